This design comes from an exercise in tuning for small area on the open sky130 flow, not from production work. RTL that was checked went through simulation tests only; none was proved equivalent to the original. The runs stand in the order in which they began. Some may have run side by side, so a run need not build on the results above it, and the first need not be the original design. Not every run is shown, and edits may drop behaviour that the tests do not exercise. Only the layout flow was run in runs 1 to 3, 5 and 6; the RTL was not checked for function there. No activity file was given, so power comes from the tool's default toggle rates.

### flow/constraint.sdc
create_clock -name core_clock -period 10.0 [get_ports {clk}]
set_input_delay 2.0000 -clock core_clock [delete_from_list [all_inputs] [get_ports {clk}]]
set_output_delay 2.0000 -clock core_clock [all_outputs]
set_load 0.01 [all_outputs]
### flow/run.sh
#!/bin/bash
# synth_recipe.tcl (not shown) runs the flow's synth.tcl, then flattens the netlist and writes it again
# the make line also repeats each setting of config.mk as NAME=value (left out here)
make -C /OpenROAD-flow-scripts/flow DESIGN_CONFIG=/design/flow/config.mk WORK_HOME=/design/flow/orfs CLKGATE_MAP_FILE= SYNTH_SCRIPT=/design/flow/synth_recipe.tcl finish
### flow/design.v
module fcdmx_chase_rom (
    input  wire [7:0] tbl,
    input  wire [7:0] idx,
    output reg  [7:0] q
);
    always @* begin
        case ({tbl, idx})
            16'h0000: q = 8'h20;
            16'h0001: q = 8'h10;
            16'h0002: q = 8'h08;
            16'h0003: q = 8'h04;
            16'h0004: q = 8'h02;
            16'h0005: q = 8'h01;
            16'h0006: q = 8'hFF;
            16'h0100: q = 8'h21;
            16'h0101: q = 8'h12;
            16'h0102: q = 8'h0C;
            16'h0103: q = 8'hFF;
            16'h0200: q = 8'h01;
            16'h0201: q = 8'h02;
            16'h0202: q = 8'h04;
            16'h0203: q = 8'h08;
            16'h0204: q = 8'h10;
            16'h0205: q = 8'h20;
            16'h0206: q = 8'hFF;
            16'h0300: q = 8'h20;
            16'h0301: q = 8'h10;
            16'h0302: q = 8'h08;
            16'h0303: q = 8'h04;
            16'h0304: q = 8'h02;
            16'h0305: q = 8'h01;
            16'h0306: q = 8'h02;
            16'h0307: q = 8'h04;
            16'h0308: q = 8'h08;
            16'h0309: q = 8'h10;
            16'h030A: q = 8'hFF;
            16'h0400: q = 8'h20;
            16'h0401: q = 8'h30;
            16'h0402: q = 8'h38;
            16'h0403: q = 8'h3C;
            16'h0404: q = 8'h3E;
            16'h0405: q = 8'h3F;
            16'h0406: q = 8'h1F;
            16'h0407: q = 8'h0F;
            16'h0408: q = 8'h07;
            16'h0409: q = 8'h03;
            16'h040A: q = 8'h01;
            16'h040B: q = 8'h00;
            16'h040C: q = 8'hFF;
            16'h0500: q = 8'h2A;
            16'h0501: q = 8'h15;
            16'h0502: q = 8'hFF;
            16'h0600: q = 8'h30;
            16'h0601: q = 8'h18;
            16'h0602: q = 8'h0C;
            16'h0603: q = 8'h06;
            16'h0604: q = 8'h03;
            16'h0605: q = 8'h21;
            16'h0606: q = 8'hFF;
            16'h0700: q = 8'h3F;
            16'h0701: q = 8'h00;
            16'h0702: q = 8'hFF;
            16'h0800: q = 8'h0C;
            16'h0801: q = 8'h1E;
            16'h0802: q = 8'h3F;
            16'h0803: q = 8'h1E;
            16'h0804: q = 8'h0C;
            16'h0805: q = 8'h00;
            16'h0806: q = 8'hFF;
            16'h0900: q = 8'h24;
            16'h0901: q = 8'h12;
            16'h0902: q = 8'h09;
            16'h0903: q = 8'hFF;
            16'h0A00: q = 8'h38;
            16'h0A01: q = 8'h07;
            16'h0A02: q = 8'hFF;
            16'h0B00: q = 8'h20;
            16'h0B01: q = 8'hFF;
            16'h0C00: q = 8'h21;
            16'h0C01: q = 8'h0C;
            16'h0C02: q = 8'h35;
            16'h0C03: q = 8'h3C;
            16'h0C04: q = 8'h09;
            16'h0C05: q = 8'h30;
            16'h0C06: q = 8'h11;
            16'h0C07: q = 8'h28;
            16'h0C08: q = 8'h0A;
            16'h0C09: q = 8'h09;
            16'h0C0A: q = 8'h13;
            16'h0C0B: q = 8'h2F;
            16'h0C0C: q = 8'h00;
            16'h0C0D: q = 8'h35;
            16'h0C0E: q = 8'h2E;
            16'h0C0F: q = 8'h1E;
            16'h0C10: q = 8'h04;
            16'h0C11: q = 8'h36;
            16'h0C12: q = 8'h1E;
            16'h0C13: q = 8'h04;
            16'h0C14: q = 8'h1A;
            16'h0C15: q = 8'h2A;
            16'h0C16: q = 8'h0B;
            16'h0C17: q = 8'h14;
            16'h0C18: q = 8'hFF;
            16'h0D00: q = 8'h20;
            16'h0D01: q = 8'h28;
            16'h0D02: q = 8'h2A;
            16'h0D03: q = 8'h2B;
            16'h0D04: q = 8'h2B;
            16'h0D05: q = 8'h0B;
            16'h0D06: q = 8'h03;
            16'h0D07: q = 8'h01;
            16'h0D08: q = 8'h00;
            16'h0D09: q = 8'h01;
            16'h0D0A: q = 8'h03;
            16'h0D0B: q = 8'h07;
            16'h0D0C: q = 8'h0F;
            16'h0D0D: q = 8'h1F;
            16'h0D0E: q = 8'h3F;
            16'h0D0F: q = 8'h3E;
            16'h0D10: q = 8'h3C;
            16'h0D11: q = 8'h38;
            16'h0D12: q = 8'h30;
            16'h0D13: q = 8'h20;
            16'h0D14: q = 8'hFF;
            16'h0E00: q = 8'h31;
            16'h0E01: q = 8'h3E;
            16'h0E02: q = 8'h08;
            16'h0E03: q = 8'h02;
            16'h0E04: q = 8'h35;
            16'h0E05: q = 8'h05;
            16'h0E06: q = 8'h02;
            16'h0E07: q = 8'h30;
            16'h0E08: q = 8'h23;
            16'h0E09: q = 8'h19;
            16'h0E0A: q = 8'h03;
            16'h0E0B: q = 8'h0C;
            16'h0E0C: q = 8'h26;
            16'h0E0D: q = 8'h10;
            16'h0E0E: q = 8'h38;
            16'h0E0F: q = 8'h21;
            16'h0E10: q = 8'h11;
            16'h0E11: q = 8'h1D;
            16'h0E12: q = 8'h2C;
            16'h0E13: q = 8'h1E;
            16'h0E14: q = 8'h10;
            16'h0E15: q = 8'h2D;
            16'h0E16: q = 8'h14;
            16'h0E17: q = 8'h15;
            16'h0E18: q = 8'h32;
            16'h0E19: q = 8'h16;
            16'h0E1A: q = 8'h3D;
            16'h0E1B: q = 8'h35;
            16'h0E1C: q = 8'h0A;
            16'h0E1D: q = 8'h2E;
            16'h0E1E: q = 8'h3F;
            16'h0E1F: q = 8'hFF;
            16'h0F00: q = 8'h01;
            16'h0F01: q = 8'h03;
            16'h0F02: q = 8'h06;
            16'h0F03: q = 8'h0C;
            16'h0F04: q = 8'h18;
            16'h0F05: q = 8'h30;
            16'h0F06: q = 8'h20;
            16'h0F07: q = 8'h30;
            16'h0F08: q = 8'h18;
            16'h0F09: q = 8'h0C;
            16'h0F0A: q = 8'h06;
            16'h0F0B: q = 8'h03;
            16'h0F0C: q = 8'hFF;
            default: q = 8'hFF;
        endcase
    end
endmodule
module fcdmx_sig_rom (
    input  wire [7:0]  sid,
    input  wire [7:0]  idx,
    output reg  [31:0] q
);
    always @* begin
        case ({sid, idx})
            16'h0100: q = 32'h00000040;
            16'h0101: q = 32'h0003003F;
            16'h0102: q = 32'h00020000;
            16'h0103: q = 32'h0003003F;
            16'h0104: q = 32'h00020000;
            16'h0105: q = 32'h000000C0;
            16'h0200: q = 32'h00000040;
            16'h0201: q = 32'h00040030;
            16'h0202: q = 32'h00040000;
            16'h0203: q = 32'h00040030;
            16'h0204: q = 32'h00040000;
            16'h0205: q = 32'h000000C0;
            16'h0300: q = 32'h00000080;
            16'h0301: q = 32'h0002000C;
            16'h0302: q = 32'h00020000;
            16'h0303: q = 32'h000000C0;
            16'h0400: q = 32'h00000040;
            16'h0401: q = 32'h0002002A;
            16'h0402: q = 32'h00020015;
            16'h0403: q = 32'h0002002A;
            16'h0404: q = 32'h00020015;
            16'h0405: q = 32'h00010000;
            16'h0406: q = 32'h000000C0;
            16'h0500: q = 32'h00000080;
            16'h0501: q = 32'h0001003F;
            16'h0502: q = 32'h00010000;
            16'h0503: q = 32'h000000C0;
            16'h0600: q = 32'h00000080;
            16'h0601: q = 32'h00050001;
            16'h0602: q = 32'h00050000;
            16'h0603: q = 32'h000000C0;
            16'h0700: q = 32'h00000040;
            16'h0701: q = 32'h00030003;
            16'h0702: q = 32'h000000C0;
            16'h0800: q = 32'h00000040;
            16'h0801: q = 32'h00030007;
            16'h0802: q = 32'h0006000F;
            16'h0803: q = 32'h0009001F;
            16'h0804: q = 32'h000000C0;
            16'h0900: q = 32'h00000040;
            16'h0901: q = 32'h00020038;
            16'h0902: q = 32'h00020007;
            16'h0903: q = 32'h00000000;
            16'h0904: q = 32'h0001003F;
            16'h0905: q = 32'h012C0021;
            16'h0906: q = 32'h00280012;
            16'h0907: q = 32'h000C000C;
            16'h0908: q = 32'h000C0012;
            16'h0909: q = 32'h000C0021;
            16'h090A: q = 32'h00070000;
            16'h090B: q = 32'h0041003F;
            16'h090C: q = 32'h00000000;
            16'h090D: q = 32'h0001002D;
            16'h090E: q = 32'h0002001E;
            16'h090F: q = 32'h000000C0;
            default: q = 32'h000000C0;
        endcase
    end
endmodule
module fcdmx_busdrv (
    input  wire       clk,
    input  wire       rst,
    input  wire       start,
    input  wire [5:0] value,
    output reg        bus_clk,
    output reg        bus_dat,
    output reg        bus_lat
);
    localparam W_BUS = 8;
    localparam S_IDLE  = 3'd0;
    localparam S_DAT   = 3'd1;
    localparam S_CLKH  = 3'd2;
    localparam S_CLKL  = 3'd3;
    localparam S_LATH  = 3'd4;
    localparam S_LATL  = 3'd5;
    reg [2:0]       state;
    reg [W_BUS-1:0] shreg;
    reg [3:0]       bits_left;
    always @(posedge clk) begin
        if (rst) begin
            state     <= S_IDLE;
            shreg     <= {W_BUS{1'b0}};
            bits_left <= 4'd0;
            bus_clk   <= 1'b0;
            bus_dat   <= 1'b0;
            bus_lat   <= 1'b0;
        end else begin
            case (state)
                S_IDLE: begin
                    if (start) begin
                        shreg     <= {{(W_BUS-6){1'b0}}, value};
                        bits_left <= W_BUS;
                        state     <= S_DAT;
                    end
                end
                S_DAT: begin
                    bus_dat   <= shreg[W_BUS-1];
                    shreg     <= {shreg[W_BUS-2:0], 1'b0};
                    bits_left <= bits_left - 4'd1;
                    state     <= S_CLKH;
                end
                S_CLKH: begin
                    bus_clk <= 1'b1;
                    state   <= S_CLKL;
                end
                S_CLKL: begin
                    bus_clk <= 1'b0;
                    state   <= (bits_left == 4'd0) ? S_LATH : S_DAT;
                end
                S_LATH: begin
                    bus_lat <= 1'b1;
                    state   <= S_LATL;
                end
                S_LATL: begin
                    bus_lat <= 1'b0;
                    state   <= S_IDLE;
                end
                default: state <= S_IDLE;
            endcase
        end
    end
endmodule
module fcdmx_seq (
    input  wire        clk,
    input  wire        rst,
    input  wire        tick,
    input  wire [1:0]  fg_op,
    input  wire [15:0] cmd,
    input  wire        win_valid,
    input  wire [79:0] win,
    output wire        bus_clk,
    output wire        bus_dat,
    output wire        bus_lat
);
    localparam NCHASE      = 16;
    localparam NSIG        = 9;
    localparam RESET_SPEED = 8'd2;
    localparam FG_BEGIN = 2'b01;
    localparam FG_APPLY = 2'b10;
    localparam FG_END   = 2'b11;
    reg        guard;
    reg [7:0]  sig_id;
    reg [7:0]  sig_idx;
    reg [15:0] sig_cnt;
    reg        held;
    reg [5:0]  held_val;
    reg        on;
    reg        off_done;
    reg        stopped;
    reg [7:0]  seq;
    reg [7:0]  chase_idx;
    reg [7:0]  chase_cnt;
    reg [7:0]  speed;
    reg        last_valid;
    reg [5:0]  last_bus;
    wire [31:0] sig_e;       
    wire [31:0] sig_e1;      
    wire [31:0] sig_tag;     
    wire [7:0]  chase_e;     
    wire [7:0]  chase_e0;    
    fcdmx_sig_rom u_sig_rom_e   (.sid(sig_id), .idx(sig_idx), .q(sig_e));
    fcdmx_sig_rom u_sig_rom_e1  (.sid(sig_id), .idx(8'd1),    .q(sig_e1));
    fcdmx_sig_rom u_sig_rom_tag (.sid(sig_id), .idx(8'd0),    .q(sig_tag));
    wire sig_active  = (sig_id != 8'd0);
    wire sig_bound   = (sig_cnt <= 16'd1);
    wire sig_is_end  = (sig_e[7:6] == 2'b11);
    wire sig_is_loop = (sig_tag[7:6] == 2'b10);
    wire oneshot_end = sig_active && sig_bound && sig_is_end && !sig_is_loop;
    wire [7:0] chase_rd_idx = oneshot_end ? 8'd0 : chase_idx;
    fcdmx_chase_rom u_chase_rom_e  (.tbl(seq), .idx(chase_rd_idx), .q(chase_e));
    fcdmx_chase_rom u_chase_rom_e0 (.tbl(seq), .idx(8'd0),         .q(chase_e0));
    reg        t_wr;
    reg [5:0]  t_val;
    reg [7:0]  t_sig_id;
    reg [7:0]  t_sig_idx;
    reg [15:0] t_sig_cnt;
    reg [7:0]  t_chase_idx;
    reg [7:0]  t_chase_cnt;
    reg        t_off_done;
    reg        t_normal;
    always @* begin
        t_wr        = 1'b0;
        t_val       = 6'd0;
        t_sig_id    = sig_id;
        t_sig_idx   = sig_idx;
        t_sig_cnt   = sig_cnt;
        t_chase_idx = chase_idx;
        t_chase_cnt = chase_cnt;
        t_off_done  = off_done;
        t_normal    = !sig_active;
        if (sig_active) begin
            if (!sig_bound) begin
                t_sig_cnt = sig_cnt - 16'd1;
            end else if (sig_is_end && !sig_is_loop) begin
                t_sig_id    = 8'd0;
                t_chase_idx = 8'd0;
                t_chase_cnt = 8'd0;
                t_off_done  = 1'b0;
                t_normal    = 1'b1;
            end else if (sig_is_end) begin
                t_wr      = 1'b1;
                t_val     = sig_e1[5:0];
                t_sig_cnt = sig_e1[31:16];
                t_sig_idx = 8'd2;
            end else begin
                t_wr      = 1'b1;
                t_val     = sig_e[5:0];
                t_sig_cnt = sig_e[31:16];
                t_sig_idx = sig_idx + 8'd1;
            end
        end
        if (t_normal) begin
            if (held) begin
                if (!last_valid || last_bus != held_val) begin
                    t_wr  = 1'b1;
                    t_val = held_val;
                end
            end else if (!on) begin
                if (!t_off_done) begin
                    t_wr       = 1'b1;
                    t_val      = 6'd0;
                    t_off_done = 1'b1;
                end
            end else if (!stopped) begin
                if (t_chase_cnt > 8'd1) begin
                    t_chase_cnt = t_chase_cnt - 8'd1;
                end else begin
                    if (chase_e[7:6] != 2'b00) begin
                        t_val       = chase_e0[5:0];
                        t_chase_idx = 8'd1;
                    end else begin
                        t_val       = chase_e[5:0];
                        t_chase_idx = t_chase_idx + 8'd1;
                    end
                    t_wr        = 1'b1;
                    t_chase_cnt = speed;
                end
            end
        end
    end
    wire [3:0] op  = cmd[15:12];
    wire [3:0] rsv = cmd[11:8];
    wire [7:0] x   = cmd[7:0];
    wire c_setspeed = (op == 4'h1) && (rsv == 4'h0);
    wire c_setseq   = (op == 4'h2) && (rsv == 4'h0);
    wire c_setpat   = (op == 4'h3) && (rsv == 4'h0) && (x[7:6] == 2'b00);
    wire c_clrpat   = (op == 4'h4) && (rsv == 4'h0) && (x == 8'h00);
    wire c_signal   = (op == 4'h5) && (rsv == 4'h0);
    wire c_on       = (op == 4'h6) && (rsv == 4'h0) && (x == 8'h00);
    wire c_off      = (op == 4'h7) && (rsv == 4'h0) && (x == 8'h00);
    wire c_stop     = (op == 4'h8) && (rsv == 4'h0) && (x[7:1] == 7'd0);
    wire [7:0] win_master = win[7:0];
    wire [7:0] win_sel    = win[31:24];
    wire [5:0] win_mask   = {win[39], win[47], win[55], win[63], win[71], win[79]};
    wire [7:0] win_speed  = ((8'd255 - win_sel) / 8'd14) + 8'd2;
    wire d_masteroff = (win_master == 8'd0);
    wire d_auto      = !d_masteroff && (win_sel != 8'd0);
    wire d_manual    = !d_masteroff && (win_sel == 8'd0);
    wire do_tick = tick && !guard;
    always @(posedge clk) begin
        if (rst) begin
            guard      <= 1'b0;
            sig_id     <= 8'd0;
            sig_idx    <= 8'd0;
            sig_cnt    <= 16'd0;
            held       <= 1'b0;
            held_val   <= 6'd0;
            on         <= 1'b0;
            off_done   <= 1'b0;
            stopped    <= 1'b0;
            seq        <= 8'd0;
            chase_idx  <= 8'd0;
            chase_cnt  <= 8'd0;
            speed      <= RESET_SPEED;
            last_valid <= 1'b0;
            last_bus   <= 6'd0;
        end else if (tick) begin
            if (do_tick) begin
                sig_id    <= t_sig_id;
                sig_idx   <= t_sig_idx;
                sig_cnt   <= t_sig_cnt;
                chase_idx <= t_chase_idx;
                chase_cnt <= t_chase_cnt;
                off_done  <= t_off_done;
                if (t_wr) begin
                    last_bus   <= t_val;
                    last_valid <= 1'b1;
                end
            end
        end else if (fg_op == FG_BEGIN) begin
            guard <= 1'b1;
        end else if (fg_op == FG_END) begin
            guard <= 1'b0;
        end else if (fg_op == FG_APPLY) begin
            if (c_setspeed) begin
                speed <= (x == 8'd0) ? 8'd1 : x;
            end
            if (c_setseq && x < NCHASE) begin
                seq       <= x;
                chase_idx <= 8'd0;
                chase_cnt <= 8'd0;
            end
            if (c_setpat) begin
                held     <= 1'b1;
                held_val <= x[5:0];
            end
            if (c_clrpat && held) begin
                held      <= 1'b0;
                chase_cnt <= 8'd0;
                off_done  <= 1'b0;
            end
            if (c_signal) begin
                if (x == 8'd0) begin
                    if (sig_active) begin
                        sig_id    <= 8'd0;
                        chase_idx <= 8'd0;
                        chase_cnt <= 8'd0;
                        off_done  <= 1'b0;
                    end
                end else if (x <= NSIG) begin
                    sig_id  <= x;
                    sig_idx <= 8'd1;
                    sig_cnt <= 16'd0;
                end
            end
            if (c_on && !on) begin
                on        <= 1'b1;
                chase_cnt <= 8'd0;
                off_done  <= 1'b0;
            end
            if (c_off && on) begin
                on       <= 1'b0;
                off_done <= 1'b0;
            end
            if (c_stop) begin
                stopped <= x[0];
            end
        end else if (win_valid) begin
            if (d_masteroff) begin
                held     <= 1'b1;
                held_val <= 6'd0;
                if (on) begin
                    on       <= 1'b0;
                    off_done <= 1'b0;
                end
            end
            if (d_auto) begin
                speed <= win_speed;
                if (!on) begin
                    on        <= 1'b1;
                    chase_cnt <= 8'd0;
                    off_done  <= 1'b0;
                end
                if (held) begin
                    held      <= 1'b0;
                    chase_cnt <= 8'd0;
                    off_done  <= 1'b0;
                end
            end
            if (d_manual) begin
                held     <= 1'b1;
                held_val <= win_mask;
            end
        end
    end
    fcdmx_busdrv u_busdrv (
        .clk     (clk),
        .rst     (rst),
        .start   (do_tick && t_wr),
        .value   (t_val),
        .bus_clk (bus_clk),
        .bus_dat (bus_dat),
        .bus_lat (bus_lat)
    );
endmodule
### flow/config.mk
export PLATFORM = sky130hd
export DESIGN_NAME = fcdmx_seq
export DESIGN_NICKNAME = fcdmx_seq
export VERILOG_FILES = /design/flow/design.v
export SDC_FILE = /design/flow/constraint.sdc
export NUM_CORES = 4
export LEC_CHECK = 0
export CAP_MARGIN = 20
export CORE_MARGIN = 2
export CORE_UTILIZATION = 40
export SLEW_MARGIN = 20
==> notes.md, run 1 <==
Drt:
- Across all layers, the routed design uses 10500 vias.
- The number of detailed-routing iterations run before antenna repair is 6.
- Wires add up to 33.7 mm.
- After detailed routing, the average wire length per cell comes to 20.9 µm.
- The remaining design rule violation count is 0.
- Using the TritonRoute via totals, the vias-per-cell ratio works out to 6.54.
- Once detail routing completed, the nets flagged for antenna violations numbered 0.
- The first routing iteration left 1165 violations.

Pwr:
- The worst supply voltage drop on vdd is 0.0839 mV.
- The analysis attributes to cell leakage a power of 3.45 nW.
- The power per standard cell area is 98.7 mW/mm².

STA:
- The routed design could run at a clock period as short as 5240 ps.
- Across the routed clock network, the largest skew measured is 10.2 ps.
- The final clock period utilization by the worst path is 52.4%.
- The post-route worst setup slack is 4760 ps.
- The count of pins over their slew limit is 0.
- Derived from the worst setup path, the maximum achievable clock frequency is 191 MHz.
- The number of hold violations in the final report was 0.
- At the pin with the least slew margin, the transition time is 1220 ps.
- Setup violations remaining at the end of the flow were counted as 0.
- Setup total negative slack on the finished layout was measured at 0 ps.
- Setup repair after global routing left no endpoint under its margin.
- Hold is met by 462 ps.
- The worst pin sits at a relative slew slack of 16.7%.

GRT:
- The via count of the first global-routing pass is 9610.
- The first global-routing pass estimated 53.4 mm of wire.
- The maximum number of pins on one net before global-route repair is 86.
- Global routing used 27.6% of the available tracks.
- The initial antenna violation count is 0.
- Summed over all layers, the global routing overflow is 0.

Clock network:
- The buffer levels on the longest clock path is 2.
- The CTS sink count is 100.
- Buffers inserted to repair hold after CTS numbered 0.
- Clock-pin slew was measured on the worst setup and hold paths at 70 ps.
- Post-CTS repair changed the size of 0 cells.
- The post-CTS setup buffer count is 0.
- The total clock buffers created by CTS is 9.
- The H-tree was split into 3 levels.
- The cell chosen for the clock root is sky130_fd_sc_hd__clkbuf_16.
- The clock reaches the later pin of the worst-skew pair after 360 ps.
- The TritonCTS clock tree is done.

Logic synthesis:
- The mean instance size in the synthesized netlist is 6.82 µm².
- By count the netlist is led by sky130_fd_sc_hd__nor2_1 (178), sky130_fd_sc_hd__nand2_1 (150), sky130_fd_sc_hd__dfxtp_1 (100).
- The sequential fraction of the synthesis area is 21.9%.
- The proportion of netlist area held by the largest area contributor is 21.9%.
- The synthesized design contains 0 enable-type register cells.
- The area of the mapped netlist is 0.00915 mm².
- The dominant cell by count in the synthesized netlist is sky130_fd_sc_hd__nor2_1.
- The cell accounting for the most synthesized area is sky130_fd_sc_hd__dfxtp_1.
- The synthesized netlist devotes 38.5% of its cell area to simple gates.
- The warning count from the yosys run is 4.
- The total nets after synthesis is 1457.
- The dominant combinational cell family by area after synthesis is simple AND/OR/NAND/NOR gates.
- The synthesized netlist devotes 2.97% of its cell area to XOR and XNOR gates.
- After synthesis, the share of cell area in mux cells is 1.45%.
- By area the synthesized netlist is led by sky130_fd_sc_hd__dfxtp_1 (22%), sky130_fd_sc_hd__nor2_1 (7.3%), sky130_fd_sc_hd__nand2_1 (6.2%).
- The cell count after synthesis came out at 1343.
- The commonest register cell after synthesis is sky130_fd_sc_hd__dfxtp_1.
- The adder and majority cell fraction of the synthesized area is 1.75%.
- For this run, asynchronously set or reset flops after synthesis account for 0%.
- The compound-cell area share of the yosys netlist is 28.0%.
- The distinct cell type count after synthesis is 90.
- The number of synthesized register bits is 100.

Finish:
- For this run, the share of the core covered by cells in the final layout is 44.5%.
- The proportion of layout cells with a drive suffix above 1 is 5.96%.
- The finished cells cover 0.0100 mm².
- Relative to the synthesized area, the layout overhead comes to 9.73%.
- The number of nets in the layout is 1434.

Die:
- During I/O placement, the number of pins put on the boundary was 105.
- The die is 155 µm wide.
- The effective utilization at floorplan is 40.6%.
- The height of the chip is 155 µm.
- The core box area is 0.0226 mm².
- The floorplan has 55 rows.
- The die covers 0.0241 mm².

Critical path:
- The worst-case register-to-register setup slack is 4760 ps.
- The critical path class is register to register.
- The type of origin of the critical path is a register.
- Data on the critical path is required at its endpoint by 10280 ps.
- Data on the critical path arrives at its endpoint at 5520 ps.
- STA classifies the critical path endpoint as a register.
- The maximum net fanout on the critical path is 19.

Min path:
- The worst hold path belongs to the class register to register.

Placement:
- The number of port buffers is 46.
- The HPWL after detailed placement is 25.1 mm.
- Summing all placed instances gives a cell area of 0.00972 mm².
- Prior to clock tree synthesis, the placed netlist has a worst setup slack of 4670 ps.
- At the end of routability-driven placement, the weighted congestion stood at 1.02.

Job:
- The count of maximum capacitance violations is 0.

Run status:
- The flow ran to the end and the layout has no timing, DRC or antenna violations.
stage by stage:
stage               cells  total power, mW
floorplan            1343            0.565
global placement     1594            0.627
detailed placement   1594            0.629
CTS                  1610             1.00
global route         1610             1.04
finish               1611            0.991
flip-flops by register name, summed over array words and instances (netlist names), 3 cells and up:
signal and flops:
sig_cnt 16, chase_cnt 8, chase_idx 8, seq 8, sig_id 8, sig_idx 8
speed 8, u_busdrv.shreg 8, held_val 6, last_bus 6, u_busdrv.bits_left 4, u_busdrv.state 3
worst paths after layout:
kind                startpoint                end  depth (start not counted)
max                 sig_idx[0]  u_busdrv.shreg[0]                         17
min          u_busdrv.shreg[5]  u_busdrv.shreg[6]                          2
max reg2reg         sig_idx[0]  u_busdrv.shreg[0]                         17
min reg2reg  u_busdrv.shreg[5]  u_busdrv.shreg[6]                          2
metal layers:
| metal | up-vias | wire (µm) | track usage, % |
|---|---|---|---|
| li1 | 5011 | - | - |
| met1 | 4902 | 14900 | 37.9 |
| met5 | - | 0 | 0 |
| met2 | 523 | 14700 | 42.8 |
| met4 | 0 | 1320 | 11.8 |
| met3 | 99 | 2710 | 4.87 |
critical path: stages, from the launching register on:
cell and delay [ps]:
sky130_fd_sc_hd__dfxtp_1 440, sky130_fd_sc_hd__ha_1 480, sky130_fd_sc_hd__or3b_1 550, sky130_fd_sc_hd__a2111oi_2 700, sky130_fd_sc_hd__a21oi_1 110, sky130_fd_sc_hd__nand4_2 220, sky130_fd_sc_hd__or3_1 140, sky130_fd_sc_hd__buf_4 250
sky130_fd_sc_hd__nand2_1 140, sky130_fd_sc_hd__ha_1 260, sky130_fd_sc_hd__nor2_1 330, sky130_fd_sc_hd__o21ai_0 130, sky130_fd_sc_hd__o211ai_1 210, sky130_fd_sc_hd__nand2_1 390, sky130_fd_sc_hd__nand2_1 380, sky130_fd_sc_hd__and3_1 200
sky130_fd_sc_hd__a21oi_1 40, sky130_fd_sc_hd__a21oi_1 160
kinds of logic (layout without fill, tap and decap cells):
| group | Yosys count | in the layout |
|---|---|---|
| buffers and inverters | 122 | 104 |
| and+or+nand+nor | 694 | 694 |
| muxes | 13 | 13 |
| DFF | 100 | 100 |
| adders and majority gates | 13 | 13 |
| AOI/OAI and AO/OA | 370 | 370 |
| other | 0 | 1 |
| xor gates and xnor gates | 31 | 31 |
area by class of cell:
cell class | instances | area (µm²)
fillers | 2380 | 12500
multi-input cells | 1121 | 6680
flip-flops and latches | 100 | 2000
repair buffers | 67 | 613
well taps | 285 | 357
clock buffers | 9 | 225
clock inverters | 7 | 82.6
inverters | 21 | 78.8
diodes | 1 | 2.50
cells in the final DEF, fill, tap and decap left out, types with 13 or more instances in the layout:
cell / instances
sky130_fd_sc_hd__nand2b_1: 32
sky130_fd_sc_hd__nand3_1: 68
sky130_fd_sc_hd__nor3_1: 63
sky130_fd_sc_hd__nor2b_1: 15
sky130_fd_sc_hd__and3_1: 13
sky130_fd_sc_hd__nor2_1: 178
sky130_fd_sc_hd__or4_1: 15
sky130_fd_sc_hd__nand4_1: 22
sky130_fd_sc_hd__buf_4: 21
sky130_fd_sc_hd__a31oi_1: 19
sky130_fd_sc_hd__a22oi_1: 21
sky130_fd_sc_hd__nor4_1: 39
sky130_fd_sc_hd__o211ai_1: 14
sky130_fd_sc_hd__and2_1: 22
sky130_fd_sc_hd__a21oi_1: 85
sky130_fd_sc_hd__nand2_1: 150
sky130_fd_sc_hd__a211oi_1: 15
sky130_fd_sc_hd__xor2_1: 14
sky130_fd_sc_hd__inv_1: 21
sky130_fd_sc_hd__xnor2_1: 17
sky130_fd_sc_hd__dfxtp_1: 100
sky130_fd_sc_hd__o21ai_0: 67
sky130_fd_sc_hd__clkdlybuf4s50_1: 45
where the power goes:
group / internal, mW / total [mW] / leakage [nW] / switching, mW
clock network: 0.198 / 0.369 / 0.149 / 0.171
registers: 0.414 / 0.431 / 0.809 / 0.0171
logic: 0.0739 / 0.191 / 2.49 / 0.117
==> run 2, diff against run 1 <==
==> flow/design.v (replaced) <==
module fcdmx_chase_rom (
    input  wire [3:0] tbl,
    input  wire [4:0] idx,
    output reg  [5:0] pat,
    output reg        last
);
    always @* begin
        case ({tbl, idx})
            9'h000: {last, pat} = 7'h20;
            9'h001: {last, pat} = 7'h10;
            9'h002: {last, pat} = 7'h08;
            9'h003: {last, pat} = 7'h04;
            9'h004: {last, pat} = 7'h02;
            9'h005: {last, pat} = 7'h41;
            9'h020: {last, pat} = 7'h21;
            9'h021: {last, pat} = 7'h12;
            9'h022: {last, pat} = 7'h4C;
            9'h040: {last, pat} = 7'h01;
            9'h041: {last, pat} = 7'h02;
            9'h042: {last, pat} = 7'h04;
            9'h043: {last, pat} = 7'h08;
            9'h044: {last, pat} = 7'h10;
            9'h045: {last, pat} = 7'h60;
            9'h060: {last, pat} = 7'h20;
            9'h061: {last, pat} = 7'h10;
            9'h062: {last, pat} = 7'h08;
            9'h063: {last, pat} = 7'h04;
            9'h064: {last, pat} = 7'h02;
            9'h065: {last, pat} = 7'h01;
            9'h066: {last, pat} = 7'h02;
            9'h067: {last, pat} = 7'h04;
            9'h068: {last, pat} = 7'h08;
            9'h069: {last, pat} = 7'h50;
            9'h080: {last, pat} = 7'h20;
            9'h081: {last, pat} = 7'h30;
            9'h082: {last, pat} = 7'h38;
            9'h083: {last, pat} = 7'h3C;
            9'h084: {last, pat} = 7'h3E;
            9'h085: {last, pat} = 7'h3F;
            9'h086: {last, pat} = 7'h1F;
            9'h087: {last, pat} = 7'h0F;
            9'h088: {last, pat} = 7'h07;
            9'h089: {last, pat} = 7'h03;
            9'h08A: {last, pat} = 7'h01;
            9'h08B: {last, pat} = 7'h40;
            9'h0A0: {last, pat} = 7'h2A;
            9'h0A1: {last, pat} = 7'h55;
            9'h0C0: {last, pat} = 7'h30;
            9'h0C1: {last, pat} = 7'h18;
            9'h0C2: {last, pat} = 7'h0C;
            9'h0C3: {last, pat} = 7'h06;
            9'h0C4: {last, pat} = 7'h03;
            9'h0C5: {last, pat} = 7'h61;
            9'h0E0: {last, pat} = 7'h3F;
            9'h0E1: {last, pat} = 7'h40;
            9'h100: {last, pat} = 7'h0C;
            9'h101: {last, pat} = 7'h1E;
            9'h102: {last, pat} = 7'h3F;
            9'h103: {last, pat} = 7'h1E;
            9'h104: {last, pat} = 7'h0C;
            9'h105: {last, pat} = 7'h40;
            9'h120: {last, pat} = 7'h24;
            9'h121: {last, pat} = 7'h12;
            9'h122: {last, pat} = 7'h49;
            9'h140: {last, pat} = 7'h38;
            9'h141: {last, pat} = 7'h47;
            9'h160: {last, pat} = 7'h60;
            9'h180: {last, pat} = 7'h21;
            9'h181: {last, pat} = 7'h0C;
            9'h182: {last, pat} = 7'h35;
            9'h183: {last, pat} = 7'h3C;
            9'h184: {last, pat} = 7'h09;
            9'h185: {last, pat} = 7'h30;
            9'h186: {last, pat} = 7'h11;
            9'h187: {last, pat} = 7'h28;
            9'h188: {last, pat} = 7'h0A;
            9'h189: {last, pat} = 7'h09;
            9'h18A: {last, pat} = 7'h13;
            9'h18B: {last, pat} = 7'h2F;
            9'h18C: {last, pat} = 7'h00;
            9'h18D: {last, pat} = 7'h35;
            9'h18E: {last, pat} = 7'h2E;
            9'h18F: {last, pat} = 7'h1E;
            9'h190: {last, pat} = 7'h04;
            9'h191: {last, pat} = 7'h36;
            9'h192: {last, pat} = 7'h1E;
            9'h193: {last, pat} = 7'h04;
            9'h194: {last, pat} = 7'h1A;
            9'h195: {last, pat} = 7'h2A;
            9'h196: {last, pat} = 7'h0B;
            9'h197: {last, pat} = 7'h54;
            9'h1A0: {last, pat} = 7'h20;
            9'h1A1: {last, pat} = 7'h28;
            9'h1A2: {last, pat} = 7'h2A;
            9'h1A3: {last, pat} = 7'h2B;
            9'h1A4: {last, pat} = 7'h2B;
            9'h1A5: {last, pat} = 7'h0B;
            9'h1A6: {last, pat} = 7'h03;
            9'h1A7: {last, pat} = 7'h01;
            9'h1A8: {last, pat} = 7'h00;
            9'h1A9: {last, pat} = 7'h01;
            9'h1AA: {last, pat} = 7'h03;
            9'h1AB: {last, pat} = 7'h07;
            9'h1AC: {last, pat} = 7'h0F;
            9'h1AD: {last, pat} = 7'h1F;
            9'h1AE: {last, pat} = 7'h3F;
            9'h1AF: {last, pat} = 7'h3E;
            9'h1B0: {last, pat} = 7'h3C;
            9'h1B1: {last, pat} = 7'h38;
            9'h1B2: {last, pat} = 7'h30;
            9'h1B3: {last, pat} = 7'h60;
            9'h1C0: {last, pat} = 7'h31;
            9'h1C1: {last, pat} = 7'h3E;
            9'h1C2: {last, pat} = 7'h08;
            9'h1C3: {last, pat} = 7'h02;
            9'h1C4: {last, pat} = 7'h35;
            9'h1C5: {last, pat} = 7'h05;
            9'h1C6: {last, pat} = 7'h02;
            9'h1C7: {last, pat} = 7'h30;
            9'h1C8: {last, pat} = 7'h23;
            9'h1C9: {last, pat} = 7'h19;
            9'h1CA: {last, pat} = 7'h03;
            9'h1CB: {last, pat} = 7'h0C;
            9'h1CC: {last, pat} = 7'h26;
            9'h1CD: {last, pat} = 7'h10;
            9'h1CE: {last, pat} = 7'h38;
            9'h1CF: {last, pat} = 7'h21;
            9'h1D0: {last, pat} = 7'h11;
            9'h1D1: {last, pat} = 7'h1D;
            9'h1D2: {last, pat} = 7'h2C;
            9'h1D3: {last, pat} = 7'h1E;
            9'h1D4: {last, pat} = 7'h10;
            9'h1D5: {last, pat} = 7'h2D;
            9'h1D6: {last, pat} = 7'h14;
            9'h1D7: {last, pat} = 7'h15;
            9'h1D8: {last, pat} = 7'h32;
            9'h1D9: {last, pat} = 7'h16;
            9'h1DA: {last, pat} = 7'h3D;
            9'h1DB: {last, pat} = 7'h35;
            9'h1DC: {last, pat} = 7'h0A;
            9'h1DD: {last, pat} = 7'h2E;
            9'h1DE: {last, pat} = 7'h7F;
            9'h1E0: {last, pat} = 7'h01;
            9'h1E1: {last, pat} = 7'h03;
            9'h1E2: {last, pat} = 7'h06;
            9'h1E3: {last, pat} = 7'h0C;
            9'h1E4: {last, pat} = 7'h18;
            9'h1E5: {last, pat} = 7'h30;
            9'h1E6: {last, pat} = 7'h20;
            9'h1E7: {last, pat} = 7'h30;
            9'h1E8: {last, pat} = 7'h18;
            9'h1E9: {last, pat} = 7'h0C;
            9'h1EA: {last, pat} = 7'h06;
            9'h1EB: {last, pat} = 7'h43;
            default: {last, pat} = 7'h0;
        endcase
    end
endmodule
module fcdmx_sig_rom (
    input  wire [5:0]  a,
    output reg  [5:0]  pat,
    output reg  [8:0]  dur,
    output reg  [1:0]  kind
);
    always @* begin
        case (a)
            6'd1: begin pat = 6'h3F; dur = 9'd3; kind = 2'd0; end
            6'd2: begin pat = 6'h00; dur = 9'd2; kind = 2'd0; end
            6'd3: begin pat = 6'h3F; dur = 9'd3; kind = 2'd0; end
            6'd4: begin pat = 6'h00; dur = 9'd2; kind = 2'd1; end
            6'd5: begin pat = 6'h30; dur = 9'd4; kind = 2'd0; end
            6'd6: begin pat = 6'h00; dur = 9'd4; kind = 2'd0; end
            6'd7: begin pat = 6'h30; dur = 9'd4; kind = 2'd0; end
            6'd8: begin pat = 6'h00; dur = 9'd4; kind = 2'd1; end
            6'd9: begin pat = 6'h2A; dur = 9'd2; kind = 2'd0; end
            6'd10: begin pat = 6'h15; dur = 9'd2; kind = 2'd0; end
            6'd11: begin pat = 6'h2A; dur = 9'd2; kind = 2'd0; end
            6'd12: begin pat = 6'h15; dur = 9'd2; kind = 2'd0; end
            6'd13: begin pat = 6'h00; dur = 9'd1; kind = 2'd1; end
            6'd14: begin pat = 6'h03; dur = 9'd3; kind = 2'd1; end
            6'd15: begin pat = 6'h07; dur = 9'd3; kind = 2'd0; end
            6'd16: begin pat = 6'h0F; dur = 9'd6; kind = 2'd0; end
            6'd17: begin pat = 6'h1F; dur = 9'd9; kind = 2'd1; end
            6'd18: begin pat = 6'h38; dur = 9'd2; kind = 2'd0; end
            6'd19: begin pat = 6'h07; dur = 9'd2; kind = 2'd0; end
            6'd20: begin pat = 6'h00; dur = 9'd0; kind = 2'd0; end
            6'd21: begin pat = 6'h3F; dur = 9'd1; kind = 2'd0; end
            6'd22: begin pat = 6'h21; dur = 9'd300; kind = 2'd0; end
            6'd23: begin pat = 6'h12; dur = 9'd40; kind = 2'd0; end
            6'd24: begin pat = 6'h0C; dur = 9'd12; kind = 2'd0; end
            6'd25: begin pat = 6'h12; dur = 9'd12; kind = 2'd0; end
            6'd26: begin pat = 6'h21; dur = 9'd12; kind = 2'd0; end
            6'd27: begin pat = 6'h00; dur = 9'd7; kind = 2'd0; end
            6'd28: begin pat = 6'h3F; dur = 9'd65; kind = 2'd0; end
            6'd29: begin pat = 6'h00; dur = 9'd0; kind = 2'd0; end
            6'd30: begin pat = 6'h2D; dur = 9'd1; kind = 2'd0; end
            6'd31: begin pat = 6'h1E; dur = 9'd2; kind = 2'd1; end
            6'd32: begin pat = 6'h0C; dur = 9'd2; kind = 2'd0; end
            6'd33: begin pat = 6'h00; dur = 9'd2; kind = 2'd2; end
            6'd34: begin pat = 6'h3F; dur = 9'd1; kind = 2'd0; end
            6'd35: begin pat = 6'h00; dur = 9'd1; kind = 2'd2; end
            6'd36: begin pat = 6'h01; dur = 9'd5; kind = 2'd0; end
            6'd37: begin pat = 6'h00; dur = 9'd5; kind = 2'd2; end
            default: begin pat = 6'h0; dur = 9'h0; kind = 2'h0; end
        endcase
    end
endmodule
module fcdmx_sig_start (
    input  wire [3:0] x,
    output reg  [5:0] a
);
    always @* begin
        case (x)
            4'd1: a = 6'd1;
            4'd2: a = 6'd5;
            4'd3: a = 6'd32;
            4'd4: a = 6'd9;
            4'd5: a = 6'd34;
            4'd6: a = 6'd36;
            4'd7: a = 6'd14;
            4'd8: a = 6'd15;
            4'd9: a = 6'd18;
            default: a = 6'h0;
        endcase
    end
endmodule
module fcdmx_busdrv (
    input  wire       clk,
    input  wire       rst,
    input  wire       start,
    input  wire [5:0] value,
    output wire       bus_clk,
    output wire       bus_dat,
    output wire       bus_lat
);
    reg [5:0] c;
    always @(posedge clk) begin
        if (rst)
            c <= 6'd33;
        else if (start)
            c <= 6'd0;
        else if (!(c[5] && c[0]))
            c <= c + 6'd1;
    end
    reg dat;
    always @* begin
        case (c[4:2])
            3'd2: dat = value[5];
            3'd3: dat = value[4];
            3'd4: dat = value[3];
            3'd5: dat = value[2];
            3'd6: dat = value[1];
            3'd7: dat = value[0];
            default: dat = 1'b0;
        endcase
        if (c[5]) dat = value[0];
    end
    assign bus_dat = dat;
    assign bus_clk = !c[5] && !c[1] && c[0];
    assign bus_lat = c[5] && !c[0];
endmodule
module fcdmx_seq (
    input  wire        clk,
    input  wire        rst,
    input  wire        tick,
    input  wire [1:0]  fg_op,
    input  wire [15:0] cmd,
    input  wire        win_valid,
    input  wire [79:0] win,
    output wire        bus_clk,
    output wire        bus_dat,
    output wire        bus_lat
);
    reg        guard;
    reg        sa;
    reg [5:0]  ptr;
    reg [8:0]  cnt;
    reg        held;
    reg [5:0]  held_val;
    reg        on;
    reg        off_done;
    reg        stopped;
    reg [3:0]  seq;
    reg [7:0]  speed;
    reg        last_valid;
    reg [5:0]  last_bus;
    wire [5:0] c_pat;
    wire       c_last;
    wire [5:0] s_pat;
    wire [8:0] s_dur;
    wire [1:0] s_kind;
    wire [5:0] s_start;
    fcdmx_chase_rom u_chase (.tbl(seq), .idx(ptr[4:0]), .pat(c_pat), .last(c_last));
    fcdmx_sig_rom   u_sig   (.a(ptr), .pat(s_pat), .dur(s_dur), .kind(s_kind));
    fcdmx_sig_start u_start (.x(cmd[3:0]), .a(s_start));
    wire cnt_run  = |cnt[8:1];
    wire sig_play = sa && !cnt_run && (ptr != 6'd0);
    wire normal   = !sa || (!cnt_run && (ptr == 6'd0));
    wire n_held   = normal && held;
    wire n_off    = normal && !held && !on;
    wire n_chase  = normal && !held && on && !stopped;
    wire cnt_dec  = cnt_run && (sa || n_chase);
    wire c_step   = n_chase && !cnt_run;
    wire wr = sig_play
           || (n_held && (!last_valid || last_bus != held_val))
           || (n_off && !off_done)
           || c_step;
    wire [5:0] wval = sig_play ? s_pat :
                      held     ? held_val :
                      !on      ? 6'd0 : c_pat;
    wire [5:0] ptr_inc = ptr + 6'd1;
    wire [5:0] s_next  = (s_kind == 2'd1) ? 6'd0 :
                         (s_kind == 2'd2) ? {ptr[5:1], ~ptr[0]} : ptr_inc;
    wire       apply = (fg_op == 2'b10);
    wire [3:0] op    = cmd[15:12];
    wire [7:0] x     = cmd[7:0];
    wire       rz    = (cmd[11:8] == 4'h0);
    wire       xz    = (x == 8'h00);
    wire c_setspeed = apply && rz && (op == 4'h1);
    wire c_setseq   = apply && rz && (op == 4'h2) && (x[7:4] == 4'h0);
    wire c_setpat   = apply && rz && (op == 4'h3) && (x[7:6] == 2'b00);
    wire c_clrpat   = apply && rz && (op == 4'h4) && xz && held;
    wire c_sigoff   = apply && rz && (op == 4'h5) && xz && sa;
    wire c_sigon    = apply && rz && (op == 4'h5) && !xz && (x <= 8'd9);
    wire c_on       = apply && rz && (op == 4'h6) && xz && !on;
    wire c_off      = apply && rz && (op == 4'h7) && xz && on;
    wire c_stop     = apply && rz && (op == 4'h8) && (x[7:1] == 7'd0);
    wire [7:0] win_sel   = win[31:24];
    wire [5:0] win_mask  = {win[39], win[47], win[55], win[63], win[71], win[79]};
    wire       d_master  = win_valid && (win[7:0] == 8'd0);
    wire       d_auto    = win_valid && (win[7:0] != 8'd0) && (win_sel != 8'd0);
    wire       d_manual  = win_valid && (win[7:0] != 8'd0) && (win_sel == 8'd0);
    wire [4:0] win_speed;
    fcdmx_dmx_speed u_dspeed (.sel(win_sel), .s(win_speed));
    wire cnt_clr = c_clrpat || c_on || (d_auto && (!on || held));
    wire idx_clr = c_setseq;
    wire do_tick = tick && !guard;
    always @(posedge clk) begin
        if (rst) begin
            guard      <= 1'b0;
            sa         <= 1'b0;
            ptr        <= 6'd0;
            held       <= 1'b0;
            on         <= 1'b0;
            off_done   <= 1'b0;
            stopped    <= 1'b0;
            seq        <= 4'd0;
            speed      <= 8'd2;
            last_valid <= 1'b0;
            last_bus   <= 6'd0;
        end else begin
            if (fg_op[0])
                guard <= !fg_op[1];
            if (do_tick) begin
                if (normal) sa <= 1'b0;
                if (sig_play) ptr <= s_next;
                else if (c_step) ptr <= c_last ? 6'd0 : ptr_inc;
                if (n_off) off_done <= 1'b1;
                if (wr) begin
                    last_bus   <= wval;
                    last_valid <= 1'b1;
                end
            end
            if (c_setspeed) speed <= xz ? 8'd1 : x;
            if (d_auto)     speed <= {3'd0, win_speed};
            if (c_setseq)   seq <= x[3:0];
            if (c_setpat)   held_val <= x[5:0];
            if (d_manual)   held_val <= win_mask;
            if (d_master)   held_val <= 6'd0;
            if (c_setpat || d_master || d_manual) held <= 1'b1;
            if (c_clrpat || d_auto) held <= 1'b0;
            if (c_on || d_auto) on <= 1'b1;
            if (c_off || (d_master && on)) on <= 1'b0;
            if (c_clrpat || c_on || c_off || c_sigon ||
                (d_master && on) || (d_auto && (!on || held)))
                off_done <= 1'b0;
            if (c_stop) stopped <= x[0];
            if (c_sigon) begin
                sa  <= 1'b1;
                ptr <= s_start;
            end
            if (c_sigoff) begin
                sa  <= 1'b0;
                ptr <= 6'd0;
            end
            if (idx_clr && !sa) ptr <= 6'd0;
        end
    end
    always @(posedge clk) begin
        if (do_tick && sig_play)
            cnt <= s_dur;
        else if (do_tick && c_step)
            cnt <= {1'b0, speed};
        else if (do_tick && cnt_dec)
            cnt <= cnt - 9'd1;
        else if (c_sigon || c_sigoff || ((cnt_clr || idx_clr) && !sa))
            cnt <= 9'd0;
    end
    fcdmx_busdrv u_busdrv (
        .clk     (clk),
        .rst     (rst),
        .start   (do_tick && wr),
        .value   (last_bus),
        .bus_clk (bus_clk),
        .bus_dat (bus_dat),
        .bus_lat (bus_lat)
    );
endmodule
module fcdmx_dmx_speed (
    input  wire [7:0] sel,
    output wire [4:0] s
);
    wire [7:0] n = ~sel;
    assign s = (n >= 8'd252) ? 5'd20 :
               (n >= 8'd238) ? 5'd19 :
               (n >= 8'd224) ? 5'd18 :
               (n >= 8'd210) ? 5'd17 :
               (n >= 8'd196) ? 5'd16 :
               (n >= 8'd182) ? 5'd15 :
               (n >= 8'd168) ? 5'd14 :
               (n >= 8'd154) ? 5'd13 :
               (n >= 8'd140) ? 5'd12 :
               (n >= 8'd126) ? 5'd11 :
               (n >= 8'd112) ? 5'd10 :
               (n >= 8'd98)  ? 5'd9  :
               (n >= 8'd84)  ? 5'd8  :
               (n >= 8'd70)  ? 5'd7  :
               (n >= 8'd56)  ? 5'd6  :
               (n >= 8'd42)  ? 5'd5  :
               (n >= 8'd28)  ? 5'd4  :
               (n >= 8'd14)  ? 5'd3  : 5'd2;
endmodule
--- a/flow/config.mk
+++ b/flow/config.mk
@@ -7,5 +7,6 @@
 export LEC_CHECK = 0
+export ABC_AREA = 1
 export CAP_MARGIN = 20
 export CORE_MARGIN = 2
-export CORE_UTILIZATION = 40
+export CORE_UTILIZATION = 60
 export SLEW_MARGIN = 20
==> run 2 against run 1 <==
Compared with the run above:
- non-clock buffer count fell by 17
- first-iteration DRC count fell by 31%
- largest power group unchanged
- still clean
- wire length down 40%
- hold slack improved by 20 ps
- design area is 38% lower
- total power is 53% lower
==> notes.md, run 2 <==
STA:
- The clock skew after layout is 8.96 ps (was 10.2 ps).
- The final-report setup violation count is 0 (unchanged).
- The sum of negative setup slack is 0 ps (unchanged).
- The relative slew slack was 34.4% (was 16.7%).
- The count of pins over their slew limit was 0 (unchanged).
- The post-layout minimum cycle time is 4910 ps (was 5240 ps).
- The maximum clock frequency is 204 MHz (was 191 MHz).
- Setup repair after global routing missed its margin: no (unchanged).
- The slew at the pin closest to its max-slew limit came to 983 ps (was 1220 ps).
- The number of hold violations in the final report came to 0 (unchanged).
- The post-route worst setup slack was 5090 ps (was 4760 ps).
- The final clock period utilization by the worst path is 49.1% (was 52.4%).

Clock network:
- The depth of the CTS H-tree is 2 (was 3).
- The clock latency reported for the late side of the worst-skew pair was 320 ps (was 360 ps).
- The quantity of hold-fixing buffers added after cts is 0 (unchanged).
- The number of cells upsized or downsized after cts was 0 (unchanged).
- The buffer levels on the longest clock path is 2 (unchanged).
- The cell chosen for the clock root is sky130_fd_sc_hd__clkbuf_8 (was sky130_fd_sc_hd__clkbuf_16).
- The TritonCTS clock tree is done (unchanged).
- The CTS sink count is 52 (was 100).
- The post-CTS clock slew at the launch and capture registers of the worst setup and hold paths is 100 ps (was 70 ps).
- The total clock buffers created by CTS is 5 (was 9).
- The post-CTS setup buffer count is 0 (unchanged).

Critical path:
- The required time reported for the critical path endpoint is 9970 ps (was 10280 ps).
- The worst-case register-to-register setup slack was 6650 ps (was 4760 ps).
- The critical path class is primary input to register (was register to register).
- The startpoint of the most critical setup path was cmd[1] (was sig_idx[0]).
- The startpoint of the most critical register-to-register path is ptr[1] (was sig_idx[0]).
- The endpoint class of the critical path was a register (unchanged).
- The most frequent cell on the critical path is sky130_fd_sc_hd__nand2_1.
- The worst-path cell with the longest stage delay is sky130_fd_sc_hd__clkdlybuf4s50_1 (was sky130_fd_sc_hd__a2111oi_2).
- The buffer and inverter count on the worst path came to 4 (was 1).
- The family of cells with the greatest summed delay on the critical path is buffers and inverters (was simple AND/OR/NAND/NOR gates).
- Series of cell instances along the critical path: clkdlybuf4s50_1 > inv_1 > ha_1 > nand2_1 > nor2_1 > nand2_1 > inv_1 > nand2_1 > o41ai_1 > inv_1 > o21ai_0 > nand2_1 > nand3_1 (was ha_1 > or3b_1 > a2111oi_2 > a21oi_1 > nand4_2 > or3_1 > buf_4 > nand2_1 > ha_1 > nor2_1 > o21ai_0 > o211ai_1 > nand2_1 > nand2_1 > and3_1 > a21oi_1 > a21oi_1).
- The logic depth of the worst register-to-register path is 11 (was 17).
- The type of origin of the critical path is a primary input (was register).
- The worst path arrival time came to 4880 ps (was 5520 ps).
- The maximum net fanout on the critical path is 9 (was 19).
- The endpoint of the most critical register-to-register path is cnt[2] (was u_busdrv.shreg[0]).
- The largest incremental delay on the critical path is 490 ps (was 700 ps).

Finish:
- The proportion of layout cells with a drive suffix above 1 is 6.96% (was 5.96%).
- The end-of-flow core utilization is 67.9% (was 44.5%).
- The largest registers in the layout are cnt (9), speed (8).
- Leading cell types in the layout, fill and taps excluded: sky130_fd_sc_hd__nand2_1 (193), sky130_fd_sc_hd__inv_1 (102), sky130_fd_sc_hd__nor2_1 (99), sky130_fd_sc_hd__a21oi_1 (81), sky130_fd_sc_hd__o21ai_0 (80) (was sky130_fd_sc_hd__nor2_1 (178), sky130_fd_sc_hd__nand2_1 (150), sky130_fd_sc_hd__dfxtp_1 (100), sky130_fd_sc_hd__a21oi_1 (85), sky130_fd_sc_hd__nand3_1 (68)).
- The register with the most flip-flops is cnt (was sig_cnt).
- The area of the multi-input gates is 0.00386 mm² (was 0.00668 mm²).
- The growth of design area from synthesis to finish was 10.4% (was 9.73%).
- The count of inserted antenna diode cells is 0 (was 1).
- The number of nets in the layout is 1075 (was 1434).
- The area occupied by registers is 0.00119 mm² (was 0.00200 mm²).
- The commonest non-fill, non-tap cell in the layout is sky130_fd_sc_hd__nand2_1 (was sky130_fd_sc_hd__nor2_1).
- The number of flip-flops in the largest register is 9 (was 16).
- The final-layout fill cell count is 790 (was 2380).

Drt:
- The violation count after the first detailed-routing iteration is 805 (was 1165).
- The remaining design rule violation count is 0 (unchanged).
- The total wirelength of the detailed-routed design is 20.3 mm (was 33.7 mm).
- The mean routed wirelength per cell is 19.2 µm (was 20.9 µm).
- The routed via count divided by cell count was 6.59 (was 6.54).
- The via count is 6983 (was 10500).
- The number of detailed-routing iterations run before antenna repair is 9 (was 6).
- The count of nets left with antenna violations after detail routing came to 0 (unchanged).

Pwr:
- The internal cell power is 329 µW (was 686 µW).
- The proportion of power drawn by flip-flops and latches came to 49.7% (was 43.5%).
- The worst supply voltage drop on vdd is 0.119 mV (was 0.0839 mV).
- The net load switching power is 137 µW (was 305 µW).
- The switching share of power is 29.5% (was 30.8%).
- The sum of internal, switching and leakage power is 466 µW (was 991 µW).
- The clock share of power came to 29.8% (was 37.2%).
- The power per standard cell area is 74.6 mW/mm² (was 98.7 mW/mm²).
- The portion of total power attributed to combinational logic came to 20.4% (was 19.3%).
- The leakage power figure is 2.76 nW (was 3.45 nW).

Job:
- The count of maximum capacitance violations was 0 (unchanged).

GRT:
- The via count of the first global-routing pass is 6419 (was 9610).
- The total congestion overflow is 0 (unchanged).
- The initial antenna violation count is 0 (unchanged).
- The maximum number of pins on one net before global-route repair is 33 (was 86).
- The global-route wire length before repair is 32.7 mm (was 53.4 mm).
- The total routing usage reported by global routing is 40.1% (was 27.6%).

Logic synthesis:
- The proportion of netlist area held by the largest area contributor is 13.1% (was 21.9%).
- The cell accounting for the most synthesized area is sky130_fd_sc_hd__dfxtp_1 (unchanged).
- The number of instances in the synthesized netlist is 922 (was 1343).
- Most frequent cells after synthesis: sky130_fd_sc_hd__nand2_1 (193), sky130_fd_sc_hd__inv_1 (102), sky130_fd_sc_hd__nor2_1 (99) (was sky130_fd_sc_hd__nor2_1 (178), sky130_fd_sc_hd__nand2_1 (150), sky130_fd_sc_hd__dfxtp_1 (100)).
- The mean instance size in the synthesized netlist came to 6.14 µm² (was 6.82 µm²).
- The total nets after synthesis was 1050 (was 1457).
- Ranking of synthesized cells by area: sky130_fd_sc_hd__dfxtp_1 (13%), sky130_fd_sc_hd__nand2_1 (13%), sky130_fd_sc_hd__edfxtp_1 (8.0%) (was sky130_fd_sc_hd__dfxtp_1 (22%), sky130_fd_sc_hd__nor2_1 (7.3%), sky130_fd_sc_hd__nand2_1 (6.2%)).
- The commonest register cell after synthesis is sky130_fd_sc_hd__dfxtp_1 (unchanged).
- The post-synthesis async set-or-reset flop share is 0% (unchanged).
- The dominant cell by count in the synthesized netlist was sky130_fd_sc_hd__nand2_1 (was sky130_fd_sc_hd__nor2_1).
- The sequential fraction of the synthesis area is 21.0% (was 21.9%).
- The distinct cell type count after synthesis is 60 (was 90).
- The count of flip-flops with a built-in enable after synthesis is 15 (was 0).
- The number of synthesized register bits is 52 (was 100).
- The area of the mapped netlist is 0.00566 mm² (was 0.00915 mm²).
- The warning count from the yosys run is 5 (was 4).

Die:
- The core box area is 0.00920 mm² (was 0.0226 mm²).
- The effective utilization at floorplan is 61.5% (was 40.6%).
- The total I/O pin count is 105 (unchanged).
- The die span in x was 101 µm (was 155 µm).
- The height of the chip is 101 µm (was 155 µm).
- The total number of placement rows was 35 (was 55).
- The full die area is 0.0102 mm² (was 0.0241 mm²).

Placement:
- The placed wire-length estimate was 15.3 mm (was 25.1 mm).
- The routability congestion estimate is 1.04 (was 1.02).
- The post-place setup slack came to 5070 ps (was 4670 ps).
- The number of port buffers is 46 (unchanged).

Min path:
- The hold path depth is 2 (unchanged).
- The end of the worst hold path is last_valid (was u_busdrv.shreg[6]).
- The class of the tightest hold or removal check is register to register (unchanged).
- The source of the worst hold timing path was last_valid (was u_busdrv.shreg[5]).

Run status:
- Result of the run: finished clean (unchanged).
## run 2: worst max-delay path by stage
stage / depth (start not counted) / end / slack, ps
global route: 13 / cnt[6] / 4930
global placement: 13 / cnt[2] / 5170
CTS: 13 / cnt[2] / 5200
floorplan: 11 / cnt[0] / 6110
detailed placement: 13 / cnt[2] / 5070
finish: 13 / cnt[2] / 5090
## run 2: through the flow
step / cells / cell area [µm²] / hold WS [ps]
final: 1059 / 6250 / 482
after global routing: 1059 / 6250 / 500
after CTS: 1059 / 6250 / 466
after detailed placement: 1051 / 6140 / 445
after global placement: 1051 / 6140 / 442
after floorplan: 922 / 5660 / 427
## run 2: power by group through the flow
stage / Combinational, mW / Clock [mW] / Sequential, mW
final: 0.0952 / 0.139 / 0.232
after global routing: 0.105 / 0.145 / 0.232
after CTS: 0.0928 / 0.137 / 0.231
after detailed placement: 0.0918 / 0 / 0.236
after global placement: 0.0887 / 0 / 0.235
after floorplan: 0.0558 / 0 / 0.234
## run 2: final cells by class
cell class / instances / share of cell area (%)
multi-input combinational: 717 / 61.8
sequential: 52 / 19.1
timing repair buffer: 50 / 7.85
inverter: 121 / 7.39
tap: 111 / 2.22
clock buffer: 7 / 1.56
clock inverter: 1 / 0.140
## run 2: cell families (layout without fill, tap and decap cells)
family	count (synthesis)	in the layout	synth area share, %
buffers and inverters	153	179	10.8
AOI/OAI and AO/OA	258	258	27.1
DFF	52	52	21.0
adders and majority gates	26	26	5.75
and+or+nand+nor	422	422	33.6
xor gates and xnor gates	11	11	1.70
## run 2: layer usage
layer | GRT usage [%] | share of wire [%]
met5 | 0 | 0
met4 | 23.2 | 6.0
met3 | 6.17 | 10
met2 | 66.5 | 47
met1 | 49.5 | 36
## run 2: worst register-to-register path, cell delays in order, from the launching register on
cell and delay (ps):
sky130_fd_sc_hd__dfxtp_1 660, sky130_fd_sc_hd__inv_1 330, sky130_fd_sc_hd__ha_1 360, sky130_fd_sc_hd__inv_1 260
sky130_fd_sc_hd__nor3_4 110, sky130_fd_sc_hd__nor3_4 440, sky130_fd_sc_hd__inv_2 160, sky130_fd_sc_hd__nor2_2 130
sky130_fd_sc_hd__inv_2 80, sky130_fd_sc_hd__nand2_2 100, sky130_fd_sc_hd__nor2_2 60, sky130_fd_sc_hd__nand3_1 330
==> run 3, diff against run 2 <==
--- a/flow/design.v
+++ b/flow/design.v
@@ -1 +1,189 @@
+module fcdmx_next (
+    input  wire        rst,
+    input  wire        tick,
+    input  wire [1:0]  fg_op,
+    input  wire [15:0] cmd,
+    input  wire        win_valid,
+    input  wire [7:0]  win_master,
+    input  wire [7:0]  win_sel,
+    input  wire [5:0]  win_mask,
+    input  wire        guard,
+    input  wire        sa,
+    input  wire [5:0]  ptr,
+    input  wire [8:0]  cnt,
+    input  wire        held,
+    input  wire [5:0]  held_val,
+    input  wire        on,
+    input  wire        off_done,
+    input  wire        stopped,
+    input  wire [3:0]  seq,
+    input  wire [7:0]  speed,
+    input  wire        last_valid,
+    input  wire [5:0]  last_bus,
+    input  wire [2:0]  bus_bit,
+    input  wire [1:0]  bus_ph,
+    output reg         guard_d,
+    output reg         sa_d,
+    output reg  [5:0]  ptr_d,
+    output reg  [8:0]  cnt_d,
+    output reg         held_d,
+    output reg  [5:0]  held_val_d,
+    output reg         on_d,
+    output reg         off_done_d,
+    output reg         stopped_d,
+    output reg  [3:0]  seq_d,
+    output reg  [7:0]  speed_d,
+    output reg         last_valid_d,
+    output reg  [5:0]  last_bus_d,
+    output reg  [2:0]  bus_bit_d,
+    output reg  [1:0]  bus_ph_d,
+    output wire        bus_clk,
+    output wire        bus_dat,
+    output wire        bus_lat
+);
+    wire [5:0] c_pat;
+    wire       c_last;
+    wire [5:0] s_pat;
+    wire [8:0] s_dur;
+    wire [1:0] s_kind;
+    wire [5:0] s_start;
+    wire [4:0] win_speed;
+    fcdmx_chase_rom u_chase  (.tbl(seq), .idx(ptr[4:0]), .pat(c_pat), .last(c_last));
+    fcdmx_sig_rom   u_sig    (.a(ptr), .pat(s_pat), .dur(s_dur), .kind(s_kind));
+    fcdmx_sig_start u_start  (.x(cmd[3:0]), .a(s_start));
+    fcdmx_dmx_speed u_dspeed (.sel(win_sel), .s(win_speed));
+    wire cnt_run  = |cnt[8:1];
+    wire sig_play = sa && !cnt_run && (ptr != 6'd0);
+    wire normal   = !sa || (!cnt_run && (ptr == 6'd0));
+    wire n_held   = normal && held;
+    wire n_off    = normal && !held && !on;
+    wire n_chase  = normal && !held && on && !stopped;
+    wire cnt_dec  = cnt_run && (sa || n_chase);
+    wire c_step   = n_chase && !cnt_run;
+    wire wr = sig_play
+           || (n_held && (!last_valid || last_bus != held_val))
+           || (n_off && !off_done)
+           || c_step;
+    wire [5:0] wval = sig_play ? s_pat :
+                      held     ? held_val :
+                      !on      ? 6'd0 : c_pat;
+    wire [5:0] ptr_inc = ptr + 6'd1;
+    wire [5:0] s_next  = (s_kind == 2'd1) ? 6'd0 :
+                         (s_kind == 2'd2) ? {ptr[5:1], ~ptr[0]} : ptr_inc;
+    wire do_tick = tick && !guard;
+    wire       apply = (fg_op == 2'b10);
+    wire [3:0] op    = cmd[15:12];
+    wire [7:0] x     = cmd[7:0];
+    wire       rz    = (cmd[11:8] == 4'h0);
+    wire       xz    = (x == 8'h00);
+    wire c_setspeed = apply && rz && (op == 4'h1);
+    wire c_setseq   = apply && rz && (op == 4'h2) && (x[7:4] == 4'h0);
+    wire c_setpat   = apply && rz && (op == 4'h3) && (x[7:6] == 2'b00);
+    wire c_clrpat   = apply && rz && (op == 4'h4) && xz && held;
+    wire c_sigoff   = apply && rz && (op == 4'h5) && xz && sa;
+    wire c_sigon    = apply && rz && (op == 4'h5) && !xz && (x <= 8'd9);
+    wire c_on       = apply && rz && (op == 4'h6) && xz && !on;
+    wire c_off      = apply && rz && (op == 4'h7) && xz && on;
+    wire c_stop     = apply && rz && (op == 4'h8) && (x[7:1] == 7'd0);
+    wire d_master = win_valid && (win_master == 8'd0);
+    wire d_auto   = win_valid && (win_master != 8'd0) && (win_sel != 8'd0);
+    wire d_manual = win_valid && (win_master != 8'd0) && (win_sel == 8'd0);
+    wire cnt_clr = c_clrpat || c_on || (d_auto && (!on || held)) || c_setseq;
+    reg bit_val;
+    always @* begin
+        case (bus_bit)
+            3'd2: bit_val = last_bus[5];
+            3'd3: bit_val = last_bus[4];
+            3'd4: bit_val = last_bus[3];
+            3'd5: bit_val = last_bus[2];
+            3'd6: bit_val = last_bus[1];
+            3'd7: bit_val = last_bus[0];
+            default: bit_val = 1'b0;
+        endcase
+    end
+    assign bus_dat = bit_val;
+    assign bus_clk = (bus_ph == 2'd1);
+    assign bus_lat = (bus_ph == 2'd2) && (bus_bit == 3'd7);
+    always @* begin
+        guard_d      = guard;
+        sa_d         = sa;
+        ptr_d        = ptr;
+        cnt_d        = cnt;
+        held_d       = held;
+        held_val_d   = held_val;
+        on_d         = on;
+        off_done_d   = off_done;
+        stopped_d    = stopped;
+        seq_d        = seq;
+        speed_d      = speed;
+        last_valid_d = last_valid;
+        last_bus_d   = last_bus;
+        bus_bit_d    = bus_bit;
+        bus_ph_d     = bus_ph;
+        if (bus_ph == 2'd2) begin
+            bus_ph_d  = (bus_bit == 3'd7) ? 2'd3 : 2'd0;
+            bus_bit_d = (bus_bit == 3'd7) ? 3'd7 : bus_bit + 3'd1;
+        end else if (bus_ph != 2'd3) begin
+            bus_ph_d  = bus_ph + 2'd1;
+        end
+        if (fg_op[0])
+            guard_d = !fg_op[1];
+        if (do_tick) begin
+            if (normal) sa_d = 1'b0;
+            if (sig_play) ptr_d = s_next;
+            else if (c_step) ptr_d = c_last ? 6'd0 : ptr_inc;
+            if (sig_play) cnt_d = s_dur;
+            else if (c_step) cnt_d = {1'b0, speed};
+            else if (cnt_dec) cnt_d = cnt - 9'd1;
+            if (n_off) off_done_d = 1'b1;
+            if (wr) begin
+                last_bus_d   = wval;
+                last_valid_d = 1'b1;
+                bus_bit_d    = 3'd0;
+                bus_ph_d     = 2'd0;
+            end
+        end
+        if (c_setspeed) speed_d = xz ? 8'd1 : x;
+        if (d_auto)     speed_d = {3'd0, win_speed};
+        if (c_setseq)   seq_d = x[3:0];
+        if (c_setpat)   held_val_d = x[5:0];
+        if (d_manual)   held_val_d = win_mask;
+        if (d_master)   held_val_d = 6'd0;
+        if (c_setpat || d_master || d_manual) held_d = 1'b1;
+        if (c_clrpat || d_auto) held_d = 1'b0;
+        if (c_on || d_auto) on_d = 1'b1;
+        if (c_off || (d_master && on)) on_d = 1'b0;
+        if (c_clrpat || c_on || c_off || c_sigon ||
+            (d_master && on) || (d_auto && (!on || held)))
+            off_done_d = 1'b0;
+        if (c_stop) stopped_d = x[0];
+        if (cnt_clr && !sa) cnt_d = 9'd0;
+        if (c_setseq && !sa) ptr_d = 6'd0;
+        if (c_sigon) begin
+            sa_d  = 1'b1;
+            ptr_d = s_start;
+            cnt_d = 9'd0;
+        end
+        if (c_sigoff) begin
+            sa_d  = 1'b0;
+            ptr_d = 6'd0;
+            cnt_d = 9'd0;
+        end
+        if (rst) begin
+            guard_d      = 1'b0;
+            sa_d         = 1'b0;
+            ptr_d        = 6'd0;
+            held_d       = 1'b0;
+            on_d         = 1'b0;
+            off_done_d   = 1'b0;
+            stopped_d    = 1'b0;
+            seq_d        = 4'd0;
+            speed_d      = 8'd2;
+            last_valid_d = 1'b0;
+            last_bus_d[0] = 1'b0;
+            bus_bit_d    = 3'd7;
+            bus_ph_d     = 2'd3;
+        end
+    end
+endmodule
 module fcdmx_chase_rom (
@@ -226,36 +414,25 @@
 endmodule
-module fcdmx_busdrv (
-    input  wire       clk,
-    input  wire       rst,
-    input  wire       start,
-    input  wire [5:0] value,
-    output wire       bus_clk,
-    output wire       bus_dat,
-    output wire       bus_lat
+module fcdmx_dmx_speed (
+    input  wire [7:0] sel,
+    output wire [4:0] s
 );
-    reg [5:0] c;
-    always @(posedge clk) begin
-        if (rst)
-            c <= 6'd33;
-        else if (start)
-            c <= 6'd0;
-        else if (!(c[5] && c[0]))
-            c <= c + 6'd1;
-    end
-    reg dat;
-    always @* begin
-        case (c[4:2])
-            3'd2: dat = value[5];
-            3'd3: dat = value[4];
-            3'd4: dat = value[3];
-            3'd5: dat = value[2];
-            3'd6: dat = value[1];
-            3'd7: dat = value[0];
-            default: dat = 1'b0;
-        endcase
-        if (c[5]) dat = value[0];
-    end
-    assign bus_dat = dat;
-    assign bus_clk = !c[5] && !c[1] && c[0];
-    assign bus_lat = c[5] && !c[0];
+    wire [7:0] n = ~sel;
+    assign s = (n >= 8'd252) ? 5'd20 :
+               (n >= 8'd238) ? 5'd19 :
+               (n >= 8'd224) ? 5'd18 :
+               (n >= 8'd210) ? 5'd17 :
+               (n >= 8'd196) ? 5'd16 :
+               (n >= 8'd182) ? 5'd15 :
+               (n >= 8'd168) ? 5'd14 :
+               (n >= 8'd154) ? 5'd13 :
+               (n >= 8'd140) ? 5'd12 :
+               (n >= 8'd126) ? 5'd11 :
+               (n >= 8'd112) ? 5'd10 :
+               (n >= 8'd98)  ? 5'd9  :
+               (n >= 8'd84)  ? 5'd8  :
+               (n >= 8'd70)  ? 5'd7  :
+               (n >= 8'd56)  ? 5'd6  :
+               (n >= 8'd42)  ? 5'd5  :
+               (n >= 8'd28)  ? 5'd4  :
+               (n >= 8'd14)  ? 5'd3  : 5'd2;
 endmodule
@@ -286,147 +463,50 @@
     reg [5:0]  last_bus;
-    wire [5:0] c_pat;
-    wire       c_last;
-    wire [5:0] s_pat;
-    wire [8:0] s_dur;
-    wire [1:0] s_kind;
-    wire [5:0] s_start;
-    fcdmx_chase_rom u_chase (.tbl(seq), .idx(ptr[4:0]), .pat(c_pat), .last(c_last));
-    fcdmx_sig_rom   u_sig   (.a(ptr), .pat(s_pat), .dur(s_dur), .kind(s_kind));
-    fcdmx_sig_start u_start (.x(cmd[3:0]), .a(s_start));
-    wire cnt_run  = |cnt[8:1];
-    wire sig_play = sa && !cnt_run && (ptr != 6'd0);
-    wire normal   = !sa || (!cnt_run && (ptr == 6'd0));
-    wire n_held   = normal && held;
-    wire n_off    = normal && !held && !on;
-    wire n_chase  = normal && !held && on && !stopped;
-    wire cnt_dec  = cnt_run && (sa || n_chase);
-    wire c_step   = n_chase && !cnt_run;
-    wire wr = sig_play
-           || (n_held && (!last_valid || last_bus != held_val))
-           || (n_off && !off_done)
-           || c_step;
-    wire [5:0] wval = sig_play ? s_pat :
-                      held     ? held_val :
-                      !on      ? 6'd0 : c_pat;
-    wire [5:0] ptr_inc = ptr + 6'd1;
-    wire [5:0] s_next  = (s_kind == 2'd1) ? 6'd0 :
-                         (s_kind == 2'd2) ? {ptr[5:1], ~ptr[0]} : ptr_inc;
-    wire       apply = (fg_op == 2'b10);
-    wire [3:0] op    = cmd[15:12];
-    wire [7:0] x     = cmd[7:0];
-    wire       rz    = (cmd[11:8] == 4'h0);
-    wire       xz    = (x == 8'h00);
-    wire c_setspeed = apply && rz && (op == 4'h1);
-    wire c_setseq   = apply && rz && (op == 4'h2) && (x[7:4] == 4'h0);
-    wire c_setpat   = apply && rz && (op == 4'h3) && (x[7:6] == 2'b00);
-    wire c_clrpat   = apply && rz && (op == 4'h4) && xz && held;
-    wire c_sigoff   = apply && rz && (op == 4'h5) && xz && sa;
-    wire c_sigon    = apply && rz && (op == 4'h5) && !xz && (x <= 8'd9);
-    wire c_on       = apply && rz && (op == 4'h6) && xz && !on;
-    wire c_off      = apply && rz && (op == 4'h7) && xz && on;
-    wire c_stop     = apply && rz && (op == 4'h8) && (x[7:1] == 7'd0);
-    wire [7:0] win_sel   = win[31:24];
-    wire [5:0] win_mask  = {win[39], win[47], win[55], win[63], win[71], win[79]};
-    wire       d_master  = win_valid && (win[7:0] == 8'd0);
-    wire       d_auto    = win_valid && (win[7:0] != 8'd0) && (win_sel != 8'd0);
-    wire       d_manual  = win_valid && (win[7:0] != 8'd0) && (win_sel == 8'd0);
-    wire [4:0] win_speed;
-    fcdmx_dmx_speed u_dspeed (.sel(win_sel), .s(win_speed));
-    wire cnt_clr = c_clrpat || c_on || (d_auto && (!on || held));
-    wire idx_clr = c_setseq;
-    wire do_tick = tick && !guard;
-    always @(posedge clk) begin
-        if (rst) begin
-            guard      <= 1'b0;
-            sa         <= 1'b0;
-            ptr        <= 6'd0;
-            held       <= 1'b0;
-            on         <= 1'b0;
-            off_done   <= 1'b0;
-            stopped    <= 1'b0;
-            seq        <= 4'd0;
-            speed      <= 8'd2;
-            last_valid <= 1'b0;
-            last_bus   <= 6'd0;
-        end else begin
-            if (fg_op[0])
-                guard <= !fg_op[1];
-            if (do_tick) begin
-                if (normal) sa <= 1'b0;
-                if (sig_play) ptr <= s_next;
-                else if (c_step) ptr <= c_last ? 6'd0 : ptr_inc;
-                if (n_off) off_done <= 1'b1;
-                if (wr) begin
-                    last_bus   <= wval;
-                    last_valid <= 1'b1;
-                end
-            end
-            if (c_setspeed) speed <= xz ? 8'd1 : x;
-            if (d_auto)     speed <= {3'd0, win_speed};
-            if (c_setseq)   seq <= x[3:0];
-            if (c_setpat)   held_val <= x[5:0];
-            if (d_manual)   held_val <= win_mask;
-            if (d_master)   held_val <= 6'd0;
-            if (c_setpat || d_master || d_manual) held <= 1'b1;
-            if (c_clrpat || d_auto) held <= 1'b0;
-            if (c_on || d_auto) on <= 1'b1;
-            if (c_off || (d_master && on)) on <= 1'b0;
-            if (c_clrpat || c_on || c_off || c_sigon ||
-                (d_master && on) || (d_auto && (!on || held)))
-                off_done <= 1'b0;
-            if (c_stop) stopped <= x[0];
-            if (c_sigon) begin
-                sa  <= 1'b1;
-                ptr <= s_start;
-            end
-            if (c_sigoff) begin
-                sa  <= 1'b0;
-                ptr <= 6'd0;
-            end
-            if (idx_clr && !sa) ptr <= 6'd0;
-        end
-    end
+    reg [2:0]  bus_bit;
+    reg [1:0]  bus_ph;
+    wire        guard_d;
+    wire        sa_d;
+    wire [5:0]  ptr_d;
+    wire [8:0]  cnt_d;
+    wire        held_d;
+    wire [5:0]  held_val_d;
+    wire        on_d;
+    wire        off_done_d;
+    wire        stopped_d;
+    wire [3:0]  seq_d;
+    wire [7:0]  speed_d;
+    wire        last_valid_d;
+    wire [5:0]  last_bus_d;
+    wire [2:0]  bus_bit_d;
+    wire [1:0]  bus_ph_d;
+    fcdmx_next u_next (
+        .rst(rst), .tick(tick), .fg_op(fg_op), .cmd(cmd), .win_valid(win_valid),
+        .win_master(win[7:0]), .win_sel(win[31:24]),
+        .win_mask({win[39], win[47], win[55], win[63], win[71], win[79]}),
+        .guard(guard), .sa(sa), .ptr(ptr), .cnt(cnt), .held(held), .held_val(held_val),
+        .on(on), .off_done(off_done), .stopped(stopped), .seq(seq), .speed(speed),
+        .last_valid(last_valid), .last_bus(last_bus), .bus_bit(bus_bit), .bus_ph(bus_ph),
+        .guard_d(guard_d), .sa_d(sa_d), .ptr_d(ptr_d), .cnt_d(cnt_d), .held_d(held_d),
+        .held_val_d(held_val_d), .on_d(on_d), .off_done_d(off_done_d),
+        .stopped_d(stopped_d), .seq_d(seq_d), .speed_d(speed_d),
+        .last_valid_d(last_valid_d), .last_bus_d(last_bus_d),
+        .bus_bit_d(bus_bit_d), .bus_ph_d(bus_ph_d),
+        .bus_clk(bus_clk), .bus_dat(bus_dat), .bus_lat(bus_lat)
+    );
     always @(posedge clk) begin
-        if (do_tick && sig_play)
-            cnt <= s_dur;
-        else if (do_tick && c_step)
-            cnt <= {1'b0, speed};
-        else if (do_tick && cnt_dec)
-            cnt <= cnt - 9'd1;
-        else if (c_sigon || c_sigoff || ((cnt_clr || idx_clr) && !sa))
-            cnt <= 9'd0;
+        guard      <= guard_d;
+        sa         <= sa_d;
+        ptr        <= ptr_d;
+        cnt        <= cnt_d;
+        held       <= held_d;
+        held_val   <= held_val_d;
+        on         <= on_d;
+        off_done   <= off_done_d;
+        stopped    <= stopped_d;
+        seq        <= seq_d;
+        speed      <= speed_d;
+        last_valid <= last_valid_d;
+        last_bus   <= last_bus_d;
+        bus_bit    <= bus_bit_d;
+        bus_ph     <= bus_ph_d;
     end
-    fcdmx_busdrv u_busdrv (
-        .clk     (clk),
-        .rst     (rst),
-        .start   (do_tick && wr),
-        .value   (last_bus),
-        .bus_clk (bus_clk),
-        .bus_dat (bus_dat),
-        .bus_lat (bus_lat)
-    );
-endmodule
-module fcdmx_dmx_speed (
-    input  wire [7:0] sel,
-    output wire [4:0] s
-);
-    wire [7:0] n = ~sel;
-    assign s = (n >= 8'd252) ? 5'd20 :
-               (n >= 8'd238) ? 5'd19 :
-               (n >= 8'd224) ? 5'd18 :
-               (n >= 8'd210) ? 5'd17 :
-               (n >= 8'd196) ? 5'd16 :
-               (n >= 8'd182) ? 5'd15 :
-               (n >= 8'd168) ? 5'd14 :
-               (n >= 8'd154) ? 5'd13 :
-               (n >= 8'd140) ? 5'd12 :
-               (n >= 8'd126) ? 5'd11 :
-               (n >= 8'd112) ? 5'd10 :
-               (n >= 8'd98)  ? 5'd9  :
-               (n >= 8'd84)  ? 5'd8  :
-               (n >= 8'd70)  ? 5'd7  :
-               (n >= 8'd56)  ? 5'd6  :
-               (n >= 8'd42)  ? 5'd5  :
-               (n >= 8'd28)  ? 5'd4  :
-               (n >= 8'd14)  ? 5'd3  : 5'd2;
 endmodule
==> flow/flow/run.sh (new file) <==
#!/bin/bash
set -e
cp standard.sh standard_sh.log
export BUFFER_PORTS_ARGS="-buffer_cell sky130_fd_sc_hd__buf_1"
bash standard.sh > standard.log 2>&1
==> flow/standard.sh (new file) <==
#!/bin/bash
# synth_recipe.tcl (not shown) runs the flow's synth.tcl, then flattens the netlist and writes it again
# the make line also repeats each setting of config.mk as NAME=value (left out here)
make -C /OpenROAD-flow-scripts/flow DESIGN_CONFIG=/design/flow/config.mk WORK_HOME=/design/flow/orfs CLKGATE_MAP_FILE= SYNTH_SCRIPT=/design/flow/synth_recipe.tcl "${@:-finish}"
removed: flow/run.sh
==> run 3 against run 2 <==
Compared with the run above:
- area after synthesis down 3.4%
- design area shrank 7.7%
- final cell count down 1.4%
- sequential cell count is 1 lower
- sequential share of layout area is 0.50 points lower
- first-iteration DRC count grew 39%
- hold slack got worse by 14 ps
- utilization shrank 2.1 points
- sequential power grew 2%
- highest routed layer unchanged
==> notes.md, run 3 <==
Finish:
- Leading cell types in the layout, fill and taps excluded: sky130_fd_sc_hd__nand2_1 (161), sky130_fd_sc_hd__inv_1 (121), sky130_fd_sc_hd__o21ai_0 (110), sky130_fd_sc_hd__nor2_1 (102), sky130_fd_sc_hd__a21oi_1 (79) (was sky130_fd_sc_hd__nand2_1 (193), sky130_fd_sc_hd__inv_1 (102), sky130_fd_sc_hd__nor2_1 (99), sky130_fd_sc_hd__a21oi_1 (81), sky130_fd_sc_hd__o21ai_0 (80)).
- Biggest regs: cnt (9), speed (8) (unchanged).
- The proportion of layout cells with a drive suffix above 1 came to 2.99% (was 6.96%).
- The register with the most flip-flops is cnt (unchanged).
- The final-layout fill cell count came to 798 (was 790).
- The number of flip-flops in the largest register was 9 (unchanged).
- The count of inserted antenna diode cells is 0 (unchanged).
- The growth of design area from synthesis to finish is 5.49% (was 10.4%).
- The end-of-flow core utilization is 65.8% (was 67.9%).
- The number of nets in the layout is 1066 (was 1075).
- The post-layout instance count excluding filler cells is 1044 (was 1059).
- The commonest non-fill, non-tap cell in the layout was sky130_fd_sc_hd__nand2_1 (unchanged).

Logic synthesis:
- The distinct cell type count after synthesis is 51 (was 60).
- The mean instance size in the synthesized netlist is 5.98 µm² (was 6.14 µm²).
- The post-synthesis async set-or-reset flop share came to 0% (unchanged).
- The proportion of netlist area held by the largest area contributor is 16.8% (was 13.1%).
- The area of the mapped netlist came to 0.00547 mm² (was 0.00566 mm²).
- The adder and majority cell fraction of the synthesized area is 6.64% (was 5.75%).
- The compound-cell area share of the yosys netlist is 30.4% (was 27.1%).
- The dominant cell by count in the synthesized netlist is sky130_fd_sc_hd__nand2_1 (unchanged).
- The portion of netlist area occupied by mux cells came to 0% (unchanged).
- The post-synthesis xor/xnor area fraction is 1.28% (was 1.70%).
- The number of instances in the synthesized netlist is 914 (was 922).
- The count of flip-flops with a built-in enable after synthesis is 5 (was 15).
- The warning count from the yosys run is 5 (unchanged).
- The sequential fraction of the synthesis area is 19.6% (was 21.0%).
- The simple-gate share of the synthesized area was 31.0% (was 33.6%).
- The cell accounting for the most synthesized area was sky130_fd_sc_hd__dfxtp_1 (unchanged).
- Most frequent cells after synthesis: sky130_fd_sc_hd__nand2_1 (161), sky130_fd_sc_hd__inv_1 (121), sky130_fd_sc_hd__o21ai_0 (110) (was sky130_fd_sc_hd__nand2_1 (193), sky130_fd_sc_hd__inv_1 (102), sky130_fd_sc_hd__nor2_1 (99)).
- The total nets after synthesis is 1045 (was 1050).
- The dominant combinational cell family by area after synthesis was simple AND/OR/NAND/NOR gates (unchanged).
- Ranking of synthesized cells by area: sky130_fd_sc_hd__dfxtp_1 (17%), sky130_fd_sc_hd__nand2_1 (11%), sky130_fd_sc_hd__o21ai_0 (10%) (was sky130_fd_sc_hd__dfxtp_1 (13%), sky130_fd_sc_hd__nand2_1 (13%), sky130_fd_sc_hd__edfxtp_1 (8.0%)).
- The number of synthesized register bits is 51 (was 52).
- The commonest register cell after synthesis is sky130_fd_sc_hd__dfxtp_1 (unchanged).

Drt:
- The length of routed met3 wiring was 3.13 mm (was 2.11 mm).
- The wire length on met2 is 8.38 mm (was 9.57 mm).
- The violation count after the first detailed-routing iteration is 1121 (was 805).
- The routed via count divided by cell count is 6.78 (was 6.59).
- The total wirelength of the detailed-routed design was 19.9 mm (was 20.3 mm).
- The top layer used by detailed routing is met4 (unchanged).
- The number of detailed-routing iterations run before antenna repair was 9 (unchanged).
- The remaining design rule violation count is 0 (unchanged).
- The met1 routed wirelength after detailed routing was 7.61 mm (was 7.39 mm).
- The via count is 7080 (was 6983).
- The mean routed wirelength per cell came to 19.1 µm (was 19.2 µm).
- The count of nets left with antenna violations after detail routing was 0 (unchanged).

Clock network:
- The post-CTS clock slew at the launch and capture registers of the worst setup and hold paths is 110 ps (was 100 ps).
- The depth of the CTS H-tree was 2 (unchanged).
- The number of cells upsized or downsized after cts is 0 (unchanged).
- The clock latency reported for the late side of the worst-skew pair was 330 ps (was 320 ps).
- The post-CTS setup buffer count was 0 (unchanged).
- The quantity of hold-fixing buffers added after cts was 0 (unchanged).
- The TritonCTS clock tree is done (unchanged).
- The buffer levels on the longest clock path is 2 (unchanged).
- The cell chosen for the clock root is sky130_fd_sc_hd__clkbuf_8 (unchanged).
- The total clock buffers created by CTS is 5 (unchanged).
- The CTS sink count came to 51 (was 52).

Min path:
- The source of the worst hold timing path is speed[7] (was last_valid).
- The hold path depth is 2 (unchanged).
- The end of the worst hold path is speed[7] (was last_valid).
- The class of the tightest hold or removal check is register to register (unchanged).

GRT:
- The via count of the first global-routing pass is 6371 (was 6419).
- The total congestion overflow was 0 (unchanged).
- The maximum number of pins on one net before global-route repair is 34 (was 33).
- The global-route wire length before repair is 31.4 mm (was 32.7 mm).
- The initial antenna violation count is 0 (unchanged).
- The total routing usage reported by global routing is 39.3% (was 40.1%).

Die:
- The total number of placement rows is 34 (was 35).
- The full die area is 0.00989 mm² (was 0.0102 mm²).
- The total I/O pin count is 105 (unchanged).
- The effective utilization at floorplan is 62.4% (was 61.5%).
- The core box area is 0.00876 mm² (was 0.00920 mm²).
- The die span in x came to 99.5 µm (was 101 µm).
- The height of the chip is 99.5 µm (was 101 µm).

Critical path:
- Series of cell instances along the critical path: buf_1 > inv_1 > ha_1 > o21ai_0 > inv_1 > nor2_1 > inv_1 > nand4_1 > o21ai_0 > a21oi_1 > nand4_1 > a21oi_1 (was clkdlybuf4s50_1 > inv_1 > ha_1 > nand2_1 > nor2_1 > nand2_1 > inv_1 > nand2_1 > o41ai_1 > inv_1 > o21ai_0 > nand2_1 > nand3_1).
- The family of cells with the greatest summed delay on the critical path was compound AO/OA/AOI/OAI gates (was buffers and inverters).
- The largest incremental delay on the critical path is 410 ps (was 490 ps).
- The most frequent cell on the critical path is sky130_fd_sc_hd__inv_1 (was sky130_fd_sc_hd__nand2_1).
- The logic depth of the worst register-to-register path is 14 (was 11).
- The endpoint class of the critical path is a register (unchanged).
- The buffer and inverter count on the worst path is 4 (unchanged).
- The startpoint of the most critical register-to-register path is ptr[3] (was ptr[1]).
- The worst-case register-to-register setup slack came to 6250 ps (was 6650 ps).
- The endpoint of the most critical register-to-register path is last_bus[0] (was cnt[2]).
- The maximum net fanout on the critical path is 6 (was 9).
- The critical path class is primary input to register (unchanged).
- The worst-path cell with the longest stage delay is sky130_fd_sc_hd__a21oi_1 (was sky130_fd_sc_hd__clkdlybuf4s50_1).
- The worst path arrival time is 4400 ps (was 4880 ps).
- The type of origin of the critical path is a primary input (unchanged).
- The required time reported for the critical path endpoint is 10260 ps (was 9970 ps).

STA:
- The number of hold violations in the final report was 0 (unchanged).
- The post-layout minimum cycle time was 4140 ps (was 4910 ps).
- The relative slew slack is 35.2% (was 34.4%).
- The maximum clock frequency is 242 MHz (was 204 MHz).
- The final-report setup violation count is 0 (unchanged).
- The sum of negative setup slack was 0 ps (unchanged).
- The count of pins over their slew limit was 0 (unchanged).
- The final clock period utilization by the worst path is 41.4% (was 49.1%).
- Setup repair after global routing missed its margin: no (unchanged).
- The clock skew after layout is 16.3 ps (was 8.96 ps).
- The slew at the pin closest to its max-slew limit came to 971 ps (was 983 ps).

Placement:
- The number of port buffers is 46 (unchanged).
- The routability congestion estimate came to 1.04 (about the same).
- The placed wire-length estimate is 15.0 mm (was 15.3 mm).
- The number of instances in the placed design is 1036 (was 1051).

Job:
- The count of maximum capacitance violations is 0 (unchanged).

Pwr:
- The sum of internal, switching and leakage power came to 583 µW (was 466 µW).
- The power per standard cell area is 101 mW/mm² (was 74.6 mW/mm²).
- The worst supply voltage drop on vdd is 0.0623 mV (was 0.119 mV).
- The leakage power figure is 2.50 nW (was 2.76 nW).

Run status:
- Result of the run: finished clean (unchanged).
run 3: final cells by class:
type | instances | area, µm² | area share [%]
sequential | 51 | 1070 | 18.6
multi-input combinational | 704 | 3800 | 65.9
inverter | 124 | 465 | 8.07
tap | 108 | 135 | 2.34
clock buffer | 5 | 68.8 | 1.19
clock inverter | 3 | 28.8 | 0.499
timing repair buffer | 49 | 195 | 3.38
run 3: where the power goes:
| group | total, mW | leakage [nW] | switching (mW) | internal, mW |
|---|---|---|---|---|
| Combinational | 0.215 | 2.03 | 0.147 | 0.0679 |
| Sequential | 0.237 | 0.425 | 0.0156 | 0.222 |
| Clock | 0.131 | 0.0502 | 0.0787 | 0.0520 |
| Total | 0.583 | 2.50 | 0.242 | 0.342 |
run 3: logic make-up after synthesis:
kind of cell             Yosys count
AND/OR/NAND/NOR                  382
flip-flops                        51
buffers and inverters            159
adder cells (fa/ha/maj)           29
AO/OA/AOI/OAI                    285
XOR/XNOR                           8
run 3: worst max path at each step:
stage / end / start / depth (start not counted)
global route: ptr[5] / cmd[0] / 12
CTS: ptr[4] / cmd[0] / 12
floorplan: ptr[1] / cmd[0] / 11
global placement: ptr[2] / cmd[1] / 12
detailed placement: ptr[4] / cmd[0] / 12
finish: ptr[2] / cmd[0] / 12
run 3: metal layers:
metal / GRT usage [%] / up-vias
met5: 0 / -
met4: 15.8 / 0
met3: 13.3 / 111
met2: 58.3 / 599
met1: 52.5 / 3159
li1: - / 3211
run 3: worst reg2reg max path, cell delays in order (launching register included):
cell and delay, ps:
sky130_fd_sc_hd__dfxtp_1 310, sky130_fd_sc_hd__buf_4 240, sky130_fd_sc_hd__nor2_1 790, sky130_fd_sc_hd__inv_2 300
sky130_fd_sc_hd__nor3_2 410, sky130_fd_sc_hd__nand2_1 150, sky130_fd_sc_hd__nand2_1 220, sky130_fd_sc_hd__nand3_2 300
sky130_fd_sc_hd__nand2_1 170, sky130_fd_sc_hd__inv_1 70, sky130_fd_sc_hd__nand3_1 80, sky130_fd_sc_hd__nand2_1 130
sky130_fd_sc_hd__inv_2 220, sky130_fd_sc_hd__nand3_1 120, sky130_fd_sc_hd__a21oi_1 160
run 3: through the flow:
step | area (µm²) | worst slack, ps | hold slack [ps]
after global routing | 5770 | 5580 | 493
after CTS | 5760 | 5930 | 468
after global placement | 5660 | 5670 | 445
after detailed placement | 5660 | 5600 | 453
final | 5770 | 5860 | 468
after floorplan | 5470 | 6420 | 424
==> run 4, diff against run 3 <==
==> flow/design.v (replaced) <==
module fcdmx_next (
    input wire rst,
    input wire tick,
    input wire [1:0] fg_op,
    input wire [15:0] cmd,
    input wire win_valid,
    input wire [7:0] win_master,
    input wire [7:0] win_sel,
    input wire [5:0] win_mask,
    input wire guard,
    input wire sa,
    input wire [5:0] ptr,
    input wire [8:0] cnt,
    input wire held,
    input wire [5:0] held_val,
    input wire on,
    input wire off_done,
    input wire stopped,
    input wire [3:0] seq,
    input wire [7:0] speed,
    input wire last_valid,
    input wire [5:0] last_bus,
    input wire [2:0] bus_bit,
    input wire [1:0] bus_ph,
    output wire guard_d,
    output wire sa_d,
    output wire [5:0] ptr_d,
    output wire [8:0] cnt_d,
    output wire held_d,
    output wire [5:0] held_val_d,
    output wire on_d,
    output wire off_done_d,
    output wire stopped_d,
    output wire [3:0] seq_d,
    output wire [7:0] speed_d,
    output wire last_valid_d,
    output wire [5:0] last_bus_d,
    output wire [2:0] bus_bit_d,
    output wire [1:0] bus_ph_d,
    output wire bus_clk,
    output wire bus_dat,
    output wire bus_lat
);
    fcdmx_next_flat u_flat (
        .rst(rst),
        .tick(tick),
        .\fg_op[0]  (fg_op[0]),
        .\fg_op[1]  (fg_op[1]),
        .\cmd[0]  (cmd[0]),
        .\cmd[1]  (cmd[1]),
        .\cmd[2]  (cmd[2]),
        .\cmd[3]  (cmd[3]),
        .\cmd[4]  (cmd[4]),
        .\cmd[5]  (cmd[5]),
        .\cmd[6]  (cmd[6]),
        .\cmd[7]  (cmd[7]),
        .\cmd[8]  (cmd[8]),
        .\cmd[9]  (cmd[9]),
        .\cmd[10]  (cmd[10]),
        .\cmd[11]  (cmd[11]),
        .\cmd[12]  (cmd[12]),
        .\cmd[13]  (cmd[13]),
        .\cmd[14]  (cmd[14]),
        .\cmd[15]  (cmd[15]),
        .win_valid(win_valid),
        .\win_master[0]  (win_master[0]),
        .\win_master[1]  (win_master[1]),
        .\win_master[2]  (win_master[2]),
        .\win_master[3]  (win_master[3]),
        .\win_master[4]  (win_master[4]),
        .\win_master[5]  (win_master[5]),
        .\win_master[6]  (win_master[6]),
        .\win_master[7]  (win_master[7]),
        .\win_sel[0]  (win_sel[0]),
        .\win_sel[1]  (win_sel[1]),
        .\win_sel[2]  (win_sel[2]),
        .\win_sel[3]  (win_sel[3]),
        .\win_sel[4]  (win_sel[4]),
        .\win_sel[5]  (win_sel[5]),
        .\win_sel[6]  (win_sel[6]),
        .\win_sel[7]  (win_sel[7]),
        .\win_mask[0]  (win_mask[0]),
        .\win_mask[1]  (win_mask[1]),
        .\win_mask[2]  (win_mask[2]),
        .\win_mask[3]  (win_mask[3]),
        .\win_mask[4]  (win_mask[4]),
        .\win_mask[5]  (win_mask[5]),
        .guard(guard),
        .sa(sa),
        .\ptr[0]  (ptr[0]),
        .\ptr[1]  (ptr[1]),
        .\ptr[2]  (ptr[2]),
        .\ptr[3]  (ptr[3]),
        .\ptr[4]  (ptr[4]),
        .\ptr[5]  (ptr[5]),
        .\cnt[0]  (cnt[0]),
        .\cnt[1]  (cnt[1]),
        .\cnt[2]  (cnt[2]),
        .\cnt[3]  (cnt[3]),
        .\cnt[4]  (cnt[4]),
        .\cnt[5]  (cnt[5]),
        .\cnt[6]  (cnt[6]),
        .\cnt[7]  (cnt[7]),
        .\cnt[8]  (cnt[8]),
        .held(held),
        .\held_val[0]  (held_val[0]),
        .\held_val[1]  (held_val[1]),
        .\held_val[2]  (held_val[2]),
        .\held_val[3]  (held_val[3]),
        .\held_val[4]  (held_val[4]),
        .\held_val[5]  (held_val[5]),
        .on(on),
        .off_done(off_done),
        .stopped(stopped),
        .\seq[0]  (seq[0]),
        .\seq[1]  (seq[1]),
        .\seq[2]  (seq[2]),
        .\seq[3]  (seq[3]),
        .\speed[0]  (speed[0]),
        .\speed[1]  (speed[1]),
        .\speed[2]  (speed[2]),
        .\speed[3]  (speed[3]),
        .\speed[4]  (speed[4]),
        .\speed[5]  (speed[5]),
        .\speed[6]  (speed[6]),
        .\speed[7]  (speed[7]),
        .last_valid(last_valid),
        .\last_bus[0]  (last_bus[0]),
        .\last_bus[1]  (last_bus[1]),
        .\last_bus[2]  (last_bus[2]),
        .\last_bus[3]  (last_bus[3]),
        .\last_bus[4]  (last_bus[4]),
        .\last_bus[5]  (last_bus[5]),
        .\bus_bit[0]  (bus_bit[0]),
        .\bus_bit[1]  (bus_bit[1]),
        .\bus_bit[2]  (bus_bit[2]),
        .\bus_ph[0]  (bus_ph[0]),
        .\bus_ph[1]  (bus_ph[1]),
        .guard_d(guard_d),
        .sa_d(sa_d),
        .\ptr_d[0]  (ptr_d[0]),
        .\ptr_d[1]  (ptr_d[1]),
        .\ptr_d[2]  (ptr_d[2]),
        .\ptr_d[3]  (ptr_d[3]),
        .\ptr_d[4]  (ptr_d[4]),
        .\ptr_d[5]  (ptr_d[5]),
        .\cnt_d[0]  (cnt_d[0]),
        .\cnt_d[1]  (cnt_d[1]),
        .\cnt_d[2]  (cnt_d[2]),
        .\cnt_d[3]  (cnt_d[3]),
        .\cnt_d[4]  (cnt_d[4]),
        .\cnt_d[5]  (cnt_d[5]),
        .\cnt_d[6]  (cnt_d[6]),
        .\cnt_d[7]  (cnt_d[7]),
        .\cnt_d[8]  (cnt_d[8]),
        .held_d(held_d),
        .\held_val_d[0]  (held_val_d[0]),
        .\held_val_d[1]  (held_val_d[1]),
        .\held_val_d[2]  (held_val_d[2]),
        .\held_val_d[3]  (held_val_d[3]),
        .\held_val_d[4]  (held_val_d[4]),
        .\held_val_d[5]  (held_val_d[5]),
        .on_d(on_d),
        .off_done_d(off_done_d),
        .stopped_d(stopped_d),
        .\seq_d[0]  (seq_d[0]),
        .\seq_d[1]  (seq_d[1]),
        .\seq_d[2]  (seq_d[2]),
        .\seq_d[3]  (seq_d[3]),
        .\speed_d[0]  (speed_d[0]),
        .\speed_d[1]  (speed_d[1]),
        .\speed_d[2]  (speed_d[2]),
        .\speed_d[3]  (speed_d[3]),
        .\speed_d[4]  (speed_d[4]),
        .\speed_d[5]  (speed_d[5]),
        .\speed_d[6]  (speed_d[6]),
        .\speed_d[7]  (speed_d[7]),
        .last_valid_d(last_valid_d),
        .\last_bus_d[0]  (last_bus_d[0]),
        .\last_bus_d[1]  (last_bus_d[1]),
        .\last_bus_d[2]  (last_bus_d[2]),
        .\last_bus_d[3]  (last_bus_d[3]),
        .\last_bus_d[4]  (last_bus_d[4]),
        .\last_bus_d[5]  (last_bus_d[5]),
        .\bus_bit_d[0]  (bus_bit_d[0]),
        .\bus_bit_d[1]  (bus_bit_d[1]),
        .\bus_bit_d[2]  (bus_bit_d[2]),
        .\bus_ph_d[0]  (bus_ph_d[0]),
        .\bus_ph_d[1]  (bus_ph_d[1]),
        .bus_clk(bus_clk),
        .bus_dat(bus_dat),
        .bus_lat(bus_lat)
    );
endmodule
module fcdmx_next_flat ( 
    rst, tick, \fg_op[0] , \fg_op[1] , \cmd[0] , \cmd[1] , \cmd[2] ,
    \cmd[3] , \cmd[4] , \cmd[5] , \cmd[6] , \cmd[7] , \cmd[8] , \cmd[9] ,
    \cmd[10] , \cmd[11] , \cmd[12] , \cmd[13] , \cmd[14] , \cmd[15] ,
    win_valid, \win_master[0] , \win_master[1] , \win_master[2] ,
    \win_master[3] , \win_master[4] , \win_master[5] , \win_master[6] ,
    \win_master[7] , \win_sel[0] , \win_sel[1] , \win_sel[2] ,
    \win_sel[3] , \win_sel[4] , \win_sel[5] , \win_sel[6] , \win_sel[7] ,
    \win_mask[0] , \win_mask[1] , \win_mask[2] , \win_mask[3] ,
    \win_mask[4] , \win_mask[5] , guard, sa, \ptr[0] , \ptr[1] , \ptr[2] ,
    \ptr[3] , \ptr[4] , \ptr[5] , \cnt[0] , \cnt[1] , \cnt[2] , \cnt[3] ,
    \cnt[4] , \cnt[5] , \cnt[6] , \cnt[7] , \cnt[8] , held, \held_val[0] ,
    \held_val[1] , \held_val[2] , \held_val[3] , \held_val[4] ,
    \held_val[5] , on, off_done, stopped, \seq[0] , \seq[1] , \seq[2] ,
    \seq[3] , \speed[0] , \speed[1] , \speed[2] , \speed[3] , \speed[4] ,
    \speed[5] , \speed[6] , \speed[7] , last_valid, \last_bus[0] ,
    \last_bus[1] , \last_bus[2] , \last_bus[3] , \last_bus[4] ,
    \last_bus[5] , \bus_bit[0] , \bus_bit[1] , \bus_bit[2] , \bus_ph[0] ,
    \bus_ph[1] ,
    guard_d, sa_d, \ptr_d[0] , \ptr_d[1] , \ptr_d[2] , \ptr_d[3] ,
    \ptr_d[4] , \ptr_d[5] , \cnt_d[0] , \cnt_d[1] , \cnt_d[2] , \cnt_d[3] ,
    \cnt_d[4] , \cnt_d[5] , \cnt_d[6] , \cnt_d[7] , \cnt_d[8] , held_d,
    \held_val_d[0] , \held_val_d[1] , \held_val_d[2] , \held_val_d[3] ,
    \held_val_d[4] , \held_val_d[5] , on_d, off_done_d, stopped_d,
    \seq_d[0] , \seq_d[1] , \seq_d[2] , \seq_d[3] , \speed_d[0] ,
    \speed_d[1] , \speed_d[2] , \speed_d[3] , \speed_d[4] , \speed_d[5] ,
    \speed_d[6] , \speed_d[7] , last_valid_d, \last_bus_d[0] ,
    \last_bus_d[1] , \last_bus_d[2] , \last_bus_d[3] , \last_bus_d[4] ,
    \last_bus_d[5] , \bus_bit_d[0] , \bus_bit_d[1] , \bus_bit_d[2] ,
    \bus_ph_d[0] , \bus_ph_d[1] , bus_clk, bus_dat, bus_lat  );
  input  rst, tick, \fg_op[0] , \fg_op[1] , \cmd[0] , \cmd[1] , \cmd[2] ,
    \cmd[3] , \cmd[4] , \cmd[5] , \cmd[6] , \cmd[7] , \cmd[8] , \cmd[9] ,
    \cmd[10] , \cmd[11] , \cmd[12] , \cmd[13] , \cmd[14] , \cmd[15] ,
    win_valid, \win_master[0] , \win_master[1] , \win_master[2] ,
    \win_master[3] , \win_master[4] , \win_master[5] , \win_master[6] ,
    \win_master[7] , \win_sel[0] , \win_sel[1] , \win_sel[2] ,
    \win_sel[3] , \win_sel[4] , \win_sel[5] , \win_sel[6] , \win_sel[7] ,
    \win_mask[0] , \win_mask[1] , \win_mask[2] , \win_mask[3] ,
    \win_mask[4] , \win_mask[5] , guard, sa, \ptr[0] , \ptr[1] , \ptr[2] ,
    \ptr[3] , \ptr[4] , \ptr[5] , \cnt[0] , \cnt[1] , \cnt[2] , \cnt[3] ,
    \cnt[4] , \cnt[5] , \cnt[6] , \cnt[7] , \cnt[8] , held, \held_val[0] ,
    \held_val[1] , \held_val[2] , \held_val[3] , \held_val[4] ,
    \held_val[5] , on, off_done, stopped, \seq[0] , \seq[1] , \seq[2] ,
    \seq[3] , \speed[0] , \speed[1] , \speed[2] , \speed[3] , \speed[4] ,
    \speed[5] , \speed[6] , \speed[7] , last_valid, \last_bus[0] ,
    \last_bus[1] , \last_bus[2] , \last_bus[3] , \last_bus[4] ,
    \last_bus[5] , \bus_bit[0] , \bus_bit[1] , \bus_bit[2] , \bus_ph[0] ,
    \bus_ph[1] ;
  output guard_d, sa_d, \ptr_d[0] , \ptr_d[1] , \ptr_d[2] , \ptr_d[3] ,
    \ptr_d[4] , \ptr_d[5] , \cnt_d[0] , \cnt_d[1] , \cnt_d[2] , \cnt_d[3] ,
    \cnt_d[4] , \cnt_d[5] , \cnt_d[6] , \cnt_d[7] , \cnt_d[8] , held_d,
    \held_val_d[0] , \held_val_d[1] , \held_val_d[2] , \held_val_d[3] ,
    \held_val_d[4] , \held_val_d[5] , on_d, off_done_d, stopped_d,
    \seq_d[0] , \seq_d[1] , \seq_d[2] , \seq_d[3] , \speed_d[0] ,
    \speed_d[1] , \speed_d[2] , \speed_d[3] , \speed_d[4] , \speed_d[5] ,
    \speed_d[6] , \speed_d[7] , last_valid_d, \last_bus_d[0] ,
    \last_bus_d[1] , \last_bus_d[2] , \last_bus_d[3] , \last_bus_d[4] ,
    \last_bus_d[5] , \bus_bit_d[0] , \bus_bit_d[1] , \bus_bit_d[2] ,
    \bus_ph_d[0] , \bus_ph_d[1] , bus_clk, bus_dat, bus_lat;
  wire new_n149, new_n150, new_n151, new_n153, new_n154, new_n155, new_n156,
    new_n157, new_n158, new_n159, new_n160, new_n161, new_n162, new_n163,
    new_n164, new_n165, new_n166, new_n167, new_n168, new_n169, new_n170,
    new_n171, new_n172, new_n173, new_n174, new_n175, new_n176, new_n177,
    new_n178, new_n179, new_n180, new_n181, new_n182, new_n183, new_n184,
    new_n185, new_n186, new_n187, new_n188, new_n189, new_n190, new_n191,
    new_n193, new_n194, new_n195, new_n196, new_n197, new_n198, new_n199,
    new_n200, new_n201, new_n202, new_n203, new_n204, new_n205, new_n206,
    new_n207, new_n208, new_n209, new_n210, new_n211, new_n212, new_n213,
    new_n214, new_n215, new_n216, new_n217, new_n218, new_n219, new_n220,
    new_n221, new_n222, new_n223, new_n224, new_n225, new_n226, new_n227,
    new_n228, new_n229, new_n230, new_n231, new_n232, new_n233, new_n234,
    new_n235, new_n236, new_n237, new_n238, new_n239, new_n240, new_n241,
    new_n242, new_n243, new_n244, new_n245, new_n246, new_n247, new_n248,
    new_n249, new_n250, new_n251, new_n252, new_n253, new_n254, new_n255,
    new_n256, new_n257, new_n258, new_n259, new_n260, new_n261, new_n262,
    new_n263, new_n264, new_n265, new_n266, new_n267, new_n268, new_n269,
    new_n270, new_n271, new_n272, new_n273, new_n274, new_n275, new_n276,
    new_n277, new_n278, new_n279, new_n280, new_n281, new_n282, new_n283,
    new_n284, new_n285, new_n286, new_n287, new_n288, new_n289, new_n290,
    new_n291, new_n292, new_n293, new_n294, new_n295, new_n296, new_n297,
    new_n298, new_n299, new_n300, new_n301, new_n302, new_n303, new_n304,
    new_n305, new_n306, new_n307, new_n308, new_n309, new_n310, new_n311,
    new_n312, new_n313, new_n314, new_n315, new_n316, new_n317, new_n318,
    new_n319, new_n320, new_n321, new_n322, new_n323, new_n324, new_n325,
    new_n326, new_n327, new_n328, new_n329, new_n330, new_n331, new_n332,
    new_n333, new_n334, new_n335, new_n336, new_n337, new_n338, new_n339,
    new_n340, new_n341, new_n342, new_n343, new_n344, new_n345, new_n346,
    new_n347, new_n348, new_n349, new_n350, new_n351, new_n352, new_n353,
    new_n354, new_n355, new_n356, new_n357, new_n358, new_n359, new_n360,
    new_n361, new_n362, new_n363, new_n364, new_n365, new_n366, new_n367,
    new_n368, new_n369, new_n370, new_n371, new_n372, new_n373, new_n374,
    new_n375, new_n376, new_n377, new_n378, new_n379, new_n380, new_n381,
    new_n382, new_n384, new_n385, new_n386, new_n387, new_n388, new_n389,
    new_n390, new_n391, new_n392, new_n393, new_n394, new_n395, new_n396,
    new_n397, new_n398, new_n399, new_n401, new_n402, new_n403, new_n404,
    new_n405, new_n406, new_n407, new_n409, new_n410, new_n411, new_n412,
    new_n413, new_n414, new_n416, new_n417, new_n418, new_n419, new_n420,
    new_n422, new_n423, new_n424, new_n425, new_n426, new_n427, new_n428,
    new_n429, new_n431, new_n432, new_n433, new_n434, new_n435, new_n436,
    new_n437, new_n438, new_n439, new_n440, new_n441, new_n442, new_n443,
    new_n444, new_n445, new_n446, new_n447, new_n448, new_n449, new_n450,
    new_n451, new_n452, new_n453, new_n454, new_n455, new_n456, new_n457,
    new_n458, new_n459, new_n460, new_n461, new_n462, new_n463, new_n464,
    new_n465, new_n466, new_n467, new_n468, new_n469, new_n470, new_n471,
    new_n472, new_n473, new_n474, new_n475, new_n476, new_n477, new_n478,
    new_n479, new_n480, new_n481, new_n482, new_n483, new_n485, new_n486,
    new_n487, new_n488, new_n489, new_n490, new_n491, new_n492, new_n493,
    new_n494, new_n495, new_n496, new_n497, new_n498, new_n499, new_n500,
    new_n501, new_n503, new_n504, new_n505, new_n506, new_n507, new_n508,
    new_n509, new_n510, new_n511, new_n512, new_n513, new_n514, new_n515,
    new_n516, new_n518, new_n519, new_n520, new_n521, new_n522, new_n523,
    new_n524, new_n525, new_n526, new_n528, new_n529, new_n530, new_n531,
    new_n532, new_n534, new_n535, new_n536, new_n537, new_n538, new_n539,
    new_n540, new_n542, new_n543, new_n544, new_n545, new_n546, new_n547,
    new_n548, new_n549, new_n551, new_n552, new_n553, new_n554, new_n555,
    new_n557, new_n558, new_n559, new_n561, new_n562, new_n563, new_n564,
    new_n565, new_n566, new_n567, new_n568, new_n569, new_n570, new_n571,
    new_n572, new_n574, new_n575, new_n576, new_n577, new_n578, new_n580,
    new_n581, new_n582, new_n583, new_n585, new_n586, new_n587, new_n588,
    new_n590, new_n591, new_n592, new_n593, new_n595, new_n596, new_n597,
    new_n598, new_n600, new_n601, new_n602, new_n603, new_n605, new_n606,
    new_n607, new_n608, new_n609, new_n610, new_n611, new_n613, new_n614,
    new_n615, new_n616, new_n617, new_n619, new_n620, new_n621, new_n622,
    new_n623, new_n624, new_n625, new_n627, new_n628, new_n629, new_n630,
    new_n632, new_n633, new_n635, new_n636, new_n638, new_n639, new_n641,
    new_n642, new_n643, new_n644, new_n645, new_n646, new_n647, new_n648,
    new_n649, new_n650, new_n651, new_n652, new_n653, new_n654, new_n655,
    new_n656, new_n657, new_n658, new_n659, new_n660, new_n661, new_n662,
    new_n663, new_n664, new_n665, new_n666, new_n667, new_n668, new_n669,
    new_n670, new_n672, new_n673, new_n674, new_n675, new_n676, new_n677,
    new_n678, new_n679, new_n680, new_n681, new_n683, new_n684, new_n685,
    new_n686, new_n687, new_n688, new_n689, new_n690, new_n692, new_n693,
    new_n694, new_n695, new_n696, new_n697, new_n698, new_n699, new_n701,
    new_n702, new_n703, new_n704, new_n706, new_n707, new_n709, new_n710,
    new_n712, new_n713, new_n715, new_n716, new_n717, new_n718, new_n719,
    new_n720, new_n721, new_n722, new_n723, new_n724, new_n725, new_n726,
    new_n727, new_n728, new_n729, new_n730, new_n731, new_n732, new_n733,
    new_n734, new_n735, new_n736, new_n737, new_n738, new_n739, new_n740,
    new_n741, new_n742, new_n743, new_n744, new_n746, new_n747, new_n748,
    new_n749, new_n750, new_n751, new_n752, new_n753, new_n754, new_n755,
    new_n756, new_n757, new_n758, new_n759, new_n760, new_n761, new_n762,
    new_n763, new_n764, new_n765, new_n766, new_n767, new_n768, new_n769,
    new_n770, new_n771, new_n772, new_n773, new_n774, new_n775, new_n776,
    new_n777, new_n778, new_n779, new_n780, new_n781, new_n782, new_n783,
    new_n784, new_n785, new_n786, new_n787, new_n788, new_n789, new_n790,
    new_n791, new_n792, new_n793, new_n794, new_n795, new_n796, new_n797,
    new_n798, new_n799, new_n800, new_n801, new_n802, new_n803, new_n804,
    new_n805, new_n806, new_n807, new_n808, new_n810, new_n811, new_n812,
    new_n813, new_n814, new_n815, new_n816, new_n817, new_n818, new_n819,
    new_n820, new_n821, new_n822, new_n823, new_n824, new_n825, new_n826,
    new_n827, new_n828, new_n829, new_n830, new_n831, new_n832, new_n833,
    new_n834, new_n835, new_n836, new_n837, new_n838, new_n839, new_n840,
    new_n841, new_n842, new_n843, new_n844, new_n845, new_n846, new_n847,
    new_n848, new_n849, new_n850, new_n851, new_n852, new_n853, new_n854,
    new_n855, new_n856, new_n857, new_n858, new_n859, new_n860, new_n861,
    new_n862, new_n863, new_n865, new_n866, new_n867, new_n868, new_n869,
    new_n870, new_n871, new_n872, new_n873, new_n874, new_n875, new_n876,
    new_n877, new_n878, new_n879, new_n880, new_n881, new_n882, new_n883,
    new_n884, new_n885, new_n886, new_n887, new_n888, new_n889, new_n890,
    new_n891, new_n892, new_n893, new_n894, new_n895, new_n896, new_n897,
    new_n898, new_n899, new_n900, new_n901, new_n902, new_n903, new_n904,
    new_n905, new_n906, new_n907, new_n908, new_n909, new_n910, new_n911,
    new_n912, new_n913, new_n914, new_n916, new_n917, new_n918, new_n919,
    new_n920, new_n921, new_n922, new_n923, new_n924, new_n925, new_n926,
    new_n927, new_n928, new_n929, new_n930, new_n931, new_n932, new_n933,
    new_n934, new_n935, new_n936, new_n937, new_n938, new_n939, new_n940,
    new_n941, new_n942, new_n943, new_n944, new_n945, new_n946, new_n947,
    new_n948, new_n949, new_n950, new_n951, new_n952, new_n953, new_n954,
    new_n955, new_n956, new_n957, new_n958, new_n959, new_n960, new_n961,
    new_n962, new_n963, new_n964, new_n965, new_n966, new_n968, new_n969,
    new_n970, new_n971, new_n972, new_n973, new_n974, new_n975, new_n976,
    new_n977, new_n978, new_n979, new_n980, new_n981, new_n982, new_n983,
    new_n984, new_n985, new_n986, new_n987, new_n988, new_n989, new_n990,
    new_n991, new_n992, new_n993, new_n994, new_n995, new_n996, new_n997,
    new_n998, new_n999, new_n1000, new_n1001, new_n1003, new_n1004,
    new_n1005, new_n1006, new_n1007, new_n1008, new_n1009, new_n1010,
    new_n1011, new_n1012, new_n1013, new_n1014, new_n1015, new_n1016,
    new_n1017, new_n1018, new_n1019, new_n1020, new_n1021, new_n1022,
    new_n1023, new_n1024, new_n1025, new_n1026, new_n1027, new_n1028,
    new_n1029, new_n1030, new_n1031, new_n1032, new_n1033, new_n1034,
    new_n1035, new_n1036, new_n1037, new_n1038, new_n1039, new_n1041,
    new_n1042, new_n1043, new_n1044, new_n1046, new_n1047, new_n1048,
    new_n1049, new_n1051, new_n1052, new_n1053, new_n1054, new_n1055,
    new_n1057, new_n1060, new_n1061, new_n1063, new_n1065, new_n1066,
    new_n1067, new_n1068, new_n1069, new_n1070, new_n1071, new_n1072,
    new_n1073, new_n1074, new_n1075, new_n1076, new_n1077, new_n1078,
    new_n1079;
  assign new_n149 = \fg_op[0]  & \fg_op[1] ;
  assign new_n150 = ~\fg_op[0]  & ~guard;
  assign new_n151 = ~rst & ~new_n150;
  assign guard_d = ~new_n149 & new_n151;
  assign new_n153 = ~\fg_op[0]  & \fg_op[1] ;
  assign new_n154 = ~\cmd[8]  & ~\cmd[9] ;
  assign new_n155 = ~\cmd[10]  & ~\cmd[11] ;
  assign new_n156 = new_n154 & new_n155;
  assign new_n157 = new_n153 & new_n156;
  assign new_n158 = ~\cmd[6]  & ~\cmd[7] ;
  assign new_n159 = ~\cmd[4]  & ~\cmd[5] ;
  assign new_n160 = new_n158 & new_n159;
  assign new_n161 = new_n157 & new_n160;
  assign new_n162 = ~\cmd[15]  & new_n161;
  assign new_n163 = \cmd[14]  & new_n162;
  assign new_n164 = \cmd[12]  & new_n163;
  assign new_n165 = ~\cmd[13]  & new_n164;
  assign new_n166 = ~\cmd[3]  & new_n165;
  assign new_n167 = sa & ~new_n166;
  assign new_n168 = tick & ~guard;
  assign new_n169 = ~\cnt[3]  & ~\cnt[6] ;
  assign new_n170 = ~\cnt[7]  & ~\cnt[8] ;
  assign new_n171 = new_n169 & new_n170;
  assign new_n172 = ~\cnt[4]  & ~\cnt[5] ;
  assign new_n173 = ~\cnt[1]  & ~\cnt[2] ;
  assign new_n174 = new_n172 & new_n173;
  assign new_n175 = new_n171 & new_n174;
  assign new_n176 = ~\ptr[5]  & new_n175;
  assign new_n177 = ~\ptr[2]  & ~\ptr[3] ;
  assign new_n178 = ~\ptr[0]  & ~\ptr[1] ;
  assign new_n179 = ~\ptr[4]  & new_n178;
  assign new_n180 = new_n177 & new_n179;
  assign new_n181 = new_n176 & new_n180;
  assign new_n182 = sa & ~new_n181;
  assign new_n183 = new_n168 & ~new_n182;
  assign new_n184 = new_n167 & ~new_n183;
  assign new_n185 = ~\cmd[1]  & ~\cmd[2] ;
  assign new_n186 = ~\cmd[3]  & new_n185;
  assign new_n187 = ~\cmd[0]  & new_n186;
  assign new_n188 = \cmd[3]  & ~new_n185;
  assign new_n189 = ~new_n187 & ~new_n188;
  assign new_n190 = new_n165 & new_n189;
  assign new_n191 = ~new_n184 & ~new_n190;
  assign sa_d = ~rst & ~new_n191;
  assign new_n193 = \seq[2]  & \seq[3] ;
  assign new_n194 = \ptr[0]  & ~\ptr[1] ;
  assign new_n195 = \ptr[2]  & \ptr[4] ;
  assign new_n196 = new_n194 & new_n195;
  assign new_n197 = ~\ptr[2]  & ~\ptr[4] ;
  assign new_n198 = ~\ptr[3]  & new_n197;
  assign new_n199 = ~\seq[0]  & ~\seq[1] ;
  assign new_n200 = new_n198 & new_n199;
  assign new_n201 = \ptr[1]  & new_n200;
  assign new_n202 = \ptr[0]  & \ptr[3] ;
  assign new_n203 = ~\ptr[1]  & \ptr[3] ;
  assign new_n204 = \ptr[1]  & new_n177;
  assign new_n205 = ~new_n203 & ~new_n204;
  assign new_n206 = ~new_n202 & new_n205;
  assign new_n207 = \ptr[0]  & \ptr[1] ;
  assign new_n208 = ~new_n178 & ~new_n207;
  assign new_n209 = ~\ptr[2]  & \ptr[4] ;
  assign new_n210 = ~new_n208 & ~new_n209;
  assign new_n211 = ~new_n206 & new_n210;
  assign new_n212 = \seq[1]  & ~new_n211;
  assign new_n213 = \ptr[1]  & \ptr[2] ;
  assign new_n214 = ~\ptr[3]  & \ptr[4] ;
  assign new_n215 = ~\seq[0]  & new_n207;
  assign new_n216 = ~\ptr[1]  & ~\ptr[2] ;
  assign new_n217 = ~\ptr[0]  & new_n216;
  assign new_n218 = ~new_n215 & ~new_n217;
  assign new_n219 = new_n214 & ~new_n218;
  assign new_n220 = \ptr[2]  & \ptr[3] ;
  assign new_n221 = ~\ptr[4]  & new_n220;
  assign new_n222 = \seq[0]  & new_n221;
  assign new_n223 = ~new_n219 & ~new_n222;
  assign new_n224 = new_n213 & ~new_n223;
  assign new_n225 = ~\ptr[4]  & ~\seq[0] ;
  assign new_n226 = new_n208 & new_n225;
  assign new_n227 = \ptr[1]  & ~\ptr[4] ;
  assign new_n228 = new_n220 & new_n227;
  assign new_n229 = \ptr[0]  & new_n197;
  assign new_n230 = ~new_n228 & ~new_n229;
  assign new_n231 = new_n226 & new_n230;
  assign new_n232 = \ptr[0]  & new_n221;
  assign new_n233 = ~\ptr[3]  & new_n209;
  assign new_n234 = new_n208 & new_n233;
  assign new_n235 = ~new_n232 & ~new_n234;
  assign new_n236 = ~new_n231 & new_n235;
  assign new_n237 = ~new_n224 & new_n236;
  assign new_n238 = ~new_n212 & ~new_n237;
  assign new_n239 = ~\seq[0]  & new_n212;
  assign new_n240 = \seq[0]  & ~\seq[1] ;
  assign new_n241 = new_n233 & new_n240;
  assign new_n242 = \ptr[3]  & new_n197;
  assign new_n243 = \seq[0]  & \seq[1] ;
  assign new_n244 = new_n242 & new_n243;
  assign new_n245 = ~\ptr[3]  & new_n199;
  assign new_n246 = new_n195 & new_n245;
  assign new_n247 = ~new_n244 & ~new_n246;
  assign new_n248 = ~new_n241 & new_n247;
  assign new_n249 = new_n178 & ~new_n248;
  assign new_n250 = ~new_n239 & ~new_n249;
  assign new_n251 = ~new_n238 & new_n250;
  assign new_n252 = ~new_n214 & ~new_n216;
  assign new_n253 = \ptr[0]  & ~new_n252;
  assign new_n254 = \seq[1]  & ~new_n203;
  assign new_n255 = ~new_n253 & new_n254;
  assign new_n256 = ~new_n237 & new_n255;
  assign new_n257 = ~new_n251 & ~new_n256;
  assign new_n258 = ~new_n201 & ~new_n257;
  assign new_n259 = ~new_n196 & ~new_n258;
  assign new_n260 = \ptr[4]  & new_n220;
  assign new_n261 = new_n259 & new_n260;
  assign new_n262 = new_n193 & ~new_n261;
  assign new_n263 = new_n207 & ~new_n248;
  assign new_n264 = new_n262 & ~new_n263;
  assign new_n265 = \ptr[2]  & \seq[0] ;
  assign new_n266 = new_n194 & new_n209;
  assign new_n267 = \ptr[2]  & ~\ptr[3] ;
  assign new_n268 = \ptr[1]  & new_n267;
  assign new_n269 = \ptr[4]  & new_n268;
  assign new_n270 = ~new_n266 & ~new_n269;
  assign new_n271 = ~\ptr[2]  & \ptr[3] ;
  assign new_n272 = \ptr[4]  & new_n271;
  assign new_n273 = ~\ptr[0]  & \ptr[1] ;
  assign new_n274 = \ptr[4]  & new_n273;
  assign new_n275 = ~new_n272 & ~new_n274;
  assign new_n276 = new_n270 & ~new_n275;
  assign new_n277 = \ptr[0]  & ~\ptr[4] ;
  assign new_n278 = ~new_n196 & ~new_n277;
  assign new_n279 = ~new_n213 & new_n277;
  assign new_n280 = ~new_n278 & ~new_n279;
  assign new_n281 = \seq[1]  & ~new_n280;
  assign new_n282 = ~new_n276 & new_n281;
  assign new_n283 = ~new_n265 & ~new_n282;
  assign new_n284 = ~new_n179 & ~new_n283;
  assign new_n285 = \ptr[3]  & \seq[0] ;
  assign new_n286 = ~new_n284 & ~new_n285;
  assign new_n287 = ~\ptr[3]  & ~\ptr[4] ;
  assign new_n288 = new_n216 & new_n287;
  assign new_n289 = ~new_n228 & ~new_n288;
  assign new_n290 = ~new_n286 & new_n289;
  assign new_n291 = ~\ptr[0]  & new_n197;
  assign new_n292 = \ptr[3]  & new_n291;
  assign new_n293 = new_n207 & ~new_n209;
  assign new_n294 = ~new_n271 & new_n293;
  assign new_n295 = ~new_n292 & ~new_n294;
  assign new_n296 = ~new_n226 & new_n277;
  assign new_n297 = new_n295 & new_n296;
  assign new_n298 = ~new_n290 & new_n297;
  assign new_n299 = ~\seq[0]  & \seq[1] ;
  assign new_n300 = ~\ptr[4]  & new_n267;
  assign new_n301 = \ptr[0]  & new_n300;
  assign new_n302 = ~\ptr[1]  & new_n301;
  assign new_n303 = new_n299 & new_n302;
  assign new_n304 = ~\seq[3]  & ~new_n303;
  assign new_n305 = \seq[2]  & new_n304;
  assign new_n306 = ~new_n298 & new_n305;
  assign new_n307 = ~held & on;
  assign new_n308 = ~stopped & new_n307;
  assign new_n309 = ~new_n182 & ~new_n308;
  assign new_n310 = new_n168 & ~new_n309;
  assign new_n311 = new_n175 & new_n310;
  assign new_n312 = ~new_n182 & new_n311;
  assign new_n313 = new_n198 & new_n273;
  assign new_n314 = ~\ptr[1]  & new_n300;
  assign new_n315 = ~new_n313 & ~new_n314;
  assign new_n316 = ~\ptr[0]  & ~\ptr[3] ;
  assign new_n317 = \ptr[4]  & ~new_n273;
  assign new_n318 = ~new_n240 & ~new_n317;
  assign new_n319 = new_n316 & new_n318;
  assign new_n320 = ~\ptr[4]  & \seq[0] ;
  assign new_n321 = ~new_n202 & new_n320;
  assign new_n322 = ~new_n291 & new_n321;
  assign new_n323 = new_n227 & new_n271;
  assign new_n324 = \ptr[0]  & new_n203;
  assign new_n325 = ~\seq[1]  & ~new_n324;
  assign new_n326 = ~new_n323 & new_n325;
  assign new_n327 = ~new_n322 & new_n326;
  assign new_n328 = ~new_n319 & new_n327;
  assign new_n329 = ~new_n315 & new_n328;
  assign new_n330 = ~\seq[2]  & \seq[3] ;
  assign new_n331 = new_n180 & new_n243;
  assign new_n332 = new_n330 & ~new_n331;
  assign new_n333 = ~\ptr[1]  & new_n177;
  assign new_n334 = new_n277 & new_n333;
  assign new_n335 = new_n299 & new_n334;
  assign new_n336 = new_n332 & ~new_n335;
  assign new_n337 = new_n229 & new_n243;
  assign new_n338 = new_n203 & new_n337;
  assign new_n339 = ~\seq[2]  & ~new_n338;
  assign new_n340 = new_n304 & new_n339;
  assign new_n341 = ~new_n336 & ~new_n340;
  assign new_n342 = ~new_n329 & ~new_n341;
  assign new_n343 = new_n312 & ~new_n342;
  assign new_n344 = ~new_n306 & new_n343;
  assign new_n345 = ~new_n264 & new_n344;
  assign new_n346 = ~\cmd[12]  & \cmd[13] ;
  assign new_n347 = ~\cmd[14]  & new_n346;
  assign new_n348 = new_n162 & new_n347;
  assign new_n349 = ~sa & ~new_n348;
  assign new_n350 = ~new_n167 & ~new_n349;
  assign new_n351 = ~new_n190 & ~new_n350;
  assign new_n352 = new_n195 & new_n207;
  assign new_n353 = ~new_n266 & ~new_n352;
  assign new_n354 = \ptr[1]  & new_n260;
  assign new_n355 = ~\ptr[1]  & \ptr[4] ;
  assign new_n356 = ~new_n202 & ~new_n316;
  assign new_n357 = new_n355 & new_n356;
  assign new_n358 = ~new_n354 & ~new_n357;
  assign new_n359 = ~new_n353 & ~new_n358;
  assign new_n360 = ~new_n267 & ~new_n271;
  assign new_n361 = new_n179 & ~new_n360;
  assign new_n362 = new_n208 & new_n221;
  assign new_n363 = ~new_n361 & ~new_n362;
  assign new_n364 = ~new_n359 & new_n363;
  assign new_n365 = sa & new_n168;
  assign new_n366 = new_n176 & new_n365;
  assign new_n367 = ~new_n364 & new_n366;
  assign new_n368 = ~rst & ~new_n367;
  assign new_n369 = new_n351 & new_n368;
  assign new_n370 = ~new_n345 & new_n369;
  assign new_n371 = \ptr[0]  & new_n311;
  assign new_n372 = ~\ptr[0]  & ~new_n311;
  assign new_n373 = ~new_n371 & ~new_n372;
  assign new_n374 = new_n370 & new_n373;
  assign new_n375 = ~\cmd[0]  & ~\cmd[1] ;
  assign new_n376 = \cmd[0]  & \cmd[1] ;
  assign new_n377 = ~new_n375 & ~new_n376;
  assign new_n378 = \cmd[2]  & new_n377;
  assign new_n379 = ~\cmd[0]  & ~new_n378;
  assign new_n380 = ~new_n186 & ~new_n379;
  assign new_n381 = ~rst & ~new_n380;
  assign new_n382 = new_n190 & new_n381;
  assign \ptr_d[0]  = new_n374 | new_n382;
  assign new_n384 = new_n213 & new_n371;
  assign new_n385 = new_n370 & ~new_n384;
  assign new_n386 = sa & \ptr[5] ;
  assign new_n387 = new_n287 & new_n386;
  assign new_n388 = new_n371 & ~new_n387;
  assign new_n389 = \ptr[1]  & new_n388;
  assign new_n390 = ~\ptr[1]  & ~new_n388;
  assign new_n391 = ~new_n389 & ~new_n390;
  assign new_n392 = new_n385 & new_n391;
  assign new_n393 = ~rst & new_n166;
  assign new_n394 = \cmd[2]  & new_n393;
  assign new_n395 = \cmd[0]  & new_n394;
  assign new_n396 = ~rst & \cmd[3] ;
  assign new_n397 = new_n185 & new_n396;
  assign new_n398 = new_n165 & new_n397;
  assign new_n399 = ~new_n395 & ~new_n398;
  assign \ptr_d[1]  = new_n392 | ~new_n399;
  assign new_n401 = ~\ptr[2]  & ~new_n389;
  assign new_n402 = new_n385 & ~new_n401;
  assign new_n403 = \cmd[0]  & ~\cmd[2] ;
  assign new_n404 = \cmd[1]  & ~new_n403;
  assign new_n405 = new_n393 & new_n404;
  assign new_n406 = ~\cmd[0]  & new_n398;
  assign new_n407 = ~new_n405 & ~new_n406;
  assign \ptr_d[2]  = new_n402 | ~new_n407;
  assign new_n409 = ~\ptr[3]  & new_n385;
  assign new_n410 = \ptr[3]  & new_n384;
  assign new_n411 = new_n370 & ~new_n410;
  assign new_n412 = ~new_n377 & new_n394;
  assign new_n413 = ~new_n406 & ~new_n412;
  assign new_n414 = ~new_n411 & new_n413;
  assign \ptr_d[3]  = ~new_n409 & ~new_n414;
  assign new_n416 = \ptr[4]  & new_n370;
  assign new_n417 = ~new_n370 & ~new_n398;
  assign new_n418 = new_n414 & ~new_n417;
  assign new_n419 = ~new_n416 & ~new_n418;
  assign new_n420 = new_n414 & new_n416;
  assign \ptr_d[4]  = ~new_n419 & ~new_n420;
  assign new_n422 = \cmd[1]  & new_n403;
  assign new_n423 = ~new_n378 & ~new_n422;
  assign new_n424 = new_n393 & ~new_n423;
  assign new_n425 = \ptr[4]  & new_n410;
  assign new_n426 = ~\ptr[5]  & ~new_n425;
  assign new_n427 = \ptr[5]  & new_n425;
  assign new_n428 = ~new_n426 & ~new_n427;
  assign new_n429 = new_n370 & new_n428;
  assign \ptr_d[5]  = new_n424 | new_n429;
  assign new_n431 = new_n163 & new_n187;
  assign new_n432 = new_n346 & new_n431;
  assign new_n433 = ~on & new_n432;
  assign new_n434 = ~\win_master[4]  & ~\win_master[5] ;
  assign new_n435 = ~\win_master[6]  & ~\win_master[7] ;
  assign new_n436 = new_n434 & new_n435;
  assign new_n437 = ~\win_master[0]  & ~\win_master[1] ;
  assign new_n438 = ~\win_master[2]  & ~\win_master[3] ;
  assign new_n439 = new_n437 & new_n438;
  assign new_n440 = new_n436 & new_n439;
  assign new_n441 = win_valid & ~new_n440;
  assign new_n442 = ~\win_sel[2]  & ~\win_sel[5] ;
  assign new_n443 = ~\win_sel[3]  & ~\win_sel[6] ;
  assign new_n444 = new_n442 & new_n443;
  assign new_n445 = ~\win_sel[1]  & new_n444;
  assign new_n446 = ~\win_sel[4]  & ~\win_sel[7] ;
  assign new_n447 = ~\win_sel[0]  & new_n446;
  assign new_n448 = new_n445 & new_n447;
  assign new_n449 = new_n441 & ~new_n448;
  assign new_n450 = ~new_n307 & new_n449;
  assign new_n451 = ~\cmd[12]  & ~\cmd[13] ;
  assign new_n452 = held & new_n451;
  assign new_n453 = new_n431 & new_n452;
  assign new_n454 = ~new_n450 & ~new_n453;
  assign new_n455 = ~new_n433 & new_n454;
  assign new_n456 = ~new_n167 & ~new_n455;
  assign new_n457 = new_n351 & ~new_n456;
  assign new_n458 = \speed[0]  & new_n312;
  assign new_n459 = \cnt[0]  & ~new_n310;
  assign new_n460 = ~new_n209 & ~new_n221;
  assign new_n461 = ~new_n202 & ~new_n227;
  assign new_n462 = ~new_n355 & ~new_n461;
  assign new_n463 = ~new_n460 & new_n462;
  assign new_n464 = ~\ptr[0]  & new_n260;
  assign new_n465 = \ptr[0]  & ~\ptr[3] ;
  assign new_n466 = ~new_n197 & ~new_n355;
  assign new_n467 = new_n465 & ~new_n466;
  assign new_n468 = ~new_n464 & ~new_n467;
  assign new_n469 = ~new_n463 & new_n468;
  assign new_n470 = new_n366 & ~new_n469;
  assign new_n471 = new_n168 & new_n386;
  assign new_n472 = new_n175 & new_n471;
  assign new_n473 = ~new_n213 & new_n287;
  assign new_n474 = ~new_n216 & new_n473;
  assign new_n475 = new_n472 & new_n474;
  assign new_n476 = ~sa & ~new_n308;
  assign new_n477 = ~\cnt[0]  & new_n168;
  assign new_n478 = ~new_n476 & new_n477;
  assign new_n479 = ~new_n175 & new_n478;
  assign new_n480 = ~new_n475 & ~new_n479;
  assign new_n481 = ~new_n470 & new_n480;
  assign new_n482 = ~new_n459 & new_n481;
  assign new_n483 = ~new_n458 & new_n482;
  assign \cnt_d[0]  = new_n457 & ~new_n483;
  assign new_n485 = \speed[1]  & new_n312;
  assign new_n486 = ~\cnt[1]  & new_n479;
  assign new_n487 = new_n209 & new_n316;
  assign new_n488 = ~new_n204 & ~new_n229;
  assign new_n489 = ~new_n487 & new_n488;
  assign new_n490 = ~new_n207 & ~new_n227;
  assign new_n491 = \ptr[3]  & ~new_n490;
  assign new_n492 = \ptr[2]  & new_n179;
  assign new_n493 = ~new_n491 & ~new_n492;
  assign new_n494 = new_n489 & new_n493;
  assign new_n495 = new_n366 & ~new_n494;
  assign new_n496 = new_n288 & new_n472;
  assign new_n497 = \cnt[1]  & ~new_n478;
  assign new_n498 = ~new_n496 & ~new_n497;
  assign new_n499 = ~new_n495 & new_n498;
  assign new_n500 = ~new_n486 & new_n499;
  assign new_n501 = ~new_n485 & new_n500;
  assign \cnt_d[1]  = new_n457 & ~new_n501;
  assign new_n503 = \speed[2]  & new_n312;
  assign new_n504 = new_n217 & ~new_n287;
  assign new_n505 = new_n267 & new_n273;
  assign new_n506 = ~new_n272 & ~new_n505;
  assign new_n507 = ~new_n301 & new_n506;
  assign new_n508 = ~new_n504 & new_n507;
  assign new_n509 = new_n366 & ~new_n508;
  assign new_n510 = ~\cnt[2]  & ~new_n509;
  assign new_n511 = ~new_n486 & ~new_n510;
  assign new_n512 = new_n314 & new_n472;
  assign new_n513 = ~\cnt[2]  & new_n486;
  assign new_n514 = ~new_n512 & ~new_n513;
  assign new_n515 = ~new_n511 & new_n514;
  assign new_n516 = ~new_n503 & new_n515;
  assign \cnt_d[2]  = new_n457 & ~new_n516;
  assign new_n518 = \speed[3]  & new_n312;
  assign new_n519 = ~\cnt[3]  & new_n513;
  assign new_n520 = ~\ptr[0]  & new_n272;
  assign new_n521 = new_n270 & ~new_n520;
  assign new_n522 = new_n366 & ~new_n521;
  assign new_n523 = \cnt[3]  & ~new_n513;
  assign new_n524 = ~new_n522 & ~new_n523;
  assign new_n525 = ~new_n519 & new_n524;
  assign new_n526 = ~new_n518 & new_n525;
  assign \cnt_d[3]  = new_n457 & ~new_n526;
  assign new_n528 = \speed[4]  & new_n312;
  assign new_n529 = \cnt[4]  & ~new_n519;
  assign new_n530 = ~\cnt[4]  & new_n519;
  assign new_n531 = ~new_n529 & ~new_n530;
  assign new_n532 = ~new_n528 & new_n531;
  assign \cnt_d[4]  = new_n457 & ~new_n532;
  assign new_n534 = \speed[5]  & new_n312;
  assign new_n535 = \cnt[5]  & ~new_n530;
  assign new_n536 = new_n269 & new_n366;
  assign new_n537 = new_n172 & new_n519;
  assign new_n538 = ~new_n536 & ~new_n537;
  assign new_n539 = ~new_n535 & new_n538;
  assign new_n540 = ~new_n534 & new_n539;
  assign \cnt_d[5]  = new_n457 & ~new_n540;
  assign new_n542 = \speed[6]  & new_n312;
  assign new_n543 = ~\cnt[6]  & new_n537;
  assign new_n544 = \cnt[6]  & ~new_n537;
  assign new_n545 = new_n178 & new_n260;
  assign new_n546 = new_n366 & new_n545;
  assign new_n547 = ~new_n544 & ~new_n546;
  assign new_n548 = ~new_n543 & new_n547;
  assign new_n549 = ~new_n542 & new_n548;
  assign \cnt_d[6]  = new_n457 & ~new_n549;
  assign new_n551 = ~\cnt[7]  & new_n543;
  assign new_n552 = \cnt[7]  & ~new_n543;
  assign new_n553 = \speed[7]  & new_n312;
  assign new_n554 = ~new_n552 & ~new_n553;
  assign new_n555 = ~new_n551 & new_n554;
  assign \cnt_d[7]  = new_n457 & ~new_n555;
  assign new_n557 = \cnt[8]  & ~new_n551;
  assign new_n558 = ~\ptr[0]  & new_n536;
  assign new_n559 = ~new_n557 & ~new_n558;
  assign \cnt_d[8]  = new_n457 & ~new_n559;
  assign new_n561 = new_n441 & new_n448;
  assign new_n562 = win_valid & new_n440;
  assign new_n563 = ~new_n561 & ~new_n562;
  assign new_n564 = \cmd[12]  & ~\cmd[14] ;
  assign new_n565 = ~\cmd[15]  & new_n564;
  assign new_n566 = new_n157 & new_n565;
  assign new_n567 = \cmd[13]  & new_n158;
  assign new_n568 = new_n566 & new_n567;
  assign new_n569 = new_n563 & ~new_n568;
  assign new_n570 = ~held & new_n569;
  assign new_n571 = ~rst & ~new_n449;
  assign new_n572 = ~new_n453 & new_n571;
  assign held_d = ~new_n570 & new_n572;
  assign new_n574 = \held_val[0]  & new_n569;
  assign new_n575 = new_n563 & new_n568;
  assign new_n576 = \cmd[0]  & new_n575;
  assign new_n577 = \win_mask[0]  & new_n561;
  assign new_n578 = ~new_n576 & ~new_n577;
  assign \held_val_d[0]  = new_n574 | ~new_n578;
  assign new_n580 = \cmd[1]  & new_n575;
  assign new_n581 = \held_val[1]  & new_n569;
  assign new_n582 = \win_mask[1]  & new_n561;
  assign new_n583 = ~new_n581 & ~new_n582;
  assign \held_val_d[1]  = new_n580 | ~new_n583;
  assign new_n585 = \cmd[2]  & new_n575;
  assign new_n586 = \held_val[2]  & new_n569;
  assign new_n587 = \win_mask[2]  & new_n561;
  assign new_n588 = ~new_n586 & ~new_n587;
  assign \held_val_d[2]  = new_n585 | ~new_n588;
  assign new_n590 = \cmd[3]  & new_n575;
  assign new_n591 = \held_val[3]  & new_n569;
  assign new_n592 = \win_mask[3]  & new_n561;
  assign new_n593 = ~new_n591 & ~new_n592;
  assign \held_val_d[3]  = new_n590 | ~new_n593;
  assign new_n595 = \cmd[4]  & new_n575;
  assign new_n596 = \held_val[4]  & new_n569;
  assign new_n597 = \win_mask[4]  & new_n561;
  assign new_n598 = ~new_n596 & ~new_n597;
  assign \held_val_d[4]  = new_n595 | ~new_n598;
  assign new_n600 = \held_val[5]  & new_n569;
  assign new_n601 = \cmd[5]  & new_n575;
  assign new_n602 = \win_mask[5]  & new_n561;
  assign new_n603 = ~new_n601 & ~new_n602;
  assign \held_val_d[5]  = new_n600 | ~new_n603;
  assign new_n605 = \cmd[13]  & new_n187;
  assign new_n606 = new_n164 & new_n605;
  assign new_n607 = ~new_n562 & ~new_n606;
  assign new_n608 = on & ~new_n607;
  assign new_n609 = ~rst & ~new_n608;
  assign new_n610 = ~on & ~new_n449;
  assign new_n611 = ~new_n432 & new_n610;
  assign on_d = new_n609 & ~new_n611;
  assign new_n613 = ~held & ~on;
  assign new_n614 = new_n183 & new_n613;
  assign new_n615 = ~off_done & ~new_n614;
  assign new_n616 = ~new_n190 & ~new_n615;
  assign new_n617 = new_n455 & new_n616;
  assign off_done_d = new_n609 & new_n617;
  assign new_n619 = new_n161 & new_n186;
  assign new_n620 = ~\cmd[14]  & \cmd[15] ;
  assign new_n621 = new_n451 & new_n620;
  assign new_n622 = new_n619 & new_n621;
  assign new_n623 = ~\cmd[0]  & new_n622;
  assign new_n624 = ~stopped & ~new_n622;
  assign new_n625 = ~rst & ~new_n624;
  assign stopped_d = ~new_n623 & new_n625;
  assign new_n627 = ~rst & ~new_n348;
  assign new_n628 = \seq[0]  & new_n627;
  assign new_n629 = ~rst & new_n348;
  assign new_n630 = \cmd[0]  & new_n629;
  assign \seq_d[0]  = new_n628 | new_n630;
  assign new_n632 = \seq[1]  & new_n627;
  assign new_n633 = \cmd[1]  & new_n629;
  assign \seq_d[1]  = new_n632 | new_n633;
  assign new_n635 = \seq[2]  & new_n627;
  assign new_n636 = \cmd[2]  & new_n629;
  assign \seq_d[2]  = new_n635 | new_n636;
  assign new_n638 = \seq[3]  & new_n627;
  assign new_n639 = \cmd[3]  & new_n629;
  assign \seq_d[3]  = new_n638 | new_n639;
  assign new_n641 = ~\cmd[13]  & new_n566;
  assign new_n642 = ~rst & new_n641;
  assign new_n643 = ~new_n449 & new_n642;
  assign new_n644 = ~\cmd[0]  & ~new_n619;
  assign new_n645 = new_n643 & ~new_n644;
  assign new_n646 = ~rst & ~new_n641;
  assign new_n647 = ~new_n449 & new_n646;
  assign new_n648 = \speed[0]  & new_n647;
  assign new_n649 = ~\win_sel[1]  & ~\win_sel[4] ;
  assign new_n650 = \win_sel[3]  & \win_sel[6] ;
  assign new_n651 = \win_sel[2]  & \win_sel[5] ;
  assign new_n652 = ~new_n443 & new_n651;
  assign new_n653 = ~new_n650 & ~new_n652;
  assign new_n654 = ~new_n649 & ~new_n653;
  assign new_n655 = \win_sel[4]  & \win_sel[7] ;
  assign new_n656 = ~new_n446 & ~new_n655;
  assign new_n657 = \win_sel[1]  & \win_sel[7] ;
  assign new_n658 = ~new_n650 & ~new_n657;
  assign new_n659 = ~new_n442 & ~new_n443;
  assign new_n660 = ~new_n658 & new_n659;
  assign new_n661 = ~new_n656 & ~new_n660;
  assign new_n662 = ~new_n654 & new_n661;
  assign new_n663 = ~new_n653 & new_n656;
  assign new_n664 = ~new_n445 & ~new_n663;
  assign new_n665 = ~new_n662 & new_n664;
  assign new_n666 = new_n444 & new_n446;
  assign new_n667 = new_n441 & ~new_n666;
  assign new_n668 = ~rst & new_n667;
  assign new_n669 = ~new_n665 & new_n668;
  assign new_n670 = ~new_n648 & ~new_n669;
  assign \speed_d[0]  = new_n645 | ~new_n670;
  assign new_n672 = ~new_n655 & ~new_n663;
  assign new_n673 = \win_sel[5]  & ~new_n672;
  assign new_n674 = ~\win_sel[5]  & new_n672;
  assign new_n675 = ~new_n673 & ~new_n674;
  assign new_n676 = new_n667 & ~new_n675;
  assign new_n677 = ~\cmd[1]  & new_n642;
  assign new_n678 = ~rst & new_n449;
  assign new_n679 = ~\speed[1]  & new_n646;
  assign new_n680 = ~new_n678 & ~new_n679;
  assign new_n681 = ~new_n677 & new_n680;
  assign \speed_d[1]  = new_n676 | new_n681;
  assign new_n683 = ~\win_sel[6]  & ~new_n673;
  assign new_n684 = \win_sel[6]  & new_n673;
  assign new_n685 = ~new_n683 & ~new_n684;
  assign new_n686 = new_n667 & ~new_n685;
  assign new_n687 = \speed[2]  & new_n646;
  assign new_n688 = \cmd[2]  & new_n642;
  assign new_n689 = ~new_n678 & ~new_n688;
  assign new_n690 = ~new_n687 & new_n689;
  assign \speed_d[2]  = ~new_n686 & ~new_n690;
  assign new_n692 = ~\win_sel[7]  & new_n683;
  assign new_n693 = new_n667 & ~new_n692;
  assign new_n694 = \win_sel[7]  & ~new_n683;
  assign new_n695 = ~rst & ~new_n694;
  assign new_n696 = new_n693 & new_n695;
  assign new_n697 = \speed[3]  & new_n647;
  assign new_n698 = \cmd[3]  & new_n643;
  assign new_n699 = ~new_n697 & ~new_n698;
  assign \speed_d[3]  = new_n696 | ~new_n699;
  assign new_n701 = \speed[4]  & new_n646;
  assign new_n702 = \cmd[4]  & new_n642;
  assign new_n703 = ~new_n678 & ~new_n702;
  assign new_n704 = ~new_n701 & new_n703;
  assign \speed_d[4]  = ~new_n693 & ~new_n704;
  assign new_n706 = \speed[5]  & new_n647;
  assign new_n707 = \cmd[5]  & new_n643;
  assign \speed_d[5]  = new_n706 | new_n707;
  assign new_n709 = \speed[6]  & new_n647;
  assign new_n710 = \cmd[6]  & new_n643;
  assign \speed_d[6]  = new_n709 | new_n710;
  assign new_n712 = \speed[7]  & new_n647;
  assign new_n713 = \cmd[7]  & new_n643;
  assign \speed_d[7]  = new_n712 | new_n713;
  assign new_n715 = ~off_done & new_n614;
  assign new_n716 = ~\held_val[3]  & \last_bus[3] ;
  assign new_n717 = last_valid & ~new_n716;
  assign new_n718 = ~\held_val[1]  & \last_bus[1] ;
  assign new_n719 = ~\held_val[0]  & \last_bus[0] ;
  assign new_n720 = ~new_n718 & ~new_n719;
  assign new_n721 = \held_val[4]  & ~\last_bus[4] ;
  assign new_n722 = ~\held_val[2]  & \last_bus[2] ;
  assign new_n723 = ~new_n721 & ~new_n722;
  assign new_n724 = new_n720 & new_n723;
  assign new_n725 = new_n717 & new_n724;
  assign new_n726 = \held_val[0]  & ~\last_bus[0] ;
  assign new_n727 = \held_val[2]  & ~\last_bus[2] ;
  assign new_n728 = \held_val[5]  & ~\last_bus[5] ;
  assign new_n729 = ~new_n727 & ~new_n728;
  assign new_n730 = ~new_n726 & new_n729;
  assign new_n731 = ~\held_val[5]  & \last_bus[5] ;
  assign new_n732 = \held_val[1]  & ~\last_bus[1] ;
  assign new_n733 = ~new_n731 & ~new_n732;
  assign new_n734 = \held_val[3]  & ~\last_bus[3] ;
  assign new_n735 = ~\held_val[4]  & \last_bus[4] ;
  assign new_n736 = ~new_n734 & ~new_n735;
  assign new_n737 = new_n733 & new_n736;
  assign new_n738 = new_n730 & new_n737;
  assign new_n739 = new_n725 & new_n738;
  assign new_n740 = held & ~new_n739;
  assign new_n741 = new_n183 & new_n740;
  assign new_n742 = ~new_n715 & ~new_n741;
  assign new_n743 = ~new_n311 & new_n742;
  assign new_n744 = ~last_valid & new_n743;
  assign last_valid_d = ~rst & ~new_n744;
  assign new_n746 = ~\ptr[1]  & new_n199;
  assign new_n747 = ~new_n243 & ~new_n746;
  assign new_n748 = ~\ptr[0]  & new_n300;
  assign new_n749 = ~new_n747 & new_n748;
  assign new_n750 = ~\seq[0]  & new_n300;
  assign new_n751 = ~new_n749 & new_n750;
  assign new_n752 = new_n199 & new_n242;
  assign new_n753 = ~new_n207 & new_n752;
  assign new_n754 = \ptr[0]  & ~new_n240;
  assign new_n755 = ~\ptr[0]  & ~new_n243;
  assign new_n756 = new_n288 & ~new_n755;
  assign new_n757 = ~new_n754 & new_n756;
  assign new_n758 = \seq[2]  & ~new_n757;
  assign new_n759 = ~new_n753 & new_n758;
  assign new_n760 = ~new_n751 & new_n759;
  assign new_n761 = ~new_n240 & ~new_n299;
  assign new_n762 = new_n302 & new_n761;
  assign new_n763 = new_n180 & ~new_n761;
  assign new_n764 = ~\seq[2]  & ~\seq[3] ;
  assign new_n765 = ~new_n763 & new_n764;
  assign new_n766 = ~new_n762 & new_n765;
  assign new_n767 = \seq[3]  & ~new_n313;
  assign new_n768 = ~new_n335 & new_n767;
  assign new_n769 = ~new_n766 & ~new_n768;
  assign new_n770 = ~new_n760 & new_n769;
  assign new_n771 = ~new_n198 & new_n243;
  assign new_n772 = new_n264 & new_n771;
  assign new_n773 = new_n220 & new_n282;
  assign new_n774 = new_n334 & ~new_n761;
  assign new_n775 = \ptr[4]  & ~new_n205;
  assign new_n776 = new_n193 & ~new_n775;
  assign new_n777 = ~new_n774 & new_n776;
  assign new_n778 = ~new_n328 & new_n777;
  assign new_n779 = ~new_n773 & new_n778;
  assign new_n780 = ~new_n772 & new_n779;
  assign new_n781 = ~new_n770 & ~new_n780;
  assign new_n782 = new_n197 & new_n215;
  assign new_n783 = new_n195 & new_n316;
  assign new_n784 = ~\ptr[3]  & new_n227;
  assign new_n785 = ~new_n783 & ~new_n784;
  assign new_n786 = ~new_n782 & new_n785;
  assign new_n787 = \seq[1]  & ~new_n786;
  assign new_n788 = new_n307 & ~new_n787;
  assign new_n789 = ~new_n781 & new_n788;
  assign new_n790 = held & \held_val[0] ;
  assign new_n791 = ~new_n312 & new_n742;
  assign new_n792 = ~new_n790 & ~new_n791;
  assign new_n793 = ~new_n789 & new_n792;
  assign new_n794 = ~\last_bus[0]  & new_n743;
  assign new_n795 = ~new_n273 & new_n360;
  assign new_n796 = ~new_n206 & ~new_n795;
  assign new_n797 = \ptr[4]  & ~new_n178;
  assign new_n798 = new_n267 & ~new_n797;
  assign new_n799 = ~new_n324 & ~new_n798;
  assign new_n800 = ~new_n352 & new_n799;
  assign new_n801 = ~new_n796 & new_n800;
  assign new_n802 = new_n366 & ~new_n801;
  assign new_n803 = ~new_n313 & new_n472;
  assign new_n804 = new_n178 & new_n300;
  assign new_n805 = new_n803 & ~new_n804;
  assign new_n806 = ~rst & ~new_n805;
  assign new_n807 = ~new_n802 & new_n806;
  assign new_n808 = ~new_n794 & new_n807;
  assign \last_bus_d[0]  = ~new_n793 & new_n808;
  assign new_n810 = ~\ptr[1]  & new_n752;
  assign new_n811 = ~new_n299 & ~new_n810;
  assign new_n812 = new_n203 & ~new_n277;
  assign new_n813 = ~new_n811 & new_n812;
  assign new_n814 = ~new_n215 & ~new_n225;
  assign new_n815 = ~\ptr[3]  & ~new_n814;
  assign new_n816 = new_n207 & new_n267;
  assign new_n817 = ~\ptr[1]  & ~\ptr[4] ;
  assign new_n818 = ~new_n265 & new_n817;
  assign new_n819 = ~new_n217 & ~new_n818;
  assign new_n820 = ~new_n816 & new_n819;
  assign new_n821 = ~new_n815 & new_n820;
  assign new_n822 = \ptr[0]  & ~new_n285;
  assign new_n823 = new_n197 & ~new_n822;
  assign new_n824 = ~\ptr[4]  & ~\seq[1] ;
  assign new_n825 = ~new_n245 & ~new_n824;
  assign new_n826 = ~new_n823 & new_n825;
  assign new_n827 = new_n821 & ~new_n826;
  assign new_n828 = \ptr[0]  & new_n177;
  assign new_n829 = ~new_n505 & ~new_n828;
  assign new_n830 = new_n826 & ~new_n829;
  assign new_n831 = ~new_n821 & new_n830;
  assign new_n832 = ~new_n827 & ~new_n831;
  assign new_n833 = ~new_n813 & new_n832;
  assign new_n834 = new_n262 & new_n833;
  assign new_n835 = \seq[0]  & new_n180;
  assign new_n836 = new_n199 & new_n300;
  assign new_n837 = \seq[2]  & ~new_n836;
  assign new_n838 = ~\seq[3]  & new_n837;
  assign new_n839 = ~new_n835 & new_n838;
  assign new_n840 = new_n299 & new_n474;
  assign new_n841 = ~new_n810 & ~new_n840;
  assign new_n842 = new_n237 & ~new_n841;
  assign new_n843 = new_n839 & ~new_n842;
  assign new_n844 = ~new_n178 & new_n200;
  assign new_n845 = new_n330 & ~new_n844;
  assign new_n846 = ~new_n749 & new_n764;
  assign new_n847 = ~new_n845 & ~new_n846;
  assign new_n848 = ~new_n774 & ~new_n847;
  assign new_n849 = new_n307 & ~new_n848;
  assign new_n850 = ~new_n843 & new_n849;
  assign new_n851 = ~new_n834 & new_n850;
  assign new_n852 = held & \held_val[1] ;
  assign new_n853 = ~new_n791 & ~new_n852;
  assign new_n854 = ~new_n851 & new_n853;
  assign new_n855 = ~\last_bus[1]  & new_n743;
  assign new_n856 = ~new_n229 & ~new_n333;
  assign new_n857 = new_n366 & new_n856;
  assign new_n858 = ~new_n228 & ~new_n352;
  assign new_n859 = ~new_n253 & new_n858;
  assign new_n860 = ~new_n545 & new_n859;
  assign new_n861 = new_n857 & new_n860;
  assign new_n862 = ~new_n803 & ~new_n861;
  assign new_n863 = ~new_n855 & new_n862;
  assign \last_bus_d[1]  = ~new_n854 & new_n863;
  assign new_n865 = new_n207 & new_n271;
  assign new_n866 = ~new_n178 & ~new_n462;
  assign new_n867 = ~new_n865 & ~new_n866;
  assign new_n868 = ~new_n492 & new_n867;
  assign new_n869 = ~\seq[0]  & ~new_n868;
  assign new_n870 = \seq[1]  & \seq[3] ;
  assign new_n871 = ~\ptr[2]  & \seq[0] ;
  assign new_n872 = ~new_n178 & new_n871;
  assign new_n873 = new_n867 & new_n872;
  assign new_n874 = new_n870 & ~new_n873;
  assign new_n875 = ~new_n869 & new_n874;
  assign new_n876 = new_n177 & new_n225;
  assign new_n877 = ~new_n749 & ~new_n876;
  assign new_n878 = new_n332 & ~new_n763;
  assign new_n879 = new_n877 & new_n878;
  assign new_n880 = new_n799 & ~new_n841;
  assign new_n881 = ~new_n757 & new_n838;
  assign new_n882 = ~new_n880 & new_n881;
  assign new_n883 = new_n313 & ~new_n761;
  assign new_n884 = new_n243 & ~new_n273;
  assign new_n885 = new_n784 & new_n884;
  assign new_n886 = new_n764 & ~new_n885;
  assign new_n887 = ~new_n883 & new_n886;
  assign new_n888 = ~new_n882 & ~new_n887;
  assign new_n889 = ~new_n879 & new_n888;
  assign new_n890 = ~new_n875 & new_n889;
  assign new_n891 = \ptr[0]  & new_n201;
  assign new_n892 = ~new_n890 & ~new_n891;
  assign new_n893 = ~new_n178 & ~new_n195;
  assign new_n894 = ~new_n871 & new_n893;
  assign new_n895 = new_n360 & new_n894;
  assign new_n896 = new_n202 & new_n227;
  assign new_n897 = ~\seq[1]  & new_n193;
  assign new_n898 = ~new_n896 & new_n897;
  assign new_n899 = ~new_n895 & new_n898;
  assign new_n900 = new_n223 & new_n899;
  assign new_n901 = new_n307 & ~new_n900;
  assign new_n902 = ~new_n892 & new_n901;
  assign new_n903 = held & \held_val[2] ;
  assign new_n904 = ~new_n791 & ~new_n903;
  assign new_n905 = ~new_n902 & new_n904;
  assign new_n906 = ~\last_bus[2]  & new_n743;
  assign new_n907 = new_n242 & new_n273;
  assign new_n908 = new_n366 & ~new_n907;
  assign new_n909 = ~new_n324 & new_n795;
  assign new_n910 = new_n358 & ~new_n909;
  assign new_n911 = new_n908 & new_n910;
  assign new_n912 = ~new_n180 & new_n803;
  assign new_n913 = ~new_n911 & ~new_n912;
  assign new_n914 = ~new_n906 & new_n913;
  assign \last_bus_d[2]  = ~new_n905 & new_n914;
  assign new_n916 = ~\ptr[4]  & ~new_n208;
  assign new_n917 = ~new_n274 & ~new_n916;
  assign new_n918 = ~\ptr[3]  & ~new_n917;
  assign new_n919 = ~\seq[0]  & ~new_n230;
  assign new_n920 = ~\ptr[1]  & ~new_n287;
  assign new_n921 = ~new_n360 & new_n920;
  assign new_n922 = new_n761 & ~new_n921;
  assign new_n923 = ~new_n919 & new_n922;
  assign new_n924 = ~new_n918 & new_n923;
  assign new_n925 = ~new_n316 & ~new_n466;
  assign new_n926 = ~\ptr[1]  & ~new_n925;
  assign new_n927 = new_n295 & ~new_n926;
  assign new_n928 = new_n299 & ~new_n927;
  assign new_n929 = new_n271 & ~new_n318;
  assign new_n930 = ~new_n199 & new_n268;
  assign new_n931 = \ptr[4]  & \seq[0] ;
  assign new_n932 = ~new_n216 & new_n931;
  assign new_n933 = ~new_n180 & ~new_n932;
  assign new_n934 = ~new_n930 & new_n933;
  assign new_n935 = ~new_n929 & new_n934;
  assign new_n936 = ~new_n928 & new_n935;
  assign new_n937 = ~new_n924 & new_n936;
  assign new_n938 = \seq[1]  & new_n937;
  assign new_n939 = \ptr[1]  & new_n870;
  assign new_n940 = ~new_n313 & new_n877;
  assign new_n941 = ~new_n939 & ~new_n940;
  assign new_n942 = ~new_n938 & new_n941;
  assign new_n943 = ~\ptr[1]  & ~\seq[3] ;
  assign new_n944 = ~\seq[2]  & ~new_n943;
  assign new_n945 = ~new_n942 & new_n944;
  assign new_n946 = new_n193 & ~new_n937;
  assign new_n947 = ~new_n207 & ~new_n249;
  assign new_n948 = \seq[1]  & ~new_n947;
  assign new_n949 = ~new_n313 & new_n764;
  assign new_n950 = ~new_n948 & new_n949;
  assign new_n951 = ~\seq[0]  & new_n313;
  assign new_n952 = ~new_n201 & ~new_n335;
  assign new_n953 = ~new_n951 & new_n952;
  assign new_n954 = new_n839 & new_n953;
  assign new_n955 = new_n307 & ~new_n954;
  assign new_n956 = ~new_n950 & new_n955;
  assign new_n957 = ~new_n946 & new_n956;
  assign new_n958 = ~new_n945 & new_n957;
  assign new_n959 = held & \held_val[3] ;
  assign new_n960 = ~new_n791 & ~new_n959;
  assign new_n961 = ~new_n958 & new_n960;
  assign new_n962 = ~\last_bus[3]  & new_n743;
  assign new_n963 = new_n358 & ~new_n487;
  assign new_n964 = new_n857 & new_n963;
  assign new_n965 = ~new_n912 & ~new_n964;
  assign new_n966 = ~new_n962 & new_n965;
  assign \last_bus_d[3]  = ~new_n961 & new_n966;
  assign new_n968 = new_n300 & new_n884;
  assign new_n969 = new_n193 & ~new_n968;
  assign new_n970 = ~new_n259 & new_n969;
  assign new_n971 = ~\seq[1]  & new_n334;
  assign new_n972 = new_n288 & new_n299;
  assign new_n973 = ~new_n207 & ~new_n837;
  assign new_n974 = ~\seq[3]  & ~new_n201;
  assign new_n975 = ~new_n331 & new_n974;
  assign new_n976 = ~new_n973 & new_n975;
  assign new_n977 = ~new_n845 & ~new_n976;
  assign new_n978 = ~new_n972 & ~new_n977;
  assign new_n979 = \ptr[0]  & new_n845;
  assign new_n980 = new_n299 & new_n804;
  assign new_n981 = ~new_n337 & new_n764;
  assign new_n982 = ~new_n980 & new_n981;
  assign new_n983 = ~new_n979 & ~new_n982;
  assign new_n984 = ~new_n978 & new_n983;
  assign new_n985 = ~new_n971 & ~new_n984;
  assign new_n986 = new_n307 & ~new_n985;
  assign new_n987 = ~new_n970 & new_n986;
  assign new_n988 = held & \held_val[4] ;
  assign new_n989 = ~new_n791 & ~new_n988;
  assign new_n990 = ~new_n987 & new_n989;
  assign new_n991 = ~\last_bus[4]  & new_n743;
  assign new_n992 = ~new_n274 & ~new_n288;
  assign new_n993 = new_n177 & ~new_n992;
  assign new_n994 = ~new_n209 & new_n465;
  assign new_n995 = new_n178 & new_n220;
  assign new_n996 = ~new_n994 & ~new_n995;
  assign new_n997 = new_n353 & new_n996;
  assign new_n998 = ~new_n993 & new_n997;
  assign new_n999 = new_n908 & new_n998;
  assign new_n1000 = ~new_n803 & ~new_n999;
  assign new_n1001 = ~new_n991 & new_n1000;
  assign \last_bus_d[4]  = ~new_n990 & new_n1001;
  assign new_n1003 = new_n243 & new_n300;
  assign new_n1004 = new_n290 & ~new_n1003;
  assign new_n1005 = new_n243 & ~new_n290;
  assign new_n1006 = new_n221 & new_n273;
  assign new_n1007 = new_n199 & ~new_n1006;
  assign new_n1008 = ~new_n1005 & ~new_n1007;
  assign new_n1009 = ~new_n279 & ~new_n465;
  assign new_n1010 = ~\ptr[1]  & ~new_n229;
  assign new_n1011 = ~new_n916 & ~new_n1010;
  assign new_n1012 = ~new_n1009 & ~new_n1011;
  assign new_n1013 = ~\seq[1]  & new_n197;
  assign new_n1014 = new_n316 & new_n1013;
  assign new_n1015 = ~new_n1012 & ~new_n1014;
  assign new_n1016 = ~new_n1008 & new_n1015;
  assign new_n1017 = ~new_n1004 & ~new_n1016;
  assign new_n1018 = new_n193 & ~new_n1017;
  assign new_n1019 = ~new_n304 & new_n313;
  assign new_n1020 = \seq[2]  & new_n473;
  assign new_n1021 = ~new_n1019 & ~new_n1020;
  assign new_n1022 = new_n199 & ~new_n1021;
  assign new_n1023 = ~\seq[2]  & new_n299;
  assign new_n1024 = new_n180 & ~new_n1023;
  assign new_n1025 = new_n304 & ~new_n1024;
  assign new_n1026 = ~new_n878 & ~new_n1025;
  assign new_n1027 = ~new_n1022 & ~new_n1026;
  assign new_n1028 = new_n307 & ~new_n1027;
  assign new_n1029 = ~new_n1018 & new_n1028;
  assign new_n1030 = held & \held_val[5] ;
  assign new_n1031 = ~new_n791 & ~new_n1030;
  assign new_n1032 = ~new_n1029 & new_n1031;
  assign new_n1033 = ~\last_bus[5]  & new_n743;
  assign new_n1034 = ~new_n220 & ~new_n278;
  assign new_n1035 = ~new_n464 & new_n992;
  assign new_n1036 = ~new_n1034 & new_n1035;
  assign new_n1037 = new_n366 & new_n1036;
  assign new_n1038 = ~new_n803 & ~new_n1037;
  assign new_n1039 = ~new_n1033 & new_n1038;
  assign \last_bus_d[5]  = ~new_n1032 & new_n1039;
  assign new_n1041 = ~rst & ~new_n743;
  assign new_n1042 = ~\bus_ph[0]  & \bus_ph[1] ;
  assign new_n1043 = \bus_bit[0]  & new_n1042;
  assign new_n1044 = \bus_bit[1]  & new_n1043;
  assign bus_lat = \bus_bit[2]  & new_n1044;
  assign new_n1046 = ~rst & ~bus_lat;
  assign new_n1047 = ~\bus_bit[0]  & ~new_n1042;
  assign new_n1048 = ~new_n1043 & ~new_n1047;
  assign new_n1049 = new_n1046 & ~new_n1048;
  assign \bus_bit_d[0]  = ~new_n1041 & ~new_n1049;
  assign new_n1051 = ~rst & ~\bus_bit[1] ;
  assign new_n1052 = ~new_n1043 & new_n1051;
  assign new_n1053 = ~rst & ~\bus_bit[2] ;
  assign new_n1054 = new_n1044 & new_n1053;
  assign new_n1055 = ~new_n1052 & ~new_n1054;
  assign \bus_bit_d[1]  = ~new_n1041 & new_n1055;
  assign new_n1057 = ~new_n1044 & new_n1053;
  assign \bus_bit_d[2]  = ~new_n1041 & ~new_n1057;
  assign bus_clk = \bus_ph[0]  & ~\bus_ph[1] ;
  assign new_n1060 = ~new_n1042 & ~bus_clk;
  assign new_n1061 = new_n1046 & ~new_n1060;
  assign \bus_ph_d[0]  = ~new_n1041 & ~new_n1061;
  assign new_n1063 = ~\bus_ph[0]  & new_n1046;
  assign \bus_ph_d[1]  = ~new_n1041 & ~new_n1063;
  assign new_n1065 = ~\last_bus[0]  & \bus_bit[0] ;
  assign new_n1066 = ~\last_bus[1]  & ~\bus_bit[0] ;
  assign new_n1067 = \bus_bit[2]  & ~new_n1066;
  assign new_n1068 = ~new_n1065 & new_n1067;
  assign new_n1069 = ~\last_bus[4]  & \bus_bit[0] ;
  assign new_n1070 = ~\last_bus[5]  & ~\bus_bit[0] ;
  assign new_n1071 = ~\bus_bit[2]  & ~new_n1070;
  assign new_n1072 = ~new_n1069 & new_n1071;
  assign new_n1073 = ~new_n1068 & ~new_n1072;
  assign new_n1074 = \bus_bit[1]  & ~new_n1073;
  assign new_n1075 = ~\last_bus[3]  & ~\bus_bit[0] ;
  assign new_n1076 = ~\last_bus[2]  & \bus_bit[0] ;
  assign new_n1077 = ~\bus_bit[1]  & \bus_bit[2] ;
  assign new_n1078 = ~new_n1076 & new_n1077;
  assign new_n1079 = ~new_n1075 & new_n1078;
  assign bus_dat = new_n1074 | new_n1079;
endmodule
module fcdmx_seq (
    input  wire        clk,
    input  wire        rst,
    input  wire        tick,
    input  wire [1:0]  fg_op,
    input  wire [15:0] cmd,
    input  wire        win_valid,
    input  wire [79:0] win,
    output wire        bus_clk,
    output wire        bus_dat,
    output wire        bus_lat
);
    reg        guard;
    reg        sa;
    reg [5:0]  ptr;
    reg [8:0]  cnt;
    reg        held;
    reg [5:0]  held_val;
    reg        on;
    reg        off_done;
    reg        stopped;
    reg [3:0]  seq;
    reg [7:0]  speed;
    reg        last_valid;
    reg [5:0]  last_bus;
    reg [2:0]  bus_bit;
    reg [1:0]  bus_ph;
    wire        guard_d;
    wire        sa_d;
    wire [5:0]  ptr_d;
    wire [8:0]  cnt_d;
    wire        held_d;
    wire [5:0]  held_val_d;
    wire        on_d;
    wire        off_done_d;
    wire        stopped_d;
    wire [3:0]  seq_d;
    wire [7:0]  speed_d;
    wire        last_valid_d;
    wire [5:0]  last_bus_d;
    wire [2:0]  bus_bit_d;
    wire [1:0]  bus_ph_d;
    fcdmx_next u_next (
        .rst(rst), .tick(tick), .fg_op(fg_op), .cmd(cmd), .win_valid(win_valid),
        .win_master(win[7:0]), .win_sel(win[31:24]),
        .win_mask({win[39], win[47], win[55], win[63], win[71], win[79]}),
        .guard(guard), .sa(sa), .ptr(ptr), .cnt(cnt), .held(held), .held_val(held_val),
        .on(on), .off_done(off_done), .stopped(stopped), .seq(seq), .speed(speed),
        .last_valid(last_valid), .last_bus(last_bus), .bus_bit(bus_bit), .bus_ph(bus_ph),
        .guard_d(guard_d), .sa_d(sa_d), .ptr_d(ptr_d), .cnt_d(cnt_d), .held_d(held_d),
        .held_val_d(held_val_d), .on_d(on_d), .off_done_d(off_done_d),
        .stopped_d(stopped_d), .seq_d(seq_d), .speed_d(speed_d),
        .last_valid_d(last_valid_d), .last_bus_d(last_bus_d),
        .bus_bit_d(bus_bit_d), .bus_ph_d(bus_ph_d),
        .bus_clk(bus_clk), .bus_dat(bus_dat), .bus_lat(bus_lat)
    );
    always @(posedge clk) begin
        guard      <= guard_d;
        sa         <= sa_d;
        ptr        <= ptr_d;
        cnt        <= cnt_d;
        held       <= held_d;
        held_val   <= held_val_d;
        on         <= on_d;
        off_done   <= off_done_d;
        stopped    <= stopped_d;
        seq        <= seq_d;
        speed      <= speed_d;
        last_valid <= last_valid_d;
        last_bus   <= last_bus_d;
        bus_bit    <= bus_bit_d;
        bus_ph     <= bus_ph_d;
    end
endmodule
==> run 4 against run 3 <==
Compared with the run above:
- highest routed layer unchanged
- final cell count is 12% lower
- largest cell class unchanged
- still clean on timing, DRC and antenna
- design area decreased by 11%
- wire length fell by 14%
==> notes.md, run 4 <==
Logic synthesis:
- The cell accounting for the most synthesized area was sky130_fd_sc_hd__dfxtp_1 (unchanged).
- The commonest register cell after synthesis is sky130_fd_sc_hd__dfxtp_1 (unchanged).
- The number of synthesized register bits is 51 (unchanged).
- The area of the mapped netlist is 0.00480 mm² (was 0.00547 mm²).
- The post-synthesis async set-or-reset flop share is 0% (unchanged).
- The count of flip-flops with a built-in enable after synthesis is 0 (was 5).
- The proportion of netlist area held by the largest area contributor came to 21.3% (was 16.8%).
- The distinct cell type count after synthesis is 51 (unchanged).
- Ranking of synthesized cells by area: sky130_fd_sc_hd__dfxtp_1 (21%), sky130_fd_sc_hd__nand2_1 (13%), sky130_fd_sc_hd__inv_1 (8.9%) (was sky130_fd_sc_hd__dfxtp_1 (17%), sky130_fd_sc_hd__nand2_1 (11%), sky130_fd_sc_hd__o21ai_0 (10%)).
- The dominant cell by count in the synthesized netlist is sky130_fd_sc_hd__nand2_1 (unchanged).
- The sequential fraction of the synthesis area is 21.3% (was 19.6%).
- Most frequent cells after synthesis: sky130_fd_sc_hd__nand2_1 (165), sky130_fd_sc_hd__inv_1 (114), sky130_fd_sc_hd__nor2_1 (92) (was sky130_fd_sc_hd__nand2_1 (161), sky130_fd_sc_hd__inv_1 (121), sky130_fd_sc_hd__o21ai_0 (110)).
- The number of instances in the synthesized netlist was 783 (was 914).
- The warning count from the yosys run was 1 (was 5).
- The mean instance size in the synthesized netlist is 6.14 µm² (was 5.98 µm²).
- The total nets after synthesis is 910 (was 1045).

Die:
- The total I/O pin count came to 105 (unchanged).
- The full die area is 0.00874 mm² (was 0.00989 mm²).
- The core box area is 0.00773 mm² (was 0.00876 mm²).
- The height of the chip is 93.5 µm (was 99.5 µm).
- The effective utilization at floorplan is 62.2% (was 62.4%).
- The die span in x is 93.5 µm (was 99.5 µm).
- The total number of placement rows was 32 (was 34).

Finish:
- The register with the most flip-flops is cnt (unchanged).
- Leading cell types in the layout, fill and taps excluded: sky130_fd_sc_hd__nand2_1 (165), sky130_fd_sc_hd__inv_1 (114), sky130_fd_sc_hd__nor2_1 (92), sky130_fd_sc_hd__o21ai_0 (51), sky130_fd_sc_hd__dfxtp_1 (51) (was sky130_fd_sc_hd__nand2_1 (161), sky130_fd_sc_hd__inv_1 (121), sky130_fd_sc_hd__o21ai_0 (110), sky130_fd_sc_hd__nor2_1 (102), sky130_fd_sc_hd__a21oi_1 (79)).
- The proportion of layout cells with a drive suffix above 1 came to 7.32% (was 2.99%).
- Biggest regs: cnt (9), speed (8) (unchanged).
- The end-of-flow core utilization is 66.1% (was 65.8%).
- The commonest non-fill, non-tap cell in the layout is sky130_fd_sc_hd__nand2_1 (unchanged).
- The post-layout instance count excluding filler cells came to 922 (was 1044).
- The number of nets in the layout is 946 (was 1066).
- The growth of design area from synthesis to finish is 6.38% (was 5.49%).
- The finished layout cell area came to 0.00511 mm² (was 0.00577 mm²).
- The count of inserted antenna diode cells is 0 (unchanged).
- The number of flip-flops in the largest register is 9 (unchanged).

Clock network:
- The cell chosen for the clock root is sky130_fd_sc_hd__clkbuf_8 (unchanged).
- The TritonCTS clock tree is done (unchanged).
- The depth of the CTS H-tree is 2 (unchanged).
- The number of cells upsized or downsized after cts is 0 (unchanged).
- The post-CTS clock slew at the launch and capture registers of the worst setup and hold paths is 90 ps (was 110 ps).
- The total clock buffers created by CTS was 5 (unchanged).
- The buffer levels on the longest clock path is 2 (unchanged).
- The CTS sink count came to 51 (unchanged).
- The clock latency reported for the late side of the worst-skew pair was 310 ps (was 330 ps).
- The post-CTS setup buffer count is 0 (unchanged).
- The quantity of hold-fixing buffers added after cts was 0 (unchanged).

Job:
- The count of maximum capacitance violations is 0 (unchanged).

Placement:
- The routability congestion estimate is 1.06 (was 1.04).
- The instance area after placement is 0.00499 mm² (was 0.00566 mm²).
- The placed wire-length estimate came to 13.0 mm (was 15.0 mm).
- The number of port buffers came to 46 (unchanged).
- The number of instances in the placed design is 914 (was 1036).

STA:
- The final-report setup violation count is 0 (unchanged).
- The count of pins over their slew limit is 0 (unchanged).
- The final clock period utilization by the worst path is 37.2% (was 41.4%).
- The clock skew after layout was 8.47 ps (was 16.3 ps).
- The slew at the pin closest to its max-slew limit is 958 ps (was 971 ps).
- The relative slew slack is 36.1% (was 35.2%).
- The post-layout minimum cycle time is 3720 ps (was 4140 ps).
- The worst hold margin is 478 ps (was 468 ps).
- Setup repair after global routing missed its margin: no (unchanged).
- The number of hold violations in the final report came to 0 (unchanged).
- The sum of negative setup slack came to 0 ps (unchanged).
- The maximum clock frequency was 269 MHz (was 242 MHz).

Drt:
- The number of detailed-routing iterations run before antenna repair is 5 (was 9).
- The via count is 5975 (was 7080).
- The mean routed wirelength per cell was 18.7 µm (was 19.1 µm).
- The routed via count divided by cell count is 6.48 (was 6.78).
- The violation count after the first detailed-routing iteration is 568 (was 1121).
- The total wirelength of the detailed-routed design is 17.3 mm (was 19.9 mm).
- The count of nets left with antenna violations after detail routing came to 0 (unchanged).
- The remaining design rule violation count is 0 (unchanged).

GRT:
- The initial antenna violation count was 0 (unchanged).
- The total routing usage reported by global routing is 40.2% (was 39.3%).
- The global-route wire length before repair came to 27.6 mm (was 31.4 mm).
- The via count of the first global-routing pass is 5583 (was 6371).
- The maximum number of pins on one net before global-route repair is 24 (was 34).
- The total congestion overflow came to 0 (unchanged).

Run status:
- Result of the run: finished clean (unchanged).

Critical path:
- The worst-path cell with the longest stage delay was sky130_fd_sc_hd__nor3_2 (was sky130_fd_sc_hd__a21oi_1).
- The endpoint class of the critical path is a register (unchanged).
- The worst path arrival time is 3880 ps (was 4400 ps).
- The maximum net fanout on the critical path came to 4 (was 6).
- The type of origin of the critical path is a primary input (unchanged).
- The buffer and inverter count on the worst path came to 2 (was 4).
- The required time reported for the critical path endpoint is 10160 ps (was 10260 ps).
- The family of cells with the greatest summed delay on the critical path is simple AND/OR/NAND/NOR gates (was compound AO/OA/AOI/OAI gates).
- The largest incremental delay on the critical path came to 240 ps (was 410 ps).
- Series of cell instances along the critical path: buf_1 > nor2_2 > nand3_1 > nor2_1 > nand3_1 > nor3_2 > nand2_1 > nand2_1 > nand2_1 > nand2_1 > nor2_1 > nand2_4 > inv_1 > nand2_1 > o31ai_1 (was buf_1 > inv_1 > ha_1 > o21ai_0 > inv_1 > nor2_1 > inv_1 > nand4_1 > o21ai_0 > a21oi_1 > nand4_1 > a21oi_1).
- The critical path class is primary input to register (unchanged).
- The most frequent cell on the critical path is sky130_fd_sc_hd__nand2_1 (was sky130_fd_sc_hd__inv_1).

Pwr:
- The worst supply voltage drop on vdd came to 0.157 mV (was 0.0623 mV).
- The leakage power figure is 2.28 nW (was 2.50 nW).
- The power per standard cell area came to 149 mW/mm² (was 101 mW/mm²).

Min path:
- The class of the tightest hold or removal check is register to register (unchanged).
[run 4: cell count changes after synthesis, sizes merged, moves of 6 or more]
| cell | before | now |
|---|---|---|
| a31oi | 27 | 12 |
| nand2 | 162 | 178 |
| nand3 | 61 | 50 |
| o21ai | 110 | 54 |
| nor3 | 16 | 22 |
| buf | 7 | 14 |
| xor2 | 7 | 1 |
| clkbuf | 28 | 5 |
| a21oi | 80 | 51 |
| nand4 | 23 | 15 |
[run 4: worst register-to-register path: cells and delay by family, from the launching register on]
kind                     cells  cell delay (ps)
AO/OA/AOI/OAI                2              270
XOR/XNOR                     1              180
adder cells (fa/ha/maj)      2              710
buffers and inverters        2              650
flip-flops                   1              770
AND/OR/NAND/NOR              5              860
[run 4: cells by family after synthesis]
group                    count (synthesis)  share of synthesized area, %
adder cells (fa/ha/maj)                 25                          6.51
AO/OA/AOI/OAI                          180                          23.0
multiplexers                             1                         0.208
flip-flops                              51                          21.3
buffers and inverters                  143                          12.3
AND/OR/NAND/NOR                        382                          36.6
XOR/XNOR                                 1                         0.182
[run 4: area by class of cell]
| cell class | instances | area (µm²) |
|---|---|---|
| Clock buffer | 6 | 82.6 |
| Clock inverter | 2 | 35.0 |
| Fill cell | 686 | 2620 |
| Inverter | 124 | 465 |
| Multi-Input combinational cell | 589 | 3190 |
| Sequential cell | 51 | 1020 |
| Tap cell | 102 | 128 |
| Timing Repair Buffer | 48 | 188 |
[run 4: through the flow]
| stage | worst slack, ps | power [mW] |
|---|---|---|
| floorplan | 6570 | 0.509 |
| global placement | 6180 | 0.590 |
| detailed placement | 6100 | 0.601 |
| CTS | 6370 | 0.750 |
| global route | 6100 | 0.809 |
| finish | 6280 | 0.763 |
[run 4: final timing paths]
check	depth (start not counted)	startpoint	endpoint	slack [ps]
max	15	cmd[7]	ptr[0]	6280
min	2	speed[4]	cnt[4]	480
max reg2reg	12	ptr[3]	ptr[5]	6490
min reg2reg	2	speed[4]	cnt[4]	480
[run 4: where the power goes]
part	switching, mW	total (mW)	internal (mW)
Sequential	0.0343	0.277	0.243
Clock	0.0665	0.148	0.0810
Combinational	0.232	0.338	0.106
[run 4: layer usage]
layer / GRT usage, % / vias up / part of all wire, %
met5: 0 / - / 0
met4: 26.1 / 0 / 7.7
met3: 5.48 / 127 / 11
met2: 69.5 / 482 / 46
met1: 46.2 / 2655 / 35
li1: - / 2711 / -
--- run 5: outline of the changes from run 4 ---
flow/design.v: 1388 -> 1404 lines; modules unchanged: 0
  fcdmx_next: edited, 194 -> 198 lines
  fcdmx_next_flat: edited, 1120 -> 1132 lines, shown in part
  fcdmx_seq: edited, 74 -> 74 lines
==> module fcdmx_next, changes in run 5 <==
@@ -11,3 +11,3 @@
     input wire sa,
-    input wire [5:0] ptr,
+    input wire [7:0] ptr,
     input wire [8:0] cnt,
@@ -26,3 +26,3 @@
     output wire sa_d,
-    output wire [5:0] ptr_d,
+    output wire [7:0] ptr_d,
     output wire [8:0] cnt_d,
@@ -95,2 +95,4 @@
         .\ptr[5]  (ptr[5]),
+        .\ptr[6]  (ptr[6]),
+        .\ptr[7]  (ptr[7]),
         .\cnt[0]  (cnt[0]),
@@ -146,2 +148,4 @@
         .\ptr_d[5]  (ptr_d[5]),
+        .\ptr_d[6]  (ptr_d[6]),
+        .\ptr_d[7]  (ptr_d[7]),
         .\cnt_d[0]  (cnt_d[0]),
==> module fcdmx_next_flat, changes in run 5, first 27 of 2182 lines <==
@@ -10,22 +10,23 @@
     \win_mask[4] , \win_mask[5] , guard, sa, \ptr[0] , \ptr[1] , \ptr[2] ,
-    \ptr[3] , \ptr[4] , \ptr[5] , \cnt[0] , \cnt[1] , \cnt[2] , \cnt[3] ,
-    \cnt[4] , \cnt[5] , \cnt[6] , \cnt[7] , \cnt[8] , held, \held_val[0] ,
-    \held_val[1] , \held_val[2] , \held_val[3] , \held_val[4] ,
-    \held_val[5] , on, off_done, stopped, \seq[0] , \seq[1] , \seq[2] ,
-    \seq[3] , \speed[0] , \speed[1] , \speed[2] , \speed[3] , \speed[4] ,
-    \speed[5] , \speed[6] , \speed[7] , last_valid, \last_bus[0] ,
-    \last_bus[1] , \last_bus[2] , \last_bus[3] , \last_bus[4] ,
-    \last_bus[5] , \bus_bit[0] , \bus_bit[1] , \bus_bit[2] , \bus_ph[0] ,
-    \bus_ph[1] ,
+    \ptr[3] , \ptr[4] , \ptr[5] , \ptr[6] , \ptr[7] , \cnt[0] , \cnt[1] ,
+    \cnt[2] , \cnt[3] , \cnt[4] , \cnt[5] , \cnt[6] , \cnt[7] , \cnt[8] ,
+    held, \held_val[0] , \held_val[1] , \held_val[2] , \held_val[3] ,
+    \held_val[4] , \held_val[5] , on, off_done, stopped, \seq[0] ,
+    \seq[1] , \seq[2] , \seq[3] , \speed[0] , \speed[1] , \speed[2] ,
+    \speed[3] , \speed[4] , \speed[5] , \speed[6] , \speed[7] , last_valid,
+    \last_bus[0] , \last_bus[1] , \last_bus[2] , \last_bus[3] ,
+    \last_bus[4] , \last_bus[5] , \bus_bit[0] , \bus_bit[1] , \bus_bit[2] ,
+    \bus_ph[0] , \bus_ph[1] ,
     guard_d, sa_d, \ptr_d[0] , \ptr_d[1] , \ptr_d[2] , \ptr_d[3] ,
-    \ptr_d[4] , \ptr_d[5] , \cnt_d[0] , \cnt_d[1] , \cnt_d[2] , \cnt_d[3] ,
-    \cnt_d[4] , \cnt_d[5] , \cnt_d[6] , \cnt_d[7] , \cnt_d[8] , held_d,
-    \held_val_d[0] , \held_val_d[1] , \held_val_d[2] , \held_val_d[3] ,
-    \held_val_d[4] , \held_val_d[5] , on_d, off_done_d, stopped_d,
-    \seq_d[0] , \seq_d[1] , \seq_d[2] , \seq_d[3] , \speed_d[0] ,
-    \speed_d[1] , \speed_d[2] , \speed_d[3] , \speed_d[4] , \speed_d[5] ,
==> module fcdmx_seq, changes in run 5 <==
@@ -14,3 +14,3 @@
     reg        sa;
-    reg [5:0]  ptr;
+    reg [7:0]  ptr;
     reg [8:0]  cnt;
@@ -29,3 +29,3 @@
     wire        sa_d;
-    wire [5:0]  ptr_d;
+    wire [7:0]  ptr_d;
     wire [8:0]  cnt_d;
==> flow/flow/run.sh (replaced) <==
#!/bin/bash
set -e
export BUFFER_PORTS_ARGS="-buffer_cell sky130_fd_sc_hd__buf_1"
export CTS_ARGS="-sink_clustering_enable -repair_clock_nets -dont_use_dummy_load"
bash standard.sh > standard.log 2>&1
==> run 5 against run 4 <==
Compared with the run above:
- still clean
- sequential power is essentially flat
- clock skew grew 10 ps
- clock power shrank 25%
- utilization shrank 0.68 points
- register-to-register slack gained 210 ps
- sequential cell count grew 2
- combinational power shrank 26%
- total power shrank 16%
- global-route usage shrank 0.22 points
- setup slack lost 840 ps
- critical path depth grew 3
- critical path type unchanged
==> notes.md, run 5 <==
Drt:
- The number of detailed-routing iterations run before antenna repair is 19 (was 5).
- The via count is 6060 (was 5975).
- The routed via count divided by cell count came to 6.28 (was 6.48).
- The violation count after the first detailed-routing iteration is 880 (was 568).
- The met1 routed wirelength after detailed routing was 6.36 mm (was 6.12 mm).
- The wire length on met2 is 7.49 mm (was 7.95 mm).
- The remaining design rule violation count came to 0 (unchanged).
- The length of routed met3 wiring is 2.11 mm (was 1.85 mm).
- The top layer used by detailed routing is met4 (unchanged).
- The total wirelength of the detailed-routed design is 17.0 mm (was 17.3 mm).
- The count of nets left with antenna violations after detail routing is 0 (unchanged).
- The mean routed wirelength per cell is 17.6 µm (was 18.7 µm).

Critical path:
- The worst-case register-to-register setup slack is 6700 ps (was 6490 ps).
- The maximum net fanout on the critical path is 3 (was 4).
- The type of origin of the critical path is a primary input (unchanged).
- The startpoint of the most critical register-to-register path is ptr[2] (was ptr[3]).
- The required time reported for the critical path endpoint is 10180 ps (was 10160 ps).
- The logic depth of the worst register-to-register path was 13 (was 12).
- The worst path arrival time is 4730 ps (was 3880 ps).
- The critical path class is primary input to register (unchanged).
- The endpoint of the most critical register-to-register path is ptr[5] (unchanged).
- The endpoint class of the critical path is a register (unchanged).

Clock network:
- The buffer levels on the longest clock path is 2 (unchanged).
- The CTS sink count is 53 (was 51).
- The post-CTS setup buffer count was 0 (unchanged).
- The TritonCTS clock tree is done (unchanged).
- The total clock buffers created by CTS is 5 (unchanged).
- The post-CTS clock slew at the launch and capture registers of the worst setup and hold paths is 90 ps (about the same).
- The clock latency reported for the late side of the worst-skew pair is 310 ps (about the same).
- The number of cells upsized or downsized after cts is 0 (unchanged).
- The depth of the CTS H-tree is 2 (unchanged).
- The cell chosen for the clock root is sky130_fd_sc_hd__clkbuf_8 (unchanged).
- The quantity of hold-fixing buffers added after cts came to 0 (unchanged).

GRT:
- The total routing usage reported by global routing came to 40.0% (was 40.2%).
- The via count of the first global-routing pass came to 5617 (was 5583).
- The initial antenna violation count came to 0 (unchanged).
- The total congestion overflow is 0 (unchanged).
- The maximum number of pins on one net before global-route repair is 25 (was 24).
- The global-route wire length before repair is 27.3 mm (was 27.6 mm).

Finish:
- The growth of design area from synthesis to finish was 6.27% (was 6.38%).
- The number of flip-flops in the largest register is 9 (unchanged).
- The commonest non-fill, non-tap cell in the layout is sky130_fd_sc_hd__nand2_1 (unchanged).
- The number of nets in the layout came to 985 (was 946).
- Leading cell types in the layout, fill and taps excluded: sky130_fd_sc_hd__nand2_1 (204), sky130_fd_sc_hd__nor2_1 (121), sky130_fd_sc_hd__inv_1 (116), sky130_fd_sc_hd__nand3_1 (63), sky130_fd_sc_hd__o21ai_0 (62) (was sky130_fd_sc_hd__nand2_1 (165), sky130_fd_sc_hd__inv_1 (114), sky130_fd_sc_hd__nor2_1 (92), sky130_fd_sc_hd__o21ai_0 (51), sky130_fd_sc_hd__dfxtp_1 (51)).
- Biggest regs: cnt (9), ptr (8), speed (8) (was cnt (9), speed (8)).
- The register with the most flip-flops is cnt (unchanged).
- The finished layout cell area is 0.00501 mm² (was 0.00511 mm²).
- The count of inserted antenna diode cells came to 0 (unchanged).
- The proportion of layout cells with a drive suffix above 1 came to 3.94% (was 7.32%).

Pwr:
- The worst supply voltage drop on vdd came to 0.0907 mV (was 0.157 mV).
- The leakage power figure is 2.34 nW (was 2.28 nW).
- The power per standard cell area is 128 mW/mm² (was 149 mW/mm²).

Die:
- The effective utilization at floorplan came to 61.6% (was 62.2%).
- The height of the chip is 92.6 µm (was 93.5 µm).
- The total I/O pin count is 105 (unchanged).
- The total number of placement rows was 32 (unchanged).
- The core box area is 0.00765 mm² (was 0.00773 mm²).
- The die span in x is 92.6 µm (was 93.5 µm).
- The full die area is 0.00858 mm² (was 0.00874 mm²).

Logic synthesis:
- The cell accounting for the most synthesized area is sky130_fd_sc_hd__dfxtp_1 (unchanged).
- Ranking of synthesized cells by area: sky130_fd_sc_hd__dfxtp_1 (23%), sky130_fd_sc_hd__nand2_1 (16%), sky130_fd_sc_hd__nor2_1 (9.6%) (was sky130_fd_sc_hd__dfxtp_1 (21%), sky130_fd_sc_hd__nand2_1 (13%), sky130_fd_sc_hd__inv_1 (8.9%)).
- The number of instances in the synthesized netlist came to 827 (was 783).
- The proportion of netlist area held by the largest area contributor is 22.5% (was 21.3%).
- The count of flip-flops with a built-in enable after synthesis is 0 (unchanged).
- The mean instance size in the synthesized netlist is 5.70 µm² (was 6.14 µm²).
- The area of the mapped netlist is 0.00471 mm² (was 0.00480 mm²).
- The warning count from the yosys run was 1 (unchanged).
- The dominant cell by count in the synthesized netlist is sky130_fd_sc_hd__nand2_1 (unchanged).
- The commonest register cell after synthesis was sky130_fd_sc_hd__dfxtp_1 (unchanged).
- The sequential fraction of the synthesis area is 22.5% (was 21.3%).
- The post-synthesis async set-or-reset flop share is 0% (unchanged).
- The total nets after synthesis is 947 (was 910).
- The number of synthesized register bits is 53 (was 51).
- The distinct cell type count after synthesis is 44 (was 51).
- Most frequent cells after synthesis: sky130_fd_sc_hd__nand2_1 (204), sky130_fd_sc_hd__nor2_1 (121), sky130_fd_sc_hd__inv_1 (116) (was sky130_fd_sc_hd__nand2_1 (165), sky130_fd_sc_hd__inv_1 (114), sky130_fd_sc_hd__nor2_1 (92)).

STA:
- The slew at the pin closest to its max-slew limit is 925 ps (was 958 ps).
- The post-layout minimum cycle time is 4550 ps (was 3720 ps).
- The worst hold margin was 495 ps (was 478 ps).
- The final-report setup violation count came to 0 (unchanged).
- The clock skew after layout came to 18.8 ps (was 8.47 ps).
- The post-route worst setup slack is 5450 ps (was 6280 ps).
- The relative slew slack was 38.2% (was 36.1%).
- The number of hold violations in the final report was 0 (unchanged).
- The sum of negative setup slack came to 0 ps (unchanged).
- The maximum clock frequency was 220 MHz (was 269 MHz).
- The count of pins over their slew limit is 0 (unchanged).
- The final clock period utilization by the worst path is 45.5% (was 37.2%).
- Setup repair after global routing missed its margin: no (unchanged).

Placement:
- The routability congestion estimate is 1.18 (was 1.06).
- The post-place setup slack is 5210 ps (was 6100 ps).
- The placed wire-length estimate was 13.0 mm (about the same).
- The number of port buffers is 46 (unchanged).
- The instance area after placement is 0.00494 mm² (was 0.00499 mm²).

Min path:
- The source of the worst hold timing path is speed[5] (was speed[4]).
- The class of the tightest hold or removal check is register to register (unchanged).
- The end of the worst hold path is speed[5] (was cnt[4]).
- The hold path depth is 2 (unchanged).

Run status:
- Result of the run: finished clean (unchanged).

Job:
- The count of maximum capacitance violations came to 0 (unchanged).
[run 5: changes by cell type after synthesis, moves of 9 or more]
cell	delta
sky130_fd_sc_hd__nor2_1	+29
sky130_fd_sc_hd__nand2_1	+39
sky130_fd_sc_hd__o22ai_1	-9
sky130_fd_sc_hd__nand3_1	+21
sky130_fd_sc_hd__o21ai_0	+11
[run 5: worst max-delay path: stages]
cell and delay, ps:
sky130_fd_sc_hd__buf_1 60, sky130_fd_sc_hd__inv_1 30, sky130_fd_sc_hd__nor2_1 230, sky130_fd_sc_hd__inv_1 100, sky130_fd_sc_hd__a2111oi_0 620, sky130_fd_sc_hd__ha_1 280
sky130_fd_sc_hd__inv_1 50, sky130_fd_sc_hd__nor2_1 90, sky130_fd_sc_hd__inv_1 70, sky130_fd_sc_hd__nor2_1 120, sky130_fd_sc_hd__inv_1 70, sky130_fd_sc_hd__nor2_1 130
sky130_fd_sc_hd__inv_1 80, sky130_fd_sc_hd__nor2_1 130, sky130_fd_sc_hd__inv_1 90, sky130_fd_sc_hd__or2_2 300, sky130_fd_sc_hd__o21ai_0 170, sky130_fd_sc_hd__a21oi_1 90
[run 5: kinds of logic (layout without fill, tap and decap cells)]
family,after synthesis,after routing,synth area share [%]
AOI/OAI and AO/OA,167,167,20.9
adders and majority gates,18,18,4.78
buffers and inverters,147,183,12.2
DFF,53,53,22.5
and+or+nand+nor,442,442,39.6
[run 5: worst max path at each step]
stage,startpoint,to,cells past startpoint
6_report,tick,cnt[8],18
5_1_grt,tick,cnt[8],18
4_1_cts,tick,cnt[8],18
3_5_place_dp,tick,cnt[8],18
3_3_place_gp,tick,cnt[8],18
2_1_floorplan,tick,cnt[8],17
[run 5: layout make-up]
| class | count | area [µm²] |
|---|---|---|
| Clock buffer | 5 | 68.8 |
| Fill cell | 722 | 2640 |
| Inverter | 130 | 488 |
| Multi-Input combinational cell | 627 | 3070 |
| Sequential cell | 53 | 1060 |
| Tap cell | 102 | 128 |
| Timing Repair Buffer | 48 | 188 |
[run 5: per-layer routing]
layer,track usage (%),up-vias
met3,9.44,112
met2,65.3,469
met5,0,-
met4,20.1,0
met1,49.1,2667
li1,-,2812
[run 5: report_power, final]
| group | switching (mW) | internal (mW) | total (mW) | leakage [nW] |
|---|---|---|---|---|
| combinational | 0.168 | 0.0821 | 0.250 | 1.87 |
| sequential | 0.0317 | 0.247 | 0.278 | 0.433 |
| clock | 0.0654 | 0.0454 | 0.111 | 0.0359 |
| total | 0.265 | 0.374 | 0.639 | 2.34 |
[run 5: per-stage QoR]
step | power [mW] | instances | util [%]
after floorplan | 0.450 | 827 | -
after global placement | 0.509 | 960 | 64.6
after detailed placement | 0.522 | 960 | 64.6
after CTS | 0.627 | 965 | 65.5
after global routing | 0.681 | 965 | 65.5
final | 0.639 | 965 | 65.5
==> run 6, diff against run 5 <==
==> flow/flow/run.sh (replaced) <==
#!/bin/bash
set -e
export BUFFER_PORTS_ARGS="-buffer_cell sky130_fd_sc_hd__buf_1"
export CTS_ARGS="-sink_clustering_enable -repair_clock_nets -dont_use_dummy_load -buf_list sky130_fd_sc_hd__clkbuf_16 -root_buf sky130_fd_sc_hd__clkbuf_16 -sink_clustering_size 60 -sink_clustering_max_diameter 500"
bash standard.sh > standard.log 2>&1
==> run 6 against run 5 <==
Compared with the run above:
- still clean on timing, DRC and antenna
- combinational power about the same
- final cell count unchanged
- register-to-register slack about the same
- count of clock-buffer cells in the layout unchanged
- first-iteration DRC count down 5.9%
- sequential share of layout area down 0.24 points
==> notes.md, run 6 <==
STA:
- The maximum clock frequency is 217 MHz (was 220 MHz).
- The number of hold violations in the final report is 0 (unchanged).
- The count of pins over their slew limit is 0 (unchanged).
- The worst hold margin is 486 ps (was 495 ps).
- The sum of negative setup slack came to 0 ps (unchanged).
- The final-report setup violation count is 0 (unchanged).
- Setup repair after global routing missed its margin: no (unchanged).
- The relative slew slack is 38.8% (was 38.2%).
- The slew at the pin closest to its max-slew limit is 916 ps (was 925 ps).
- The final clock period utilization by the worst path is 46.0% (was 45.5%).
- The clock skew after layout is 13.8 ps (was 18.8 ps).
- The post-layout minimum cycle time is 4600 ps (was 4550 ps).

Drt:
- The remaining design rule violation count was 0 (unchanged).
- The mean routed wirelength per cell is 17.6 µm (about the same).
- The via count is 6089 (was 6060).
- The violation count after the first detailed-routing iteration is 828 (was 880).
- The number of detailed-routing iterations run before antenna repair is 11 (was 19).
- The count of nets left with antenna violations after detail routing is 0 (unchanged).
- The routed via count divided by cell count is 6.31 (was 6.28).
- The total wirelength of the detailed-routed design came to 17.0 mm (about the same).

Critical path:
- The most frequent cell on the critical path was sky130_fd_sc_hd__inv_1 (unchanged).
- The endpoint class of the critical path is a register (unchanged).
- The worst path arrival time came to 4760 ps (was 4730 ps).
- The logic depth of the worst register-to-register path is 12 (was 13).
- The endpoint of the most critical register-to-register path is ptr[5] (unchanged).
- The critical path depth in cells was 18 (unchanged).
- The type of origin of the critical path is a primary input (unchanged).
- The family of cells with the greatest summed delay on the critical path is simple AND/OR/NAND/NOR gates (unchanged).
- The required time reported for the critical path endpoint was 10160 ps (was 10180 ps).
- The maximum net fanout on the critical path is 3 (unchanged).
- The worst-path cell with the longest stage delay is sky130_fd_sc_hd__a2111oi_0 (unchanged).
- Series of cell instances along the critical path: buf_1 > inv_1 > nor2_1 > inv_1 > a2111oi_0 > ha_1 > inv_1 > nor2_1 > inv_1 > nor2_1 > inv_1 > nor2_1 > inv_1 > nor2_1 > inv_1 > or2_2 > o21ai_0 > a21oi_1 (unchanged).
- The largest incremental delay on the critical path came to 620 ps (about the same).
- The startpoint of the most critical register-to-register path is ptr[4] (was ptr[2]).
- The critical path class is primary input to register (unchanged).
- The buffer and inverter count on the worst path is 8 (unchanged).
- The startpoint of the most critical setup path is tick (unchanged).
- The worst-case register-to-register setup slack was 6700 ps (about the same).

Finish:
- The commonest non-fill, non-tap cell in the layout is sky130_fd_sc_hd__nand2_1 (unchanged).
- The proportion of layout cells with a drive suffix above 1 is 3.94% (unchanged).
- The count of inserted antenna diode cells is 0 (unchanged).
- The growth of design area from synthesis to finish was 7.46% (was 6.27%).
- Leading cell types in the layout, fill and taps excluded: sky130_fd_sc_hd__nand2_1 (204), sky130_fd_sc_hd__nor2_1 (121), sky130_fd_sc_hd__inv_1 (116), sky130_fd_sc_hd__nand3_1 (63), sky130_fd_sc_hd__o21ai_0 (62) (unchanged).
- The register with the most flip-flops is cnt (unchanged).
- The number of flip-flops in the largest register came to 9 (unchanged).
- Biggest regs: cnt (9), ptr (8), speed (8) (unchanged).
- The number of nets in the layout came to 985 (unchanged).

Pwr:
- The leakage power figure is 2.37 nW (was 2.34 nW).
- The proportion of power drawn by flip-flops and latches is 40.5% (was 43.5%).
- The worst supply voltage drop on vdd is 0.0994 mV (was 0.0907 mV).
- The net load switching power is 271 µW (was 265 µW).
- The switching share of power came to 39.3% (was 41.5%).
- The internal cell power came to 418 µW (was 374 µW).
- The clock share of power is 23.0% (was 17.3%).
- The sum of internal, switching and leakage power was 688 µW (was 639 µW).
- The power per standard cell area is 136 mW/mm² (was 128 mW/mm²).
- The portion of total power attributed to combinational logic is 36.4% (was 39.1%).

Placement:
- The number of port buffers is 46 (unchanged).
- The routability congestion estimate is 1.18 (unchanged).
- The placed wire-length estimate was 13.0 mm (unchanged).

Logic synthesis:
- Ranking of synthesized cells by area: sky130_fd_sc_hd__dfxtp_1 (23%), sky130_fd_sc_hd__nand2_1 (16%), sky130_fd_sc_hd__nor2_1 (9.6%) (unchanged).
- The count of flip-flops with a built-in enable after synthesis is 0 (unchanged).
- The post-synthesis async set-or-reset flop share is 0% (unchanged).
- The distinct cell type count after synthesis was 44 (unchanged).
- The area of the mapped netlist is 0.00471 mm² (unchanged).
- The number of instances in the synthesized netlist was 827 (unchanged).
- The dominant cell by count in the synthesized netlist is sky130_fd_sc_hd__nand2_1 (unchanged).
- The proportion of netlist area held by the largest area contributor is 22.5% (unchanged).
- The sequential fraction of the synthesis area is 22.5% (unchanged).
- The mean instance size in the synthesized netlist came to 5.70 µm² (unchanged).
- Most frequent cells after synthesis: sky130_fd_sc_hd__nand2_1 (204), sky130_fd_sc_hd__nor2_1 (121), sky130_fd_sc_hd__inv_1 (116) (unchanged).
- The cell accounting for the most synthesized area is sky130_fd_sc_hd__dfxtp_1 (unchanged).
- The warning count from the yosys run was 1 (unchanged).
- The total nets after synthesis is 947 (unchanged).
- The number of synthesized register bits was 53 (unchanged).
- The commonest register cell after synthesis is sky130_fd_sc_hd__dfxtp_1 (unchanged).

Die:
- The total number of placement rows came to 32 (unchanged).
- The full die area is 0.00858 mm² (unchanged).
- The die span in x is 92.6 µm (unchanged).
- The total I/O pin count is 105 (unchanged).
- The height of the chip is 92.6 µm (unchanged).
- The core box area is 0.00765 mm² (unchanged).
- The effective utilization at floorplan is 61.6% (unchanged).

Min path:
- The end of the worst hold path is speed[5] (unchanged).
- The source of the worst hold timing path is speed[5] (unchanged).
- The hold path depth is 2 (unchanged).
- The class of the tightest hold or removal check was register to register (unchanged).

Job:
- The count of maximum capacitance violations came to 0 (unchanged).

Clock network:
- The number of cells upsized or downsized after cts is 0 (unchanged).
- The buffer levels on the longest clock path was 2 (unchanged).
- The CTS sink count is 53 (unchanged).
- The post-CTS clock slew at the launch and capture registers of the worst setup and hold paths came to 60 ps (was 90 ps).
- The cell chosen for the clock root is sky130_fd_sc_hd__clkbuf_16 (was sky130_fd_sc_hd__clkbuf_8).
- The quantity of hold-fixing buffers added after cts is 0 (unchanged).
- The TritonCTS clock tree was done (unchanged).
- The clock latency reported for the late side of the worst-skew pair came to 290 ps (was 310 ps).
- The depth of the CTS H-tree is 2 (unchanged).
- The total clock buffers created by CTS was 5 (unchanged).
- The post-CTS setup buffer count is 0 (unchanged).

GRT:
- The global-route wire length before repair is 27.4 mm (was 27.3 mm).
- The via count of the first global-routing pass is 5646 (was 5617).
- The maximum number of pins on one net before global-route repair was 25 (unchanged).
- The total congestion overflow was 0 (unchanged).
- The total routing usage reported by global routing is 40.3% (was 40.0%).
- The initial antenna violation count is 0 (unchanged).

Run status:
- Result of the run: finished clean (unchanged).
run 6: final cells by class:
type,instances,area (µm²)
Tap cell,102,128
Sequential cell,53,1060
Clock buffer,5,125
Fill cell,712,2580
Multi-Input combinational cell,627,3070
Inverter,130,488
Timing Repair Buffer,48,188
run 6: how the worst max path moves through the flow:
stage                     slack (ps)  endpoint
after floorplan                 5880    cnt[8]
after global routing            5030    cnt[8]
after CTS                       5500    cnt[8]
final                           5400    cnt[8]
after global placement          5490    cnt[8]
after detailed placement        5210    cnt[8]
run 6: cells by family after synthesis:
| kind of cell | count (synthesis) | synth area share [%] |
|---|---|---|
| AOI/OAI and AO/OA | 167 | 20.9 |
| adders and majority gates | 18 | 4.78 |
| buffers and inverters | 147 | 12.2 |
| DFF | 53 | 22.5 |
| and+or+nand+nor | 442 | 39.6 |
run 6: power by group through the flow:
stage | logic (mW) | clock network, mW | registers, mW
after CTS | 0.242 | 0.159 | 0.277
final | 0.251 | 0.159 | 0.279
after floorplan | 0.180 | 0 | 0.270
after global placement | 0.229 | 0 | 0.279
after detailed placement | 0.241 | 0 | 0.281
after global routing | 0.281 | 0.168 | 0.282
run 6: per-stage QoR:
step / worst slack [ps] / area, µm² / util, % / cells
finish: 5400 / 5060 / 66.2 / 965
global route: 5030 / 5060 / 66.2 / 965
CTS: 5500 / 5060 / 66.2 / 965
detailed placement: 5210 / 4940 / 64.6 / 960
global placement: 5490 / 4940 / 64.6 / 960
floorplan: 5880 / 4710 / - / 827
run 6: per-layer routing:
| layer | GRT usage [%] | part of all wire, % | vias to the layer above |
|---|---|---|---|
| met4 | 20.0 | 6.2 | 0 |
| met3 | 9.28 | 12 | 115 |
| met5 | 0 | 0 | - |
| li1 | - | - | 2809 |
| met2 | 66.2 | 45 | 461 |
| met1 | 49.3 | 37 | 2704 |
run 6: tightest hold or removal path: stages, from the launching register on:
cell	delay (ps)
sky130_fd_sc_hd__dfxtp_1	300
sky130_fd_sc_hd__inv_1	70
sky130_fd_sc_hd__o31ai_1	70
==> run 7: too many edits to list; what changed since run 6 <==
flow/design.v: 1404 -> 1400 lines; modules unchanged: 2
  fcdmx_next_flat: edited, 1132 -> 1128 lines, shown in part
==> module fcdmx_next_flat, changes in run 7, first 26 of 1817 lines <==
@@ -88,9 +88,9 @@
     new_n337, new_n338, new_n339, new_n340, new_n341, new_n342, new_n343,
-    new_n344, new_n345, new_n346, new_n347, new_n348, new_n349, new_n350,
+    new_n344, new_n345, new_n347, new_n348, new_n349, new_n350, new_n351,
     new_n352, new_n353, new_n354, new_n355, new_n356, new_n357, new_n358,
-    new_n359, new_n360, new_n361, new_n362, new_n363, new_n364, new_n365,
-    new_n366, new_n367, new_n368, new_n369, new_n371, new_n372, new_n373,
-    new_n374, new_n375, new_n376, new_n377, new_n378, new_n379, new_n380,
+    new_n359, new_n360, new_n361, new_n362, new_n363, new_n364, new_n366,
+    new_n367, new_n368, new_n369, new_n370, new_n371, new_n372, new_n373,
+    new_n374, new_n375, new_n376, new_n377, new_n378, new_n380, new_n381,
     new_n382, new_n383, new_n384, new_n385, new_n386, new_n387, new_n388,
-    new_n389, new_n390, new_n391, new_n392, new_n393, new_n394, new_n396,
+    new_n389, new_n390, new_n391, new_n392, new_n394, new_n395, new_n396,
     new_n397, new_n398, new_n399, new_n400, new_n401, new_n402, new_n403,
@@ -107,3 +107,3 @@
     new_n478, new_n479, new_n480, new_n481, new_n482, new_n483, new_n484,
-    new_n485, new_n486, new_n487, new_n488, new_n490, new_n491, new_n492,
+    new_n485, new_n486, new_n487, new_n488, new_n489, new_n490, new_n492,
     new_n493, new_n494, new_n495, new_n496, new_n497, new_n498, new_n499,
@@ -126,4 +126,4 @@
     new_n629, new_n630, new_n631, new_n632, new_n633, new_n634, new_n635,
-    new_n637, new_n638, new_n639, new_n641, new_n642, new_n643, new_n645,
-    new_n646, new_n647, new_n649, new_n650, new_n651, new_n653, new_n654,
+    new_n637, new_n638, new_n639, new_n640, new_n642, new_n643, new_n645,
+    new_n646, new_n648, new_n649, new_n651, new_n652, new_n653, new_n654,
==> flow/flow/run.sh (replaced) <==
#!/bin/bash
set -e
export BUFFER_PORTS_ARGS="-buffer_cell sky130_fd_sc_hd__buf_1"
export CTS_ARGS="-sink_clustering_enable -repair_clock_nets -dont_use_dummy_load"
bash standard.sh > standard.log 2>&1
==> run 7 against run 6 <==
Compared with the run above:
- critical endpoint is now cnt[7]
- largest cell class unchanged
- sequential power shrank 3%
- non-clock buffer count is the same
- critical path type unchanged
- register-to-register slack lost 150 ps
- wire length grew 1.2%
- via count shrank 2.6%
- sequential share of layout area grew 0.56 points
==> notes.md, run 7 <==
Run status:
- Result of the run: finished clean (unchanged).

Logic synthesis:
- The distinct cell type count after synthesis is 45 (was 44).
- The post-synthesis async set-or-reset flop share was 0% (unchanged).
- The total nets after synthesis was 934 (was 947).
- The mean instance size in the synthesized netlist is 5.68 µm² (was 5.70 µm²).
- The commonest register cell after synthesis was sky130_fd_sc_hd__dfxtp_1 (unchanged).
- The proportion of netlist area held by the largest area contributor is 23.0% (was 22.5%).
- The number of instances in the synthesized netlist is 814 (was 827).
- The area of the mapped netlist was 0.00462 mm² (was 0.00471 mm²).
- The warning count from the yosys run was 1 (unchanged).
- The dominant cell by count in the synthesized netlist is sky130_fd_sc_hd__nand2_1 (unchanged).
- The number of synthesized register bits is 53 (unchanged).
- The sequential fraction of the synthesis area came to 23.0% (was 22.5%).
- Ranking of synthesized cells by area: sky130_fd_sc_hd__dfxtp_1 (23%), sky130_fd_sc_hd__nand2_1 (18%), sky130_fd_sc_hd__inv_1 (9.7%) (was sky130_fd_sc_hd__dfxtp_1 (23%), sky130_fd_sc_hd__nand2_1 (16%), sky130_fd_sc_hd__nor2_1 (9.6%)).
- The cell accounting for the most synthesized area is sky130_fd_sc_hd__dfxtp_1 (unchanged).
- Most frequent cells after synthesis: sky130_fd_sc_hd__nand2_1 (216), sky130_fd_sc_hd__inv_1 (120), sky130_fd_sc_hd__nor2_1 (116) (was sky130_fd_sc_hd__nand2_1 (204), sky130_fd_sc_hd__nor2_1 (121), sky130_fd_sc_hd__inv_1 (116)).
- The count of flip-flops with a built-in enable after synthesis is 0 (unchanged).

Pwr:
- The clock share of power came to 18.1% (was 23.0%).
- The power per standard cell area is 128 mW/mm² (was 136 mW/mm²).
- The net load switching power is 258 µW (was 271 µW).
- The proportion of power drawn by flip-flops and latches is 42.9% (was 40.5%).
- The leakage power figure is 2.39 nW (was 2.37 nW).
- The internal cell power was 374 µW (was 418 µW).
- The worst supply voltage drop on vdd is 0.128 mV (was 0.0994 mV).
- The portion of total power attributed to combinational logic came to 39.0% (was 36.4%).
- The switching share of power is 40.9% (was 39.3%).

STA:
- The count of pins over their slew limit is 0 (unchanged).
- The slew at the pin closest to its max-slew limit is 849 ps (was 916 ps).
- The clock skew after layout is 28.2 ps (was 13.8 ps).
- The number of hold violations in the final report is 0 (unchanged).
- Setup repair after global routing missed its margin: no (unchanged).
- The maximum clock frequency is 234 MHz (was 217 MHz).
- The relative slew slack is 43.3% (was 38.8%).
- The sum of negative setup slack is 0 ps (unchanged).
- The final-report setup violation count came to 0 (unchanged).
- The final clock period utilization by the worst path is 42.7% (was 46.0%).
- The post-layout minimum cycle time was 4270 ps (was 4600 ps).

Placement:
- The placed wire-length estimate is 13.2 mm (was 13.0 mm).
- The routability congestion estimate is 1.12 (was 1.18).
- The number of port buffers is 46 (unchanged).

Critical path:
- The type of origin of the critical path is a primary input (unchanged).
- The required time reported for the critical path endpoint was 10200 ps (was 10160 ps).
- The critical path class is primary input to register (unchanged).
- The maximum net fanout on the critical path is 4 (was 3).
- The worst path arrival time was 4470 ps (was 4760 ps).
- The endpoint class of the critical path is a register (unchanged).

Die:
- The effective utilization at floorplan is 60.8% (was 61.6%).
- The die span in x came to 91.8 µm (was 92.6 µm).
- The total number of placement rows is 32 (unchanged).
- The core box area is 0.00761 mm² (was 0.00765 mm²).
- The full die area is 0.00842 mm² (was 0.00858 mm²).
- The height of the chip is 91.8 µm (was 92.6 µm).
- The total I/O pin count is 105 (unchanged).

GRT:
- The total congestion overflow is 0 (unchanged).
- The initial antenna violation count is 0 (unchanged).
- The global-route wire length before repair is 27.3 mm (was 27.4 mm).
- The total routing usage reported by global routing is 40.6% (was 40.3%).
- The via count of the first global-routing pass was 5536 (was 5646).
- The maximum number of pins on one net before global-route repair is 22 (was 25).

Finish:
- The growth of design area from synthesis to finish is 6.69% (was 7.46%).
- Leading cell types in the layout, fill and taps excluded: sky130_fd_sc_hd__nand2_1 (216), sky130_fd_sc_hd__inv_1 (120), sky130_fd_sc_hd__nor2_1 (116), sky130_fd_sc_hd__o21ai_0 (69), sky130_fd_sc_hd__dfxtp_1 (53) (was sky130_fd_sc_hd__nand2_1 (204), sky130_fd_sc_hd__nor2_1 (121), sky130_fd_sc_hd__inv_1 (116), sky130_fd_sc_hd__nand3_1 (63), sky130_fd_sc_hd__o21ai_0 (62)).
- The register with the most flip-flops was cnt (unchanged).
- The proportion of layout cells with a drive suffix above 1 was 1.76% (was 3.94%).
- The end-of-flow core utilization is 64.8% (was 66.2%).
- The count of inserted antenna diode cells is 0 (unchanged).
- The number of nets in the layout is 972 (was 985).
- The number of flip-flops in the largest register was 9 (unchanged).
- Biggest regs: cnt (9), ptr (8), speed (8) (unchanged).
- The commonest non-fill, non-tap cell in the layout is sky130_fd_sc_hd__nand2_1 (unchanged).
- The final-layout fill cell count is 724 (was 712).

Clock network:
- The depth of the CTS H-tree was 2 (unchanged).
- The total clock buffers created by CTS is 5 (unchanged).
- The CTS sink count came to 53 (unchanged).
- The cell chosen for the clock root is sky130_fd_sc_hd__clkbuf_8 (was sky130_fd_sc_hd__clkbuf_16).
- The post-CTS clock slew at the launch and capture registers of the worst setup and hold paths is 90 ps (was 60 ps).
- The quantity of hold-fixing buffers added after cts was 0 (unchanged).
- The clock latency reported for the late side of the worst-skew pair was 310 ps (was 290 ps).
- The buffer levels on the longest clock path came to 2 (unchanged).
- The TritonCTS clock tree is done (unchanged).
- The post-CTS setup buffer count was 0 (unchanged).
- The number of cells upsized or downsized after cts is 0 (unchanged).

Drt:
- The count of nets left with antenna violations after detail routing is 0 (unchanged).
- The total wirelength of the detailed-routed design was 17.2 mm (was 17.0 mm).
- The remaining design rule violation count is 0 (unchanged).
- The via count is 5933 (was 6089).
- The routed via count divided by cell count is 6.23 (was 6.31).
- The mean routed wirelength per cell is 18.1 µm (was 17.6 µm).
- The number of detailed-routing iterations run before antenna repair is 7 (was 11).
- The violation count after the first detailed-routing iteration is 954 (was 828).

Job:
- The count of maximum capacitance violations is 0 (unchanged).

Min path:
- The class of the tightest hold or removal check is register to register (unchanged).
-- run 7: per-stage QoR --
step                      instance area [µm²]  hold slack (ps)  std cells  power (mW)  setup slack (ps)
after global placement                   4860              461        947       0.497              5640
after detailed placement                 4860              467        947       0.509              5540
after floorplan                          4620              438        814       0.441              6000
after CTS                                4930              480        952       0.623              5780
after global routing                     4930              506        952       0.669              5440
final                                    4930              476        952       0.632              5730
-- run 7: final timing paths --
path | from | to | slack [ps] | cells past startpoint
hold / removal | speed[7] | speed[7] | 480 | 2
setup / recovery | tick | cnt[7] | 5730 | 19
setup reg to reg | ptr[4] | ptr[0] | 6550 | 14
hold reg to reg | speed[7] | speed[7] | 480 | 2
-- run 7: layer usage --
layer	vias to the layer above	part of all wire [%]	wire length [µm]	global-route usage [%]
li1	2763	-	-	-
met1	2599	38	6480	51.8
met2	455	44	7640	64.3
met3	116	11	1880	7.48
met4	0	7.0	1210	23.0
met5	-	0	0	0
-- run 7: logic make-up (layout without fill, tap and decap cells) --
kind of cell	after synthesis	count (layout)	synth area share [%]
compound gates	176	176	22.4
xor+xnor	2	2	0.379
fa+ha+maj	18	18	4.87
buf+inv	140	176	11.6
flops	53	53	23.0
simple gates	425	425	37.8
-- run 7: power by group through the flow --
stage / registers [mW] / clock network [mW] / logic [mW]
floorplan: 0.268 / 0 / 0.173
global placement: 0.273 / 0 / 0.225
detailed placement: 0.275 / 0 / 0.234
CTS: 0.270 / 0.116 / 0.238
global route: 0.275 / 0.123 / 0.271
finish: 0.271 / 0.114 / 0.246
-- run 7: layout make-up --
| cell class | instances | area (µm²) | share of cell area, % |
|---|---|---|---|
| Clock buffer | 5 | 68.8 | 1.40 |
| Inverter | 123 | 462 | 9.36 |
| Multi-Input combinational cell | 621 | 3020 | 61.3 |
| Sequential cell | 53 | 1060 | 21.5 |
| Tap cell | 102 | 128 | 2.59 |
| Timing Repair Buffer | 48 | 188 | 3.81 |
-- run 7: critical path, cell delays in order --
cell and delay (ps):
sky130_fd_sc_hd__buf_1 70, sky130_fd_sc_hd__inv_1 50, sky130_fd_sc_hd__nor2_1 140, sky130_fd_sc_hd__inv_1 100
sky130_fd_sc_hd__nor4_1 480, sky130_fd_sc_hd__ha_1 250, sky130_fd_sc_hd__inv_1 50, sky130_fd_sc_hd__nor2_1 80
sky130_fd_sc_hd__inv_1 70, sky130_fd_sc_hd__nor2_1 120, sky130_fd_sc_hd__inv_1 70, sky130_fd_sc_hd__nor2_1 100
sky130_fd_sc_hd__inv_1 80, sky130_fd_sc_hd__nor2_1 90, sky130_fd_sc_hd__inv_1 70, sky130_fd_sc_hd__or2_2 300
sky130_fd_sc_hd__xnor2_1 160, sky130_fd_sc_hd__a21oi_1 130, sky130_fd_sc_hd__nor2_1 60
==> run 8, diff against run 7 <==
==> flow/design.v (replaced) <==
module fcdmx_next (
    input wire rst,
    input wire tick,
    input wire [1:0] fg_op,
    input wire [15:0] cmd,
    input wire win_valid,
    input wire [7:0] win_master,
    input wire [7:0] win_sel,
    input wire [5:0] win_mask,
    input wire guard,
    input wire sa,
    input wire [7:0] ptr,
    input wire [8:0] cnt,
    input wire held,
    input wire [5:0] held_val,
    input wire on,
    input wire off_done,
    input wire stopped,
    input wire [3:0] seq,
    input wire [7:0] speed,
    input wire last_valid,
    input wire [5:0] last_bus,
    input wire [2:0] bus_bit,
    input wire [1:0] bus_ph,
    output wire guard_d,
    output wire sa_d,
    output wire [7:0] ptr_d,
    output wire [8:0] cnt_d,
    output wire held_d,
    output wire [5:0] held_val_d,
    output wire on_d,
    output wire off_done_d,
    output wire stopped_d,
    output wire [3:0] seq_d,
    output wire [7:0] speed_d,
    output wire last_valid_d,
    output wire [5:0] last_bus_d,
    output wire [2:0] bus_bit_d,
    output wire [1:0] bus_ph_d,
    output wire bus_clk,
    output wire bus_dat,
    output wire bus_lat
);
    fcdmx_next_flat u_flat (
        .rst(rst),
        .tick(tick),
        .\fg_op[0]  (fg_op[0]),
        .\fg_op[1]  (fg_op[1]),
        .\cmd[0]  (cmd[0]),
        .\cmd[1]  (cmd[1]),
        .\cmd[2]  (cmd[2]),
        .\cmd[3]  (cmd[3]),
        .\cmd[4]  (cmd[4]),
        .\cmd[5]  (cmd[5]),
        .\cmd[6]  (cmd[6]),
        .\cmd[7]  (cmd[7]),
        .\cmd[8]  (cmd[8]),
        .\cmd[9]  (cmd[9]),
        .\cmd[10]  (cmd[10]),
        .\cmd[11]  (cmd[11]),
        .\cmd[12]  (cmd[12]),
        .\cmd[13]  (cmd[13]),
        .\cmd[14]  (cmd[14]),
        .\cmd[15]  (cmd[15]),
        .win_valid(win_valid),
        .\win_master[0]  (win_master[0]),
        .\win_master[1]  (win_master[1]),
        .\win_master[2]  (win_master[2]),
        .\win_master[3]  (win_master[3]),
        .\win_master[4]  (win_master[4]),
        .\win_master[5]  (win_master[5]),
        .\win_master[6]  (win_master[6]),
        .\win_master[7]  (win_master[7]),
        .\win_sel[0]  (win_sel[0]),
        .\win_sel[1]  (win_sel[1]),
        .\win_sel[2]  (win_sel[2]),
        .\win_sel[3]  (win_sel[3]),
        .\win_sel[4]  (win_sel[4]),
        .\win_sel[5]  (win_sel[5]),
        .\win_sel[6]  (win_sel[6]),
        .\win_sel[7]  (win_sel[7]),
        .\win_mask[0]  (win_mask[0]),
        .\win_mask[1]  (win_mask[1]),
        .\win_mask[2]  (win_mask[2]),
        .\win_mask[3]  (win_mask[3]),
        .\win_mask[4]  (win_mask[4]),
        .\win_mask[5]  (win_mask[5]),
        .guard(guard),
        .sa(sa),
        .\ptr[0]  (ptr[0]),
        .\ptr[1]  (ptr[1]),
        .\ptr[2]  (ptr[2]),
        .\ptr[3]  (ptr[3]),
        .\ptr[4]  (ptr[4]),
        .\ptr[5]  (ptr[5]),
        .\ptr[6]  (ptr[6]),
        .\ptr[7]  (ptr[7]),
        .\cnt[0]  (cnt[0]),
        .\cnt[1]  (cnt[1]),
        .\cnt[2]  (cnt[2]),
        .\cnt[3]  (cnt[3]),
        .\cnt[4]  (cnt[4]),
        .\cnt[5]  (cnt[5]),
        .\cnt[6]  (cnt[6]),
        .\cnt[7]  (cnt[7]),
        .\cnt[8]  (cnt[8]),
        .held(held),
        .\held_val[0]  (held_val[0]),
        .\held_val[1]  (held_val[1]),
        .\held_val[2]  (held_val[2]),
        .\held_val[3]  (held_val[3]),
        .\held_val[4]  (held_val[4]),
        .\held_val[5]  (held_val[5]),
        .on(on),
        .off_done(off_done),
        .stopped(stopped),
        .\seq[0]  (seq[0]),
        .\seq[1]  (seq[1]),
        .\seq[2]  (seq[2]),
        .\seq[3]  (seq[3]),
        .\speed[0]  (speed[0]),
        .\speed[1]  (speed[1]),
        .\speed[2]  (speed[2]),
        .\speed[3]  (speed[3]),
        .\speed[4]  (speed[4]),
        .\speed[5]  (speed[5]),
        .\speed[6]  (speed[6]),
        .\speed[7]  (speed[7]),
        .last_valid(last_valid),
        .\last_bus[0]  (last_bus[0]),
        .\last_bus[1]  (last_bus[1]),
        .\last_bus[2]  (last_bus[2]),
        .\last_bus[3]  (last_bus[3]),
        .\last_bus[4]  (last_bus[4]),
        .\last_bus[5]  (last_bus[5]),
        .\bus_bit[0]  (bus_bit[0]),
        .\bus_bit[1]  (bus_bit[1]),
        .\bus_bit[2]  (bus_bit[2]),
        .\bus_ph[0]  (bus_ph[0]),
        .\bus_ph[1]  (bus_ph[1]),
        .guard_d(guard_d),
        .sa_d(sa_d),
        .\ptr_d[0]  (ptr_d[0]),
        .\ptr_d[1]  (ptr_d[1]),
        .\ptr_d[2]  (ptr_d[2]),
        .\ptr_d[3]  (ptr_d[3]),
        .\ptr_d[4]  (ptr_d[4]),
        .\ptr_d[5]  (ptr_d[5]),
        .\ptr_d[6]  (ptr_d[6]),
        .\ptr_d[7]  (ptr_d[7]),
        .\cnt_d[0]  (cnt_d[0]),
        .\cnt_d[1]  (cnt_d[1]),
        .\cnt_d[2]  (cnt_d[2]),
        .\cnt_d[3]  (cnt_d[3]),
        .\cnt_d[4]  (cnt_d[4]),
        .\cnt_d[5]  (cnt_d[5]),
        .\cnt_d[6]  (cnt_d[6]),
        .\cnt_d[7]  (cnt_d[7]),
        .\cnt_d[8]  (cnt_d[8]),
        .held_d(held_d),
        .\held_val_d[0]  (held_val_d[0]),
        .\held_val_d[1]  (held_val_d[1]),
        .\held_val_d[2]  (held_val_d[2]),
        .\held_val_d[3]  (held_val_d[3]),
        .\held_val_d[4]  (held_val_d[4]),
        .\held_val_d[5]  (held_val_d[5]),
        .on_d(on_d),
        .off_done_d(off_done_d),
        .stopped_d(stopped_d),
        .\seq_d[0]  (seq_d[0]),
        .\seq_d[1]  (seq_d[1]),
        .\seq_d[2]  (seq_d[2]),
        .\seq_d[3]  (seq_d[3]),
        .\speed_d[0]  (speed_d[0]),
        .\speed_d[1]  (speed_d[1]),
        .\speed_d[2]  (speed_d[2]),
        .\speed_d[3]  (speed_d[3]),
        .\speed_d[4]  (speed_d[4]),
        .\speed_d[5]  (speed_d[5]),
        .\speed_d[6]  (speed_d[6]),
        .\speed_d[7]  (speed_d[7]),
        .last_valid_d(last_valid_d),
        .\last_bus_d[0]  (last_bus_d[0]),
        .\last_bus_d[1]  (last_bus_d[1]),
        .\last_bus_d[2]  (last_bus_d[2]),
        .\last_bus_d[3]  (last_bus_d[3]),
        .\last_bus_d[4]  (last_bus_d[4]),
        .\last_bus_d[5]  (last_bus_d[5]),
        .\bus_bit_d[0]  (bus_bit_d[0]),
        .\bus_bit_d[1]  (bus_bit_d[1]),
        .\bus_bit_d[2]  (bus_bit_d[2]),
        .\bus_ph_d[0]  (bus_ph_d[0]),
        .\bus_ph_d[1]  (bus_ph_d[1]),
        .bus_clk(bus_clk),
        .bus_dat(bus_dat),
        .bus_lat(bus_lat)
    );
endmodule
module fcdmx_next_flat ( 
    rst, tick, \fg_op[0] , \fg_op[1] , \cmd[0] , \cmd[1] , \cmd[2] ,
    \cmd[3] , \cmd[4] , \cmd[5] , \cmd[6] , \cmd[7] , \cmd[8] , \cmd[9] ,
    \cmd[10] , \cmd[11] , \cmd[12] , \cmd[13] , \cmd[14] , \cmd[15] ,
    win_valid, \win_master[0] , \win_master[1] , \win_master[2] ,
    \win_master[3] , \win_master[4] , \win_master[5] , \win_master[6] ,
    \win_master[7] , \win_sel[0] , \win_sel[1] , \win_sel[2] ,
    \win_sel[3] , \win_sel[4] , \win_sel[5] , \win_sel[6] , \win_sel[7] ,
    \win_mask[0] , \win_mask[1] , \win_mask[2] , \win_mask[3] ,
    \win_mask[4] , \win_mask[5] , guard, sa, \ptr[0] , \ptr[1] , \ptr[2] ,
    \ptr[3] , \ptr[4] , \ptr[5] , \ptr[6] , \ptr[7] , \cnt[0] , \cnt[1] ,
    \cnt[2] , \cnt[3] , \cnt[4] , \cnt[5] , \cnt[6] , \cnt[7] , \cnt[8] ,
    held, \held_val[0] , \held_val[1] , \held_val[2] , \held_val[3] ,
    \held_val[4] , \held_val[5] , on, off_done, stopped, \seq[0] ,
    \seq[1] , \seq[2] , \seq[3] , \speed[0] , \speed[1] , \speed[2] ,
    \speed[3] , \speed[4] , \speed[5] , \speed[6] , \speed[7] , last_valid,
    \last_bus[0] , \last_bus[1] , \last_bus[2] , \last_bus[3] ,
    \last_bus[4] , \last_bus[5] , \bus_bit[0] , \bus_bit[1] , \bus_bit[2] ,
    \bus_ph[0] , \bus_ph[1] ,
    guard_d, sa_d, \ptr_d[0] , \ptr_d[1] , \ptr_d[2] , \ptr_d[3] ,
    \ptr_d[4] , \ptr_d[5] , \ptr_d[6] , \ptr_d[7] , \cnt_d[0] , \cnt_d[1] ,
    \cnt_d[2] , \cnt_d[3] , \cnt_d[4] , \cnt_d[5] , \cnt_d[6] , \cnt_d[7] ,
    \cnt_d[8] , held_d, \held_val_d[0] , \held_val_d[1] , \held_val_d[2] ,
    \held_val_d[3] , \held_val_d[4] , \held_val_d[5] , on_d, off_done_d,
    stopped_d, \seq_d[0] , \seq_d[1] , \seq_d[2] , \seq_d[3] ,
    \speed_d[0] , \speed_d[1] , \speed_d[2] , \speed_d[3] , \speed_d[4] ,
    \speed_d[5] , \speed_d[6] , \speed_d[7] , last_valid_d,
    \last_bus_d[0] , \last_bus_d[1] , \last_bus_d[2] , \last_bus_d[3] ,
    \last_bus_d[4] , \last_bus_d[5] , \bus_bit_d[0] , \bus_bit_d[1] ,
    \bus_bit_d[2] , \bus_ph_d[0] , \bus_ph_d[1] , bus_clk, bus_dat,
    bus_lat  );
  input  rst, tick, \fg_op[0] , \fg_op[1] , \cmd[0] , \cmd[1] , \cmd[2] ,
    \cmd[3] , \cmd[4] , \cmd[5] , \cmd[6] , \cmd[7] , \cmd[8] , \cmd[9] ,
    \cmd[10] , \cmd[11] , \cmd[12] , \cmd[13] , \cmd[14] , \cmd[15] ,
    win_valid, \win_master[0] , \win_master[1] , \win_master[2] ,
    \win_master[3] , \win_master[4] , \win_master[5] , \win_master[6] ,
    \win_master[7] , \win_sel[0] , \win_sel[1] , \win_sel[2] ,
    \win_sel[3] , \win_sel[4] , \win_sel[5] , \win_sel[6] , \win_sel[7] ,
    \win_mask[0] , \win_mask[1] , \win_mask[2] , \win_mask[3] ,
    \win_mask[4] , \win_mask[5] , guard, sa, \ptr[0] , \ptr[1] , \ptr[2] ,
    \ptr[3] , \ptr[4] , \ptr[5] , \ptr[6] , \ptr[7] , \cnt[0] , \cnt[1] ,
    \cnt[2] , \cnt[3] , \cnt[4] , \cnt[5] , \cnt[6] , \cnt[7] , \cnt[8] ,
    held, \held_val[0] , \held_val[1] , \held_val[2] , \held_val[3] ,
    \held_val[4] , \held_val[5] , on, off_done, stopped, \seq[0] ,
    \seq[1] , \seq[2] , \seq[3] , \speed[0] , \speed[1] , \speed[2] ,
    \speed[3] , \speed[4] , \speed[5] , \speed[6] , \speed[7] , last_valid,
    \last_bus[0] , \last_bus[1] , \last_bus[2] , \last_bus[3] ,
    \last_bus[4] , \last_bus[5] , \bus_bit[0] , \bus_bit[1] , \bus_bit[2] ,
    \bus_ph[0] , \bus_ph[1] ;
  output guard_d, sa_d, \ptr_d[0] , \ptr_d[1] , \ptr_d[2] , \ptr_d[3] ,
    \ptr_d[4] , \ptr_d[5] , \ptr_d[6] , \ptr_d[7] , \cnt_d[0] , \cnt_d[1] ,
    \cnt_d[2] , \cnt_d[3] , \cnt_d[4] , \cnt_d[5] , \cnt_d[6] , \cnt_d[7] ,
    \cnt_d[8] , held_d, \held_val_d[0] , \held_val_d[1] , \held_val_d[2] ,
    \held_val_d[3] , \held_val_d[4] , \held_val_d[5] , on_d, off_done_d,
    stopped_d, \seq_d[0] , \seq_d[1] , \seq_d[2] , \seq_d[3] ,
    \speed_d[0] , \speed_d[1] , \speed_d[2] , \speed_d[3] , \speed_d[4] ,
    \speed_d[5] , \speed_d[6] , \speed_d[7] , last_valid_d,
    \last_bus_d[0] , \last_bus_d[1] , \last_bus_d[2] , \last_bus_d[3] ,
    \last_bus_d[4] , \last_bus_d[5] , \bus_bit_d[0] , \bus_bit_d[1] ,
    \bus_bit_d[2] , \bus_ph_d[0] , \bus_ph_d[1] , bus_clk, bus_dat,
    bus_lat;
  wire new_n153, new_n154, new_n155, new_n157, new_n158, new_n159, new_n160,
    new_n161, new_n162, new_n163, new_n164, new_n165, new_n166, new_n167,
    new_n168, new_n169, new_n170, new_n171, new_n172, new_n173, new_n174,
    new_n175, new_n176, new_n177, new_n178, new_n179, new_n180, new_n181,
    new_n182, new_n183, new_n184, new_n185, new_n186, new_n187, new_n188,
    new_n189, new_n190, new_n191, new_n192, new_n193, new_n194, new_n195,
    new_n196, new_n198, new_n199, new_n200, new_n201, new_n202, new_n203,
    new_n204, new_n205, new_n206, new_n207, new_n208, new_n209, new_n210,
    new_n211, new_n212, new_n213, new_n214, new_n215, new_n216, new_n217,
    new_n218, new_n219, new_n220, new_n221, new_n222, new_n223, new_n224,
    new_n225, new_n226, new_n227, new_n228, new_n229, new_n230, new_n231,
    new_n232, new_n233, new_n234, new_n235, new_n236, new_n237, new_n238,
    new_n239, new_n240, new_n241, new_n242, new_n243, new_n244, new_n245,
    new_n246, new_n247, new_n248, new_n249, new_n250, new_n251, new_n252,
    new_n253, new_n254, new_n255, new_n256, new_n257, new_n258, new_n259,
    new_n260, new_n261, new_n262, new_n263, new_n264, new_n265, new_n266,
    new_n267, new_n268, new_n269, new_n270, new_n271, new_n272, new_n273,
    new_n274, new_n275, new_n276, new_n277, new_n278, new_n279, new_n280,
    new_n281, new_n282, new_n283, new_n284, new_n285, new_n286, new_n287,
    new_n288, new_n289, new_n290, new_n291, new_n292, new_n293, new_n294,
    new_n295, new_n296, new_n297, new_n298, new_n299, new_n300, new_n301,
    new_n302, new_n303, new_n304, new_n305, new_n306, new_n307, new_n308,
    new_n309, new_n310, new_n311, new_n312, new_n313, new_n314, new_n315,
    new_n316, new_n317, new_n318, new_n319, new_n320, new_n321, new_n322,
    new_n323, new_n324, new_n325, new_n326, new_n327, new_n328, new_n329,
    new_n330, new_n331, new_n332, new_n333, new_n334, new_n335, new_n336,
    new_n337, new_n338, new_n339, new_n340, new_n341, new_n342, new_n343,
    new_n344, new_n345, new_n346, new_n347, new_n349, new_n350, new_n351,
    new_n352, new_n353, new_n354, new_n355, new_n356, new_n357, new_n358,
    new_n359, new_n360, new_n361, new_n362, new_n363, new_n364, new_n365,
    new_n366, new_n367, new_n369, new_n370, new_n371, new_n372, new_n373,
    new_n374, new_n375, new_n376, new_n377, new_n378, new_n379, new_n380,
    new_n382, new_n383, new_n384, new_n385, new_n386, new_n387, new_n388,
    new_n389, new_n390, new_n391, new_n392, new_n393, new_n394, new_n396,
    new_n397, new_n398, new_n399, new_n400, new_n401, new_n402, new_n403,
    new_n404, new_n405, new_n407, new_n408, new_n409, new_n410, new_n411,
    new_n412, new_n413, new_n414, new_n415, new_n416, new_n417, new_n419,
    new_n420, new_n421, new_n422, new_n423, new_n424, new_n425, new_n427,
    new_n428, new_n429, new_n430, new_n431, new_n433, new_n434, new_n435,
    new_n436, new_n437, new_n438, new_n439, new_n440, new_n441, new_n442,
    new_n443, new_n444, new_n445, new_n446, new_n447, new_n448, new_n449,
    new_n450, new_n451, new_n452, new_n453, new_n454, new_n455, new_n456,
    new_n457, new_n458, new_n459, new_n460, new_n461, new_n462, new_n463,
    new_n464, new_n465, new_n466, new_n467, new_n468, new_n469, new_n470,
    new_n471, new_n472, new_n473, new_n474, new_n475, new_n476, new_n477,
    new_n478, new_n479, new_n480, new_n481, new_n482, new_n483, new_n484,
    new_n485, new_n486, new_n487, new_n488, new_n490, new_n491, new_n492,
    new_n493, new_n494, new_n495, new_n496, new_n497, new_n498, new_n499,
    new_n500, new_n501, new_n502, new_n503, new_n504, new_n505, new_n506,
    new_n507, new_n508, new_n510, new_n511, new_n512, new_n513, new_n514,
    new_n515, new_n516, new_n517, new_n518, new_n519, new_n520, new_n521,
    new_n522, new_n523, new_n525, new_n526, new_n527, new_n528, new_n529,
    new_n530, new_n531, new_n532, new_n533, new_n534, new_n535, new_n536,
    new_n538, new_n539, new_n540, new_n541, new_n542, new_n544, new_n545,
    new_n546, new_n547, new_n548, new_n549, new_n550, new_n552, new_n553,
    new_n554, new_n555, new_n556, new_n557, new_n558, new_n559, new_n561,
    new_n562, new_n563, new_n564, new_n565, new_n567, new_n568, new_n569,
    new_n570, new_n571, new_n573, new_n574, new_n575, new_n576, new_n577,
    new_n578, new_n579, new_n580, new_n581, new_n583, new_n584, new_n585,
    new_n586, new_n587, new_n589, new_n590, new_n591, new_n592, new_n594,
    new_n595, new_n596, new_n597, new_n599, new_n600, new_n601, new_n602,
    new_n604, new_n605, new_n606, new_n607, new_n609, new_n610, new_n611,
    new_n612, new_n614, new_n615, new_n616, new_n617, new_n618, new_n619,
    new_n621, new_n622, new_n623, new_n624, new_n625, new_n627, new_n628,
    new_n629, new_n630, new_n631, new_n632, new_n633, new_n634, new_n636,
    new_n637, new_n638, new_n639, new_n641, new_n642, new_n644, new_n645,
    new_n647, new_n648, new_n650, new_n651, new_n652, new_n653, new_n654,
    new_n655, new_n656, new_n657, new_n658, new_n659, new_n660, new_n661,
    new_n662, new_n663, new_n664, new_n665, new_n666, new_n667, new_n668,
    new_n669, new_n670, new_n671, new_n672, new_n673, new_n674, new_n675,
    new_n676, new_n677, new_n679, new_n680, new_n681, new_n682, new_n683,
    new_n684, new_n685, new_n686, new_n688, new_n689, new_n690, new_n691,
    new_n692, new_n693, new_n694, new_n695, new_n697, new_n698, new_n699,
    new_n700, new_n701, new_n702, new_n703, new_n704, new_n705, new_n706,
    new_n708, new_n709, new_n710, new_n711, new_n713, new_n714, new_n716,
    new_n717, new_n719, new_n720, new_n722, new_n723, new_n724, new_n725,
    new_n726, new_n727, new_n728, new_n729, new_n730, new_n731, new_n732,
    new_n733, new_n734, new_n735, new_n736, new_n737, new_n738, new_n739,
    new_n740, new_n741, new_n742, new_n743, new_n744, new_n745, new_n746,
    new_n747, new_n748, new_n749, new_n750, new_n751, new_n753, new_n754,
    new_n755, new_n756, new_n757, new_n758, new_n759, new_n760, new_n761,
    new_n762, new_n763, new_n764, new_n765, new_n766, new_n767, new_n768,
    new_n769, new_n770, new_n771, new_n772, new_n773, new_n774, new_n775,
    new_n776, new_n777, new_n778, new_n779, new_n780, new_n781, new_n782,
    new_n783, new_n784, new_n785, new_n786, new_n787, new_n788, new_n789,
    new_n790, new_n791, new_n792, new_n793, new_n794, new_n795, new_n796,
    new_n797, new_n798, new_n800, new_n801, new_n802, new_n803, new_n804,
    new_n805, new_n806, new_n807, new_n808, new_n809, new_n810, new_n811,
    new_n812, new_n813, new_n814, new_n815, new_n816, new_n817, new_n818,
    new_n819, new_n820, new_n821, new_n822, new_n823, new_n824, new_n825,
    new_n826, new_n827, new_n828, new_n829, new_n830, new_n831, new_n832,
    new_n833, new_n834, new_n835, new_n836, new_n837, new_n838, new_n839,
    new_n840, new_n841, new_n842, new_n843, new_n844, new_n845, new_n846,
    new_n847, new_n848, new_n849, new_n850, new_n851, new_n852, new_n853,
    new_n854, new_n855, new_n856, new_n857, new_n859, new_n860, new_n861,
    new_n862, new_n863, new_n864, new_n865, new_n866, new_n867, new_n868,
    new_n869, new_n870, new_n871, new_n872, new_n873, new_n874, new_n875,
    new_n876, new_n877, new_n878, new_n879, new_n880, new_n881, new_n882,
    new_n883, new_n884, new_n885, new_n886, new_n887, new_n888, new_n889,
    new_n890, new_n891, new_n892, new_n893, new_n894, new_n895, new_n896,
    new_n897, new_n898, new_n899, new_n900, new_n901, new_n902, new_n903,
    new_n904, new_n905, new_n906, new_n907, new_n908, new_n910, new_n911,
    new_n912, new_n913, new_n914, new_n915, new_n916, new_n917, new_n918,
    new_n919, new_n920, new_n921, new_n922, new_n923, new_n924, new_n925,
    new_n926, new_n927, new_n928, new_n929, new_n930, new_n931, new_n932,
    new_n933, new_n934, new_n935, new_n936, new_n937, new_n938, new_n939,
    new_n940, new_n941, new_n942, new_n943, new_n944, new_n945, new_n946,
    new_n947, new_n948, new_n949, new_n950, new_n951, new_n952, new_n954,
    new_n955, new_n956, new_n957, new_n958, new_n959, new_n960, new_n961,
    new_n962, new_n963, new_n964, new_n965, new_n966, new_n967, new_n968,
    new_n969, new_n970, new_n971, new_n972, new_n973, new_n974, new_n975,
    new_n976, new_n977, new_n978, new_n979, new_n980, new_n981, new_n982,
    new_n983, new_n984, new_n985, new_n986, new_n987, new_n988, new_n989,
    new_n990, new_n991, new_n992, new_n993, new_n994, new_n995, new_n996,
    new_n997, new_n998, new_n1000, new_n1001, new_n1002, new_n1003,
    new_n1004, new_n1005, new_n1006, new_n1007, new_n1008, new_n1009,
    new_n1010, new_n1011, new_n1012, new_n1013, new_n1014, new_n1015,
    new_n1016, new_n1017, new_n1018, new_n1019, new_n1020, new_n1021,
    new_n1022, new_n1023, new_n1024, new_n1025, new_n1026, new_n1027,
    new_n1028, new_n1029, new_n1030, new_n1031, new_n1032, new_n1033,
    new_n1034, new_n1035, new_n1036, new_n1037, new_n1038, new_n1039,
    new_n1040, new_n1041, new_n1042, new_n1043, new_n1044, new_n1045,
    new_n1047, new_n1048, new_n1049, new_n1051, new_n1052, new_n1053,
    new_n1054, new_n1056, new_n1057, new_n1058, new_n1059, new_n1060,
    new_n1062, new_n1065, new_n1066, new_n1068, new_n1070, new_n1071,
    new_n1072, new_n1073, new_n1074, new_n1075, new_n1076, new_n1077,
    new_n1078, new_n1079, new_n1080, new_n1081, new_n1082, new_n1083,
    new_n1084;
  assign new_n153 = \fg_op[0]  & \fg_op[1] ;
  assign new_n154 = ~\fg_op[0]  & ~guard;
  assign new_n155 = ~rst & ~new_n154;
  assign guard_d = ~new_n153 & new_n155;
  assign new_n157 = ~\cmd[1]  & ~\cmd[2] ;
  assign new_n158 = \cmd[0]  & \cmd[2] ;
  assign new_n159 = ~\cmd[0]  & ~\cmd[2] ;
  assign new_n160 = ~new_n158 & ~new_n159;
  assign new_n161 = ~\cmd[1]  & new_n160;
  assign new_n162 = \cmd[1]  & ~new_n160;
  assign new_n163 = ~\cmd[3]  & ~new_n162;
  assign new_n164 = ~new_n161 & new_n163;
  assign new_n165 = new_n157 & new_n164;
  assign new_n166 = ~\fg_op[0]  & \fg_op[1] ;
  assign new_n167 = ~\cmd[8]  & ~\cmd[9] ;
  assign new_n168 = ~\cmd[10]  & ~\cmd[11] ;
  assign new_n169 = new_n167 & new_n168;
  assign new_n170 = new_n166 & new_n169;
  assign new_n171 = ~\cmd[13]  & new_n170;
  assign new_n172 = ~\cmd[6]  & ~\cmd[7] ;
  assign new_n173 = ~\cmd[4]  & ~\cmd[5] ;
  assign new_n174 = new_n172 & new_n173;
  assign new_n175 = \cmd[12]  & ~\cmd[15] ;
  assign new_n176 = \cmd[14]  & new_n175;
  assign new_n177 = new_n174 & new_n176;
  assign new_n178 = \cmd[3]  & ~new_n157;
  assign new_n179 = new_n177 & ~new_n178;
  assign new_n180 = new_n171 & new_n179;
  assign new_n181 = ~new_n165 & new_n180;
  assign new_n182 = \ptr[6]  & \ptr[7] ;
  assign new_n183 = ~\cnt[3]  & ~\cnt[6] ;
  assign new_n184 = ~\cnt[7]  & ~\cnt[8] ;
  assign new_n185 = new_n183 & new_n184;
  assign new_n186 = ~\cnt[4]  & ~\cnt[5] ;
  assign new_n187 = ~\cnt[1]  & ~\cnt[2] ;
  assign new_n188 = new_n186 & new_n187;
  assign new_n189 = new_n185 & new_n188;
  assign new_n190 = ~new_n182 & new_n189;
  assign new_n191 = sa & ~new_n190;
  assign new_n192 = tick & ~guard;
  assign new_n193 = ~new_n191 & new_n192;
  assign new_n194 = sa & ~new_n180;
  assign new_n195 = ~new_n193 & new_n194;
  assign new_n196 = ~new_n181 & ~new_n195;
  assign sa_d = ~rst & ~new_n196;
  assign new_n198 = ~\seq[0]  & ~\seq[1] ;
  assign new_n199 = \seq[0]  & \seq[1] ;
  assign new_n200 = ~new_n198 & ~new_n199;
  assign new_n201 = \seq[2]  & \seq[3] ;
  assign new_n202 = new_n200 & new_n201;
  assign new_n203 = ~sa & new_n165;
  assign new_n204 = new_n180 & ~new_n203;
  assign new_n205 = ~held & on;
  assign new_n206 = ~stopped & new_n205;
  assign new_n207 = ~new_n191 & ~new_n206;
  assign new_n208 = new_n189 & new_n192;
  assign new_n209 = ~new_n207 & new_n208;
  assign new_n210 = ~\ptr[0]  & ~\ptr[2] ;
  assign new_n211 = ~\ptr[1]  & new_n210;
  assign new_n212 = ~\ptr[4]  & ~new_n211;
  assign new_n213 = ~\ptr[1]  & ~\ptr[3] ;
  assign new_n214 = \ptr[2]  & new_n213;
  assign new_n215 = \ptr[1]  & ~\ptr[4] ;
  assign new_n216 = \ptr[0]  & ~\ptr[3] ;
  assign new_n217 = new_n215 & new_n216;
  assign new_n218 = ~new_n214 & ~new_n217;
  assign new_n219 = new_n212 & new_n218;
  assign new_n220 = ~\ptr[6]  & ~new_n219;
  assign new_n221 = \ptr[7]  & ~new_n220;
  assign new_n222 = ~\ptr[1]  & \ptr[3] ;
  assign new_n223 = \ptr[1]  & \ptr[3] ;
  assign new_n224 = \ptr[2]  & new_n223;
  assign new_n225 = ~new_n211 & ~new_n224;
  assign new_n226 = \ptr[4]  & ~new_n225;
  assign new_n227 = ~new_n222 & new_n226;
  assign new_n228 = ~new_n217 & ~new_n227;
  assign new_n229 = \ptr[2]  & ~\ptr[4] ;
  assign new_n230 = new_n222 & new_n229;
  assign new_n231 = new_n228 & ~new_n230;
  assign new_n232 = ~\ptr[5]  & \ptr[6] ;
  assign new_n233 = ~new_n231 & new_n232;
  assign new_n234 = new_n221 & ~new_n233;
  assign new_n235 = new_n209 & ~new_n234;
  assign new_n236 = ~\ptr[0]  & \ptr[2] ;
  assign new_n237 = ~\ptr[3]  & new_n215;
  assign new_n238 = \ptr[4]  & ~\ptr[5] ;
  assign new_n239 = new_n213 & new_n238;
  assign new_n240 = ~new_n237 & ~new_n239;
  assign new_n241 = new_n236 & ~new_n240;
  assign new_n242 = \ptr[0]  & \ptr[3] ;
  assign new_n243 = \ptr[5]  & new_n242;
  assign new_n244 = \ptr[4]  & new_n243;
  assign new_n245 = ~\ptr[2]  & \ptr[5] ;
  assign new_n246 = ~\ptr[3]  & ~\ptr[4] ;
  assign new_n247 = new_n245 & new_n246;
  assign new_n248 = ~new_n244 & ~new_n247;
  assign new_n249 = ~\ptr[4]  & ~\ptr[5] ;
  assign new_n250 = new_n222 & new_n249;
  assign new_n251 = \ptr[0]  & ~\ptr[2] ;
  assign new_n252 = new_n250 & new_n251;
  assign new_n253 = \ptr[5]  & new_n222;
  assign new_n254 = new_n229 & new_n253;
  assign new_n255 = ~new_n252 & ~new_n254;
  assign new_n256 = new_n248 & new_n255;
  assign new_n257 = ~new_n241 & new_n256;
  assign new_n258 = \ptr[0]  & \ptr[1] ;
  assign new_n259 = \ptr[4]  & \ptr[5] ;
  assign new_n260 = ~\ptr[3]  & new_n259;
  assign new_n261 = new_n258 & new_n260;
  assign new_n262 = new_n213 & new_n249;
  assign new_n263 = ~new_n261 & ~new_n262;
  assign new_n264 = \ptr[2]  & ~new_n263;
  assign new_n265 = \ptr[0]  & new_n264;
  assign new_n266 = new_n257 & ~new_n265;
  assign new_n267 = \ptr[6]  & new_n153;
  assign new_n268 = new_n224 & new_n267;
  assign new_n269 = ~new_n266 & new_n268;
  assign new_n270 = ~new_n235 & ~new_n269;
  assign new_n271 = \ptr[6]  & ~\ptr[7] ;
  assign new_n272 = \ptr[1]  & ~\ptr[3] ;
  assign new_n273 = ~\ptr[0]  & new_n272;
  assign new_n274 = new_n238 & new_n273;
  assign new_n275 = ~\ptr[2]  & new_n274;
  assign new_n276 = new_n271 & ~new_n275;
  assign new_n277 = \ptr[0]  & ~new_n215;
  assign new_n278 = ~\ptr[6]  & \ptr[7] ;
  assign new_n279 = ~new_n277 & new_n278;
  assign new_n280 = ~new_n276 & ~new_n279;
  assign new_n281 = ~\ptr[4]  & \ptr[5] ;
  assign new_n282 = \ptr[2]  & new_n273;
  assign new_n283 = new_n281 & new_n282;
  assign new_n284 = ~new_n280 & ~new_n283;
  assign new_n285 = \ptr[3]  & ~new_n258;
  assign new_n286 = new_n259 & new_n285;
  assign new_n287 = new_n223 & new_n281;
  assign new_n288 = ~new_n286 & ~new_n287;
  assign new_n289 = new_n251 & ~new_n288;
  assign new_n290 = new_n224 & new_n238;
  assign new_n291 = ~\ptr[6]  & ~\ptr[7] ;
  assign new_n292 = new_n213 & new_n245;
  assign new_n293 = \ptr[0]  & \ptr[4] ;
  assign new_n294 = ~new_n215 & ~new_n293;
  assign new_n295 = new_n292 & ~new_n294;
  assign new_n296 = new_n291 & ~new_n295;
  assign new_n297 = ~new_n290 & new_n296;
  assign new_n298 = ~new_n289 & new_n297;
  assign new_n299 = ~new_n257 & ~new_n298;
  assign new_n300 = \ptr[3]  & new_n215;
  assign new_n301 = ~\ptr[5]  & ~new_n300;
  assign new_n302 = new_n236 & ~new_n301;
  assign new_n303 = ~new_n213 & ~new_n229;
  assign new_n304 = new_n302 & ~new_n303;
  assign new_n305 = \ptr[3]  & ~\ptr[5] ;
  assign new_n306 = new_n211 & new_n305;
  assign new_n307 = \ptr[5]  & new_n210;
  assign new_n308 = \ptr[4]  & new_n223;
  assign new_n309 = new_n307 & new_n308;
  assign new_n310 = new_n291 & ~new_n309;
  assign new_n311 = ~new_n306 & new_n310;
  assign new_n312 = ~new_n304 & new_n311;
  assign new_n313 = ~new_n265 & new_n312;
  assign new_n314 = ~new_n299 & new_n313;
  assign new_n315 = ~new_n284 & ~new_n314;
  assign new_n316 = ~new_n270 & new_n315;
  assign new_n317 = ~\cmd[12]  & new_n174;
  assign new_n318 = ~\cmd[15]  & new_n317;
  assign new_n319 = \cmd[13]  & new_n170;
  assign new_n320 = ~\cmd[14]  & new_n319;
  assign new_n321 = new_n318 & new_n320;
  assign new_n322 = ~new_n182 & new_n321;
  assign new_n323 = new_n316 & ~new_n322;
  assign new_n324 = ~new_n204 & new_n323;
  assign new_n325 = ~new_n202 & new_n324;
  assign new_n326 = \seq[1]  & \seq[3] ;
  assign new_n327 = new_n325 & new_n326;
  assign new_n328 = ~new_n316 & ~new_n322;
  assign new_n329 = \ptr[0]  & new_n209;
  assign new_n330 = ~\ptr[0]  & ~new_n209;
  assign new_n331 = ~new_n329 & ~new_n330;
  assign new_n332 = new_n328 & ~new_n331;
  assign new_n333 = ~rst & ~new_n181;
  assign new_n334 = ~\seq[1]  & ~\seq[2] ;
  assign new_n335 = ~\seq[3]  & new_n334;
  assign new_n336 = new_n323 & new_n335;
  assign new_n337 = new_n333 & ~new_n336;
  assign new_n338 = ~new_n332 & new_n337;
  assign new_n339 = ~new_n327 & new_n338;
  assign new_n340 = ~rst & new_n204;
  assign new_n341 = \cmd[1]  & \cmd[2] ;
  assign new_n342 = \cmd[0]  & new_n341;
  assign new_n343 = new_n340 & new_n342;
  assign new_n344 = \cmd[0]  & \cmd[3] ;
  assign new_n345 = ~new_n165 & ~new_n344;
  assign new_n346 = new_n340 & ~new_n345;
  assign new_n347 = ~new_n343 & ~new_n346;
  assign \ptr_d[0]  = new_n339 | ~new_n347;
  assign new_n349 = ~\cmd[1]  & new_n340;
  assign new_n350 = ~new_n160 & new_n349;
  assign new_n351 = \seq[3]  & ~new_n200;
  assign new_n352 = \seq[0]  & ~\seq[3] ;
  assign new_n353 = ~\seq[2]  & new_n352;
  assign new_n354 = \seq[1]  & \seq[2] ;
  assign new_n355 = ~\seq[0]  & new_n354;
  assign new_n356 = ~new_n201 & ~new_n355;
  assign new_n357 = ~new_n353 & new_n356;
  assign new_n358 = ~new_n351 & new_n357;
  assign new_n359 = new_n323 & new_n358;
  assign new_n360 = \ptr[5]  & new_n182;
  assign new_n361 = new_n329 & ~new_n360;
  assign new_n362 = \ptr[1]  & new_n361;
  assign new_n363 = ~\ptr[1]  & ~new_n361;
  assign new_n364 = ~new_n362 & ~new_n363;
  assign new_n365 = new_n328 & ~new_n364;
  assign new_n366 = new_n333 & ~new_n365;
  assign new_n367 = ~new_n359 & new_n366;
  assign \ptr_d[1]  = new_n350 | new_n367;
  assign new_n369 = ~new_n159 & ~new_n341;
  assign new_n370 = new_n340 & ~new_n369;
  assign new_n371 = \ptr[2]  & new_n362;
  assign new_n372 = ~\ptr[2]  & ~new_n362;
  assign new_n373 = ~new_n371 & ~new_n372;
  assign new_n374 = new_n328 & ~new_n373;
  assign new_n375 = ~new_n352 & ~new_n354;
  assign new_n376 = \seq[3]  & new_n334;
  assign new_n377 = new_n375 & ~new_n376;
  assign new_n378 = new_n323 & new_n377;
  assign new_n379 = new_n333 & ~new_n378;
  assign new_n380 = ~new_n374 & new_n379;
  assign \ptr_d[2]  = new_n370 | new_n380;
  assign new_n382 = \seq[0]  & new_n201;
  assign new_n383 = new_n200 & ~new_n377;
  assign new_n384 = ~new_n382 & ~new_n383;
  assign new_n385 = new_n323 & ~new_n384;
  assign new_n386 = ~\ptr[3]  & ~new_n371;
  assign new_n387 = \ptr[2]  & \ptr[3] ;
  assign new_n388 = new_n362 & new_n387;
  assign new_n389 = ~new_n386 & ~new_n388;
  assign new_n390 = new_n328 & ~new_n389;
  assign new_n391 = ~new_n385 & ~new_n390;
  assign new_n392 = new_n337 & new_n391;
  assign new_n393 = ~\cmd[0]  & new_n349;
  assign new_n394 = ~new_n343 & ~new_n393;
  assign \ptr_d[3]  = new_n392 | ~new_n394;
  assign new_n396 = ~\ptr[4]  & ~new_n388;
  assign new_n397 = \ptr[4]  & new_n388;
  assign new_n398 = ~new_n396 & ~new_n397;
  assign new_n399 = new_n328 & ~new_n398;
  assign new_n400 = ~\seq[0]  & ~\seq[2] ;
  assign new_n401 = ~new_n326 & new_n400;
  assign new_n402 = new_n375 & ~new_n401;
  assign new_n403 = new_n323 & ~new_n402;
  assign new_n404 = new_n333 & ~new_n403;
  assign new_n405 = ~new_n399 & new_n404;
  assign \ptr_d[4]  = new_n346 | new_n405;
  assign new_n407 = new_n164 & new_n340;
  assign new_n408 = ~\ptr[5]  & ~new_n397;
  assign new_n409 = new_n259 & new_n388;
  assign new_n410 = ~new_n408 & ~new_n409;
  assign new_n411 = new_n328 & ~new_n410;
  assign new_n412 = \seq[2]  & ~new_n198;
  assign new_n413 = ~\seq[3]  & ~new_n412;
  assign new_n414 = ~new_n382 & ~new_n413;
  assign new_n415 = new_n323 & ~new_n414;
  assign new_n416 = new_n333 & ~new_n415;
  assign new_n417 = ~new_n411 & new_n416;
  assign \ptr_d[5]  = new_n407 | new_n417;
  assign new_n419 = ~new_n204 & ~new_n321;
  assign new_n420 = ~new_n316 & new_n419;
  assign new_n421 = \ptr[6]  & new_n409;
  assign new_n422 = ~\ptr[6]  & ~new_n409;
  assign new_n423 = ~new_n421 & ~new_n422;
  assign new_n424 = new_n420 & ~new_n423;
  assign new_n425 = ~rst & ~new_n325;
  assign \ptr_d[6]  = ~new_n424 & new_n425;
  assign new_n427 = \seq[1]  & new_n382;
  assign new_n428 = new_n324 & ~new_n427;
  assign new_n429 = ~\ptr[7]  & new_n420;
  assign new_n430 = ~new_n421 & new_n429;
  assign new_n431 = ~rst & ~new_n430;
  assign \ptr_d[7]  = ~new_n428 & new_n431;
  assign new_n433 = ~\win_master[4]  & ~\win_master[5] ;
  assign new_n434 = ~\win_master[6]  & ~\win_master[7] ;
  assign new_n435 = new_n433 & new_n434;
  assign new_n436 = ~\win_master[0]  & ~\win_master[1] ;
  assign new_n437 = ~\win_master[2]  & ~\win_master[3] ;
  assign new_n438 = new_n436 & new_n437;
  assign new_n439 = new_n435 & new_n438;
  assign new_n440 = win_valid & ~new_n439;
  assign new_n441 = ~\win_sel[3]  & ~\win_sel[6] ;
  assign new_n442 = ~\win_sel[2]  & ~\win_sel[5] ;
  assign new_n443 = new_n441 & new_n442;
  assign new_n444 = ~\win_sel[4]  & ~\win_sel[7] ;
  assign new_n445 = new_n443 & new_n444;
  assign new_n446 = ~\win_sel[0]  & ~\win_sel[1] ;
  assign new_n447 = new_n445 & new_n446;
  assign new_n448 = new_n440 & ~new_n447;
  assign new_n449 = \cmd[14]  & new_n318;
  assign new_n450 = new_n165 & new_n449;
  assign new_n451 = new_n171 & new_n450;
  assign new_n452 = ~new_n448 & ~new_n451;
  assign new_n453 = held & ~new_n452;
  assign new_n454 = new_n319 & new_n450;
  assign new_n455 = ~new_n448 & ~new_n454;
  assign new_n456 = ~on & ~new_n455;
  assign new_n457 = ~new_n453 & ~new_n456;
  assign new_n458 = new_n419 & new_n457;
  assign new_n459 = ~new_n194 & ~new_n458;
  assign new_n460 = ~new_n191 & new_n209;
  assign new_n461 = \speed[0]  & new_n460;
  assign new_n462 = new_n192 & ~new_n207;
  assign new_n463 = \cnt[0]  & ~new_n462;
  assign new_n464 = new_n191 & new_n208;
  assign new_n465 = ~\ptr[1]  & ~\ptr[2] ;
  assign new_n466 = \ptr[0]  & \ptr[2] ;
  assign new_n467 = ~new_n307 & ~new_n466;
  assign new_n468 = new_n222 & ~new_n467;
  assign new_n469 = ~\ptr[5]  & ~new_n468;
  assign new_n470 = ~new_n465 & ~new_n469;
  assign new_n471 = ~\ptr[3]  & new_n210;
  assign new_n472 = ~\ptr[5]  & new_n471;
  assign new_n473 = ~\ptr[0]  & new_n387;
  assign new_n474 = ~new_n472 & ~new_n473;
  assign new_n475 = ~\ptr[4]  & ~new_n474;
  assign new_n476 = new_n239 & ~new_n277;
  assign new_n477 = ~\ptr[2]  & new_n308;
  assign new_n478 = ~new_n476 & ~new_n477;
  assign new_n479 = ~new_n475 & new_n478;
  assign new_n480 = ~new_n470 & new_n479;
  assign new_n481 = new_n464 & ~new_n480;
  assign new_n482 = ~sa & ~new_n206;
  assign new_n483 = ~\cnt[0]  & new_n192;
  assign new_n484 = ~new_n189 & new_n483;
  assign new_n485 = ~new_n482 & new_n484;
  assign new_n486 = ~new_n481 & ~new_n485;
  assign new_n487 = ~new_n463 & new_n486;
  assign new_n488 = ~new_n461 & new_n487;
  assign \cnt_d[0]  = ~new_n459 & ~new_n488;
  assign new_n490 = \speed[1]  & new_n460;
  assign new_n491 = \ptr[2]  & ~new_n242;
  assign new_n492 = new_n249 & ~new_n491;
  assign new_n493 = ~\ptr[5]  & ~new_n216;
  assign new_n494 = new_n465 & ~new_n493;
  assign new_n495 = ~new_n492 & ~new_n494;
  assign new_n496 = \ptr[1]  & ~\ptr[2] ;
  assign new_n497 = ~new_n387 & ~new_n496;
  assign new_n498 = ~\ptr[1]  & \ptr[2] ;
  assign new_n499 = ~new_n251 & ~new_n498;
  assign new_n500 = ~\ptr[5]  & new_n499;
  assign new_n501 = ~new_n497 & new_n500;
  assign new_n502 = new_n495 & ~new_n501;
  assign new_n503 = new_n464 & ~new_n502;
  assign new_n504 = \cnt[1]  & ~new_n485;
  assign new_n505 = ~\cnt[1]  & new_n485;
  assign new_n506 = ~new_n504 & ~new_n505;
  assign new_n507 = ~new_n503 & new_n506;
  assign new_n508 = ~new_n490 & new_n507;
  assign \cnt_d[1]  = ~new_n459 & ~new_n508;
  assign new_n510 = \speed[2]  & new_n460;
  assign new_n511 = ~\cnt[2]  & new_n505;
  assign new_n512 = ~\ptr[2]  & ~\ptr[5] ;
  assign new_n513 = \ptr[4]  & new_n512;
  assign new_n514 = new_n285 & new_n513;
  assign new_n515 = new_n229 & ~new_n285;
  assign new_n516 = \ptr[2]  & ~new_n493;
  assign new_n517 = ~new_n515 & ~new_n516;
  assign new_n518 = ~new_n514 & new_n517;
  assign new_n519 = new_n464 & ~new_n518;
  assign new_n520 = \cnt[2]  & ~new_n505;
  assign new_n521 = ~new_n519 & ~new_n520;
  assign new_n522 = ~new_n511 & new_n521;
  assign new_n523 = ~new_n510 & new_n522;
  assign \cnt_d[2]  = ~new_n459 & ~new_n523;
  assign new_n525 = \speed[3]  & new_n460;
  assign new_n526 = new_n238 & new_n464;
  assign new_n527 = ~\ptr[2]  & \ptr[3] ;
  assign new_n528 = ~new_n466 & ~new_n527;
  assign new_n529 = ~new_n499 & new_n528;
  assign new_n530 = new_n497 & ~new_n529;
  assign new_n531 = new_n526 & new_n530;
  assign new_n532 = ~\cnt[3]  & new_n511;
  assign new_n533 = \cnt[3]  & ~new_n511;
  assign new_n534 = ~new_n532 & ~new_n533;
  assign new_n535 = ~new_n531 & new_n534;
  assign new_n536 = ~new_n525 & new_n535;
  assign \cnt_d[3]  = ~new_n459 & ~new_n536;
  assign new_n538 = ~\cnt[4]  & new_n532;
  assign new_n539 = \cnt[4]  & ~new_n532;
  assign new_n540 = \speed[4]  & new_n460;
  assign new_n541 = ~new_n539 & ~new_n540;
  assign new_n542 = ~new_n538 & new_n541;
  assign \cnt_d[4]  = ~new_n459 & ~new_n542;
  assign new_n544 = new_n373 & new_n531;
  assign new_n545 = \cnt[5]  & ~new_n538;
  assign new_n546 = \speed[5]  & new_n460;
  assign new_n547 = new_n186 & new_n532;
  assign new_n548 = ~new_n546 & ~new_n547;
  assign new_n549 = ~new_n545 & new_n548;
  assign new_n550 = ~new_n544 & new_n549;
  assign \cnt_d[5]  = ~new_n459 & ~new_n550;
  assign new_n552 = \cnt[6]  & ~new_n547;
  assign new_n553 = ~\cnt[6]  & new_n547;
  assign new_n554 = \speed[6]  & new_n460;
  assign new_n555 = new_n223 & new_n251;
  assign new_n556 = new_n526 & new_n555;
  assign new_n557 = ~new_n554 & ~new_n556;
  assign new_n558 = ~new_n553 & new_n557;
  assign new_n559 = ~new_n552 & new_n558;
  assign \cnt_d[6]  = ~new_n459 & ~new_n559;
  assign new_n561 = ~\cnt[7]  & new_n553;
  assign new_n562 = \cnt[7]  & ~new_n553;
  assign new_n563 = \speed[7]  & new_n460;
  assign new_n564 = ~new_n562 & ~new_n563;
  assign new_n565 = ~new_n561 & new_n564;
  assign \cnt_d[7]  = ~new_n459 & ~new_n565;
  assign new_n567 = \cnt[8]  & ~new_n561;
  assign new_n568 = new_n238 & new_n466;
  assign new_n569 = new_n213 & new_n568;
  assign new_n570 = new_n464 & new_n569;
  assign new_n571 = ~new_n567 & ~new_n570;
  assign \cnt_d[8]  = ~new_n459 & ~new_n571;
  assign new_n573 = new_n440 & new_n447;
  assign new_n574 = win_valid & new_n439;
  assign new_n575 = ~new_n573 & ~new_n574;
  assign new_n576 = new_n172 & new_n175;
  assign new_n577 = new_n320 & new_n576;
  assign new_n578 = new_n575 & ~new_n577;
  assign new_n579 = ~new_n448 & ~new_n578;
  assign new_n580 = ~held & ~new_n579;
  assign new_n581 = ~rst & ~new_n580;
  assign held_d = ~new_n453 & new_n581;
  assign new_n583 = \held_val[0]  & new_n578;
  assign new_n584 = new_n575 & new_n577;
  assign new_n585 = \cmd[0]  & new_n584;
  assign new_n586 = \win_mask[0]  & new_n573;
  assign new_n587 = ~new_n585 & ~new_n586;
  assign \held_val_d[0]  = new_n583 | ~new_n587;
  assign new_n589 = \cmd[1]  & new_n584;
  assign new_n590 = \held_val[1]  & new_n578;
  assign new_n591 = \win_mask[1]  & new_n573;
  assign new_n592 = ~new_n590 & ~new_n591;
  assign \held_val_d[1]  = new_n589 | ~new_n592;
  assign new_n594 = \held_val[2]  & new_n578;
  assign new_n595 = \cmd[2]  & new_n584;
  assign new_n596 = \win_mask[2]  & new_n573;
  assign new_n597 = ~new_n595 & ~new_n596;
  assign \held_val_d[2]  = new_n594 | ~new_n597;
  assign new_n599 = \cmd[3]  & new_n584;
  assign new_n600 = \held_val[3]  & new_n578;
  assign new_n601 = \win_mask[3]  & new_n573;
  assign new_n602 = ~new_n600 & ~new_n601;
  assign \held_val_d[3]  = new_n599 | ~new_n602;
  assign new_n604 = \held_val[4]  & new_n578;
  assign new_n605 = \cmd[4]  & new_n584;
  assign new_n606 = \win_mask[4]  & new_n573;
  assign new_n607 = ~new_n605 & ~new_n606;
  assign \held_val_d[4]  = new_n604 | ~new_n607;
  assign new_n609 = \cmd[5]  & new_n584;
  assign new_n610 = \held_val[5]  & new_n578;
  assign new_n611 = \win_mask[5]  & new_n573;
  assign new_n612 = ~new_n610 & ~new_n611;
  assign \held_val_d[5]  = new_n609 | ~new_n612;
  assign new_n614 = ~on & new_n455;
  assign new_n615 = new_n177 & new_n319;
  assign new_n616 = new_n165 & new_n615;
  assign new_n617 = ~new_n574 & ~new_n616;
  assign new_n618 = on & ~new_n617;
  assign new_n619 = ~rst & ~new_n618;
  assign on_d = ~new_n614 & new_n619;
  assign new_n621 = ~held & ~on;
  assign new_n622 = new_n193 & new_n621;
  assign new_n623 = ~off_done & ~new_n622;
  assign new_n624 = new_n333 & ~new_n623;
  assign new_n625 = ~new_n618 & new_n624;
  assign off_done_d = new_n457 & new_n625;
  assign new_n627 = ~\cmd[14]  & new_n171;
  assign new_n628 = ~\cmd[3]  & \cmd[15] ;
  assign new_n629 = new_n157 & new_n628;
  assign new_n630 = new_n317 & new_n629;
  assign new_n631 = new_n627 & new_n630;
  assign new_n632 = ~\cmd[0]  & new_n631;
  assign new_n633 = ~stopped & ~new_n631;
  assign new_n634 = ~rst & ~new_n633;
  assign stopped_d = ~new_n632 & new_n634;
  assign new_n636 = ~rst & ~new_n321;
  assign new_n637 = \seq[0]  & new_n636;
  assign new_n638 = ~rst & new_n321;
  assign new_n639 = \cmd[0]  & new_n638;
  assign \seq_d[0]  = new_n637 | new_n639;
  assign new_n641 = \seq[1]  & new_n636;
  assign new_n642 = \cmd[1]  & new_n638;
  assign \seq_d[1]  = new_n641 | new_n642;
  assign new_n644 = \seq[2]  & new_n636;
  assign new_n645 = \cmd[2]  & new_n638;
  assign \seq_d[2]  = new_n644 | new_n645;
  assign new_n647 = \seq[3]  & new_n636;
  assign new_n648 = \cmd[3]  & new_n638;
  assign \seq_d[3]  = new_n647 | new_n648;
  assign new_n650 = new_n175 & new_n627;
  assign new_n651 = ~new_n448 & ~new_n650;
  assign new_n652 = \speed[0]  & new_n651;
  assign new_n653 = ~new_n448 & new_n650;
  assign new_n654 = \cmd[0]  & new_n653;
  assign new_n655 = new_n440 & ~new_n445;
  assign new_n656 = \win_sel[3]  & \win_sel[6] ;
  assign new_n657 = ~new_n442 & new_n656;
  assign new_n658 = new_n444 & ~new_n657;
  assign new_n659 = ~new_n443 & ~new_n658;
  assign new_n660 = \win_sel[2]  & \win_sel[5] ;
  assign new_n661 = ~new_n441 & new_n660;
  assign new_n662 = ~new_n656 & ~new_n661;
  assign new_n663 = ~new_n443 & new_n662;
  assign new_n664 = \win_sel[1]  & ~new_n663;
  assign new_n665 = ~new_n659 & ~new_n664;
  assign new_n666 = \win_sel[4]  & \win_sel[7] ;
  assign new_n667 = ~new_n444 & ~new_n662;
  assign new_n668 = ~new_n666 & ~new_n667;
  assign new_n669 = \win_sel[1]  & ~new_n442;
  assign new_n670 = new_n662 & ~new_n669;
  assign new_n671 = ~new_n441 & new_n666;
  assign new_n672 = ~new_n670 & new_n671;
  assign new_n673 = ~new_n668 & ~new_n672;
  assign new_n674 = ~new_n665 & ~new_n673;
  assign new_n675 = new_n655 & ~new_n674;
  assign new_n676 = ~new_n654 & ~new_n675;
  assign new_n677 = ~new_n652 & new_n676;
  assign \speed_d[0]  = ~rst & ~new_n677;
  assign new_n679 = \cmd[1]  & new_n653;
  assign new_n680 = ~rst & ~new_n679;
  assign new_n681 = \win_sel[5]  & ~new_n668;
  assign new_n682 = ~\win_sel[5]  & new_n668;
  assign new_n683 = ~new_n681 & ~new_n682;
  assign new_n684 = new_n655 & ~new_n683;
  assign new_n685 = \speed[1]  & new_n651;
  assign new_n686 = ~new_n684 & ~new_n685;
  assign \speed_d[1]  = ~new_n680 | ~new_n686;
  assign new_n688 = ~\win_sel[6]  & ~new_n681;
  assign new_n689 = \win_sel[6]  & new_n681;
  assign new_n690 = ~new_n688 & ~new_n689;
  assign new_n691 = new_n655 & ~new_n690;
  assign new_n692 = ~\speed[2]  & new_n651;
  assign new_n693 = ~\cmd[2]  & new_n653;
  assign new_n694 = ~rst & ~new_n693;
  assign new_n695 = ~new_n692 & new_n694;
  assign \speed_d[2]  = ~new_n691 & new_n695;
  assign new_n697 = ~\win_sel[7]  & new_n688;
  assign new_n698 = new_n440 & ~new_n697;
  assign new_n699 = \win_sel[7]  & ~new_n688;
  assign new_n700 = ~rst & ~new_n699;
  assign new_n701 = new_n698 & new_n700;
  assign new_n702 = ~rst & new_n651;
  assign new_n703 = \speed[3]  & new_n702;
  assign new_n704 = ~rst & new_n653;
  assign new_n705 = \cmd[3]  & new_n704;
  assign new_n706 = ~new_n703 & ~new_n705;
  assign \speed_d[3]  = new_n701 | ~new_n706;
  assign new_n708 = ~\speed[4]  & new_n651;
  assign new_n709 = ~\cmd[4]  & new_n653;
  assign new_n710 = ~rst & ~new_n709;
  assign new_n711 = ~new_n708 & new_n710;
  assign \speed_d[4]  = ~new_n698 & new_n711;
  assign new_n713 = \speed[5]  & new_n702;
  assign new_n714 = \cmd[5]  & new_n704;
  assign \speed_d[5]  = new_n713 | new_n714;
  assign new_n716 = \speed[6]  & new_n702;
  assign new_n717 = \cmd[6]  & new_n704;
  assign \speed_d[6]  = new_n716 | new_n717;
  assign new_n719 = \speed[7]  & new_n702;
  assign new_n720 = \cmd[7]  & new_n704;
  assign \speed_d[7]  = new_n719 | new_n720;
  assign new_n722 = ~off_done & new_n622;
  assign new_n723 = ~\held_val[2]  & ~\last_bus[2] ;
  assign new_n724 = \held_val[2]  & \last_bus[2] ;
  assign new_n725 = ~new_n723 & ~new_n724;
  assign new_n726 = ~\held_val[3]  & \last_bus[3] ;
  assign new_n727 = last_valid & ~new_n726;
  assign new_n728 = \held_val[3]  & ~\last_bus[3] ;
  assign new_n729 = ~\held_val[0]  & \last_bus[0] ;
  assign new_n730 = ~new_n728 & ~new_n729;
  assign new_n731 = new_n727 & new_n730;
  assign new_n732 = ~new_n725 & new_n731;
  assign new_n733 = \held_val[0]  & ~\last_bus[0] ;
  assign new_n734 = ~\held_val[4]  & \last_bus[4] ;
  assign new_n735 = \held_val[4]  & ~\last_bus[4] ;
  assign new_n736 = ~new_n734 & ~new_n735;
  assign new_n737 = ~new_n733 & new_n736;
  assign new_n738 = ~\held_val[5]  & \last_bus[5] ;
  assign new_n739 = ~\held_val[1]  & \last_bus[1] ;
  assign new_n740 = ~new_n738 & ~new_n739;
  assign new_n741 = \held_val[5]  & ~\last_bus[5] ;
  assign new_n742 = \held_val[1]  & ~\last_bus[1] ;
  assign new_n743 = ~new_n741 & ~new_n742;
  assign new_n744 = new_n740 & new_n743;
  assign new_n745 = new_n737 & new_n744;
  assign new_n746 = new_n732 & new_n745;
  assign new_n747 = held & ~new_n746;
  assign new_n748 = new_n193 & new_n747;
  assign new_n749 = ~new_n209 & ~new_n748;
  assign new_n750 = ~new_n722 & new_n749;
  assign new_n751 = ~last_valid & new_n750;
  assign last_valid_d = ~rst & ~new_n751;
  assign new_n753 = ~rst & ~new_n750;
  assign new_n754 = new_n266 & new_n298;
  assign new_n755 = \ptr[1]  & new_n251;
  assign new_n756 = ~\ptr[3]  & ~new_n755;
  assign new_n757 = ~\ptr[4]  & ~new_n756;
  assign new_n758 = ~\ptr[0]  & ~new_n215;
  assign new_n759 = ~new_n757 & ~new_n758;
  assign new_n760 = new_n278 & ~new_n759;
  assign new_n761 = ~new_n207 & ~new_n760;
  assign new_n762 = ~new_n754 & new_n761;
  assign new_n763 = \ptr[4]  & new_n387;
  assign new_n764 = ~new_n243 & ~new_n763;
  assign new_n765 = new_n242 & new_n764;
  assign new_n766 = new_n182 & ~new_n476;
  assign new_n767 = ~\ptr[1]  & new_n568;
  assign new_n768 = ~new_n472 & ~new_n767;
  assign new_n769 = new_n766 & new_n768;
  assign new_n770 = ~new_n765 & new_n769;
  assign new_n771 = \ptr[1]  & new_n307;
  assign new_n772 = ~new_n302 & ~new_n771;
  assign new_n773 = new_n770 & new_n772;
  assign new_n774 = new_n214 & ~new_n249;
  assign new_n775 = ~new_n472 & ~new_n774;
  assign new_n776 = \ptr[3]  & ~\ptr[4] ;
  assign new_n777 = ~\ptr[1]  & ~new_n776;
  assign new_n778 = new_n245 & ~new_n777;
  assign new_n779 = ~\ptr[0]  & ~new_n387;
  assign new_n780 = new_n249 & ~new_n779;
  assign new_n781 = ~new_n778 & ~new_n780;
  assign new_n782 = new_n775 & new_n781;
  assign new_n783 = ~new_n243 & ~new_n300;
  assign new_n784 = ~new_n755 & new_n783;
  assign new_n785 = ~new_n283 & new_n784;
  assign new_n786 = new_n782 & new_n785;
  assign new_n787 = ~new_n262 & ~new_n287;
  assign new_n788 = \ptr[0]  & ~new_n787;
  assign new_n789 = new_n271 & ~new_n788;
  assign new_n790 = ~new_n786 & new_n789;
  assign new_n791 = ~new_n773 & ~new_n790;
  assign new_n792 = new_n762 & new_n791;
  assign new_n793 = held & \held_val[0] ;
  assign new_n794 = ~new_n762 & new_n793;
  assign new_n795 = ~new_n792 & ~new_n794;
  assign new_n796 = new_n753 & ~new_n795;
  assign new_n797 = ~rst & \last_bus[0] ;
  assign new_n798 = new_n750 & new_n797;
  assign \last_bus_d[0]  = new_n796 | new_n798;
  assign new_n800 = ~new_n258 & ~new_n498;
  assign new_n801 = ~new_n527 & new_n800;
  assign new_n802 = \ptr[0]  & ~\ptr[1] ;
  assign new_n803 = new_n249 & ~new_n802;
  assign new_n804 = new_n756 & new_n803;
  assign new_n805 = ~new_n801 & new_n804;
  assign new_n806 = \ptr[5]  & new_n466;
  assign new_n807 = new_n294 & new_n806;
  assign new_n808 = ~new_n767 & ~new_n807;
  assign new_n809 = new_n258 & ~new_n527;
  assign new_n810 = new_n513 & new_n809;
  assign new_n811 = new_n259 & new_n273;
  assign new_n812 = ~new_n810 & ~new_n811;
  assign new_n813 = new_n808 & new_n812;
  assign new_n814 = ~new_n805 & new_n813;
  assign new_n815 = ~new_n231 & new_n814;
  assign new_n816 = ~new_n266 & new_n802;
  assign new_n817 = ~new_n282 & ~new_n816;
  assign new_n818 = ~new_n815 & new_n817;
  assign new_n819 = ~\ptr[5]  & ~new_n818;
  assign new_n820 = ~new_n260 & new_n467;
  assign new_n821 = ~new_n223 & ~new_n251;
  assign new_n822 = ~new_n820 & ~new_n821;
  assign new_n823 = new_n271 & ~new_n568;
  assign new_n824 = new_n210 & new_n281;
  assign new_n825 = new_n229 & new_n242;
  assign new_n826 = new_n238 & new_n465;
  assign new_n827 = ~new_n825 & ~new_n826;
  assign new_n828 = ~new_n824 & new_n827;
  assign new_n829 = new_n823 & new_n828;
  assign new_n830 = ~new_n822 & new_n829;
  assign new_n831 = ~new_n819 & new_n830;
  assign new_n832 = ~\ptr[3]  & new_n307;
  assign new_n833 = new_n298 & ~new_n832;
  assign new_n834 = new_n814 & new_n833;
  assign new_n835 = ~new_n831 & ~new_n834;
  assign new_n836 = ~new_n216 & ~new_n300;
  assign new_n837 = ~\ptr[2]  & ~new_n258;
  assign new_n838 = ~new_n301 & new_n837;
  assign new_n839 = ~new_n836 & new_n838;
  assign new_n840 = ~new_n835 & ~new_n839;
  assign new_n841 = ~new_n223 & ~new_n779;
  assign new_n842 = new_n210 & new_n223;
  assign new_n843 = new_n238 & ~new_n842;
  assign new_n844 = ~new_n841 & new_n843;
  assign new_n845 = \ptr[5]  & ~new_n496;
  assign new_n846 = \ptr[6]  & ~new_n845;
  assign new_n847 = new_n210 & ~new_n238;
  assign new_n848 = ~new_n224 & ~new_n847;
  assign new_n849 = ~new_n825 & new_n848;
  assign new_n850 = new_n846 & ~new_n849;
  assign new_n851 = ~new_n844 & ~new_n850;
  assign new_n852 = new_n221 & new_n851;
  assign new_n853 = new_n209 & ~new_n852;
  assign new_n854 = ~new_n840 & new_n853;
  assign new_n855 = \last_bus[1]  & new_n750;
  assign new_n856 = \held_val[1]  & new_n748;
  assign new_n857 = ~new_n855 & ~new_n856;
  assign \last_bus_d[1]  = new_n854 | ~new_n857;
  assign new_n859 = ~new_n294 & ~new_n825;
  assign new_n860 = ~new_n230 & ~new_n859;
  assign new_n861 = \ptr[7]  & ~new_n860;
  assign new_n862 = ~new_n770 & ~new_n861;
  assign new_n863 = ~\ptr[5]  & new_n223;
  assign new_n864 = ~new_n210 & new_n863;
  assign new_n865 = ~new_n213 & new_n568;
  assign new_n866 = ~new_n864 & ~new_n865;
  assign new_n867 = ~new_n307 & new_n866;
  assign new_n868 = \ptr[6]  & ~new_n867;
  assign new_n869 = ~new_n471 & ~new_n868;
  assign new_n870 = ~new_n862 & new_n869;
  assign new_n871 = ~new_n274 & ~new_n292;
  assign new_n872 = \ptr[5]  & ~new_n229;
  assign new_n873 = new_n802 & new_n872;
  assign new_n874 = new_n249 & new_n755;
  assign new_n875 = ~new_n873 & ~new_n874;
  assign new_n876 = new_n871 & new_n875;
  assign new_n877 = ~new_n283 & new_n876;
  assign new_n878 = ~\ptr[0]  & new_n250;
  assign new_n879 = ~new_n287 & ~new_n555;
  assign new_n880 = ~new_n878 & new_n879;
  assign new_n881 = new_n779 & ~new_n880;
  assign new_n882 = ~new_n229 & new_n243;
  assign new_n883 = ~new_n764 & ~new_n882;
  assign new_n884 = ~\ptr[2]  & new_n260;
  assign new_n885 = new_n291 & ~new_n884;
  assign new_n886 = ~new_n883 & new_n885;
  assign new_n887 = ~new_n881 & new_n886;
  assign new_n888 = new_n877 & new_n887;
  assign new_n889 = ~new_n247 & new_n276;
  assign new_n890 = ~new_n222 & ~new_n251;
  assign new_n891 = \ptr[5]  & ~new_n890;
  assign new_n892 = ~new_n277 & new_n891;
  assign new_n893 = new_n245 & new_n272;
  assign new_n894 = ~new_n250 & ~new_n893;
  assign new_n895 = ~new_n290 & new_n894;
  assign new_n896 = ~new_n236 & ~new_n527;
  assign new_n897 = new_n249 & ~new_n498;
  assign new_n898 = ~new_n896 & new_n897;
  assign new_n899 = ~new_n286 & ~new_n898;
  assign new_n900 = new_n895 & new_n899;
  assign new_n901 = ~new_n892 & new_n900;
  assign new_n902 = new_n889 & new_n901;
  assign new_n903 = new_n209 & ~new_n902;
  assign new_n904 = ~new_n888 & new_n903;
  assign new_n905 = ~new_n870 & new_n904;
  assign new_n906 = \held_val[2]  & new_n748;
  assign new_n907 = \last_bus[2]  & new_n750;
  assign new_n908 = ~new_n906 & ~new_n907;
  assign \last_bus_d[2]  = new_n905 | ~new_n908;
  assign new_n910 = new_n466 & new_n863;
  assign new_n911 = ~new_n847 & ~new_n910;
  assign new_n912 = new_n766 & new_n911;
  assign new_n913 = \ptr[2]  & new_n258;
  assign new_n914 = ~new_n281 & ~new_n913;
  assign new_n915 = ~new_n215 & ~new_n528;
  assign new_n916 = ~new_n914 & new_n915;
  assign new_n917 = ~new_n878 & ~new_n916;
  assign new_n918 = new_n886 & new_n917;
  assign new_n919 = ~new_n912 & ~new_n918;
  assign new_n920 = new_n238 & ~new_n866;
  assign new_n921 = ~new_n238 & ~new_n273;
  assign new_n922 = ~new_n307 & new_n921;
  assign new_n923 = ~new_n495 & ~new_n922;
  assign new_n924 = ~new_n920 & ~new_n923;
  assign new_n925 = ~new_n919 & new_n924;
  assign new_n926 = new_n216 & new_n229;
  assign new_n927 = \ptr[3]  & new_n238;
  assign new_n928 = ~new_n499 & new_n927;
  assign new_n929 = ~new_n926 & ~new_n928;
  assign new_n930 = ~\ptr[2]  & new_n262;
  assign new_n931 = ~\ptr[5]  & new_n473;
  assign new_n932 = ~new_n930 & ~new_n931;
  assign new_n933 = new_n929 & new_n932;
  assign new_n934 = \ptr[2]  & \ptr[5] ;
  assign new_n935 = ~new_n513 & ~new_n934;
  assign new_n936 = ~new_n242 & new_n777;
  assign new_n937 = ~new_n935 & ~new_n936;
  assign new_n938 = new_n260 & new_n467;
  assign new_n939 = new_n880 & ~new_n938;
  assign new_n940 = ~new_n937 & new_n939;
  assign new_n941 = new_n933 & new_n940;
  assign new_n942 = new_n271 & ~new_n941;
  assign new_n943 = ~new_n214 & new_n821;
  assign new_n944 = ~\ptr[4]  & ~new_n555;
  assign new_n945 = ~new_n943 & new_n944;
  assign new_n946 = new_n278 & ~new_n945;
  assign new_n947 = new_n209 & ~new_n946;
  assign new_n948 = ~new_n942 & new_n947;
  assign new_n949 = ~new_n925 & new_n948;
  assign new_n950 = \held_val[3]  & new_n748;
  assign new_n951 = \last_bus[3]  & new_n750;
  assign new_n952 = ~new_n950 & ~new_n951;
  assign \last_bus_d[3]  = new_n949 | ~new_n952;
  assign new_n954 = ~new_n223 & ~new_n896;
  assign new_n955 = ~\ptr[4]  & ~\ptr[6] ;
  assign new_n956 = ~new_n809 & new_n955;
  assign new_n957 = ~new_n954 & new_n956;
  assign new_n958 = \ptr[7]  & ~new_n957;
  assign new_n959 = new_n213 & ~new_n228;
  assign new_n960 = ~new_n802 & new_n927;
  assign new_n961 = new_n291 & ~new_n960;
  assign new_n962 = ~new_n253 & ~new_n961;
  assign new_n963 = new_n251 & new_n262;
  assign new_n964 = ~new_n468 & ~new_n963;
  assign new_n965 = new_n259 & new_n801;
  assign new_n966 = new_n237 & new_n516;
  assign new_n967 = ~new_n965 & ~new_n966;
  assign new_n968 = new_n964 & new_n967;
  assign new_n969 = ~new_n962 & new_n968;
  assign new_n970 = ~new_n959 & new_n969;
  assign new_n971 = ~new_n958 & ~new_n970;
  assign new_n972 = ~new_n475 & new_n512;
  assign new_n973 = new_n779 & ~new_n972;
  assign new_n974 = \ptr[0]  & new_n898;
  assign new_n975 = ~new_n826 & ~new_n927;
  assign new_n976 = ~new_n285 & ~new_n975;
  assign new_n977 = ~new_n226 & ~new_n976;
  assign new_n978 = ~new_n974 & new_n977;
  assign new_n979 = ~new_n973 & new_n978;
  assign new_n980 = new_n846 & ~new_n979;
  assign new_n981 = ~new_n971 & ~new_n980;
  assign new_n982 = ~new_n771 & ~new_n825;
  assign new_n983 = new_n281 & ~new_n982;
  assign new_n984 = new_n529 & new_n891;
  assign new_n985 = ~new_n236 & ~new_n272;
  assign new_n986 = ~\ptr[5]  & ~new_n222;
  assign new_n987 = ~new_n985 & new_n986;
  assign new_n988 = new_n242 & new_n512;
  assign new_n989 = new_n921 & ~new_n988;
  assign new_n990 = ~new_n987 & new_n989;
  assign new_n991 = ~new_n984 & new_n990;
  assign new_n992 = ~new_n983 & new_n991;
  assign new_n993 = new_n889 & ~new_n992;
  assign new_n994 = new_n209 & ~new_n993;
  assign new_n995 = ~new_n981 & new_n994;
  assign new_n996 = \last_bus[4]  & new_n750;
  assign new_n997 = \held_val[4]  & new_n748;
  assign new_n998 = ~new_n996 & ~new_n997;
  assign \last_bus_d[4]  = new_n995 | ~new_n998;
  assign new_n1000 = ~\ptr[0]  & new_n760;
  assign new_n1001 = ~new_n958 & ~new_n1000;
  assign new_n1002 = new_n498 & new_n955;
  assign new_n1003 = ~new_n238 & ~new_n779;
  assign new_n1004 = new_n846 & ~new_n1003;
  assign new_n1005 = ~new_n1002 & ~new_n1004;
  assign new_n1006 = new_n238 & ~new_n802;
  assign new_n1007 = ~new_n214 & new_n1006;
  assign new_n1008 = ~new_n765 & new_n1007;
  assign new_n1009 = ~new_n1005 & ~new_n1008;
  assign new_n1010 = ~new_n1001 & ~new_n1009;
  assign new_n1011 = new_n308 & ~new_n466;
  assign new_n1012 = new_n216 & new_n249;
  assign new_n1013 = ~new_n863 & ~new_n927;
  assign new_n1014 = ~new_n1012 & new_n1013;
  assign new_n1015 = ~new_n1011 & new_n1014;
  assign new_n1016 = ~new_n281 & ~new_n466;
  assign new_n1017 = ~new_n210 & ~new_n1016;
  assign new_n1018 = new_n213 & ~new_n493;
  assign new_n1019 = ~new_n1017 & new_n1018;
  assign new_n1020 = new_n222 & new_n1017;
  assign new_n1021 = ~new_n1019 & ~new_n1020;
  assign new_n1022 = new_n1015 & new_n1021;
  assign new_n1023 = \ptr[1]  & ~new_n237;
  assign new_n1024 = ~new_n259 & ~new_n1023;
  assign new_n1025 = new_n210 & ~new_n1024;
  assign new_n1026 = ~new_n264 & ~new_n1025;
  assign new_n1027 = new_n1022 & new_n1026;
  assign new_n1028 = new_n271 & ~new_n1027;
  assign new_n1029 = ~new_n254 & ~new_n928;
  assign new_n1030 = ~new_n1011 & new_n1029;
  assign new_n1031 = new_n806 & ~new_n1023;
  assign new_n1032 = new_n296 & ~new_n1031;
  assign new_n1033 = new_n1030 & new_n1032;
  assign new_n1034 = ~new_n262 & ~new_n286;
  assign new_n1035 = new_n210 & ~new_n1034;
  assign new_n1036 = ~new_n224 & ~new_n282;
  assign new_n1037 = new_n249 & ~new_n1036;
  assign new_n1038 = ~new_n1035 & ~new_n1037;
  assign new_n1039 = new_n1033 & new_n1038;
  assign new_n1040 = new_n209 & ~new_n1039;
  assign new_n1041 = ~new_n1028 & new_n1040;
  assign new_n1042 = ~new_n1010 & new_n1041;
  assign new_n1043 = \last_bus[5]  & new_n750;
  assign new_n1044 = \held_val[5]  & new_n748;
  assign new_n1045 = ~new_n1043 & ~new_n1044;
  assign \last_bus_d[5]  = new_n1042 | ~new_n1045;
  assign new_n1047 = ~\bus_ph[0]  & \bus_ph[1] ;
  assign new_n1048 = \bus_bit[0]  & new_n1047;
  assign new_n1049 = \bus_bit[1]  & new_n1048;
  assign bus_lat = \bus_bit[2]  & new_n1049;
  assign new_n1051 = ~rst & ~bus_lat;
  assign new_n1052 = ~\bus_bit[0]  & ~new_n1047;
  assign new_n1053 = ~new_n1048 & ~new_n1052;
  assign new_n1054 = new_n1051 & ~new_n1053;
  assign \bus_bit_d[0]  = ~new_n753 & ~new_n1054;
  assign new_n1056 = ~rst & ~\bus_bit[1] ;
  assign new_n1057 = ~new_n1048 & new_n1056;
  assign new_n1058 = ~rst & ~\bus_bit[2] ;
  assign new_n1059 = new_n1049 & new_n1058;
  assign new_n1060 = ~new_n1057 & ~new_n1059;
  assign \bus_bit_d[1]  = ~new_n753 & new_n1060;
  assign new_n1062 = ~new_n1049 & new_n1058;
  assign \bus_bit_d[2]  = ~new_n753 & ~new_n1062;
  assign bus_clk = \bus_ph[0]  & ~\bus_ph[1] ;
  assign new_n1065 = ~new_n1047 & ~bus_clk;
  assign new_n1066 = new_n1051 & ~new_n1065;
  assign \bus_ph_d[0]  = ~new_n753 & ~new_n1066;
  assign new_n1068 = ~\bus_ph[0]  & new_n1051;
  assign \bus_ph_d[1]  = ~new_n753 & ~new_n1068;
  assign new_n1070 = ~\last_bus[0]  & \bus_bit[0] ;
  assign new_n1071 = ~\last_bus[1]  & ~\bus_bit[0] ;
  assign new_n1072 = \bus_bit[1]  & ~new_n1071;
  assign new_n1073 = ~new_n1070 & new_n1072;
  assign new_n1074 = ~\last_bus[2]  & \bus_bit[0] ;
  assign new_n1075 = ~\last_bus[3]  & ~\bus_bit[0] ;
  assign new_n1076 = ~\bus_bit[1]  & ~new_n1075;
  assign new_n1077 = ~new_n1074 & new_n1076;
  assign new_n1078 = ~new_n1073 & ~new_n1077;
  assign new_n1079 = \bus_bit[2]  & ~new_n1078;
  assign new_n1080 = ~\last_bus[5]  & ~\bus_bit[0] ;
  assign new_n1081 = ~\last_bus[4]  & \bus_bit[0] ;
  assign new_n1082 = \bus_bit[1]  & ~\bus_bit[2] ;
  assign new_n1083 = ~new_n1081 & new_n1082;
  assign new_n1084 = ~new_n1080 & new_n1083;
  assign bus_dat = new_n1079 | new_n1084;
endmodule
module fcdmx_seq (
    input  wire        clk,
    input  wire        rst,
    input  wire        tick,
    input  wire [1:0]  fg_op,
    input  wire [15:0] cmd,
    input  wire        win_valid,
    input  wire [79:0] win,
    output wire        bus_clk,
    output wire        bus_dat,
    output wire        bus_lat
);
    reg        guard;
    reg        sa;
    reg [7:0]  ptr;
    reg [8:0]  cnt;
    reg        held;
    reg [5:0]  held_val;
    reg        on;
    reg        off_done;
    reg        stopped;
    reg [3:0]  seq;
    reg [7:0]  speed;
    reg        last_valid;
    reg [5:0]  last_bus;
    reg [2:0]  bus_bit;
    reg [1:0]  bus_ph;
    wire        guard_d;
    wire        sa_d;
    wire [7:0]  ptr_d;
    wire [8:0]  cnt_d;
    wire        held_d;
    wire [5:0]  held_val_d;
    wire        on_d;
    wire        off_done_d;
    wire        stopped_d;
    wire [3:0]  seq_d;
    wire [7:0]  speed_d;
    wire        last_valid_d;
    wire [5:0]  last_bus_d;
    wire [2:0]  bus_bit_d;
    wire [1:0]  bus_ph_d;
    fcdmx_next u_next (
        .rst(rst), .tick(tick), .fg_op(fg_op), .cmd(cmd), .win_valid(win_valid),
        .win_master(win[7:0]), .win_sel(win[31:24]),
        .win_mask({win[39], win[47], win[55], win[63], win[71], win[79]}),
        .guard(guard), .sa(sa), .ptr(ptr), .cnt(cnt), .held(held), .held_val(held_val),
        .on(on), .off_done(off_done), .stopped(stopped), .seq(seq), .speed(speed),
        .last_valid(last_valid), .last_bus(last_bus), .bus_bit(bus_bit), .bus_ph(bus_ph),
        .guard_d(guard_d), .sa_d(sa_d), .ptr_d(ptr_d), .cnt_d(cnt_d), .held_d(held_d),
        .held_val_d(held_val_d), .on_d(on_d), .off_done_d(off_done_d),
        .stopped_d(stopped_d), .seq_d(seq_d), .speed_d(speed_d),
        .last_valid_d(last_valid_d), .last_bus_d(last_bus_d),
        .bus_bit_d(bus_bit_d), .bus_ph_d(bus_ph_d),
        .bus_clk(bus_clk), .bus_dat(bus_dat), .bus_lat(bus_lat)
    );
    always @(posedge clk) begin
        guard      <= guard_d;
        sa         <= sa_d;
        ptr        <= ptr_d;
        cnt        <= cnt_d;
        held       <= held_d;
        held_val   <= held_val_d;
        on         <= on_d;
        off_done   <= off_done_d;
        stopped    <= stopped_d;
        seq        <= seq_d;
        speed      <= speed_d;
        last_valid <= last_valid_d;
        last_bus   <= last_bus_d;
        bus_bit    <= bus_bit_d;
        bus_ph     <= bus_ph_d;
    end
endmodule
==> run 8 against run 7 <==
Compared with the run above:
- wire length is 4.1% lower
- clock skew decreased by 9.9 ps
- via count grew 1.2%
- first-iteration DRC count up 14%
- design area decreased by 1.2%
- largest cell class unchanged
==> notes.md, run 8 <==
Run status:
- Result of the run: finished clean (unchanged).

Clock network:
- The number of cells upsized or downsized after cts is 0 (unchanged).
- The cell chosen for the clock root was sky130_fd_sc_hd__clkbuf_8 (unchanged).
- The TritonCTS clock tree is done (unchanged).
- The total clock buffers created by CTS is 5 (unchanged).
- The buffer levels on the longest clock path is 2 (unchanged).
- The depth of the CTS H-tree is 2 (unchanged).
- The quantity of hold-fixing buffers added after cts came to 0 (unchanged).
- The CTS sink count is 53 (unchanged).
- The post-CTS setup buffer count is 0 (unchanged).
- The post-CTS clock slew at the launch and capture registers of the worst setup and hold paths was 90 ps (about the same).
- The clock latency reported for the late side of the worst-skew pair is 300 ps (was 310 ps).

GRT:
- The initial antenna violation count came to 0 (unchanged).
- The via count of the first global-routing pass came to 5513 (was 5536).
- The maximum number of pins on one net before global-route repair is 21 (was 22).
- The total congestion overflow was 0 (unchanged).
- The total routing usage reported by global routing came to 39.0% (was 40.6%).
- The global-route wire length before repair came to 26.1 mm (was 27.3 mm).

Logic synthesis:
- The cell accounting for the most synthesized area is sky130_fd_sc_hd__dfxtp_1 (unchanged).
- The count of flip-flops with a built-in enable after synthesis came to 0 (unchanged).
- The proportion of netlist area held by the largest area contributor was 23.2% (was 23.0%).
- The post-synthesis async set-or-reset flop share is 0% (unchanged).
- The number of synthesized register bits is 53 (unchanged).
- The sequential fraction of the synthesis area is 23.2% (was 23.0%).
- Ranking of synthesized cells by area: sky130_fd_sc_hd__dfxtp_1 (23%), sky130_fd_sc_hd__nand2_1 (17%), sky130_fd_sc_hd__nor2_1 (9.8%) (was sky130_fd_sc_hd__dfxtp_1 (23%), sky130_fd_sc_hd__nand2_1 (18%), sky130_fd_sc_hd__inv_1 (9.7%)).
- The number of instances in the synthesized netlist is 808 (was 814).
- The commonest register cell after synthesis is sky130_fd_sc_hd__dfxtp_1 (unchanged).
- The dominant cell by count in the synthesized netlist was sky130_fd_sc_hd__nand2_1 (unchanged).
- The warning count from the yosys run is 1 (unchanged).
- The total nets after synthesis came to 923 (was 934).
- The distinct cell type count after synthesis is 40 (was 45).
- Most frequent cells after synthesis: sky130_fd_sc_hd__nand2_1 (213), sky130_fd_sc_hd__nor2_1 (120), sky130_fd_sc_hd__inv_1 (110) (was sky130_fd_sc_hd__nand2_1 (216), sky130_fd_sc_hd__inv_1 (120), sky130_fd_sc_hd__nor2_1 (116)).
- The area of the mapped netlist is 0.00457 mm² (was 0.00462 mm²).
- The mean instance size in the synthesized netlist is 5.66 µm² (was 5.68 µm²).

Pwr:
- The power per standard cell area is 128 mW/mm² (about the same).
- The sum of internal, switching and leakage power is 623 µW (was 632 µW).
- The leakage power figure is 2.35 nW (was 2.39 nW).
- The worst supply voltage drop on vdd is 0.0894 mV (was 0.128 mV).

Finish:
- The number of flip-flops in the largest register is 9 (unchanged).
- The growth of design area from synthesis to finish is 6.54% (was 6.69%).
- Leading cell types in the layout, fill and taps excluded: sky130_fd_sc_hd__nand2_1 (213), sky130_fd_sc_hd__nor2_1 (120), sky130_fd_sc_hd__inv_1 (110), sky130_fd_sc_hd__o21ai_0 (62) (was sky130_fd_sc_hd__nand2_1 (216), sky130_fd_sc_hd__inv_1 (120), sky130_fd_sc_hd__nor2_1 (116), sky130_fd_sc_hd__o21ai_0 (69), sky130_fd_sc_hd__dfxtp_1 (53)).
- The proportion of layout cells with a drive suffix above 1 was 2.49% (was 1.76%).
- Biggest regs: cnt (9), ptr (8), speed (8) (unchanged).
- The post-layout instance count excluding filler cells is 944 (was 952).
- The final-layout fill cell count is 647 (was 724).
- The area of the multi-input gates is 0.00300 mm² (was 0.00302 mm²).
- The end-of-flow core utilization came to 66.5% (was 64.8%).
- The register with the most flip-flops is cnt (unchanged).
- The count of inserted antenna diode cells is 0 (unchanged).
- The commonest non-fill, non-tap cell in the layout is sky130_fd_sc_hd__nand2_1 (unchanged).
- The number of nets in the layout is 962 (was 972).
- The area occupied by registers is 0.00106 mm² (unchanged).

STA:
- The count of pins over their slew limit is 0 (unchanged).
- The relative slew slack is 50.4% (was 43.3%).
- The post-route worst setup slack is 5690 ps (was 5730 ps).
- The post-layout minimum cycle time came to 4310 ps (was 4270 ps).
- The final-report setup violation count is 0 (unchanged).
- The maximum clock frequency is 232 MHz (was 234 MHz).
- The slew at the pin closest to its max-slew limit is 743 ps (was 849 ps).
- The clock skew after layout came to 18.4 ps (was 28.2 ps).
- Setup repair after global routing missed its margin: no (unchanged).
- The sum of negative setup slack is 0 ps (unchanged).
- The number of hold violations in the final report is 0 (unchanged).
- The final clock period utilization by the worst path is 43.1% (was 42.7%).

Die:
- The total number of placement rows came to 31 (was 32).
- The height of the chip is 91.3 µm (was 91.8 µm).
- The core box area is 0.00733 mm² (was 0.00761 mm²).
- The full die area was 0.00834 mm² (was 0.00842 mm²).
- The die span in x was 91.3 µm (was 91.8 µm).
- The total I/O pin count was 105 (unchanged).
- The effective utilization at floorplan came to 62.4% (was 60.8%).

Critical path:
- The startpoint of the most critical register-to-register path is ptr[5] (was ptr[4]).
- The worst-case register-to-register setup slack was 6780 ps (was 6550 ps).
- The required time reported for the critical path endpoint is 10180 ps (was 10200 ps).
- The type of origin of the critical path is a primary input (unchanged).
- The maximum net fanout on the critical path was 3 (was 4).
- The logic depth of the worst register-to-register path is 13 (was 14).
- The critical path class is primary input to register (unchanged).
- The worst path arrival time was 4490 ps (was 4470 ps).
- The endpoint class of the critical path is a register (unchanged).
- The endpoint of the most critical register-to-register path is ptr[4] (was ptr[0]).

Drt:
- The via count came to 6002 (was 5933).
- The remaining design rule violation count is 0 (unchanged).
- The mean routed wirelength per cell is 17.5 µm (was 18.1 µm).
- The violation count after the first detailed-routing iteration came to 1084 (was 954).
- The count of nets left with antenna violations after detail routing is 0 (unchanged).
- The total wirelength of the detailed-routed design is 16.5 mm (was 17.2 mm).
- The routed via count divided by cell count is 6.36 (was 6.23).
- The number of detailed-routing iterations run before antenna repair is 14 (was 7).

Placement:
- The number of instances in the placed design was 939 (was 947).
- The number of port buffers is 46 (unchanged).
- The routability congestion estimate was 1.12 (about the same).
- The post-place setup slack is 5440 ps (was 5540 ps).
- The placed wire-length estimate is 12.7 mm (was 13.2 mm).

Min path:
- The end of the worst hold path is last_valid (was speed[7]).
- The hold path depth is 2 (unchanged).
- The class of the tightest hold or removal check is register to register (unchanged).
- The source of the worst hold timing path is last_valid (was speed[7]).

Job:
- The count of maximum capacitance violations is 0 (unchanged).
run 8: metrics by stage:
step           hold slack (ps)  area, µm²
2_1_floorplan              428       4570
3_3_place_gp               447       4800
3_5_place_dp               456       4800
4_1_cts                    471       4870
5_1_grt                    495       4870
6_report                   469       4870
run 8: worst max-delay path, stage by stage:
cell	delay [ps]
sky130_fd_sc_hd__buf_1	60
sky130_fd_sc_hd__inv_1	30
sky130_fd_sc_hd__nor2_1	190
sky130_fd_sc_hd__inv_1	110
sky130_fd_sc_hd__a2111oi_0	560
sky130_fd_sc_hd__ha_1	260
sky130_fd_sc_hd__inv_1	50
sky130_fd_sc_hd__nor2_1	140
sky130_fd_sc_hd__ha_1	200
sky130_fd_sc_hd__nand2_1	100
sky130_fd_sc_hd__nor2_1	160
sky130_fd_sc_hd__inv_1	80
sky130_fd_sc_hd__nor2_1	100
sky130_fd_sc_hd__inv_1	80
sky130_fd_sc_hd__nor2_1	80
sky130_fd_sc_hd__inv_1	60
sky130_fd_sc_hd__a32oi_1	150
sky130_fd_sc_hd__nor2_1	60
run 8: cell families (layout without fill, tap and decap cells):
logic type	Yosys count	in the layout	synth area share (%)
flops	53	53	23.2
buf+inv	133	170	11.3
compound gates	171	171	21.9
xor+xnor	4	4	0.766
fa+ha+maj	13	13	3.56
simple gates	434	434	39.3
run 8: per-layer routing:
metal / vias to the layer above / GRT usage [%] / routed length [µm]
li1: 2759 / - / -
met1: 2583 / 48.0 / 5940
met2: 521 / 63.3 / 7240
met3: 139 / 9.21 / 2220
met4: 0 / 20.2 / 1100
met5: - / 0 / 0
run 8: power by group:
part           leakage, nW  switching [mW]  internal [mW]
sequential           0.432          0.0316          0.244
clock               0.0359          0.0651         0.0454
combinational         1.88           0.155         0.0810
total                 2.35           0.252          0.371
run 8: worst max path at each step:
stage,startpoint,to,slack (ps)
4_1_cts,tick,cnt[8],5730
2_1_floorplan,tick,cnt[8],5960
6_report,tick,cnt[8],5690
3_5_place_dp,tick,cnt[8],5440
5_1_grt,tick,cnt[8],5440
3_3_place_gp,tick,cnt[8],5550
run 8: cell type report:
cell class                      count  share of cell area [%]
Sequential cell                    53                    21.8
Timing Repair Buffer               47                    3.70
Clock buffer                        5                    1.41
Multi-Input combinational cell    622                    61.5
Inverter                          118                    9.09
Tap cell                           99                    2.54
==> run 9, diff against run 8 <==
--- a/flow/flow/run.sh
+++ b/flow/flow/run.sh
@@ -1,3 +1,17 @@
 #!/bin/bash
+# The standard layout (standard.sh) with three changes:
+#  * synthesis maps the logic with an area-oriented ABC script
+#    (flow/abc_area.script: &dch, then &nf with delay relaxed) in place of
+#    ORFS's abc_area.script; everything else in synthesis is unchanged, so
+#    the registers are those of the standard synthesis;
+#  * the port buffers are the smallest buffer cell (buf_1);
+#  * the clock tree has no dummy loads.
+# ORFS's scripts folder is copied into this work folder with only
+# abc_area.script replaced. Each tool's output is in standard.log and in
+# orfs/logs/.
 set -e
+rm -rf scripts_area
+cp -r "$FLOW_HOME/scripts" scripts_area
+cp flow/abc_area.script scripts_area/abc_area.script
+export SCRIPTS_DIR="$PWD/scripts_area"
 export BUFFER_PORTS_ARGS="-buffer_cell sky130_fd_sc_hd__buf_1"
==> flow/flow/abc_area.script (new file) <==
strash; &get -n; &dch; &nf -R 1000; &put; topo; dnsize -c
==> run 9 against run 8 <==
Compared with the run above:
- still clean on timing, DRC and antenna
- clock skew rose by 10 ps
- design area fell by 4.9%
- count of clock-buffer cells in the layout did not move
- first-iteration DRC count fell by 9.4%
- area after synthesis fell by 8.0%
- maximum frequency fell by 4.4%
- largest cell class unchanged
- largest power group unchanged
==> notes.md, run 9 <==
Die:
- The core box area is 0.00679 mm² (was 0.00733 mm²).
- The effective utilization at floorplan is 61.9% (was 62.4%).
- The full die area came to 0.00770 mm² (was 0.00834 mm²).
- The total number of placement rows is 30 (was 31).
- The total I/O pin count is 105 (unchanged).
- The height of the chip came to 87.7 µm (was 91.3 µm).
- The die span in x came to 87.7 µm (was 91.3 µm).

Finish:
- The post-layout instance count excluding filler cells came to 778 (was 944).
- The commonest non-fill, non-tap cell in the layout is sky130_fd_sc_hd__nor2_1 (was sky130_fd_sc_hd__nand2_1).
- The count of inserted antenna diode cells is 0 (unchanged).
- The number of nets in the layout is 799 (was 962).
- The number of flip-flops in the largest register came to 9 (unchanged).
- The growth of design area from synthesis to finish came to 10.2% (was 6.54%).
- The proportion of layout cells with a drive suffix above 1 is 2.20% (was 2.49%).
- The register with the most flip-flops is cnt (unchanged).
- Leading cell types in the layout, fill and taps excluded: sky130_fd_sc_hd__nor2_1 (98), sky130_fd_sc_hd__nand2_1 (94), sky130_fd_sc_hd__dfxtp_1 (53), sky130_fd_sc_hd__a21oi_1 (52), sky130_fd_sc_hd__buf_1 (46) (was sky130_fd_sc_hd__nand2_1 (213), sky130_fd_sc_hd__nor2_1 (120), sky130_fd_sc_hd__inv_1 (110), sky130_fd_sc_hd__o21ai_0 (62)).
- Biggest regs: cnt (9), ptr (8), speed (8) (unchanged).

Drt:
- The top layer used by detailed routing is met4 (unchanged).
- The routed via count divided by cell count was 7.14 (was 6.36).
- The length of routed met3 wiring is 1.82 mm (was 2.22 mm).
- The count of nets left with antenna violations after detail routing is 0 (unchanged).
- The total wirelength of the detailed-routed design is 14.8 mm (was 16.5 mm).
- The mean routed wirelength per cell is 19.0 µm (was 17.5 µm).
- The met1 routed wirelength after detailed routing is 5.51 mm (was 5.94 mm).
- The number of detailed-routing iterations run before antenna repair is 7 (was 14).
- The violation count after the first detailed-routing iteration is 982 (was 1084).
- The remaining design rule violation count came to 0 (unchanged).
- The wire length on met2 is 6.46 mm (was 7.24 mm).
- The via count is 5554 (was 6002).

Critical path:
- The worst path arrival time was 4630 ps (was 4490 ps).
- The type of origin of the critical path was a primary input (unchanged).
- Series of cell instances along the critical path: buf_1 > xnor2_1 > a21oi_1 > o21ai_0 > nor3_1 > nand3_1 > o21ai_0 > nand2_1 > o21ai_0 > nor2_1 > a21oi_1 > a41oi_1 (was buf_1 > inv_1 > nor2_1 > inv_1 > a2111oi_0 > ha_1 > inv_1 > nor2_1 > ha_1 > nand2_1 > nor2_1 > inv_1 > nor2_1 > inv_1 > nor2_1 > inv_1 > a32oi_1 > nor2_1).
- The maximum net fanout on the critical path is 9 (was 3).
- The critical path class was primary input to register (unchanged).
- The endpoint class of the critical path is a register (unchanged).
- The required time reported for the critical path endpoint came to 10130 ps (was 10180 ps).
- The largest incremental delay on the critical path is 530 ps (was 560 ps).
- The worst-path cell with the longest stage delay is sky130_fd_sc_hd__a21oi_1 (was sky130_fd_sc_hd__a2111oi_0).
- The most frequent cell on the critical path is sky130_fd_sc_hd__o21ai_0.

Clock network:
- The post-CTS clock slew at the launch and capture registers of the worst setup and hold paths is 110 ps (was 90 ps).
- The number of cells upsized or downsized after cts is 0 (unchanged).
- The clock latency reported for the late side of the worst-skew pair was 310 ps (was 300 ps).
- The TritonCTS clock tree was done (unchanged).
- The depth of the CTS H-tree is 2 (unchanged).
- The buffer levels on the longest clock path was 2 (unchanged).
- The post-CTS setup buffer count is 0 (unchanged).
- The cell chosen for the clock root is sky130_fd_sc_hd__clkbuf_8 (unchanged).
- The CTS sink count is 53 (unchanged).
- The quantity of hold-fixing buffers added after cts is 0 (unchanged).
- The total clock buffers created by CTS is 5 (unchanged).

STA:
- The worst hold margin was 472 ps (was 469 ps).
- The final-report setup violation count is 0 (unchanged).
- The post-layout minimum cycle time is 4510 ps (was 4310 ps).
- The number of hold violations in the final report came to 0 (unchanged).
- Setup repair after global routing missed its margin: no (unchanged).
- The count of pins over their slew limit is 0 (unchanged).
- The maximum clock frequency was 222 MHz (was 232 MHz).
- The post-route worst setup slack is 5490 ps (was 5690 ps).
- The final clock period utilization by the worst path is 45.1% (was 43.1%).
- The clock skew after layout is 28.9 ps (was 18.4 ps).
- The sum of negative setup slack is 0 ps (unchanged).
- The slew at the pin closest to its max-slew limit came to 1010 ps (was 743 ps).
- The relative slew slack came to 32.4% (was 50.4%).

Placement:
- The post-place setup slack is 5340 ps (was 5440 ps).
- The routability congestion estimate is 1.13 (was 1.12).
- The placed wire-length estimate came to 11.0 mm (was 12.7 mm).
- The number of instances in the placed design is 773 (was 939).
- The number of port buffers is 46 (unchanged).

Logic synthesis:
- The distinct cell type count after synthesis is 52 (was 40).
- The sequential fraction of the synthesis area is 25.2% (was 23.2%).
- The number of synthesized register bits was 53 (unchanged).
- Most frequent cells after synthesis: sky130_fd_sc_hd__nor2_1 (98), sky130_fd_sc_hd__nand2_1 (94), sky130_fd_sc_hd__dfxtp_1 (53) (was sky130_fd_sc_hd__nand2_1 (213), sky130_fd_sc_hd__nor2_1 (120), sky130_fd_sc_hd__inv_1 (110)).
- The dominant cell by count in the synthesized netlist is sky130_fd_sc_hd__nor2_1 (was sky130_fd_sc_hd__nand2_1).
- Ranking of synthesized cells by area: sky130_fd_sc_hd__dfxtp_1 (25%), sky130_fd_sc_hd__nor2_1 (8.7%), sky130_fd_sc_hd__nand2_1 (8.4%) (was sky130_fd_sc_hd__dfxtp_1 (23%), sky130_fd_sc_hd__nand2_1 (17%), sky130_fd_sc_hd__nor2_1 (9.8%)).
- The commonest register cell after synthesis is sky130_fd_sc_hd__dfxtp_1 (unchanged).
- The warning count from the yosys run is 1 (unchanged).
- The cell accounting for the most synthesized area was sky130_fd_sc_hd__dfxtp_1 (unchanged).
- The post-synthesis async set-or-reset flop share was 0% (unchanged).
- The count of flip-flops with a built-in enable after synthesis is 0 (unchanged).
- The number of instances in the synthesized netlist came to 622 (was 808).
- The proportion of netlist area held by the largest area contributor was 25.2% (was 23.2%).
- The area of the mapped netlist came to 0.00421 mm² (was 0.00457 mm²).
- The total nets after synthesis was 737 (was 923).
- The mean instance size in the synthesized netlist was 6.76 µm² (was 5.66 µm²).

Pwr:
- The leakage power figure is 1.67 nW (was 2.35 nW).
- The worst supply voltage drop on vdd is 0.0669 mV (was 0.0894 mV).
- The power per standard cell area is 122 mW/mm² (was 128 mW/mm²).

GRT:
- The total routing usage reported by global routing is 38.2% (was 39.0%).
- The via count of the first global-routing pass came to 4990 (was 5513).
- The maximum number of pins on one net before global-route repair is 38 (was 21).
- The global-route wire length before repair is 23.3 mm (was 26.1 mm).
- The initial antenna violation count is 0 (unchanged).
- The total congestion overflow is 0 (unchanged).

Min path:
- The class of the tightest hold or removal check is register to register (unchanged).

Run status:
- Result of the run: finished clean (unchanged).

Job:
- The count of maximum capacitance violations is 0 (unchanged).
-- run 9: cell count changes after synthesis, moves of 10 or more --
cell                       change
sky130_fd_sc_hd__a31oi_1      +10
sky130_fd_sc_hd__inv_1       -110
sky130_fd_sc_hd__nand3_1      -30
sky130_fd_sc_hd__nor2b_1      +15
sky130_fd_sc_hd__nor4_1       +17
sky130_fd_sc_hd__clkinv_1     +27
sky130_fd_sc_hd__a211oi_1     +12
sky130_fd_sc_hd__nor2_1       -22
sky130_fd_sc_hd__o21ai_0      -17
sky130_fd_sc_hd__nand4_1      -16
sky130_fd_sc_hd__nand2_1     -119
-- run 9: critical path: cells and delay by family --
kind            cells  cell delay [ps]
compound gates      6             1310
xor+xnor            1              200
buf+inv             1              400
simple gates        4              720
-- run 9: worst paths after layout --
check,slack (ps),depth (start not counted),start,end
worst max register to register,6420,10,ptr[0],ptr[0]
worst min-delay path,470,2,speed[7],cnt[7]
worst min register to register,470,2,speed[7],cnt[7]
worst max-delay path,5490,12,cmd[2],cnt[5]
-- run 9: cell type report --
cell class	count	area, µm²
timing repair buffer	55	240
multi-input combinational	541	3040
inverter	28	105
clock buffer	5	68.8
tap	96	120
fill	568	2160
sequential	53	1060
-- run 9: routing by layer --
metal / track usage [%] / up-vias
li1: - / 2476
met1: 46.4 / 2457
met2: 60.7 / 497
met3: 9.90 / 124
met4: 23.1 / 0
met5: 0 / -
-- run 9: report_power, final --
| group | internal [mW] | switching (mW) |
|---|---|---|
| combinational | 0.0711 | 0.108 |
| clock | 0.0454 | 0.0656 |
| sequential | 0.241 | 0.0328 |
-- run 9: kinds of logic (layout without fill, tap and decap cells) --
| logic type | Yosys count | after routing | synth area share, % |
|---|---|---|---|
| AOI/OAI and AO/OA | 208 | 208 | 32.2 |
| adders and majority gates | 13 | 13 | 3.87 |
| DFF | 53 | 53 | 25.2 |
| buffers and inverters | 28 | 88 | 2.50 |
| muxes | 3 | 3 | 1.01 |
| xor gates and xnor gates | 8 | 8 | 1.67 |
| and+or+nand+nor | 309 | 309 | 33.5 |
-- run 9: per-stage QoR --
stage	power, mW	instance area [µm²]	util (%)
finish	0.564	4640	68.2
CTS	0.556	4640	68.2
global placement	0.440	4570	67.2
floorplan	0.391	4210	-
global route	0.593	4640	68.2
detailed placement	0.450	4570	67.2
==> run 10: too many edits to list; what changed since run 9 <==
flow/design.v: 1395 -> 1392 lines; modules unchanged: 2
  fcdmx_next_flat: edited, 1123 -> 1120 lines, shown in part
==> module fcdmx_next_flat, changes in run 10, first 26 of 1919 lines <==
@@ -88,7 +88,7 @@
     new_n337, new_n338, new_n339, new_n340, new_n341, new_n342, new_n343,
-    new_n344, new_n345, new_n346, new_n347, new_n349, new_n350, new_n351,
+    new_n344, new_n345, new_n346, new_n347, new_n348, new_n349, new_n350,
     new_n352, new_n353, new_n354, new_n355, new_n356, new_n357, new_n358,
     new_n359, new_n360, new_n361, new_n362, new_n363, new_n364, new_n365,
-    new_n366, new_n367, new_n369, new_n370, new_n371, new_n372, new_n373,
-    new_n374, new_n375, new_n376, new_n377, new_n378, new_n379, new_n380,
+    new_n366, new_n367, new_n368, new_n369, new_n371, new_n372, new_n373,
+    new_n374, new_n375, new_n376, new_n377, new_n378, new_n379, new_n381,
     new_n382, new_n383, new_n384, new_n385, new_n386, new_n387, new_n388,
@@ -107,3 +107,3 @@
     new_n478, new_n479, new_n480, new_n481, new_n482, new_n483, new_n484,
-    new_n485, new_n486, new_n487, new_n488, new_n490, new_n491, new_n492,
+    new_n485, new_n486, new_n487, new_n488, new_n489, new_n490, new_n492,
     new_n493, new_n494, new_n495, new_n496, new_n497, new_n498, new_n499,
@@ -112,18 +112,18 @@
     new_n515, new_n516, new_n517, new_n518, new_n519, new_n520, new_n521,
-    new_n522, new_n523, new_n525, new_n526, new_n527, new_n528, new_n529,
-    new_n530, new_n531, new_n532, new_n533, new_n534, new_n535, new_n536,
-    new_n538, new_n539, new_n540, new_n541, new_n542, new_n544, new_n545,
-    new_n546, new_n547, new_n548, new_n549, new_n550, new_n552, new_n553,
-    new_n554, new_n555, new_n556, new_n557, new_n558, new_n559, new_n561,
-    new_n562, new_n563, new_n564, new_n565, new_n567, new_n568, new_n569,
-    new_n570, new_n571, new_n573, new_n574, new_n575, new_n576, new_n577,
-    new_n578, new_n579, new_n580, new_n581, new_n583, new_n584, new_n585,
--- a/flow/flow/run.sh
+++ b/flow/flow/run.sh
@@ -3,5 +3,7 @@
 #  * synthesis maps the logic with an area-oriented ABC script
-#    (flow/abc_area.script: &dch, then &nf with delay relaxed) in place of
-#    ORFS's abc_area.script; everything else in synthesis is unchanged, so
-#    the registers are those of the standard synthesis;
+#    (flow/abc_area.script: &dch, then &nf with delay relaxed and more
+#    cuts and area rounds) in place of
+#    ORFS's abc_area.script, and leaves adders to ABC (no ADDER_MAP_FILE,
+#    so no half/full adder cells); everything else in synthesis is
+#    unchanged, so the registers are those of the standard synthesis;
 #  * the port buffers are the smallest buffer cell (buf_1);
@@ -16,2 +18,3 @@
 export SCRIPTS_DIR="$PWD/scripts_area"
+export ADDER_MAP_FILE=
 export BUFFER_PORTS_ARGS="-buffer_cell sky130_fd_sc_hd__buf_1"
==> flow/flow/abc_area.script (replaced) <==
strash; &get -n; &dch; &nf -R 1000 -F 8 -A 4 -p -C 32; &put; topo; dnsize -c
==> run 10 against run 9 <==
Compared with the run above:
- critical endpoint is now cnt[0]
- design area shrank 3.4%
- first-iteration DRC count fell by 9.0%
- non-clock buffer count unchanged
- via count shrank 3.0%
- clock power about the same
- critical path type unchanged
- setup slack gained 210 ps
==> notes.md, run 10 <==
Run status:
- Result of the run: finished clean (unchanged).

Logic synthesis:
- The post-synthesis async set-or-reset flop share is 0% (unchanged).
- The dominant combinational cell family by area after synthesis is compound AO/OA/AOI/OAI gates (was simple AND/OR/NAND/NOR gates).
- Most frequent cells after synthesis: sky130_fd_sc_hd__nor2_1 (79), sky130_fd_sc_hd__nand2_1 (59), sky130_fd_sc_hd__dfxtp_1 (53) (was sky130_fd_sc_hd__nor2_1 (98), sky130_fd_sc_hd__nand2_1 (94), sky130_fd_sc_hd__dfxtp_1 (53)).
- The adder and majority cell fraction of the synthesized area is 0% (was 3.87%).
- The sequential fraction of the synthesis area was 26.1% (was 25.2%).
- The number of synthesized register bits is 53 (unchanged).
- The count of flip-flops with a built-in enable after synthesis came to 0 (unchanged).
- The mean instance size in the synthesized netlist came to 7.01 µm² (was 6.76 µm²).
- The total nets after synthesis came to 683 (was 737).
- The post-synthesis xor/xnor area fraction is 3.01% (was 1.67%).
- The cell accounting for the most synthesized area is sky130_fd_sc_hd__dfxtp_1 (unchanged).
- The proportion of netlist area held by the largest area contributor is 26.1% (was 25.2%).
- The compound-cell area share of the yosys netlist came to 35.4% (was 32.2%).
- Ranking of synthesized cells by area: sky130_fd_sc_hd__dfxtp_1 (26%), sky130_fd_sc_hd__nor2_1 (7.3%), sky130_fd_sc_hd__a21oi_1 (6.4%) (was sky130_fd_sc_hd__dfxtp_1 (25%), sky130_fd_sc_hd__nor2_1 (8.7%), sky130_fd_sc_hd__nand2_1 (8.4%)).
- The portion of netlist area occupied by mux cells is 0.553% (was 1.01%).
- The dominant cell by count in the synthesized netlist is sky130_fd_sc_hd__nor2_1 (unchanged).
- The distinct cell type count after synthesis came to 51 (was 52).
- The simple-gate share of the synthesized area is 33.0% (was 33.5%).
- The warning count from the yosys run came to 1 (unchanged).
- The area of the mapped netlist is 0.00407 mm² (was 0.00421 mm²).
- The commonest register cell after synthesis is sky130_fd_sc_hd__dfxtp_1 (unchanged).
- The number of instances in the synthesized netlist is 581 (was 622).

Critical path:
- The required time reported for the critical path endpoint came to 10120 ps (was 10130 ps).
- The worst path arrival time is 4420 ps (was 4630 ps).
- The critical path class is primary input to register (unchanged).
- The maximum net fanout on the critical path is 10 (was 9).
- The type of origin of the critical path is a primary input (unchanged).
- The endpoint class of the critical path is a register (unchanged).

GRT:
- The met2 demand-to-capacity share in global routing is 67.0% (was 60.7%).
- The global-route wire length before repair is 24.3 mm (was 23.3 mm).
- The maximum number of pins on one net before global-route repair is 42 (was 38).
- The initial antenna violation count is 0 (unchanged).
- The via count of the first global-routing pass is 4941 (was 4990).
- The met3 capacity usage during global routing came to 8.19% (was 9.90%).
- The total routing usage reported by global routing is 41.5% (was 38.2%).
- The total congestion overflow is 0 (unchanged).
- The most used routing layer is met2 (unchanged).
- The met1 track utilization from global routing is 50.7% (was 46.4%).

Drt:
- The remaining design rule violation count was 0 (unchanged).
- The via count came to 5385 (was 5554).
- The total wirelength of the detailed-routed design is 15.7 mm (was 14.8 mm).
- The mean routed wirelength per cell is 21.8 µm (was 19.0 µm).
- The count of nets left with antenna violations after detail routing came to 0 (unchanged).
- The violation count after the first detailed-routing iteration is 894 (was 982).
- The routed via count divided by cell count was 7.47 (was 7.14).
- The number of detailed-routing iterations run before antenna repair came to 6 (was 7).

Pwr:
- The power per standard cell area is 132 mW/mm² (was 122 mW/mm²).
- The worst supply voltage drop on vdd is 0.0702 mV (was 0.0669 mV).
- The leakage power figure is 1.53 nW (was 1.67 nW).

STA:
- The clock skew after layout is 35.8 ps (was 28.9 ps).
- The number of hold violations in the final report was 0 (unchanged).
- The relative slew slack came to 36.6% (was 32.4%).
- The final clock period utilization by the worst path is 42.9% (was 45.1%).
- Setup repair after global routing missed its margin: no (unchanged).
- The post-layout minimum cycle time was 4290 ps (was 4510 ps).
- The final-report setup violation count came to 0 (unchanged).
- The count of pins over their slew limit is 0 (unchanged).
- The slew at the pin closest to its max-slew limit was 950 ps (was 1010 ps).
- The maximum clock frequency came to 233 MHz (was 222 MHz).
- The sum of negative setup slack is 0 ps (unchanged).
- The post-route worst setup slack is 5710 ps (was 5490 ps).

Clock network:
- The clock latency reported for the late side of the worst-skew pair is 320 ps (was 310 ps).
- The quantity of hold-fixing buffers added after cts is 0 (unchanged).
- The TritonCTS clock tree is done (unchanged).
- The buffer levels on the longest clock path came to 2 (unchanged).
- The post-CTS setup buffer count is 0 (unchanged).
- The depth of the CTS H-tree is 2 (unchanged).
- The CTS sink count came to 53 (unchanged).
- The post-CTS clock slew at the launch and capture registers of the worst setup and hold paths is 110 ps (about the same).
- The cell chosen for the clock root was sky130_fd_sc_hd__clkbuf_8 (unchanged).
- The number of cells upsized or downsized after cts is 0 (unchanged).
- The total clock buffers created by CTS is 5 (unchanged).

Placement:
- The post-place setup slack is 5480 ps (was 5340 ps).
- The number of port buffers is 46 (unchanged).
- The routability congestion estimate is 1.12 (was 1.13).
- The placed wire-length estimate is 11.4 mm (was 11.0 mm).

Finish:
- The proportion of layout cells with a drive suffix above 1 is 2.34% (was 2.20%).
- The final-layout fill cell count is 553 (was 568).
- The number of nets in the layout is 745 (was 799).
- Biggest regs: cnt (9), ptr (8), speed (8) (unchanged).
- The number of flip-flops in the largest register is 9 (unchanged).
- The commonest non-fill, non-tap cell in the layout is sky130_fd_sc_hd__nor2_1 (unchanged).
- The count of inserted antenna diode cells came to 0 (unchanged).
- The growth of design area from synthesis to finish came to 10.1% (was 10.2%).
- Leading cell types in the layout, fill and taps excluded: sky130_fd_sc_hd__nor2_1 (79), sky130_fd_sc_hd__nand2_1 (59), sky130_fd_sc_hd__dfxtp_1 (53), sky130_fd_sc_hd__a21oi_1 (52), sky130_fd_sc_hd__o21ai_0 (49) (was sky130_fd_sc_hd__nor2_1 (98), sky130_fd_sc_hd__nand2_1 (94), sky130_fd_sc_hd__dfxtp_1 (53), sky130_fd_sc_hd__a21oi_1 (52), sky130_fd_sc_hd__buf_1 (46)).
- The register with the most flip-flops is cnt (unchanged).

Die:
- The height of the chip is 86.4 µm (was 87.7 µm).
- The core box area is 0.00668 mm² (was 0.00679 mm²).
- The total number of placement rows was 30 (unchanged).
- The die span in x is 86.4 µm (was 87.7 µm).
- The total I/O pin count is 105 (unchanged).
- The full die area is 0.00746 mm² (was 0.00770 mm²).
- The effective utilization at floorplan is 60.9% (was 61.9%).

Min path:
- The class of the tightest hold or removal check is register to register (unchanged).

Job:
- The count of maximum capacitance violations is 0 (unchanged).
==> run 10: cell types whose count changed in the layout (fill, tap and decap cells not counted), moves of 8 or more <==
cell,change
sky130_fd_sc_hd__a222oi_1,+9
sky130_fd_sc_hd__ha_1,-13
sky130_fd_sc_hd__nand2_1,-35
sky130_fd_sc_hd__nor2_1,-19
sky130_fd_sc_hd__nor3_1,+8
==> run 10: final timing paths <==
path	endpoint	slack (ps)	from	depth (start not counted)
setup / recovery	cnt[0]	5710	cmd[1]	9
hold / removal	bus_ph[1]	480	bus_ph[0]	2
setup reg to reg	ptr[0]	6170	ptr[4]	11
hold reg to reg	bus_ph[1]	480	bus_ph[0]	2
==> run 10: layout make-up <==
class	count	area, µm²	share of cell area (%)
multi-input cells	507	2930	65.4
repair buffers	55	240	5.36
flip-flops and latches	53	1060	23.7
well taps	80	100	2.23
clock buffers	5	68.8	1.54
inverters	21	78.8	1.76
==> run 10: cell families (layout without fill, tap and decap cells) <==
logic type / after synthesis / count (layout)
xor+xnor: 14 / 14
simple gates: 279 / 279
mux: 1 / 1
flops: 53 / 53
buf+inv: 21 / 81
compound gates: 213 / 213
==> run 10: layer usage <==
metal | part of all wire (%) | routed length, µm | vias up
met1 | 36 | 5640 | 2414
met2 | 45 | 7050 | 478
met4 | 6.7 | 1050 | 0
met5 | 0 | 0 | -
li1 | - | - | 2379
met3 | 12 | 1960 | 114
==> run 10: critical path: stages <==
cell and delay (ps):
sky130_fd_sc_hd__buf_1 260, sky130_fd_sc_hd__nor4_1 660, sky130_fd_sc_hd__and3_1 280, sky130_fd_sc_hd__a21oi_1 70, sky130_fd_sc_hd__nor2b_1 170, sky130_fd_sc_hd__o21bai_1 170, sky130_fd_sc_hd__nor2_1 60, sky130_fd_sc_hd__a21oi_1 600
sky130_fd_sc_hd__a41oi_1 130
==> run 10: power by group <==
| group | total [mW] | internal (mW) | switching (mW) |
|---|---|---|---|
| Clock | 0.111 | 0.0454 | 0.0655 |
| Sequential | 0.270 | 0.243 | 0.0272 |
| Combinational | 0.212 | 0.0763 | 0.136 |
| Total | 0.593 | 0.364 | 0.228 |
==> run 10: metrics by stage <==
step	hold slack [ps]	std cells	power, mW	util (%)	area, µm²
after floorplan	430	581	0.404	-	4070
after global placement	439	716	0.463	66.0	4410
after detailed placement	454	716	0.474	66.0	4410
after CTS	472	721	0.580	67.0	4480
after global routing	494	721	0.619	67.0	4480
final	477	721	0.593	67.0	4480
==> run 11, diff against run 10 <==
--- a/flow/config.mk
+++ b/flow/config.mk
@@ -11,2 +11,3 @@
 export CORE_UTILIZATION = 60
+export GPL_TIMING_DRIVEN = 0
 export SLEW_MARGIN = 20
==> run 11 against run 10 <==
Compared with the run above:
- sequential share of layout area up 0.40 points
- via count down 2.6%
- register-to-register slack worse by 750 ps
- critical endpoint is now ptr[0]
- maximum frequency down 6.2%
- hold slack worse by 9.1 ps
- sequential power up 3%
- synthesized cell count unchanged
- highest routed layer unchanged
- global-route usage down 1.9 points
- final cell count down 1.2%
- clock power about the same
- design area down 1.4%
==> notes.md, run 11 <==
Run status:
- Result of the run: finished clean (unchanged).

STA:
- The count of pins over their slew limit is 0 (unchanged).
- Setup repair after global routing missed its margin: no (unchanged).
- The relative slew slack is 29.0% (was 36.6%).
- The final clock period utilization by the worst path is 45.8% (was 42.9%).
- The sum of negative setup slack came to 0 ps (unchanged).
- The final-report setup violation count was 0 (unchanged).
- The slew at the pin closest to its max-slew limit is 1060 ps (was 950 ps).
- The number of hold violations in the final report is 0 (unchanged).
- The post-layout minimum cycle time is 4580 ps (was 4290 ps).
- The clock skew after layout is 30.9 ps (was 35.8 ps).
- The maximum clock frequency is 218 MHz (was 233 MHz).

Clock network:
- The clock latency reported for the late side of the worst-skew pair is 310 ps (was 320 ps).
- The number of cells upsized or downsized after cts came to 0 (unchanged).
- The quantity of hold-fixing buffers added after cts is 0 (unchanged).
- The CTS sink count is 53 (unchanged).
- The total clock buffers created by CTS is 5 (unchanged).
- The cell chosen for the clock root was sky130_fd_sc_hd__clkbuf_8 (unchanged).
- The buffer levels on the longest clock path is 2 (unchanged).
- The depth of the CTS H-tree is 2 (unchanged).
- The post-CTS setup buffer count came to 0 (unchanged).
- The TritonCTS clock tree is done (unchanged).
- The post-CTS clock slew at the launch and capture registers of the worst setup and hold paths is 110 ps (about the same).

Logic synthesis:
- The commonest register cell after synthesis is sky130_fd_sc_hd__dfxtp_1 (unchanged).
- The count of flip-flops with a built-in enable after synthesis came to 0 (unchanged).
- The post-synthesis async set-or-reset flop share is 0% (unchanged).
- The area of the mapped netlist is 0.00407 mm² (unchanged).
- The cell accounting for the most synthesized area was sky130_fd_sc_hd__dfxtp_1 (unchanged).
- The distinct cell type count after synthesis is 51 (unchanged).
- Ranking of synthesized cells by area: sky130_fd_sc_hd__dfxtp_1 (26%), sky130_fd_sc_hd__nor2_1 (7.3%), sky130_fd_sc_hd__a21oi_1 (6.4%) (unchanged).
- The sequential fraction of the synthesis area is 26.1% (unchanged).
- The dominant cell by count in the synthesized netlist is sky130_fd_sc_hd__nor2_1 (unchanged).
- The proportion of netlist area held by the largest area contributor came to 26.1% (unchanged).
- The total nets after synthesis was 683 (unchanged).
- The number of instances in the synthesized netlist came to 581 (unchanged).
- The number of synthesized register bits is 53 (unchanged).
- The mean instance size in the synthesized netlist is 7.01 µm² (unchanged).
- The warning count from the yosys run is 1 (unchanged).
- Most frequent cells after synthesis: sky130_fd_sc_hd__nor2_1 (79), sky130_fd_sc_hd__nand2_1 (59), sky130_fd_sc_hd__dfxtp_1 (53) (unchanged).

Finish:
- The post-layout instance count excluding filler cells is 712 (was 721).
- The final-layout fill cell count is 572 (was 553).
- The number of flip-flops in the largest register came to 9 (unchanged).
- The finished layout cell area is 0.00442 mm² (was 0.00448 mm²).
- The growth of design area from synthesis to finish is 8.48% (was 10.1%).
- The register with the most flip-flops is cnt (unchanged).
- The count of inserted antenna diode cells came to 0 (unchanged).
- Leading cell types in the layout, fill and taps excluded: sky130_fd_sc_hd__nor2_1 (79), sky130_fd_sc_hd__nand2_1 (59), sky130_fd_sc_hd__a21oi_1 (52), sky130_fd_sc_hd__dfxtp_1 (51), sky130_fd_sc_hd__o21ai_0 (49) (was sky130_fd_sc_hd__nor2_1 (79), sky130_fd_sc_hd__nand2_1 (59), sky130_fd_sc_hd__dfxtp_1 (53), sky130_fd_sc_hd__a21oi_1 (52), sky130_fd_sc_hd__o21ai_0 (49)).
- The proportion of layout cells with a drive suffix above 1 was 1.42% (was 2.34%).
- Biggest regs: cnt (9), ptr (8), speed (8) (unchanged).
- The commonest non-fill, non-tap cell in the layout is sky130_fd_sc_hd__nor2_1 (unchanged).
- The number of nets in the layout is 736 (was 745).

Drt:
- The remaining design rule violation count is 0 (unchanged).
- The via count was 5247 (was 5385).
- The routed via count divided by cell count is 7.37 (was 7.47).
- The violation count after the first detailed-routing iteration came to 1132 (was 894).
- The count of nets left with antenna violations after detail routing is 0 (unchanged).
- The number of detailed-routing iterations run before antenna repair was 6 (unchanged).
- The total wirelength of the detailed-routed design was 14.8 mm (was 15.7 mm).
- The mean routed wirelength per cell was 20.8 µm (was 21.8 µm).

Pwr:
- The power per standard cell area was 132 mW/mm² (about the same).
- The worst supply voltage drop on vdd was 0.0790 mV (was 0.0702 mV).
- The leakage power figure was 1.49 nW (was 1.53 nW).

Critical path:
- Series of cell instances along the critical path: clkinv_1 > nor2_1 > nand2_1 > nand3_1 > nand2b_1 > o2111ai_1 > and3_1 > nor2b_1 > nand2_1 > a31oi_1 > nand3_1 > nand4_1 > nand3_1 (was buf_1 > nor4_1 > and3_1 > a21oi_1 > nor2b_1 > o21bai_1 > nor2_1 > a21oi_1 > a41oi_1).
- The buffer and inverter count on the worst path is 1 (unchanged).
- The largest incremental delay on the critical path was 960 ps (was 660 ps).
- The required time reported for the critical path endpoint is 10180 ps (was 10120 ps).
- The family of cells with the greatest summed delay on the critical path was simple AND/OR/NAND/NOR gates (unchanged).
- The most frequent cell on the critical path is sky130_fd_sc_hd__nand3_1 (was sky130_fd_sc_hd__a21oi_1).
- The logic depth of the worst register-to-register path is 13 (was 11).
- The worst-case register-to-register setup slack was 5420 ps (was 6170 ps).
- The maximum net fanout on the critical path is 22 (was 10).
- The type of origin of the critical path is a register (was primary input).
- The startpoint of the most critical register-to-register path is ptr[4] (unchanged).
- The endpoint class of the critical path was a register (unchanged).
- The worst path arrival time was 4760 ps (was 4420 ps).
- The endpoint of the most critical register-to-register path is ptr[0] (unchanged).
- The worst-path cell with the longest stage delay is sky130_fd_sc_hd__nor2_1 (was sky130_fd_sc_hd__nor4_1).
- The critical path class is register to register (was primary input to register).

Die:
- The core box area is 0.00668 mm² (unchanged).
- The full die area is 0.00746 mm² (unchanged).
- The total number of placement rows was 30 (unchanged).
- The total I/O pin count is 105 (unchanged).
- The height of the chip is 86.4 µm (unchanged).
- The effective utilization at floorplan is 60.9% (unchanged).
- The die span in x came to 86.4 µm (unchanged).

Placement:
- The number of instances in the placed design is 707 (was 716).
- The routability congestion estimate was 1.12 (about the same).
- The number of port buffers was 46 (unchanged).
- The placed wire-length estimate is 10.8 mm (was 11.4 mm).
- The instance area after placement is 0.00434 mm² (was 0.00441 mm²).

Min path:
- The hold path depth came to 2 (unchanged).
- The source of the worst hold timing path was bus_ph[0] (unchanged).
- The end of the worst hold path is bus_ph[1] (unchanged).
- The class of the tightest hold or removal check is register to register (unchanged).

GRT:
- The maximum number of pins on one net before global-route repair came to 42 (unchanged).
- The via count of the first global-routing pass came to 4690 (was 4941).
- The total congestion overflow is 0 (unchanged).
- The initial antenna violation count is 0 (unchanged).
- The global-route wire length before repair is 23.5 mm (was 24.3 mm).
- The total routing usage reported by global routing is 39.6% (was 41.5%).

Job:
- The count of maximum capacitance violations was 0 (unchanged).
-- run 11: worst max path at each step --
stage,startpoint,to,slack [ps],cells after the start
2_1_floorplan,tick,cnt[7],6080,9
3_3_place_gp,win[29],held_val[3],5650,9
3_5_place_dp,win[29],held_val[3],5510,9
4_1_cts,ptr[4],ptr[0],5770,13
5_1_grt,ptr[4],ptr[0],5210,13
6_report,ptr[4],ptr[0],5420,13
-- run 11: cells by family after synthesis --
| kind of cell | Yosys count | synth area share, % |
|---|---|---|
| flops | 53 | 26.1 |
| compound gates | 213 | 35.4 |
| buf+inv | 21 | 1.94 |
| xor+xnor | 14 | 3.01 |
| mux | 1 | 0.553 |
| simple gates | 279 | 33.0 |
-- run 11: metal layers --
layer  global-route usage (%)  part of all wire [%]  vias up
met5                        0                     0        -
met4                     18.6                   5.0        0
met3                     8.29                    13       94
met2                     61.7                    44      460
met1                     52.5                    38     2332
li1                         -                     -     2361
-- run 11: cell type report --
type / count / area (µm²) / area share (%)
multi-input cells: 507 / 2930 / 66.4
clock buffers: 5 / 68.8 / 1.56
repair buffers: 46 / 174 / 3.94
inverters: 21 / 78.8 / 1.79
well taps: 80 / 100 / 2.27
flip-flops and latches: 53 / 1060 / 24.1
-- run 11: power by group --
part           internal (mW)  total (mW)  switching, mW  leakage, nW
sequential             0.243       0.279         0.0366        0.433
clock                 0.0454       0.110         0.0649       0.0359
combinational         0.0734       0.193          0.119         1.02
-- run 11: through the flow --
stage	hold WS (ps)	total power, mW	setup slack (ps)	util [%]
after floorplan	430	0.404	6080	-
after global placement	438	0.460	5650	65.0
after detailed placement	454	0.466	5510	65.0
after CTS	470	0.573	5770	66.0
after global routing	493	0.611	5210	66.1
final	468	0.582	5420	66.1
-- run 11: worst register-to-register path, delay by kind of cell (launching register included) --
family          cells  cell delay, ps
buf+inv             1             590
flops               1             950
simple gates       10            2610
compound gates      2             320
==> run 12, diff against run 11 <==
--- a/flow/flow/run.sh
+++ b/flow/flow/run.sh
@@ -20,3 +20,3 @@
 export BUFFER_PORTS_ARGS="-buffer_cell sky130_fd_sc_hd__buf_1"
-export CTS_ARGS="-sink_clustering_enable -repair_clock_nets -dont_use_dummy_load"
+export CTS_ARGS="-sink_clustering_enable -repair_clock_nets -dont_use_dummy_load -buf_list sky130_fd_sc_hd__clkbuf_4 -root_buf sky130_fd_sc_hd__clkbuf_8"
 bash standard.sh > standard.log 2>&1
==> run 12 against run 11 <==
Compared with the run above:
- still clean
- synthesized cell count unchanged
- sequential power about the same
- critical path depth unchanged
- count of clock-buffer cells in the layout unchanged
- maximum frequency unchanged
- die area unchanged
- area after synthesis unchanged
- hold slack unchanged
- combinational power about the same
- critical endpoint unchanged
==> notes.md, run 12 <==
STA:
- The maximum clock frequency is 218 MHz (unchanged).
- The relative slew slack is 29.0% (unchanged).
- The post-layout minimum cycle time was 4580 ps (unchanged).
- The clock skew after layout is 30.9 ps (unchanged).
- The count of pins over their slew limit is 0 (unchanged).
- Setup repair after global routing missed its margin: no (unchanged).
- The final-report setup violation count is 0 (unchanged).
- The sum of negative setup slack is 0 ps (unchanged).
- The final clock period utilization by the worst path was 45.8% (unchanged).
- The number of hold violations in the final report is 0 (unchanged).
- The slew at the pin closest to its max-slew limit is 1060 ps (unchanged).

Clock network:
- The number of cells upsized or downsized after cts was 0 (unchanged).
- The TritonCTS clock tree was done (unchanged).
- The post-CTS setup buffer count is 0 (unchanged).
- The CTS sink count was 53 (unchanged).
- The clock latency reported for the late side of the worst-skew pair was 310 ps (about the same).
- The post-CTS clock slew at the launch and capture registers of the worst setup and hold paths came to 110 ps (about the same).
- The quantity of hold-fixing buffers added after cts is 0 (unchanged).
- The cell chosen for the clock root is sky130_fd_sc_hd__clkbuf_8 (unchanged).
- The total clock buffers created by CTS is 5 (unchanged).
- The depth of the CTS H-tree is 2 (unchanged).
- The buffer levels on the longest clock path is 2 (unchanged).

Logic synthesis:
- The area of the mapped netlist was 0.00407 mm² (unchanged).
- The total nets after synthesis is 683 (unchanged).
- The dominant cell by count in the synthesized netlist is sky130_fd_sc_hd__nor2_1 (unchanged).
- The post-synthesis async set-or-reset flop share was 0% (unchanged).
- The proportion of netlist area held by the largest area contributor is 26.1% (unchanged).
- Most frequent cells after synthesis: sky130_fd_sc_hd__nor2_1 (79), sky130_fd_sc_hd__nand2_1 (59), sky130_fd_sc_hd__dfxtp_1 (53) (unchanged).
- The number of synthesized register bits is 53 (unchanged).
- The commonest register cell after synthesis was sky130_fd_sc_hd__dfxtp_1 (unchanged).
- The count of flip-flops with a built-in enable after synthesis was 0 (unchanged).
- The mean instance size in the synthesized netlist is 7.01 µm² (unchanged).
- The number of instances in the synthesized netlist came to 581 (unchanged).
- Ranking of synthesized cells by area: sky130_fd_sc_hd__dfxtp_1 (26%), sky130_fd_sc_hd__nor2_1 (7.3%), sky130_fd_sc_hd__a21oi_1 (6.4%) (unchanged).
- The warning count from the yosys run is 1 (unchanged).
- The sequential fraction of the synthesis area is 26.1% (unchanged).
- The cell accounting for the most synthesized area was sky130_fd_sc_hd__dfxtp_1 (unchanged).
- The distinct cell type count after synthesis is 51 (unchanged).

Drt:
- The violation count after the first detailed-routing iteration is 1132 (unchanged).
- The mean routed wirelength per cell is 20.8 µm (unchanged).
- The wire length on met2 is 6.49 mm (unchanged).
- The total wirelength of the detailed-routed design is 14.8 mm (unchanged).
- The number of detailed-routing iterations run before antenna repair is 6 (unchanged).
- The remaining design rule violation count is 0 (unchanged).
- The length of routed met3 wiring is 1.92 mm (unchanged).
- The top layer used by detailed routing is met4 (unchanged).
- The count of nets left with antenna violations after detail routing was 0 (unchanged).
- The via count is 5247 (unchanged).
- The met1 routed wirelength after detailed routing was 5.67 mm (unchanged).
- The routed via count divided by cell count is 7.37 (unchanged).

Finish:
- The count of inserted antenna diode cells was 0 (unchanged).
- The growth of design area from synthesis to finish is 8.48% (unchanged).
- Leading cell types in the layout, fill and taps excluded: sky130_fd_sc_hd__nor2_1 (79), sky130_fd_sc_hd__nand2_1 (59), sky130_fd_sc_hd__a21oi_1 (52), sky130_fd_sc_hd__dfxtp_1 (51), sky130_fd_sc_hd__o21ai_0 (49) (unchanged).
- The number of nets in the layout is 736 (unchanged).
- The number of flip-flops in the largest register was 9 (unchanged).
- The proportion of layout cells with a drive suffix above 1 is 1.42% (unchanged).
- The register with the most flip-flops is cnt (unchanged).
- The commonest non-fill, non-tap cell in the layout is sky130_fd_sc_hd__nor2_1 (unchanged).
- The end-of-flow core utilization was 66.1% (unchanged).
- Biggest regs: cnt (9), ptr (8), speed (8) (unchanged).
- The final-layout fill cell count came to 572 (unchanged).

Die:
- The full die area is 0.00746 mm² (unchanged).
- The die span in x is 86.4 µm (unchanged).
- The total number of placement rows is 30 (unchanged).
- The height of the chip was 86.4 µm (unchanged).
- The core box area is 0.00668 mm² (unchanged).
- The total I/O pin count is 105 (unchanged).
- The effective utilization at floorplan came to 60.9% (unchanged).

Pwr:
- The leakage power figure is 1.49 nW (unchanged).
- The worst supply voltage drop on vdd is 0.0790 mV (unchanged).
- The power per standard cell area is 132 mW/mm² (unchanged).

Min path:
- The class of the tightest hold or removal check is register to register (unchanged).

Placement:
- The placed wire-length estimate is 10.8 mm (unchanged).
- The number of port buffers was 46 (unchanged).
- The routability congestion estimate is 1.12 (unchanged).

Critical path:
- Series of cell instances along the critical path: clkinv_1 > nor2_1 > nand2_1 > nand3_1 > nand2b_1 > o2111ai_1 > and3_1 > nor2b_1 > nand2_1 > a31oi_1 > nand3_1 > nand4_1 > nand3_1 (unchanged).
- The endpoint class of the critical path was a register (unchanged).
- The buffer and inverter count on the worst path is 1 (unchanged).
- The worst path arrival time is 4760 ps (about the same).
- The most frequent cell on the critical path is sky130_fd_sc_hd__nand3_1 (unchanged).
- The type of origin of the critical path was a register (unchanged).
- The largest incremental delay on the critical path is 960 ps (about the same).
- The critical path class was register to register (unchanged).
- The maximum net fanout on the critical path is 22 (unchanged).
- The required time reported for the critical path endpoint came to 10180 ps (about the same).
- The family of cells with the greatest summed delay on the critical path is simple AND/OR/NAND/NOR gates (unchanged).
- The worst-path cell with the longest stage delay is sky130_fd_sc_hd__nor2_1 (unchanged).

Job:
- The count of maximum capacitance violations came to 0 (unchanged).

GRT:
- The global-route wire length before repair came to 23.5 mm (unchanged).
- The total congestion overflow was 0 (unchanged).
- The total routing usage reported by global routing was 39.6% (unchanged).
- The maximum number of pins on one net before global-route repair is 42 (unchanged).
- The via count of the first global-routing pass is 4690 (unchanged).
- The initial antenna violation count came to 0 (unchanged).

Run status:
- Result of the run: finished clean (unchanged).
run 12: cell families (layout without fill, tap and decap cells):
| logic type | after synthesis | after routing | synth area share (%) |
|---|---|---|---|
| and+or+nand+nor | 279 | 279 | 33.0 |
| AOI/OAI and AO/OA | 213 | 213 | 35.4 |
| DFF | 53 | 53 | 26.1 |
| buffers and inverters | 21 | 72 | 1.94 |
| xor gates and xnor gates | 14 | 14 | 3.01 |
| muxes | 1 | 1 | 0.553 |
run 12: through the flow:
| stage | hold WS, ps | power, mW | cells | cell area [µm²] | worst slack [ps] |
|---|---|---|---|---|---|
| 2_1_floorplan | 430 | 0.404 | 581 | 4070 | 6080 |
| 3_3_place_gp | 438 | 0.460 | 707 | 4340 | 5650 |
| 3_5_place_dp | 454 | 0.466 | 707 | 4340 | 5510 |
| 4_1_cts | 470 | 0.573 | 712 | 4410 | 5770 |
| 5_1_grt | 493 | 0.611 | 712 | 4420 | 5210 |
| 6_report | 468 | 0.582 | 712 | 4420 | 5420 |
run 12: cell type report:
cell class	count	area, µm²	area share (%)
repair buffers	46	174	3.94
well taps	80	100	2.27
clock buffers	5	68.8	1.56
inverters	21	78.8	1.79
flip-flops and latches	53	1060	24.1
multi-input cells	507	2930	66.4
run 12: layer usage:
layer,global-route usage (%),vias up
met5,0,-
met4,18.6,0
met3,8.29,94
met2,61.7,460
met1,52.5,2332
li1,-,2361
run 12: where the power goes:
group | leakage, nW | internal [mW] | switching [mW] | total [mW]
combinational | 1.02 | 0.0734 | 0.119 | 0.193
sequential | 0.433 | 0.243 | 0.0366 | 0.279
clock | 0.0359 | 0.0454 | 0.0649 | 0.110
total | 1.49 | 0.361 | 0.221 | 0.582
run 12: worst paths after layout:
check	end	slack [ps]	start	depth (start not counted)
hold reg to reg	bus_ph[1]	470	bus_ph[0]	2
hold / removal	bus_ph[1]	470	bus_ph[0]	2
setup / recovery	ptr[0]	5420	ptr[4]	13
setup reg to reg	ptr[0]	5420	ptr[4]	13
run 12: tightest hold or removal path, stage by stage, from the launching register on:
cell,delay (ps)
sky130_fd_sc_hd__dfxtp_1,330
sky130_fd_sc_hd__clkinv_1,50
sky130_fd_sc_hd__a21oi_1,50
==> run 13: too many edits to list; what changed since run 12 <==
flow/design.v: 1392 -> 1395 lines; modules unchanged: 0
  fcdmx_next: edited, 198 -> 196 lines
  fcdmx_next_flat: edited, 1120 -> 1125 lines, shown in part
  fcdmx_seq: edited, 74 -> 74 lines
==> module fcdmx_next, changes in run 13 <==
@@ -12,3 +12,3 @@
     input wire [7:0] ptr,
-    input wire [8:0] cnt,
+    input wire [7:0] cnt,
     input wire held,
@@ -27,3 +27,3 @@
     output wire [7:0] ptr_d,
-    output wire [8:0] cnt_d,
+    output wire [7:0] cnt_d,
     output wire held_d,
@@ -105,3 +105,2 @@
         .\cnt[7]  (cnt[7]),
-        .\cnt[8]  (cnt[8]),
         .held(held),
@@ -158,3 +157,2 @@
         .\cnt_d[7]  (cnt_d[7]),
-        .\cnt_d[8]  (cnt_d[8]),
         .held_d(held_d),
==> module fcdmx_next_flat, changes in run 13, first 29 of 2135 lines <==
@@ -11,4 +11,4 @@
     \ptr[3] , \ptr[4] , \ptr[5] , \ptr[6] , \ptr[7] , \cnt[0] , \cnt[1] ,
-    \cnt[2] , \cnt[3] , \cnt[4] , \cnt[5] , \cnt[6] , \cnt[7] , \cnt[8] ,
-    held, \held_val[0] , \held_val[1] , \held_val[2] , \held_val[3] ,
+    \cnt[2] , \cnt[3] , \cnt[4] , \cnt[5] , \cnt[6] , \cnt[7] , held,
+    \held_val[0] , \held_val[1] , \held_val[2] , \held_val[3] ,
     \held_val[4] , \held_val[5] , on, off_done, stopped, \seq[0] ,
@@ -22,3 +22,3 @@
     \cnt_d[2] , \cnt_d[3] , \cnt_d[4] , \cnt_d[5] , \cnt_d[6] , \cnt_d[7] ,
-    \cnt_d[8] , held_d, \held_val_d[0] , \held_val_d[1] , \held_val_d[2] ,
+    held_d, \held_val_d[0] , \held_val_d[1] , \held_val_d[2] ,
     \held_val_d[3] , \held_val_d[4] , \held_val_d[5] , on_d, off_done_d,
@@ -41,4 +41,4 @@
     \ptr[3] , \ptr[4] , \ptr[5] , \ptr[6] , \ptr[7] , \cnt[0] , \cnt[1] ,
-    \cnt[2] , \cnt[3] , \cnt[4] , \cnt[5] , \cnt[6] , \cnt[7] , \cnt[8] ,
-    held, \held_val[0] , \held_val[1] , \held_val[2] , \held_val[3] ,
+    \cnt[2] , \cnt[3] , \cnt[4] , \cnt[5] , \cnt[6] , \cnt[7] , held,
+    \held_val[0] , \held_val[1] , \held_val[2] , \held_val[3] ,
     \held_val[4] , \held_val[5] , on, off_done, stopped, \seq[0] ,
@@ -52,3 +52,3 @@
     \cnt_d[2] , \cnt_d[3] , \cnt_d[4] , \cnt_d[5] , \cnt_d[6] , \cnt_d[7] ,
-    \cnt_d[8] , held_d, \held_val_d[0] , \held_val_d[1] , \held_val_d[2] ,
+    held_d, \held_val_d[0] , \held_val_d[1] , \held_val_d[2] ,
     \held_val_d[3] , \held_val_d[4] , \held_val_d[5] , on_d, off_done_d,
@@ -61,1060 +61,1065 @@
     bus_lat;
-  wire new_n153, new_n154, new_n155, new_n157, new_n158, new_n159, new_n160,
-    new_n161, new_n162, new_n163, new_n164, new_n165, new_n166, new_n167,
-    new_n168, new_n169, new_n170, new_n171, new_n172, new_n173, new_n174,
==> module fcdmx_seq, changes in run 13 <==
@@ -15,3 +15,3 @@
     reg [7:0]  ptr;
-    reg [8:0]  cnt;
+    reg [7:0]  cnt;
     reg        held;
@@ -30,3 +30,3 @@
     wire [7:0]  ptr_d;
-    wire [8:0]  cnt_d;
+    wire [7:0]  cnt_d;
     wire        held_d;
--- a/flow/flow/run.sh
+++ b/flow/flow/run.sh
@@ -20,3 +20,3 @@
 export BUFFER_PORTS_ARGS="-buffer_cell sky130_fd_sc_hd__buf_1"
-export CTS_ARGS="-sink_clustering_enable -repair_clock_nets -dont_use_dummy_load -buf_list sky130_fd_sc_hd__clkbuf_4 -root_buf sky130_fd_sc_hd__clkbuf_8"
+export CTS_ARGS="-sink_clustering_enable -repair_clock_nets -dont_use_dummy_load"
 bash standard.sh > standard.log 2>&1
==> run 13 against run 12 <==
Compared with the run above:
- non-clock buffer count rose by 1
- sequential power is 13% lower
- still clean on timing, DRC and antenna
- clock skew is 7.9 ps lower
- largest power group unchanged
- sequential cell count is 1 lower
==> notes.md, run 13 <==
Placement:
- The post-place setup slack was 5280 ps (was 5510 ps).
- The instance area after placement is 0.00430 mm² (was 0.00434 mm²).
- The placed wire-length estimate is 11.1 mm (was 10.8 mm).
- The routability congestion estimate is 1.18 (was 1.12).
- The number of port buffers is 46 (unchanged).

Logic synthesis:
- The sequential fraction of the synthesis area came to 25.8% (was 26.1%).
- The count of flip-flops with a built-in enable after synthesis was 0 (unchanged).
- The number of instances in the synthesized netlist is 588 (was 581).
- Most frequent cells after synthesis: sky130_fd_sc_hd__nand2_1 (90), sky130_fd_sc_hd__nor2_1 (80), sky130_fd_sc_hd__dfxtp_1 (52) (was sky130_fd_sc_hd__nor2_1 (79), sky130_fd_sc_hd__nand2_1 (59), sky130_fd_sc_hd__dfxtp_1 (53)).
- The cell accounting for the most synthesized area is sky130_fd_sc_hd__dfxtp_1 (unchanged).
- The number of synthesized register bits came to 52 (was 53).
- The warning count from the yosys run is 1 (unchanged).
- The proportion of netlist area held by the largest area contributor is 25.8% (was 26.1%).
- The commonest register cell after synthesis is sky130_fd_sc_hd__dfxtp_1 (unchanged).
- The total nets after synthesis is 690 (was 683).
- The dominant cell by count in the synthesized netlist is sky130_fd_sc_hd__nand2_1 (was sky130_fd_sc_hd__nor2_1).
- The mean instance size in the synthesized netlist is 6.86 µm² (was 7.01 µm²).
- The area of the mapped netlist is 0.00403 mm² (was 0.00407 mm²).
- The distinct cell type count after synthesis came to 54 (was 51).
- Ranking of synthesized cells by area: sky130_fd_sc_hd__dfxtp_1 (26%), sky130_fd_sc_hd__nand2_1 (8.4%), sky130_fd_sc_hd__nor2_1 (7.4%) (was sky130_fd_sc_hd__dfxtp_1 (26%), sky130_fd_sc_hd__nor2_1 (7.3%), sky130_fd_sc_hd__a21oi_1 (6.4%)).
- The post-synthesis async set-or-reset flop share is 0% (unchanged).

GRT:
- The global-route wire length before repair is 23.7 mm (was 23.5 mm).
- The maximum number of pins on one net before global-route repair came to 40 (was 42).
- The initial antenna violation count is 0 (unchanged).
- The via count of the first global-routing pass was 4937 (was 4690).
- The total congestion overflow is 0 (unchanged).
- The total routing usage reported by global routing came to 40.3% (was 39.6%).

Finish:
- The count of inserted antenna diode cells was 0 (unchanged).
- Leading cell types in the layout, fill and taps excluded: sky130_fd_sc_hd__nand2_1 (90), sky130_fd_sc_hd__nor2_1 (80), sky130_fd_sc_hd__a21oi_1 (51), sky130_fd_sc_hd__dfxtp_1 (50), sky130_fd_sc_hd__o21ai_0 (49) (was sky130_fd_sc_hd__nor2_1 (79), sky130_fd_sc_hd__nand2_1 (59), sky130_fd_sc_hd__a21oi_1 (52), sky130_fd_sc_hd__dfxtp_1 (51), sky130_fd_sc_hd__o21ai_0 (49)).
- The commonest non-fill, non-tap cell in the layout is sky130_fd_sc_hd__nand2_1 (was sky130_fd_sc_hd__nor2_1).
- The finished layout cell area was 0.00439 mm² (was 0.00442 mm²).
- Biggest regs: cnt (8), ptr (8), speed (8) (was cnt (9), ptr (8), speed (8)).
- The end-of-flow core utilization is 68.3% (was 66.1%).
- The proportion of layout cells with a drive suffix above 1 was 1.41% (was 1.42%).
- The growth of design area from synthesis to finish is 8.72% (was 8.48%).
- The number of nets in the layout is 744 (was 736).

Min path:
- The hold path depth is 2 (unchanged).
- The source of the worst hold timing path was bus_ph[0] (unchanged).
- The class of the tightest hold or removal check was register to register (unchanged).
- The end of the worst hold path is bus_ph[1] (unchanged).

Critical path:
- The required time reported for the critical path endpoint is 10220 ps (was 10180 ps).
- The endpoint class of the critical path is a register (unchanged).
- The maximum net fanout on the critical path is 25 (was 22).
- The type of origin of the critical path is a register (unchanged).
- The critical path class is register to register (unchanged).
- The logic depth of the worst register-to-register path was 12 (was 13).
- The endpoint of the most critical register-to-register path is last_valid (was ptr[0]).
- The startpoint of the most critical register-to-register path is ptr[2] (was ptr[4]).
- The worst-case register-to-register setup slack is 5030 ps (was 5420 ps).
- The worst path arrival time is 5190 ps (was 4760 ps).

Clock network:
- The cell chosen for the clock root is sky130_fd_sc_hd__clkbuf_8 (unchanged).
- The CTS sink count was 52 (was 53).
- The post-CTS setup buffer count is 0 (unchanged).
- The number of cells upsized or downsized after cts is 0 (unchanged).
- The quantity of hold-fixing buffers added after cts is 0 (unchanged).
- The clock latency reported for the late side of the worst-skew pair is 310 ps (about the same).
- The total clock buffers created by CTS came to 5 (unchanged).
- The post-CTS clock slew at the launch and capture registers of the worst setup and hold paths is 100 ps (was 110 ps).
- The TritonCTS clock tree is done (unchanged).
- The depth of the CTS H-tree is 2 (unchanged).
- The buffer levels on the longest clock path is 2 (unchanged).

Die:
- The total I/O pin count is 105 (unchanged).
- The core box area is 0.00642 mm² (was 0.00668 mm²).
- The total number of placement rows came to 29 (was 30).
- The full die area is 0.00740 mm² (was 0.00746 mm²).
- The height of the chip is 86.0 µm (was 86.4 µm).
- The die span in x was 86.0 µm (was 86.4 µm).
- The effective utilization at floorplan is 62.8% (was 60.9%).

STA:
- The maximum clock frequency is 201 MHz (was 218 MHz).
- Setup repair after global routing missed its margin: no (unchanged).
- The slew at the pin closest to its max-slew limit is 1090 ps (was 1060 ps).
- The final-report setup violation count is 0 (unchanged).
- The post-route worst setup slack is 5030 ps (was 5420 ps).
- The number of hold violations in the final report came to 0 (unchanged).
- The relative slew slack came to 26.7% (was 29.0%).
- The sum of negative setup slack is 0 ps (unchanged).
- The post-layout minimum cycle time is 4970 ps (was 4580 ps).
- The clock skew after layout is 23.1 ps (was 30.9 ps).
- The final clock period utilization by the worst path is 49.7% (was 45.8%).
- The count of pins over their slew limit is 0 (unchanged).

Drt:
- The remaining design rule violation count is 0 (unchanged).
- The count of nets left with antenna violations after detail routing is 0 (unchanged).
- The routed via count divided by cell count is 7.61 (was 7.37).
- The number of detailed-routing iterations run before antenna repair came to 8 (was 6).
- The via count was 5453 (was 5247).
- The violation count after the first detailed-routing iteration is 1180 (was 1132).
- The total wirelength of the detailed-routed design is 15.2 mm (was 14.8 mm).
- The mean routed wirelength per cell is 21.1 µm (was 20.8 µm).

Pwr:
- The power per standard cell area came to 104 mW/mm² (was 132 mW/mm²).
- The worst supply voltage drop on vdd is 0.0764 mV (was 0.0790 mV).
- The sum of internal, switching and leakage power is 454 µW (was 582 µW).
- The leakage power figure is 1.49 nW (about the same).

Job:
- The count of maximum capacitance violations is 0 (unchanged).

Run status:
- Result of the run: finished clean (unchanged).
==> run 13: cell types whose count changed after synthesis, moves of 5 or more <==
cell | before | now
sky130_fd_sc_hd__nand2_1 | 59 | 90
sky130_fd_sc_hd__nand3_1 | 26 | 16
sky130_fd_sc_hd__nor2b_1 | 22 | 13
sky130_fd_sc_hd__a2111oi_0 | 4 | 11
sky130_fd_sc_hd__a211oi_1 | 8 | 15
sky130_fd_sc_hd__a221oi_1 | 3 | 9
sky130_fd_sc_hd__nand2b_1 | 15 | 10
==> run 13: cell type report <==
cell class,count,area (µm²)
fill,545,2040
timing repair buffer,47,184
multi-input combinational,516,2920
clock buffer,5,68.8
tap,77,96.3
inverter,20,75.1
sequential,52,1040
==> run 13: worst max-delay path by stage <==
stage / slack [ps] / start / end / cells past startpoint
2_1_floorplan: 5870 / fg_op[0] / cnt[2] / 9
3_3_place_gp: 5300 / ptr[0] / last_valid / 12
3_5_place_dp: 5280 / ptr[0] / last_valid / 12
4_1_cts: 5300 / ptr[0] / last_valid / 12
5_1_grt: 4840 / ptr[2] / last_valid / 12
6_report: 5030 / ptr[2] / last_valid / 12
==> run 13: logic make-up (layout without fill, tap and decap cells) <==
logic type      after synthesis  count (layout)  share of synthesized area, %
compound gates              222             222                          37.1
mux                           1               1                         0.558
flops                        52              52                          25.8
simple gates                282             282                          32.3
buf+inv                      20              72                          1.86
xor+xnor                     11              11                          2.39
==> run 13: per-layer routing <==
layer | vias to the layer above | routed length (µm) | global-route usage (%)
met4 | 0 | 1160 | 24.0
met1 | 2416 | 5430 | 50.1
met2 | 509 | 6350 | 61.7
li1 | 2386 | - | -
met3 | 142 | 2220 | 11.5
met5 | - | 0 | 0
==> run 13: report_power, final <==
group          leakage [nW]  switching [mW]  internal (mW)
Sequential            0.425          0.0191          0.225
Combinational          1.03          0.0615         0.0385
Clock                0.0359          0.0651         0.0454
Total                  1.49           0.146          0.309
==> run 13: worst max-delay path, stage by stage (launching register included) <==
cell	delay, ps
sky130_fd_sc_hd__dfxtp_1	980
sky130_fd_sc_hd__clkinv_1	620
sky130_fd_sc_hd__nor2_1	580
sky130_fd_sc_hd__a21oi_1	180
sky130_fd_sc_hd__nand2_1	170
sky130_fd_sc_hd__a21oi_1	60
sky130_fd_sc_hd__o21ai_0	460
sky130_fd_sc_hd__nand2_1	90
sky130_fd_sc_hd__a21oi_1	470
sky130_fd_sc_hd__a21oi_1	220
sky130_fd_sc_hd__nor3_1	600
sky130_fd_sc_hd__nor2_1	250
sky130_fd_sc_hd__a21o_1	220
==> run 13: metrics by stage <==
| step | cells | hold WS (ps) |
|---|---|---|
| finish | 717 | 473 |
| global route | 717 | 488 |
| CTS | 716 | 468 |
| detailed placement | 711 | 442 |
| global placement | 711 | 439 |
| floorplan | 588 | 420 |

[port drivers added, routing unchanged]
In the flow no input, the clock included, has a driving cell. The finished layouts below were timed again as built, in two steps. Step 1 sets driving cells, clkbuf_16 on the clock port and buf_2 on the other inputs (assumed; they add their load-dependent delay and slew). Step 2 also shifts input and output timing later by t, the mid clock arrival at the registers, as if the neighbouring blocks saw the same clock. Slacks: ideal ports / drivers / drivers and shift; pairs: ideal ports / drivers.
run	t (ns)	setup WS [ns]	clock arrival spread, ns	worst data-port slew with drivers (ns)
run 1	0.403	4.758 / 4.758 / 4.589	0.010 / 0.011	0.05
run 2	0.342	5.086 / 5.093 / 4.751	0.009 / 0.009	0.04
run 3	0.353	5.862 / 5.869 / 5.516	0.016 / 0.016	0.04
run 4	0.331	6.282 / 6.282 / 5.951	0.009 / 0.008	0.05
run 5	0.329	5.446 / 5.457 / 5.128	0.019 / 0.019	0.03
run 6	0.319	5.401 / 5.416 / 5.097	0.014 / 0.014	0.03
run 7	0.333	5.726 / 5.736 / 5.403	0.028 / 0.028	0.04
run 8	0.325	5.693 / 5.702 / 5.377	0.019 / 0.019	0.05
run 9	0.328	5.495 / 5.504 / 5.176	0.029 / 0.029	0.04
run 10	0.335	5.705 / 5.717 / 5.382	0.036 / 0.036	0.04
run 11	0.327	5.421 / 5.421 / 5.414	0.031 / 0.031	0.04
run 12	0.327	5.421 / 5.421 / 5.414	0.031 / 0.031	0.04
run 13	0.331	5.029 / 5.029 / 5.029	0.023 / 0.023	0.03
After both steps setup and hold are still met in every run listed. For run 3, which loses most, drivers alone change the setup slack by +0.007 ns; drivers and shift together by -0.346 ns.
